What follows belongs to an exercise in optimizing a design on an open flow for small area, a short achievable clock period and few clock cycles per item; a production flow would make more cautious choices. RTL that was checked went through simulation tests only; none was proved equivalent to the original. The runs stand in the order in which they began. Some may have run side by side, so a run need not build on the results above it, and the first need not be the original design. Some runs may be left out. An edit can pass the tests and still lose a function that they never use. No functional check of the RTL was part of runs 2 to 8, 11 to 21, 23, 24 and 30 to 39. Power and IR drop assume default switching activity.

==> flow/design.v <==
module pfs_ham_enc_byte (
  input  wire [7:0]  d,
  output wire [13:0] code
);
  function [6:0] enc7(input [3:0] n);
    enc7 = {n, n[1]^n[2]^n[3], n[0]^n[2]^n[3], n[0]^n[1]^n[3]};
  endfunction
  assign code = {enc7(d[7:4]), enc7(d[3:0])};
endmodule
module pfs_ham_dec_byte (
  input  wire [13:0] code,
  output wire [7:0]  d
);
  function [3:0] dec7(input [6:0] r);
    reg [3:0] n;
    reg [2:0] s;
    begin
      n = r[6:3];
      s[0] = r[0] ^ n[0] ^ n[1] ^ n[3];
      s[1] = r[1] ^ n[0] ^ n[2] ^ n[3];
      s[2] = r[2] ^ n[1] ^ n[2] ^ n[3];
      case (s)
        3'd3: n[0] = ~n[0];
        3'd5: n[1] = ~n[1];
        3'd6: n[2] = ~n[2];
        3'd7: n[3] = ~n[3];
        default: ;
      endcase
      dec7 = n;
    end
  endfunction
  assign d = {dec7(code[13:7]), dec7(code[6:0])};
endmodule
module pfs_key_unit (
  input  wire        clk,
  input  wire        clear,
  input  wire        upd,
  input  wire [7:0]  b,
  input  wire [2:0]  ed,
  output reg  [31:0] key       
);
  reg [7:0]  sum8;
  reg [7:0]  crc8;
  reg [15:0] crc16;
  reg [23:0] crc24;
  reg [31:0] crc32;
  function [7:0] crc8_step(input [7:0] c, input [7:0] x);
    integer i;
    reg [7:0] r;
    begin
      r = c ^ x;
      for (i = 0; i < 8; i = i + 1)
        r = r[7] ? ((r << 1) ^ 8'h07) : (r << 1);
      crc8_step = r;
    end
  endfunction
  function [15:0] crc16_step(input [15:0] c, input [7:0] x);
    integer i;
    reg [15:0] r;
    begin
      r = c ^ {x, 8'h00};
      for (i = 0; i < 8; i = i + 1)
        r = r[15] ? ((r << 1) ^ 16'h1021) : (r << 1);
      crc16_step = r;
    end
  endfunction
  function [23:0] crc24_step(input [23:0] c, input [7:0] x);
    integer i;
    reg [23:0] r;
    begin
      r = c ^ {x, 16'h0000};
      for (i = 0; i < 8; i = i + 1)
        r = r[23] ? ((r << 1) ^ 24'h864CFB) : (r << 1);
      crc24_step = r;
    end
  endfunction
  function [31:0] crc32_step(input [31:0] c, input [7:0] x);
    integer i;
    reg [31:0] r;
    begin
      r = c ^ {x, 24'h000000};
      for (i = 0; i < 8; i = i + 1)
        r = r[31] ? ((r << 1) ^ 32'h04C11DB7) : (r << 1);
      crc32_step = r;
    end
  endfunction
  always @(posedge clk) begin
    if (clear) begin
      sum8  <= 8'h00;
      crc8  <= 8'h00;
      crc16 <= 16'hFFFF;
      crc24 <= 24'hB704CE;
      crc32 <= 32'hFFFFFFFF;
    end else if (upd) begin
      sum8  <= sum8 + b;
      crc8  <= crc8_step(crc8, b);
      crc16 <= crc16_step(crc16, b);
      crc24 <= crc24_step(crc24, b);
      crc32 <= crc32_step(crc32, b);
    end
  end
  always @(*) begin
    case (ed)
      3'd2:    key = {24'h0, 8'h00 - sum8};
      3'd3:    key = {24'h0, crc8};
      3'd4:    key = {16'h0, crc16};
      3'd5:    key = {8'h0, crc24};
      3'd6:    key = ~crc32;
      default: key = 32'h0;
    endcase
  end
endmodule
module pfs_fec_enc (
  input  wire        clk,
  input  wire        rst,
  input  wire        start,
  input  wire        en,
  input  wire [19:0] n,
  input  wire        in_valid,
  output wire        in_ready,
  input  wire [7:0]  in_data,
  output reg         out_valid,
  input  wire        out_ready,
  output reg  [7:0]  out_data,
  output reg         busy
);
  reg        en_r;
  reg [19:0] n_r;
  reg [19:0] icnt;
  reg [21:0] bits;      
  reg [4:0]  cnt;
  wire [13:0] code;
  pfs_ham_enc_byte u_enc (.d(in_data), .code(code));
  wire       last_in   = (icnt == n_r);
  wire       have_byte = (cnt >= 5'd8) || (last_in && cnt != 5'd0);
  wire       can_load  = !out_valid || out_ready;
  wire       emit      = busy && have_byte && can_load;
  wire [4:0] cnt_after = emit ? ((cnt >= 5'd8) ? cnt - 5'd8 : 5'd0) : cnt;
  assign     in_ready  = busy && !last_in && (cnt_after < 5'd8);
  wire       take      = in_valid && in_ready;
  wire [21:0] hi_part  = bits >> (cnt - 5'd8);
  wire [21:0] lo_part  = bits << (5'd8 - cnt);
  wire [7:0]  emit_byte = (cnt >= 5'd8) ? hi_part[7:0] : lo_part[7:0];
  always @(posedge clk) begin
    if (rst) begin
      busy      <= 1'b0;
      out_valid <= 1'b0;
      cnt       <= 5'd0;
    end else if (start) begin
      busy      <= 1'b1;
      out_valid <= 1'b0;
      cnt       <= 5'd0;
      icnt      <= 20'd0;
      en_r      <= en;
      n_r       <= n;
    end else if (busy) begin
      if (emit) begin
        out_valid <= 1'b1;
        out_data  <= emit_byte;
      end else if (out_ready) begin
        out_valid <= 1'b0;
      end
      if (take) begin
        icnt <= icnt + 20'd1;
        if (en_r) begin
          bits <= (bits << 14) | {8'h00, code};
          cnt  <= cnt_after + 5'd14;
        end else begin
          bits <= (bits << 8) | {14'h0000, in_data};
          cnt  <= cnt_after + 5'd8;
        end
      end else begin
        cnt <= cnt_after;
      end
      if (last_in && cnt == 5'd0 && !out_valid)
        busy <= 1'b0;
    end else if (out_ready) begin
      out_valid <= 1'b0;
    end
  end
endmodule
module pfs_fec_dec (
  input  wire        clk,
  input  wire        rst,
  input  wire        start,
  input  wire        en,
  input  wire [19:0] n,        
  input  wire        in_valid,
  output wire        in_ready,
  input  wire [7:0]  in_data,
  output reg         out_valid,
  input  wire        out_ready,
  output reg  [7:0]  out_data,
  output reg         busy
);
  reg        en_r;
  reg [19:0] n_r;
  reg [19:0] nin_r;
  reg [19:0] icnt;
  reg [19:0] ocnt;
  reg [21:0] bits;
  reg [4:0]  cnt;
  wire [4:0]  need     = en_r ? 5'd14 : 5'd8;
  wire        can_load = !out_valid || out_ready;
  wire        emit     = busy && (ocnt != n_r) && (cnt >= need) && can_load;
  wire [4:0]  cnt_after = emit ? cnt - need : cnt;
  assign      in_ready = busy && (icnt != nin_r) && (cnt_after < need);
  wire        take     = in_valid && in_ready;
  wire [21:0] word = bits >> (cnt - need);
  wire [7:0]  dec_byte;
  pfs_ham_dec_byte u_dec (.code(word[13:0]), .d(dec_byte));
  always @(posedge clk) begin
    if (rst) begin
      busy      <= 1'b0;
      out_valid <= 1'b0;
      cnt       <= 5'd0;
    end else if (start) begin
      busy      <= 1'b1;
      out_valid <= 1'b0;
      cnt       <= 5'd0;
      icnt      <= 20'd0;
      ocnt      <= 20'd0;
      en_r      <= en;
      n_r       <= n;
      nin_r     <= en ? ((n * 20'd7 + 20'd3) >> 2) : n;
    end else if (busy) begin
      if (emit) begin
        out_valid <= 1'b1;
        out_data  <= en_r ? dec_byte : word[7:0];
        ocnt      <= ocnt + 20'd1;
      end else if (out_ready) begin
        out_valid <= 1'b0;
      end
      if (take) begin
        icnt <= icnt + 20'd1;
        bits <= (bits << 8) | {14'h0000, in_data};
        cnt  <= cnt_after + 5'd8;
      end else begin
        cnt <= cnt_after;
      end
      if (icnt == nin_r && ocnt == n_r && !out_valid)
        busy <= 1'b0;
    end else if (out_ready) begin
      out_valid <= 1'b0;
    end
  end
endmodule
module pfs_key_gen (
  input  wire        clk,
  input  wire        rst,
  input  wire        start,
  input  wire [2:0]  ed,
  input  wire [2:0]  klen,
  input  wire [15:0] n,
  input  wire        in_valid,
  output wire        in_ready,
  input  wire [7:0]  in_data,
  output reg         out_valid,
  input  wire        out_ready,
  output reg  [7:0]  out_data,
  output reg         busy
);
  reg [2:0]  ed_r;
  reg [2:0]  klen_r;
  reg [15:0] n_r;
  reg [15:0] icnt;
  reg [2:0]  kcnt;
  wire        can_load = !out_valid || out_ready;
  wire        msg_done = (icnt == n_r);
  assign      in_ready = busy && !msg_done && can_load;
  wire        take     = in_valid && in_ready;
  wire        key_emit = busy && msg_done && (kcnt != klen_r) && can_load;
  wire [31:0] key;
  pfs_key_unit u_key (
    .clk(clk), .clear(start), .upd(busy && take), .b(in_data), .ed(ed_r), .key(key)
  );
  wire [2:0]  kidx     = klen_r - kcnt - 3'd1;
  wire [31:0] key_sh   = key >> {kidx, 3'b000};
  always @(posedge clk) begin
    if (rst) begin
      busy      <= 1'b0;
      out_valid <= 1'b0;
    end else if (start) begin
      busy      <= 1'b1;
      out_valid <= 1'b0;
      icnt      <= 16'd0;
      kcnt      <= 3'd0;
      ed_r      <= ed;
      klen_r    <= klen;
      n_r       <= n;
    end else if (busy) begin
      if (take) begin
        out_valid <= 1'b1;
        out_data  <= in_data;
        icnt      <= icnt + 16'd1;
      end else if (key_emit) begin
        out_valid <= 1'b1;
        out_data  <= key_sh[7:0];
        kcnt      <= kcnt + 3'd1;
      end else if (out_ready) begin
        out_valid <= 1'b0;
      end
      if (msg_done && kcnt == klen_r && !out_valid)
        busy <= 1'b0;
    end else if (out_ready) begin
      out_valid <= 1'b0;
    end
  end
endmodule
module pfs_key_chk (
  input  wire        clk,
  input  wire        rst,
  input  wire        start,
  input  wire [2:0]  ed,
  input  wire [2:0]  klen,
  input  wire [15:0] n,
  input  wire        in_valid,
  output wire        in_ready,
  input  wire [7:0]  in_data,
  output reg         out_valid,
  input  wire        out_ready,
  output reg  [7:0]  out_data,
  output reg         busy,
  output reg         ok
);
  reg [2:0]  ed_r;
  reg [2:0]  klen_r;
  reg [15:0] n_r;
  reg [15:0] icnt;
  reg [2:0]  kcnt;
  wire        can_load = !out_valid || out_ready;
  wire        msg_done = (icnt == n_r);
  wire        key_done = msg_done && (kcnt == klen_r);
  assign      in_ready = busy && !key_done && (msg_done || can_load);
  wire        take     = in_valid && in_ready;
  wire [31:0] key;
  pfs_key_unit u_key (
    .clk(clk), .clear(start), .upd(take && !msg_done), .b(in_data), .ed(ed_r), .key(key)
  );
  wire [2:0]  kidx   = klen_r - kcnt - 3'd1;
  wire [31:0] key_sh = key >> {kidx, 3'b000};
  always @(posedge clk) begin
    if (rst) begin
      busy      <= 1'b0;
      out_valid <= 1'b0;
    end else if (start) begin
      busy      <= 1'b1;
      out_valid <= 1'b0;
      ok        <= 1'b1;
      icnt      <= 16'd0;
      kcnt      <= 3'd0;
      ed_r      <= ed;
      klen_r    <= klen;
      n_r       <= n;
    end else if (busy) begin
      if (take && !msg_done) begin
        out_valid <= 1'b1;
        out_data  <= in_data;
        icnt      <= icnt + 16'd1;
      end else if (out_ready) begin
        out_valid <= 1'b0;
      end
      if (take && msg_done) begin
        kcnt <= kcnt + 3'd1;
        if (in_data != key_sh[7:0])
          ok <= 1'b0;
      end
      if (key_done && !out_valid)
        busy <= 1'b0;
    end else if (out_ready) begin
      out_valid <= 1'b0;
    end
  end
endmodule
module pfs_codec (
  input  wire        clk,
  input  wire        rst,
  input  wire        cmd_valid,
  output wire        cmd_ready,
  input  wire        cmd_decode,
  input  wire [15:0] cmd_len,
  input  wire [2:0]  cmd_ed,
  input  wire [1:0]  cmd_inner,
  input  wire [1:0]  cmd_outer,
  input  wire        in_valid,
  output wire        in_ready,
  input  wire [7:0]  in_data,
  output wire        out_valid,
  input  wire        out_ready,
  output wire [7:0]  out_data,
  output reg         res_valid,
  output reg         res_ok
);
  localparam S_IDLE = 2'd0, S_START = 2'd1, S_RUN = 2'd2, S_RES = 2'd3;
  localparam FEC_HAMMING = 2'd2;
  reg [1:0]  state;
  reg        dec_r;
  reg [15:0] len_r;
  reg [2:0]  ed_r;
  reg [2:0]  klen_r;
  reg        inner_h, outer_h;
  wire [19:0] l1 = {4'd0, len_r} + {17'd0, klen_r};
  wire [19:0] l2 = inner_h ? ((l1 * 20'd7 + 20'd3) >> 2) : l1;
  function [2:0] key_len(input [2:0] ed);
    case (ed)
      3'd2, 3'd3: key_len = 3'd1;
      3'd4:       key_len = 3'd2;
      3'd5:       key_len = 3'd3;
      3'd6:       key_len = 3'd4;
      default:    key_len = 3'd0;
    endcase
  endfunction
  assign cmd_ready = (state == S_IDLE);
  wire   start     = (state == S_START);
  wire   enc_start = start && !dec_r;
  wire   dec_start = start &&  dec_r;
  wire       kg_in_ready, kg_ov, kg_busy;  wire [7:0] kg_od;
  wire       ei_in_ready, ei_ov, ei_busy;  wire [7:0] ei_od;
  wire       eo_in_ready, eo_ov, eo_busy;  wire [7:0] eo_od;
  wire       do_in_ready, do_ov, do_busy;  wire [7:0] do_od;
  wire       di_in_ready, di_ov, di_busy;  wire [7:0] di_od;
  wire       kc_in_ready, kc_ov, kc_busy, kc_ok;  wire [7:0] kc_od;
  pfs_key_gen u_kg (
    .clk(clk), .rst(rst), .start(enc_start), .ed(ed_r), .klen(klen_r), .n(len_r),
    .in_valid(in_valid && !dec_r), .in_ready(kg_in_ready), .in_data(in_data),
    .out_valid(kg_ov), .out_ready(ei_in_ready), .out_data(kg_od), .busy(kg_busy)
  );
  pfs_fec_enc u_ei (
    .clk(clk), .rst(rst), .start(enc_start), .en(inner_h), .n(l1),
    .in_valid(kg_ov), .in_ready(ei_in_ready), .in_data(kg_od),
    .out_valid(ei_ov), .out_ready(eo_in_ready), .out_data(ei_od), .busy(ei_busy)
  );
  pfs_fec_enc u_eo (
    .clk(clk), .rst(rst), .start(enc_start), .en(outer_h), .n(l2),
    .in_valid(ei_ov), .in_ready(eo_in_ready), .in_data(ei_od),
    .out_valid(eo_ov), .out_ready(out_ready && !dec_r), .out_data(eo_od), .busy(eo_busy)
  );
  pfs_fec_dec u_do (
    .clk(clk), .rst(rst), .start(dec_start), .en(outer_h), .n(l2),
    .in_valid(in_valid && dec_r), .in_ready(do_in_ready), .in_data(in_data),
    .out_valid(do_ov), .out_ready(di_in_ready), .out_data(do_od), .busy(do_busy)
  );
  pfs_fec_dec u_di (
    .clk(clk), .rst(rst), .start(dec_start), .en(inner_h), .n(l1),
    .in_valid(do_ov), .in_ready(di_in_ready), .in_data(do_od),
    .out_valid(di_ov), .out_ready(kc_in_ready), .out_data(di_od), .busy(di_busy)
  );
  pfs_key_chk u_kc (
    .clk(clk), .rst(rst), .start(dec_start), .ed(ed_r), .klen(klen_r), .n(len_r),
    .in_valid(di_ov), .in_ready(kc_in_ready), .in_data(di_od),
    .out_valid(kc_ov), .out_ready(out_ready && dec_r), .out_data(kc_od), .busy(kc_busy),
    .ok(kc_ok)
  );
  wire running = (state == S_RUN);
  assign in_ready  = running && (dec_r ? do_in_ready : kg_in_ready);
  assign out_valid = running && (dec_r ? kc_ov : eo_ov);
  assign out_data  = dec_r ? kc_od : eo_od;
  wire all_idle = dec_r ? !(do_busy || di_busy || kc_busy)
                        : !(kg_busy || ei_busy || eo_busy);
  always @(posedge clk) begin
    if (rst) begin
      state     <= S_IDLE;
      res_valid <= 1'b0;
      res_ok    <= 1'b0;
    end else begin
      res_valid <= 1'b0;
      case (state)
        S_IDLE: if (cmd_valid) begin
          dec_r   <= cmd_decode;
          len_r   <= cmd_len;
          ed_r    <= cmd_ed;
          klen_r  <= key_len(cmd_ed);
          inner_h <= (cmd_inner == FEC_HAMMING);
          outer_h <= (cmd_outer == FEC_HAMMING);
          state   <= S_START;
        end
        S_START: state <= S_RUN;
        S_RUN: if (all_idle) begin
          res_valid <= 1'b1;
          res_ok    <= dec_r ? kc_ok : 1'b1;
          state     <= S_RES;
        end
        default: state <= S_IDLE;
      endcase
    end
  end
endmodule
==> flow/run.sh <==
#!/bin/bash
# synth_recipe.tcl (not shown) runs the flow's synth.tcl, then flattens the netlist and writes it again
# the make line also repeats each setting of config.mk as NAME=value (left out here)
make -C /OpenROAD-flow-scripts/flow DESIGN_CONFIG=/design/flow/config.mk WORK_HOME=/design/flow/orfs CLKGATE_MAP_FILE= SYNTH_SCRIPT=/design/flow/synth_recipe.tcl finish
==> flow/config.mk <==
export PLATFORM = sky130hd
export DESIGN_NAME = pfs_codec
export DESIGN_NICKNAME = pfs_codec
export VERILOG_FILES = /design/flow/design.v
export SDC_FILE = /design/flow/constraint.sdc
export NUM_CORES = 4
export LEC_CHECK = 0
export CAP_MARGIN = 20
export CORE_MARGIN = 2
export CORE_UTILIZATION = 40
export SLEW_MARGIN = 20
==> flow/constraint.sdc <==
create_clock -name core_clock -period 10.0 [get_ports {clk}]
set_input_delay 2.0000 -clock core_clock [delete_from_list [all_inputs] [get_ports {clk}]]
set_output_delay 2.0000 -clock core_clock [all_outputs]
set_load 0.01 [all_outputs]
==> impl_metrics.tcl, run 1 <==
set metrics [dict create \
    synth.yosys.warnings 8 \
    synth_flop_cell "edfxtp_1" \
    dpl_cell_area_mm2 0.0429 \
    setup.worst_path.class "in2out" \
    root_buffer "clkbuf_16" \
    worst-r2r-cell-count 27 \
    dr.pass1.iters 5 \
    yosysTopAreaCellShare_pct 33.4 \
    vias_per_cell 5.38 \
    pre_cts_ws_ns 1.03 \
    syn_area_per_cell_um2 10.4 \
    path_clk_slew_ns 0.06 \
    clk_latency_ns 0.65 \
    hp-start "u_do.out_data[3]$_DFFE_PP_" \
    use_met2_pct 30.5 \
    post-cts-setup-buffers 0 \
    postCtsHoldBufs 0 \
    use_met1_pct 27.2 \
    drt_iter0_drc 2264 \
    yosysSeqAreaShare_pct 43.5 \
    grt_pass1_wl_mm 160 \
    finalCritPeriodShare_pct 90.2 \
    clock-sinks 664 \
    crit_arrival_ns 7.02 \
    fillers 9581 \
    nNetsFinal 4144 \
    power_density_mw_per_mm2 300 \
    period_needed_ns 9.02 \
    rsz0062_at_grt "false" \
    hold_viol_final 0 \
    antenna_found_initial 10 \
    ant_nets 0 \
    post-route-util_pct 45.0 \
    syn_nets 4164 \
    num_vias 28922 \
    dp_hpwl_mm 71.5 \
    reg2reg_to "u_do.nin_r[14]$_DFFE_PP_" \
    r2r_setup_slack_ns 1.86 \
    setup_ws_ns 0.982 \
    wl_per_cell_um 19.0 \
    synth-edff-count 456 \
    grtUsageTotal_pct 19.4 \
    required_ns 8.00 \
    cp_max_fo 7 \
    die_area_mm2 0.105 \
    drv_slew 0 \
    max-cap-violations 0 \
    p_leak_uw 0.0167 \
    slew_headroom_pct 25.7 \
    grt_start_max_net_pins 89 \
    drc 0 \
    final.setup.tns_ns 0 \
    cts_buffers 78 \
    grt_pass1_vias 27726 \
    num_io_pins 50 \
    fp-row-count 117 \
    drt_wl_total_mm 102 \
    cts_max_level 3 \
    fmax_mhz 111 \
    ctsLongestPathBuffers 3 \
    syn_inst 3959 \
    start_kind "primary input" \
    synth_area_mm2 0.0410 \
    tightest_slew_ns 1.11 \
    cts_resized 0 \
    status "no timing/DRC/antenna violations" \
    end_kind "output port" \
    grt-busiest-layer "met2" \
    io_buffers 49 \
    fin_area_mm2 0.0458 \
    area_growth_pct 11.6 \
    skew_ns 0.0429 \
    min_path_cells 0 \
    drive_gt1_share_pct 8.79 \
    grt_overflow 0 \
    die_w_um 324 \
    ys_types 94 \
    vdd_drop_max_mv 0.427 \
    core_area_mm2 0.102 \
    cts_tree "done" \
    rr_startpoint "klen_r[1]$_DFFE_PP_" \
    synth-async-reset-ratio_pct 0 \
    synth-seq-cells 664 \
    setup_viol 0 \
    synth.area.top_cells "edfxtp_1 (33%), dfxtp_1 (10%), xnor2_1 (9.9%), xor2_1 (6.2%), ha_1 (4.4%)" \
    hold_path_class "reg2reg" \
    fin_total_pwr_uw 13700 \
    gp_congestion 0.888 \
    initial_utilization_pct 40.3 \
    holdPathEnd "u_di.bits[3]$_DFFE_PP_" \
    die_y_um 324 \
    grt_use_met3_pct 2.98 \
    yosysTopAreaCell "edfxtp_1" \
]
worst max-delay path by stage:
stage	slack, ns	endpoint	cells past startpoint	start
floorplan	2.86	in_ready	19	out_ready
global placement	1.03	in_ready	21	out_ready
detailed placement	1.03	in_ready	21	out_ready
CTS	1.02	in_ready	21	out_ready
global route	0.65	in_ready	21	out_ready
finish	0.98	in_ready	21	out_ready
synth_stat cells (19+ instances only):
master,instances
o21ai_1,50
o211ai_1,61
dfxtp_1,208
mux2_2,62
nand4_1,55
or3_1,29
and3_1,35
o21ai_0,64
ha_1,145
nor2b_1,30
nand2_1,325
o311ai_1,53
edfxtp_1,456
xnor2_1,465
mux2i_1,127
inv_1,122
mux4_2,37
a31oi_1,24
and2_1,32
buf_1,23
a21o_1,28
o22ai_1,25
nand3_1,98
a21oi_1,178
xor2_1,292
fa_1,23
nor2_1,369
nor3_1,51
o31ai_1,19
clkbuf_1,163
a211oi_1,25
per-layer routing:
metal  share of wire (%)  wire length (um)  vias up
met5               0.023                24        -
met4                 2.7              2730        4
met3                 5.0              5090      160
met2                  46             47000      680
met1                  46             47500    13973
li1                    -                 -    14105
placed cells by master, fill, tap and decap left out, types with 50 or more instances in the layout:
master | Yosys | routed
nand3_1 | 98 | 98
inv_1 | 122 | 122
a21oi_1 | 178 | 172
o21ai_1 | 50 | 50
nor3_1 | 51 | 51
edfxtp_1 | 456 | 456
dfxtp_1 | 208 | 208
buf_4 | 1 | 52
mux2_2 | 62 | 62
xor2_1 | 292 | 292
clkbuf_16 | 0 | 80
o311ai_1 | 53 | 53
nand4_1 | 55 | 55
o211ai_1 | 61 | 61
o21ai_0 | 64 | 64
mux2i_1 | 127 | 127
ha_1 | 145 | 144
nor2_1 | 369 | 361
xnor2_1 | 465 | 465
nand2_1 | 325 | 324
stage by stage:
step           cells  hold slack [ns]
2_1_floorplan   3959            0.400
3_3_place_gp    5226            0.406
3_5_place_dp    5226            0.415
4_1_cts         5371            0.423
5_1_grt         5376            0.418
6_report        5376            0.423
critical path, stage by stage:
cell and delay [ns]:
clkdlybuf4s50_1 0.56, nand2_1 0.08, nand2_1 0.15, nand2_1 0.08, mux2_2 0.31, a21o_1 0.26
nand2_1 0.09, nand2_1 0.07, ha_1 0.28, o21ai_0 0.27, a41oi_2 0.13, o21ai_2 0.33
mux2i_1 0.14, or2_1 0.24, ha_1 0.22, nand4_1 0.12, o2111ai_1 0.12, a211oi_1 0.42
a31oi_1 0.14, nor2b_1 0.37, clkdlybuf4s50_1 0.62
registers in the layout, summed over array words and instances, names as in the netlist, 20 cells and up:
signal	flops
u_kg.u_key.crc32	32
u_kc.u_key.crc24	24
u_ei.icnt	20
u_ei.bits	22
u_do.icnt	20
u_di.ocnt	20
u_do.ocnt	20
u_eo.bits	22
u_di.icnt	20
u_eo.icnt	20
u_di.bits	22
u_kg.u_key.crc24	24
u_kc.u_key.crc32	32
u_do.bits	22
area by class of cell:
| cell class | count | area (um2) | share of cell area, % |
|---|---|---|---|
| multi-input cells | 2960 | 22000 | 48.0 |
| flip-flops and latches | 664 | 17900 | 39.0 |
| clock buffers | 103 | 2180 | 4.76 |
| well taps | 1368 | 1710 | 3.74 |
| repair buffers | 103 | 902 | 1.97 |
| clock inverters | 42 | 634 | 1.39 |
| inverters | 132 | 498 | 1.09 |
| diodes | 4 | 10.0 | 0.0219 |
kinds of logic after synthesis:
family	share of synthesized area (%)
DFF	43.5
adders and majority gates	5.64
xor gates and xnor gates	17.5
AOI/OAI and AO/OA	10.6
muxes	6.83
and+or+nand+nor	12.7
buffers and inverters	3.17
power by group:
group	switching [uW]	total [uW]	internal, uW
clock network	1210	3100	1890
registers	349	3830	3480
logic	3790	6800	3010
total	5350	13700	8380
Testbench counts, summed over its fixed seeds: cycles 37,137, items 17,067.
==> run 2: changes to the inputs <==
==> flow/design.v (replaced) <==
module pfs_codec (
  input  wire        clk,
  input  wire        rst,
  input  wire        cmd_valid,
  output wire        cmd_ready,
  input  wire        cmd_decode,
  input  wire [15:0] cmd_len,
  input  wire [2:0]  cmd_ed,
  input  wire [1:0]  cmd_inner,
  input  wire [1:0]  cmd_outer,
  input  wire        in_valid,
  output wire        in_ready,
  input  wire [7:0]  in_data,
  output wire        out_valid,
  input  wire        out_ready,
  output wire [7:0]  out_data,
  output reg         res_valid,
  output reg         res_ok
);
  function [6:0] enc7(input [3:0] n);
    enc7 = {n, n[1]^n[2]^n[3], n[0]^n[2]^n[3], n[0]^n[1]^n[3]};
  endfunction
  function [13:0] henc(input [7:0] d);
    henc = {enc7(d[7:4]), enc7(d[3:0])};
  endfunction
  function [3:0] dec7(input [6:0] r);
    reg [3:0] n;
    reg [2:0] s;
    begin
      n = r[6:3];
      s[0] = r[0] ^ n[0] ^ n[1] ^ n[3];
      s[1] = r[1] ^ n[0] ^ n[2] ^ n[3];
      s[2] = r[2] ^ n[1] ^ n[2] ^ n[3];
      case (s)
        3'd3: n[0] = ~n[0];
        3'd5: n[1] = ~n[1];
        3'd6: n[2] = ~n[2];
        3'd7: n[3] = ~n[3];
        default: ;
      endcase
      dec7 = n;
    end
  endfunction
  function [7:0] hdec(input [13:0] c);
    hdec = {dec7(c[13:7]), dec7(c[6:0])};
  endfunction
  function [31:0] crct(input [7:0] v, input [31:0] pl);
    integer i;
    reg [31:0] r;
    begin
      r = {v, 24'h000000};
      for (i = 0; i < 8; i = i + 1)
        r = r[31] ? ((r << 1) ^ pl) : (r << 1);
      crct = r;
    end
  endfunction
  reg        idle;
  reg        dec_r, ih, oh;
  reg        k8, k16, k24, k32, kcs;
  reg [15:0] mcnt;
  reg        mz;
  reg [2:0]  kcnt;
  reg        kz;
  reg        ok;
  assign cmd_ready = idle;
  wire accept = cmd_valid && idle;
  wire enc = !dec_r;
  reg  [7:0] im, is;
  reg        imv, isv, in_rdy;
  assign in_ready = in_rdy;
  wire take_in = in_valid && in_rdy;
  wire ir_cons;
  reg  [7:0] om, os;
  reg        omv, osv;
  assign out_valid = omv;
  assign out_data  = om;
  wire       push_out;
  wire [7:0] push_byte;
  reg  [31:0] kr;
  wire [7:0]  keybyte = kr[31:24] ^ {8{k32}};
  reg [20:0] b1, b2;
  reg [4:0]  c1, c2;
  reg        pad1, pad2;
  wire [4:0]  s1 = c1 - 5'd8;
  wire [26:0] x1 = {b1, 6'b0} >> s1;
  wire [13:0] t1 = x1[13:0];           
  wire [7:0]  t1b = t1[13:6];          
  wire [4:0]  s2 = c2 - 5'd8;
  wire [26:0] x2 = {b2, 6'b0} >> s2;
  wire [13:0] t2 = x2[13:0];
  wire [7:0]  t2b = t2[13:6];
  reg  [7:0] dr;
  reg        drv, drk;
  wire srcdone = mz && kz;
  wire w2_14   = dec_r && ih;                        
  wire avail2  = w2_14 ? (c2 >= 5'd14) : (c2 >= 5'd8);
  wire dr_cons = drv && (drk || !osv);
  wire pop2    = avail2 && (enc ? !osv : ((!drv || dr_cons) && !srcdone));
  wire [4:0] c2a = pop2 ? (c2 - (w2_14 ? 5'd14 : 5'd8)) : c2;
  wire w1_14   = dec_r && oh;
  wire avail1  = w1_14 ? (c1 >= 5'd14) : (c1 >= 5'd8);
  wire p2_14   = enc && oh;                           
  wire room2   = p2_14 ? (c2a <= 5'd7) : (c2a <= 5'd13);
  wire pop1    = avail1 && room2;
  wire [4:0] c1a = pop1 ? (c1 - (w1_14 ? 5'd14 : 5'd8)) : c1;
  wire up2done = srcdone && (c1 == 5'd0);
  wire padp2   = enc && up2done && !pad2 && (c2 != 5'd0) && (c2 < 5'd8);
  wire [7:0]  mid8  = (dec_r && oh) ? hdec(t1) : t1b;
  wire [13:0] mid14 = henc(t1b);
  wire p1_14   = enc && ih;
  wire room1   = p1_14 ? (c1a <= 5'd7) : (c1a <= 5'd13);
  wire src_av  = mz ? !kz : imv;
  wire push_src = enc && src_av && room1;           
  wire push_in  = dec_r && imv && room1;
  wire padp1   = enc && srcdone && !pad1 && (c1 != 5'd0) && (c1 < 5'd8);
  assign ir_cons = enc ? (push_src && !mz) : push_in;
  wire [7:0]  srcb  = mz ? keybyte : im;
  wire [13:0] src14 = henc(srcb);
  wire [7:0]  in8   = padp1 ? 8'h00 : (enc ? srcb : im);
  assign push_out  = enc ? pop2 : (dr_cons && !drk);
  assign push_byte = enc ? t2b : dr;
  wire kupd = enc ? (push_src && !mz) : (dr_cons && !drk);
  wire kshf = enc ? (push_src && mz)  : (dr_cons && drk);
  wire [7:0]  kx = enc ? im : dr;
  wire [7:0]  kv = kr[31:24] ^ kx;
  wire [31:0] kt = ({32{k8}}  & crct(kv, 32'h07000000)) ^
                   ({32{k16}} & crct(kv, 32'h10210000)) ^
                   ({32{k24}} & crct(kv, 32'h864CFB00)) ^
                   ({32{k32}} & crct(kv, 32'h04C11DB7));
  wire [31:0] kr_upd = {kcs ? (kr[31:24] - kx) : (kr[23:16] ^ kt[31:24]),
                        {kr[15:0], 8'h00} ^ kt[23:0]};
  wire cnt_ev = enc ? push_src : pop2;
  wire fin = idle ? 1'b0 :
             enc ? (srcdone && (c1 == 5'd0) && (c2 == 5'd0) && !omv && !osv)
                 : (srcdone && !drv && !omv && !osv);
  always @(posedge clk) begin
    if (rst) begin
      idle      <= 1'b1;
      res_valid <= 1'b0;
      res_ok    <= 1'b0;
      imv <= 1'b0; isv <= 1'b0; in_rdy <= 1'b1;
      omv <= 1'b0; osv <= 1'b0;
      drv <= 1'b0;
      c1 <= 5'd0; c2 <= 5'd0;
      mz <= 1'b1; kz <= 1'b1;
    end else begin
      res_valid <= fin;
      if (fin) begin
        idle   <= 1'b1;
        res_ok <= enc || ok;
      end
      if (accept) begin
        idle  <= 1'b0;
        dec_r <= cmd_decode;
        ih    <= (cmd_inner == 2'd2);
        oh    <= (cmd_outer == 2'd2);
        kcs   <= (cmd_ed == 3'd2);
        k8    <= (cmd_ed == 3'd3);
        k16   <= (cmd_ed == 3'd4);
        k24   <= (cmd_ed == 3'd5);
        k32   <= (cmd_ed == 3'd6);
        mcnt  <= cmd_len;
        mz    <= 1'b0;
        case (cmd_ed)
          3'd2, 3'd3: kcnt <= 3'd1;
          3'd4:       kcnt <= 3'd2;
          3'd5:       kcnt <= 3'd3;
          3'd6:       kcnt <= 3'd4;
          default:    kcnt <= 3'd0;
        endcase
        kz    <= (cmd_ed == 3'd1) || (cmd_ed == 3'd0) || (cmd_ed == 3'd7);
        ok    <= 1'b1;
        case (cmd_ed)
          3'd4:    kr <= 32'hFFFF0000;
          3'd5:    kr <= 32'hB704CE00;
          3'd6:    kr <= 32'hFFFFFFFF;
          default: kr <= 32'h00000000;
        endcase
        c1 <= 5'd0; c2 <= 5'd0;
        pad1 <= 1'b0; pad2 <= 1'b0;
        drv <= 1'b0;
      end else if (!idle) begin
        if (cnt_ev) begin
          if (!mz) begin
            mcnt <= mcnt - 16'd1;
            mz   <= (mcnt == 16'd1);
          end else begin
            kcnt <= kcnt - 3'd1;
            kz   <= (kcnt == 3'd1);
          end
        end
        if (kupd)
          kr <= kr_upd;
        else if (kshf)
          kr <= {kr[23:0], 8'h00};
        if (dec_r && dr_cons && drk && (dr != keybyte))
          ok <= 1'b0;
        if (push_src && p1_14)
          b1 <= {b1[6:0], src14};
        else if (push_src || push_in || padp1)
          b1 <= {b1[12:0], in8};
        if (padp1) pad1 <= 1'b1;
        if (pop1 && pad1)
          c1 <= 5'd0;
        else
          c1 <= c1a + ((push_src && p1_14) ? 5'd14 :
                       (push_src || push_in || padp1) ? 5'd8 : 5'd0);
        if (pop1 && p2_14)
          b2 <= {b2[6:0], mid14};
        else if (pop1 || padp2)
          b2 <= {b2[12:0], padp2 ? 8'h00 : mid8};
        if (padp2) pad2 <= 1'b1;
        if (pop2 && pad2)
          c2 <= 5'd0;
        else
          c2 <= c2a + ((pop1 && p2_14) ? 5'd14 : (pop1 || padp2) ? 5'd8 : 5'd0);
        if (dec_r && pop2) begin
          dr  <= ih ? hdec(t2) : t2b;
          drv <= 1'b1;
          drk <= mz;
        end else if (dr_cons)
          drv <= 1'b0;
      end
      if (!imv || ir_cons) begin
        if (isv) begin
          im  <= is;
          imv <= 1'b1;
          isv <= 1'b0;
        end else begin
          im  <= in_data;
          imv <= take_in;
        end
        in_rdy <= 1'b1;
      end else begin
        if (take_in) begin
          is  <= in_data;
          isv <= 1'b1;
        end
        in_rdy <= !(isv || take_in);
      end
      if (!omv || out_ready) begin
        if (osv) begin
          om  <= os;
          omv <= 1'b1;
          osv <= 1'b0;
        end else begin
          om  <= push_byte;
          omv <= push_out;
        end
      end else if (push_out) begin
        os  <= push_byte;
        osv <= 1'b1;
      end
    end
  end
endmodule
==> run 2 against run 1 <==
Compared with the run above:
- still clean
- sequential cell count shrank 500
- design area shrank 68%
- register-to-register slack gained 2.6 ns
- non-clock buffer count shrank 33
- critical path depth shrank 7
- hold slack gained 0.10 ns
- clock skew shrank 0.030 ns
- clock power shrank 78%
- area after synthesis shrank 68%
- utilization shrank 0.20 points
- maximum frequency grew 63%
==> impl_metrics.tcl, run 2 <==
set metrics [dict create \
    final_common_cell "edfxtp_1" \
    num_io_pins 50 \
    initial_utilization_pct 40.3 \
    yosys-mux-area-fraction_pct 11.7 \
    grt_pass1_wl_mm 52.7 \
    seqPwrFrac_pct 37.0 \
    synth_comb_area_leader "XOR/XNOR gates" \
    num_vias 10071 \
    post-cts-setup-buffers 0 \
    grt_pass1_vias 9560 \
    synth_area_mm2 0.0130 \
    die_area_mm2 0.0340 \
    fmax_mhz 181 \
    root_buffer "clkbuf_16" \
    regArea_mm2 0.00473 \
    cts_tree "done" \
    max-cap-violations 0 \
    power_density_mw_per_mm2 154 \
    fillers 3085 \
    wl_per_cell_um 18.4 \
    yosysSeqAreaShare_pct 36.4 \
    hold_path_class "reg2reg" \
    cts_buffers 17 \
    syn_nets 1419 \
    p_sw_share_pct 34.9 \
    slew_headroom_pct 23.3 \
    route.met3.wl_mm 1.71 \
    skew_ns 0.0131 \
    fp-row-count 66 \
    max_stage_delay_ns 0.72 \
    met1_length_mm 15.2 \
    vdd_drop_max_mv 0.115 \
    synthXorXnorAreaFrac_pct 15.0 \
    synth.yosys.warnings 1 \
    cts_max_level 4 \
    vias_per_cell 5.60 \
    ant_nets 0 \
    clock-sinks 164 \
    path_clk_slew_ns 0.08 \
    io_buffers 49 \
    p_int_uw 1440 \
    gp_congestion 0.901 \
    clkPwrFrac_pct 30.7 \
    tightest_slew_ns 1.14 \
    crit_arrival_ns 5.85 \
    multi_input_area_mm2 0.00775 \
    p_leak_uw 0.00500 \
    grt_overflow 0 \
    cp_max_fo 26 \
    drive_gt1_share_pct 11.1 \
    drc 0 \
    cp_top_family "compound AO/OA/AOI/OAI gates" \
    area_growth_pct 11.2 \
    clk_latency_ns 0.44 \
    switching_power_uw 776 \
    crit_slowest_cell "edfxtp_1" \
    synth_fa_ha_area_share_pct 3.46 \
    postCtsHoldBufs 0 \
    period_needed_ns 5.52 \
    ctsLongestPathBuffers 2 \
    setup.worst_path.class "reg2reg" \
    status "no timing/DRC/antenna violations" \
    diodes 0 \
    synth-async-reset-ratio_pct 0 \
    synth-seq-cells 164 \
    post-route-util_pct 44.8 \
    core_area_mm2 0.0323 \
    dr.pass1.iters 5 \
    dr_wl_met2_mm 15.5 \
    largest_reg_flops 32 \
    setup_viol 0 \
    yosysTopAreaCell "edfxtp_1" \
    synth.area.top_cells "edfxtp_1 (33%), xnor2_1 (9.0%), xor2_1 (4.8%), mux2_2 (4.7%), nand2_1 (4.1%)" \
    crit_path_cell_trace "nand2_4 > ha_1 > nor2b_1 > o21ai_0 > nor4b_1 > a211o_1 > or3_1 > inv_1 > ha_1 > a21o_1 > a21oi_1 > mux2_2 > a211o_1 > a221oi_1" \
    synth_compound_area_share_pct 14.8 \
    top_layer "met4" \
    drt_wl_total_mm 33.1 \
    regMostFlops "kr" \
    synth_flop_cell "edfxtp_1" \
    grtUsageTotal_pct 19.7 \
    ys_types 84 \
    nNetsFinal 1415 \
    p_comb_share_pct 32.4 \
    syn_inst 1349 \
    grt_start_max_net_pins 59 \
    finalCritPeriodShare_pct 55.2 \
    critical_path_buf_inv_count 1 \
    antenna_found_initial 0 \
    dp_hpwl_mm 24.0 \
    synth-edff-count 145 \
    final.setup.tns_ns 0 \
    drv_slew 0 \
    yosysMostFrequentCell "edfxtp_1" \
    mostFrequentLayoutCells "edfxtp_1 (145), nand2_1 (141), xnor2_1 (134), nor2_1 (90), o21ai_0 (80)" \
    synth_commonest_cells "edfxtp_1 (145), nand2_1 (141), xnor2_1 (134)" \
    rsz0062_at_grt "false" \
    end_kind "register" \
    syn_area_per_cell_um2 9.64 \
    die_y_um 184 \
    largest_registers "kr x32, b1 x21, b2 x21" \
    drt_iter0_drc 736 \
    yosysTopAreaCellShare_pct 33.5 \
    start_kind "register" \
    required_ns 10.33 \
    hold_viol_final 0 \
    die_w_um 184 \
    cts_resized 0 \
    synth-simple-area-share_pct 14.4 \
]
==> run 2: cells by family after synthesis <==
kind of cell,Yosys count
xor+xnor,213
compound gates,301
mux,118
flops,164
fa+ha+maj,33
buf+inv,134
simple gates,386
==> run 2: area by class of cell <==
class	count	share of cell area (%)
clock buffer	17	2.94
clock inverter	15	1.37
inverter	41	1.06
multi-input combinational	1051	53.6
sequential	164	32.7
tap	442	3.82
timing repair buffer	70	4.48
==> run 2: power by group through the flow <==
stage,registers (uW),logic (uW),clock network (uW)
3_3_place_gp,836,707,0
2_1_floorplan,820,562,0
3_5_place_dp,836,709,0
4_1_cts,820,715,696
6_report,821,719,681
5_1_grt,825,788,721
==> run 2: final timing paths <==
check	startpoint	to	slack, ns	depth (start not counted)
setup / recovery	ih$_DFFE_PP_	c2[4]$_SDFFE_PP0N_	4.48	14
hold / removal	drv$_SDFFE_PP0P_	drv$_SDFFE_PP0P_	0.52	2
hold reg to reg	drv$_SDFFE_PP0P_	drv$_SDFFE_PP0P_	0.52	2
setup reg to reg	ih$_DFFE_PP_	c2[4]$_SDFFE_PP0N_	4.48	14
==> run 2: metrics by stage <==
stage | instances | total power [uW] | hold slack (ns) | area (um2) | setup WS [ns]
2_1_floorplan | 1349 | 1380 | 0.425 | 13000 | 4.99
3_3_place_gp | 1768 | 1540 | 0.502 | 13800 | 4.60
3_5_place_dp | 1768 | 1540 | 0.502 | 13800 | 4.54
4_1_cts | 1800 | 2230 | 0.512 | 14500 | 4.53
5_1_grt | 1800 | 2330 | 0.538 | 14500 | 4.05
6_report | 1800 | 2220 | 0.523 | 14500 | 4.48
==> run 2: metal layers <==
layer / global-route usage, % / up-vias
met4: 5.47 / 0
li1: - / 4885
met3: 2.94 / 51
met5: 0 / -
met1: 27.5 / 4821
met2: 31.8 / 314
==> run 2: worst register-to-register path: stages (launching register included) <==
cell and delay (ns):
edfxtp_1 0.72, nand2_4 0.15, ha_1 0.30, nor2b_1 0.12, o21ai_0 0.40, nor4b_1 0.39
a211o_1 0.22, or3_1 0.67, inv_1 0.54, ha_1 0.42, a21o_1 0.17, a21oi_1 0.36
mux2_2 0.39, a211o_1 0.29, a221oi_1 0.26
==> run 3: changes to the inputs <==
--- a/flow/config.mk
+++ b/flow/config.mk
@@ -6,6 +6,8 @@
 export NUM_CORES = 4
 export LEC_CHECK = 0
+export ABC_AREA = 1
 export CAP_MARGIN = 20
 export CORE_MARGIN = 2
 export CORE_UTILIZATION = 40
+export SETUP_SLACK_MARGIN = 5
 export SLEW_MARGIN = 20
==> run 3 against run 2 <==
Compared with the run above:
- still clean
- first-iteration DRC count is 46% higher
- synthesized cell count rose by 34%
- critical path depth up 7
- sequential power rose by 1%
- critical path type unchanged
- critical endpoint is now c2[2]$_SDFFE_PP0N_
- largest cell class unchanged
- largest power group unchanged
==> impl_metrics.tcl, run 3 <==
set metrics [dict create \
    status "no timing/DRC/antenna violations" \
    fp-row-count 66 \
    final_common_cell "nand2_1" \
    largest_reg_flops 32 \
    synth_commonest_cells "nand2_1 (585), inv_1 (155), o21ai_0 (153)" \
    yosysTopAreaCell "edfxtp_1" \
    multi_input_area_mm2 0.00748 \
    final.setup.tns_ns 0 \
    p_comb_share_pct 33.9 \
    worst-r2r-cell-count 21 \
    area_growth_pct 10.3 \
    holdPathEnd "kz$_SDFFE_PP1P_" \
    hp-start "kz$_SDFFE_PP1P_" \
    synth-async-reset-ratio_pct 0 \
    power_density_mw_per_mm2 156 \
    p_leak_uw 0.00629 \
    die_area_mm2 0.0345 \
    drive_gt1_share_pct 6.66 \
    antenna_found_initial 0 \
    cp_max_fo 34 \
    synth-seq-cells 164 \
    cts_resized 0 \
    regMostFlops "kr" \
    mostFrequentLayoutCells "nand2_1 (585), inv_1 (155), o21ai_0 (153), edfxtp_1 (145), nor2_1 (124)" \
    reg2reg_to "c2[2]$_SDFFE_PP0N_" \
    ys_types 62 \
    io_buffers 49 \
    drt_wl_total_mm 35.9 \
    hold_ws_ns 0.491 \
    slew_headroom_pct 37.6 \
    gp_congestion 0.936 \
    r2r_setup_slack_ns 5.41 \
    cts_tree "done" \
    synth.yosys.warnings 1 \
    max-cap-violations 0 \
    wl_per_cell_um 15.9 \
    synth-edff-count 145 \
    min_path_cells 2 \
    start_kind "register" \
    finalCritPeriodShare_pct 45.9 \
    hold_viol_final 0 \
    required_ns 10.38 \
    synth_flop_cell "edfxtp_1" \
    syn_nets 1871 \
    period_needed_ns 4.59 \
    post-cts-setup-buffers 0 \
    syn_area_per_cell_um2 7.34 \
    synth.area.top_cells "edfxtp_1 (33%), nand2_1 (17%), xor2_1 (6.7%), o21ai_0 (5.8%), inv_1 (4.4%)" \
    grtUsageTotal_pct 21.4 \
    grt_start_max_net_pins 48 \
    clkPwrFrac_pct 29.6 \
    vdd_drop_max_mv 0.117 \
    setup_viol 0 \
    yosysTopAreaCellShare_pct 32.9 \
    ant_nets 0 \
    post-route-util_pct 44.9 \
    cts_max_level 4 \
    die_y_um 186 \
    grt_pass1_wl_mm 57.6 \
    num_io_pins 50 \
    nNetsFinal 1874 \
    core_area_mm2 0.0325 \
    grt_overflow 0 \
    regArea_mm2 0.00474 \
    num_vias 11769 \
    crit_arrival_ns 4.97 \
    fin_area_mm2 0.0146 \
    yosysSeqAreaShare_pct 35.8 \
    p_sw_share_pct 37.1 \
    diodes 0 \
    cts_buffers 17 \
    largest_registers "kr x32, b1 x21, b2 x21" \
    syn_inst 1801 \
    setup.worst_path.class "reg2reg" \
    seqPwrFrac_pct 36.5 \
    clock-sinks 164 \
    root_buffer "clkbuf_16" \
    tightest_slew_ns 0.933 \
    clk_latency_ns 0.45 \
    path_clk_slew_ns 0.07 \
    postCtsHoldBufs 0 \
    drv_slew 0 \
    dpl_cell_area_mm2 0.0140 \
    rsz0062_at_grt "false" \
    dp_hpwl_mm 27.1 \
    grt_pass1_vias 10969 \
    fillers 3345 \
    end_kind "register" \
    vias_per_cell 5.21 \
    hold_path_class "reg2reg" \
    drt_iter0_drc 1071 \
    yosysMostFrequentCell "nand2_1" \
    fmax_mhz 218 \
    p_int_uw 1430 \
    die_w_um 186 \
    switching_power_uw 842 \
    dr.pass1.iters 7 \
    drc 0 \
    fin_total_pwr_uw 2270 \
    initial_utilization_pct 40.7 \
    skew_ns 0.0149 \
    rr_startpoint "dec_r$_DFFE_PP_" \
    ctsLongestPathBuffers 2 \
    synth_area_mm2 0.0132 \
]
run 3: worst max-delay path by stage:
stage / from / endpoint / slack (ns) / cells after the start
2_1_floorplan: cmd_valid / kr[0]$_DFFE_PP_ / 5.36 / 3
3_3_place_gp: c2[1]$_SDFFE_PP0N_ / c2[2]$_SDFFE_PP0N_ / 5.39 / 18
3_5_place_dp: c2[1]$_SDFFE_PP0N_ / c2[2]$_SDFFE_PP0N_ / 5.28 / 18
4_1_cts: c2[1]$_SDFFE_PP0N_ / c2[2]$_SDFFE_PP0N_ / 5.22 / 18
5_1_grt: dec_r$_DFFE_PP_ / c2[2]$_SDFFE_PP0N_ / 5.01 / 21
6_report: dec_r$_DFFE_PP_ / c2[2]$_SDFFE_PP0N_ / 5.41 / 21
run 3: layer usage:
| layer | up-vias | wire length [um] | track usage, % |
|---|---|---|---|
| met5 | - | 0 | 0 |
| met4 | 0 | 669 | 6.39 |
| met3 | 48 | 1950 | 3.11 |
| met2 | 368 | 16800 | 35.4 |
| met1 | 5459 | 16400 | 28.9 |
| li1 | 5894 | - | - |
run 3: layout make-up:
type	instances	share of cell area [%]
Multi-Input combinational cell	1393	51.3
Sequential cell	164	32.5
Inverter	171	4.43
Timing Repair Buffer	57	3.91
Tap cell	442	3.79
Clock buffer	20	3.28
Clock inverter	12	0.857
run 3: metrics by stage:
step	cells	worst slack [ns]
finish	2259	5.41
CTS	2258	5.22
floorplan	1801	5.36
global route	2259	5.01
detailed placement	2226	5.28
global placement	2226	5.39
run 3: worst max-delay path, stage by stage, from the launching register on:
cell and delay, ns:
edfxtp_1 0.32, buf_4 0.37, nand2_4 0.13, inv_1 0.08, ha_1 0.14, inv_1 0.07
fa_1 0.50, nand4_1 0.11, nand2_2 0.12, nand2_2 0.06, nand2_2 0.06, nand2_2 0.08
nand2_4 0.11, inv_2 0.06, nand2_1 0.58, clkinv_1 0.54, ha_1 0.35, inv_1 0.09
fa_1 0.42, nor2_1 0.13, a22oi_1 0.09, nor2_1 0.12
run 3: kinds of logic (layout without fill, tap and decap cells):
kind of cell	count (synthesis)	after routing	share of synthesized area, %
xor+xnor	161	161	11.2
flops	164	164	35.8
mux	2	2	0.151
fa+ha+maj	33	33	3.41
compound gates	302	302	12.8
simple gates	895	895	28.7
buf+inv	244	260	7.89
run 3: power groups by stage:
| stage | combinational [uW] | clock (uW) | sequential (uW) |
|---|---|---|---|
| after floorplan | 590 | 0 | 825 |
| after global placement | 750 | 0 | 843 |
| after global routing | 863 | 705 | 833 |
| after detailed placement | 757 | 0 | 843 |
| after CTS | 764 | 683 | 828 |
| final | 771 | 672 | 829 |
==> run 4: changes to the inputs <==
--- a/flow/config.mk
+++ b/flow/config.mk
@@ -6,5 +6,4 @@
 export NUM_CORES = 4
 export LEC_CHECK = 0
-export ABC_AREA = 1
 export CAP_MARGIN = 20
 export CORE_MARGIN = 2
==> run 4 against run 3 <==
Compared with the run above:
- still clean on timing, DRC and antenna
- largest power group unchanged
- count of clock-buffer cells in the layout down 3
- register-to-register slack lost 0.18 ns
- area after synthesis is 1.7% lower
- synthesized cell count fell by 25%
- critical endpoint is now c2[4]$_SDFFE_PP0N_
- maximum frequency down 3.7%
- global-route usage shrank 1.4 points
==> impl_metrics.tcl, run 4 <==
set metrics [dict create \
    status "no timing/DRC/antenna violations" \
    wl_per_cell_um 18.5 \
    yosysSeqAreaShare_pct 36.4 \
    io_buffers 49 \
    end_kind "register" \
    grt_use_met3_pct 3.54 \
    dp_hpwl_mm 24.0 \
    skew_ns 0.0156 \
    mostFrequentLayoutCells "edfxtp_1 (145), nand2_1 (140), xnor2_1 (134), nor2_1 (89), o21ai_0 (79)" \
    ctsLongestPathBuffers 2 \
    num_io_pins 50 \
    fillers 3106 \
    synth.area.top_cells "edfxtp_1 (33%), xnor2_1 (9.0%), xor2_1 (4.8%), mux2_2 (4.7%), nand2_1 (4.1%)" \
    synth-edff-count 145 \
    fp-row-count 66 \
    gp_congestion 0.898 \
    dr.pass1.iters 7 \
    drv_slew 0 \
    drc 0 \
    hold_path_class "reg2reg" \
    synth_flop_cell "edfxtp_1" \
    switching_power_uw 774 \
    nNetsFinal 1418 \
    max-cap-violations 0 \
    synth_area_mm2 0.0130 \
    cts_buffers 17 \
    initial_utilization_pct 40.3 \
    start_kind "register" \
    die_y_um 184 \
    rsz0062_at_grt "true" \
    p_leak_uw 0.00501 \
    yosysTopAreaCell "edfxtp_1" \
    slew_headroom_pct 27.5 \
    diodes 0 \
    cts_max_level 4 \
    required_ns 10.35 \
    clock-sinks 164 \
    drive_gt1_share_pct 12.0 \
    core_area_mm2 0.0323 \
    synth-async-reset-ratio_pct 0 \
    synth-seq-cells 164 \
    crit_arrival_ns 5.12 \
    syn_inst 1349 \
    clkPwrFrac_pct 31.2 \
    grt_start_max_net_pins 59 \
    vdd_drop_max_mv 0.122 \
    clk_latency_ns 0.45 \
    postCtsHoldBufs 0 \
    grt_pass1_vias 9542 \
    period_needed_ns 4.77 \
    yosysTopAreaCellShare_pct 33.5 \
    root_buffer "clkbuf_16" \
    hold_viol_final 0 \
    p_sw_share_pct 34.6 \
    setup.worst_path.class "reg2reg" \
    antenna_found_initial 0 \
    grt-busiest-layer "met2" \
    die_w_um 184 \
    final_common_cell "edfxtp_1" \
    grt_overflow 0 \
    vias_per_cell 5.58 \
    hold_ws_ns 0.499 \
    tightest_slew_ns 1.08 \
    synth_commonest_cells "edfxtp_1 (145), nand2_1 (141), xnor2_1 (134)" \
    largest_registers "kr x32, b1 x21, b2 x21" \
    use_met1_pct 27.8 \
    fmax_mhz 210 \
    die_area_mm2 0.0340 \
    cp_max_fo 33 \
    regArea_mm2 0.00474 \
    drt_iter0_drc 865 \
    grt_pass1_wl_mm 53.5 \
    largest_reg_flops 32 \
    area_growth_pct 11.7 \
    ys_types 84 \
    path_clk_slew_ns 0.08 \
    setup_viol 0 \
    drt_wl_total_mm 33.4 \
    seqPwrFrac_pct 36.7 \
    p_int_uw 1470 \
    yosysMostFrequentCell "edfxtp_1" \
    final.setup.tns_ns 0 \
    finalCritPeriodShare_pct 47.7 \
    cts_tree "done" \
    grtUsageTotal_pct 20.0 \
    syn_area_per_cell_um2 9.64 \
    power_density_mw_per_mm2 154 \
    syn_nets 1419 \
    synth.yosys.warnings 1 \
    regMostFlops "kr" \
    num_vias 10058 \
    ant_nets 0 \
    use_met2_pct 32.7 \
    p_comb_share_pct 32.1 \
    multi_input_area_mm2 0.00778 \
]
## run 4: changes by cell type in the layout (fill, tap and decap cells not counted), moves of 29 or more
| cell | change |
|---|---|
| inv_1 | -118 |
| mux2_2 | +54 |
| mux2i_1 | +40 |
| nand2_1 | -445 |
| xor2_1 | -29 |
| nand3_1 | -80 |
| o21ai_0 | -74 |
| nor2_1 | -35 |
| xnor2_1 | +81 |
## run 4: timing repair
action / CTS / global route
endpoints found under the setup margin: 17 / 31
gates resized for setup: 4 / 7
setup buffers: 1 / 0
cloned: 1 / 0
pin swaps: 0 / 0
## run 4: metal layers
metal / share of wire, % / wire [um]
met1: 47 / 15500
met3: 4.8 / 1610
met2: 48 / 15900
met5: 0 / 0
met4: 1.0 / 333
## run 4: kinds of logic after synthesis
kind of cell	after synthesis	synth area share, %
AND/OR/NAND/NOR	386	14.4
AO/OA/AOI/OAI	301	14.8
adder cells (fa/ha/maj)	33	3.46
buffers and inverters	134	4.13
XOR/XNOR	213	15.0
flip-flops	164	36.4
multiplexers	118	11.7
## run 4: worst max-delay path: stages, from the launching register on
cell,delay (ns)
dfxtp_1,0.32
buf_4,0.38
inv_1,0.18
ha_1,0.25
nor2b_1,0.12
o21ai_1,0.14
nor4b_1,0.20
a211o_1,0.32
or3_2,0.77
clkinvlp_4,0.29
ha_1,0.25
a21o_1,0.18
a21oi_1,0.35
mux2_2,0.38
a211o_1,0.28
a221oi_1,0.24
## run 4: stage by stage
stage / power (uW) / instance area [um2] / std cells / setup slack, ns / utilization (%)
after CTS: 2250 / 14500 / 1802 / 5.07 / 44.9
final: 2240 / 14500 / 1803 / 5.23 / 45.0
after floorplan: 1380 / 13000 / 1349 / 5.21 / -
after global routing: 2350 / 14500 / 1803 / 4.92 / 45.0
after detailed placement: 1550 / 13800 / 1768 / 4.52 / 42.9
after global placement: 1540 / 13800 / 1768 / 4.58 / 42.9
## run 4: worst paths after layout
path                  startpoint                  end  slack [ns]  cells after the start
min          res_ok$_SDFFE_PP0P_  res_ok$_SDFFE_PP0P_        0.50                      2
max           c2[1]$_SDFFE_PP0N_   c2[4]$_SDFFE_PP0N_        5.23                     15
min reg2reg  res_ok$_SDFFE_PP0P_  res_ok$_SDFFE_PP0P_        0.50                      2
max reg2reg   c2[1]$_SDFFE_PP0N_   c2[4]$_SDFFE_PP0N_        5.23                     15
## run 4: cell type report
type | count | share of cell area [%]
Clock buffer | 17 | 2.93
Clock inverter | 15 | 1.38
Inverter | 41 | 1.09
Multi-Input combinational cell | 1051 | 53.5
Sequential cell | 164 | 32.6
Tap cell | 442 | 3.81
Timing Repair Buffer | 72 | 4.60
Timing Repair inverter | 1 | 0.0345
## run 4: power groups by stage
stage / logic (uW) / clock network, uW / registers [uW]
after floorplan: 562 / 0 / 820
after CTS: 716 / 712 / 821
after detailed placement: 709 / 0 / 837
final: 720 / 699 / 821
after global routing: 792 / 738 / 825
after global placement: 702 / 0 / 837
==> run 5: changes to the inputs <==
==> flow/flow/run.sh (new file) <==
#!/bin/bash
cp standard.sh standard_sh_copy.log
cp config.mk config_mk_copy.log
export SETUP_SLACK_MARGIN=7
bash standard.sh > standard.log 2>&1
==> flow/standard.sh (new file) <==
#!/bin/bash
# synth_recipe.tcl (not shown) runs the flow's synth.tcl, then flattens the netlist and writes it again
# the make line also repeats each setting of config.mk as NAME=value (left out here)
make -C /OpenROAD-flow-scripts/flow DESIGN_CONFIG=/design/flow/config.mk WORK_HOME=/design/flow/orfs CLKGATE_MAP_FILE= SYNTH_SCRIPT=/design/flow/synth_recipe.tcl "${@:-finish}"
--- a/flow/config.mk
+++ b/flow/config.mk
@@ -9,4 +9,3 @@
 export CORE_MARGIN = 2
 export CORE_UTILIZATION = 40
-export SETUP_SLACK_MARGIN = 5
 export SLEW_MARGIN = 20
removed: flow/run.sh
==> run 5 against run 4 <==
Compared with the run above:
- highest routed layer unchanged
- combinational power rose by 32%
- largest cell class unchanged
- global-route usage grew 2.2 points
- utilization up 8.7 points
- count of clock-buffer cells in the layout rose by 3
- critical path type unchanged
==> impl_metrics.tcl, run 5 <==
set metrics [dict create \
    max-cap-violations 0 \
    cp_max_fo 5 \
    slew_headroom_pct 39.8 \
    diodes 0 \
    hold_viol_final 0 \
    die_w_um 184 \
    crit_path_cell_trace "buf_12 > nand2_8 > buf_4 > ha_4 > nor2b_2 > o21ai_2 > nand3_2 > a211o_4 > or3_4 > inv_8 > ha_4 > a21o_1 > a21oi_4 > mux2_4 > a211o_1 > a221oi_1" \
    largest_reg_flops 32 \
    rsz0062_at_grt "true" \
    start_kind "register" \
    syn_nets 1419 \
    largest_registers "kr x32, b1 x21, b2 x21" \
    grt-busiest-layer "met2" \
    yosysMostFrequentCell "edfxtp_1" \
    die_y_um 184 \
    synth_commonest_cells "edfxtp_1 (145), nand2_1 (141), xnor2_1 (134)" \
    setup_viol 0 \
    max_stage_delay_ns 0.44 \
    drc 0 \
    hold_path_class "reg2reg" \
    drive_gt1_share_pct 33.2 \
    fin_total_pwr_uw 2470 \
    nNetsFinal 1562 \
    period_needed_ns 3.88 \
    ys_types 84 \
    mostFrequentLayoutCells "edfxtp_1 (145), nand2_1 (132), xnor2_1 (121), buf_4 (106), nor2_1 (82)" \
    use_met1_pct 29.2 \
    cts_max_level 4 \
    initial_utilization_pct 40.3 \
    path_clk_slew_ns 0.08 \
    fp-row-count 66 \
    drv_slew 0 \
    dp_cells 1763 \
    cpMostUsedCell "ha_4" \
    ctsLongestPathBuffers 2 \
    synth_flop_cell "edfxtp_1" \
    crit_slowest_cell "or3_4" \
    die_area_mm2 0.0340 \
    setup_ws_ns 6.12 \
    synth.yosys.warnings 1 \
    regMostFlops "kr" \
    r2r_setup_slack_ns 6.12 \
    yosysTopAreaCellShare_pct 33.5 \
    cts_tree "done" \
    dr.pass1.iters 5 \
    gp_congestion 0.872 \
    p_leak_uw 0.00626 \
    required_ns 10.35 \
    skew_ns 0.0146 \
    ant_nets 0 \
    synth-edff-count 145 \
    setup.worst_path.class "reg2reg" \
    fmax_mhz 258 \
    yosysSeqAreaShare_pct 36.4 \
    vias_per_cell 5.70 \
    cp_top_family "compound AO/OA/AOI/OAI gates" \
    fillers 2775 \
    use_met2_pct 37.8 \
    crit_arrival_ns 4.23 \
    grt_start_max_net_pins 37 \
    grt_pass1_vias 10616 \
    yosysTopAreaCell "edfxtp_1" \
    syn_inst 1349 \
    wl_per_cell_um 20.0 \
    finalCritPeriodShare_pct 38.8 \
    drt_wl_total_mm 38.9 \
    end_kind "register" \
    final_common_cell "edfxtp_1" \
    num_vias 11092 \
    synth-seq-cells 164 \
    synth.area.top_cells "edfxtp_1 (33%), xnor2_1 (9.0%), xor2_1 (4.8%), mux2_2 (4.7%), nand2_1 (4.1%)" \
    grtUsageTotal_pct 22.2 \
    power_density_mw_per_mm2 142 \
    root_buffer "clkbuf_16" \
    final.setup.tns_ns 0 \
    critical_path_buf_inv_count 3 \
    drt_iter0_drc 913 \
    clock-sinks 164 \
    instances_no_fill 1947 \
    status "no timing/DRC/antenna violations" \
    io_buffers 49 \
    grt_overflow 0 \
    grt_use_met3_pct 2.67 \
    area_growth_pct 33.4 \
    cts_buffers 17 \
    synth_area_mm2 0.0130 \
    antenna_found_initial 0 \
    synth-async-reset-ratio_pct 0 \
    syn_area_per_cell_um2 9.64 \
    grt_pass1_wl_mm 58.6 \
    tightest_slew_ns 0.893 \
    clk_latency_ns 0.44 \
    pre_cts_ws_ns 4.75 \
    dp_hpwl_mm 24.1 \
    vdd_drop_max_mv 0.143 \
    num_io_pins 50 \
    core_area_mm2 0.0323 \
]
[run 5: cell type report]
class | instances | area [um2] | share of cell area [%]
flip-flops and latches | 164 | 4760 | 27.4
clock buffers | 20 | 447 | 2.58
repair inverters | 3 | 27.5 | 0.159
clock inverters | 12 | 161 | 0.931
multi-input cells | 1060 | 9140 | 52.7
repair buffers | 205 | 2070 | 11.9
well taps | 442 | 553 | 3.19
inverters | 41 | 188 | 1.08
[run 5: tightest hold or removal path: stages, from the launching register on]
cell,delay (ns)
dfxtp_1,0.33
o21ai_0,0.08
a21oi_1,0.07
[run 5: path summary, 6_finish.rpt]
path | from | end | cells after the start
min | drv$_SDFFE_PP0P_ | drv$_SDFFE_PP0P_ | 2
max reg2reg | dec_r$_DFFE_PP_ | c2[4]$_SDFFE_PP0N_ | 16
max | dec_r$_DFFE_PP_ | c2[4]$_SDFFE_PP0N_ | 16
min reg2reg | drv$_SDFFE_PP0P_ | drv$_SDFFE_PP0P_ | 2
[run 5: power by group]
group / leakage (uW) / switching, uW / total [uW] / internal (uW)
sequential: 0.00151 / 34.8 / 821 / 787
combinational: 0.00445 / 511 / 953 / 442
clock: 0.000295 / 306 / 692 / 386
total: 0.00626 / 852 / 2470 / 1610
[run 5: through the flow]
stage               cell area (um2)  hold WS [ns]  utilization [%]
global placement              14200         0.499             43.9
floorplan                     13600         0.425                -
finish                        17300         0.522             53.7
detailed placement            14200         0.508             43.9
CTS                           16100         0.519             49.8
global route                  17300         0.557             53.7
[run 5: per-layer routing]
metal,routed length (um),vias up
li1,-,5192
met1,16700,5506
met2,19200,317
met3,1780,77
met4,1240,0
met5,0,-
[run 5: cell families (layout without fill, tap and decap cells)]
kind of cell,after synthesis,after routing,share of synthesized area (%)
AND/OR/NAND/NOR,386,391,14.4
buffers and inverters,134,281,4.13
AO/OA/AOI/OAI,301,305,14.8
flip-flops,164,164,36.4
adder cells (fa/ha/maj),33,33,3.46
XOR/XNOR,213,213,15.0
multiplexers,118,118,11.7
[run 5: repair_timing]
item,in CTS,in global routing
setup buffers,69,64
hold buffers,0,0
pin swaps,54,64
cloned,13,6
setup endpoints to repair,282,222
gates resized for setup,199,141
==> run 6: changes to the inputs <==
--- a/flow/config.mk
+++ b/flow/config.mk
@@ -6,4 +6,5 @@
 export NUM_CORES = 4
 export LEC_CHECK = 0
+export ABC_AREA = 1
 export CAP_MARGIN = 20
 export CORE_MARGIN = 2
==> run 6 against run 5 <==
Compared with the run above:
- still clean
- setup slack better by 0.39 ns
- area after synthesis up 1.7%
- global-route usage up 2.2 points
- sequential cell count unchanged
- via count up 17%
- design area up 2.3%
- wire length up 9.0%
- utilization up 0.80 points
- die area up 1.7%
- synthesized cell count up 34%
- cell count up 24%
- largest cell class unchanged
==> impl_metrics.tcl, run 6 <==
set metrics [dict create \
    hold_path_class "reg2reg" \
    power_density_mw_per_mm2 148 \
    start_kind "register" \
    drive_gt1_share_pct 25.7 \
    vias_per_cell 5.36 \
    critical_path_buf_inv_count 3 \
    fp-row-count 66 \
    max_stage_delay_ns 0.42 \
    finalCritPeriodShare_pct 35.0 \
    yosysSeqAreaShare_pct 35.8 \
    status "no timing/DRC/antenna violations" \
    grt_overflow 0 \
    min_path_cells 2 \
    synth-async-reset-ratio_pct 0 \
    regMostFlops "kr" \
    num_io_pins 50 \
    mostFrequentLayoutCells "nand2_1 (522), edfxtp_1 (145), inv_1 (133), o21ai_0 (133), nor2_1 (105)" \
    antenna_found_initial 0 \
    die_y_um 186 \
    synth_commonest_cells "nand2_1 (585), inv_1 (155), o21ai_0 (153)" \
    grt_pass1_vias 12284 \
    crit_slowest_cell "edfxtp_1" \
    synth_flop_cell "edfxtp_1" \
    synth.area.top_cells "edfxtp_1 (33%), nand2_1 (17%), xor2_1 (6.7%), o21ai_0 (5.8%), inv_1 (4.4%)" \
    dp_hpwl_mm 27.2 \
    die_area_mm2 0.0345 \
    fin_total_pwr_uw 2630 \
    drt_iter0_drc 1208 \
    setup_viol 0 \
    required_ns 10.37 \
    syn_area_per_cell_um2 7.34 \
    cts_tree "done" \
    setup.worst_path.class "reg2reg" \
    final_common_cell "nand2_1" \
    dp_cells 2224 \
    regArea_mm2 0.00476 \
    fillers 2935 \
    max-cap-violations 0 \
    drt_wl_total_mm 42.4 \
    drv_slew 0 \
    yosysTopAreaCellShare_pct 32.9 \
    pre_cts_ws_ns 5.62 \
    syn_nets 1871 \
    largest_registers "kr x32, b1 x21, b2 x21" \
    vdd_drop_max_mv 0.136 \
    dr.pass1.iters 6 \
    grt_pass1_wl_mm 65.5 \
    clk_latency_ns 0.44 \
    ys_types 62 \
    core_area_mm2 0.0325 \
    initial_utilization_pct 40.7 \
    multi_input_area_mm2 0.00899 \
    synth_area_mm2 0.0132 \
    hold_ws_ns 0.488 \
    instances_no_fill 2418 \
    synth.yosys.warnings 1 \
    cp_top_family "simple AND/OR/NAND/NOR gates" \
    wl_per_cell_um 17.5 \
    diodes 0 \
    hold_viol_final 0 \
    yosysTopAreaCell "edfxtp_1" \
    final.setup.tns_ns 0 \
    grtUsageTotal_pct 24.5 \
    p_leak_uw 0.00755 \
    setup_ws_ns 6.50 \
    grt_start_max_net_pins 40 \
    path_clk_slew_ns 0.07 \
    root_buffer "clkbuf_16" \
    ant_nets 0 \
    worst-r2r-cell-count 25 \
    fmax_mhz 286 \
    synth-edff-count 145 \
    io_buffers 49 \
    end_kind "register" \
    ctsLongestPathBuffers 2 \
    crit_arrival_ns 3.87 \
    largest_reg_flops 32 \
    skew_ns 0.0163 \
    num_vias 12954 \
    syn_inst 1801 \
    rsz0062_at_grt "true" \
    cts_max_level 4 \
    clock-sinks 164 \
    tightest_slew_ns 1.13 \
    cp_max_fo 6 \
    cts_buffers 17 \
    gp_congestion 0.915 \
    drc 0 \
    die_w_um 186 \
    yosysMostFrequentCell "nand2_1" \
    period_needed_ns 3.50 \
    synth-seq-cells 164 \
    slew_headroom_pct 24.2 \
    nNetsFinal 2033 \
    area_growth_pct 34.1 \
    cp.depth 25 \
]
==> run 6: changes by cell type after synthesis, sizes merged, moves of 33 or more <==
cell	change
inv	+127
nand2	+471
o21ai	+89
mux2i	-40
mux2	-54
xnor2	-80
nand3	+82
nor2	+37
clkbuf	-33
==> run 6: worst reg2reg max path: cells and delay by family, from the launching register on <==
kind,cells,cell delay [ns]
DFF,1,0.42
adders and majority gates,3,0.79
xor gates and xnor gates,1,0.15
AOI/OAI and AO/OA,3,0.43
and+or+nand+nor,15,1.39
buffers and inverters,3,0.23
==> run 6: logic make-up after synthesis <==
group,Yosys count,share of synthesized area (%)
AND/OR/NAND/NOR,895,28.7
AO/OA/AOI/OAI,302,12.8
buffers and inverters,244,7.89
flip-flops,164,35.8
XOR/XNOR,161,11.2
adder cells (fa/ha/maj),33,3.41
multiplexers,2,0.151
==> run 6: area by class of cell <==
type	instances	area share, %
clock buffer	17	2.40
clock inverter	15	1.20
tap	442	3.12
inverter	171	4.27
multi-input combinational	1405	50.7
timing repair buffer	202	11.4
sequential	164	26.8
timing repair inverter	2	0.0917
==> run 6: metrics by stage <==
stage               util (%)  area [um2]
floorplan                  -       13600
global placement        43.6       14200
detailed placement      43.6       14200
CTS                     52.8       17200
global route            54.5       17700
finish                  54.5       17700
==> run 6: timing repair <==
item                       CTS  global route
pin swaps                   78            24
setup buffers              115            27
gates resized for setup    335            74
cloned                      18             2
hold buffers                 0             0
setup endpoints to repair  258           222
==> run 6: final timing paths <==
path / slack (ns) / endpoint / start
setup reg to reg: 6.50 / c1[4]$_SDFFE_PP0N_ / dec_r$_DFFE_PP_
setup / recovery: 6.50 / c1[4]$_SDFFE_PP0N_ / dec_r$_DFFE_PP_
hold reg to reg: 0.49 / kz$_SDFFE_PP1P_ / kz$_SDFFE_PP1P_
hold / removal: 0.49 / kz$_SDFFE_PP1P_ / kz$_SDFFE_PP1P_
==> run 6: metal layers <==
layer	part of all wire, %	up-vias	track usage, %
met5	0	-	0
met4	3.3	0	9.26
met3	5.7	100	3.33
met2	49	469	42.1
met1	42	6141	31.2
li1	-	6244	-
==> run 6: report_power, final <==
part | internal, uW | leakage [uW] | switching, uW
sequential | 793 | 0.00150 | 34.3
combinational | 439 | 0.00573 | 635
clock | 426 | 0.000313 | 301
==> run 7: changes to the inputs <==
--- a/flow/design.v
+++ b/flow/design.v
@@ -56,5 +56,5 @@
   endfunction
   reg        idle;
-  reg        dec_r, ih, oh;
+  reg        dec_r;
   reg        k8, k16, k24, k32, kcs;
   reg [15:0] mcnt;
@@ -79,13 +79,26 @@
   reg  [31:0] kr;
   wire [7:0]  keybyte = kr[31:24] ^ {8{k32}};
+  reg        p1_14, w1_14, p2_14, w2_14;
   reg [20:0] b1, b2;
   reg [4:0]  c1, c2;
   reg        pad1, pad2;
-  wire [4:0]  s1 = c1 - 5'd8;
-  wire [26:0] x1 = {b1, 6'b0} >> s1;
+  reg        a1, r01, r11, z1, pd1;
+  reg        a2, r02, r12, z2, pd2;
+  function [4:0] cflags(input [4:0] c, input w14, input p14);
+    reg a, r0, r1, z, pd;
+    begin
+      a  = w14 ? (c >= 5'd14) : (c >= 5'd8);
+      r0 = p14 ? (c <= 5'd7) : (c <= 5'd13);
+      r1 = p14 ? (w14 ? (c <= 5'd21) : (c <= 5'd15))
+               : (w14 ? (c <= 5'd27) : (c <= 5'd21));
+      z  = (c == 5'd0);
+      pd = (c != 5'd0) && (c < 5'd8);
+      cflags = {a, r0, r1, z, pd};
+    end
+  endfunction
+  wire [26:0] x1 = {b1, 6'b0} >> {c1[4], c1[2:0]};
   wire [13:0] t1 = x1[13:0];           
   wire [7:0]  t1b = t1[13:6];          
-  wire [4:0]  s2 = c2 - 5'd8;
-  wire [26:0] x2 = {b2, 6'b0} >> s2;
+  wire [26:0] x2 = {b2, 6'b0} >> {c2[4], c2[2:0]};
   wire [13:0] t2 = x2[13:0];
   wire [7:0]  t2b = t2[13:6];
@@ -93,29 +106,57 @@
   reg        drv, drk;
   wire srcdone = mz && kz;
-  wire w2_14   = dec_r && ih;                        
-  wire avail2  = w2_14 ? (c2 >= 5'd14) : (c2 >= 5'd8);
   wire dr_cons = drv && (drk || !osv);
-  wire pop2    = avail2 && (enc ? !osv : ((!drv || dr_cons) && !srcdone));
-  wire [4:0] c2a = pop2 ? (c2 - (w2_14 ? 5'd14 : 5'd8)) : c2;
-  wire w1_14   = dec_r && oh;
-  wire avail1  = w1_14 ? (c1 >= 5'd14) : (c1 >= 5'd8);
-  wire p2_14   = enc && oh;                           
-  wire room2   = p2_14 ? (c2a <= 5'd7) : (c2a <= 5'd13);
-  wire pop1    = avail1 && room2;
-  wire [4:0] c1a = pop1 ? (c1 - (w1_14 ? 5'd14 : 5'd8)) : c1;
-  wire up2done = srcdone && (c1 == 5'd0);
-  wire padp2   = enc && up2done && !pad2 && (c2 != 5'd0) && (c2 < 5'd8);
-  wire [7:0]  mid8  = (dec_r && oh) ? hdec(t1) : t1b;
+  wire pop2    = a2 && (enc ? !osv : ((!drv || drk || !osv) && !srcdone));
+  wire padp2   = enc && srcdone && z1 && pd2 && !pad2;
+  wire room2   = r02 || (pop2 && r12);
+  wire pop1    = a1 && room2;
+  wire padp1   = enc && srcdone && pd1 && !pad1;
+  wire [7:0]  mid8  = w1_14 ? hdec(t1) : t1b;
   wire [13:0] mid14 = henc(t1b);
-  wire p1_14   = enc && ih;
-  wire room1   = p1_14 ? (c1a <= 5'd7) : (c1a <= 5'd13);
+  wire room1   = r01 || (pop1 && r11);
   wire src_av  = mz ? !kz : imv;
   wire push_src = enc && src_av && room1;           
   wire push_in  = dec_r && imv && room1;
-  wire padp1   = enc && srcdone && !pad1 && (c1 != 5'd0) && (c1 < 5'd8);
   assign ir_cons = enc ? (push_src && !mz) : push_in;
   wire [7:0]  srcb  = mz ? keybyte : im;
   wire [13:0] src14 = henc(srcb);
   wire [7:0]  in8   = padp1 ? 8'h00 : (enc ? srcb : im);
+  wire push1 = push_src || push_in;
+  wire push2 = pop1;
+  wire [4:0] c1_pop  = c1 - (w1_14 ? 5'd14 : 5'd8);
+  wire [4:0] c1_push = c1 + (p1_14 ? 5'd14 : 5'd8);
+  wire [4:0] c1_pp   = c1_pop + (p1_14 ? 5'd14 : 5'd8);
+  wire [4:0] c1_pad  = c1 + 5'd8;
+  wire [4:0] c2_pop  = c2 - (w2_14 ? 5'd14 : 5'd8);
+  wire [4:0] c2_push = c2 + (p2_14 ? 5'd14 : 5'd8);
+  wire [4:0] c2_pp   = c2_pop + (p2_14 ? 5'd14 : 5'd8);
+  wire [4:0] c2_pad  = c2 + 5'd8;
+  wire [4:0] c1n = (pop1 && pad1) ? 5'd0 :
+                   padp1 ? c1_pad :
+                   pop1 ? (push1 ? c1_pp : c1_pop) :
+                   push1 ? c1_push : c1;
+  wire [4:0] c2n = (pop2 && pad2) ? 5'd0 :
+                   padp2 ? c2_pad :
+                   pop2 ? (push2 ? c2_pp : c2_pop) :
+                   push2 ? c2_push : c2;
+  wire [4:0] f1_pop  = cflags(c1_pop,  w1_14, p1_14);
+  wire [4:0] f1_push = cflags(c1_push, w1_14, p1_14);
+  wire [4:0] f1_pp   = cflags(c1_pp,   w1_14, p1_14);
+  wire [4:0] f1_pad  = cflags(c1_pad,  w1_14, p1_14);
+  wire [4:0] f1_hold = cflags(c1,      w1_14, p1_14);
+  wire [4:0] f2_pop  = cflags(c2_pop,  w2_14, p2_14);
+  wire [4:0] f2_push = cflags(c2_push, w2_14, p2_14);
+  wire [4:0] f2_pp   = cflags(c2_pp,   w2_14, p2_14);
+  wire [4:0] f2_pad  = cflags(c2_pad,  w2_14, p2_14);
+  wire [4:0] f2_hold = cflags(c2,      w2_14, p2_14);
+  wire [4:0] f_zero  = 5'b01110;    
+  wire [4:0] f1n = (pop1 && pad1) ? f_zero :
+                   padp1 ? f1_pad :
+                   pop1 ? (push1 ? f1_pp : f1_pop) :
+                   push1 ? f1_push : f1_hold;
+  wire [4:0] f2n = (pop2 && pad2) ? f_zero :
+                   padp2 ? f2_pad :
+                   pop2 ? (push2 ? f2_pp : f2_pop) :
+                   push2 ? f2_push : f2_hold;
   assign push_out  = enc ? pop2 : (dr_cons && !drk);
   assign push_byte = enc ? t2b : dr;
@@ -131,7 +172,8 @@
                         {kr[15:0], 8'h00} ^ kt[23:0]};
   wire cnt_ev = enc ? push_src : pop2;
-  wire fin = idle ? 1'b0 :
-             enc ? (srcdone && (c1 == 5'd0) && (c2 == 5'd0) && !omv && !osv)
-                 : (srcdone && !drv && !omv && !osv);
+  wire out_drains = !osv && (!omv || out_ready);
+  wire key_bad    = drv && drk && (dr != keybyte);
+  wire fin = !idle && srcdone && out_drains &&
+             (enc ? (z1 && z2) : (!drv || drk));
   always @(posedge clk) begin
     if (rst) begin
@@ -143,4 +185,6 @@
       drv <= 1'b0;
       c1 <= 5'd0; c2 <= 5'd0;
+      {a1, r01, r11, z1, pd1} <= 5'b01110;
+      {a2, r02, r12, z2, pd2} <= 5'b01110;
       mz <= 1'b1; kz <= 1'b1;
     end else begin
@@ -148,11 +192,15 @@
       if (fin) begin
         idle   <= 1'b1;
-        res_ok <= enc || ok;
+        res_ok <= enc || (ok && !key_bad);
       end
       if (accept) begin
         idle  <= 1'b0;
         dec_r <= cmd_decode;
-        ih    <= (cmd_inner == 2'd2);
-        oh    <= (cmd_outer == 2'd2);
+        p1_14 <= !cmd_decode && (cmd_inner == 2'd2);
+        w1_14 <=  cmd_decode && (cmd_outer == 2'd2);
+        p2_14 <= !cmd_decode && (cmd_outer == 2'd2);
+        w2_14 <=  cmd_decode && (cmd_inner == 2'd2);
+        {a1, r01, r11, z1, pd1} <= 5'b01110;
+        {a2, r02, r12, z2, pd2} <= 5'b01110;
         kcs   <= (cmd_ed == 3'd2);
         k8    <= (cmd_ed == 3'd3);
@@ -198,12 +246,9 @@
         if (push_src && p1_14)
           b1 <= {b1[6:0], src14};
-        else if (push_src || push_in || padp1)
+        else if (push1 || padp1)
           b1 <= {b1[12:0], in8};
         if (padp1) pad1 <= 1'b1;
-        if (pop1 && pad1)
-          c1 <= 5'd0;
-        else
-          c1 <= c1a + ((push_src && p1_14) ? 5'd14 :
-                       (push_src || push_in || padp1) ? 5'd8 : 5'd0);
+        c1 <= c1n;
+        {a1, r01, r11, z1, pd1} <= f1n;
         if (pop1 && p2_14)
           b2 <= {b2[6:0], mid14};
@@ -211,10 +256,8 @@
           b2 <= {b2[12:0], padp2 ? 8'h00 : mid8};
         if (padp2) pad2 <= 1'b1;
-        if (pop2 && pad2)
-          c2 <= 5'd0;
-        else
-          c2 <= c2a + ((pop1 && p2_14) ? 5'd14 : (pop1 || padp2) ? 5'd8 : 5'd0);
+        c2 <= c2n;
+        {a2, r02, r12, z2, pd2} <= f2n;
         if (dec_r && pop2) begin
-          dr  <= ih ? hdec(t2) : t2b;
+          dr  <= w2_14 ? hdec(t2) : t2b;
           drv <= 1'b1;
           drk <= mz;
==> run 7 against run 6 <==
Compared with the run above:
- non-clock buffer count shrank 71
- global-route usage down 0.60 points
- hold slack worse by 0.019 ns
- sequential share of layout area is 1.2 points higher
- cell count is 12% higher
- register-to-register slack gained 0.49 ns
- highest routed layer unchanged
- die area grew 13%
- design area is 0.90% higher
- count of clock-buffer cells in the layout up 2
- critical path depth fell by 10
- first-iteration DRC count down 13%
==> impl_metrics.tcl, run 7 <==
set metrics [dict create \
    clkPwrFrac_pct 29.3 \
    synth_commonest_cells "nand2_1 (682), inv_1 (217), nand3_1 (189)" \
    hold_path_class "reg2reg" \
    yosysSeqAreaShare_pct 33.3 \
    ant_nets 0 \
    clock-sinks 176 \
    wl_per_cell_um 17.2 \
    syn_inst 2144 \
    dpl_cell_area_mm2 0.0158 \
    fp-row-count 70 \
    cts_max_level 4 \
    ys_types 63 \
    drt_wl_total_mm 46.3 \
    drt_iter0_drc 1047 \
    die_y_um 198 \
    path_clk_slew_ns 0.08 \
    postCtsHoldBufs 0 \
    largest_reg_flops 32 \
    min_path_cells 2 \
    dr.pass1.iters 6 \
    period_needed_ns 3.01 \
    cts_buffers 17 \
    setup.worst_path.class "reg2reg" \
    root_buffer "clkbuf_16" \
    rr_startpoint "dec_r$_DFFE_PP_" \
    pre_cts_ws_ns 5.44 \
    grt_start_max_net_pins 40 \
    yosysTopAreaCell "edfxtp_1" \
    hp-start "r11$_SDFFE_PP1N_" \
    grt_pass1_wl_mm 73.4 \
    cp_max_fo 11 \
    required_ns 10.20 \
    vias_per_cell 5.41 \
    num_vias 14584 \
    area_growth_pct 19.2 \
    antenna_found_initial 0 \
    ctsLongestPathBuffers 2 \
    dp_hpwl_mm 32.7 \
    seqPwrFrac_pct 36.8 \
    setup_ws_ns 6.99 \
    status "no timing/DRC/antenna violations" \
    yosysMostFrequentCell "nand2_1" \
    end_kind "register" \
    initial_utilization_pct 40.8 \
    hold_viol_final 0 \
    final_common_cell "nand2_1" \
    setup_viol 0 \
    num_io_pins 50 \
    crit_arrival_ns 3.21 \
    diodes 0 \
    nNetsFinal 2298 \
    reg2reg_to "kr[29]$_DFFE_PP_" \
    gp_congestion 0.915 \
    drc 0 \
    synth-async-reset-ratio_pct 0 \
    p_sw_share_pct 36.7 \
    syn_area_per_cell_um2 7.00 \
    worst-r2r-cell-count 15 \
    rsz0062_at_grt "true" \
    grt_pass1_vias 13730 \
    grt_overflow 0 \
    p_comb_share_pct 33.9 \
    regMostFlops "kr" \
    max-cap-violations 0 \
    synth.area.top_cells "edfxtp_1 (29%), nand2_1 (17%), nand3_1 (6.3%), o21ai_0 (5.4%), inv_1 (5.4%)" \
    synth-edff-count 147 \
    skew_ns 0.0228 \
    largest_registers "kr x32, b1 x21, b2 x21" \
    drv_slew 0 \
    drive_gt1_share_pct 15.7 \
    switching_power_uw 856 \
    mostFrequentLayoutCells "nand2_1 (645), inv_1 (197), nand3_1 (182), o21ai_0 (155), edfxtp_1 (147)" \
    clk_latency_ns 0.46 \
    core_area_mm2 0.0368 \
    die_w_um 198 \
    vdd_drop_max_mv 0.125 \
    slew_headroom_pct 47.3 \
    p_int_uw 1470 \
    fmax_mhz 333 \
    yosysTopAreaCellShare_pct 29.4 \
    r2r_setup_slack_ns 6.99 \
    start_kind "register" \
    cts_tree "done" \
    synth_flop_cell "edfxtp_1" \
    finalCritPeriodShare_pct 30.1 \
    grtUsageTotal_pct 23.9 \
    power_density_mw_per_mm2 130 \
    holdPathEnd "r11$_SDFFE_PP1N_" \
    synth_area_mm2 0.0150 \
    syn_nets 2226 \
    p_leak_uw 0.00766 \
    hold_ws_ns 0.469 \
    synth-seq-cells 176 \
    fin_area_mm2 0.0179 \
    tightest_slew_ns 0.787 \
    die_area_mm2 0.0391 \
    synth.yosys.warnings 1 \
    io_buffers 49 \
    final.setup.tns_ns 0 \
]
run 7: cell types whose count changed in the layout (fill, tap and decap cells not counted), sizes merged, moves of 10 or more:
cell and delta:
xor2 -30, nand2 +90, ha +10, nand3 +95, nor3 +16, o211ai +12, a21oi +39, dfxtp +10
o21ai +15, inv +60, buf -70
run 7: logic make-up (layout without fill, tap and decap cells):
group                    after synthesis  after routing  share of synthesized area [%]
AND/OR/NAND/NOR                     1107           1110                           31.6
AO/OA/AOI/OAI                        369            372                           14.2
buffers and inverters                323            402                           9.09
flip-flops                           176            176                           33.3
XOR/XNOR                             121            121                           7.50
adder cells (fa/ha/maj)               45             45                           4.10
multiplexers                           3              3                          0.225
run 7: worst max path at each step:
stage / to / from / slack, ns
after floorplan: kr[0]$_DFFE_PP_ / cmd_valid / 6.64
after global placement: z2$_SDFFE_PP1N_ / cmd_valid / 5.45
after detailed placement: z2$_SDFFE_PP1N_ / cmd_valid / 5.44
after CTS: cmd_ready / idle$_SDFFE_PP1P_ / 6.91
after global routing: kr[18]$_DFFE_PP_ / dec_r$_DFFE_PP_ / 6.84
final: kr[29]$_DFFE_PP_ / dec_r$_DFFE_PP_ / 6.99
run 7: final cells by class:
type	instances	area, um2
fill	3620	18900
multi-input combinational	1651	9440
sequential	176	5010
timing repair buffer	131	1310
inverter	238	960
tap	468	586
clock buffer	19	453
clock inverter	13	143
timing repair inverter	1	7.51
run 7: power groups by stage:
| stage | Clock [uW] | Combinational, uW | Sequential [uW] |
|---|---|---|---|
| after floorplan | 0 | 495 | 865 |
| after global placement | 0 | 637 | 878 |
| after detailed placement | 0 | 644 | 878 |
| after CTS | 692 | 713 | 858 |
| after global routing | 719 | 871 | 861 |
| final | 682 | 789 | 858 |
run 7: metal layers:
| layer | GRT usage [%] | part of all wire [%] |
|---|---|---|
| met5 | 0 | 0 |
| met4 | 9.83 | 3.9 |
| met3 | 3.24 | 5.4 |
| met2 | 39.9 | 48 |
| met1 | 31.2 | 43 |
run 7: per-stage QoR:
| step | util (%) | cells | total power (uW) |
|---|---|---|---|
| after detailed placement | 43.0 | 2588 | 1520 |
| final | 48.7 | 2697 | 2330 |
| after global routing | 48.7 | 2697 | 2450 |
| after CTS | 46.6 | 2664 | 2260 |
| after floorplan | - | 2144 | 1360 |
| after global placement | 43.0 | 2588 | 1510 |
run 7: repair_timing:
item / 4_1_cts / 5_1_grt
resized for setup: 134 / 109
pin swaps: 15 / 50
setup endpoints to repair: 231 / 88
setup buffers: 34 / 31
gates cloned: 10 / 2
endpoints found under the hold margin: 0 / 0
run 7: worst max-delay path, stage by stage, from the launching register on:
cell and delay, ns:
edfxtp_1 0.46, buf_12 0.19, o21a_1 0.21, ha_4 0.37, ha_4 0.24, xnor2_2 0.18
nand2_1 0.11, xnor2_2 0.21, xor2_1 0.20, inv_1 0.06, nand2_1 0.09, nand3_1 0.07
nand3_1 0.11, nand2_1 0.10, o211ai_1 0.09, nand2_1 0.07
==> run 8: changes to the inputs <==
==> flow/flow/run.sh (replaced) <==
#!/bin/bash
cp standard.sh standard_sh_copy.log
cp config.mk config_mk_copy.log
export SETUP_SLACK_MARGIN=6
bash standard.sh > standard.log 2>&1
==> run 8 against run 7 <==
Compared with the run above:
- still clean
- die area is the same
- first-iteration DRC count is 2.2% higher
- highest routed layer unchanged
- count of clock-buffer cells in the layout stayed put
- area after synthesis unchanged
- maximum frequency decreased by 21%
- utilization down 4.1 points
- global-route usage fell by 1.2 points
- via count down 3.7%
- combinational power is 17% lower
==> impl_metrics.tcl, run 8 <==
set metrics [dict create \
    syn_inst 2144 \
    nNetsFinal 2221 \
    num_vias 14041 \
    start_kind "primary input" \
    ys_types 63 \
    p_comb_share_pct 30.0 \
    ctsLongestPathBuffers 2 \
    grt_start_max_net_pins 45 \
    grtUsageTotal_pct 22.7 \
    cts_max_level 4 \
    wl_per_cell_um 16.6 \
    final.setup.tns_ns 0 \
    syn_nets 2226 \
    gp_congestion 0.925 \
    finalCritPeriodShare_pct 38.1 \
    dr.pass1.iters 8 \
    ant_nets 0 \
    final_common_cell "nand2_1" \
    synth-edff-count 147 \
    die_w_um 198 \
    fin_total_pwr_uw 2180 \
    post-route-util_pct 44.5 \
    synth-seq-cells 176 \
    postCtsHoldBufs 0 \
    crit_arrival_ns 3.89 \
    clock-sinks 176 \
    core_area_mm2 0.0368 \
    num_io_pins 50 \
    root_buffer "clkbuf_16" \
    area_growth_pct 9.08 \
    hold_path_class "reg2reg" \
    synth_flop_cell "edfxtp_1" \
    fillers 3816 \
    instances_no_fill 2620 \
    rsz0062_at_grt "false" \
    regMostFlops "kr" \
    synth-async-reset-ratio_pct 0 \
    p_leak_uw 0.00710 \
    synth_compound_area_share_pct 14.2 \
    yosysMostFrequentCell "nand2_1" \
    hold_viol_final 0 \
    drt_iter0_drc 1070 \
    fp-row-count 70 \
    largest_reg_flops 32 \
    fmax_mhz 262 \
    power_density_mw_per_mm2 133 \
    grt_pass1_vias 13206 \
    synth-simple-area-share_pct 31.6 \
    tightest_slew_ns 1.08 \
    dp_cells 2587 \
    synth.area.top_cells "edfxtp_1 (29%), nand2_1 (17%), nand3_1 (6.3%), o21ai_0 (5.4%), inv_1 (5.4%)" \
    cts_tree "done" \
    setup.worst_path.class "in2reg" \
    cts_buffers 17 \
    grt_overflow 0 \
    die_y_um 198 \
    drive_gt1_share_pct 6.60 \
    drt_wl_total_mm 43.4 \
    synth_comb_area_leader "simple AND/OR/NAND/NOR gates" \
    p_int_uw 1410 \
    slew_headroom_pct 27.6 \
    status "no timing/DRC/antenna violations" \
    synth_commonest_cells "nand2_1 (682), inv_1 (217), nand3_1 (189)" \
    path_clk_slew_ns 0.07 \
    synth_area_mm2 0.0150 \
    cp_max_fo 21 \
    yosysSeqAreaShare_pct 33.3 \
    antenna_found_initial 0 \
    dp_hpwl_mm 33.0 \
    vias_per_cell 5.36 \
    synth_fa_ha_area_share_pct 4.10 \
    clk_latency_ns 0.45 \
    grt_pass1_wl_mm 69.9 \
    skew_ns 0.0166 \
    diodes 0 \
    syn_area_per_cell_um2 7.00 \
    setup_viol 0 \
    mostFrequentLayoutCells "nand2_1 (682), inv_1 (217), nand3_1 (189), o21ai_0 (163), edfxtp_1 (147)" \
    die_area_mm2 0.0391 \
    largest_registers "kr x32, b1 x21, b2 x21" \
    io_buffers 49 \
    max-cap-violations 0 \
    initial_utilization_pct 40.8 \
    yosysTopAreaCell "edfxtp_1" \
    drc 0 \
    clkPwrFrac_pct 30.5 \
    synth.yosys.warnings 1 \
    synthXorXnorAreaFrac_pct 7.50 \
    period_needed_ns 3.81 \
    p_sw_share_pct 35.5 \
    vdd_drop_max_mv 0.125 \
    switching_power_uw 775 \
    end_kind "register" \
    yosys-mux-area-fraction_pct 0.225 \
    yosysTopAreaCellShare_pct 29.4 \
    drv_slew 0 \
    seqPwrFrac_pct 39.5 \
    required_ns 10.08 \
]
[run 8: cell counts after synthesis]
No cell type changed its count.
[run 8: final cells by class]
class / count / area, um2 / area share (%)
Multi-Input combinational cell: 1645 / 8710 / 53.2
Sequential cell: 176 / 5000 / 30.5
Inverter: 238 / 910 / 5.56
Timing Repair Buffer: 61 / 604 / 3.69
Tap cell: 468 / 586 / 3.58
Clock buffer: 19 / 443 / 2.71
Clock inverter: 13 / 129 / 0.787
[run 8: metrics by stage]
stage / hold slack, ns / cell area (um2) / setup slack [ns]
after floorplan: 0.429 / 15000 / 6.01
after global placement: 0.453 / 15700 / 5.46
after detailed placement: 0.454 / 15700 / 5.45
after CTS: 0.472 / 16300 / 6.01
after global routing: 0.494 / 16400 / 6.02
final: 0.469 / 16400 / 6.19
[run 8: final timing paths]
| check | startpoint | slack, ns | cells after the start | endpoint |
|---|---|---|---|---|
| max reg2reg | dec_r$_DFFE_PP_ | 6.25 | 18 | kr[22]$_DFFE_PP_ |
| max | rst | 6.19 | 4 | b2[18]$_DFFE_PP_ |
| min | kz$_SDFFE_PP1P_ | 0.47 | 2 | kz$_SDFFE_PP1P_ |
| min reg2reg | kz$_SDFFE_PP1P_ | 0.47 | 2 | kz$_SDFFE_PP1P_ |
[run 8: cells by family (layout without fill, tap and decap cells)]
family | Yosys count | after routing
mux | 3 | 3
compound gates | 369 | 369
simple gates | 1107 | 1107
xor+xnor | 121 | 121
buf+inv | 323 | 331
flops | 176 | 176
fa+ha+maj | 45 | 45
[run 8: repair_timing]
action | in CTS | in global routing
gates resized for setup | 1 | 6
setup buffers | 0 | 0
setup endpoints to repair | 21 | 15
[run 8: power by group through the flow]
stage | combinational [uW] | sequential (uW) | clock (uW)
5_1_grt | 736 | 865 | 704
3_5_place_dp | 643 | 878 | 0
2_1_floorplan | 487 | 865 | 0
6_report | 654 | 862 | 666
3_3_place_gp | 633 | 877 | 0
4_1_cts | 647 | 861 | 675
[run 8: routing by layer]
metal  vias up  wire (um)  track usage (%)  share of wire, %
met3        87       2200             3.34               5.1
met2       392      20400             37.4                47
met4         0       1640             9.66               3.8
met5         -          0                0                 0
li1       7077          -                -                 -
met1      6485      19200             29.8                44
[run 8: worst max-delay path, cell delays in order]
cell             delay [ns]
clkdlybuf4s50_1        0.68
inv_1                  0.30
nand2_1                0.27
a21oi_4                0.62
==> run 9: changes to the inputs <==
--- a/flow/design.v
+++ b/flow/design.v
@@ -64,5 +64,4 @@
   reg        ok;
   assign cmd_ready = idle;
-  wire accept = cmd_valid && idle;
   wire enc = !dec_r;
   reg  [7:0] im, is;
@@ -80,25 +79,24 @@
   wire [7:0]  keybyte = kr[31:24] ^ {8{k32}};
   reg        p1_14, w1_14, p2_14, w2_14;
-  reg [20:0] b1, b2;
-  reg [4:0]  c1, c2;
+  reg [19:0] b1, b2;
+  reg [3:0]  h1, h2;
   reg        pad1, pad2;
   reg        a1, r01, r11, z1, pd1;
   reg        a2, r02, r12, z2, pd2;
-  function [4:0] cflags(input [4:0] c, input w14, input p14);
+  function [4:0] cflags(input [3:0] h, input w14, input p14);
     reg a, r0, r1, z, pd;
     begin
-      a  = w14 ? (c >= 5'd14) : (c >= 5'd8);
-      r0 = p14 ? (c <= 5'd7) : (c <= 5'd13);
-      r1 = p14 ? (w14 ? (c <= 5'd21) : (c <= 5'd15))
-               : (w14 ? (c <= 5'd27) : (c <= 5'd21));
-      z  = (c == 5'd0);
-      pd = (c != 5'd0) && (c < 5'd8);
+      a  = w14 ? (h >= 4'd7) : (h >= 4'd4);
+      r0 = p14 ? (h <= 4'd3) : (h <= 4'd6);
+      r1 = p14 ? (h <= 4'd7) : 1'b1;
+      z  = (h == 4'd0);
+      pd = (h != 4'd0) && (h < 4'd4);
       cflags = {a, r0, r1, z, pd};
     end
   endfunction
-  wire [26:0] x1 = {b1, 6'b0} >> {c1[4], c1[2:0]};
+  wire [25:0] x1 = {b1, 6'b0} >> {h1[3], h1[1:0], 1'b0};
   wire [13:0] t1 = x1[13:0];           
   wire [7:0]  t1b = t1[13:6];          
-  wire [26:0] x2 = {b2, 6'b0} >> {c2[4], c2[2:0]};
+  wire [25:0] x2 = {b2, 6'b0} >> {h2[3], h2[1:0], 1'b0};
   wire [13:0] t2 = x2[13:0];
   wire [7:0]  t2b = t2[13:6];
@@ -124,39 +122,22 @@
   wire push1 = push_src || push_in;
   wire push2 = pop1;
-  wire [4:0] c1_pop  = c1 - (w1_14 ? 5'd14 : 5'd8);
-  wire [4:0] c1_push = c1 + (p1_14 ? 5'd14 : 5'd8);
-  wire [4:0] c1_pp   = c1_pop + (p1_14 ? 5'd14 : 5'd8);
-  wire [4:0] c1_pad  = c1 + 5'd8;
-  wire [4:0] c2_pop  = c2 - (w2_14 ? 5'd14 : 5'd8);
-  wire [4:0] c2_push = c2 + (p2_14 ? 5'd14 : 5'd8);
-  wire [4:0] c2_pp   = c2_pop + (p2_14 ? 5'd14 : 5'd8);
-  wire [4:0] c2_pad  = c2 + 5'd8;
-  wire [4:0] c1n = (pop1 && pad1) ? 5'd0 :
-                   padp1 ? c1_pad :
-                   pop1 ? (push1 ? c1_pp : c1_pop) :
-                   push1 ? c1_push : c1;
-  wire [4:0] c2n = (pop2 && pad2) ? 5'd0 :
-                   padp2 ? c2_pad :
-                   pop2 ? (push2 ? c2_pp : c2_pop) :
-                   push2 ? c2_push : c2;
-  wire [4:0] f1_pop  = cflags(c1_pop,  w1_14, p1_14);
-  wire [4:0] f1_push = cflags(c1_push, w1_14, p1_14);
-  wire [4:0] f1_pp   = cflags(c1_pp,   w1_14, p1_14);
-  wire [4:0] f1_pad  = cflags(c1_pad,  w1_14, p1_14);
-  wire [4:0] f1_hold = cflags(c1,      w1_14, p1_14);
-  wire [4:0] f2_pop  = cflags(c2_pop,  w2_14, p2_14);
-  wire [4:0] f2_push = cflags(c2_push, w2_14, p2_14);
-  wire [4:0] f2_pp   = cflags(c2_pp,   w2_14, p2_14);
-  wire [4:0] f2_pad  = cflags(c2_pad,  w2_14, p2_14);
-  wire [4:0] f2_hold = cflags(c2,      w2_14, p2_14);
-  wire [4:0] f_zero  = 5'b01110;    
-  wire [4:0] f1n = (pop1 && pad1) ? f_zero :
-                   padp1 ? f1_pad :
-                   pop1 ? (push1 ? f1_pp : f1_pop) :
-                   push1 ? f1_push : f1_hold;
-  wire [4:0] f2n = (pop2 && pad2) ? f_zero :
-                   padp2 ? f2_pad :
-                   pop2 ? (push2 ? f2_pp : f2_pop) :
-                   push2 ? f2_push : f2_hold;
+  wire [3:0] h1_pop  = h1 - (w1_14 ? 4'd7 : 4'd4);
+  wire [3:0] h1_push = h1 + (p1_14 ? 4'd7 : 4'd4);
+  wire [3:0] h1_pp   = h1_pop + (p1_14 ? 4'd7 : 4'd4);
+  wire [3:0] h1_pad  = h1 + 4'd4;
+  wire [3:0] h2_pop  = h2 - (w2_14 ? 4'd7 : 4'd4);
+  wire [3:0] h2_push = h2 + (p2_14 ? 4'd7 : 4'd4);
+  wire [3:0] h2_pp   = h2_pop + (p2_14 ? 4'd7 : 4'd4);
+  wire [3:0] h2_pad  = h2 + 4'd4;
+  wire [3:0] h1n = (pop1 && pad1) ? 4'd0 :
+                   padp1 ? h1_pad :
+                   pop1 ? (push1 ? h1_pp : h1_pop) :
+                   push1 ? h1_push : h1;
+  wire [3:0] h2n = (pop2 && pad2) ? 4'd0 :
+                   padp2 ? h2_pad :
+                   pop2 ? (push2 ? h2_pp : h2_pop) :
+                   push2 ? h2_push : h2;
+  wire [4:0] f1n = cflags(h1n, w1_14, p1_14);
+  wire [4:0] f2n = cflags(h2n, w2_14, p2_14);
   assign push_out  = enc ? pop2 : (dr_cons && !drk);
   assign push_byte = enc ? t2b : dr;
@@ -184,5 +165,5 @@
       omv <= 1'b0; osv <= 1'b0;
       drv <= 1'b0;
-      c1 <= 5'd0; c2 <= 5'd0;
+      h1 <= 4'd0; h2 <= 4'd0;
       {a1, r01, r11, z1, pd1} <= 5'b01110;
       {a2, r02, r12, z2, pd2} <= 5'b01110;
@@ -194,6 +175,6 @@
         res_ok <= enc || (ok && !key_bad);
       end
-      if (accept) begin
-        idle  <= 1'b0;
+      if (idle) begin
+        idle  <= !cmd_valid;
         dec_r <= cmd_decode;
         p1_14 <= !cmd_decode && (cmd_inner == 2'd2);
@@ -225,5 +206,5 @@
           default: kr <= 32'h00000000;
         endcase
-        c1 <= 5'd0; c2 <= 5'd0;
+        h1 <= 4'd0; h2 <= 4'd0;
         pad1 <= 1'b0; pad2 <= 1'b0;
         drv <= 1'b0;
@@ -245,16 +226,16 @@
           ok <= 1'b0;
         if (push_src && p1_14)
-          b1 <= {b1[6:0], src14};
+          b1 <= {b1[5:0], src14};
         else if (push1 || padp1)
-          b1 <= {b1[12:0], in8};
+          b1 <= {b1[11:0], in8};
         if (padp1) pad1 <= 1'b1;
-        c1 <= c1n;
+        h1 <= h1n;
         {a1, r01, r11, z1, pd1} <= f1n;
         if (pop1 && p2_14)
-          b2 <= {b2[6:0], mid14};
+          b2 <= {b2[5:0], mid14};
         else if (pop1 || padp2)
-          b2 <= {b2[12:0], padp2 ? 8'h00 : mid8};
+          b2 <= {b2[11:0], padp2 ? 8'h00 : mid8};
         if (padp2) pad2 <= 1'b1;
-        c2 <= c2n;
+        h2 <= h2n;
         {a2, r02, r12, z2, pd2} <= f2n;
         if (dec_r && pop2) begin
==> flow/flow/run.sh (replaced) <==
#!/bin/bash
cp standard.sh standard_sh_copy.log
cp config.mk config_mk_copy.log
export SETUP_SLACK_MARGIN=7.5
bash standard.sh > standard.log 2>&1
--- a/flow/config.mk
+++ b/flow/config.mk
@@ -6,5 +6,4 @@
 export NUM_CORES = 4
 export LEC_CHECK = 0
-export ABC_AREA = 1
 export CAP_MARGIN = 20
 export CORE_MARGIN = 2
==> run 9 against run 8 <==
Compared with the run above:
- setup slack better by 0.68 ns
- area after synthesis is 14% lower
- sequential share of layout area is 3.1 points lower
- global-route usage is 0.18 points higher
- non-clock buffer count is 202 higher
- maximum frequency is 22% higher
- first-iteration DRC count is 2.1% lower
- critical path depth is 9 higher
- via count is 22% lower
- design area is 10% higher
- die area is 14% lower
- critical path type is now reg2reg
- critical endpoint is now kr[24]$_DFFE_PP_
- largest power group is now combinational logic
- highest routed layer is now met5
==> impl_metrics.tcl, run 9 <==
set metrics [dict create \
    drive_gt1_share_pct 37.3 \
    finalCritPeriodShare_pct 31.3 \
    regArea_mm2 0.00496 \
    multi_input_area_mm2 0.00904 \
    root_buffer "clkbuf_16" \
    instances_no_fill 1916 \
    start_kind "register" \
    post-route-util_pct 57.0 \
    yosysTopAreaCellShare_pct 33.6 \
    fmax_mhz 319 \
    postCtsHoldBufs 0 \
    dr.pass1.iters 5 \
    io_buffers 49 \
    dp_cells 1677 \
    power_density_mw_per_mm2 144 \
    yosysTopAreaCell "edfxtp_1" \
    grt_pass1_vias 10767 \
    synth.yosys.warnings 1 \
    drt_iter0_drc 1048 \
    antenna_found_initial 1 \
    largest_reg_flops 32 \
    hold_viol_final 0 \
    max-cap-violations 0 \
    cp_top_family "buffers and inverters" \
    drt_wl_total_mm 39.2 \
    fp-row-count 65 \
    gp_congestion 0.863 \
    yosysMostFrequentCell "edfxtp_1" \
    setup.worst_path.class "reg2reg" \
    nNetsFinal 1568 \
    pre_cts_ws_ns 6.04 \
    synth_flop_cell "edfxtp_1" \
    area_growth_pct 39.7 \
    crit_slowest_cell "edfxtp_1" \
    diodes 0 \
    fillers 2595 \
    tightest_slew_ns 0.816 \
    die_area_mm2 0.0338 \
    setup_viol 0 \
    vias_per_cell 5.75 \
    num_vias 11012 \
    clock-sinks 174 \
    core_area_mm2 0.0317 \
    period_needed_ns 3.13 \
    initial_utilization_pct 40.8 \
    synth-edff-count 145 \
    crit_path_cell_trace "buf_4 > buf_4 > bufbuf_16 > mux2i_4 > buf_6 > xor2_4 > buf_12 > xnor2_4 > nor3_1 > a21oi_1 > xor2_1 > mux2i_1 > o311ai_0" \
    final_common_cell "edfxtp_1" \
    vdd_drop_max_mv 0.122 \
    synth_compound_area_share_pct 13.3 \
    status "no timing/DRC/antenna violations" \
    ys_types 85 \
    end_kind "register" \
    drv_slew 0 \
    cts_buffers 17 \
    syn_nets 1355 \
    die_w_um 184 \
    synth_fa_ha_area_share_pct 3.31 \
    max_stage_delay_ns 0.43 \
    cpMostUsedCell "buf_4" \
    cp_max_fo 10 \
    yosys-mux-area-fraction_pct 13.0 \
    grtUsageTotal_pct 22.9 \
    synth-simple-area-share_pct 13.0 \
    final.setup.tns_ns 0 \
    synth_comb_area_leader "XOR/XNOR gates" \
    skew_ns 0.0120 \
    drc 0 \
    setup_ws_ns 6.87 \
    hold_path_class "reg2reg" \
    grt_start_max_net_pins 76 \
    grt_pass1_wl_mm 60.3 \
    num_io_pins 50 \
    synth_area_mm2 0.0129 \
    syn_area_per_cell_um2 10.0 \
    mostFrequentLayoutCells "edfxtp_1 (145), buf_4 (135), nand2_1 (112), xnor2_1 (110), nor2_1 (86)" \
    synth.area.top_cells "edfxtp_1 (34%), xnor2_1 (9.7%), mux4_2 (5.0%), dfxtp_1 (4.5%), o21ai_0 (4.1%)" \
    die_y_um 184 \
    ctsLongestPathBuffers 2 \
    p_leak_uw 0.00667 \
    grt_overflow 0 \
    synth-seq-cells 174 \
    dp_hpwl_mm 23.9 \
    critical_path_buf_inv_count 5 \
    slew_headroom_pct 45.6 \
    regMostFlops "kr" \
    ant_nets 0 \
    clk_latency_ns 0.44 \
    cts_tree "done" \
    wl_per_cell_um 20.5 \
    crit_arrival_ns 3.29 \
    synth-async-reset-ratio_pct 0 \
    cts_max_level 4 \
    rsz0062_at_grt "true" \
    required_ns 10.16 \
    synth_commonest_cells "edfxtp_1 (145), xnor2_1 (144), nand2_1 (122)" \
    fin_total_pwr_uw 2610 \
    synthXorXnorAreaFrac_pct 15.4 \
    path_clk_slew_ns 0.07 \
    yosysSeqAreaShare_pct 38.1 \
    largest_registers "kr x32, b1 x20, b2 x20" \
    syn_inst 1288 \
]
## run 9: changes by cell type in the layout (fill, tap and decap cells not counted), moves of 48 or more
cell | previous run | this run
xnor2_1 | 44 | 110
nand3_1 | 189 | 23
o21ai_0 | 163 | 80
nand2_1 | 682 | 112
buf_4 | 10 | 135
buf_6 | 1 | 49
inv_1 | 217 | 30
## run 9: per-layer routing
layer	track usage, %	wire, um
met4	5.09	744
met2	38.4	19000
met1	31.2	17400
met3	3.59	2060
met5	0	13
## run 9: where the power goes
group / switching, uW / internal, uW
logic: 506 / 530
clock network: 338 / 365
registers: 42.7 / 828
total: 886 / 1720
## run 9: worst paths after layout
check / startpoint / end / slack, ns / cells past startpoint
hold reg to reg: res_ok$_SDFFE_PP0P_ / res_ok$_SDFFE_PP0P_ / 0.49 / 2
setup reg to reg: dec_r$_DFFE_PP_ / kr[24]$_DFFE_PP_ / 6.87 / 13
setup / recovery: dec_r$_DFFE_PP_ / kr[24]$_DFFE_PP_ / 6.87 / 13
hold / removal: res_ok$_SDFFE_PP0P_ / res_ok$_SDFFE_PP0P_ / 0.49 / 2
## run 9: logic make-up after synthesis
kind of cell / Yosys count
compound gates: 279
xor+xnor: 206
fa+ha+maj: 30
buf+inv: 119
flops: 174
mux: 121
simple gates: 359
## run 9: what timing repair did
action	4_1_cts	5_1_grt
resized for setup	258	105
setup buffers	142	52
hold endpoints to repair	0	0
setup endpoints to repair	289	242
pin swaps	61	59
cloned	12	1
## run 9: tightest hold or removal path: cells and delay by family, from the launching register on
family           cells  cell delay (ns)
flip-flops           1             0.35
AO/OA/AOI/OAI        1             0.05
AND/OR/NAND/NOR      1             0.06
## run 9: final cells by class
| class | count | area share (%) |
|---|---|---|
| Clock buffer | 18 | 2.43 |
| Clock inverter | 14 | 0.934 |
| Inverter | 46 | 1.20 |
| Multi-Input combinational cell | 999 | 50.0 |
| Sequential cell | 174 | 27.4 |
| Tap cell | 402 | 2.78 |
| Timing Repair Buffer | 263 | 15.2 |
## run 9: per-stage QoR
stage	area [um2]	hold WS, ns
after global routing	18100	0.527
final	18100	0.487
after floorplan	13600	0.473
after CTS	17200	0.485
after global placement	14100	0.485
after detailed placement	14200	0.484
Testbench counts for the RTL of run 9, summed over its fixed seeds: cycles 35,540, items 17,067.
==> run 10: changes to the inputs <==
==> flow/flow/run.sh (replaced) <==
#!/bin/bash
cp standard.sh standard_sh_copy.log
cp config.mk config_mk_copy.log
export SETUP_SLACK_MARGIN=7
bash standard.sh > standard.log 2>&1
==> run 10 against run 9 <==
Compared with the run above:
- critical path type unchanged
- die area did not move
- sequential cell count did not move
- setup slack got worse by 0.0047 ns
- critical endpoint is now kr[10]$_DFFE_PP_
- combinational power fell by 13%
- hold slack got worse by 0.0078 ns
- maximum frequency fell by 0.15%
- synthesized cell count did not move
- still clean
==> impl_metrics.tcl, run 10 <==
set metrics [dict create \
    status "no timing/DRC/antenna violations" \
    area_growth_pct 25.5 \
    drt_wl_total_mm 36.4 \
    use_met1_pct 29.7 \
    grt-busiest-layer "met2" \
    setup_viol 0 \
    core_area_mm2 0.0317 \
    required_ns 10.18 \
    synth_commonest_cells "edfxtp_1 (145), xnor2_1 (144), nand2_1 (122)" \
    cts_max_level 4 \
    cts_buffers 17 \
    io_buffers 49 \
    drt_iter0_drc 781 \
    synth_area_mm2 0.0129 \
    die_y_um 184 \
    synth-seq-cells 174 \
    synth-async-reset-ratio_pct 0 \
    cts_tree "done" \
    setup.worst_path.class "reg2reg" \
    antenna_found_initial 0 \
    p_leak_uw 0.00581 \
    num_io_pins 50 \
    postCtsHoldBufs 0 \
    path_clk_slew_ns 0.08 \
    r2r_setup_slack_ns 6.86 \
    min_path_cells 2 \
    nNetsFinal 1468 \
    ant_nets 0 \
    holdPathEnd "res_ok$_SDFFE_PP0P_" \
    syn_inst 1288 \
    slew_headroom_pct 45.0 \
    fillers 2855 \
    rsz0062_at_grt "true" \
    diodes 0 \
    clk_latency_ns 0.45 \
    finalCritPeriodShare_pct 31.4 \
    synth-edff-count 145 \
    ys_types 85 \
    cp_max_fo 10 \
    gp_congestion 0.862 \
    yosysSeqAreaShare_pct 38.1 \
    yosysTopAreaCell "edfxtp_1" \
    reg2reg_to "kr[10]$_DFFE_PP_" \
    dp_hpwl_mm 24.3 \
    drv_slew 0 \
    syn_area_per_cell_um2 10.0 \
    syn_nets 1355 \
    crit_arrival_ns 3.32 \
    root_buffer "clkbuf_16" \
    yosysTopAreaCellShare_pct 33.6 \
    grt_pass1_wl_mm 56.3 \
    max-cap-violations 0 \
    power_density_mw_per_mm2 153 \
    drc 0 \
    hp-start "res_ok$_SDFFE_PP0P_" \
    fin_total_pwr_uw 2490 \
    synth.yosys.warnings 1 \
    mostFrequentLayoutCells "edfxtp_1 (145), xnor2_1 (126), nand2_1 (118), nor2_1 (95), buf_4 (93)" \
    worst-r2r-cell-count 14 \
    synth_flop_cell "edfxtp_1" \
    clock-sinks 174 \
    dr.pass1.iters 5 \
    fmax_mhz 319 \
    largest_registers "kr x32, b1 x20, b2 x20" \
    num_vias 10412 \
    skew_ns 0.0160 \
    grt_use_met3_pct 3.21 \
    fp-row-count 65 \
    hold_path_class "reg2reg" \
    die_area_mm2 0.0338 \
    drive_gt1_share_pct 26.4 \
    initial_utilization_pct 40.8 \
    vias_per_cell 5.73 \
    hold_viol_final 0 \
    end_kind "register" \
    grt_overflow 0 \
    period_needed_ns 3.14 \
    vdd_drop_max_mv 0.109 \
    tightest_slew_ns 0.822 \
    grt_start_max_net_pins 76 \
    use_met2_pct 35.0 \
    wl_per_cell_um 20.0 \
    ctsLongestPathBuffers 2 \
    die_w_um 184 \
    yosysMostFrequentCell "edfxtp_1" \
    regMostFlops "kr" \
    largest_reg_flops 32 \
    grtUsageTotal_pct 21.4 \
    start_kind "register" \
    synth.area.top_cells "edfxtp_1 (34%), xnor2_1 (9.7%), mux4_2 (5.0%), dfxtp_1 (4.5%), o21ai_0 (4.1%)" \
    grt_pass1_vias 10183 \
    final_common_cell "edfxtp_1" \
    rr_startpoint "dec_r$_DFFE_PP_" \
    final.setup.tns_ns 0 \
]
==> run 10: critical path: stages (launching register included) <==
cell and delay, ns:
edfxtp_1 0.44, buf_12 0.18, nand2_1 0.08, a21boi_4 0.20, ha_4 0.24, buf_4 0.16
xnor3_2 0.42, xnor2_4 0.29, buf_4 0.16, xnor2_1 0.10, nor2_1 0.06, xnor2_1 0.15
nor2_1 0.15, xnor2_1 0.14, o21ai_0 0.09
==> run 10: cell type report <==
class / instances / area [um2] / share of cell area [%]
Multi-Input combinational cell: 998 / 8410 / 51.8
Sequential cell: 174 / 4950 / 30.5
Timing Repair Buffer: 164 / 1550 / 9.53
Tap cell: 402 / 503 / 3.10
Clock buffer: 17 / 425 / 2.62
Clock inverter: 15 / 220 / 1.36
Inverter: 46 / 185 / 1.14
==> run 10: kinds of logic after synthesis <==
logic type	after synthesis	share of synthesized area (%)
simple gates	359	13.0
fa+ha+maj	30	3.31
mux	121	13.0
flops	174	38.1
compound gates	279	13.3
xor+xnor	206	15.4
buf+inv	119	3.86
==> run 10: stage by stage <==
stage               instance area (um2)  util (%)  instances  hold WS (ns)  setup slack [ns]
global route                      16200      51.2       1816         0.492              6.76
global placement                  13900      43.8       1680         0.482              6.08
floorplan                         13200         -       1288         0.473              6.75
detailed placement                13900      43.8       1680         0.482              6.07
CTS                               15500      48.9       1771         0.475              6.87
finish                            16200      51.2       1816         0.479              6.86
==> run 10: how the worst max path moves through the flow <==
stage | startpoint | end | slack [ns] | cells after the start
CTS | dec_r$_DFFE_PP_ | r01$_SDFF_PP1_ | 6.87 | 10
floorplan | rst | kr[0]$_DFFE_PP_ | 6.75 | 3
finish | dec_r$_DFFE_PP_ | kr[10]$_DFFE_PP_ | 6.86 | 14
global route | dec_r$_DFFE_PP_ | kr[10]$_DFFE_PP_ | 6.76 | 14
global placement | rst | kr[4]$_DFFE_PP_ | 6.08 | 3
detailed placement | rst | kr[4]$_DFFE_PP_ | 6.07 | 3
==> run 10: report_power, final <==
group / leakage [uW] / switching, uW / internal [uW] / total, uW
Clock: 0.000311 / 360 / 352 / 711
Sequential: 0.00161 / 41.0 / 829 / 870
Combinational: 0.00389 / 462 / 448 / 909
==> run 10: timing repair <==
action,CTS,global route
gates cloned,6,2
resized for setup,151,71
setup endpoints to repair,246,157
hold endpoints to repair,0,0
setup buffers,53,43
pin swaps,26,45
==> run 10: layer usage <==
| metal | up-vias | wire, um |
|---|---|---|
| li1 | 4934 | - |
| met1 | 5138 | 16500 |
| met2 | 294 | 17300 |
| met3 | 46 | 1880 |
| met4 | 0 | 696 |
| met5 | - | 0 |
==> run 11: changes to the inputs <==
--- a/flow/design.v
+++ b/flow/design.v
@@ -104,5 +104,5 @@
   reg        drv, drk;
   wire srcdone = mz && kz;
-  wire dr_cons = drv && (drk || !osv);
+  wire dr_cons = drv && (drk || enc || !osv);
   wire pop2    = a2 && (enc ? !osv : ((!drv || drk || !osv) && !srcdone));
   wire padp2   = enc && srcdone && z1 && pd2 && !pad2;
@@ -113,5 +113,5 @@
   wire [13:0] mid14 = henc(t1b);
   wire room1   = r01 || (pop1 && r11);
-  wire src_av  = mz ? !kz : imv;
+  wire src_av  = mz ? (!kz && !drv) : imv;
   wire push_src = enc && src_av && room1;           
   wire push_in  = dec_r && imv && room1;
@@ -140,14 +140,24 @@
   wire [4:0] f1n = cflags(h1n, w1_14, p1_14);
   wire [4:0] f2n = cflags(h2n, w2_14, p2_14);
-  assign push_out  = enc ? pop2 : (dr_cons && !drk);
+  assign push_out  = enc ? pop2 : (drv && !drk && !osv);
   assign push_byte = enc ? t2b : dr;
-  wire kupd = enc ? (push_src && !mz) : (dr_cons && !drk);
+  wire kupd = dr_cons && !drk;
   wire kshf = enc ? (push_src && mz)  : (dr_cons && drk);
-  wire [7:0]  kx = enc ? im : dr;
+  wire [7:0]  kx = dr;
   wire [7:0]  kv = kr[31:24] ^ kx;
-  wire [31:0] kt = ({32{k8}}  & crct(kv, 32'h07000000)) ^
-                   ({32{k16}} & crct(kv, 32'h10210000)) ^
-                   ({32{k24}} & crct(kv, 32'h864CFB00)) ^
-                   ({32{k32}} & crct(kv, 32'h04C11DB7));
+  wire [31:0] m8  = 32'h0;
+  reg  [31:0] km [0:7];
+  integer ki;
+  always @(*) begin
+    for (ki = 0; ki < 8; ki = ki + 1)
+      km[ki] = ({32{k8}}  & crct(8'd1 << ki, 32'h07000000)) |
+               ({32{k16}} & crct(8'd1 << ki, 32'h10210000)) |
+               ({32{k24}} & crct(8'd1 << ki, 32'h864CFB00)) |
+               ({32{k32}} & crct(8'd1 << ki, 32'h04C11DB7));
+  end
+  wire [31:0] kt = ({32{kv[0]}} & km[0]) ^ ({32{kv[1]}} & km[1]) ^
+                   ({32{kv[2]}} & km[2]) ^ ({32{kv[3]}} & km[3]) ^
+                   ({32{kv[4]}} & km[4]) ^ ({32{kv[5]}} & km[5]) ^
+                   ({32{kv[6]}} & km[6]) ^ ({32{kv[7]}} & km[7]);
   wire [31:0] kr_upd = {kcs ? (kr[31:24] - kx) : (kr[23:16] ^ kt[31:24]),
                         {kr[15:0], 8'h00} ^ kt[23:0]};
@@ -239,5 +249,9 @@
         h2 <= h2n;
         {a2, r02, r12, z2, pd2} <= f2n;
-        if (dec_r && pop2) begin
+        if (push_src && !mz) begin
+          dr  <= im;
+          drv <= 1'b1;
+          drk <= 1'b0;
+        end else if (dec_r && pop2) begin
           dr  <= w2_14 ? hdec(t2) : t2b;
           drv <= 1'b1;
==> run 11 against run 10 <==
Compared with the run above:
- wire length decreased by 1.3%
- via count about the same
- sequential power decreased by 0.8%
- sequential cell count unchanged
==> impl_metrics.tcl, run 11 <==
set metrics [dict create \
    status "no timing/DRC/antenna violations" \
    grtUsageTotal_pct 21.0 \
    syn_nets 1426 \
    drc 0 \
    die_w_um 186 \
    grt-busiest-layer "met2" \
    synth.yosys.warnings 2 \
    crit_arrival_ns 3.33 \
    cp_max_fo 6 \
    path_clk_slew_ns 0.08 \
    drt_iter0_drc 709 \
    grt_pass1_wl_mm 55.7 \
    yosysTopAreaCell "edfxtp_1" \
    power_density_mw_per_mm2 133 \
    postCtsHoldBufs 0 \
    vdd_drop_max_mv 0.115 \
    cts_tree "done" \
    antenna_found_initial 0 \
    slew_headroom_pct 37.9 \
    multi_input_area_mm2 0.00825 \
    instances_no_fill 1863 \
    yosysSeqAreaShare_pct 37.3 \
    dp_hpwl_mm 24.6 \
    syn_area_per_cell_um2 9.73 \
    dr.pass1.iters 6 \
    drt_wl_total_mm 35.9 \
    diodes 0 \
    use_met2_pct 33.6 \
    clock-sinks 174 \
    synth.area.top_cells "edfxtp_1 (33%), xnor2_1 (9.4%), dfxtp_1 (4.4%), o21ai_0 (4.1%), mux4_2 (3.7%)" \
    rsz0062_at_grt "true" \
    core_area_mm2 0.0325 \
    tightest_slew_ns 0.932 \
    num_vias 10410 \
    regArea_mm2 0.00496 \
    mostFrequentLayoutCells "edfxtp_1 (145), xnor2_1 (136), nand2_1 (118), o21ai_0 (103), nor2_1 (86)" \
    start_kind "register" \
    io_buffers 49 \
    synth-edff-count 145 \
    hold_viol_final 0 \
    skew_ns 0.0160 \
    use_met1_pct 29.3 \
    drv_slew 0 \
    period_needed_ns 3.04 \
    ys_types 80 \
    grt_use_met3_pct 2.33 \
    wl_per_cell_um 19.3 \
    area_growth_pct 18.5 \
    regMostFlops "kr" \
    synth-async-reset-ratio_pct 0 \
    required_ns 10.29 \
    synth_flop_cell "edfxtp_1" \
    fin_area_mm2 0.0157 \
    die_y_um 186 \
    max-cap-violations 0 \
    synth_commonest_cells "edfxtp_1 (145), xnor2_1 (142), nand2_1 (123)" \
    ant_nets 0 \
    drive_gt1_share_pct 19.8 \
    final_common_cell "edfxtp_1" \
    setup.worst_path.class "reg2reg" \
    root_buffer "clkbuf_16" \
    clk_latency_ns 0.45 \
    cts_buffers 17 \
    nNetsFinal 1475 \
    end_kind "register" \
    hold_ws_ns 0.530 \
    ctsLongestPathBuffers 2 \
    cts_max_level 4 \
    yosysTopAreaCellShare_pct 32.9 \
    largest_reg_flops 32 \
    grt_pass1_vias 9900 \
    syn_inst 1359 \
    initial_utilization_pct 40.6 \
    vias_per_cell 5.59 \
    fillers 3049 \
    gp_congestion 0.839 \
    hold_path_class "reg2reg" \
    synth-seq-cells 174 \
    finalCritPeriodShare_pct 30.4 \
    grt_start_max_net_pins 71 \
    fp-row-count 66 \
    final.setup.tns_ns 0 \
    setup_viol 0 \
    dpl_cell_area_mm2 0.0141 \
    synth_area_mm2 0.0132 \
    largest_registers "kr x32, b1 x20, b2 x20" \
    p_leak_uw 0.00545 \
    fmax_mhz 329 \
    die_area_mm2 0.0345 \
    dp_cells 1777 \
    num_io_pins 50 \
    yosysMostFrequentCell "edfxtp_1" \
    grt_overflow 0 \
]
## run 11: changes by cell type in the layout (fill, tap and decap cells not counted), moves of 9 or more
cell and delta:
xnor2_1 +10, nor2_1 -9, xor2_1 +11, xnor2_4 -9, o21ai_0 +11, buf_4 -43, a21oi_1 +16
## run 11: what timing repair did
item	CTS	global route
gates resized for setup	110	69
setup buffers	21	26
pin swaps	10	20
gates cloned	4	3
setup endpoints to repair	240	146
## run 11: power breakdown
group          leakage (uW)  switching [uW]  total, uW  internal, uW
Sequential          0.00161            35.8        863           827
Combinational       0.00355             310        557           247
Clock              0.000291             325        666           341
## run 11: layout make-up
type	count	area share [%]
clock inverters	14	0.926
multi-input cells	1055	52.7
clock buffers	18	2.80
flip-flops and latches	174	31.7
well taps	442	3.53
repair buffers	118	7.23
inverters	42	1.15
## run 11: critical path, cell delays in order (launching register included)
cell and delay, ns:
dfxtp_4 0.37, buf_4 0.12, clkbuf_16 0.13, buf_4 0.11, mux4_2 0.49, mux2_4 0.31, xor2_1 0.20, or4_4 0.54
nand2_1 0.09, mux2_1 0.37, o21ai_1 0.15
## run 11: path summary, 6_finish.rpt
kind                             from             endpoint  slack (ns)  cells past startpoint
hold reg to reg   res_ok$_SDFFE_PP0P_  res_ok$_SDFFE_PP0P_        0.53                      2
setup reg to reg     h2[0]$_SDFF_PP0_      dr[7]$_DFFE_PP_        6.96                     10
hold / removal    res_ok$_SDFFE_PP0P_  res_ok$_SDFFE_PP0P_        0.53                      2
setup / recovery     h2[0]$_SDFF_PP0_      dr[7]$_DFFE_PP_        6.96                     10
## run 11: logic make-up (layout without fill, tap and decap cells)
family | Yosys count | after routing | synth area share (%)
xor+xnor | 206 | 206 | 14.2
mux | 118 | 118 | 12.2
compound gates | 320 | 322 | 14.9
buf+inv | 133 | 192 | 4.16
flops | 174 | 174 | 37.3
simple gates | 378 | 379 | 13.9
fa+ha+maj | 30 | 30 | 3.24
## run 11: through the flow
step           setup WS, ns  power (uW)  util [%]
6_report               6.96        2090      48.2
5_1_grt                6.83        2180      48.2
4_1_cts                6.80        2060      46.2
3_5_place_dp           5.52        1390      43.3
3_3_place_gp           5.63        1380      43.3
2_1_floorplan          6.81        1260         -
## run 11: layer usage
layer | vias to the layer above | share of wire (%)
met4 | 0 | 3.1
met2 | 255 | 47
met1 | 5052 | 46
met5 | - | 0
met3 | 56 | 4.0
li1 | 5047 | -
==> run 12: changes to the inputs <==
--- a/flow/design.v
+++ b/flow/design.v
@@ -104,5 +104,5 @@
   reg        drv, drk;
   wire srcdone = mz && kz;
-  wire dr_cons = drv && (drk || enc || !osv);
+  wire dr_cons = drv && (drk || !osv);
   wire pop2    = a2 && (enc ? !osv : ((!drv || drk || !osv) && !srcdone));
   wire padp2   = enc && srcdone && z1 && pd2 && !pad2;
@@ -113,5 +113,5 @@
   wire [13:0] mid14 = henc(t1b);
   wire room1   = r01 || (pop1 && r11);
-  wire src_av  = mz ? (!kz && !drv) : imv;
+  wire src_av  = mz ? !kz : imv;
   wire push_src = enc && src_av && room1;           
   wire push_in  = dec_r && imv && room1;
@@ -140,9 +140,9 @@
   wire [4:0] f1n = cflags(h1n, w1_14, p1_14);
   wire [4:0] f2n = cflags(h2n, w2_14, p2_14);
-  assign push_out  = enc ? pop2 : (drv && !drk && !osv);
+  assign push_out  = enc ? pop2 : (dr_cons && !drk);
   assign push_byte = enc ? t2b : dr;
-  wire kupd = dr_cons && !drk;
+  wire kupd = enc ? (push_src && !mz) : (dr_cons && !drk);
   wire kshf = enc ? (push_src && mz)  : (dr_cons && drk);
-  wire [7:0]  kx = dr;
+  wire [7:0]  kx = enc ? im : dr;
   wire [7:0]  kv = kr[31:24] ^ kx;
   wire [31:0] m8  = 32'h0;
@@ -249,9 +249,5 @@
         h2 <= h2n;
         {a2, r02, r12, z2, pd2} <= f2n;
-        if (push_src && !mz) begin
-          dr  <= im;
-          drv <= 1'b1;
-          drk <= 1'b0;
-        end else if (dec_r && pop2) begin
+        if (dec_r && pop2) begin
           dr  <= w2_14 ? hdec(t2) : t2b;
           drv <= 1'b1;
==> run 12 against run 11 <==
Compared with the run above:
- count of clock-buffer cells in the layout increased by 1
- clock skew is 0.0017 ns lower
- area after synthesis fell by 2.0%
- register-to-register slack lost 0.05 ns
- hold slack worse by 0.082 ns
- synthesized cell count fell by 2.4%
- combinational power increased by 41%
- sequential power up 0.9%
- sequential cell count stayed put
- critical endpoint is now kr[23]$_DFFE_PP_
==> impl_metrics.tcl, run 12 <==
set metrics [dict create \
    grt_use_met3_pct 3.33 \
    vdd_drop_max_mv 0.0796 \
    root_buffer "clkbuf_16" \
    cts_tree "done" \
    clk_latency_ns 0.44 \
    syn_area_per_cell_um2 9.77 \
    path_clk_slew_ns 0.07 \
    end_kind "register" \
    slew_headroom_pct 42.9 \
    largest_registers "kr x32, b1 x20, b2 x20" \
    pre_cts_ws_ns 6.06 \
    required_ns 10.18 \
    use_met2_pct 34.6 \
    regMostFlops "kr" \
    drive_gt1_share_pct 21.6 \
    final_common_cell "edfxtp_1" \
    holdPathEnd "res_ok$_SDFFE_PP0P_" \
    ys_types 82 \
    hold_viol_final 0 \
    yosysSeqAreaShare_pct 38.1 \
    power_density_mw_per_mm2 147 \
    clock-sinks 174 \
    synth.area.top_cells "edfxtp_1 (34%), xnor2_1 (8.6%), dfxtp_1 (4.5%), xor2_1 (4.5%), mux2i_1 (3.9%)" \
    ant_nets 0 \
    vias_per_cell 5.77 \
    fin_total_pwr_uw 2340 \
    grtUsageTotal_pct 21.0 \
    worst-r2r-cell-count 11 \
    grt_pass1_vias 10031 \
    critical_path_buf_inv_count 3 \
    synth.yosys.warnings 2 \
    period_needed_ns 3.09 \
    cts_buffers 17 \
    synth-edff-count 145 \
    setup_viol 0 \
    rr_startpoint "dec_r$_DFFE_PP_" \
    min_path_cells 2 \
    fp-row-count 65 \
    ctsLongestPathBuffers 2 \
    reg2reg_to "kr[23]$_DFFE_PP_" \
    num_vias 10526 \
    dp_hpwl_mm 24.1 \
    crit_slowest_cell "edfxtp_1" \
    hp-start "res_ok$_SDFFE_PP0P_" \
    synth_flop_cell "edfxtp_1" \
    drt_iter0_drc 751 \
    drt_wl_total_mm 35.8 \
    largest_reg_flops 32 \
    postCtsHoldBufs 0 \
    yosysTopAreaCell "edfxtp_1" \
    grt_overflow 0 \
    synth_area_mm2 0.0130 \
    r2r_setup_slack_ns 6.91 \
    core_area_mm2 0.0317 \
    gp_congestion 0.874 \
    synth_commonest_cells "edfxtp_1 (145), xnor2_1 (127), nand2_1 (126)" \
    cp_top_family "XOR/XNOR gates" \
    rsz0062_at_grt "true" \
    grt_start_max_net_pins 68 \
    synth-seq-cells 174 \
    cpMostUsedCell "buf_4" \
    crit_arrival_ns 3.27 \
    area_growth_pct 23.0 \
    grt_pass1_wl_mm 55.8 \
    fmax_mhz 324 \
    crit_path_cell_trace "buf_12 > mux2_4 > ha_4 > xor2_4 > buf_4 > buf_4 > a22o_1 > xnor2_1 > or3b_2 > nand4_1 > a211o_1" \
    dr.pass1.iters 5 \
    grt-busiest-layer "met2" \
    start_kind "register" \
    syn_nets 1394 \
    antenna_found_initial 1 \
    max_stage_delay_ns 0.43 \
    setup.worst_path.class "reg2reg" \
    diodes 0 \
    initial_utilization_pct 40.9 \
    mostFrequentLayoutCells "edfxtp_1 (145), nand2_1 (121), xnor2_1 (116), nor2_1 (81), o21ai_0 (81)" \
    use_met1_pct 28.1 \
    yosysMostFrequentCell "edfxtp_1" \
    num_io_pins 50 \
    drc 0 \
    max-cap-violations 0 \
    cp.depth 11 \
    status "no timing/DRC/antenna violations" \
    io_buffers 49 \
    yosysTopAreaCellShare_pct 33.6 \
    tightest_slew_ns 0.857 \
    drv_slew 0 \
    syn_inst 1326 \
    die_area_mm2 0.0339 \
    cts_max_level 4 \
    synth-async-reset-ratio_pct 0 \
    p_leak_uw 0.00568 \
    die_y_um 184 \
    final.setup.tns_ns 0 \
    die_w_um 184 \
    finalCritPeriodShare_pct 30.9 \
    post-route-util_pct 50.3 \
    hold_path_class "reg2reg" \
    skew_ns 0.0143 \
    nNetsFinal 1477 \
    setup_ws_ns 6.91 \
    wl_per_cell_um 19.6 \
    cp_max_fo 13 \
]
==> run 12: cell types whose count changed after synthesis, sizes merged, moves of 5 or more <==
cell    change
a21boi      +6
a32oi       -6
and2        -8
clkbuf      -5
inv         +7
mux2i       +8
nand2b     -10
nor3b       -9
o21ai      -17
o221ai      -7
xnor2      -19
xor2        +9
==> run 12: per-stage QoR <==
stage                     cell area (um2)  hold WS (ns)  instances
after global placement              13800         0.450       1708
after global routing                15900         0.488       1824
after CTS                           15200         0.454       1781
after detailed placement            13800         0.451       1708
after floorplan                     13200         0.406       1326
final                               15900         0.448       1824
==> run 12: worst max path at each step <==
stage | start | to | slack (ns)
2_1_floorplan | rst | b1[0]$_DFFE_PP_ | 6.83
3_3_place_gp | dec_r$_DFFE_PP_ | b1[18]$_DFFE_PP_ | 6.14
3_5_place_dp | dec_r$_DFFE_PP_ | b1[16]$_DFFE_PP_ | 6.06
4_1_cts | dec_r$_DFFE_PP_ | kr[23]$_DFFE_PP_ | 6.81
5_1_grt | dec_r$_DFFE_PP_ | kr[18]$_DFFE_PP_ | 6.84
6_report | dec_r$_DFFE_PP_ | kr[23]$_DFFE_PP_ | 6.91
==> run 12: logic make-up after synthesis <==
group | share of synthesized area (%)
flops | 38.1
mux | 12.0
fa+ha+maj | 3.40
buf+inv | 4.08
xor+xnor | 14.4
simple gates | 13.2
compound gates | 14.8
==> run 12: layer usage <==
| metal | share of wire [%] | vias to the layer above |
|---|---|---|
| met5 | 0.036 | - |
| met4 | 2.5 | 2 |
| met3 | 5.5 | 64 |
| met2 | 48 | 306 |
| met1 | 44 | 5128 |
| li1 | - | 5026 |
==> run 12: area by class of cell <==
| cell class | count | area, um2 |
|---|---|---|
| Multi-Input combinational cell | 1024 | 8270 |
| Tap cell | 402 | 503 |
| Sequential cell | 174 | 4950 |
| Timing Repair Buffer | 145 | 1440 |
| Clock buffer | 19 | 433 |
| Fill cell | 2845 | 15800 |
| Clock inverter | 13 | 151 |
| Inverter | 47 | 198 |
==> run 12: worst register-to-register path, delay by kind of cell (launching register included) <==
family | cells | cell delay [ns]
xor+xnor | 2 | 0.55
buf+inv | 3 | 0.51
compound gates | 2 | 0.46
flops | 1 | 0.43
mux | 1 | 0.33
fa+ha+maj | 1 | 0.29
simple gates | 2 | 0.27
==> run 12: what timing repair did <==
| action | in CTS | in global routing |
|---|---|---|
| pin swaps | 8 | 29 |
| setup buffers | 36 | 41 |
| setup endpoints to repair | 240 | 107 |
| resized for setup | 134 | 70 |
| gates cloned | 5 | 2 |
==> run 12: power breakdown <==
part | internal (uW) | leakage [uW] | switching, uW
combinational | 368 | 0.00378 | 418
sequential | 829 | 0.00161 | 41.5
clock | 375 | 0.000284 | 308
==> run 13: changes to the inputs <==
--- a/flow/design.v
+++ b/flow/design.v
@@ -102,9 +102,10 @@
   wire [7:0]  t2b = t2[13:6];
   reg  [7:0] dr;
-  reg        drv, drk;
+  reg        drv;
   wire srcdone = mz && kz;
-  wire dr_cons = drv && (drk || !osv);
-  wire pop2    = a2 && (enc ? !osv : ((!drv || drk || !osv) && !srcdone));
+  wire dr_cons = drv && (enc || !osv);
+  wire pop2    = a2 && (enc ? !osv : (!srcdone && (mz ? !drv : (!drv || !osv))));
   wire padp2   = enc && srcdone && z1 && pd2 && !pad2;
+  wire [7:0] dec2 = w2_14 ? hdec(t2) : t2b;
   wire room2   = r02 || (pop2 && r12);
   wire pop1    = a1 && room2;
@@ -112,12 +113,16 @@
   wire [7:0]  mid8  = w1_14 ? hdec(t1) : t1b;
   wire [13:0] mid14 = henc(t1b);
+  wire [7:0]  inb    = imv ? im : in_data;
+  wire        inb_av = imv || take_in;
   wire room1   = r01 || (pop1 && r11);
-  wire src_av  = mz ? !kz : imv;
+  wire src_av  = mz ? (!kz && !drv) : inb_av;
   wire push_src = enc && src_av && room1;           
-  wire push_in  = dec_r && imv && room1;
-  assign ir_cons = enc ? (push_src && !mz) : push_in;
-  wire [7:0]  srcb  = mz ? keybyte : im;
+  wire push_in  = dec_r && inb_av && room1;
+  wire in_used  = enc ? (push_src && !mz) : push_in;
+  assign ir_cons = imv && in_used;
+  wire direct   = !imv && in_used;
+  wire [7:0]  srcb  = (enc && mz) ? keybyte : inb;
   wire [13:0] src14 = henc(srcb);
-  wire [7:0]  in8   = padp1 ? 8'h00 : (enc ? srcb : im);
+  wire [7:0]  in8   = padp1 ? 8'h00 : srcb;
   wire push1 = push_src || push_in;
   wire push2 = pop1;
@@ -140,9 +145,9 @@
   wire [4:0] f1n = cflags(h1n, w1_14, p1_14);
   wire [4:0] f2n = cflags(h2n, w2_14, p2_14);
-  assign push_out  = enc ? pop2 : (dr_cons && !drk);
+  assign push_out  = enc ? pop2 : (drv && !osv);
   assign push_byte = enc ? t2b : dr;
-  wire kupd = enc ? (push_src && !mz) : (dr_cons && !drk);
-  wire kshf = enc ? (push_src && mz)  : (dr_cons && drk);
-  wire [7:0]  kx = enc ? im : dr;
+  wire kupd = dr_cons;
+  wire kshf = mz && (enc ? push_src : pop2);
+  wire [7:0]  kx = dr;
   wire [7:0]  kv = kr[31:24] ^ kx;
   wire [31:0] m8  = 32'h0;
@@ -164,7 +169,13 @@
   wire cnt_ev = enc ? push_src : pop2;
   wire out_drains = !osv && (!omv || out_ready);
-  wire key_bad    = drv && drk && (dr != keybyte);
-  wire fin = !idle && srcdone && out_drains &&
-             (enc ? (z1 && z2) : (!drv || drk));
+  wire key_pop    = dec_r && pop2 && mz;
+  wire [13:0] kcode   = henc(keybyte);
+  wire [13:0] kerr    = t2 ^ kcode;
+  wire        kmatch  = w2_14 ? (dec7(kerr[13:7]) == 4'd0) && (dec7(kerr[6:0]) == 4'd0)
+                              : (t2b == keybyte);
+  wire key_bad    = key_pop && !kmatch;
+  wire last_key   = key_pop && (kcnt == 3'd1);
+  wire fin = !idle && out_drains &&
+             (enc ? (srcdone && z1 && z2) : (!drv && (srcdone || last_key)));
   always @(posedge clk) begin
     if (rst) begin
@@ -233,5 +244,5 @@
         else if (kshf)
           kr <= {kr[23:0], 8'h00};
-        if (dec_r && dr_cons && drk && (dr != keybyte))
+        if (key_bad)
           ok <= 1'b0;
         if (push_src && p1_14)
@@ -249,8 +260,10 @@
         h2 <= h2n;
         {a2, r02, r12, z2, pd2} <= f2n;
-        if (dec_r && pop2) begin
-          dr  <= w2_14 ? hdec(t2) : t2b;
+        if (push_src && !mz) begin
+          dr  <= inb;
           drv <= 1'b1;
-          drk <= mz;
+        end else if (dec_r && pop2 && !mz) begin
+          dr  <= dec2;
+          drv <= 1'b1;
         end else if (dr_cons)
           drv <= 1'b0;
@@ -263,5 +276,5 @@
         end else begin
           im  <= in_data;
-          imv <= take_in;
+          imv <= take_in && !direct;
         end
         in_rdy <= 1'b1;
==> run 13 against run 12 <==
Compared with the run above:
- largest power group unchanged
- total power up 0.18%
- critical endpoint is now z1$_SDFF_PP1_
- synthesized cell count up 9.5%
- sequential cell count down 1
- via count up 9.5%
- highest routed layer is now met4
- critical path type is now in2reg
==> impl_metrics.tcl, run 13 <==
set metrics [dict create \
    mostFrequentLayoutCells "nand2_1 (161), edfxtp_1 (144), xnor2_1 (142), o21ai_0 (127), buf_4 (97)" \
    hold_path_class "reg2reg" \
    hold_ws_ns 0.516 \
    grt_pass1_wl_mm 60.2 \
    syn_area_per_cell_um2 9.28 \
    yosysTopAreaCell "edfxtp_1" \
    io_buffers 49 \
    grt_start_max_net_pins 68 \
    synth.yosys.warnings 2 \
    yosysTopAreaCellShare_pct 32.1 \
    ys_types 75 \
    dr.pass1.iters 5 \
    cts_buffers 17 \
    ctsLongestPathBuffers 2 \
    fillers 3023 \
    largest_registers "kr x32, b1 x20, b2 x20" \
    dp_hpwl_mm 26.0 \
    yosysSeqAreaShare_pct 36.4 \
    synth-async-reset-ratio_pct 0 \
    drv_slew 0 \
    post-route-util_pct 51.4 \
    largest_reg_flops 32 \
    rsz0062_at_grt "true" \
    clock-sinks 173 \
    end_kind "register" \
    skew_ns 0.0190 \
    die_area_mm2 0.0352 \
    drt_iter0_drc 1066 \
    cp_max_fo 4 \
    area_growth_pct 27.3 \
    required_ns 10.36 \
    setup_ws_ns 6.76 \
    start_kind "primary input" \
    finalCritPeriodShare_pct 32.4 \
    fp-row-count 67 \
    clk_latency_ns 0.45 \
    die_w_um 188 \
    max-cap-violations 0 \
    period_needed_ns 3.24 \
    num_vias 11523 \
    multi_input_area_mm2 0.00917 \
    fmax_mhz 309 \
    hold_viol_final 0 \
    synth-edff-count 144 \
    die_y_um 188 \
    initial_utilization_pct 40.4 \
    ant_nets 0 \
    cts_max_level 4 \
    wl_per_cell_um 19.4 \
    diodes 0 \
    crit_arrival_ns 3.60 \
    fin_total_pwr_uw 2340 \
    core_area_mm2 0.0334 \
    regArea_mm2 0.00493 \
    setup.worst_path.class "in2reg" \
    synth_area_mm2 0.0135 \
    r2r_setup_slack_ns 6.99 \
    synth-seq-cells 173 \
    synth_commonest_cells "nand2_1 (168), xnor2_1 (162), edfxtp_1 (144)" \
    tightest_slew_ns 0.997 \
    syn_inst 1452 \
    slew_headroom_pct 33.5 \
    final_common_cell "nand2_1" \
    syn_nets 1519 \
    power_density_mw_per_mm2 137 \
    gp_congestion 0.866 \
    nNetsFinal 1628 \
    drive_gt1_share_pct 24.9 \
    p_leak_uw 0.00614 \
    drc 0 \
    vdd_drop_max_mv 0.144 \
    synth.area.top_cells "edfxtp_1 (32%), xnor2_1 (11%), o21ai_0 (5.2%), mux2i_1 (4.7%), nand2_1 (4.7%)" \
    yosysMostFrequentCell "nand2_1" \
    grtUsageTotal_pct 21.5 \
    grt_overflow 0 \
    final.setup.tns_ns 0 \
    root_buffer "clkbuf_16" \
    synth_flop_cell "edfxtp_1" \
    vias_per_cell 5.70 \
    pre_cts_ws_ns 5.40 \
    path_clk_slew_ns 0.07 \
    cts_tree "done" \
    status "no timing/DRC/antenna violations" \
    grt_pass1_vias 10856 \
    num_io_pins 50 \
    setup_viol 0 \
    regMostFlops "kr" \
    drt_wl_total_mm 39.2 \
    antenna_found_initial 0 \
]
run 13: cell types whose count changed after synthesis, sizes merged, moves of 6 or more:
cell,previous run,this run
mux2,47,33
mux2i,54,66
xnor3,7,1
xnor2,127,164
nor3,22,29
nor2,89,103
a21boi,8,0
xor2,66,60
and2,4,15
o21ai,102,139
nand2,126,168
a21oi,75,83
run 13: cells by family (layout without fill, tap and decap cells):
kind of cell	count (synthesis)	in the layout	share of synthesized area [%]
compound gates	330	333	14.7
flops	173	173	36.4
fa+ha+maj	32	32	3.33
simple gates	430	432	14.9
buf+inv	140	257	4.09
mux	122	122	11.8
xor+xnor	225	225	14.8
run 13: where the power goes:
group,switching [uW],internal [uW]
clock network,332,336
registers,42.6,828
logic,449,356
total,823,1520
run 13: worst paths after layout:
kind,start,end,cells after the start
worst max-delay path,in_valid,z1$_SDFF_PP1_,10
worst min register to register,res_ok$_SDFFE_PP0P_,res_ok$_SDFFE_PP0P_,2
worst min-delay path,res_ok$_SDFFE_PP0P_,res_ok$_SDFFE_PP0P_,2
worst max register to register,h1[0]$_SDFF_PP0_,z1$_SDFF_PP1_,13
run 13: layout make-up:
class                      count  area share (%)
inverter                      46            1.18
clock inverter                15            1.01
multi-input combinational   1144            53.4
sequential                   173            28.7
clock buffer                  17            2.48
timing repair buffer         179            9.88
tap                          448            3.27
run 13: repair_timing:
| item | in CTS | in global routing |
|---|---|---|
| hold buffers | 0 | 0 |
| gates cloned | 6 | 3 |
| setup buffers | 67 | 44 |
| pin swaps | 37 | 36 |
| gates resized for setup | 187 | 92 |
| endpoints found under the setup margin | 236 | 157 |
run 13: routing by layer:
layer / GRT usage [%] / up-vias / wire, um
met5: 0 / - / 0
met3: 3.22 / 55 / 3060
met4: 5.94 / 0 / 724
met2: 33.9 / 430 / 18000
met1: 30.9 / 5597 / 17500
li1: - / 5441 / -
run 13: stage by stage:
step | std cells | cell area (um2)
detailed placement | 1870 | 14400
CTS | 1975 | 16300
finish | 2022 | 17200
floorplan | 1452 | 13700
global route | 2022 | 17200
global placement | 1870 | 14400
run 13: worst max-delay path, stage by stage:
cell and delay [ns]:
buf_6 0.10, a21oi_4 0.21, o21ai_4 0.12, o21ai_2 0.11, nor2_2 0.06, xor2_1 0.16
a2111o_1 0.36, o211ai_1 0.13, nand2_1 0.14, o31ai_1 0.20
==> run 14: changes to the inputs <==
--- a/flow/design.v
+++ b/flow/design.v
@@ -116,8 +116,9 @@
   wire        inb_av = imv || take_in;
   wire room1   = r01 || (pop1 && r11);
-  wire src_av  = mz ? (!kz && !drv) : inb_av;
-  wire push_src = enc && src_av && room1;           
+  wire key_push = enc && mz && !kz && !drv && room1;
+  wire msg_push = enc && !mz && inb_av && room1;
+  wire push_src = key_push || msg_push;
   wire push_in  = dec_r && inb_av && room1;
-  wire in_used  = enc ? (push_src && !mz) : push_in;
+  wire in_used  = enc ? msg_push : push_in;
   assign ir_cons = imv && in_used;
   wire direct   = !imv && in_used;
@@ -135,18 +136,21 @@
   wire [3:0] h2_pp   = h2_pop + (p2_14 ? 4'd7 : 4'd4);
   wire [3:0] h2_pad  = h2 + 4'd4;
-  wire [3:0] h1n = (pop1 && pad1) ? 4'd0 :
-                   padp1 ? h1_pad :
-                   pop1 ? (push1 ? h1_pp : h1_pop) :
-                   push1 ? h1_push : h1;
+  wire [3:0] h1n_np = (pop1 && pad1) ? 4'd0 :
+                      padp1 ? h1_pad :
+                      pop1 ? h1_pop : h1;
+  wire [3:0] h1n_p  = pop1 ? h1_pp : h1_push;
+  wire [4:0] f1n_np = cflags(h1n_np, w1_14, p1_14);
+  wire [4:0] f1n_p  = cflags(h1n_p,  w1_14, p1_14);
+  wire [3:0] h1n = push1 ? h1n_p : h1n_np;
   wire [3:0] h2n = (pop2 && pad2) ? 4'd0 :
                    padp2 ? h2_pad :
                    pop2 ? (push2 ? h2_pp : h2_pop) :
                    push2 ? h2_push : h2;
-  wire [4:0] f1n = cflags(h1n, w1_14, p1_14);
+  wire [4:0] f1n = push1 ? f1n_p : f1n_np;
   wire [4:0] f2n = cflags(h2n, w2_14, p2_14);
   assign push_out  = enc ? pop2 : (drv && !osv);
   assign push_byte = enc ? t2b : dr;
   wire kupd = dr_cons;
-  wire kshf = mz && (enc ? push_src : pop2);
+  wire kshf = enc ? key_push : (mz && pop2);
   wire [7:0]  kx = dr;
   wire [7:0]  kv = kr[31:24] ^ kx;
@@ -167,5 +171,5 @@
   wire [31:0] kr_upd = {kcs ? (kr[31:24] - kx) : (kr[23:16] ^ kt[31:24]),
                         {kr[15:0], 8'h00} ^ kt[23:0]};
-  wire cnt_ev = enc ? push_src : pop2;
+  wire cnt_ev = enc ? ((!mz && dr_cons) || key_push) : pop2;
   wire out_drains = !osv && (!omv || out_ready);
   wire key_pop    = dec_r && pop2 && mz;
@@ -260,5 +264,5 @@
         h2 <= h2n;
         {a2, r02, r12, z2, pd2} <= f2n;
-        if (push_src && !mz) begin
+        if (msg_push) begin
           dr  <= inb;
           drv <= 1'b1;
==> flow/flow/run.sh (replaced) <==
#!/bin/bash
cp standard.sh standard_sh_copy.log
cp config.mk config_mk_copy.log
export SETUP_SLACK_MARGIN=7
export BUFFER_PORTS_ARGS="-buffer_cell sky130_fd_sc_hd__buf_2"
bash standard.sh > standard.log 2>&1
==> run 14 against run 13 <==
Compared with the run above:
- utilization decreased by 2.0 points
- non-clock buffer count decreased by 46
- setup slack improved by 0.097 ns
- wire length decreased by 2.3%
- area after synthesis decreased by 0.30%
- sequential share of layout area increased by 1.2 points
- critical path type unchanged
==> impl_metrics.tcl, run 14 <==
set metrics [dict create \
    status "no timing/DRC/antenna violations" \
    start_kind "primary input" \
    min_path_cells 1 \
    wl_per_cell_um 19.6 \
    use_met2_pct 33.8 \
    syn_area_per_cell_um2 9.42 \
    period_needed_ns 3.14 \
    synth-edff-count 144 \
    grt_pass1_vias 10459 \
    synth_flop_cell "edfxtp_1" \
    yosysTopAreaCell "edfxtp_1" \
    power_density_mw_per_mm2 138 \
    drive_gt1_share_pct 25.1 \
    largest_reg_flops 32 \
    grt_overflow 0 \
    die_area_mm2 0.0351 \
    diodes 0 \
    fin_total_pwr_uw 2280 \
    grt-busiest-layer "met2" \
    die_w_um 187 \
    vdd_drop_max_mv 0.123 \
    yosysMostFrequentCell "xnor2_1" \
    ant_nets 0 \
    ys_types 84 \
    antenna_found_initial 0 \
    reg2reg_to "b1[17]$_DFFE_PP_" \
    grt_pass1_wl_mm 59.2 \
    syn_inst 1427 \
    fillers 3050 \
    drv_slew 0 \
    holdPathEnd "om[0]$_DFFE_PP_" \
    drt_iter0_drc 1116 \
    finalCritPeriodShare_pct 31.4 \
    cts_buffers 17 \
    crit_arrival_ns 3.34 \
    regMostFlops "kr" \
    final_common_cell "xnor2_1" \
    yosysTopAreaCellShare_pct 32.2 \
    synth_area_mm2 0.0134 \
    num_vias 11258 \
    fp-row-count 67 \
    path_clk_slew_ns 0.07 \
    setup_viol 0 \
    syn_nets 1494 \
    grtUsageTotal_pct 21.1 \
    num_io_pins 50 \
    gp_congestion 0.886 \
    grt_use_met3_pct 3.70 \
    max-cap-violations 0 \
    ctsLongestPathBuffers 2 \
    worst-r2r-cell-count 9 \
    mostFrequentLayoutCells "xnor2_1 (151), edfxtp_1 (144), o21ai_0 (108), nand2_1 (105), nor2_1 (101)" \
    synth-async-reset-ratio_pct 0 \
    drt_wl_total_mm 38.3 \
    postCtsHoldBufs 0 \
    hp-start "os[0]$_DFFE_PP_" \
    slew_headroom_pct 49.9 \
    r2r_setup_slack_ns 6.98 \
    use_met1_pct 29.6 \
    p_leak_uw 0.00580 \
    synth_commonest_cells "xnor2_1 (165), edfxtp_1 (144), o21ai_0 (112)" \
    hold_path_class "reg2reg" \
    end_kind "register" \
    skew_ns 0.0189 \
    required_ns 10.20 \
    drc 0 \
    dr.pass1.iters 5 \
    setup.worst_path.class "in2reg" \
    dp_hpwl_mm 26.0 \
    synth-seq-cells 173 \
    cts_max_level 4 \
    cts_tree "done" \
    hold_ws_ns 0.546 \
    largest_registers "kr x32, b1 x20, b2 x20" \
    clk_latency_ns 0.45 \
    nNetsFinal 1558 \
    final.setup.tns_ns 0 \
    io_buffers 49 \
    vias_per_cell 5.77 \
    yosysSeqAreaShare_pct 36.5 \
    cp_max_fo 7 \
    rr_startpoint "drv$_SDFFE_PP0P_" \
    die_y_um 187 \
    clock-sinks 173 \
    synth.yosys.warnings 2 \
    fmax_mhz 318 \
    root_buffer "clkbuf_16" \
    tightest_slew_ns 0.730 \
    area_growth_pct 22.6 \
    synth.area.top_cells "edfxtp_1 (32%), xnor2_1 (11%), mux2i_1 (4.9%), dfxtp_1 (4.3%), o21ai_0 (4.2%)" \
    rsz0062_at_grt "true" \
    grt_start_max_net_pins 68 \
    core_area_mm2 0.0333 \
    hold_viol_final 0 \
    initial_utilization_pct 40.4 \
]
==> run 14: report_power, final <==
part           internal, uW  switching [uW]  total, uW
logic                   318             396        714
clock network           397             299        697
registers               827            41.8        869
==> run 14: worst max path at each step <==
stage	start	end	slack, ns	cells after the start
after floorplan	in_valid	b1[0]$_DFFE_PP_	6.62	6
after global placement	in_valid	b1[14]$_DFFE_PP_	6.29	7
after detailed placement	in_valid	b1[16]$_DFFE_PP_	6.30	7
after CTS	dec_r$_DFFE_PP_	r02$_SDFF_PP1_	6.94	10
after global routing	h2[0]$_SDFF_PP0_	r02$_SDFF_PP1_	6.81	15
final	in_valid	b1[17]$_DFFE_PP_	6.86	7
==> run 14: routing by layer <==
metal  up-vias  wire length (um)
li1       5303                 -
met1      5518             17300
met2       394             18000
met3        43              2280
met4         0               690
met5         -                 0
==> run 14: cells by family after synthesis <==
family                   after synthesis  share of synthesized area [%]
multiplexers                         125                           10.8
adder cells (fa/ha/maj)               31                           3.26
AO/OA/AOI/OAI                        356                           16.8
AND/OR/NAND/NOR                      377                           13.5
XOR/XNOR                             226                           14.9
flip-flops                           173                           36.5
buffers and inverters                139                           4.22
==> run 14: stage by stage <==
| stage | setup slack, ns | area (um2) | util [%] | std cells |
|---|---|---|---|---|
| 4_1_cts | 6.94 | 15400 | 46.1 | 1904 |
| 3_3_place_gp | 6.29 | 14100 | 42.3 | 1847 |
| 2_1_floorplan | 6.62 | 13600 | - | 1427 |
| 5_1_grt | 6.81 | 16500 | 49.5 | 1952 |
| 3_5_place_dp | 6.30 | 14100 | 42.3 | 1847 |
| 6_report | 6.86 | 16500 | 49.5 | 1952 |
==> run 14: area by class of cell <==
cell class	instances	area [um2]	area share (%)
clock buffer	21	440	2.67
timing repair buffer	133	1170	7.11
inverter	48	199	1.21
clock inverter	11	158	0.957
multi-input combinational	1118	9010	54.7
sequential	173	4920	29.9
tap	448	561	3.40
==> run 14: worst max-delay path, stage by stage <==
cell       delay (ns)
buf_6            0.09
and2_4           0.16
nor2_4           0.16
nor4_4           0.08
o21ai_4          0.30
clkbuf_16        0.22
mux2_2           0.32
==> run 14: what timing repair did <==
action	in CTS	in global routing
gates resized for setup	85	121
gates cloned	4	4
pin swaps	14	32
setup buffers	21	43
endpoints found under the setup margin	169	147
==> run 15: changes to the inputs <==
--- a/flow/design.v
+++ b/flow/design.v
@@ -65,6 +65,6 @@
   assign cmd_ready = idle;
   wire enc = !dec_r;
-  reg  [7:0] im, is;
-  reg        imv, isv, in_rdy;
+  reg  [7:0] im;
+  reg        imv, in_rdy;
   assign in_ready = in_rdy;
   wire take_in = in_valid && in_rdy;
@@ -82,17 +82,20 @@
   reg [3:0]  h1, h2;
   reg        pad1, pad2;
-  reg        a1, r01, r11, z1, pd1;
-  reg        a2, r02, r12, z2, pd2;
-  function [4:0] cflags(input [3:0] h, input w14, input p14);
-    reg a, r0, r1, z, pd;
+  reg        a1, r01;
+  reg        a2, r02;
+  function [1:0] cflags(input [3:0] h, input w14, input p14);
+    reg a, r0;
     begin
       a  = w14 ? (h >= 4'd7) : (h >= 4'd4);
       r0 = p14 ? (h <= 4'd3) : (h <= 4'd6);
-      r1 = p14 ? (h <= 4'd7) : 1'b1;
-      z  = (h == 4'd0);
-      pd = (h != 4'd0) && (h < 4'd4);
-      cflags = {a, r0, r1, z, pd};
+      cflags = {a, r0};
     end
   endfunction
+  wire r11 = !p1_14 || !h1[3];
+  wire r12 = !p2_14 || !h2[3];
+  wire z1  = (h1 == 4'd0);
+  wire z2  = (h2 == 4'd0);
+  wire pd1 = !z1 && (h1 < 4'd4);
+  wire pd2 = !z2 && (h2 < 4'd4);
   wire [25:0] x1 = {b1, 6'b0} >> {h1[3], h1[1:0], 1'b0};
   wire [13:0] t1 = x1[13:0];           
@@ -140,6 +143,6 @@
                       pop1 ? h1_pop : h1;
   wire [3:0] h1n_p  = pop1 ? h1_pp : h1_push;
-  wire [4:0] f1n_np = cflags(h1n_np, w1_14, p1_14);
-  wire [4:0] f1n_p  = cflags(h1n_p,  w1_14, p1_14);
+  wire [1:0] f1n_np = cflags(h1n_np, w1_14, p1_14);
+  wire [1:0] f1n_p  = cflags(h1n_p,  w1_14, p1_14);
   wire [3:0] h1n = push1 ? h1n_p : h1n_np;
   wire [3:0] h2n = (pop2 && pad2) ? 4'd0 :
@@ -147,6 +150,6 @@
                    pop2 ? (push2 ? h2_pp : h2_pop) :
                    push2 ? h2_push : h2;
-  wire [4:0] f1n = push1 ? f1n_p : f1n_np;
-  wire [4:0] f2n = cflags(h2n, w2_14, p2_14);
+  wire [1:0] f1n = push1 ? f1n_p : f1n_np;
+  wire [1:0] f2n = cflags(h2n, w2_14, p2_14);
   assign push_out  = enc ? pop2 : (drv && !osv);
   assign push_byte = enc ? t2b : dr;
@@ -187,10 +190,10 @@
       res_valid <= 1'b0;
       res_ok    <= 1'b0;
-      imv <= 1'b0; isv <= 1'b0; in_rdy <= 1'b1;
+      imv <= 1'b0; in_rdy <= 1'b1;
       omv <= 1'b0; osv <= 1'b0;
       drv <= 1'b0;
       h1 <= 4'd0; h2 <= 4'd0;
-      {a1, r01, r11, z1, pd1} <= 5'b01110;
-      {a2, r02, r12, z2, pd2} <= 5'b01110;
+      {a1, r01} <= 2'b01;
+      {a2, r02} <= 2'b01;
       mz <= 1'b1; kz <= 1'b1;
     end else begin
@@ -207,6 +210,6 @@
         p2_14 <= !cmd_decode && (cmd_outer == 2'd2);
         w2_14 <=  cmd_decode && (cmd_inner == 2'd2);
-        {a1, r01, r11, z1, pd1} <= 5'b01110;
-        {a2, r02, r12, z2, pd2} <= 5'b01110;
+        {a1, r01} <= 2'b01;
+        {a2, r02} <= 2'b01;
         kcs   <= (cmd_ed == 3'd2);
         k8    <= (cmd_ed == 3'd3);
@@ -256,5 +259,5 @@
         if (padp1) pad1 <= 1'b1;
         h1 <= h1n;
-        {a1, r01, r11, z1, pd1} <= f1n;
+        {a1, r01} <= f1n;
         if (pop1 && p2_14)
           b2 <= {b2[5:0], mid14};
@@ -263,5 +266,5 @@
         if (padp2) pad2 <= 1'b1;
         h2 <= h2n;
-        {a2, r02, r12, z2, pd2} <= f2n;
+        {a2, r02} <= f2n;
         if (msg_push) begin
           dr  <= inb;
@@ -274,20 +277,9 @@
       end
       if (!imv || ir_cons) begin
-        if (isv) begin
-          im  <= is;
-          imv <= 1'b1;
-          isv <= 1'b0;
-        end else begin
-          im  <= in_data;
-          imv <= take_in && !direct;
-        end
-        in_rdy <= 1'b1;
-      end else begin
-        if (take_in) begin
-          is  <= in_data;
-          isv <= 1'b1;
-        end
-        in_rdy <= !(isv || take_in);
-      end
+        im     <= in_data;
+        imv    <= take_in && !direct;
+        in_rdy <= !(take_in && !direct);
+      end else
+        in_rdy <= 1'b0;
       if (!omv || out_ready) begin
         if (osv) begin
==> run 15 against run 14 <==
Compared with the run above:
- setup slack improved by 0.082 ns
- wire length decreased by 7.1%
- clock skew decreased by 0.0029 ns
- still clean
- sequential power decreased by 7.5%
- die area decreased by 4.2%
- maximum frequency increased by 2.7%
- critical path type is now reg2out
- non-clock buffer count increased by 5
- global-route usage decreased by 0.38 points
- design area decreased by 5.1%
- clock power decreased by about 10%
==> impl_metrics.tcl, run 15 <==
set metrics [dict create \
    status "no timing/DRC/antenna violations" \
    grt_pass1_wl_mm 54.6 \
    cts_buffers 17 \
    grt_overflow 0 \
    root_buffer "clkbuf_16" \
    synth_compound_area_share_pct 15.2 \
    vdd_drop_max_mv 0.122 \
    skew_ns 0.0160 \
    synthXorXnorAreaFrac_pct 16.1 \
    max-cap-violations 0 \
    post-route-util_pct 49.4 \
    crit_slowest_cell "edfxtp_1" \
    dp_hpwl_mm 23.9 \
    syn_nets 1417 \
    grt_pass1_vias 9839 \
    setup.worst_path.class "reg2out" \
    drive_gt1_share_pct 25.1 \
    hold_viol_final 0 \
    final.setup.tns_ns 0 \
    postCtsHoldBufs 0 \
    setup_viol 0 \
    die_area_mm2 0.0336 \
    synth_commonest_cells "xnor2_1 (165), edfxtp_1 (136), nor2_1 (119)" \
    synth-async-reset-ratio_pct 0 \
    max_stage_delay_ns 0.46 \
    diodes 0 \
    yosysTopAreaCell "edfxtp_1" \
    synth_fa_ha_area_share_pct 3.69 \
    area_growth_pct 21.5 \
    fp-row-count 65 \
    power_density_mw_per_mm2 139 \
    start_kind "register" \
    yosysMostFrequentCell "xnor2_1" \
    yosysTopAreaCellShare_pct 31.7 \
    synth.yosys.warnings 2 \
    clk_latency_ns 0.45 \
    synth_area_mm2 0.0129 \
    p_leak_uw 0.00558 \
    largest_registers "kr x32, b1 x20, b2 x20" \
    crit_arrival_ns 1.06 \
    regMostFlops "kr" \
    end_kind "output port" \
    clock-sinks 158 \
    required_ns 8.00 \
    final_common_cell "xnor2_1" \
    cts_tree "done" \
    tightest_slew_ns 0.879 \
    critical_path_buf_inv_count 1 \
    rsz0062_at_grt "true" \
    dr.pass1.iters 5 \
    die_w_um 183 \
    synth_flop_cell "edfxtp_1" \
    synth_comb_area_leader "XOR/XNOR gates" \
    io_buffers 49 \
    slew_headroom_pct 41.3 \
    largest_reg_flops 32 \
    period_needed_ns 3.06 \
    finalCritPeriodShare_pct 30.6 \
    fmax_mhz 327 \
    cts_max_level 4 \
    yosysSeqAreaShare_pct 35.2 \
    fillers 2858 \
    synth-seq-cells 158 \
    fin_area_mm2 0.0156 \
    dpl_cell_area_mm2 0.0134 \
    antenna_found_initial 0 \
    cp_top_family "flip-flops" \
    num_vias 10537 \
    grt_start_max_net_pins 69 \
    wl_per_cell_um 19.4 \
    syn_inst 1348 \
    synth-simple-area-share_pct 13.5 \
    grtUsageTotal_pct 20.8 \
    syn_area_per_cell_um2 9.54 \
    synth.area.top_cells "edfxtp_1 (32%), xnor2_1 (11%), mux2i_1 (4.4%), xor2_1 (3.7%), o21ai_0 (3.5%)" \
    drt_wl_total_mm 35.6 \
    synth-edff-count 136 \
    core_area_mm2 0.0316 \
    die_y_um 183 \
    cp_max_fo 1 \
    initial_utilization_pct 40.7 \
    vias_per_cell 5.73 \
    drt_iter0_drc 893 \
    drc 0 \
    gp_congestion 0.865 \
    nNetsFinal 1494 \
    mostFrequentLayoutCells "xnor2_1 (150), edfxtp_1 (136), nor2_1 (112), o21ai_0 (87), nand2_1 (78)" \
    ys_types 93 \
    hold_path_class "reg2reg" \
    crit_path_cell_trace "buf_6" \
    yosys-mux-area-fraction_pct 11.6 \
    drv_slew 0 \
    num_io_pins 50 \
    ctsLongestPathBuffers 2 \
    path_clk_slew_ns 0.06 \
    ant_nets 0 \
]
## run 15: changes by cell type in the layout (fill, tap and decap cells not counted), moves of 9 or more
cell     delta
mux2i_4    -12
nor2_1     +11
mux2_2     -19
nand2_1    -27
mux2i_1    +10
o21ai_0    -21
and3_1      -9
xor2_1      -9
## run 15: final timing paths
check / slack, ns / cells past startpoint / end / start
worst max-delay path: 6.94 / 1 / out_data[6] / om[6]$_DFFE_PP_
worst min-delay path: 0.55 / 2 / mcnt[6]$_DFFE_PP_ / idle$_SDFF_PP1_
worst max register to register: 7.01 / 12 / ok$_SDFFCE_PP1P_ / h2[1]$_SDFF_PP0_
worst min register to register: 0.55 / 2 / mcnt[6]$_DFFE_PP_ / idle$_SDFF_PP1_
## run 15: report_power, final
| part | switching [uW] | total (uW) | internal (uW) |
|---|---|---|---|
| clock network | 284 | 627 | 343 |
| logic | 406 | 738 | 332 |
| registers | 39.8 | 804 | 764 |
| total | 730 | 2170 | 1440 |
## run 15: cells by family after synthesis
kind of cell             after synthesis
adder cells (fa/ha/maj)               34
AO/OA/AOI/OAI                        311
multiplexers                         118
AND/OR/NAND/NOR                      360
XOR/XNOR                             228
buffers and inverters                139
flip-flops                           158
## run 15: layout make-up
| class | count | area [um2] | share of cell area [%] |
|---|---|---|---|
| repair buffers | 138 | 1230 | 7.87 |
| clock buffers | 19 | 433 | 2.77 |
| flip-flops and latches | 158 | 4550 | 29.1 |
| well taps | 402 | 503 | 3.22 |
| inverters | 54 | 216 | 1.39 |
| clock inverters | 13 | 115 | 0.737 |
| multi-input cells | 1056 | 8580 | 54.9 |
## run 15: metal layers
layer / wire length, um / global-route usage [%]
met5: 0 / 0
met4: 675 / 5.76
met3: 2040 / 3.16
met2: 16200 / 32.4
met1: 16700 / 29.9
## run 15: per-stage QoR
step,cells,power (uW),hold WS [ns],worst slack (ns)
after floorplan,1348,1310,0.513,6.60
after global placement,1727,1440,0.532,5.78
after detailed placement,1727,1450,0.528,5.76
after CTS,1799,2110,0.549,6.93
after global routing,1840,2270,0.577,6.89
final,1840,2170,0.548,6.94
## run 15: tightest hold or removal path, delay by kind of cell, from the launching register on
| family | cells | cell delay (ns) |
|---|---|---|
| compound gates | 1 | 0.05 |
| flops | 1 | 0.34 |
| simple gates | 1 | 0.05 |
## run 15: timing repair
item                       CTS  global route
resized for setup           78            92
setup endpoints to repair  201           163
setup buffers               33            37
gates cloned                 7             4
hold endpoints to repair     0             0
pin swaps                   14            29
==> run 16: changes to the inputs <==
--- a/flow/config.mk
+++ b/flow/config.mk
@@ -10,2 +10,3 @@
 export CORE_UTILIZATION = 40
 export SLEW_MARGIN = 20
+export TNS_END_PERCENT = 20
==> run 16 against run 15 <==
Compared with the run above:
- non-clock buffer count shrank 9
- maximum frequency shrank 1.5%
- sequential share of layout area grew 0.56 points
- hold slack gained 0.0065 ns
- cell count shrank 0.49%
- highest routed layer unchanged
==> impl_metrics.tcl, run 16 <==
set metrics [dict create \
    ys_types 93 \
    synth.area.top_cells "edfxtp_1 (32%), xnor2_1 (11%), mux2i_1 (4.4%), xor2_1 (3.7%), o21ai_0 (3.5%)" \
    critical_path_buf_inv_count 1 \
    diodes 0 \
    grt_pass1_vias 9684 \
    yosysSeqAreaShare_pct 35.2 \
    setup_ws_ns 6.90 \
    dp_hpwl_mm 23.8 \
    synth_flop_cell "edfxtp_1" \
    max-cap-violations 0 \
    p_comb_share_pct 32.4 \
    fillers 2887 \
    final.setup.tns_ns 0 \
    core_area_mm2 0.0316 \
    cp_top_family "compound AO/OA/AOI/OAI gates" \
    hold_path_class "reg2reg" \
    period_needed_ns 3.10 \
    finalCritPeriodShare_pct 31.0 \
    hold_viol_final 0 \
    drc 0 \
    crit_slowest_cell "a21oi_1" \
    cp_max_fo 23 \
    grt_pass1_wl_mm 53.8 \
    clkPwrFrac_pct 31.4 \
    crit_path_cell_trace "buf_2 > a21oi_1" \
    max_stage_delay_ns 0.85 \
    setup_viol 0 \
    multi_input_area_mm2 0.00835 \
    antenna_found_initial 0 \
    num_vias 10403 \
    yosysTopAreaCellShare_pct 31.7 \
    synth_commonest_cells "xnor2_1 (165), edfxtp_1 (136), nor2_1 (119)" \
    p_sw_share_pct 32.2 \
    num_io_pins 50 \
    end_kind "register" \
    regArea_mm2 0.00454 \
    wl_per_cell_um 19.2 \
    largest_reg_flops 32 \
    p_int_uw 1500 \
    grt_start_max_net_pins 70 \
    largest_registers "kr x32, b1 x20, b2 x20" \
    postCtsHoldBufs 0 \
    slew_headroom_pct 33.3 \
    p_leak_uw 0.00548 \
    clk_latency_ns 0.44 \
    syn_area_per_cell_um2 9.54 \
    ant_nets 0 \
    switching_power_uw 714 \
    area_growth_pct 19.1 \
    tightest_slew_ns 0.996 \
    synth-edff-count 136 \
    die_w_um 183 \
    vias_per_cell 5.68 \
    setup.worst_path.class "in2reg" \
    drv_slew 0 \
    io_buffers 49 \
    ctsLongestPathBuffers 2 \
    drive_gt1_share_pct 22.7 \
    crit_arrival_ns 3.16 \
    rsz0062_at_grt "true" \
    fmax_mhz 322 \
    fin_total_pwr_uw 2220 \
    die_area_mm2 0.0336 \
    post-route-util_pct 48.4 \
    synth.yosys.warnings 2 \
    nNetsFinal 1485 \
    yosysTopAreaCell "edfxtp_1" \
    start_kind "primary input" \
    root_buffer "clkbuf_16" \
    cts_buffers 17 \
    path_clk_slew_ns 0.06 \
    die_y_um 183 \
    drt_iter0_drc 844 \
    fp-row-count 65 \
    cts_tree "done" \
    status "no timing/DRC/antenna violations" \
    required_ns 10.05 \
    skew_ns 0.00831 \
    fin_area_mm2 0.0153 \
    pre_cts_ws_ns 5.83 \
    clock-sinks 158 \
    syn_nets 1417 \
    mostFrequentLayoutCells "xnor2_1 (156), edfxtp_1 (136), nor2_1 (115), o21ai_0 (88), a21oi_1 (81)" \
    initial_utilization_pct 40.7 \
    regMostFlops "kr" \
    vdd_drop_max_mv 0.121 \
    final_common_cell "xnor2_1" \
    synth_area_mm2 0.0129 \
    power_density_mw_per_mm2 145 \
    grtUsageTotal_pct 20.4 \
    synth-seq-cells 158 \
    dr.pass1.iters 5 \
    cts_max_level 4 \
    synth-async-reset-ratio_pct 0 \
    gp_congestion 0.838 \
    yosysMostFrequentCell "xnor2_1" \
    seqPwrFrac_pct 36.2 \
    grt_overflow 0 \
    dpl_cell_area_mm2 0.0134 \
    drt_wl_total_mm 35.1 \
    syn_inst 1348 \
]
==> run 16: cell counts after synthesis <==
No cell type changed its count.
==> run 16: what timing repair did <==
| action | in CTS | in global routing |
|---|---|---|
| gates cloned | 5 | 6 |
| resized for setup | 31 | 89 |
| setup buffers | 20 | 41 |
| pin swaps | 9 | 25 |
| endpoints found under the setup margin | 217 | 213 |
==> run 16: cell type report <==
cell class              count  share of cell area (%)
inverters                  54                    1.40
flip-flops and latches    158                    29.6
clock inverters            14                    1.24
well taps                 402                    3.28
clock buffers              18                    2.80
repair buffers            129                    7.14
multi-input cells        1056                    54.5
==> run 16: metal layers <==
layer	track usage, %	routed length, um	share of wire (%)	up-vias
met5	0	0	0	-
met4	6.18	580	1.7	0
met3	3.12	1770	5.0	37
met2	31.9	16300	46	308
met1	29.3	16500	47	5083
li1	-	-	-	4975
==> run 16: path summary, 6_finish.rpt <==
kind | startpoint | endpoint | slack (ns) | depth (start not counted)
setup / recovery | rst | im[0]$_DFFE_PP_ | 6.90 | 2
hold / removal | os[6]$_DFFE_PP_ | om[6]$_DFFE_PP_ | 0.55 | 1
setup reg to reg | h2[0]$_SDFF_PP0_ | ok$_SDFFCE_PP1P_ | 6.99 | 11
hold reg to reg | os[6]$_DFFE_PP_ | om[6]$_DFFE_PP_ | 0.55 | 1
==> run 16: logic make-up (layout without fill, tap and decap cells) <==
| logic type | Yosys count | after routing | share of synthesized area (%) |
|---|---|---|---|
| simple gates | 360 | 362 | 13.5 |
| buf+inv | 139 | 215 | 4.68 |
| compound gates | 311 | 314 | 15.2 |
| mux | 118 | 118 | 11.6 |
| flops | 158 | 158 | 35.2 |
| xor+xnor | 228 | 228 | 16.1 |
| fa+ha+maj | 34 | 34 | 3.69 |
==> run 16: through the flow <==
step,std cells,hold slack [ns]
final,1831,0.555
after global routing,1831,0.570
after CTS,1784,0.555
after detailed placement,1727,0.546
after global placement,1727,0.533
after floorplan,1348,0.513
==> run 16: power groups by stage <==
stage               sequential (uW)  combinational [uW]  clock, uW
floorplan                       800                 509          0
global placement                817                 619          0
detailed placement              818                 626          0
CTS                             802                 656        705
global route                    807                 786        731
finish                          802                 719        695
==> run 16: worst reg2reg max path, stage by stage, from the launching register on <==
cell and delay (ns):
dfxtp_4 0.38, buf_12 0.13, buf_4 0.12, mux4_2 0.56, mux2i_4 0.39, xnor2_2 0.18
xnor2_1 0.18, a311oi_1 0.33, o2bb2ai_2 0.16, o211ai_2 0.13, nand4bb_4 0.13, a21oi_2 0.07
==> run 17: changes to the inputs <==
--- a/flow/config.mk
+++ b/flow/config.mk
@@ -8,5 +8,4 @@
 export CAP_MARGIN = 20
 export CORE_MARGIN = 2
-export CORE_UTILIZATION = 40
+export CORE_UTILIZATION = 60
 export SLEW_MARGIN = 20
-export TNS_END_PERCENT = 20
==> run 17 against run 16 <==
Compared with the run above:
- setup slack worse by 0.15 ns
- non-clock buffer count is 16 higher
- die area is 33% lower
- largest power group unchanged
- combinational power is 3% higher
- sequential power hardly changed
- highest routed layer unchanged
- still clean on timing, DRC and antenna
- sequential share of layout area is 0.099 points lower
- sequential cell count stayed put
- clock power is 8.9% lower
==> impl_metrics.tcl, run 17 <==
set metrics [dict create \
    synth_area_mm2 0.0129 \
    fillers 1522 \
    vdd_drop_max_mv 0.115 \
    path_clk_slew_ns 0.07 \
    regArea_mm2 0.00455 \
    diodes 0 \
    syn_inst 1348 \
    largest_registers "kr x32, b1 x20, b2 x20" \
    area_growth_pct 19.6 \
    grt_overflow 0 \
    grt_pass1_vias 9700 \
    cts_buffers 17 \
    final_common_cell "xnor2_1" \
    io_buffers 49 \
    synth.yosys.warnings 2 \
    drive_gt1_share_pct 24.3 \
    clk_latency_ns 0.44 \
    wl_per_cell_um 20.6 \
    antenna_found_initial 0 \
    fp-row-count 53 \
    final.setup.tns_ns 0 \
    synth-async-reset-ratio_pct 0 \
    multi_input_area_mm2 0.00839 \
    regMostFlops "kr" \
    p_int_uw 1440 \
    crit_arrival_ns 3.43 \
    synth_compound_area_share_pct 15.2 \
    ctsLongestPathBuffers 2 \
    num_io_pins 50 \
    clock-sinks 158 \
    switching_power_uw 731 \
    tightest_slew_ns 0.888 \
    dr_wl_met2_mm 17.0 \
    dr.pass1.iters 5 \
    synth-edff-count 136 \
    synth_flop_cell "edfxtp_1" \
    ys_types 93 \
    mostFrequentLayoutCells "xnor2_1 (156), edfxtp_1 (136), nor2_1 (114), o21ai_0 (84), a21oi_1 (82)" \
    gp_congestion 0.908 \
    yosysSeqAreaShare_pct 35.2 \
    largest_reg_flops 32 \
    cp_max_fo 6 \
    die_y_um 150 \
    finalCritPeriodShare_pct 32.5 \
    core_area_mm2 0.0210 \
    hold_viol_final 0 \
    setup_viol 0 \
    num_vias 10517 \
    cts_max_level 4 \
    p_sw_share_pct 33.6 \
    root_buffer "clkbuf_16" \
    drt_iter0_drc 1054 \
    top_layer "met4" \
    postCtsHoldBufs 0 \
    skew_ns 0.0176 \
    required_ns 10.18 \
    slew_headroom_pct 40.8 \
    dpl_cell_area_mm2 0.0133 \
    nNetsFinal 1500 \
    status "no timing/DRC/antenna violations" \
    synthXorXnorAreaFrac_pct 16.1 \
    initial_utilization_pct 61.2 \
    hold_path_class "reg2reg" \
    dp_hpwl_mm 23.7 \
    vias_per_cell 6.12 \
    cts_tree "done" \
    p_comb_share_pct 33.9 \
    synth_fa_ha_area_share_pct 3.69 \
    power_density_mw_per_mm2 141 \
    p_leak_uw 0.00558 \
    seqPwrFrac_pct 37.0 \
    die_w_um 150 \
    met1_length_mm 15.7 \
    max-cap-violations 0 \
    yosys-mux-area-fraction_pct 11.6 \
    synth-simple-area-share_pct 13.5 \
    synth-seq-cells 158 \
    end_kind "register" \
    ant_nets 0 \
    synth.area.top_cells "edfxtp_1 (32%), xnor2_1 (11%), mux2i_1 (4.4%), xor2_1 (3.7%), o21ai_0 (3.5%)" \
    die_area_mm2 0.0226 \
    route.met3.wl_mm 2.00 \
    setup.worst_path.class "in2reg" \
    syn_nets 1417 \
    yosysMostFrequentCell "xnor2_1" \
    start_kind "primary input" \
    grtUsageTotal_pct 31.0 \
    drv_slew 0 \
    fin_area_mm2 0.0154 \
    yosysTopAreaCell "edfxtp_1" \
    yosysTopAreaCellShare_pct 31.7 \
    period_needed_ns 3.25 \
    drt_wl_total_mm 35.5 \
    drc 0 \
    rsz0062_at_grt "true" \
    clkPwrFrac_pct 29.1 \
    synth_commonest_cells "xnor2_1 (165), edfxtp_1 (136), nor2_1 (119)" \
    syn_area_per_cell_um2 9.54 \
    fmax_mhz 308 \
    synth_comb_area_leader "XOR/XNOR gates" \
    grt_start_max_net_pins 50 \
    grt_pass1_wl_mm 53.8 \
]
## run 17: cell counts after synthesis
No cell type changed its count.
## run 17: power by group through the flow
stage               registers (uW)  logic, uW  clock network (uW)
floorplan                      800        513                   0
global placement               818        618                   0
detailed placement             818        625                   0
CTS                            804        674                 636
global route                   808        802                 659
finish                         805        739                 633
## run 17: cell families after synthesis
family	after synthesis
fa+ha+maj	34
flops	158
buf+inv	139
xor+xnor	228
simple gates	360
compound gates	311
mux	118
## run 17: through the flow
step / utilization [%] / total power (uW) / hold slack (ns) / instances / setup slack, ns
floorplan: - / 1310 / 0.513 / 1348 / 6.60
global placement: 63.1 / 1440 / 0.528 / 1601 / 5.77
detailed placement: 63.1 / 1440 / 0.537 / 1601 / 5.75
CTS: 69.2 / 2110 / 0.553 / 1669 / 6.79
global route: 73.2 / 2270 / 0.574 / 1719 / 6.70
finish: 73.2 / 2180 / 0.548 / 1719 / 6.75
## run 17: final timing paths
kind / slack (ns) / startpoint / to / depth (start not counted)
setup / recovery: 6.75 / in_valid / b1[14]$_DFFE_PP_ / 11
hold / removal: 0.55 / os[0]$_DFFE_PP_ / om[0]$_DFFE_PP_ / 1
setup reg to reg: 6.95 / h2[1]$_SDFF_PP0_ / ok$_SDFFCE_PP1P_ / 11
hold reg to reg: 0.55 / os[0]$_DFFE_PP_ / om[0]$_DFFE_PP_ / 1
## run 17: per-layer routing
metal,track usage (%),vias up
met5,0,-
met2,50.4,378
met4,9.39,0
li1,-,4995
met1,43.7,5083
met3,3.70,61
## run 17: critical path, stage by stage
cell	delay [ns]
buf_6	0.09
and2_4	0.13
nor2_4	0.11
buf_6	0.12
nor3_4	0.03
nand2_2	0.13
o21ai_4	0.09
nand2_4	0.14
buf_6	0.13
buf_12	0.11
mux2_2	0.33
## run 17: final cells by class
class	instances	area share, %
Sequential cell	158	29.5
Clock inverter	14	0.854
Inverter	54	1.44
Timing Repair Buffer	145	8.58
Multi-Input combinational cell	1055	54.6
Clock buffer	18	2.79
Tap cell	275	2.24
## run 17: what timing repair did
action | 4_1_cts | 5_1_grt
resized for setup | 71 | 74
setup endpoints to repair | 200 | 176
gates cloned | 8 | 1
setup buffers | 28 | 49
pin swaps | 12 | 24
==> run 18: changes to the inputs <==
==> flow/flow/run.sh (replaced) <==
#!/bin/bash
cp standard.sh standard_sh_copy.log
cp config.mk config_mk_copy.log
export SETUP_SLACK_MARGIN=6.9
export BUFFER_PORTS_ARGS="-buffer_cell sky130_fd_sc_hd__buf_2"
bash standard.sh > standard.log 2>&1
--- a/flow/config.mk
+++ b/flow/config.mk
@@ -8,4 +8,4 @@
 export CAP_MARGIN = 20
 export CORE_MARGIN = 2
-export CORE_UTILIZATION = 60
+export CORE_UTILIZATION = 40
 export SLEW_MARGIN = 20
==> run 18 against run 17 <==
Compared with the run above:
- hold slack gained 0.0043 ns
- still clean
- clock skew shrank 0.0022 ns
- cell count grew 4.3%
- wire length shrank 2.2%
- sequential cell count is the same
- highest routed layer unchanged
- critical path type is now reg2out
- first-iteration DRC count shrank 17%
- non-clock buffer count shrank 54
==> impl_metrics.tcl, run 18 <==
set metrics [dict create \
    status "no timing/DRC/antenna violations" \
    num_io_pins 50 \
    seqPwrFrac_pct 36.8 \
    crit_arrival_ns 1.07 \
    r2r_setup_slack_ns 6.94 \
    die_y_um 183 \
    dr.pass1.iters 5 \
    clkPwrFrac_pct 31.6 \
    reg2reg_to "ok$_SDFFCE_PP1P_" \
    max-cap-violations 0 \
    pre_cts_ws_ns 5.74 \
    largest_registers "kr x32, b1 x20, b2 x20" \
    max_stage_delay_ns 0.46 \
    p_int_uw 1470 \
    grt_pass1_vias 9707 \
    hp-start "os[0]$_DFFE_PP_" \
    synthXorXnorAreaFrac_pct 16.1 \
    yosys-mux-area-fraction_pct 11.6 \
    diodes 0 \
    mostFrequentLayoutCells "xnor2_1 (159), edfxtp_1 (136), nor2_1 (114), o21ai_0 (88), a21oi_1 (82)" \
    fmax_mhz 325 \
    die_w_um 183 \
    grt_pass1_wl_mm 54.4 \
    ys_types 93 \
    grt_overflow 0 \
    cts_tree "done" \
    drt_wl_total_mm 34.7 \
    period_needed_ns 3.07 \
    drt_iter0_drc 880 \
    synth_comb_area_leader "XOR/XNOR gates" \
    vias_per_cell 5.68 \
    area_growth_pct 14.8 \
    tightest_slew_ns 0.872 \
    grtUsageTotal_pct 20.8 \
    yosysMostFrequentCell "xnor2_1" \
    drive_gt1_share_pct 19.3 \
    finalCritPeriodShare_pct 30.7 \
    gp_congestion 0.867 \
    path_clk_slew_ns 0.06 \
    power_density_mw_per_mm2 148 \
    synth.area.top_cells "edfxtp_1 (32%), xnor2_1 (11%), mux2i_1 (4.4%), xor2_1 (3.7%), o21ai_0 (3.5%)" \
    synth_commonest_cells "xnor2_1 (165), edfxtp_1 (136), nor2_1 (119)" \
    clk_latency_ns 0.45 \
    core_area_mm2 0.0316 \
    drc 0 \
    hold_viol_final 0 \
    ctsLongestPathBuffers 2 \
    die_area_mm2 0.0336 \
    setup_viol 0 \
    antenna_found_initial 0 \
    synth-seq-cells 158 \
    end_kind "output port" \
    synth_compound_area_share_pct 15.2 \
    yosysTopAreaCellShare_pct 31.7 \
    min_path_cells 1 \
    cts_max_level 4 \
    cp_top_family "flip-flops" \
    synth-simple-area-share_pct 13.5 \
    root_buffer "clkbuf_16" \
    final.setup.tns_ns 0 \
    yosysSeqAreaShare_pct 35.2 \
    cts_buffers 17 \
    final_common_cell "xnor2_1" \
    nNetsFinal 1447 \
    critical_path_buf_inv_count 1 \
    setup.worst_path.class "reg2out" \
    syn_nets 1417 \
    p_sw_share_pct 32.7 \
    worst-r2r-cell-count 11 \
    vdd_drop_max_mv 0.127 \
    cp_max_fo 1 \
    drv_slew 0 \
    switching_power_uw 714 \
    ant_nets 0 \
    dp_hpwl_mm 24.0 \
    wl_per_cell_um 19.4 \
    synth_fa_ha_area_share_pct 3.69 \
    synth_area_mm2 0.0129 \
    yosysTopAreaCell "edfxtp_1" \
    setup_ws_ns 6.93 \
    p_leak_uw 0.00520 \
    synth-async-reset-ratio_pct 0 \
    slew_headroom_pct 41.8 \
    initial_utilization_pct 40.7 \
    clock-sinks 158 \
    required_ns 8.00 \
    start_kind "register" \
    num_vias 10189 \
    largest_reg_flops 32 \
    crit_slowest_cell "edfxtp_1" \
    p_comb_share_pct 31.6 \
    synth_flop_cell "edfxtp_1" \
    rr_startpoint "h2[1]$_SDFF_PP0_" \
    skew_ns 0.0154 \
    hold_path_class "reg2reg" \
    grt_start_max_net_pins 70 \
    holdPathEnd "om[0]$_DFFE_PP_" \
    synth-edff-count 136 \
    synth.yosys.warnings 2 \
    syn_inst 1348 \
    regMostFlops "kr" \
    io_buffers 49 \
    rsz0062_at_grt "true" \
    crit_path_cell_trace "buf_2" \
    fp-row-count 65 \
    syn_area_per_cell_um2 9.54 \
]
==> run 18: cell counts after synthesis <==
No cell type changed its count.
==> run 18: logic make-up (layout without fill, tap and decap cells) <==
family | after synthesis | after routing
AO/OA/AOI/OAI | 311 | 314
buffers and inverters | 139 | 177
XOR/XNOR | 228 | 228
multiplexers | 118 | 118
flip-flops | 158 | 158
adder cells (fa/ha/maj) | 34 | 34
AND/OR/NAND/NOR | 360 | 362
==> run 18: per-layer routing <==
| layer | track usage, % | wire (um) | vias up |
|---|---|---|---|
| met5 | 0 | 0 | - |
| met4 | 6.66 | 740 | 0 |
| met3 | 2.90 | 1830 | 52 |
| met2 | 32.2 | 15700 | 308 |
| met1 | 29.8 | 16400 | 4938 |
| li1 | - | - | 4891 |
==> run 18: power groups by stage <==
stage / registers, uW / logic [uW] / clock network, uW
CTS: 803 / 658 / 694
global route: 807 / 754 / 722
detailed placement: 818 / 628 / 0
finish: 803 / 688 / 688
global placement: 818 / 620 / 0
floorplan: 800 / 510 / 0
==> run 18: layout make-up <==
class,instances,area (um2)
Clock inverter,12,160
Multi-Input combinational cell,1056,8160
Sequential cell,158,4550
Fill cell,2972,16900
Clock buffer,20,447
Timing Repair Buffer,91,742
Inverter,54,211
Tap cell,402,503
==> run 18: worst max path at each step <==
stage / startpoint / endpoint / slack [ns] / cells past startpoint
floorplan: in_valid / b1[15]$_DFFE_PP_ / 6.60 / 8
global placement: in_valid / b1[13]$_DFFE_PP_ / 5.77 / 8
detailed placement: in_valid / b1[11]$_DFFE_PP_ / 5.74 / 8
CTS: h1[3]$_SDFF_PP0_ / a2$_SDFF_PP0_ / 6.87 / 11
global route: h2[1]$_SDFF_PP0_ / ok$_SDFFCE_PP1P_ / 6.84 / 11
finish: om[6]$_DFFE_PP_ / out_data[6] / 6.93 / 1
==> run 18: through the flow <==
step | power (uW) | utilization (%) | cell area (um2) | hold slack (ns) | std cells
after floorplan | 1310 | - | 13000 | 0.513 | 1348
after global placement | 1440 | 42.4 | 13400 | 0.534 | 1727
after detailed placement | 1450 | 42.4 | 13400 | 0.536 | 1727
after CTS | 2150 | 45.5 | 14400 | 0.557 | 1784
after global routing | 2280 | 46.7 | 14800 | 0.575 | 1793
final | 2180 | 46.7 | 14800 | 0.552 | 1793
==> run 18: timing repair <==
item	CTS	global route
hold buffers	0	0
gates resized for setup	34	47
endpoints found under the setup margin	185	130
gates cloned	5	4
pin swaps	6	6
hold endpoints to repair	0	0
setup buffers	20	5
==> run 19: changes to the inputs <==
==> flow/flow/run.sh (replaced) <==
#!/bin/bash
cp standard.sh standard_sh_copy.log
cp config.mk config_mk_copy.log
export SETUP_SLACK_MARGIN=7
export BUFFER_PORTS_ARGS="-buffer_cell sky130_fd_sc_hd__buf_2"
bash standard.sh > standard.log 2>&1
--- a/flow/config.mk
+++ b/flow/config.mk
@@ -6,4 +6,5 @@
 export NUM_CORES = 4
 export LEC_CHECK = 0
+export ABC_AREA = 1
 export CAP_MARGIN = 20
 export CORE_MARGIN = 2
==> run 19 against run 18 <==
Compared with the run above:
- setup slack gained 0.092 ns
- wire length rose by 17%
- utilization decreased by 0.73 points
- critical path depth stayed put
- sequential cell count unchanged
- clock power shrank 6.4%
- hold slack lost 0.033 ns
- via count is 27% higher
- die area is 5.3% higher
- cell count rose by 36%
- design area up 4.1%
- critical endpoint is now out_data[3]
- highest routed layer is now met5
==> impl_metrics.tcl, run 19 <==
set metrics [dict create \
    path_clk_slew_ns 0.06 \
    die_area_mm2 0.0354 \
    dp_hpwl_mm 30.5 \
    synth-seq-cells 158 \
    grtUsageTotal_pct 23.1 \
    antenna_found_initial 2 \
    synth-async-reset-ratio_pct 0 \
    synth.area.top_cells "edfxtp_1 (30%), nand2_1 (18%), xor2_1 (7.5%), nand3_1 (5.3%), inv_1 (5.2%)" \
    crit_slowest_cell "edfxtp_1" \
    required_ns 8.00 \
    max_stage_delay_ns 0.39 \
    ctsLongestPathBuffers 2 \
    cts_tree "done" \
    die_w_um 188 \
    wl_per_cell_um 16.6 \
    setup.worst_path.class "reg2out" \
    worstSetupEndpoint "out_data[3]" \
    largest_reg_flops 32 \
    num_vias 12946 \
    yosysMostFrequentCell "nand2_1" \
    slew_headroom_pct 43.3 \
    postCtsHoldBufs 0 \
    nNetsFinal 2054 \
    tightest_slew_ns 0.848 \
    syn_nets 1992 \
    end_kind "output port" \
    synth.yosys.warnings 2 \
    drt_iter0_drc 1226 \
    dr.pass1.iters 8 \
    final_common_cell "nand2_1" \
    drc 0 \
    skew_ns 0.0114 \
    pre_cts_ws_ns 6.33 \
    synth_area_mm2 0.0136 \
    synth_flop_cell "edfxtp_1" \
    multi_input_area_mm2 0.00819 \
    cp-startpoint "om[3]$_DFFE_PP_" \
    fp-row-count 67 \
    period_needed_ns 2.98 \
    clk_latency_ns 0.44 \
    vias_per_cell 5.29 \
    yosysSeqAreaShare_pct 33.4 \
    drv_slew 0 \
    hold_path_class "reg2reg" \
    clock-sinks 158 \
    setup_viol 0 \
    cp.depth 1 \
    grt_overflow 0 \
    rr_startpoint "kr[29]$_DFFE_PP_" \
    start_kind "register" \
    drt_wl_total_mm 40.6 \
    yosysTopAreaCellShare_pct 30.1 \
    vdd_drop_max_mv 0.106 \
    core_area_mm2 0.0334 \
    synth_commonest_cells "nand2_1 (644), inv_1 (188), nand3_1 (144)" \
    largest_registers "kr x32, b1 x20, b2 x20" \
    root_buffer "clkbuf_16" \
    crit_path_cell_trace "buf_2" \
    final.setup.tns_ns 0 \
    regMostFlops "kr" \
    cp_top_family "flip-flops" \
    synth-edff-count 136 \
    io_buffers 49 \
    num_io_pins 50 \
    p_leak_uw 0.00694 \
    critical_path_buf_inv_count 1 \
    ys_types 59 \
    ant_nets 0 \
    finalCritPeriodShare_pct 29.8 \
    crit_arrival_ns 0.98 \
    regArea_mm2 0.00454 \
    max-cap-violations 0 \
    status "no timing/DRC/antenna violations" \
    worst-r2r-cell-count 10 \
    grt_pass1_wl_mm 65.2 \
    power_density_mw_per_mm2 139 \
    fillers 3421 \
    cp_max_fo 1 \
    initial_utilization_pct 40.5 \
    syn_inst 1923 \
    gp_congestion 0.956 \
    hold_viol_final 0 \
    grt_start_max_net_pins 53 \
    rsz0062_at_grt "true" \
    cts_buffers 17 \
    drive_gt1_share_pct 13.9 \
    syn_area_per_cell_um2 7.05 \
    mostFrequentLayoutCells "nand2_1 (638), inv_1 (180), nand3_1 (144), edfxtp_1 (136), o21ai_0 (120)" \
    cts_max_level 4 \
    r2r_setup_slack_ns 7.10 \
    yosysTopAreaCell "edfxtp_1" \
    grt_pass1_vias 12111 \
    setup_ws_ns 7.02 \
    area_growth_pct 13.3 \
    fin_total_pwr_uw 2140 \
    reg2reg_to "kr[8]$_DFFE_PP_" \
    fmax_mhz 335 \
    die_y_um 188 \
]
run 19: cell types whose count changed in the layout (fill, tap and decap cells not counted), moves of 17 or more:
| cell | delta |
|---|---|
| buf_4 | +18 |
| inv_1 | +131 |
| mux2_2 | -29 |
| mux2i_1 | -54 |
| mux4_2 | -17 |
| nand2_1 | +558 |
| nand2_2 | +22 |
| nand2b_1 | -22 |
| nand3_1 | +116 |
| nor2b_1 | -20 |
| o21ai_0 | +32 |
| o21ai_1 | +39 |
| xnor2_1 | -124 |
| xor2_1 | +68 |
run 19: kinds of logic after synthesis:
kind of cell             Yosys count  synth area share, %
AND/OR/NAND/NOR                  999                 31.3
AO/OA/AOI/OAI                    307                 12.8
buffers and inverters            267                 8.32
XOR/XNOR                         160                 10.9
flip-flops                       158                 33.4
adder cells (fa/ha/maj)           32                 3.34
run 19: stage by stage:
step	cells	cell area, um2	hold WS, ns	utilization [%]
final	2447	15400	0.519	45.9
after global routing	2446	15400	0.549	45.9
after CTS	2414	15000	0.510	44.9
after detailed placement	2363	14200	0.497	42.3
after global placement	2363	14200	0.490	42.3
after floorplan	1923	13700	0.475	-
run 19: worst min path at each step:
stage,slack [ns],cells past startpoint,endpoint,from
3_5_place_dp,0.50,2,res_ok$_SDFFE_PP0P_,ok$_SDFFCE_PP1P_
5_1_grt,0.55,2,res_ok$_SDFFE_PP0P_,ok$_SDFFCE_PP1P_
6_report,0.52,2,om[4]$_DFFE_PP_,os[4]$_DFFE_PP_
3_3_place_gp,0.49,2,res_ok$_SDFFE_PP0P_,ok$_SDFFCE_PP1P_
2_1_floorplan,0.48,2,res_ok$_SDFFE_PP0P_,ok$_SDFFCE_PP1P_
4_1_cts,0.51,2,res_ok$_SDFFE_PP0P_,ok$_SDFFCE_PP1P_
run 19: layout make-up:
cell class                      instances  share of cell area, %
Antenna cell                            1                 0.0163
Multi-Input combinational cell       1501                   53.3
Sequential cell                       158                   29.5
Clock buffer                           19                   2.82
Clock inverter                         13                  0.887
Timing Repair inverter                  1                 0.0326
Tap cell                              448                   3.65
Inverter                              204                   5.20
Timing Repair Buffer                  102                   4.58
run 19: power by group:
part | internal [uW] | leakage (uW) | switching [uW]
combinational | 239 | 0.00520 | 454
sequential | 767 | 0.00147 | 36.2
clock | 368 | 0.000272 | 277
total | 1370 | 0.00694 | 767
run 19: repair_timing:
item,in CTS,in global routing
endpoints found under the hold margin,0,0
setup buffers,15,32
resized for setup,24,29
gates cloned,4,0
setup endpoints to repair,172,157
pin swaps,6,4
run 19: metal layers:
metal / track usage, % / wire length [um]
met1: 33.5 / 19300
met2: 35.6 / 17700
met3: 3.41 / 2650
met4: 6.87 / 902
met5: 0 / 13
==> run 20: changes to the inputs <==
--- a/flow/design.v
+++ b/flow/design.v
@@ -158,18 +158,8 @@
   wire [7:0]  kx = dr;
   wire [7:0]  kv = kr[31:24] ^ kx;
-  wire [31:0] m8  = 32'h0;
-  reg  [31:0] km [0:7];
-  integer ki;
-  always @(*) begin
-    for (ki = 0; ki < 8; ki = ki + 1)
-      km[ki] = ({32{k8}}  & crct(8'd1 << ki, 32'h07000000)) |
-               ({32{k16}} & crct(8'd1 << ki, 32'h10210000)) |
-               ({32{k24}} & crct(8'd1 << ki, 32'h864CFB00)) |
-               ({32{k32}} & crct(8'd1 << ki, 32'h04C11DB7));
-  end
-  wire [31:0] kt = ({32{kv[0]}} & km[0]) ^ ({32{kv[1]}} & km[1]) ^
-                   ({32{kv[2]}} & km[2]) ^ ({32{kv[3]}} & km[3]) ^
-                   ({32{kv[4]}} & km[4]) ^ ({32{kv[5]}} & km[5]) ^
-                   ({32{kv[6]}} & km[6]) ^ ({32{kv[7]}} & km[7]);
+  wire [31:0] kt = ({32{k8}}  & crct(kv, 32'h07000000)) |
+                   ({32{k16}} & crct(kv, 32'h10210000)) |
+                   ({32{k24}} & crct(kv, 32'h864CFB00)) |
+                   ({32{k32}} & crct(kv, 32'h04C11DB7));
   wire [31:0] kr_upd = {kcs ? (kr[31:24] - kx) : (kr[23:16] ^ kt[31:24]),
                         {kr[15:0], 8'h00} ^ kt[23:0]};
==> flow/flow/run.sh (replaced) <==
#!/bin/bash
cp standard.sh standard_sh_copy.log
cp config.mk config_mk_copy.log
export SETUP_SLACK_MARGIN=6.9
export BUFFER_PORTS_ARGS="-buffer_cell sky130_fd_sc_hd__buf_2"
bash standard.sh > standard.log 2>&1
--- a/flow/config.mk
+++ b/flow/config.mk
@@ -6,5 +6,4 @@
 export NUM_CORES = 4
 export LEC_CHECK = 0
-export ABC_AREA = 1
 export CAP_MARGIN = 20
 export CORE_MARGIN = 2
==> run 20 against run 19 <==
Compared with the run above:
- total power rose by 1.7%
- non-clock buffer count rose by 85
- clock skew rose by 0.0039 ns
- setup slack got worse by 0.24 ns
- combinational power rose by 7.8%
- cell count fell by 27%
- synthesized cell count fell by 36%
- register-to-register slack got worse by 0.32 ns
- utilization rose by 4.9 points
- sequential power barely moved
- count of clock-buffer cells in the layout fell by 1
- largest cell class unchanged
- highest routed layer is now met4
==> impl_metrics.tcl, run 20 <==
set metrics [dict create \
    synthXorXnorAreaFrac_pct 15.2 \
    ys_types 81 \
    fmax_mhz 311 \
    synth-seq-cells 158 \
    critical_path_buf_inv_count 1 \
    synth_flop_cell "edfxtp_1" \
    drive_gt1_share_pct 28.4 \
    drt_iter0_drc 1068 \
    mostFrequentLayoutCells "edfxtp_1 (136), xnor2_1 (112), buf_4 (111), nand2_1 (94), o21ai_0 (90)" \
    grtUsageTotal_pct 21.4 \
    cts_max_level 4 \
    syn_nets 1312 \
    area_growth_pct 25.5 \
    final.setup.tns_ns 0 \
    post-route-util_pct 50.8 \
    synth_comb_area_leader "XOR/XNOR gates" \
    hp-start "os[6]$_DFFE_PP_" \
    grt_start_max_net_pins 70 \
    diodes 0 \
    num_vias 10377 \
    synth.area.top_cells "edfxtp_1 (33%), xnor2_1 (9.0%), mux2i_1 (4.8%), xor2_1 (4.8%), mux4_2 (4.4%)" \
    end_kind "register" \
    synth_area_mm2 0.0123 \
    p_leak_uw 0.00565 \
    min_path_cells 1 \
    setup_ws_ns 6.78 \
    die_y_um 180 \
    antenna_found_initial 0 \
    ant_nets 0 \
    yosysTopAreaCellShare_pct 33.1 \
    num_io_pins 50 \
    crit_slowest_cell "edfxtp_1" \
    syn_inst 1240 \
    tightest_slew_ns 0.952 \
    grt_pass1_wl_mm 55.1 \
    cp_top_family "XOR/XNOR gates" \
    period_needed_ns 3.22 \
    regMostFlops "kr" \
    reg2reg_to "kr[22]$_DFFE_PP_" \
    setup_viol 0 \
    synth_fa_ha_area_share_pct 4.22 \
    holdPathEnd "om[6]$_DFFE_PP_" \
    die_w_um 180 \
    fin_total_pwr_uw 2180 \
    power_density_mw_per_mm2 141 \
    grt_pass1_vias 9655 \
    cts_tree "done" \
    largest_reg_flops 32 \
    max_stage_delay_ns 0.47 \
    crit_path_cell_trace "ha_4 > xnor3_2 > xnor3_2 > xnor2_4 > buf_6 > xor2_1 > a222oi_1 > nor2_1 > xnor2_1 > o21ai_1" \
    hold_viol_final 0 \
    dp_cells 1613 \
    yosysSeqAreaShare_pct 36.7 \
    pre_cts_ws_ns 5.71 \
    cpMostUsedCell "xnor3_2" \
    crit_arrival_ns 3.39 \
    cts_buffers 17 \
    synth_commonest_cells "edfxtp_1 (136), xnor2_1 (126), nand2_1 (95)" \
    vdd_drop_max_mv 0.115 \
    ctsLongestPathBuffers 2 \
    core_area_mm2 0.0304 \
    required_ns 10.17 \
    hold_path_class "reg2reg" \
    drv_slew 0 \
    instances_no_fill 1781 \
    dp_hpwl_mm 23.2 \
    final_common_cell "edfxtp_1" \
    synth-async-reset-ratio_pct 0 \
    clk_latency_ns 0.45 \
    synth_compound_area_share_pct 14.1 \
    synth-simple-area-share_pct 12.2 \
    rsz0062_at_grt "true" \
    drc 0 \
    start_kind "register" \
    synth.yosys.warnings 1 \
    drt_wl_total_mm 36.3 \
    finalCritPeriodShare_pct 32.2 \
    slew_headroom_pct 36.4 \
    postCtsHoldBufs 0 \
    syn_area_per_cell_um2 9.94 \
    largest_registers "kr x32, b1 x20, b2 x20" \
    root_buffer "clkbuf_16" \
    vias_per_cell 5.83 \
    path_clk_slew_ns 0.07 \
    yosysTopAreaCell "edfxtp_1" \
    gp_congestion 0.880 \
    die_area_mm2 0.0322 \
    max-cap-violations 0 \
    r2r_setup_slack_ns 6.78 \
    yosysMostFrequentCell "edfxtp_1" \
    worst-r2r-cell-count 10 \
    io_buffers 49 \
    cp_max_fo 3 \
    nNetsFinal 1444 \
    setup.worst_path.class "reg2reg" \
    rr_startpoint "kr[29]$_DFFE_PP_" \
    status "no timing/DRC/antenna violations" \
    initial_utilization_pct 40.5 \
    clock-sinks 158 \
    grt_overflow 0 \
    wl_per_cell_um 20.4 \
    yosys-mux-area-fraction_pct 13.1 \
    skew_ns 0.0153 \
    dr.pass1.iters 8 \
    synth-edff-count 136 \
    fp-row-count 64 \
]
==> run 20: cell count changes after synthesis, moves of 28 or more <==
cell / change
xor2_1: -49
nand3_1: -113
clkbuf_1: +28
nor2_1: -45
xnor2_1: +90
mux2_2: +36
o21ai_1: -39
o21ai_0: -36
inv_1: -133
nand2_1: -549
mux2i_1: +59
==> run 20: layout make-up <==
class / instances / area [um2]
clock inverters: 14 / 109
fillers: 2718 / 15000
flip-flops and latches: 158 / 4550
well taps: 396 / 495
repair buffers: 187 / 1600
multi-input cells: 951 / 8040
inverters: 57 / 230
clock buffers: 18 / 439
==> run 20: through the flow <==
| step | instance area (um2) | hold WS (ns) |
|---|---|---|
| detailed placement | 12900 | 0.530 |
| floorplan | 12500 | 0.494 |
| global route | 15500 | 0.577 |
| CTS | 14400 | 0.552 |
| finish | 15500 | 0.548 |
| global placement | 12900 | 0.531 |
==> run 20: cell families after synthesis <==
| logic type | after synthesis |
|---|---|
| buffers and inverters | 136 |
| AOI/OAI and AO/OA | 274 |
| adders and majority gates | 38 |
| and+or+nand+nor | 310 |
| xor gates and xnor gates | 201 |
| muxes | 123 |
| DFF | 158 |
==> run 20: routing by layer <==
layer	routed length (um)	part of all wire, %	track usage (%)	vias up
met5	0	0	0	-
met4	846	2.3	6.02	0
met3	2600	7.2	3.61	67
met2	16700	46	33.8	461
met1	16100	44	30.4	5038
li1	-	-	-	4811
==> run 20: where the power goes <==
| part | switching, uW | internal, uW | leakage, uW |
|---|---|---|---|
| clock network | 298 | 329 | 0.000265 |
| registers | 39.1 | 763 | 0.00147 |
| logic | 395 | 352 | 0.00392 |
| total | 732 | 1440 | 0.00565 |
==> run 20: worst max-delay path by stage <==
stage	start	endpoint	slack [ns]	cells after the start
floorplan	in_valid	b1[10]$_DFFE_PP_	6.65	6
global placement	in_valid	b1[17]$_DFFE_PP_	5.75	7
detailed placement	in_valid	b1[16]$_DFFE_PP_	5.71	7
CTS	in_valid	b1[10]$_DFFE_PP_	6.78	6
global route	dr[1]$_DFFE_PP_	kr[16]$_DFFE_PP_	6.75	11
finish	kr[29]$_DFFE_PP_	kr[22]$_DFFE_PP_	6.78	10
==> run 20: what timing repair did <==
action,CTS,global route
cloned,7,3
setup buffers,57,69
resized for setup,69,78
pin swaps,17,35
setup endpoints to repair,188,147
hold endpoints to repair,0,0
==> run 21: changes to the inputs <==
--- a/flow/design.v
+++ b/flow/design.v
@@ -105,8 +105,8 @@
   wire [7:0]  t2b = t2[13:6];
   reg  [7:0] dr;
-  reg        drv;
+  reg        drv, drk;    
   wire srcdone = mz && kz;
-  wire dr_cons = drv && (enc || !osv);
-  wire pop2    = a2 && (enc ? !osv : (!srcdone && (mz ? !drv : (!drv || !osv))));
+  wire dr_cons = drv && (enc || drk || !osv);
+  wire pop2    = a2 && (enc ? !osv : (!srcdone && (!drv || drk || !osv)));
   wire padp2   = enc && srcdone && z1 && pd2 && !pad2;
   wire [7:0] dec2 = w2_14 ? hdec(t2) : t2b;
@@ -152,27 +152,30 @@
   wire [1:0] f1n = push1 ? f1n_p : f1n_np;
   wire [1:0] f2n = cflags(h2n, w2_14, p2_14);
-  assign push_out  = enc ? pop2 : (drv && !osv);
+  assign push_out  = enc ? pop2 : (drv && !drk && !osv);
   assign push_byte = enc ? t2b : dr;
-  wire kupd = dr_cons;
-  wire kshf = enc ? key_push : (mz && pop2);
+  wire kupd = dr_cons && !drk;
+  wire kshf = enc ? key_push : (dr_cons && drk);
   wire [7:0]  kx = dr;
   wire [7:0]  kv = kr[31:24] ^ kx;
-  wire [31:0] kt = ({32{k8}}  & crct(kv, 32'h07000000)) |
-                   ({32{k16}} & crct(kv, 32'h10210000)) |
-                   ({32{k24}} & crct(kv, 32'h864CFB00)) |
-                   ({32{k32}} & crct(kv, 32'h04C11DB7));
+  reg  [31:0] km [0:7];
+  integer ki;
+  always @(*) begin
+    for (ki = 0; ki < 8; ki = ki + 1)
+      km[ki] = ({32{k8}}  & crct(8'd1 << ki, 32'h07000000)) |
+               ({32{k16}} & crct(8'd1 << ki, 32'h10210000)) |
+               ({32{k24}} & crct(8'd1 << ki, 32'h864CFB00)) |
+               ({32{k32}} & crct(8'd1 << ki, 32'h04C11DB7));
+  end
+  wire [31:0] kt = ({32{kv[0]}} & km[0]) ^ ({32{kv[1]}} & km[1]) ^
+                   ({32{kv[2]}} & km[2]) ^ ({32{kv[3]}} & km[3]) ^
+                   ({32{kv[4]}} & km[4]) ^ ({32{kv[5]}} & km[5]) ^
+                   ({32{kv[6]}} & km[6]) ^ ({32{kv[7]}} & km[7]);
   wire [31:0] kr_upd = {kcs ? (kr[31:24] - kx) : (kr[23:16] ^ kt[31:24]),
                         {kr[15:0], 8'h00} ^ kt[23:0]};
   wire cnt_ev = enc ? ((!mz && dr_cons) || key_push) : pop2;
   wire out_drains = !osv && (!omv || out_ready);
-  wire key_pop    = dec_r && pop2 && mz;
-  wire [13:0] kcode   = henc(keybyte);
-  wire [13:0] kerr    = t2 ^ kcode;
-  wire        kmatch  = w2_14 ? (dec7(kerr[13:7]) == 4'd0) && (dec7(kerr[6:0]) == 4'd0)
-                              : (t2b == keybyte);
-  wire key_bad    = key_pop && !kmatch;
-  wire last_key   = key_pop && (kcnt == 3'd1);
-  wire fin = !idle && out_drains &&
-             (enc ? (srcdone && z1 && z2) : (!drv && (srcdone || last_key)));
+  wire key_bad    = drv && drk && (dr != keybyte);
+  wire fin = !idle && srcdone && out_drains &&
+             (enc ? (z1 && z2) : (!drv || drk));
   always @(posedge clk) begin
     if (rst) begin
@@ -242,5 +245,5 @@
           kr <= {kr[23:0], 8'h00};
         if (key_bad)
-          ok <= 1'b0;
+          ok <= 1'b0;    
         if (push_src && p1_14)
           b1 <= {b1[5:0], src14};
@@ -260,7 +263,9 @@
           dr  <= inb;
           drv <= 1'b1;
-        end else if (dec_r && pop2 && !mz) begin
+          drk <= 1'b0;
+        end else if (dec_r && pop2) begin
           dr  <= dec2;
           drv <= 1'b1;
+          drk <= mz;
         end else if (dr_cons)
           drv <= 1'b0;
==> run 21 against run 20 <==
Compared with the run above:
- cell count is 1.3% lower
- sequential power grew 0.9%
- critical path depth is 2 lower
- clock skew is 0.0028 ns lower
- first-iteration DRC count shrank 5.5%
- utilization fell by 4.6 points
- register-to-register slack improved by 0.23 ns
- maximum frequency up 3.0%
- count of clock-buffer cells in the layout down 1
- highest routed layer unchanged
==> impl_metrics.tcl, run 21 <==
set metrics [dict create \
    root_buffer "clkbuf_16" \
    cts_buffers 17 \
    grtUsageTotal_pct 20.7 \
    io_buffers 49 \
    antenna_found_initial 0 \
    seqPwrFrac_pct 38.4 \
    gp_congestion 0.890 \
    cp_top_family "simple AND/OR/NAND/NOR gates" \
    syn_area_per_cell_um2 9.66 \
    r2r_setup_slack_ns 7.01 \
    diodes 0 \
    ys_types 87 \
    worstSetupEndpoint "b1[2]$_DFFE_PP_" \
    slew_headroom_pct 32.8 \
    dp_cells 1691 \
    syn_nets 1379 \
    crit_slowest_cell "o21ai_4" \
    end_kind "register" \
    skew_ns 0.0125 \
    synth-edff-count 137 \
    grt_overflow 0 \
    clkPwrFrac_pct 31.0 \
    grt_pass1_vias 9652 \
    num_vias 10235 \
    status "no timing/DRC/antenna violations" \
    rr_startpoint "k24$_DFFE_PP_" \
    crit_arrival_ns 3.31 \
    drv_slew 0 \
    cts_tree "done" \
    p_comb_share_pct 30.6 \
    setup_viol 0 \
    fillers 2899 \
    largest_registers "kr x32, b1 x20, b2 x20" \
    regMostFlops "kr" \
    synth_commonest_cells "xnor2_1 (143), edfxtp_1 (137), nand2_1 (109)" \
    die_y_um 182 \
    finalCritPeriodShare_pct 31.2 \
    start_kind "primary input" \
    ctsLongestPathBuffers 2 \
    mostFrequentLayoutCells "xnor2_1 (138), edfxtp_1 (137), nand2_1 (108), o21ai_0 (100), nor2_1 (89)" \
    dr.pass1.iters 6 \
    drt_iter0_drc 1009 \
    postCtsHoldBufs 0 \
    vias_per_cell 5.83 \
    p_leak_uw 0.00511 \
    yosysMostFrequentCell "xnor2_1" \
    ant_nets 0 \
    cts_max_level 4 \
    critical_path_buf_inv_count 2 \
    hold_path_class "reg2reg" \
    vdd_drop_max_mv 0.116 \
    synth-seq-cells 159 \
    synth.yosys.warnings 2 \
    max_stage_delay_ns 0.29 \
    power_density_mw_per_mm2 146 \
    drive_gt1_share_pct 19.8 \
    path_clk_slew_ns 0.07 \
    wl_per_cell_um 19.8 \
    cp-startpoint "in_valid" \
    setup.worst_path.class "in2reg" \
    final_common_cell "xnor2_1" \
    switching_power_uw 727 \
    drt_wl_total_mm 34.9 \
    hold_viol_final 0 \
    worst-r2r-cell-count 9 \
    rsz0062_at_grt "true" \
    dp_hpwl_mm 24.1 \
    drc 0 \
    initial_utilization_pct 40.4 \
    die_w_um 182 \
    syn_inst 1310 \
    max-cap-violations 0 \
    regArea_mm2 0.00457 \
    largest_reg_flops 32 \
    p_sw_share_pct 34.5 \
    reg2reg_to "kr[24]$_DFFE_PP_" \
    cp.depth 8 \
    synth_area_mm2 0.0127 \
    multi_input_area_mm2 0.00797 \
    clk_latency_ns 0.44 \
    cpMostUsedCell "nor2_4" \
    yosysTopAreaCell "edfxtp_1" \
    clock-sinks 159 \
    yosysSeqAreaShare_pct 36.0 \
    nNetsFinal 1411 \
    p_int_uw 1380 \
    area_growth_pct 14.4 \
    fmax_mhz 320 \
    cp_max_fo 7 \
    instances_no_fill 1757 \
    crit_path_cell_trace "buf_6 > and2_4 > nor2_4 > nor4_4 > buf_4 > o21ai_4 > nor2_4 > mux2_4" \
    fp-row-count 65 \
    synth-async-reset-ratio_pct 0 \
    yosysTopAreaCellShare_pct 32.5 \
    synth.area.top_cells "edfxtp_1 (33%), xnor2_1 (9.9%), xor2_1 (4.2%), mux2i_1 (4.0%), o21ai_0 (4.0%)" \
    die_area_mm2 0.0331 \
    grt_pass1_wl_mm 53.9 \
    num_io_pins 50 \
    final.setup.tns_ns 0 \
    core_area_mm2 0.0313 \
    tightest_slew_ns 1.01 \
    period_needed_ns 3.12 \
    required_ns 10.19 \
    synth_flop_cell "edfxtp_1" \
    grt_start_max_net_pins 61 \
]
run 21: cell count changes after synthesis, moves of 9 or more:
cell      change
nand2_1      +14
mux2i_1       -9
xnor2_1      +17
nor2_1       +23
a21oi_1      +10
a222oi_1     -10
run 21: worst min-delay path, cell delays in order, from the launching register on:
cell and delay [ns]:
dfxtp_1 0.33, nor2b_1 0.11, nor3_1 0.05
run 21: through the flow:
stage | total power, uW | hold WS (ns) | util (%) | area [um2] | setup WS, ns
finish | 2110 | 0.530 | 46.2 | 14500 | 6.88
detailed placement | 1410 | 0.514 | 42.2 | 13200 | 5.68
CTS | 2090 | 0.533 | 45.3 | 14200 | 6.82
floorplan | 1270 | 0.518 | - | 12800 | 6.49
global route | 2200 | 0.543 | 46.2 | 14500 | 6.84
global placement | 1400 | 0.516 | 42.2 | 13200 | 5.86
run 21: final cells by class:
type | count | area share, %
Multi-Input combinational cell | 1022 | 55.0
Sequential cell | 159 | 31.6
Timing Repair Buffer | 91 | 4.37
Tap cell | 402 | 3.48
Clock buffer | 17 | 2.94
Inverter | 51 | 1.42
Clock inverter | 15 | 1.17
run 21: per-layer routing:
metal / vias to the layer above / wire length [um] / GRT usage [%]
met5: - / 0 / 0
met4: 0 / 892 / 6.45
met3: 62 / 1690 / 2.89
met2: 317 / 16800 / 34.4
met1: 4997 / 15500 / 28.2
li1: 4859 / - / -
run 21: worst min path at each step:
| stage | from | to | depth (start not counted) |
|---|---|---|---|
| 6_report | res_ok$_SDFFE_PP0P_ | res_ok$_SDFFE_PP0P_ | 2 |
| 5_1_grt | res_ok$_SDFFE_PP0P_ | res_ok$_SDFFE_PP0P_ | 2 |
| 3_5_place_dp | res_ok$_SDFFE_PP0P_ | res_ok$_SDFFE_PP0P_ | 2 |
| 2_1_floorplan | res_ok$_SDFFE_PP0P_ | res_ok$_SDFFE_PP0P_ | 2 |
| 3_3_place_gp | res_ok$_SDFFE_PP0P_ | res_ok$_SDFFE_PP0P_ | 2 |
| 4_1_cts | res_ok$_SDFFE_PP0P_ | res_ok$_SDFFE_PP0P_ | 2 |
run 21: repair_timing:
item	4_1_cts	5_1_grt
endpoints found under the setup margin	184	104
pin swaps	8	12
gates cloned	5	0
resized for setup	40	38
setup buffers	15	14
run 21: logic make-up (layout without fill, tap and decap cells):
kind of cell / after synthesis / in the layout / share of synthesized area, %
AND/OR/NAND/NOR: 353 / 355 / 13.5
AO/OA/AOI/OAI: 305 / 308 / 15.2
XOR/XNOR: 208 / 208 / 14.8
flip-flops: 159 / 159 / 36.0
buffers and inverters: 134 / 174 / 4.72
multiplexers: 118 / 118 / 12.2
adder cells (fa/ha/maj): 33 / 33 / 3.66
run 21: power groups by stage:
stage               Clock (uW)  Sequential (uW)  Combinational (uW)
floorplan                    0              804                 468
global placement             0              824                 578
detailed placement           0              825                 586
CTS                        668              809                 616
global route               694              813                 697
finish                     654              809                 644
==> run 22: changes to the inputs <==
--- a/flow/design.v
+++ b/flow/design.v
@@ -158,17 +158,8 @@
   wire [7:0]  kx = dr;
   wire [7:0]  kv = kr[31:24] ^ kx;
-  reg  [31:0] km [0:7];
-  integer ki;
-  always @(*) begin
-    for (ki = 0; ki < 8; ki = ki + 1)
-      km[ki] = ({32{k8}}  & crct(8'd1 << ki, 32'h07000000)) |
-               ({32{k16}} & crct(8'd1 << ki, 32'h10210000)) |
-               ({32{k24}} & crct(8'd1 << ki, 32'h864CFB00)) |
-               ({32{k32}} & crct(8'd1 << ki, 32'h04C11DB7));
-  end
-  wire [31:0] kt = ({32{kv[0]}} & km[0]) ^ ({32{kv[1]}} & km[1]) ^
-                   ({32{kv[2]}} & km[2]) ^ ({32{kv[3]}} & km[3]) ^
-                   ({32{kv[4]}} & km[4]) ^ ({32{kv[5]}} & km[5]) ^
-                   ({32{kv[6]}} & km[6]) ^ ({32{kv[7]}} & km[7]);
+  wire [31:0] kt = ({32{k8}}  & crct(kv, 32'h07000000)) |
+                   ({32{k16}} & crct(kv, 32'h10210000)) |
+                   ({32{k24}} & crct(kv, 32'h864CFB00)) |
+                   ({32{k32}} & crct(kv, 32'h04C11DB7));
   wire [31:0] kr_upd = {kcs ? (kr[31:24] - kx) : (kr[23:16] ^ kt[31:24]),
                         {kr[15:0], 8'h00} ^ kt[23:0]};
==> run 22 against run 21 <==
Compared with the run above:
- largest power group unchanged
- utilization is 0.54 points higher
- maximum frequency is 0.22% higher
- critical path type unchanged
- clock power is 8.1% higher
- hold slack better by 0.018 ns
- via count is 7.3% lower
- area after synthesis is 4.3% lower
- critical path depth is 1 lower
- die area is 4.2% lower
==> impl_metrics.tcl, run 22 <==
set metrics [dict create \
    synth-async-reset-ratio_pct 0 \
    synth_area_mm2 0.0121 \
    yosysMostFrequentCell "edfxtp_1" \
    cp_top_family "simple AND/OR/NAND/NOR gates" \
    gp_congestion 0.894 \
    crit_slowest_cell "a21oi_4" \
    p_comb_share_pct 27.8 \
    instances_no_fill 1655 \
    drive_gt1_share_pct 20.6 \
    grt_pass1_wl_mm 49.2 \
    largest_reg_flops 32 \
    critical_path_buf_inv_count 2 \
    syn_nets 1283 \
    diodes 0 \
    antenna_found_initial 0 \
    hold_viol_final 0 \
    clk_latency_ns 0.44 \
    final_common_cell "edfxtp_1" \
    max_stage_delay_ns 0.33 \
    mostFrequentLayoutCells "edfxtp_1 (137), xnor2_1 (114), nand2_1 (108), o21ai_0 (82), nor2_1 (74)" \
    grtUsageTotal_pct 20.0 \
    slew_headroom_pct 33.1 \
    grt_pass1_vias 8858 \
    dp_hpwl_mm 22.3 \
    synth.yosys.warnings 1 \
    regMostFlops "kr" \
    pre_cts_ws_ns 6.35 \
    setup_viol 0 \
    num_io_pins 50 \
    vias_per_cell 5.73 \
    area_growth_pct 14.8 \
    syn_area_per_cell_um2 9.98 \
    p_sw_share_pct 32.0 \
    die_y_um 178 \
    skew_ns 0.0113 \
    cts_tree "done" \
    drc 0 \
    final.setup.tns_ns 0 \
    ctsLongestPathBuffers 2 \
    hold_path_class "reg2reg" \
    yosysTopAreaCell "edfxtp_1" \
    dr.pass1.iters 9 \
    nNetsFinal 1322 \
    die_w_um 178 \
    crit_path_cell_trace "buf_2 > and2_4 > buf_4 > o21ai_2 > a21oi_4 > nor2_2 > nor2_4" \
    cts_max_level 4 \
    required_ns 10.11 \
    tightest_slew_ns 0.994 \
    ys_types 91 \
    synth_commonest_cells "edfxtp_1 (137), xnor2_1 (117), nand2_1 (110)" \
    switching_power_uw 669 \
    synth.area.top_cells "edfxtp_1 (34%), xnor2_1 (8.5%), xor2_1 (4.1%), dfxtp_1 (3.6%), o21ai_0 (3.6%)" \
    multi_input_area_mm2 0.00738 \
    synth-seq-cells 159 \
    crit_arrival_ns 3.22 \
    finalCritPeriodShare_pct 31.1 \
    fp-row-count 63 \
    synth_flop_cell "edfxtp_1" \
    period_needed_ns 3.11 \
    cts_buffers 17 \
    grt_overflow 0 \
    path_clk_slew_ns 0.07 \
    cp_max_fo 10 \
    io_buffers 49 \
    wl_per_cell_um 19.2 \
    num_vias 9486 \
    largest_registers "kr x32, b1 x20, b2 x20" \
    start_kind "primary input" \
    fillers 2726 \
    hold_ws_ns 0.548 \
    yosysSeqAreaShare_pct 37.6 \
    clock-sinks 159 \
    setup.worst_path.class "in2reg" \
    root_buffer "clkbuf_16" \
    drt_iter0_drc 1046 \
    core_area_mm2 0.0297 \
    setup_ws_ns 6.89 \
    p_leak_uw 0.00494 \
    drv_slew 0 \
    seqPwrFrac_pct 38.5 \
    yosysTopAreaCellShare_pct 34.0 \
    drt_wl_total_mm 31.7 \
    regArea_mm2 0.00457 \
    ant_nets 0 \
    dp_cells 1590 \
    rsz0062_at_grt "true" \
    max-cap-violations 0 \
    syn_inst 1213 \
    power_density_mw_per_mm2 151 \
    clkPwrFrac_pct 33.7 \
    grt_start_max_net_pins 69 \
    status "no timing/DRC/antenna violations" \
    p_int_uw 1430 \
    fmax_mhz 321 \
    end_kind "register" \
    vdd_drop_max_mv 0.126 \
    die_area_mm2 0.0317 \
    initial_utilization_pct 40.7 \
    synth-edff-count 137 \
]
==> run 22: cell count changes in the layout (fill, tap and decap cells not counted), moves of 13 or more <==
cell and delta:
nor2_1 -15, a222oi_1 +13, xnor2_1 -24, o21ai_0 -18, a21oi_1 -16, o22ai_1 -13, a221oi_1 +14
==> run 22: layer usage <==
| metal | wire [um] | GRT usage (%) | share of wire [%] |
|---|---|---|---|
| met1 | 14800 | 28.5 | 47 |
| met2 | 14500 | 31.4 | 46 |
| met3 | 1830 | 3.11 | 5.8 |
| met4 | 583 | 5.57 | 1.8 |
| met5 | 0 | 0 | 0 |
==> run 22: kinds of logic after synthesis <==
family | after synthesis | share of synthesized area (%)
AND/OR/NAND/NOR | 340 | 13.7
buffers and inverters | 122 | 4.43
adder cells (fa/ha/maj) | 34 | 3.93
multiplexers | 101 | 11.1
AO/OA/AOI/OAI | 276 | 15.5
XOR/XNOR | 181 | 13.7
flip-flops | 159 | 37.6
==> run 22: power groups by stage <==
stage	clock (uW)	sequential (uW)	combinational, uW
floorplan	0	805	433
global placement	0	821	528
detailed placement	0	821	533
CTS	715	806	550
global route	741	811	636
finish	707	806	581
==> run 22: metrics by stage <==
stage / util [%] / power [uW] / area, um2
final: 46.8 / 2090 / 13900
after global routing: 46.8 / 2190 / 13900
after CTS: 45.5 / 2070 / 13500
after detailed placement: 42.7 / 1350 / 12700
after global placement: 42.7 / 1350 / 12700
after floorplan: - / 1240 / 12300
==> run 22: worst min-delay path: stages (launching register included) <==
cell	delay, ns
dfxtp_1	0.35
nor2_1	0.11
nor3_1	0.05
==> run 22: final timing paths <==
kind	slack (ns)	cells past startpoint	end	start
worst max-delay path	6.89	7	b1[0]$_DFFE_PP_	in_valid
worst min-delay path	0.55	2	res_ok$_SDFFE_PP0P_	res_ok$_SDFFE_PP0P_
worst max register to register	6.98	8	kr[31]$_DFFE_PP_	dr[7]$_DFFE_PP_
worst min register to register	0.55	2	res_ok$_SDFFE_PP0P_	res_ok$_SDFFE_PP0P_
==> run 22: timing repair <==
action | CTS | global route
hold buffers | 0 | 0
pin swaps | 4 | 4
resized for setup | 22 | 35
gates cloned | 2 | 4
endpoints found under the setup margin | 126 | 134
setup buffers | 9 | 18
==> run 22: final cells by class <==
class | count | area share [%]
clock buffers | 17 | 3.06
repair buffers | 92 | 4.68
well taps | 390 | 3.51
clock inverters | 15 | 1.46
multi-input cells | 935 | 53.1
inverters | 47 | 1.32
flip-flops and latches | 159 | 32.9
Testbench counts for the RTL of run 22, summed over its fixed seeds: cycles 35,194, items 17,067.
==> run 23: changes to the inputs <==
--- a/flow/design.v
+++ b/flow/design.v
@@ -156,10 +156,11 @@
   wire kupd = dr_cons && !drk;
   wire kshf = enc ? key_push : (dr_cons && drk);
+  wire kfix = enc ? mz : drk;
   wire [7:0]  kx = dr;
   wire [7:0]  kv = kr[31:24] ^ kx;
-  wire [31:0] kt = ({32{k8}}  & crct(kv, 32'h07000000)) |
-                   ({32{k16}} & crct(kv, 32'h10210000)) |
-                   ({32{k24}} & crct(kv, 32'h864CFB00)) |
-                   ({32{k32}} & crct(kv, 32'h04C11DB7));
+  wire [31:0] kt = ({32{k8  && !kfix}} & crct(kv, 32'h07000000)) |
+                   ({32{k16 && !kfix}} & crct(kv, 32'h10210000)) |
+                   ({32{k24 && !kfix}} & crct(kv, 32'h864CFB00)) |
+                   ({32{k32 && !kfix}} & crct(kv, 32'h04C11DB7));
   wire [31:0] kr_upd = {kcs ? (kr[31:24] - kx) : (kr[23:16] ^ kt[31:24]),
                         {kr[15:0], 8'h00} ^ kt[23:0]};
@@ -231,8 +232,6 @@
           end
         end
-        if (kupd)
+        if (kupd || kshf)
           kr <= kr_upd;
-        else if (kshf)
-          kr <= {kr[23:0], 8'h00};
         if (key_bad)
           ok <= 1'b0;    
==> run 23 against run 22 <==
Compared with the run above:
- combinational power up 4.6%
- largest cell class unchanged
- global-route usage grew 0.45 points
- non-clock buffer count fell by 16
- synthesized cell count down 3.5%
- critical endpoint is now b1[13]$_DFFE_PP_
==> impl_metrics.tcl, run 23 <==
set metrics [dict create \
    status "no timing/DRC/antenna violations" \
    switching_power_uw 684 \
    dr.pass1.iters 6 \
    grtUsageTotal_pct 20.4 \
    ctsLongestPathBuffers 2 \
    hold_path_class "reg2reg" \
    yosysMostFrequentCell "edfxtp_1" \
    yosysSeqAreaShare_pct 38.5 \
    clkPwrFrac_pct 32.8 \
    synth-async-reset-ratio_pct 0 \
    num_io_pins 50 \
    slew_headroom_pct 38.0 \
    diodes 0 \
    clock-sinks 159 \
    initial_utilization_pct 40.9 \
    drt_iter0_drc 893 \
    pre_cts_ws_ns 6.15 \
    synth_fa_ha_area_share_pct 4.01 \
    die_area_mm2 0.0310 \
    largest_registers "kr x32, b1 x20, b2 x20" \
    cp-startpoint "in_valid" \
    die_w_um 176 \
    drc 0 \
    required_ns 10.18 \
    worst-r2r-cell-count 8 \
    hold_ws_ns 0.510 \
    finalCritPeriodShare_pct 31.5 \
    fillers 2630 \
    p_leak_uw 0.00488 \
    synth.area.top_cells "edfxtp_1 (35%), xnor2_1 (7.0%), xor2_1 (5.1%), mux4_2 (4.8%), o21ai_0 (3.8%)" \
    path_clk_slew_ns 0.07 \
    hold_viol_final 0 \
    yosysTopAreaCell "edfxtp_1" \
    end_kind "register" \
    grt_pass1_vias 8686 \
    nNetsFinal 1272 \
    setup_viol 0 \
    final.setup.tns_ns 0 \
    cts_tree "done" \
    worstSetupEndpoint "b1[13]$_DFFE_PP_" \
    mostFrequentLayoutCells "edfxtp_1 (137), nand2_1 (94), xnor2_1 (92), o21ai_0 (90), nor2_1 (74)" \
    gp_congestion 0.911 \
    die_y_um 176 \
    setup_ws_ns 6.85 \
    yosys-mux-area-fraction_pct 12.5 \
    setup.worst_path.class "in2reg" \
    synth_compound_area_share_pct 14.1 \
    clk_latency_ns 0.44 \
    vdd_drop_max_mv 0.111 \
    power_density_mw_per_mm2 156 \
    drv_slew 0 \
    fp-row-count 62 \
    core_area_mm2 0.0289 \
    wl_per_cell_um 19.8 \
    r2r_setup_slack_ns 6.94 \
    cts_buffers 17 \
    synth_area_mm2 0.0118 \
    io_buffers 49 \
    p_int_uw 1430 \
    largest_reg_flops 32 \
    syn_inst 1170 \
    multi_input_area_mm2 0.00714 \
    vias_per_cell 5.80 \
    synth-simple-area-share_pct 13.3 \
    cts_max_level 4 \
    grt_start_max_net_pins 35 \
    yosysTopAreaCellShare_pct 34.7 \
    drt_wl_total_mm 31.7 \
    num_vias 9270 \
    fmax_mhz 317 \
    regMostFlops "kr" \
    start_kind "primary input" \
    rsz0062_at_grt "true" \
    synth_commonest_cells "edfxtp_1 (137), nand2_1 (96), xnor2_1 (94)" \
    reg2reg_to "b1[18]$_DFFE_PP_" \
    p_sw_share_pct 32.3 \
    syn_nets 1240 \
    tightest_slew_ns 0.926 \
    regArea_mm2 0.00457 \
    synth-edff-count 137 \
    skew_ns 0.0141 \
    synth_comb_area_leader "compound AO/OA/AOI/OAI gates" \
    antenna_found_initial 0 \
    seqPwrFrac_pct 38.5 \
    synthXorXnorAreaFrac_pct 13.6 \
    grt_overflow 0 \
    ys_types 86 \
    dp_hpwl_mm 22.1 \
    grt_pass1_wl_mm 49.6 \
    period_needed_ns 3.15 \
    ant_nets 0 \
    synth_flop_cell "edfxtp_1" \
    fin_total_pwr_uw 2120 \
    rr_startpoint "p2_14$_DFFE_PP_" \
    synth.yosys.warnings 1 \
    max-cap-violations 0 \
    drive_gt1_share_pct 20.2 \
    crit_arrival_ns 3.34 \
    postCtsHoldBufs 0 \
    final_common_cell "edfxtp_1" \
    root_buffer "clkbuf_16" \
    p_comb_share_pct 28.7 \
    synth-seq-cells 159 \
    syn_area_per_cell_um2 10.1 \
    cp_max_fo 6 \
    area_growth_pct 14.9 \
]
[run 23: cell families (layout without fill, tap and decap cells)]
kind of cell    after synthesis  count (layout)
mux                         108             108
buf+inv                     111             152
simple gates                322             323
compound gates              262             265
xor+xnor                    174             174
flops                       159             159
fa+ha+maj                    34              34
[run 23: metrics by stage]
stage,utilization (%),area [um2],cells
3_3_place_gp,42.9,12400,1542
4_1_cts,46.2,13400,1592
6_report,47.0,13600,1599
5_1_grt,47.0,13600,1599
3_5_place_dp,42.9,12400,1542
2_1_floorplan,-,12000,1170
[run 23: routing by layer]
layer | routed length, um | part of all wire (%) | GRT usage (%) | vias to the layer above
met5 | 0 | 0 | 0 | -
met4 | 561 | 1.8 | 5.96 | 0
met3 | 1950 | 6.1 | 3.45 | 37
met2 | 14300 | 45 | 31.0 | 317
met1 | 14900 | 47 | 30.0 | 4553
li1 | - | - | - | 4363
[run 23: power groups by stage]
stage	Combinational (uW)	Clock (uW)	Sequential, uW
2_1_floorplan	450	0	811
3_3_place_gp	545	0	829
3_5_place_dp	554	0	830
4_1_cts	583	704	815
5_1_grt	660	728	819
6_report	608	695	815
[run 23: how the worst min path moves through the flow]
stage,startpoint,to,depth (start not counted)
2_1_floorplan,kz$_SDFFE_PP1P_,kz$_SDFFE_PP1P_,2
3_3_place_gp,res_ok$_SDFFE_PP0P_,res_ok$_SDFFE_PP0P_,2
3_5_place_dp,res_ok$_SDFFE_PP0P_,res_ok$_SDFFE_PP0P_,2
4_1_cts,res_ok$_SDFFE_PP0P_,res_ok$_SDFFE_PP0P_,2
5_1_grt,res_ok$_SDFFE_PP0P_,res_ok$_SDFFE_PP0P_,2
6_report,res_ok$_SDFFE_PP0P_,res_ok$_SDFFE_PP0P_,2
[run 23: cell type report]
type                       count  share of cell area, %
multi-input combinational    904                   52.5
timing repair buffer          76                   4.63
sequential                   159                   33.6
tap                          384                   3.53
inverter                      44                   1.23
clock inverter                14                   1.33
clock buffer                  18                   3.15
[run 23: critical path, stage by stage]
cell and delay, ns:
buf_6 0.09, and2_4 0.16, nor2_4 0.16, nor4_4 0.05, buf_6 0.13, o21ai_4 0.19
buf_6 0.14, buf_12 0.12, mux2_4 0.29
[run 23: timing repair]
| action | CTS | global route |
|---|---|---|
| setup buffers | 11 | 7 |
| setup endpoints to repair | 150 | 113 |
| hold endpoints to repair | 0 | 0 |
| gates resized for setup | 30 | 35 |
| pin swaps | 5 | 5 |
| cloned | 7 | 0 |
==> run 24: changes to the inputs <==
--- a/flow/config.mk
+++ b/flow/config.mk
@@ -6,4 +6,5 @@
 export NUM_CORES = 4
 export LEC_CHECK = 0
+export ABC_AREA = 1
 export CAP_MARGIN = 20
 export CORE_MARGIN = 2
==> run 24 against run 23 <==
Compared with the run above:
- via count increased by 26%
- sequential power about the same
- die area increased by 6.9%
- critical path type is now reg2out
- largest cell class unchanged
- largest power group unchanged
==> impl_metrics.tcl, run 24 <==
set metrics [dict create \
    period_needed_ns 3.05 \
    clk_latency_ns 0.44 \
    core_area_mm2 0.0314 \
    yosysSeqAreaShare_pct 35.9 \
    antenna_found_initial 0 \
    ant_nets 0 \
    final.setup.tns_ns 0 \
    cts_tree "done" \
    die_w_um 182 \
    status "no timing/DRC/antenna violations" \
    yosysMostFrequentCell "nand2_1" \
    power_density_mw_per_mm2 153 \
    path_clk_slew_ns 0.07 \
    slew_headroom_pct 46.5 \
    setup_viol 0 \
    io_buffers 49 \
    end_kind "output port" \
    wl_per_cell_um 16.2 \
    hold_path_class "reg2reg" \
    nNetsFinal 1863 \
    multi_input_area_mm2 0.00734 \
    fp-row-count 65 \
    cp_max_fo 7 \
    largest_registers "kr x32, b1 x20, b2 x20" \
    fmax_mhz 328 \
    tightest_slew_ns 0.795 \
    synth-seq-cells 159 \
    mostFrequentLayoutCells "nand2_1 (577), nand3_1 (173), inv_1 (147), edfxtp_1 (137), o21ai_0 (115)" \
    rsz0062_at_grt "false" \
    yosysTopAreaCellShare_pct 32.4 \
    start_kind "register" \
    drv_slew 0 \
    synth-edff-count 137 \
    required_ns 8.00 \
    largest_reg_flops 32 \
    grt_pass1_wl_mm 57.6 \
    grtUsageTotal_pct 21.8 \
    crit_slowest_cell "dfxtp_2" \
    num_vias 11672 \
    regArea_mm2 0.00456 \
    yosysTopAreaCell "edfxtp_1" \
    postCtsHoldBufs 0 \
    syn_nets 1824 \
    fillers 3175 \
    dp_hpwl_mm 26.2 \
    p_leak_uw 0.00628 \
    num_io_pins 50 \
    synth_commonest_cells "nand2_1 (582), nand3_1 (174), inv_1 (150)" \
    regMostFlops "kr" \
    die_y_um 182 \
    crit_arrival_ns 1.05 \
    finalCritPeriodShare_pct 30.5 \
    synth_area_mm2 0.0127 \
    drt_wl_total_mm 35.7 \
    syn_area_per_cell_um2 7.23 \
    root_buffer "clkbuf_16" \
    vias_per_cell 5.29 \
    hold_viol_final 0 \
    initial_utilization_pct 40.4 \
    final_common_cell "nand2_1" \
    drive_gt1_share_pct 14.0 \
    grt_overflow 0 \
    diodes 0 \
    ys_types 64 \
    syn_inst 1754 \
    fin_total_pwr_uw 2170 \
    drc 0 \
    vdd_drop_max_mv 0.140 \
    setup.worst_path.class "reg2out" \
    crit_path_cell_trace "buf_12 > buf_2" \
    die_area_mm2 0.0331 \
    synth.yosys.warnings 1 \
    skew_ns 0.0162 \
    grt_start_max_net_pins 40 \
    clock-sinks 159 \
    gp_congestion 0.962 \
    max-cap-violations 0 \
    area_growth_pct 11.7 \
    cts_max_level 4 \
    dr.pass1.iters 7 \
    synth.area.top_cells "edfxtp_1 (32%), nand2_1 (17%), nand3_1 (6.9%), o21ai_0 (4.5%), inv_1 (4.4%)" \
    grt_pass1_vias 11106 \
    synth_flop_cell "edfxtp_1" \
    max_stage_delay_ns 0.37 \
    ctsLongestPathBuffers 2 \
    cts_buffers 17 \
    synth-async-reset-ratio_pct 0 \
    drt_iter0_drc 951 \
]
[run 24: cell families (layout without fill, tap and decap cells)]
group,count (synthesis),count (layout),synth area share [%]
XOR/XNOR,92,92,6.70
buffers and inverters,238,286,8.27
flip-flops,159,159,35.9
multiplexers,1,1,0.0789
AND/OR/NAND/NOR,952,952,32.5
AO/OA/AOI/OAI,279,283,12.9
adder cells (fa/ha/maj),33,33,3.67
[run 24: power breakdown]
| group | switching, uW | internal (uW) |
|---|---|---|
| Sequential | 33.6 | 780 |
| Combinational | 474 | 245 |
| Clock | 291 | 347 |
[run 24: area by class of cell]
class	count	share of cell area [%]
tap	402	3.55
clock buffer	19	3.05
inverter	175	4.78
timing repair buffer	79	3.73
sequential	159	32.2
multi-input combinational	1361	51.8
clock inverter	13	0.918
[run 24: worst paths after layout]
path         cells past startpoint  slack, ns                end            start
max                              2       6.95          cmd_ready  idle$_SDFF_PP1_
min                              0       0.51  drk$_SDFFCE_PP0P_  mz$_SDFFE_PP1P_
max reg2reg                     11       7.06   kr[11]$_DFFE_PP_  dr[0]$_DFFE_PP_
min reg2reg                      0       0.51  drk$_SDFFCE_PP0P_  mz$_SDFFE_PP1P_
[run 24: worst max-delay path: cells and delay by family (launching register included)]
kind	cells	cell delay, ns
buffers and inverters	2	0.24
DFF	1	0.37
[run 24: layer usage]
| metal | share of wire, % | global-route usage, % | up-vias |
|---|---|---|---|
| li1 | - | - | 5903 |
| met1 | 44 | 27.4 | 5386 |
| met2 | 48 | 37.8 | 318 |
| met3 | 5.0 | 3.63 | 65 |
| met4 | 3.1 | 8.06 | 0 |
| met5 | 0 | 0 | - |
[run 24: per-stage QoR]
stage	hold WS [ns]	instances	util, %	setup WS (ns)	instance area [um2]
finish	0.508	2208	45.1	6.95	14200
global route	0.541	2208	45.1	6.90	14200
CTS	0.507	2190	44.3	6.84	13900
detailed placement	0.485	2150	42.0	5.97	13200
global placement	0.485	2150	42.0	6.02	13200
floorplan	0.452	1754	-	6.75	12800
[run 24: what timing repair did]
item | 4_1_cts | 5_1_grt
setup buffers | 3 | 18
setup endpoints to repair | 116 | 147
gates cloned | 5 | 0
pin swaps | 3 | 4
resized for setup | 14 | 24
==> run 25: changes to the inputs <==
--- a/flow/design.v
+++ b/flow/design.v
@@ -236,15 +236,11 @@
         if (key_bad)
           ok <= 1'b0;    
-        if (push_src && p1_14)
-          b1 <= {b1[5:0], src14};
-        else if (push1 || padp1)
-          b1 <= {b1[11:0], in8};
+        if (push1 || padp1)
+          b1 <= (p1_14 && !padp1) ? {b1[5:0], src14} : {b1[11:0], in8};
         if (padp1) pad1 <= 1'b1;
         h1 <= h1n;
         {a1, r01} <= f1n;
-        if (pop1 && p2_14)
-          b2 <= {b2[5:0], mid14};
-        else if (pop1 || padp2)
-          b2 <= {b2[11:0], padp2 ? 8'h00 : mid8};
+        if (pop1 || padp2)
+          b2 <= (p2_14 && !padp2) ? {b2[5:0], mid14} : {b2[11:0], padp2 ? 8'h00 : mid8};
         if (padp2) pad2 <= 1'b1;
         h2 <= h2n;
--- a/flow/config.mk
+++ b/flow/config.mk
@@ -6,5 +6,4 @@
 export NUM_CORES = 4
 export LEC_CHECK = 0
-export ABC_AREA = 1
 export CAP_MARGIN = 20
 export CORE_MARGIN = 2
==> run 25 against run 24 <==
Compared with the run above:
- wire length decreased by 9.8%
- clock skew increased by 0.0065 ns
- cell count shrank 26%
- critical endpoint is now dr[1]$_DFFE_PP_
- sequential share of layout area grew 0.90 points
- critical path depth up 4
- via count is 20% lower
- highest routed layer unchanged
- critical path type is now in2reg
- clock power grew 7.7%
==> impl_metrics.tcl, run 25 <==
set metrics [dict create \
    hold_viol_final 0 \
    status "no timing/DRC/antenna violations" \
    die_w_um 177 \
    largest_registers "kr x32, b1 x20, b2 x20" \
    grt_start_max_net_pins 68 \
    largest_reg_flops 32 \
    dp_hpwl_mm 22.6 \
    synth-seq-cells 159 \
    cts_tree "done" \
    syn_area_per_cell_um2 10.1 \
    diodes 0 \
    syn_inst 1183 \
    num_vias 9299 \
    core_area_mm2 0.0295 \
    final.setup.tns_ns 0 \
    vias_per_cell 5.71 \
    cts_max_level 4 \
    grt_pass1_vias 8854 \
    rsz0062_at_grt "true" \
    cp_max_fo 19 \
    fp-row-count 63 \
    die_area_mm2 0.0312 \
    holdPathEnd "res_ok$_SDFFE_PP0P_" \
    root_buffer "clkbuf_16" \
    yosysTopAreaCellShare_pct 34.5 \
    synth_commonest_cells "edfxtp_1 (137), xnor2_1 (111), nand2_1 (96)" \
    drc 0 \
    crit_slowest_cell "or4_4" \
    gp_congestion 0.884 \
    r2r_setup_slack_ns 7.04 \
    ant_nets 0 \
    setup_viol 0 \
    skew_ns 0.0227 \
    mostFrequentLayoutCells "edfxtp_1 (137), xnor2_1 (105), nand2_1 (93), o21ai_0 (85), nor2_1 (71)" \
    yosysMostFrequentCell "edfxtp_1" \
    drt_wl_total_mm 32.2 \
    hold_path_class "reg2reg" \
    dr.pass1.iters 5 \
    antenna_found_initial 0 \
    worst-r2r-cell-count 8 \
    initial_utilization_pct 40.5 \
    period_needed_ns 3.08 \
    synth-async-reset-ratio_pct 0 \
    required_ns 10.28 \
    ys_types 89 \
    yosysTopAreaCell "edfxtp_1" \
    drt_iter0_drc 787 \
    grtUsageTotal_pct 20.5 \
    yosysSeqAreaShare_pct 38.2 \
    nNetsFinal 1295 \
    clk_latency_ns 0.44 \
    rr_startpoint "dr[2]$_DFFE_PP_" \
    synth.area.top_cells "edfxtp_1 (34%), xnor2_1 (8.1%), xor2_1 (5.0%), mux2_2 (4.7%), dfxtp_1 (3.7%)" \
    start_kind "primary input" \
    ctsLongestPathBuffers 2 \
    synth.yosys.warnings 1 \
    path_clk_slew_ns 0.08 \
    end_kind "register" \
    clock-sinks 159 \
    finalCritPeriodShare_pct 30.8 \
    min_path_cells 2 \
    fin_area_mm2 0.0138 \
    final_common_cell "edfxtp_1" \
    synth_flop_cell "edfxtp_1" \
    num_io_pins 50 \
    p_leak_uw 0.00490 \
    power_density_mw_per_mm2 153 \
    synth-edff-count 137 \
    die_y_um 177 \
    crit_path_cell_trace "buf_2 > and2_4 > nor2_2 > or4_4 > mux2_2 > a31oi_1" \
    crit_arrival_ns 3.36 \
    area_growth_pct 15.7 \
    grt_pass1_wl_mm 49.9 \
    reg2reg_to "kr[28]$_DFFE_PP_" \
    setup.worst_path.class "in2reg" \
    tightest_slew_ns 0.898 \
    regMostFlops "kr" \
    vdd_drop_max_mv 0.103 \
    postCtsHoldBufs 0 \
    io_buffers 49 \
    hp-start "res_ok$_SDFFE_PP0P_" \
    wl_per_cell_um 19.8 \
    slew_headroom_pct 40.0 \
    fmax_mhz 325 \
    drv_slew 0 \
    drive_gt1_share_pct 22.3 \
    max_stage_delay_ns 0.61 \
    syn_nets 1253 \
    synth_area_mm2 0.0119 \
    dpl_cell_area_mm2 0.0125 \
    grt_overflow 0 \
    max-cap-violations 0 \
    post-route-util_pct 46.8 \
    cts_buffers 17 \
]
-- run 25: cell count changes in the layout (fill, tap and decap cells not counted), moves of 15 or more --
cell     delta
nand2_1   -484
nand3_1   -156
inv_1     -109
xnor2_1    +79
mux2_2     +48
mux2i_1    +34
nand2_2    -30
o21ai_0    -30
o21ai_1    -30
o21ai_2    -20
nor2_1     -17
nor2b_1    +17
mux4_2     +16
inv_2      -15
-- run 25: worst max-delay path by stage --
stage	from	endpoint	slack, ns
6_report	in_valid	dr[1]$_DFFE_PP_	6.92
4_1_cts	rst	kcnt[0]$_DFFE_PP_	6.84
5_1_grt	dr[1]$_DFFE_PP_	kr[31]$_DFFE_PP_	6.86
3_3_place_gp	dec_r$_DFFE_PP_	dr[5]$_DFFE_PP_	6.10
3_5_place_dp	dec_r$_DFFE_PP_	dr[5]$_DFFE_PP_	6.04
2_1_floorplan	in_valid	dr[0]$_DFFE_PP_	6.56
-- run 25: per-stage QoR --
| step | cells | hold slack [ns] | setup WS [ns] | total power (uW) |
|---|---|---|---|---|
| 6_report | 1628 | 0.535 | 6.92 | 2110 |
| 5_1_grt | 1628 | 0.572 | 6.86 | 2200 |
| 4_1_cts | 1602 | 0.530 | 6.84 | 2080 |
| 3_5_place_dp | 1557 | 0.512 | 6.04 | 1380 |
| 3_3_place_gp | 1557 | 0.492 | 6.10 | 1370 |
| 2_1_floorplan | 1183 | 0.518 | 6.56 | 1250 |
-- run 25: cell families after synthesis --
group                      share of synthesized area [%]
and+or+nand+nor                                     12.1
xor gates and xnor gates                            13.8
buffers and inverters                               4.19
adders and majority gates                           3.98
DFF                                                 38.2
muxes                                               13.2
AOI/OAI and AO/OA                                   14.6
-- run 25: critical path: cells and delay by family --
family                 cells  cell delay (ns)
AND/OR/NAND/NOR            3             0.81
multiplexers               1             0.32
AO/OA/AOI/OAI              1             0.15
buffers and inverters      1             0.08
-- run 25: timing repair --
| action | 4_1_cts | 5_1_grt |
|---|---|---|
| endpoints found under the setup margin | 154 | 103 |
| gates cloned | 3 | 2 |
| pin swaps | 3 | 8 |
| setup buffers | 10 | 24 |
| gates resized for setup | 32 | 38 |
-- run 25: layer usage --
layer | wire length [um] | GRT usage (%) | part of all wire (%)
met1 | 14400 | 28.4 | 45
met2 | 15700 | 34.1 | 49
met3 | 1600 | 2.77 | 5.0
met4 | 486 | 4.96 | 1.5
met5 | 0 | 0 | 0
-- run 25: final cells by class --
| type | instances | area, um2 |
|---|---|---|
| Timing Repair Buffer | 91 | 648 |
| Clock inverter | 15 | 193 |
| Clock buffer | 17 | 425 |
| Multi-Input combinational cell | 910 | 7300 |
| Sequential cell | 159 | 4570 |
| Tap cell | 390 | 488 |
| Inverter | 46 | 186 |
| Fill cell | 2704 | 15700 |
-- run 25: report_power, final --
part	switching [uW]	internal (uW)
clock	326	362
combinational	344	266
sequential	37.3	773
Testbench counts for the RTL of run 25, summed over its fixed seeds: cycles 35,194, items 17,067.
==> run 26: changes to the inputs <==
--- a/flow/config.mk
+++ b/flow/config.mk
@@ -6,6 +6,6 @@
 export NUM_CORES = 4
 export LEC_CHECK = 0
-export CAP_MARGIN = 20
+export CAP_MARGIN = 5
 export CORE_MARGIN = 2
 export CORE_UTILIZATION = 40
-export SLEW_MARGIN = 20
+export SLEW_MARGIN = 5
==> run 26 against run 25 <==
Compared with the run above:
- critical path type unchanged
- cell count stayed put
- total power stayed put
- still clean
- combinational power hardly changed
- largest cell class unchanged
- hold slack stayed put
- sequential power hardly changed
- count of clock-buffer cells in the layout stayed put
- first-iteration DRC count stayed put
==> impl_metrics.tcl, run 26 <==
set metrics [dict create \
    mostFrequentLayoutCells "edfxtp_1 (137), xnor2_1 (105), nand2_1 (93), o21ai_0 (85), nor2_1 (71)" \
    final.setup.tns_ns 0 \
    grt_overflow 0 \
    pre_cts_ws_ns 6.04 \
    use_met1_pct 28.4 \
    grt_start_max_net_pins 68 \
    postCtsHoldBufs 0 \
    gp_congestion 0.884 \
    fp-row-count 63 \
    grt_pass1_wl_mm 49.9 \
    synth.area.top_cells "edfxtp_1 (34%), xnor2_1 (8.1%), xor2_1 (5.0%), mux2_2 (4.7%), dfxtp_1 (3.7%)" \
    required_ns 10.28 \
    synth-seq-cells 159 \
    yosysSeqAreaShare_pct 38.2 \
    p_comb_share_pct 28.9 \
    instances_no_fill 1628 \
    tightest_slew_ns 0.898 \
    p_int_uw 1400 \
    power_density_mw_per_mm2 153 \
    die_y_um 177 \
    initial_utilization_pct 40.5 \
    largest_registers "kr x32, b1 x20, b2 x20" \
    syn_inst 1183 \
    synth_flop_cell "edfxtp_1" \
    grt_pass1_vias 8854 \
    drv_slew 0 \
    vias_per_cell 5.71 \
    largest_reg_flops 32 \
    drc 0 \
    syn_nets 1253 \
    p_leak_uw 0.00490 \
    regMostFlops "kr" \
    synth_commonest_cells "edfxtp_1 (137), xnor2_1 (111), nand2_1 (96)" \
    syn_area_per_cell_um2 10.1 \
    path_clk_slew_ns 0.08 \
    crit_arrival_ns 3.36 \
    hold_viol_final 0 \
    start_kind "primary input" \
    diodes 0 \
    hold_path_class "reg2reg" \
    cts_tree "done" \
    clkPwrFrac_pct 32.6 \
    core_area_mm2 0.0295 \
    grtUsageTotal_pct 20.5 \
    yosysTopAreaCell "edfxtp_1" \
    drt_wl_total_mm 32.2 \
    synth.yosys.warnings 1 \
    r2r_setup_slack_ns 7.04 \
    cp_max_fo 19 \
    area_growth_pct 15.7 \
    ctsLongestPathBuffers 2 \
    fmax_mhz 325 \
    synth-async-reset-ratio_pct 0 \
    max-cap-violations 0 \
    grt-busiest-layer "met2" \
    die_area_mm2 0.0312 \
    setup_viol 0 \
    end_kind "register" \
    io_buffers 49 \
    synth_area_mm2 0.0119 \
    root_buffer "clkbuf_16" \
    drt_iter0_drc 787 \
    dp_hpwl_mm 22.6 \
    wl_per_cell_um 19.8 \
    ys_types 89 \
    cts_buffers 17 \
    antenna_found_initial 0 \
    vdd_drop_max_mv 0.103 \
    setup.worst_path.class "in2reg" \
    switching_power_uw 708 \
    yosysTopAreaCellShare_pct 34.5 \
    rsz0062_at_grt "true" \
    num_vias 9299 \
    num_io_pins 50 \
    hp-start "res_ok$_SDFFE_PP0P_" \
    skew_ns 0.0227 \
    setup_ws_ns 6.92 \
    period_needed_ns 3.08 \
    slew_headroom_pct 40.0 \
    seqPwrFrac_pct 38.4 \
    fin_area_mm2 0.0138 \
    die_w_um 177 \
    clk_latency_ns 0.44 \
    use_met2_pct 34.1 \
    min_path_cells 2 \
    final_common_cell "edfxtp_1" \
    ant_nets 0 \
    holdPathEnd "res_ok$_SDFFE_PP0P_" \
    dp_cells 1557 \
    reg2reg_to "kr[28]$_DFFE_PP_" \
    rr_startpoint "dr[2]$_DFFE_PP_" \
    worst-r2r-cell-count 8 \
    yosysMostFrequentCell "edfxtp_1" \
    dpl_cell_area_mm2 0.0125 \
    p_sw_share_pct 33.6 \
    grt_use_met3_pct 2.77 \
    nNetsFinal 1295 \
    synth-edff-count 137 \
    cts_max_level 4 \
    clock-sinks 159 \
    status "no timing/DRC/antenna violations" \
    fillers 2704 \
    drive_gt1_share_pct 22.3 \
    dr.pass1.iters 5 \
    fin_total_pwr_uw 2110 \
    finalCritPeriodShare_pct 30.8 \
]
==> run 26: cell counts after synthesis <==
No cell type changed its count.
==> run 26: power groups by stage <==
stage / logic (uW) / registers (uW) / clock network (uW)
5_1_grt: 666 / 814 / 721
3_3_place_gp: 546 / 826 / 0
2_1_floorplan: 445 / 808 / 0
4_1_cts: 573 / 810 / 702
6_report: 610 / 810 / 688
3_5_place_dp: 548 / 827 / 0
==> run 26: cells by family after synthesis <==
kind of cell	synth area share, %
AND/OR/NAND/NOR	12.1
flip-flops	38.2
multiplexers	13.2
buffers and inverters	4.19
AO/OA/AOI/OAI	14.6
adder cells (fa/ha/maj)	3.98
XOR/XNOR	13.8
==> run 26: routing by layer <==
metal | wire length (um) | share of wire, %
met2 | 15700 | 49
met1 | 14400 | 45
met3 | 1600 | 5.0
met4 | 486 | 1.5
met5 | 0 | 0
==> run 26: cell type report <==
type	instances	area [um2]	share of cell area, %
multi-input cells	910	7300	52.9
well taps	390	488	3.53
clock inverters	15	193	1.40
repair buffers	91	648	4.69
clock buffers	17	425	3.08
inverters	46	186	1.35
flip-flops and latches	159	4570	33.1
==> run 26: per-stage QoR <==
step	hold slack, ns	utilization (%)
floorplan	0.518	-
global placement	0.492	42.3
detailed placement	0.512	42.3
CTS	0.530	45.3
global route	0.572	46.8
finish	0.535	46.8
==> run 26: critical path, cell delays in order <==
cell	delay (ns)
buf_2	0.08
and2_4	0.16
nor2_2	0.04
or4_4	0.61
mux2_2	0.32
a31oi_1	0.15
==> run 26: how the worst max path moves through the flow <==
stage / to / slack (ns) / startpoint
4_1_cts: kcnt[0]$_DFFE_PP_ / 6.84 / rst
6_report: dr[1]$_DFFE_PP_ / 6.92 / in_valid
3_5_place_dp: dr[5]$_DFFE_PP_ / 6.04 / dec_r$_DFFE_PP_
2_1_floorplan: dr[0]$_DFFE_PP_ / 6.56 / in_valid
5_1_grt: kr[31]$_DFFE_PP_ / 6.86 / dr[1]$_DFFE_PP_
3_3_place_gp: dr[5]$_DFFE_PP_ / 6.10 / dec_r$_DFFE_PP_
==> run 26: timing repair <==
action | CTS | global route
setup buffers | 10 | 24
setup endpoints to repair | 154 | 103
pin swaps | 3 | 8
gates cloned | 3 | 2
gates resized for setup | 32 | 38
==> run 27: changes to the inputs <==
--- a/flow/design.v
+++ b/flow/design.v
@@ -96,6 +96,6 @@
   wire z1  = (h1 == 4'd0);
   wire z2  = (h2 == 4'd0);
-  wire pd1 = !z1 && (h1 < 4'd4);
-  wire pd2 = !z2 && (h2 < 4'd4);
+  wire pd1 = (h1[1:0] != 2'd0);
+  wire pd2 = (h2[1:0] != 2'd0);
   wire [25:0] x1 = {b1, 6'b0} >> {h1[3], h1[1:0], 1'b0};
   wire [13:0] t1 = x1[13:0];           
@@ -109,9 +109,9 @@
   wire dr_cons = drv && (enc || drk || !osv);
   wire pop2    = a2 && (enc ? !osv : (!srcdone && (!drv || drk || !osv)));
-  wire padp2   = enc && srcdone && z1 && pd2 && !pad2;
+  wire padp2   = enc && srcdone && z1 && pd2 && !pad2 && (pop2 ? (h2 <= 4'd10) : (h2 <= 4'd6));
   wire [7:0] dec2 = w2_14 ? hdec(t2) : t2b;
   wire room2   = r02 || (pop2 && r12);
   wire pop1    = a1 && room2;
-  wire padp1   = enc && srcdone && pd1 && !pad1;
+  wire padp1   = enc && srcdone && pd1 && !pad1 && (pop1 ? (h1 <= 4'd10) : (h1 <= 4'd6));
   wire [7:0]  mid8  = w1_14 ? hdec(t1) : t1b;
   wire [13:0] mid14 = henc(t1b);
@@ -139,6 +139,6 @@
   wire [3:0] h2_pp   = h2_pop + (p2_14 ? 4'd7 : 4'd4);
   wire [3:0] h2_pad  = h2 + 4'd4;
-  wire [3:0] h1n_np = (pop1 && pad1) ? 4'd0 :
-                      padp1 ? h1_pad :
+  wire [3:0] h1n_np = (pop1 && pad1 && (h1 < 4'd8)) ? 4'd0 :
+                      padp1 ? (pop1 ? h1 : h1_pad) :
                       pop1 ? h1_pop : h1;
   wire [3:0] h1n_p  = pop1 ? h1_pp : h1_push;
@@ -146,6 +146,6 @@
   wire [1:0] f1n_p  = cflags(h1n_p,  w1_14, p1_14);
   wire [3:0] h1n = push1 ? h1n_p : h1n_np;
-  wire [3:0] h2n = (pop2 && pad2) ? 4'd0 :
-                   padp2 ? h2_pad :
+  wire [3:0] h2n = (pop2 && pad2 && (h2 < 4'd8)) ? 4'd0 :
+                   padp2 ? (pop2 ? h2 : h2_pad) :
                    pop2 ? (push2 ? h2_pp : h2_pop) :
                    push2 ? h2_push : h2;
--- a/flow/config.mk
+++ b/flow/config.mk
@@ -6,6 +6,7 @@
 export NUM_CORES = 4
 export LEC_CHECK = 0
-export CAP_MARGIN = 5
+export CAP_MARGIN = 20
 export CORE_MARGIN = 2
 export CORE_UTILIZATION = 40
-export SLEW_MARGIN = 5
+export CTS_BUF_LIST = sky130_fd_sc_hd__clkbuf_8
+export SLEW_MARGIN = 20
==> run 27 against run 26 <==
Compared with the run above:
- hold slack better by 0.015 ns
- area after synthesis about the same
- non-clock buffer count down 4
- sequential cell count unchanged
- setup slack worse by 0.051 ns
- count of clock-buffer cells in the layout unchanged
- via count down 1.8%
- design area down 2.2%
==> impl_metrics.tcl, run 27 <==
set metrics [dict create \
    cts_tree "done" \
    critical_path_buf_inv_count 1 \
    max-cap-violations 0 \
    synth-edff-count 137 \
    path_clk_slew_ns 0.10 \
    mostFrequentLayoutCells "edfxtp_1 (137), xnor2_1 (100), nand2_1 (97), o21ai_0 (84), xor2_1 (74)" \
    drc 0 \
    synth_commonest_cells "edfxtp_1 (137), xnor2_1 (103), nand2_1 (99)" \
    dp_hpwl_mm 22.6 \
    worst-r2r-cell-count 10 \
    setup_viol 0 \
    rsz0062_at_grt "true" \
    synth-async-reset-ratio_pct 0 \
    clk_latency_ns 0.48 \
    p_sw_share_pct 35.4 \
    clkPwrFrac_pct 25.9 \
    drt_iter0_drc 840 \
    p_comb_share_pct 32.2 \
    drv_slew 0 \
    yosysMostFrequentCell "edfxtp_1" \
    syn_inst 1172 \
    setup_ws_ns 6.87 \
    area_growth_pct 13.1 \
    io_buffers 49 \
    fp-row-count 63 \
    synth_area_mm2 0.0119 \
    r2r_setup_slack_ns 6.98 \
    vias_per_cell 5.66 \
    hold_path_class "reg2reg" \
    die_area_mm2 0.0313 \
    synth_flop_cell "edfxtp_1" \
    period_needed_ns 3.13 \
    antenna_found_initial 1 \
    ys_types 81 \
    slew_headroom_pct 46.7 \
    yosysTopAreaCell "edfxtp_1" \
    required_ns 10.24 \
    worstSetupEndpoint "b1[1]$_DFFE_PP_" \
    cp_max_fo 3 \
    cts_max_level 4 \
    initial_utilization_pct 40.4 \
    grtUsageTotal_pct 20.4 \
    status "no timing/DRC/antenna violations" \
    core_area_mm2 0.0296 \
    rr_startpoint "dr[6]$_DFFE_PP_" \
    p_int_uw 1250 \
    largest_registers "kr x32, b1 x20, b2 x20" \
    crit_arrival_ns 3.37 \
    num_vias 9127 \
    setup.worst_path.class "in2reg" \
    end_kind "register" \
    drive_gt1_share_pct 21.5 \
    gp_congestion 0.887 \
    vdd_drop_max_mv 0.0924 \
    max_stage_delay_ns 0.63 \
    finalCritPeriodShare_pct 31.3 \
    grt_pass1_wl_mm 49.1 \
    cts_buffers 17 \
    yosysTopAreaCellShare_pct 34.4 \
    cp.depth 7 \
    cp_top_family "compound AO/OA/AOI/OAI gates" \
    syn_nets 1247 \
    drt_wl_total_mm 31.7 \
    wl_per_cell_um 19.7 \
    die_y_um 177 \
    yosysSeqAreaShare_pct 38.1 \
    seqPwrFrac_pct 41.9 \
    skew_ns 0.0173 \
    start_kind "primary input" \
    cp-startpoint "in_data[0]" \
    grt_overflow 0 \
    grt_start_max_net_pins 70 \
    final.setup.tns_ns 0 \
    grt_pass1_vias 8686 \
    synth.area.top_cells "edfxtp_1 (34%), xnor2_1 (7.6%), xor2_1 (5.6%), mux2i_1 (5.1%), mux4_2 (4.7%)" \
    tightest_slew_ns 0.798 \
    root_buffer "clkbuf_8" \
    largest_reg_flops 32 \
    syn_area_per_cell_um2 10.2 \
    final_common_cell "edfxtp_1" \
    reg2reg_to "kr[24]$_DFFE_PP_" \
    pre_cts_ws_ns 5.67 \
    power_density_mw_per_mm2 143 \
    ctsLongestPathBuffers 2 \
    clock-sinks 159 \
    hold_viol_final 0 \
    fin_total_pwr_uw 1930 \
    num_io_pins 50 \
    die_w_um 177 \
    crit_slowest_cell "a21oi_1" \
    p_leak_uw 0.00475 \
    crit_path_cell_trace "buf_2 > mux2i_1 > a21oi_1 > xnor2_1 > xnor2_1 > mux2i_1 > nor2_1" \
    regMostFlops "kr" \
    nNetsFinal 1283 \
    fmax_mhz 319 \
    synth-seq-cells 159 \
    synth.yosys.warnings 1 \
    ant_nets 0 \
    switching_power_uw 684 \
    dr.pass1.iters 5 \
]
==> run 27: through the flow <==
step / hold WS [ns] / instance area, um2 / util [%] / cells
2_1_floorplan: 0.515 / 12100 / - / 1172
3_5_place_dp: 0.524 / 12500 / 42.1 / 1547
6_report: 0.550 / 13500 / 45.7 / 1612
4_1_cts: 0.555 / 13100 / 44.4 / 1589
3_3_place_gp: 0.529 / 12500 / 42.1 / 1547
5_1_grt: 0.582 / 13500 / 45.7 / 1611
==> run 27: cells by family (layout without fill, tap and decap cells) <==
family	after synthesis	after routing	synth area share, %
and+or+nand+nor	296	297	11.7
xor gates and xnor gates	187	187	14.4
DFF	159	159	38.1
AOI/OAI and AO/OA	255	256	13.3
muxes	126	126	13.8
buffers and inverters	110	157	4.11
other	0	1	0
adders and majority gates	39	39	4.50
==> run 27: final cells by class <==
type                    count  area [um2]
well taps                 390         488
multi-input cells         905        7250
repair buffers             87         627
flip-flops and latches    159        4570
fillers                  2793       16100
diodes                      1        2.50
inverters                  38         158
clock inverters            15         171
clock buffers              17         234
==> run 27: metal layers <==
metal  track usage, %  wire length [um]
met1             28.9             14700
met5                0                13
met3             3.69              1810
met4             6.71               690
met2             31.4             14500
==> run 27: worst min-delay path by stage <==
stage,start,end,slack [ns],cells past startpoint
6_report,omv$_SDFFE_PP0N_,osv$_SDFFE_PP0P_,0.55,2
5_1_grt,os[5]$_DFFE_PP_,om[5]$_DFFE_PP_,0.58,1
4_1_cts,omv$_SDFFE_PP0N_,osv$_SDFFE_PP0P_,0.55,2
3_5_place_dp,omv$_SDFFE_PP0N_,osv$_SDFFE_PP0P_,0.52,2
3_3_place_gp,omv$_SDFFE_PP0N_,osv$_SDFFE_PP0P_,0.53,2
2_1_floorplan,res_ok$_SDFFE_PP0P_,res_ok$_SDFFE_PP0P_,0.52,2
==> run 27: power by group through the flow <==
| stage | logic, uW | clock network (uW) | registers (uW) |
|---|---|---|---|
| 2_1_floorplan | 449 | 0 | 809 |
| 3_3_place_gp | 552 | 0 | 827 |
| 3_5_place_dp | 557 | 0 | 828 |
| 4_1_cts | 590 | 510 | 811 |
| 5_1_grt | 678 | 535 | 815 |
| 6_report | 621 | 500 | 810 |
==> run 27: what timing repair did <==
item | in CTS | in global routing
resized for setup | 41 | 35
pin swaps | 3 | 5
setup endpoints to repair | 191 | 94
setup buffers | 9 | 18
endpoints found under the hold margin | 0 | 0
cloned | 1 | 3
hold buffers | 0 | 0
==> run 27: worst reg2reg max path: cells and delay by family, from the launching register on <==
kind	cells	cell delay, ns
AOI/OAI and AO/OA	2	0.29
muxes	1	0.27
adders and majority gates	1	0.40
buffers and inverters	2	0.27
DFF	1	0.50
xor gates and xnor gates	4	1.14
Testbench counts for the RTL of run 27, summed over its fixed seeds: cycles 35,076, items 17,067.
==> run 28: changes to the inputs <==
--- a/flow/config.mk
+++ b/flow/config.mk
@@ -9,4 +9,3 @@
 export CORE_MARGIN = 2
 export CORE_UTILIZATION = 40
-export CTS_BUF_LIST = sky130_fd_sc_hd__clkbuf_8
 export SLEW_MARGIN = 20
==> run 28 against run 27 <==
Compared with the run above:
- sequential power hardly changed
- first-iteration DRC count rose by 7.4%
- critical path depth fell by 1
- hold slack better by 0.0044 ns
- via count is 0.91% higher
- still clean on timing, DRC and antenna
- clock skew shrank 0.0084 ns
- global-route usage up 0.15 points
- cell count rose by 0.31%
- setup slack improved by 0.063 ns
- highest routed layer unchanged
- wire length rose by 1.0%
- critical endpoint is now b1[8]$_DFFE_PP_
==> impl_metrics.tcl, run 28 <==
set metrics [dict create \
    die_area_mm2 0.0313 \
    drive_gt1_share_pct 22.2 \
    tightest_slew_ns 0.841 \
    slew_headroom_pct 43.8 \
    clk_latency_ns 0.44 \
    regMostFlops "kr" \
    r2r_setup_slack_ns 7.02 \
    fmax_mhz 326 \
    mostFrequentLayoutCells "edfxtp_1 (137), xnor2_1 (100), nand2_1 (97), o21ai_0 (84), xor2_1 (73)" \
    synth_flop_cell "edfxtp_1" \
    final_common_cell "edfxtp_1" \
    synth-simple-area-share_pct 11.7 \
    syn_nets 1247 \
    p_sw_share_pct 33.6 \
    rsz0062_at_grt "true" \
    crit_path_cell_trace "buf_2 > mux2i_1 > a21oi_2 > xor2_1 > xnor2_1 > o21ai_0" \
    wl_per_cell_um 19.8 \
    largest_reg_flops 32 \
    dp_hpwl_mm 22.6 \
    crit_arrival_ns 3.26 \
    cts_buffers 17 \
    worstSetupEndpoint "b1[8]$_DFFE_PP_" \
    core_area_mm2 0.0296 \
    p_comb_share_pct 29.7 \
    hp-start "omv$_SDFFE_PP0N_" \
    p_leak_uw 0.00488 \
    synth_comb_area_leader "XOR/XNOR gates" \
    die_y_um 177 \
    clkPwrFrac_pct 31.7 \
    period_needed_ns 3.07 \
    synth_area_mm2 0.0119 \
    vias_per_cell 5.70 \
    cp-startpoint "in_data[6]" \
    grt_pass1_wl_mm 49.3 \
    largest_registers "kr x32, b1 x20, b2 x20" \
    pre_cts_ws_ns 5.67 \
    antenna_found_initial 1 \
    root_buffer "clkbuf_16" \
    nNetsFinal 1289 \
    synth.area.top_cells "edfxtp_1 (34%), xnor2_1 (7.6%), xor2_1 (5.6%), mux2i_1 (5.1%), mux4_2 (4.7%)" \
    syn_inst 1172 \
    ant_nets 0 \
    grt_start_max_net_pins 70 \
    final.setup.tns_ns 0 \
    cp_max_fo 3 \
    power_density_mw_per_mm2 152 \
    synthXorXnorAreaFrac_pct 14.4 \
    fin_area_mm2 0.0138 \
    synth_compound_area_share_pct 13.3 \
    dpl_cell_area_mm2 0.0125 \
    seqPwrFrac_pct 38.6 \
    grt_pass1_vias 8722 \
    initial_utilization_pct 40.4 \
    vdd_drop_max_mv 0.106 \
    end_kind "register" \
    gp_congestion 0.887 \
    num_vias 9210 \
    hold_viol_final 0 \
    p_int_uw 1400 \
    cts_tree "done" \
    clock-sinks 159 \
    setup.worst_path.class "in2reg" \
    grtUsageTotal_pct 20.5 \
    synth-seq-cells 159 \
    num_io_pins 50 \
    yosysTopAreaCell "edfxtp_1" \
    postCtsHoldBufs 0 \
    finalCritPeriodShare_pct 30.7 \
    diodes 0 \
    max_stage_delay_ns 0.38 \
    multi_input_area_mm2 0.00733 \
    rr_startpoint "w1_14$_DFFE_PP_" \
    synth-edff-count 137 \
    setup_ws_ns 6.93 \
    post-route-util_pct 46.7 \
    crit_slowest_cell "mux2i_1" \
    yosysSeqAreaShare_pct 38.1 \
    drc 0 \
    yosys-mux-area-fraction_pct 13.8 \
    synth_commonest_cells "edfxtp_1 (137), xnor2_1 (103), nand2_1 (99)" \
    yosysTopAreaCellShare_pct 34.4 \
    yosysMostFrequentCell "edfxtp_1" \
    drt_iter0_drc 902 \
    syn_area_per_cell_um2 10.2 \
    drv_slew 0 \
    ys_types 81 \
    hold_path_class "reg2reg" \
    synth.yosys.warnings 1 \
    worst-r2r-cell-count 10 \
    area_growth_pct 15.6 \
    instances_no_fill 1617 \
    skew_ns 0.00888 \
    start_kind "primary input" \
    dr.pass1.iters 5 \
    ctsLongestPathBuffers 2 \
    setup_viol 0 \
    required_ns 10.19 \
    max-cap-violations 0 \
    die_w_um 177 \
    fp-row-count 63 \
    dp_cells 1547 \
    fillers 2752 \
    switching_power_uw 706 \
    synth_fa_ha_area_share_pct 4.50 \
    io_buffers 49 \
    status "no timing/DRC/antenna violations" \
    cts_max_level 4 \
    drt_wl_total_mm 32.0 \
    reg2reg_to "a1$_SDFF_PN0_" \
    synth-async-reset-ratio_pct 0 \
    grt_overflow 0 \
    path_clk_slew_ns 0.07 \
    regArea_mm2 0.00457 \
]
## run 28: critical path, delay by kind of cell
family	cells	cell delay [ns]
XOR/XNOR	2	0.46
multiplexers	1	0.38
AO/OA/AOI/OAI	2	0.30
buffers and inverters	1	0.11
## run 28: layout make-up
type / instances / area share (%)
Sequential cell: 159 / 33.1
Timing Repair Buffer: 91 / 4.77
Timing Repair inverter: 1 / 0.0363
Multi-Input combinational cell: 906 / 53.1
Clock inverter: 15 / 1.24
Inverter: 38 / 1.14
Clock buffer: 17 / 3.08
Tap cell: 390 / 3.53
## run 28: worst min path at each step
stage	to	cells past startpoint
2_1_floorplan	res_ok$_SDFFE_PP0P_	2
3_3_place_gp	osv$_SDFFE_PP0P_	2
3_5_place_dp	osv$_SDFFE_PP0P_	2
4_1_cts	osv$_SDFFE_PP0P_	2
5_1_grt	om[5]$_DFFE_PP_	1
6_report	osv$_SDFFE_PP0P_	2
## run 28: kinds of logic (layout without fill, tap and decap cells)
family / count (synthesis) / after routing
fa+ha+maj: 39 / 39
buf+inv: 110 / 162
flops: 159 / 159
xor+xnor: 187 / 187
mux: 126 / 126
simple gates: 296 / 297
compound gates: 255 / 257
## run 28: what timing repair did
item	4_1_cts	5_1_grt
pin swaps	4	7
setup endpoints to repair	186	92
setup buffers	9	23
cloned	3	3
resized for setup	46	41
## run 28: per-layer routing
| metal | global-route usage, % | part of all wire [%] |
|---|---|---|
| met1 | 28.8 | 45 |
| met2 | 31.7 | 46 |
| met3 | 3.99 | 6.5 |
| met4 | 7.02 | 2.5 |
| met5 | 0 | 0.041 |
## run 28: power by group through the flow
| stage | combinational (uW) | sequential [uW] | clock (uW) |
|---|---|---|---|
| after floorplan | 449 | 809 | 0 |
| after global placement | 552 | 827 | 0 |
| after detailed placement | 557 | 828 | 0 |
| after CTS | 592 | 811 | 675 |
| after global routing | 682 | 816 | 702 |
| final | 625 | 812 | 667 |
## run 28: through the flow
step	total power (uW)	hold WS, ns
6_report	2100	0.555
5_1_grt	2200	0.574
4_1_cts	2080	0.547
3_5_place_dp	1390	0.524
3_3_place_gp	1380	0.529
2_1_floorplan	1260	0.515
==> run 29: changes to the inputs <==
==> flow/flow/run.sh (replaced) <==
#!/bin/bash
cp standard.sh standard_sh_copy.log
cp config.mk config_mk_copy.log
export SETUP_SLACK_MARGIN=6.95
export BUFFER_PORTS_ARGS="-buffer_cell sky130_fd_sc_hd__buf_2"
bash standard.sh > standard.log 2>&1
==> run 29 against run 28 <==
Compared with the run above:
- register-to-register slack about the same
- global-route usage increased by 0.15 points
- critical path depth is the same
- design area grew 0.34%
- largest cell class unchanged
==> impl_metrics.tcl, run 29 <==
set metrics [dict create \
    synth.yosys.warnings 1 \
    grt-busiest-layer "met2" \
    diodes 0 \
    vias_per_cell 5.77 \
    setup.worst_path.class "in2reg" \
    clk_latency_ns 0.44 \
    regArea_mm2 0.00457 \
    synth-async-reset-ratio_pct 0 \
    fillers 2760 \
    ctsLongestPathBuffers 2 \
    hold_path_class "reg2reg" \
    status "no timing/DRC/antenna violations" \
    cts_tree "done" \
    post-route-util_pct 46.9 \
    cp_max_fo 6 \
    hold_viol_final 0 \
    area_growth_pct 16.0 \
    dr.pass1.iters 5 \
    drv_slew 0 \
    yosysMostFrequentCell "edfxtp_1" \
    syn_inst 1172 \
    yosysTopAreaCell "edfxtp_1" \
    end_kind "register" \
    required_ns 10.18 \
    num_vias 9344 \
    die_y_um 177 \
    ys_types 81 \
    p_leak_uw 0.00489 \
    use_met2_pct 33.1 \
    path_clk_slew_ns 0.07 \
    syn_area_per_cell_um2 10.2 \
    synth-edff-count 137 \
    cts_max_level 4 \
    postCtsHoldBufs 0 \
    vdd_drop_max_mv 0.0869 \
    grt_start_max_net_pins 70 \
    setup_viol 0 \
    grt_pass1_wl_mm 50.0 \
    yosysSeqAreaShare_pct 38.1 \
    synth_area_mm2 0.0119 \
    start_kind "primary input" \
    wl_per_cell_um 20.0 \
    power_density_mw_per_mm2 152 \
    crit_path_cell_trace "buf_2 > and2_4 > nor2_4 > or4_2 > mux2i_1 > a21boi_0" \
    synth.area.top_cells "edfxtp_1 (34%), xnor2_1 (7.6%), xor2_1 (5.6%), mux2i_1 (5.1%), mux4_2 (4.7%)" \
    grt_use_met3_pct 4.34 \
    tightest_slew_ns 0.926 \
    skew_ns 0.0161 \
    cts_buffers 17 \
    root_buffer "clkbuf_16" \
    final_common_cell "edfxtp_1" \
    finalCritPeriodShare_pct 30.9 \
    drt_wl_total_mm 32.5 \
    hold_ws_ns 0.549 \
    num_io_pins 50 \
    multi_input_area_mm2 0.00740 \
    crit_arrival_ns 3.27 \
    final.setup.tns_ns 0 \
    grt_overflow 0 \
    drt_iter0_drc 789 \
    die_area_mm2 0.0313 \
    pre_cts_ws_ns 5.79 \
    period_needed_ns 3.09 \
    synth_commonest_cells "edfxtp_1 (137), xnor2_1 (103), nand2_1 (99)" \
    fp-row-count 63 \
    yosysTopAreaCellShare_pct 34.4 \
    mostFrequentLayoutCells "edfxtp_1 (137), xnor2_1 (100), nand2_1 (97), o21ai_0 (84), xor2_1 (71)" \
    initial_utilization_pct 40.4 \
    antenna_found_initial 0 \
    instances_no_fill 1619 \
    synth_flop_cell "edfxtp_1" \
    largest_reg_flops 32 \
    die_w_um 177 \
    clock-sinks 159 \
    max-cap-violations 0 \
    setup_ws_ns 6.91 \
    synth-seq-cells 159 \
    nNetsFinal 1291 \
    gp_congestion 0.899 \
    crit_slowest_cell "or4_2" \
    rsz0062_at_grt "true" \
    fmax_mhz 323 \
    grt_pass1_vias 8903 \
    grtUsageTotal_pct 20.7 \
    io_buffers 49 \
    dp_hpwl_mm 22.9 \
    ant_nets 0 \
    syn_nets 1247 \
    dp_cells 1547 \
    largest_registers "kr x32, b1 x20, b2 x20" \
    core_area_mm2 0.0296 \
    drc 0 \
    use_met1_pct 28.4 \
    max_stage_delay_ns 0.69 \
    regMostFlops "kr" \
    slew_headroom_pct 38.2 \
    drive_gt1_share_pct 22.4 \
]
## run 29: cell counts after synthesis
Identical to the previous run, type by type.
## run 29: kinds of logic (layout without fill, tap and decap cells)
kind of cell / count (synthesis) / count (layout) / synth area share [%]
flip-flops: 159 / 159 / 38.1
AO/OA/AOI/OAI: 255 / 257 / 13.3
buffers and inverters: 110 / 163 / 4.11
multiplexers: 126 / 126 / 13.8
AND/OR/NAND/NOR: 296 / 298 / 11.7
adder cells (fa/ha/maj): 39 / 39 / 4.50
XOR/XNOR: 187 / 187 / 14.4
## run 29: critical path, delay by kind of cell
family / cells / cell delay (ns)
compound gates: 1 / 0.13
mux: 1 / 0.17
buf+inv: 1 / 0.07
simple gates: 3 / 0.90
## run 29: layer usage
layer	vias to the layer above	share of wire [%]
met3	42	6.5
li1	4375	-
met5	-	0
met1	4600	44
met2	327	47
met4	0	2.1
## run 29: layout make-up
| cell class | count | area share, % |
|---|---|---|
| clock buffers | 18 | 3.10 |
| clock inverters | 14 | 1.11 |
| inverters | 38 | 1.11 |
| multi-input cells | 907 | 53.4 |
| flip-flops and latches | 159 | 33.0 |
| well taps | 390 | 3.52 |
| repair buffers | 93 | 4.78 |
## run 29: final timing paths
check | start | to | slack, ns | depth (start not counted)
worst max-delay path | in_valid | dr[1]$_DFFE_PP_ | 6.91 | 6
worst min-delay path | os[6]$_DFFE_PP_ | om[6]$_DFFE_PP_ | 0.55 | 1
worst min register to register | os[6]$_DFFE_PP_ | om[6]$_DFFE_PP_ | 0.55 | 1
worst max register to register | h2[0]$_SDFF_PN0_ | dr[1]$_DFFE_PP_ | 7.03 | 11
## run 29: where the power goes
group	switching, uW	total [uW]	internal [uW]
registers	36.8	810	773
logic	365	633	268
clock network	294	666	372
## run 29: per-stage QoR
step / power (uW) / instance area, um2
2_1_floorplan: 1260 / 12100
3_3_place_gp: 1380 / 12500
3_5_place_dp: 1390 / 12500
4_1_cts: 2080 / 13400
5_1_grt: 2200 / 13900
6_report: 2110 / 13900
## run 29: repair_timing
item,CTS,global route
setup buffers,13,22
pin swaps,3,13
gates cloned,3,2
resized for setup,44,45
endpoints found under the setup margin,190,107
==> run 30: changes to the inputs <==
--- a/flow/design.v
+++ b/flow/design.v
@@ -76,4 +76,6 @@
   wire       push_out;
   wire [7:0] push_byte;
+  reg        pend, pend_ok;      
+  wire       oready = !osv && !pend;
   reg  [31:0] kr;
   wire [7:0]  keybyte = kr[31:24] ^ {8{k32}};
@@ -107,6 +109,6 @@
   reg        drv, drk;    
   wire srcdone = mz && kz;
-  wire dr_cons = drv && (enc || drk || !osv);
-  wire pop2    = a2 && (enc ? !osv : (!srcdone && (!drv || drk || !osv)));
+  wire dr_cons = drv && (enc || drk || oready);
+  wire pop2    = a2 && (enc ? oready : (!srcdone && (!drv || drk || oready)));
   wire padp2   = enc && srcdone && z1 && pd2 && !pad2 && (pop2 ? (h2 <= 4'd10) : (h2 <= 4'd6));
   wire [7:0] dec2 = w2_14 ? hdec(t2) : t2b;
@@ -152,5 +154,5 @@
   wire [1:0] f1n = push1 ? f1n_p : f1n_np;
   wire [1:0] f2n = cflags(h2n, w2_14, p2_14);
-  assign push_out  = enc ? pop2 : (drv && !drk && !osv);
+  assign push_out  = enc ? pop2 : (drv && !drk && oready);
   assign push_byte = enc ? t2b : dr;
   wire kupd = dr_cons && !drk;
@@ -166,8 +168,9 @@
                         {kr[15:0], 8'h00} ^ kt[23:0]};
   wire cnt_ev = enc ? ((!mz && dr_cons) || key_push) : pop2;
+  wire key_bad    = drv && drk && (dr != keybyte);
+  wire done = !idle && srcdone &&
+              (enc ? (z1 && (z2 || (pop2 && !h2[3] && (pad2 || (h2[1:0] == 2'd0))))) : (!drv || drk));
   wire out_drains = !osv && (!omv || out_ready);
-  wire key_bad    = drv && drk && (dr != keybyte);
-  wire fin = !idle && srcdone && out_drains &&
-             (enc ? (z1 && z2) : (!drv || drk));
+  wire res_now    = pend && out_drains;
   always @(posedge clk) begin
     if (rst) begin
@@ -175,4 +178,5 @@
       res_valid <= 1'b0;
       res_ok    <= 1'b0;
+      pend      <= 1'b0;
       imv <= 1'b0; in_rdy <= 1'b1;
       omv <= 1'b0; osv <= 1'b0;
@@ -183,8 +187,13 @@
       mz <= 1'b1; kz <= 1'b1;
     end else begin
-      res_valid <= fin;
-      if (fin) begin
-        idle   <= 1'b1;
-        res_ok <= enc || (ok && !key_bad);
+      res_valid <= res_now;
+      if (res_now) begin
+        res_ok <= pend_ok;
+        pend   <= 1'b0;
+      end
+      if (done) begin
+        idle    <= 1'b1;
+        pend    <= 1'b1;
+        pend_ok <= enc || (ok && !key_bad);
       end
       if (idle) begin
==> flow/flow/run.sh (replaced) <==
#!/bin/bash
cp standard.sh standard_sh_copy.log
cp config.mk config_mk_copy.log
export SETUP_SLACK_MARGIN=6.9
export BUFFER_PORTS_ARGS="-buffer_cell sky130_fd_sc_hd__buf_2"
bash standard.sh > standard.log 2>&1
==> run 30 against run 29 <==
Compared with the run above:
- synthesized cell count shrank 0.43%
- first-iteration DRC count down 3.5%
- maximum frequency up 0.85%
- cell count is 0.31% lower
- critical endpoint unchanged
- highest routed layer unchanged
- via count fell by 3.1%
- utilization down 0.37 points
- non-clock buffer count fell by 6
- clock skew is 0.0055 ns lower
- count of clock-buffer cells in the layout decreased by 1
- clock power rose by 2%
==> impl_metrics.tcl, run 30 <==
set metrics [dict create \
    setup.worst_path.class "in2reg" \
    largest_reg_flops 32 \
    fin_area_mm2 0.0137 \
    dp_hpwl_mm 21.7 \
    finalCritPeriodShare_pct 30.7 \
    syn_inst 1167 \
    fillers 2750 \
    yosysTopAreaCellShare_pct 34.7 \
    regMostFlops "kr" \
    syn_area_per_cell_um2 10.2 \
    drv_slew 0 \
    num_io_pins 50 \
    vdd_drop_max_mv 0.135 \
    final.setup.tns_ns 0 \
    fp-row-count 63 \
    die_area_mm2 0.0313 \
    largest_registers "kr x32, b1 x20, b2 x20" \
    hold_viol_final 0 \
    min_path_cells 2 \
    hold_ws_ns 0.487 \
    fmax_mhz 326 \
    synth.area.top_cells "edfxtp_1 (35%), xnor2_1 (7.8%), xor2_1 (5.1%), mux2i_1 (4.9%), mux4_2 (4.7%)" \
    instances_no_fill 1614 \
    area_growth_pct 15.0 \
    max-cap-violations 0 \
    cts_max_level 4 \
    synth-simple-area-share_pct 12.0 \
    synth-edff-count 138 \
    num_vias 9050 \
    synth_flop_cell "edfxtp_1" \
    drt_wl_total_mm 30.2 \
    grt_pass1_wl_mm 47.9 \
    synth-async-reset-ratio_pct 0 \
    ant_nets 0 \
    drive_gt1_share_pct 21.9 \
    power_density_mw_per_mm2 165 \
    mostFrequentLayoutCells "edfxtp_1 (138), xnor2_1 (99), nand2_1 (95), o21ai_0 (86), nor2_1 (78)" \
    synth_area_mm2 0.0120 \
    hold_path_class "reg2reg" \
    final_common_cell "edfxtp_1" \
    wl_per_cell_um 18.7 \
    required_ns 10.26 \
    tightest_slew_ns 0.846 \
    cts_buffers 17 \
    dr.pass1.iters 5 \
    start_kind "primary input" \
    antenna_found_initial 0 \
    drt_iter0_drc 761 \
    drc 0 \
    nNetsFinal 1286 \
    synthXorXnorAreaFrac_pct 14.5 \
    clock-sinks 161 \
    end_kind "register" \
    core_area_mm2 0.0296 \
    root_buffer "clkbuf_16" \
    die_w_um 177 \
    p_leak_uw 0.00484 \
    postCtsHoldBufs 0 \
    crit_arrival_ns 3.33 \
    grt_pass1_vias 8833 \
    synth_commonest_cells "edfxtp_1 (138), xnor2_1 (106), nand2_1 (96)" \
    vias_per_cell 5.61 \
    worst-r2r-cell-count 9 \
    die_y_um 177 \
    grt_overflow 0 \
    cts_tree "done" \
    synth_fa_ha_area_share_pct 4.50 \
    yosysMostFrequentCell "edfxtp_1" \
    ctsLongestPathBuffers 2 \
    synth_comb_area_leader "XOR/XNOR gates" \
    slew_headroom_pct 43.6 \
    yosys-mux-area-fraction_pct 13.8 \
    cp_max_fo 12 \
    post-route-util_pct 46.5 \
    io_buffers 49 \
    status "no timing/DRC/antenna violations" \
    yosysTopAreaCell "edfxtp_1" \
    dpl_cell_area_mm2 0.0125 \
    ys_types 86 \
    dp_cells 1549 \
    initial_utilization_pct 40.4 \
    setup_viol 0 \
    period_needed_ns 3.07 \
    clk_latency_ns 0.45 \
    grtUsageTotal_pct 19.7 \
    syn_nets 1242 \
    gp_congestion 0.878 \
    synth-seq-cells 161 \
    path_clk_slew_ns 0.07 \
    synth_compound_area_share_pct 12.9 \
    rsz0062_at_grt "true" \
    synth.yosys.warnings 1 \
    diodes 0 \
    grt_start_max_net_pins 70 \
    yosysSeqAreaShare_pct 38.5 \
    skew_ns 0.0106 \
]
==> run 30: worst max-delay path: stages <==
cell      delay [ns]
buf_2           0.08
and2_4          0.15
nor2_2          0.05
or4_4           0.57
and2_1          0.24
a21boi_0        0.24
==> run 30: repair_timing <==
item	CTS	global route
endpoints found under the setup margin	138	120
gates resized for setup	22	49
pin swaps	3	17
setup buffers	7	23
cloned	3	0
==> run 30: logic make-up (layout without fill, tap and decap cells) <==
family | count (synthesis) | in the layout
and+or+nand+nor | 300 | 301
AOI/OAI and AO/OA | 247 | 249
xor gates and xnor gates | 186 | 186
DFF | 161 | 161
muxes | 125 | 125
buffers and inverters | 109 | 163
adders and majority gates | 39 | 39
==> run 30: metal layers <==
metal	GRT usage (%)	share of wire, %
met4	6.16	2.2
met3	4.10	5.9
met5	0	0
met2	31.5	46
met1	26.8	46
==> run 30: where the power goes <==
group	internal, uW	leakage (uW)	switching, uW
registers	795	0.00150	41.4
logic	327	0.00306	424
clock network	375	0.000286	304
total	1500	0.00484	769
==> run 30: final timing paths <==
check / startpoint / end / slack (ns)
setup / recovery: in_valid / dr[1]$_DFFE_PP_ / 6.93
hold / removal: res_ok$_SDFFE_PP0P_ / res_ok$_SDFFE_PP0P_ / 0.49
setup reg to reg: dr[5]$_DFFE_PP_ / kr[23]$_DFFE_PP_ / 7.01
hold reg to reg: res_ok$_SDFFE_PP0P_ / res_ok$_SDFFE_PP0P_ / 0.49
==> run 30: final cells by class <==
type / instances / area [um2] / share of cell area, %
sequential: 161 / 4610 / 33.5
inverter: 44 / 175 / 1.27
multi-input combinational: 900 / 7290 / 53.0
clock buffer: 17 / 425 / 3.10
clock inverter: 15 / 171 / 1.25
timing repair buffer: 87 / 584 / 4.25
tap: 390 / 488 / 3.55
==> run 30: stage by stage <==
step	power (uW)	worst slack, ns
4_1_cts	2230	6.88
5_1_grt	2370	6.84
6_report	2270	6.93
3_5_place_dp	1520	6.29
3_3_place_gp	1520	6.30
2_1_floorplan	1380	6.63
==> run 31: changes to the inputs <==
--- a/flow/design.v
+++ b/flow/design.v
@@ -169,6 +169,6 @@
   wire cnt_ev = enc ? ((!mz && dr_cons) || key_push) : pop2;
   wire key_bad    = drv && drk && (dr != keybyte);
-  wire done = !idle && srcdone &&
-              (enc ? (z1 && (z2 || (pop2 && !h2[3] && (pad2 || (h2[1:0] == 2'd0))))) : (!drv || drk));
+  wire done = !idle && (enc ? (srcdone && z1 && (z2 || (pop2 && !h2[3] && (pad2 || (h2[1:0] == 2'd0)))))
+                            : ((srcdone && !drv) || (pop2 && mz && (kcnt == 3'd1))));
   wire out_drains = !osv && (!omv || out_ready);
   wire res_now    = pend && out_drains;
@@ -189,7 +189,9 @@
       res_valid <= res_now;
       if (res_now) begin
-        res_ok <= pend_ok;
+        res_ok <= pend_ok && !key_bad;
         pend   <= 1'b0;
       end
+      if (pend && key_bad)
+        pend_ok <= 1'b0;
       if (done) begin
         idle    <= 1'b1;
==> run 31 against run 30 <==
Compared with the run above:
- via count up 5.5%
- count of clock-buffer cells in the layout up 2
- sequential power down 0.7%
- design area up 2.4%
- still clean on timing, DRC and antenna
- global-route usage up 0.84 points
- non-clock buffer count down 1
- total power down 3.2%
- cell count up 3.0%
- register-to-register slack worse by 0.03 ns
- wire length up 8.9%
- hold slack worse by 0.028 ns
- clock power up 0.9%
==> impl_metrics.tcl, run 31 <==
set metrics [dict create \
    fp-row-count 64 \
    antenna_found_initial 1 \
    io_buffers 49 \
    cp_max_fo 5 \
    yosysSeqAreaShare_pct 37.5 \
    num_vias 9549 \
    post-route-util_pct 46.3 \
    ant_nets 0 \
    ctsLongestPathBuffers 2 \
    synth.area.top_cells "edfxtp_1 (34%), xnor2_1 (7.6%), mux2i_1 (5.0%), mux4_2 (4.8%), xor2_1 (4.6%)" \
    diodes 0 \
    crit_arrival_ns 3.33 \
    finalCritPeriodShare_pct 31.4 \
    drt_iter0_drc 1101 \
    required_ns 10.19 \
    fillers 2867 \
    dp_cells 1597 \
    tightest_slew_ns 0.926 \
    cts_buffers 17 \
    vias_per_cell 5.74 \
    drv_slew 0 \
    p_leak_uw 0.00510 \
    syn_nets 1291 \
    syn_inst 1216 \
    largest_registers "kr x32, b1 x20, b2 x20" \
    synth.yosys.warnings 1 \
    fmax_mhz 319 \
    synth_commonest_cells "edfxtp_1 (138), nand2_1 (123), xnor2_1 (107)" \
    yosysMostFrequentCell "edfxtp_1" \
    wl_per_cell_um 19.8 \
    path_clk_slew_ns 0.07 \
    ys_types 87 \
    grt_pass1_vias 9111 \
    mostFrequentLayoutCells "edfxtp_1 (138), nand2_1 (120), xnor2_1 (106), nor2_1 (86), o21ai_0 (66)" \
    synth_area_mm2 0.0123 \
    area_growth_pct 14.5 \
    start_kind "primary input" \
    num_io_pins 50 \
    final.setup.tns_ns 0 \
    multi_input_area_mm2 0.00748 \
    holdPathEnd "res_ok$_SDFFE_PP0P_" \
    clk_latency_ns 0.45 \
    synth-seq-cells 161 \
    max_stage_delay_ns 0.56 \
    clock-sinks 161 \
    synth_flop_cell "edfxtp_1" \
    initial_utilization_pct 40.4 \
    drc 0 \
    drive_gt1_share_pct 20.3 \
    skew_ns 0.0137 \
    yosysTopAreaCell "edfxtp_1" \
    crit_slowest_cell "or4_4" \
    grtUsageTotal_pct 20.5 \
    grt_start_max_net_pins 34 \
    slew_headroom_pct 38.2 \
    cts_tree "done" \
    largest_reg_flops 32 \
    dr.pass1.iters 5 \
    crit_path_cell_trace "buf_6 > and2_4 > nor2_4 > or4_4 > clkbuf_4 > mux2i_1 > a21boi_1" \
    die_y_um 179 \
    cts_max_level 4 \
    regArea_mm2 0.00462 \
    worst-r2r-cell-count 5 \
    hp-start "res_ok$_SDFFE_PP0P_" \
    hold_viol_final 0 \
    hold_ws_ns 0.460 \
    reg2reg_to "b1[12]$_DFFE_PP_" \
    grt_pass1_wl_mm 50.7 \
    die_w_um 179 \
    period_needed_ns 3.14 \
    hold_path_class "reg2reg" \
    nNetsFinal 1329 \
    dp_hpwl_mm 22.6 \
    status "no timing/DRC/antenna violations" \
    drt_wl_total_mm 32.9 \
    grt_overflow 0 \
    synth-async-reset-ratio_pct 0 \
    synth-edff-count 138 \
    die_area_mm2 0.0321 \
    regMostFlops "kr" \
    final_common_cell "edfxtp_1" \
    setup_viol 0 \
    gp_congestion 0.892 \
    vdd_drop_max_mv 0.124 \
    root_buffer "clkbuf_16" \
    max-cap-violations 0 \
    instances_no_fill 1663 \
    yosysTopAreaCellShare_pct 33.7 \
    power_density_mw_per_mm2 156 \
    r2r_setup_slack_ns 6.98 \
    end_kind "register" \
    min_path_cells 2 \
    core_area_mm2 0.0304 \
    rsz0062_at_grt "true" \
    rr_startpoint "mz$_SDFFE_PP1P_" \
    setup.worst_path.class "in2reg" \
    syn_area_per_cell_um2 10.1 \
]
run 31: power by group:
group,switching [uW],internal [uW]
registers,43.7,787
clock network,304,380
logic,380,298
total,728,1470
run 31: worst max-delay path: cells and delay by family:
family	cells	cell delay, ns
buffers and inverters	2	0.26
AND/OR/NAND/NOR	3	0.77
AO/OA/AOI/OAI	1	0.15
multiplexers	1	0.13
run 31: through the flow:
stage	cell area, um2	power [uW]	setup slack [ns]
after floorplan	12400	1330	6.66
after global placement	12800	1460	5.85
after detailed placement	12800	1470	5.71
after CTS	13700	2170	6.72
after global routing	14100	2290	6.83
final	14100	2190	6.86
run 31: cells by family (layout without fill, tap and decap cells):
family | Yosys count | after routing | share of synthesized area [%]
AND/OR/NAND/NOR | 335 | 336 | 12.8
AO/OA/AOI/OAI | 256 | 258 | 13.7
flip-flops | 161 | 161 | 37.5
adder cells (fa/ha/maj) | 39 | 39 | 4.38
XOR/XNOR | 182 | 182 | 13.9
multiplexers | 125 | 125 | 13.4
buffers and inverters | 118 | 166 | 4.33
run 31: area by class of cell:
cell class	instances	area share, %
multi-input cells	940	53.2
well taps	396	3.52
flip-flops and latches	161	32.8
repair buffers	86	4.87
inverters	48	1.37
clock inverters	13	1.08
clock buffers	19	3.15
run 31: worst max-delay path by stage:
| stage | from | end | slack (ns) | cells after the start |
|---|---|---|---|---|
| 4_1_cts | dec_r$_DFFE_PP_ | b2[1]$_DFFE_PP_ | 6.72 | 7 |
| 3_3_place_gp | dec_r$_DFFE_PP_ | b2[1]$_DFFE_PP_ | 5.85 | 7 |
| 3_5_place_dp | dec_r$_DFFE_PP_ | b2[1]$_DFFE_PP_ | 5.71 | 7 |
| 5_1_grt | rst | b2[13]$_DFFE_PP_ | 6.83 | 4 |
| 2_1_floorplan | in_valid | dr[0]$_DFFE_PP_ | 6.66 | 5 |
| 6_report | in_valid | dr[0]$_DFFE_PP_ | 6.86 | 7 |
run 31: repair_timing:
item                       CTS  global route
pin swaps                    5             3
setup buffers               11            17
hold endpoints to repair     0             0
cloned                       4             2
setup endpoints to repair  166           130
hold buffers                 0             0
gates resized for setup     29            40
run 31: per-layer routing:
metal  global-route usage [%]  wire length (um)  vias to the layer above
met5                        0                13                        -
met4                     6.22               570                        2
met3                     4.79              2450                       49
met2                     31.7             15300                      350
met1                     28.5             14600                     4638
li1                         -                 -                     4510
==> run 32: changes to the inputs <==
--- a/flow/config.mk
+++ b/flow/config.mk
@@ -9,3 +9,4 @@
 export CORE_MARGIN = 2
 export CORE_UTILIZATION = 40
+export PLACE_DENSITY = 0.75
 export SLEW_MARGIN = 20
==> run 32 against run 31 <==
Compared with the run above:
- first-iteration DRC count is 6.4% lower
- sequential power hardly changed
- critical path type unchanged
- design area is 0.84% lower
- critical path depth is 3 lower
- largest cell class unchanged
- register-to-register slack worse by 0.02 ns
- count of clock-buffer cells in the layout is 2 lower
==> impl_metrics.tcl, run 32 <==
set metrics [dict create \
    die_w_um 179 \
    hold_viol_final 0 \
    synth_commonest_cells "edfxtp_1 (138), nand2_1 (123), xnor2_1 (107)" \
    die_y_um 179 \
    drc 0 \
    synth_comb_area_leader "XOR/XNOR gates" \
    drt_iter0_drc 1030 \
    cts_buffers 17 \
    grt_start_max_net_pins 63 \
    ctsLongestPathBuffers 2 \
    cp-startpoint "rst" \
    crit_arrival_ns 3.21 \
    core_area_mm2 0.0304 \
    largest_reg_flops 32 \
    die_area_mm2 0.0321 \
    yosysMostFrequentCell "edfxtp_1" \
    slew_headroom_pct 34.0 \
    syn_area_per_cell_um2 10.1 \
    diodes 0 \
    period_needed_ns 3.14 \
    post-route-util_pct 45.9 \
    path_clk_slew_ns 0.07 \
    synth.area.top_cells "edfxtp_1 (34%), xnor2_1 (7.6%), mux2i_1 (5.0%), mux4_2 (4.8%), xor2_1 (4.6%)" \
    syn_nets 1291 \
    grt_overflow 0 \
    fp-row-count 64 \
    yosysSeqAreaShare_pct 37.5 \
    fmax_mhz 319 \
    area_growth_pct 13.6 \
    rr_startpoint "drk$_SDFFCE_PP0P_" \
    dp_cells 1599 \
    cp_max_fo 19 \
    wl_per_cell_um 18.7 \
    clock-sinks 161 \
    synth_flop_cell "edfxtp_1" \
    crit_path_cell_trace "buf_2 > inv_8 > nand2_4 > a21oi_2" \
    power_density_mw_per_mm2 158 \
    gp_congestion 0.916 \
    fillers 2762 \
    synth_fa_ha_area_share_pct 4.38 \
    cp_top_family "compound AO/OA/AOI/OAI gates" \
    grt_pass1_vias 9061 \
    setup.worst_path.class "in2reg" \
    syn_inst 1216 \
    hold_path_class "reg2reg" \
    setup_viol 0 \
    dpl_cell_area_mm2 0.0128 \
    largest_registers "kr x32, b1 x20, b2 x20" \
    num_vias 9607 \
    synth-seq-cells 161 \
    skew_ns 0.0120 \
    grt_pass1_wl_mm 48.1 \
    drt_wl_total_mm 31.0 \
    drive_gt1_share_pct 19.9 \
    yosysTopAreaCell "edfxtp_1" \
    root_buffer "clkbuf_16" \
    synth.yosys.warnings 1 \
    synth-edff-count 138 \
    drv_slew 0 \
    dp_hpwl_mm 21.5 \
    status "no timing/DRC/antenna violations" \
    clk_latency_ns 0.44 \
    tightest_slew_ns 0.990 \
    finalCritPeriodShare_pct 31.4 \
    ys_types 87 \
    regMostFlops "kr" \
    final.setup.tns_ns 0 \
    critical_path_buf_inv_count 2 \
    io_buffers 49 \
    synth-async-reset-ratio_pct 0 \
    p_leak_uw 0.00503 \
    hp-start "res_ok$_SDFFE_PP0P_" \
    instances_no_fill 1660 \
    antenna_found_initial 1 \
    start_kind "primary input" \
    synth-simple-area-share_pct 12.8 \
    vias_per_cell 5.79 \
    synthXorXnorAreaFrac_pct 13.9 \
    crit_slowest_cell "a21oi_2" \
    yosys-mux-area-fraction_pct 13.4 \
    synth_area_mm2 0.0123 \
    fin_area_mm2 0.0140 \
    yosysTopAreaCellShare_pct 33.7 \
    max-cap-violations 0 \
    cts_tree "done" \
    ant_nets 0 \
    mostFrequentLayoutCells "edfxtp_1 (138), nand2_1 (121), xnor2_1 (107), nor2_1 (86), o21ai_0 (67)" \
    synth_compound_area_share_pct 13.7 \
    num_io_pins 50 \
    grtUsageTotal_pct 19.1 \
    initial_utilization_pct 40.4 \
    required_ns 10.08 \
    dr.pass1.iters 6 \
    final_common_cell "edfxtp_1" \
    max_stage_delay_ns 0.55 \
    rsz0062_at_grt "true" \
    vdd_drop_max_mv 0.0949 \
    nNetsFinal 1326 \
    end_kind "register" \
    cts_max_level 4 \
]
[run 32: cell counts after synthesis]
No cell type changed its count.
[run 32: routing by layer]
layer / wire length (um) / vias to the layer above / GRT usage [%] / share of wire [%]
met4: 598 / 2 / 6.05 / 1.9
met5: 11 / - / 0 / 0.035
met1: 13600 / 4612 / 26.3 / 44
met2: 14300 / 438 / 29.7 / 46
met3: 2550 / 54 / 4.30 / 8.2
li1: - / 4501 / - / -
[run 32: layout make-up]
class	instances	area [um2]	area share (%)
timing repair buffer	83	583	4.18
clock buffer	17	425	3.05
inverter	48	196	1.41
multi-input combinational	940	7450	53.4
sequential	161	4610	33.1
clock inverter	15	196	1.41
tap	396	495	3.55
[run 32: power breakdown]
part | internal (uW) | switching [uW] | total (uW)
combinational | 288 | 377 | 665
clock | 402 | 302 | 704
sequential | 788 | 42.3 | 830
[run 32: timing repair]
action,in CTS,in global routing
pin swaps,3,5
hold buffers,0,0
setup buffers,8,17
setup endpoints to repair,160,120
cloned,2,2
gates resized for setup,23,30
[run 32: through the flow]
| step | worst slack (ns) | power [uW] | hold slack (ns) |
|---|---|---|---|
| after detailed placement | 5.79 | 1460 | 0.443 |
| after global routing | 6.81 | 2290 | 0.499 |
| after global placement | 5.91 | 1440 | 0.443 |
| after floorplan | 6.66 | 1330 | 0.467 |
| after CTS | 6.75 | 2170 | 0.464 |
| final | 6.86 | 2200 | 0.456 |
[run 32: tightest hold or removal path, cell delays in order, from the launching register on]
cell and delay [ns]:
dfxtp_1 0.31, nand2_1 0.05, a21oi_1 0.05
[run 32: worst paths after layout]
path	depth (start not counted)	slack (ns)	to
worst max register to register	8	6.96	b2[1]$_DFFE_PP_
worst min-delay path	2	0.46	res_ok$_SDFFE_PP0P_
worst min register to register	2	0.46	res_ok$_SDFFE_PP0P_
worst max-delay path	4	6.86	b2[17]$_DFFE_PP_
[run 32: cell families after synthesis]
logic type,after synthesis
simple gates,335
compound gates,256
xor+xnor,182
flops,161
mux,125
buf+inv,118
fa+ha+maj,39
==> run 33: changes to the inputs <==
--- a/flow/config.mk
+++ b/flow/config.mk
@@ -6,7 +6,7 @@
 export NUM_CORES = 4
 export LEC_CHECK = 0
+export ABC_AREA = 1
 export CAP_MARGIN = 20
 export CORE_MARGIN = 2
 export CORE_UTILIZATION = 40
-export PLACE_DENSITY = 0.75
 export SLEW_MARGIN = 20
==> run 33 against run 32 <==
Compared with the run above:
- critical path type is now reg2out
- largest cell class unchanged
- sequential cell count is the same
- register-to-register slack improved by 0.10 ns
- maximum frequency up 3.2%
- hold slack gained 0.020 ns
- sequential power shrank 1%
- count of clock-buffer cells in the layout grew 3
- critical path depth down 3
- still clean
- global-route usage is 2.5 points higher
- via count rose by 25%
- first-iteration DRC count grew 8.3%
- non-clock buffer count rose by 4
- sequential share of layout area shrank 1.4 points
==> impl_metrics.tcl, run 33 <==
set metrics [dict create \
    tightest_slew_ns 1.07 \
    p_int_uw 1420 \
    grt_start_max_net_pins 48 \
    synth-async-reset-ratio_pct 0 \
    cts_tree "done" \
    fp-row-count 65 \
    grt_overflow 0 \
    io_buffers 49 \
    switching_power_uw 727 \
    setup_viol 0 \
    drive_gt1_share_pct 14.1 \
    die_area_mm2 0.0337 \
    ys_types 57 \
    skew_ns 0.0114 \
    mostFrequentLayoutCells "nand2_1 (619), nand3_1 (156), inv_1 (153), edfxtp_1 (138), o21ai_0 (122)" \
    regMostFlops "kr" \
    wl_per_cell_um 15.8 \
    grtUsageTotal_pct 21.5 \
    nNetsFinal 1949 \
    synth_flop_cell "edfxtp_1" \
    dr.pass1.iters 7 \
    largest_reg_flops 32 \
    area_growth_pct 12.8 \
    drt_wl_total_mm 36.2 \
    required_ns 8.00 \
    fin_total_pwr_uw 2150 \
    finalCritPeriodShare_pct 30.4 \
    hold_path_class "reg2reg" \
    dp_hpwl_mm 26.8 \
    max-cap-violations 0 \
    clkPwrFrac_pct 33.0 \
    syn_area_per_cell_um2 7.05 \
    syn_inst 1831 \
    setup.worst_path.class "reg2out" \
    largest_registers "kr x32, b1 x20, b2 x20" \
    root_buffer "clkbuf_16" \
    critical_path_buf_inv_count 1 \
    fmax_mhz 329 \
    clk_latency_ns 0.45 \
    grt_pass1_wl_mm 57.4 \
    instances_no_fill 2289 \
    synth.area.top_cells "edfxtp_1 (32%), nand2_1 (18%), nand3_1 (6.1%), o21ai_0 (4.9%), inv_1 (4.8%)" \
    final.setup.tns_ns 0 \
    vdd_drop_max_mv 0.124 \
    rsz0062_at_grt "true" \
    initial_utilization_pct 40.8 \
    end_kind "output port" \
    drc 0 \
    postCtsHoldBufs 0 \
    cp_top_family "flip-flops" \
    start_kind "register" \
    gp_congestion 0.953 \
    die_w_um 184 \
    syn_nets 1906 \
    slew_headroom_pct 27.7 \
    power_density_mw_per_mm2 148 \
    cts_max_level 4 \
    drt_iter0_drc 1116 \
    cts_buffers 17 \
    drv_slew 0 \
    yosysTopAreaCellShare_pct 32.1 \
    yosysMostFrequentCell "nand2_1" \
    core_area_mm2 0.0316 \
    status "no timing/DRC/antenna violations" \
    num_io_pins 50 \
    synth-seq-cells 161 \
    ctsLongestPathBuffers 2 \
    grt_pass1_vias 11048 \
    cp_max_fo 2 \
    p_leak_uw 0.00655 \
    period_needed_ns 3.04 \
    seqPwrFrac_pct 38.1 \
    dp_cells 2222 \
    antenna_found_initial 0 \
    final_common_cell "nand2_1" \
    p_comb_share_pct 28.9 \
    diodes 0 \
    synth.yosys.warnings 1 \
    vias_per_cell 5.25 \
    synth_commonest_cells "nand2_1 (629), inv_1 (164), nand3_1 (157)" \
    clock-sinks 161 \
    hold_viol_final 0 \
    max_stage_delay_ns 0.42 \
    crit_path_cell_trace "buf_2" \
    crit_slowest_cell "dfxtp_1" \
    p_sw_share_pct 33.8 \
    crit_arrival_ns 1.04 \
    yosysSeqAreaShare_pct 35.7 \
    synth-edff-count 138 \
    synth_area_mm2 0.0129 \
    die_y_um 184 \
    num_vias 12017 \
    path_clk_slew_ns 0.07 \
    yosysTopAreaCell "edfxtp_1" \
    ant_nets 0 \
]
[run 33: cell count changes after synthesis, moves of 23 or more]
cell	change
nand3_1	+139
o21ai_0	+60
xnor2_1	-78
nand2_2	+31
mux2_2	-26
nand2_1	+506
inv_1	+124
o21ai_1	+23
mux4_2	-26
mux2i_1	-61
[run 33: layer usage]
| metal | routed length [um] | GRT usage, % | part of all wire (%) | vias up |
|---|---|---|---|---|
| met1 | 16500 | 29.1 | 46 | 5548 |
| met3 | 1700 | 3.31 | 4.7 | 49 |
| met4 | 733 | 5.98 | 2.0 | 0 |
| li1 | - | - | - | 6114 |
| met5 | 0 | 0 | 0 | - |
| met2 | 17200 | 35.9 | 48 | 306 |
[run 33: kinds of logic (layout without fill, tap and decap cells)]
| kind of cell | Yosys count | in the layout | share of synthesized area [%] |
|---|---|---|---|
| and+or+nand+nor | 996 | 996 | 32.7 |
| AOI/OAI and AO/OA | 297 | 300 | 12.9 |
| buffers and inverters | 254 | 307 | 8.65 |
| DFF | 161 | 161 | 35.7 |
| xor gates and xnor gates | 85 | 85 | 5.89 |
| adders and majority gates | 38 | 38 | 4.09 |
[run 33: final timing paths]
check | startpoint | end | slack (ns) | cells past startpoint
setup / recovery | in_rdy$_SDFF_PP1_ | in_ready | 6.96 | 1
hold / removal | pend$_SDFFE_PP0P_ | res_valid$_SDFF_PP0_ | 0.48 | 2
setup reg to reg | dr[3]$_DFFE_PP_ | kr[11]$_DFFE_PP_ | 7.06 | 18
hold reg to reg | pend$_SDFFE_PP0P_ | res_valid$_SDFF_PP0_ | 0.48 | 2
[run 33: area by class of cell]
class                      count  area [um2]
fill                        3231       17100
timing repair buffer          87         583
sequential                   161        4610
inverter                     188         732
clock buffer                  20         447
clock inverter                12         183
tap                          402         503
multi-input combinational   1419        7500
[run 33: power groups by stage]
stage	combinational [uW]	clock (uW)	sequential (uW)
after floorplan	452	0	821
after global placement	569	0	834
after detailed placement	575	0	835
after CTS	590	721	820
after global routing	697	747	826
final	621	709	821
[run 33: through the flow]
step           cell area, um2  setup WS [ns]  util, %  hold slack, ns
2_1_floorplan           13000           6.83        -           0.439
3_3_place_gp            13400           6.43     42.3           0.469
4_1_cts                 14100           6.80     44.6           0.486
6_report                14600           6.96     46.0           0.475
5_1_grt                 14600           6.89     46.0           0.520
3_5_place_dp            13400           6.36     42.3           0.476
[run 33: worst min-delay path, delay by kind of cell (launching register included)]
kind / cells / cell delay [ns]
and+or+nand+nor: 2 / 0.13
DFF: 1 / 0.31
[run 33: repair_timing]
action / CTS / global route
pin swaps: 2 / 2
gates cloned: 1 / 2
setup endpoints to repair: 140 / 145
hold endpoints to repair: 0 / 0
setup buffers: 3 / 29
gates resized for setup: 18 / 44
==> run 34: changes to the inputs <==
--- a/flow/design.v
+++ b/flow/design.v
@@ -76,6 +76,4 @@
   wire       push_out;
   wire [7:0] push_byte;
-  reg        pend, pend_ok;      
-  wire       oready = !osv && !pend;
   reg  [31:0] kr;
   wire [7:0]  keybyte = kr[31:24] ^ {8{k32}};
@@ -109,6 +107,6 @@
   reg        drv, drk;    
   wire srcdone = mz && kz;
-  wire dr_cons = drv && (enc || drk || oready);
-  wire pop2    = a2 && (enc ? oready : (!srcdone && (!drv || drk || oready)));
+  wire dr_cons = drv && (enc || drk || !osv);
+  wire pop2    = a2 && (enc ? !osv : (!srcdone && (!drv || drk || !osv)));
   wire padp2   = enc && srcdone && z1 && pd2 && !pad2 && (pop2 ? (h2 <= 4'd10) : (h2 <= 4'd6));
   wire [7:0] dec2 = w2_14 ? hdec(t2) : t2b;
@@ -154,5 +152,5 @@
   wire [1:0] f1n = push1 ? f1n_p : f1n_np;
   wire [1:0] f2n = cflags(h2n, w2_14, p2_14);
-  assign push_out  = enc ? pop2 : (drv && !drk && oready);
+  assign push_out  = enc ? pop2 : (drv && !drk && !osv);
   assign push_byte = enc ? t2b : dr;
   wire kupd = dr_cons && !drk;
@@ -168,9 +166,8 @@
                         {kr[15:0], 8'h00} ^ kt[23:0]};
   wire cnt_ev = enc ? ((!mz && dr_cons) || key_push) : pop2;
+  wire out_drains = !osv && (!omv || out_ready);
   wire key_bad    = drv && drk && (dr != keybyte);
-  wire done = !idle && (enc ? (srcdone && z1 && (z2 || (pop2 && !h2[3] && (pad2 || (h2[1:0] == 2'd0)))))
-                            : ((srcdone && !drv) || (pop2 && mz && (kcnt == 3'd1))));
-  wire out_drains = !osv && (!omv || out_ready);
-  wire res_now    = pend && out_drains;
+  wire fin = !idle && srcdone && out_drains &&
+             (enc ? (z1 && z2) : (!drv || drk));
   always @(posedge clk) begin
     if (rst) begin
@@ -178,7 +175,7 @@
       res_valid <= 1'b0;
       res_ok    <= 1'b0;
-      pend      <= 1'b0;
       imv <= 1'b0; in_rdy <= 1'b1;
       omv <= 1'b0; osv <= 1'b0;
+      om  <= 8'h00;    
       drv <= 1'b0;
       h1 <= 4'd0; h2 <= 4'd0;
@@ -187,15 +184,8 @@
       mz <= 1'b1; kz <= 1'b1;
     end else begin
-      res_valid <= res_now;
-      if (res_now) begin
-        res_ok <= pend_ok && !key_bad;
-        pend   <= 1'b0;
-      end
-      if (pend && key_bad)
-        pend_ok <= 1'b0;
-      if (done) begin
-        idle    <= 1'b1;
-        pend    <= 1'b1;
-        pend_ok <= enc || (ok && !key_bad);
+      res_valid <= fin;
+      if (fin) begin
+        idle   <= 1'b1;
+        res_ok <= enc || (ok && !key_bad);
       end
       if (idle) begin
--- a/flow/config.mk
+++ b/flow/config.mk
@@ -6,5 +6,4 @@
 export NUM_CORES = 4
 export LEC_CHECK = 0
-export ABC_AREA = 1
 export CAP_MARGIN = 20
 export CORE_MARGIN = 2
==> run 34 against run 33 <==
Compared with the run above:
- via count down 22%
- critical endpoint is now a1$_SDFF_PN0_
- hold slack worse by 0.026 ns
- area after synthesis down 6.9%
- critical path type is now in2reg
- die area down 6.8%
- wire length down 13%
==> impl_metrics.tcl, run 34 <==
set metrics [dict create \
    synth_compound_area_share_pct 14.2 \
    drt_iter0_drc 836 \
    grt_start_max_net_pins 38 \
    hold_viol_final 0 \
    finalCritPeriodShare_pct 30.9 \
    synth_commonest_cells "edfxtp_1 (129), xnor2_1 (101), nand2_1 (100)" \
    r2r_setup_slack_ns 7.00 \
    drt_wl_total_mm 31.6 \
    status "no timing/DRC/antenna violations" \
    final.setup.tns_ns 0 \
    rr_startpoint "dr[0]$_DFFE_PP_" \
    yosys-mux-area-fraction_pct 13.6 \
    fmax_mhz 324 \
    max_stage_delay_ns 0.40 \
    period_needed_ns 3.09 \
    cp_max_fo 4 \
    setup_viol 0 \
    gp_congestion 0.873 \
    synth-seq-cells 159 \
    holdPathEnd "om[6]$_SDFFE_PP0N_" \
    fin_area_mm2 0.0139 \
    synth-simple-area-share_pct 11.9 \
    reg2reg_to "kr[31]$_DFFE_PP_" \
    dp_cells 1565 \
    synth_fa_ha_area_share_pct 4.48 \
    skew_ns 0.0178 \
    root_buffer "clkbuf_16" \
    num_vias 9416 \
    die_y_um 177 \
    grt_pass1_vias 8835 \
    fillers 2795 \
    ant_nets 0 \
    hold_path_class "reg2reg" \
    yosysSeqAreaShare_pct 37.3 \
    dp_hpwl_mm 21.9 \
    max-cap-violations 0 \
    largest_reg_flops 32 \
    slew_headroom_pct 32.1 \
    worst-r2r-cell-count 9 \
    setup.worst_path.class "in2reg" \
    dr.pass1.iters 5 \
    syn_nets 1268 \
    grt_overflow 0 \
    tightest_slew_ns 1.02 \
    num_io_pins 50 \
    rsz0062_at_grt "true" \
    initial_utilization_pct 40.5 \
    postCtsHoldBufs 0 \
    synth_flop_cell "edfxtp_1" \
    synth-edff-count 129 \
    end_kind "register" \
    yosysTopAreaCellShare_pct 32.3 \
    instances_no_fill 1649 \
    crit_path_cell_trace "buf_2 > and2_4 > nor2_2 > o21a_1 > o221ai_2 > o32a_1 > o221a_2" \
    antenna_found_initial 2 \
    io_buffers 49 \
    syn_area_per_cell_um2 10.1 \
    area_growth_pct 15.9 \
    wl_per_cell_um 19.2 \
    vdd_drop_max_mv 0.100 \
    drive_gt1_share_pct 20.8 \
    path_clk_slew_ns 0.07 \
    start_kind "primary input" \
    regMostFlops "kr" \
    clk_latency_ns 0.44 \
    synth_comb_area_leader "XOR/XNOR gates" \
    synth.area.top_cells "edfxtp_1 (32%), xnor2_1 (7.4%), mux2i_1 (5.3%), xor2_1 (5.3%), dfxtp_1 (5.0%)" \
    synth.yosys.warnings 1 \
    drc 0 \
    synth-async-reset-ratio_pct 0 \
    cts_buffers 17 \
    grtUsageTotal_pct 20.1 \
    min_path_cells 2 \
    synthXorXnorAreaFrac_pct 14.2 \
    vias_per_cell 5.71 \
    p_leak_uw 0.00510 \
    ys_types 81 \
    required_ns 10.31 \
    clock-sinks 159 \
    largest_registers "kr x32, b1 x20, b2 x20" \
    final_common_cell "edfxtp_1" \
    fp-row-count 63 \
    grt_pass1_wl_mm 49.2 \
    cp-startpoint "in_valid" \
    dpl_cell_area_mm2 0.0125 \
    cts_tree "done" \
    yosysMostFrequentCell "edfxtp_1" \
    synth_area_mm2 0.0120 \
    nNetsFinal 1320 \
    drv_slew 0 \
    crit_arrival_ns 3.40 \
    cts_max_level 4 \
    die_area_mm2 0.0314 \
    hp-start "om[6]$_SDFFE_PP0N_" \
    power_density_mw_per_mm2 148 \
    yosysTopAreaCell "edfxtp_1" \
    die_w_um 177 \
    mostFrequentLayoutCells "edfxtp_1 (129), nand2_1 (98), xnor2_1 (98), o21ai_0 (79), nor2_1 (73)" \
    syn_inst 1193 \
    ctsLongestPathBuffers 2 \
    core_area_mm2 0.0296 \
    crit_slowest_cell "o32a_1" \
]
[run 34: changes by cell type after synthesis, sizes merged, moves of 18 or more]
cell / change
nand2: -564
inv: -146
nand3: -134
xnor2: +75
o21ai: -74
mux2i: +67
nor2: -42
mux2: +31
mux4: +26
or2: -18
xor2: +18
[run 34: how the worst max path moves through the flow]
stage	end	slack (ns)	depth (start not counted)
6_report	a1$_SDFF_PN0_	6.91	7
5_1_grt	kr[31]$_DFFE_PP_	6.81	10
4_1_cts	dr[4]$_DFFE_PP_	6.90	5
3_5_place_dp	b2[12]$_DFFE_PP_	6.01	4
2_1_floorplan	b1[0]$_DFFE_PP_	6.62	6
3_3_place_gp	b2[10]$_DFFE_PP_	6.07	4
[run 34: area by class of cell]
| type | instances | area (um2) | area share, % |
|---|---|---|---|
| multi-input combinational | 923 | 7430 | 53.4 |
| sequential | 159 | 4490 | 32.3 |
| timing repair buffer | 104 | 807 | 5.80 |
| tap | 390 | 488 | 3.51 |
| clock buffer | 19 | 443 | 3.18 |
| inverter | 40 | 154 | 1.11 |
| clock inverter | 13 | 103 | 0.737 |
| antenna | 1 | 2.50 | 0.0180 |
[run 34: timing repair]
item / in CTS / in global routing
resized for setup: 43 / 36
gates cloned: 5 / 2
endpoints found under the setup margin: 181 / 89
pin swaps: 2 / 15
endpoints found under the hold margin: 0 / 0
setup buffers: 8 / 36
[run 34: cell families (layout without fill, tap and decap cells)]
kind of cell               count (synthesis)  in the layout
and+or+nand+nor                          303            305
AOI/OAI and AO/OA                        270            272
xor gates and xnor gates                 183            183
DFF                                      159            159
muxes                                    124            124
buffers and inverters                    115            176
adders and majority gates                 39             39
other                                      0              1
[run 34: metal layers]
layer  vias to the layer above  track usage, %  part of all wire [%]
li1                       4485               -                     -
met1                      4578            29.0                    46
met2                       324            31.5                    46
met3                        27            3.29                   6.3
met4                         2            4.54                  0.98
met5                         -               0                 0.054
[run 34: report_power, final]
group	internal, uW	switching (uW)
Combinational	284	352
Sequential	768	38.2
Clock	330	289
[run 34: worst max-delay path, delay by kind of cell]
kind	cells	cell delay, ns
and+or+nand+nor	2	0.27
buffers and inverters	1	0.10
AOI/OAI and AO/OA	4	1.02
[run 34: metrics by stage]
stage / hold WS [ns] / setup slack [ns] / utilization, % / power [uW]
final: 0.449 / 6.91 / 47.0 / 2060
after global routing: 0.471 / 6.81 / 47.0 / 2160
after CTS: 0.453 / 6.90 / 45.3 / 2040
after detailed placement: 0.445 / 6.01 / 42.3 / 1390
after global placement: 0.437 / 6.07 / 42.3 / 1380
after floorplan: 0.473 / 6.62 / - / 1260
==> run 35: changes to the inputs <==
--- a/flow/design.v
+++ b/flow/design.v
@@ -76,4 +76,6 @@
   wire       push_out;
   wire [7:0] push_byte;
+  reg        pend, pend_ok;      
+  wire       oready = !osv && !pend;
   reg  [31:0] kr;
   wire [7:0]  keybyte = kr[31:24] ^ {8{k32}};
@@ -107,6 +109,6 @@
   reg        drv, drk;    
   wire srcdone = mz && kz;
-  wire dr_cons = drv && (enc || drk || !osv);
-  wire pop2    = a2 && (enc ? !osv : (!srcdone && (!drv || drk || !osv)));
+  wire dr_cons = drv && (enc || drk || oready);
+  wire pop2    = a2 && (enc ? oready : (!srcdone && (!drv || drk || oready)));
   wire padp2   = enc && srcdone && z1 && pd2 && !pad2 && (pop2 ? (h2 <= 4'd10) : (h2 <= 4'd6));
   wire [7:0] dec2 = w2_14 ? hdec(t2) : t2b;
@@ -152,5 +154,5 @@
   wire [1:0] f1n = push1 ? f1n_p : f1n_np;
   wire [1:0] f2n = cflags(h2n, w2_14, p2_14);
-  assign push_out  = enc ? pop2 : (drv && !drk && !osv);
+  assign push_out  = enc ? pop2 : (drv && !drk && oready);
   assign push_byte = enc ? t2b : dr;
   wire kupd = dr_cons && !drk;
@@ -166,8 +168,9 @@
                         {kr[15:0], 8'h00} ^ kt[23:0]};
   wire cnt_ev = enc ? ((!mz && dr_cons) || key_push) : pop2;
+  wire key_bad    = drv && drk && (dr != keybyte);
+  wire done = !idle && (enc ? (srcdone && z1 && (z2 || (pop2 && !h2[3] && (pad2 || (h2[1:0] == 2'd0)))))
+                            : ((srcdone && !drv) || (pop2 && mz && (kcnt == 3'd1))));
   wire out_drains = !osv && (!omv || out_ready);
-  wire key_bad    = drv && drk && (dr != keybyte);
-  wire fin = !idle && srcdone && out_drains &&
-             (enc ? (z1 && z2) : (!drv || drk));
+  wire res_now    = pend && out_drains;
   always @(posedge clk) begin
     if (rst) begin
@@ -175,4 +178,5 @@
       res_valid <= 1'b0;
       res_ok    <= 1'b0;
+      pend      <= 1'b0;
       imv <= 1'b0; in_rdy <= 1'b1;
       omv <= 1'b0; osv <= 1'b0;
@@ -184,8 +188,15 @@
       mz <= 1'b1; kz <= 1'b1;
     end else begin
-      res_valid <= fin;
-      if (fin) begin
-        idle   <= 1'b1;
-        res_ok <= enc || (ok && !key_bad);
+      res_valid <= res_now;
+      if (res_now) begin
+        res_ok <= pend_ok && !key_bad;
+        pend   <= 1'b0;
+      end
+      if (pend && key_bad)
+        pend_ok <= 1'b0;
+      if (done) begin
+        idle    <= 1'b1;
+        pend    <= 1'b1;
+        pend_ok <= enc || (ok && !key_bad);
       end
       if (idle) begin
==> run 35 against run 34 <==
Compared with the run above:
- sequential share of layout area down 0.47 points
- clock power increased by 12%
- global-route usage rose by 0.38 points
- utilization up 0.15 points
- total power rose by 5.7%
- sequential power increased by 1%
- count of clock-buffer cells in the layout is 1 lower
==> impl_metrics.tcl, run 35 <==
set metrics [dict create \
    fmax_mhz 325 \
    drv_slew 0 \
    holdPathEnd "om[4]$_SDFFE_PP0N_" \
    antenna_found_initial 5 \
    power_density_mw_per_mm2 152 \
    ant_nets 0 \
    dp_hpwl_mm 22.3 \
    p_leak_uw 0.00516 \
    required_ns 10.18 \
    synth.area.top_cells "edfxtp_1 (32%), xnor2_1 (8.1%), mux2i_1 (5.6%), dfxtp_1 (5.1%), mux4_2 (5.0%)" \
    synth.yosys.warnings 1 \
    instances_no_fill 1699 \
    setup_viol 0 \
    fp-row-count 64 \
    grt_pass1_vias 9287 \
    syn_inst 1233 \
    min_path_cells 2 \
    post-route-util_pct 47.1 \
    yosysMostFrequentCell "edfxtp_1" \
    drt_iter0_drc 801 \
    drt_wl_total_mm 33.0 \
    setup.worst_path.class "in2reg" \
    synth-edff-count 130 \
    regArea_mm2 0.00454 \
    nNetsFinal 1363 \
    path_clk_slew_ns 0.08 \
    ys_types 86 \
    ctsLongestPathBuffers 2 \
    io_buffers 49 \
    die_area_mm2 0.0320 \
    rr_startpoint "h1[3]$_SDFF_PN0_" \
    area_growth_pct 16.8 \
    die_w_um 179 \
    dr_wl_met2_mm 15.4 \
    max-cap-violations 0 \
    setup_ws_ns 6.92 \
    synth_area_mm2 0.0122 \
    crit_arrival_ns 3.26 \
    hold_path_class "reg2reg" \
    num_vias 9625 \
    grt_start_max_net_pins 37 \
    largest_reg_flops 32 \
    yosysTopAreaCell "edfxtp_1" \
    hold_viol_final 0 \
    cts_max_level 4 \
    period_needed_ns 3.08 \
    tightest_slew_ns 0.854 \
    route.met3.wl_mm 1.88 \
    root_buffer "clkbuf_16" \
    clk_latency_ns 0.44 \
    worst-r2r-cell-count 11 \
    pre_cts_ws_ns 6.08 \
    start_kind "primary input" \
    cp_max_fo 3 \
    core_area_mm2 0.0303 \
    synth_flop_cell "edfxtp_1" \
    yosysSeqAreaShare_pct 37.0 \
    dp_cells 1614 \
    drive_gt1_share_pct 21.8 \
    drc 0 \
    fillers 2837 \
    yosysTopAreaCellShare_pct 31.9 \
    cts_tree "done" \
    top_layer "met5" \
    synth_commonest_cells "edfxtp_1 (130), xnor2_1 (113), nand2_1 (111)" \
    wl_per_cell_um 19.4 \
    reg2reg_to "a1$_SDFF_PN0_" \
    vias_per_cell 5.67 \
    regMostFlops "kr" \
    hp-start "om[4]$_SDFFE_PP0N_" \
    skew_ns 0.0129 \
    final.setup.tns_ns 0 \
    slew_headroom_pct 43.1 \
    synth-async-reset-ratio_pct 0 \
    final_common_cell "edfxtp_1" \
    rsz0062_at_grt "true" \
    largest_registers "kr x32, b1 x20, b2 x20" \
    crit_slowest_cell "xor2_1" \
    gp_congestion 0.863 \
    die_y_um 179 \
    finalCritPeriodShare_pct 30.8 \
    vdd_drop_max_mv 0.100 \
    end_kind "register" \
    crit_path_cell_trace "buf_2 > mux2i_2 > a21oi_2 > xor2_1 > xnor2_1 > o21ai_0" \
    met1_length_mm 15.0 \
    grt_pass1_wl_mm 50.7 \
    syn_nets 1308 \
    max_stage_delay_ns 0.36 \
    dr.pass1.iters 5 \
    status "no timing/DRC/antenna violations" \
    cts_buffers 17 \
    multi_input_area_mm2 0.00764 \
    postCtsHoldBufs 0 \
    num_io_pins 50 \
    syn_area_per_cell_um2 9.93 \
    clock-sinks 161 \
    r2r_setup_slack_ns 7.01 \
    grt_overflow 0 \
    fin_total_pwr_uw 2180 \
    grtUsageTotal_pct 20.4 \
    initial_utilization_pct 40.3 \
    synth-seq-cells 161 \
    mostFrequentLayoutCells "edfxtp_1 (130), nand2_1 (109), xnor2_1 (106), o21ai_0 (91), nor2_1 (82)" \
]
-- run 35: timing repair --
item | in CTS | in global routing
setup buffers | 18 | 26
pin swaps | 6 | 9
resized for setup | 39 | 47
cloned | 4 | 3
endpoints found under the setup margin | 179 | 124
-- run 35: per-layer routing --
layer | track usage [%] | vias to the layer above
met4 | 4.67 | 4
met2 | 33.8 | 270
met1 | 27.5 | 4679
li1 | - | 4627
met3 | 4.26 | 45
met5 | 0 | -
-- run 35: final cells by class --
cell class / count / area share (%)
tap: 396 / 3.47
multi-input combinational: 957 / 53.4
timing repair buffer: 105 / 5.71
clock inverter: 14 / 1.09
inverter: 46 / 1.34
clock buffer: 18 / 3.15
sequential: 161 / 31.8
antenna: 2 / 0.0350
-- run 35: logic make-up (layout without fill, tap and decap cells) --
family          count (synthesis)  in the layout  synth area share, %
simple gates                  332            334                 13.2
compound gates                280            281                 14.5
xor+xnor                      177            177                 13.2
flops                         161            161                 37.0
mux                           126            126                 13.5
buf+inv                       118            183                 4.22
fa+ha+maj                      39             39                 4.39
other cells                     0              2                    0
-- run 35: how the worst max path moves through the flow --
stage	end	cells past startpoint	slack, ns	start
floorplan	b1[0]$_DFFE_PP_	4	6.70	in_valid
CTS	cmd_ready	2	6.80	idle$_SDFF_PP1_
finish	b1[9]$_DFFE_PP_	6	6.92	in_data[7]
detailed placement	b2[16]$_DFFE_PP_	6	6.08	dec_r$_DFFE_PP_
global route	a2$_SDFF_PN0_	13	6.85	w2_14$_DFFE_PP_
global placement	b2[19]$_DFFE_PP_	6	6.13	dec_r$_DFFE_PP_
-- run 35: power breakdown --
group | internal [uW] | switching, uW | total [uW]
logic | 297 | 373 | 670
clock network | 353 | 338 | 691
registers | 779 | 38.5 | 818
total | 1430 | 750 | 2180
-- run 35: per-stage QoR --
step	hold slack, ns	instance area (um2)
2_1_floorplan	0.467	12400
3_3_place_gp	0.438	12800
3_5_place_dp	0.443	12800
4_1_cts	0.462	13800
5_1_grt	0.480	14300
6_report	0.453	14300
-- run 35: critical path, delay by kind of cell --
| family | cells | cell delay, ns |
|---|---|---|
| buf+inv | 1 | 0.11 |
| xor+xnor | 2 | 0.53 |
| mux | 1 | 0.33 |
| compound gates | 2 | 0.29 |
==> run 36: changes to the inputs <==
==> flow/flow/run.sh (replaced) <==
#!/bin/bash
cp standard.sh standard_sh_copy.log
cp config.mk config_mk_copy.log
export SETUP_SLACK_MARGIN=7
export BUFFER_PORTS_ARGS="-buffer_cell sky130_fd_sc_hd__buf_2"
bash standard.sh > standard.log 2>&1
==> run 36 against run 35 <==
Compared with the run above:
- cell count increased by 0.59%
- combinational power increased by 4.6%
- design area increased by 2.2%
- clock power increased by 3.6%
- sequential power about the same
- critical path type unchanged
- sequential cell count unchanged
- clock skew increased by 0.0032 ns
- area after synthesis unchanged
- total power increased by 2.7%
==> impl_metrics.tcl, run 36 <==
set metrics [dict create \
    synth-simple-area-share_pct 13.2 \
    ys_types 86 \
    power_density_mw_per_mm2 153 \
    ctsLongestPathBuffers 2 \
    finalCritPeriodShare_pct 29.7 \
    synth-async-reset-ratio_pct 0 \
    yosysSeqAreaShare_pct 37.0 \
    largest_registers "kr x32, b1 x20, b2 x20" \
    io_buffers 49 \
    mostFrequentLayoutCells "edfxtp_1 (130), nand2_1 (107), xnor2_1 (103), o21ai_0 (87), nor2_1 (81)" \
    cts_buffers 17 \
    ant_nets 0 \
    root_buffer "clkbuf_16" \
    synth.area.top_cells "edfxtp_1 (32%), xnor2_1 (8.1%), mux2i_1 (5.6%), dfxtp_1 (5.1%), mux4_2 (5.0%)" \
    die_area_mm2 0.0320 \
    grt_pass1_vias 9035 \
    hold_ws_ns 0.449 \
    reg2reg_to "dr[6]$_DFFE_PP_" \
    rr_startpoint "h2[1]$_SDFF_PN0_" \
    die_y_um 179 \
    slew_headroom_pct 31.5 \
    nNetsFinal 1374 \
    grt_overflow 0 \
    end_kind "register" \
    drt_iter0_drc 998 \
    postCtsHoldBufs 0 \
    synth-seq-cells 161 \
    r2r_setup_slack_ns 7.05 \
    syn_inst 1233 \
    wl_per_cell_um 20.2 \
    period_needed_ns 2.97 \
    dp_hpwl_mm 23.8 \
    clock-sinks 161 \
    largest_reg_flops 32 \
    vias_per_cell 5.81 \
    regMostFlops "kr" \
    hp-start "om[7]$_SDFFE_PP0N_" \
    rsz0062_at_grt "true" \
    clk_latency_ns 0.44 \
    drive_gt1_share_pct 24.2 \
    initial_utilization_pct 40.3 \
    cts_max_level 4 \
    final_common_cell "edfxtp_1" \
    die_w_um 179 \
    synth-edff-count 130 \
    grtUsageTotal_pct 21.0 \
    hold_viol_final 0 \
    max-cap-violations 0 \
    fp-row-count 64 \
    synth_commonest_cells "edfxtp_1 (130), xnor2_1 (113), nand2_1 (111)" \
    synth_area_mm2 0.0122 \
    syn_nets 1308 \
    setup.worst_path.class "in2reg" \
    dr.pass1.iters 6 \
    yosysTopAreaCell "edfxtp_1" \
    synth_fa_ha_area_share_pct 4.39 \
    drc 0 \
    antenna_found_initial 2 \
    max_stage_delay_ns 0.29 \
    synth_flop_cell "edfxtp_1" \
    synthXorXnorAreaFrac_pct 13.2 \
    vdd_drop_max_mv 0.122 \
    p_leak_uw 0.00525 \
    status "no timing/DRC/antenna violations" \
    path_clk_slew_ns 0.07 \
    cp_max_fo 18 \
    drv_slew 0 \
    syn_area_per_cell_um2 9.93 \
    num_vias 9929 \
    grt_start_max_net_pins 68 \
    start_kind "primary input" \
    area_growth_pct 19.3 \
    required_ns 10.15 \
    grt_pass1_wl_mm 51.6 \
    min_path_cells 2 \
    yosys-mux-area-fraction_pct 13.5 \
    holdPathEnd "om[7]$_SDFFE_PP0N_" \
    crit_arrival_ns 3.13 \
    cts_tree "done" \
    drt_wl_total_mm 34.5 \
    synth_comb_area_leader "compound AO/OA/AOI/OAI gates" \
    crit_path_cell_trace "buf_2 > inv_8 > nand2_4 > a31oi_4 > buf_12" \
    setup_viol 0 \
    fmax_mhz 336 \
    synth_compound_area_share_pct 14.5 \
    hold_path_class "reg2reg" \
    tightest_slew_ns 1.03 \
    crit_slowest_cell "a31oi_4" \
    worst-r2r-cell-count 9 \
    final.setup.tns_ns 0 \
    skew_ns 0.0161 \
    gp_congestion 0.871 \
    core_area_mm2 0.0303 \
    yosysTopAreaCellShare_pct 31.9 \
    num_io_pins 50 \
    synth.yosys.warnings 1 \
    yosysMostFrequentCell "edfxtp_1" \
]
run 36: changes by cell type in the layout (fill, tap and decap cells not counted), moves of 5 or more:
cell and change:
buf_12 +5, xor2_1 -5, inv_8 -5, xor2_2 +5
buf_4 +8
run 36: critical path, delay by kind of cell:
family,cells,cell delay [ns]
buffers and inverters,3,0.61
AOI/OAI and AO/OA,1,0.29
and+or+nand+nor,1,0.19
run 36: how the worst max path moves through the flow:
stage | start | endpoint | slack (ns) | depth (start not counted)
3_5_place_dp | in_valid | b1[10]$_DFFE_PP_ | 6.24 | 5
3_3_place_gp | in_valid | b1[14]$_DFFE_PP_ | 6.29 | 5
4_1_cts | h2[3]$_SDFF_PN0_ | kr[19]$_DFFE_PP_ | 6.90 | 7
5_1_grt | dec_r$_DFFE_PP_ | kr[26]$_DFFE_PP_ | 6.93 | 9
2_1_floorplan | in_valid | b1[0]$_DFFE_PP_ | 6.70 | 4
6_report | rst | b1[6]$_DFFE_PP_ | 7.03 | 5
run 36: final cells by class:
type	instances	area [um2]
Antenna cell	1	2.50
Tap cell	396	495
Clock inverter	8	71.3
Clock buffer	24	578
Sequential cell	161	4550
Fill cell	2712	15700
Timing Repair Buffer	116	923
Multi-Input combinational cell	957	7790
Inverter	46	193
run 36: what timing repair did:
item                       4_1_cts  5_1_grt
pin swaps                        8       27
setup buffers                   14       42
gates resized for setup         44       71
cloned                           3        2
setup endpoints to repair      160      182
run 36: cells by family (layout without fill, tap and decap cells):
kind of cell	after synthesis	in the layout
AO/OA/AOI/OAI	280	281
XOR/XNOR	177	177
adder cells (fa/ha/maj)	39	39
buffers and inverters	118	194
flip-flops	161	161
multiplexers	126	126
other	0	1
AND/OR/NAND/NOR	332	334
run 36: per-layer routing:
layer	part of all wire, %	vias up	routed length, um	track usage [%]
met5	0.038	-	13	0
met3	6.2	55	2160	3.41
met1	45	4852	15600	30.2
met4	2.0	2	678	5.62
li1	-	4645	-	-
met2	47	375	16100	32.8
run 36: per-stage QoR:
step	std cells	total power (uW)	setup WS [ns]	utilization [%]	cell area [um2]
2_1_floorplan	1233	1310	6.70	-	12400
3_3_place_gp	1615	1430	6.29	42.3	12800
3_5_place_dp	1615	1440	6.24	42.3	12800
4_1_cts	1664	2180	6.90	45.6	13800
5_1_grt	1708	2330	6.93	48.1	14600
6_report	1709	2240	7.03	48.1	14600
run 36: power by group:
part	internal [uW]	switching, uW	total, uW
logic	312	389	701
registers	780	40.6	821
clock network	413	303	716
total	1500	732	2240
==> run 37: changes to the inputs <==
--- a/flow/design.v
+++ b/flow/design.v
@@ -76,6 +76,4 @@
   wire       push_out;
   wire [7:0] push_byte;
-  reg        pend, pend_ok;      
-  wire       oready = !osv && !pend;
   reg  [31:0] kr;
   wire [7:0]  keybyte = kr[31:24] ^ {8{k32}};
@@ -109,6 +107,6 @@
   reg        drv, drk;    
   wire srcdone = mz && kz;
-  wire dr_cons = drv && (enc || drk || oready);
-  wire pop2    = a2 && (enc ? oready : (!srcdone && (!drv || drk || oready)));
+  wire dr_cons = drv && (enc || drk || !osv);
+  wire pop2    = a2 && (enc ? !osv : (!srcdone && (!drv || drk || !osv)));
   wire padp2   = enc && srcdone && z1 && pd2 && !pad2 && (pop2 ? (h2 <= 4'd10) : (h2 <= 4'd6));
   wire [7:0] dec2 = w2_14 ? hdec(t2) : t2b;
@@ -154,5 +152,5 @@
   wire [1:0] f1n = push1 ? f1n_p : f1n_np;
   wire [1:0] f2n = cflags(h2n, w2_14, p2_14);
-  assign push_out  = enc ? pop2 : (drv && !drk && oready);
+  assign push_out  = enc ? pop2 : (drv && !drk && !osv);
   assign push_byte = enc ? t2b : dr;
   wire kupd = dr_cons && !drk;
@@ -168,9 +166,8 @@
                         {kr[15:0], 8'h00} ^ kt[23:0]};
   wire cnt_ev = enc ? ((!mz && dr_cons) || key_push) : pop2;
+  wire out_drains = !osv && (!omv || out_ready);
   wire key_bad    = drv && drk && (dr != keybyte);
-  wire done = !idle && (enc ? (srcdone && z1 && (z2 || (pop2 && !h2[3] && (pad2 || (h2[1:0] == 2'd0)))))
-                            : ((srcdone && !drv) || (pop2 && mz && (kcnt == 3'd1))));
-  wire out_drains = !osv && (!omv || out_ready);
-  wire res_now    = pend && out_drains;
+  wire fin = !idle && srcdone && out_drains &&
+             (enc ? (z1 && z2) : (!drv || drk));
   always @(posedge clk) begin
     if (rst) begin
@@ -178,5 +175,4 @@
       res_valid <= 1'b0;
       res_ok    <= 1'b0;
-      pend      <= 1'b0;
       imv <= 1'b0; in_rdy <= 1'b1;
       omv <= 1'b0; osv <= 1'b0;
@@ -188,15 +184,8 @@
       mz <= 1'b1; kz <= 1'b1;
     end else begin
-      res_valid <= res_now;
-      if (res_now) begin
-        res_ok <= pend_ok && !key_bad;
-        pend   <= 1'b0;
-      end
-      if (pend && key_bad)
-        pend_ok <= 1'b0;
-      if (done) begin
-        idle    <= 1'b1;
-        pend    <= 1'b1;
-        pend_ok <= enc || (ok && !key_bad);
+      res_valid <= fin;
+      if (fin) begin
+        idle   <= 1'b1;
+        res_ok <= enc || (ok && !key_bad);
       end
       if (idle) begin
==> run 37 against run 36 <==
Compared with the run above:
- clock power fell by 5.4%
- largest cell class unchanged
- still clean on timing, DRC and antenna
- combinational power fell by 6.8%
- non-clock buffer count rose by 9
- count of clock-buffer cells in the layout fell by 7
- sequential share of layout area rose by 0.44 points
- maximum frequency fell by 0.28%
==> impl_metrics.tcl, run 37 <==
set metrics [dict create \
    synth.yosys.warnings 1 \
    fin_total_pwr_uw 2140 \
    start_kind "primary input" \
    vdd_drop_max_mv 0.0984 \
    fmax_mhz 335 \
    ys_types 81 \
    grtUsageTotal_pct 20.5 \
    vias_per_cell 5.75 \
    drt_wl_total_mm 32.1 \
    hp-start "om[7]$_SDFFE_PP0N_" \
    drc 0 \
    max-cap-violations 0 \
    synth_area_mm2 0.0120 \
    required_ns 10.16 \
    status "no timing/DRC/antenna violations" \
    rsz0062_at_grt "true" \
    fp-row-count 63 \
    yosysTopAreaCellShare_pct 32.3 \
    ant_nets 0 \
    setup_viol 0 \
    dp_hpwl_mm 22.0 \
    synth-edff-count 129 \
    path_clk_slew_ns 0.07 \
    regMostFlops "kr" \
    nNetsFinal 1340 \
    yosysMostFrequentCell "edfxtp_1" \
    period_needed_ns 2.98 \
    hold_viol_final 0 \
    crit_arrival_ns 3.15 \
    final.setup.tns_ns 0 \
    drv_slew 0 \
    finalCritPeriodShare_pct 29.8 \
    synth-seq-cells 159 \
    syn_area_per_cell_um2 10.1 \
    largest_registers "kr x32, b1 x20, b2 x20" \
    r2r_setup_slack_ns 7.07 \
    initial_utilization_pct 40.5 \
    yosysTopAreaCell "edfxtp_1" \
    ctsLongestPathBuffers 2 \
    cts_max_level 4 \
    holdPathEnd "om[7]$_SDFFE_PP0N_" \
    cts_buffers 17 \
    syn_nets 1268 \
    rr_startpoint "h2[1]$_SDFF_PN0_" \
    synth-async-reset-ratio_pct 0 \
    num_io_pins 50 \
    root_buffer "clkbuf_16" \
    yosysSeqAreaShare_pct 37.3 \
    min_path_cells 2 \
    grt_start_max_net_pins 39 \
    skew_ns 0.0169 \
    grt_overflow 0 \
    wl_per_cell_um 19.2 \
    area_growth_pct 18.5 \
    die_w_um 177 \
    worst-r2r-cell-count 9 \
    gp_congestion 0.855 \
    cts_tree "done" \
    p_leak_uw 0.00523 \
    synth_commonest_cells "edfxtp_1 (129), xnor2_1 (101), nand2_1 (100)" \
    tightest_slew_ns 0.787 \
    grt_pass1_wl_mm 50.4 \
    hold_path_class "reg2reg" \
    drive_gt1_share_pct 23.7 \
    reg2reg_to "dr[2]$_DFFE_PP_" \
    mostFrequentLayoutCells "edfxtp_1 (129), nand2_1 (98), xnor2_1 (98), o21ai_0 (78), nor2_1 (72)" \
    drt_iter0_drc 756 \
    end_kind "register" \
    setup.worst_path.class "in2reg" \
    diodes 0 \
    dr.pass1.iters 5 \
    die_y_um 177 \
    largest_reg_flops 32 \
    grt_pass1_vias 9084 \
    final_common_cell "edfxtp_1" \
    io_buffers 49 \
    clk_latency_ns 0.44 \
    postCtsHoldBufs 0 \
    synth_flop_cell "edfxtp_1" \
    antenna_found_initial 0 \
    cp_max_fo 10 \
    num_vias 9587 \
    die_area_mm2 0.0314 \
    power_density_mw_per_mm2 150 \
    clock-sinks 159 \
    core_area_mm2 0.0296 \
    syn_inst 1193 \
    slew_headroom_pct 47.5 \
    synth.area.top_cells "edfxtp_1 (32%), xnor2_1 (7.4%), mux2i_1 (5.3%), xor2_1 (5.3%), dfxtp_1 (5.0%)" \
]
[run 37: cell types whose count changed in the layout (fill, tap and decap cells not counted), sizes merged, moves of 6 or more]
cell / previous run / this run
xor2: 57 / 73
nand2: 112 / 100
xnor2: 117 / 105
nand3: 16 / 27
nor2: 88 / 78
buf: 114 / 123
clkbuf: 26 / 18
nand2b: 18 / 10
and2: 15 / 8
a221oi: 2 / 8
nor4: 6 / 12
o31ai: 6 / 0
[run 37: logic make-up (layout without fill, tap and decap cells)]
logic type | Yosys count | in the layout | synth area share, %
flip-flops | 159 | 159 | 37.3
adder cells (fa/ha/maj) | 39 | 39 | 4.48
multiplexers | 124 | 124 | 13.6
XOR/XNOR | 183 | 183 | 14.2
AO/OA/AOI/OAI | 270 | 272 | 14.2
AND/OR/NAND/NOR | 303 | 304 | 11.9
buffers and inverters | 115 | 197 | 4.27
[run 37: repair_timing]
| action | in CTS | in global routing |
|---|---|---|
| gates cloned | 4 | 1 |
| setup endpoints to repair | 193 | 104 |
| pin swaps | 8 | 15 |
| setup buffers | 18 | 47 |
| resized for setup | 50 | 55 |
[run 37: per-layer routing]
layer,vias up,track usage [%],wire length (um)
met5,-,0,0
met3,31,3.65,2030
met2,329,31.9,14800
li1,4529,-,-
met4,0,4.85,342
met1,4698,29.5,15000
[run 37: power by group]
part	total, uW	internal [uW]	switching, uW	leakage, uW
Clock	677	358	319	0.000297
Sequential	806	768	37.6	0.00147
Combinational	653	292	360	0.00346
[run 37: how the worst max path moves through the flow]
stage	from	slack, ns	to	cells after the start
3_3_place_gp	rst	6.08	b2[10]$_DFFE_PP_	4
3_5_place_dp	rst	6.01	b2[12]$_DFFE_PP_	4
5_1_grt	w1_14$_DFFE_PP_	6.87	r01$_SDFF_PN1_	11
6_report	in_valid	7.02	dr[2]$_DFFE_PP_	6
4_1_cts	rst	6.96	a1$_SDFF_PN0_	6
2_1_floorplan	in_valid	6.62	b1[0]$_DFFE_PP_	6
[run 37: stage by stage]
stage	hold WS, ns	instance area [um2]	setup WS, ns	instances	util (%)
after CTS	0.457	13600	6.96	1620	45.8
final	0.454	14200	7.02	1668	48.0
after detailed placement	0.446	12600	6.01	1566	42.4
after floorplan	0.473	12200	6.62	1193	-
after global placement	0.440	12600	6.08	1566	42.4
after global routing	0.480	14200	6.87	1668	48.0
[run 37: cell type report]
class,count,area [um2]
Fill cell,2829,15400
Multi-Input combinational cell,922,7560
Inverter,40,159
Tap cell,390,488
Clock inverter,15,171
Sequential cell,159,4500
Clock buffer,17,425
Timing Repair Buffer,125,935
[run 37: critical path, stage by stage]
cell	delay, ns
buf_2	0.08
and2_4	0.17
nor2_4	0.04
or4_4	0.53
a21oi_4	0.18
buf_12	0.14
==> run 38: changes to the inputs <==
--- a/flow/design.v
+++ b/flow/design.v
@@ -76,4 +76,6 @@
   wire       push_out;
   wire [7:0] push_byte;
+  reg        pend, pend_ok;      
+  wire       oready = !osv && !pend;
   reg  [31:0] kr;
   wire [7:0]  keybyte = kr[31:24] ^ {8{k32}};
@@ -107,6 +109,6 @@
   reg        drv, drk;    
   wire srcdone = mz && kz;
-  wire dr_cons = drv && (enc || drk || !osv);
-  wire pop2    = a2 && (enc ? !osv : (!srcdone && (!drv || drk || !osv)));
+  wire dr_cons = drv && (enc || drk || oready);
+  wire pop2    = a2 && (enc ? oready : (!srcdone && (!drv || drk || oready)));
   wire padp2   = enc && srcdone && z1 && pd2 && !pad2 && (pop2 ? (h2 <= 4'd10) : (h2 <= 4'd6));
   wire [7:0] dec2 = w2_14 ? hdec(t2) : t2b;
@@ -152,5 +154,5 @@
   wire [1:0] f1n = push1 ? f1n_p : f1n_np;
   wire [1:0] f2n = cflags(h2n, w2_14, p2_14);
-  assign push_out  = enc ? pop2 : (drv && !drk && !osv);
+  assign push_out  = enc ? pop2 : (drv && !drk && oready);
   assign push_byte = enc ? t2b : dr;
   wire kupd = dr_cons && !drk;
@@ -166,8 +168,9 @@
                         {kr[15:0], 8'h00} ^ kt[23:0]};
   wire cnt_ev = enc ? ((!mz && dr_cons) || key_push) : pop2;
+  wire key_bad    = drv && drk && (dr != keybyte);
+  wire done = !idle && srcdone &&
+              (enc ? (z1 && (z2 || (pop2 && !h2[3] && (pad2 || (h2[1:0] == 2'd0))))) : (!drv || drk));
   wire out_drains = !osv && (!omv || out_ready);
-  wire key_bad    = drv && drk && (dr != keybyte);
-  wire fin = !idle && srcdone && out_drains &&
-             (enc ? (z1 && z2) : (!drv || drk));
+  wire res_now    = pend && out_drains;
   always @(posedge clk) begin
     if (rst) begin
@@ -175,4 +178,5 @@
       res_valid <= 1'b0;
       res_ok    <= 1'b0;
+      pend      <= 1'b0;
       imv <= 1'b0; in_rdy <= 1'b1;
       omv <= 1'b0; osv <= 1'b0;
@@ -184,8 +188,13 @@
       mz <= 1'b1; kz <= 1'b1;
     end else begin
-      res_valid <= fin;
-      if (fin) begin
-        idle   <= 1'b1;
-        res_ok <= enc || (ok && !key_bad);
+      res_valid <= res_now;
+      if (res_now) begin
+        res_ok <= pend_ok;
+        pend   <= 1'b0;
+      end
+      if (done) begin
+        idle    <= 1'b1;
+        pend    <= 1'b1;
+        pend_ok <= enc || (ok && !key_bad);
       end
       if (idle) begin
==> run 38 against run 37 <==
Compared with the run above:
- still clean
- sequential cell count rose by 2
- cell count fell by 0.42%
- register-to-register slack barely moved
- die area fell by 0.23%
- global-route usage rose by 0.13 points
- critical path depth fell by 4
- clock skew fell by 0.0059 ns
- combinational power rose by 24%
- clock power rose by 0.6%
- sequential power rose by 3.6%
- critical endpoint is now cmd_ready
- largest cell class unchanged
==> impl_metrics.tcl, run 38 <==
set metrics [dict create \
    drv_slew 0 \
    hold_path_class "reg2reg" \
    fillers 2708 \
    syn_inst 1185 \
    route.met3.wl_mm 1.80 \
    grtUsageTotal_pct 20.6 \
    regMostFlops "kr" \
    dp_hpwl_mm 21.9 \
    initial_utilization_pct 40.5 \
    antenna_found_initial 0 \
    power_density_mw_per_mm2 161 \
    ctsLongestPathBuffers 2 \
    syn_nets 1260 \
    drt_iter0_drc 883 \
    setup_viol 0 \
    drive_gt1_share_pct 24.0 \
    clk_latency_ns 0.43 \
    clock-sinks 161 \
    yosysTopAreaCell "edfxtp_1" \
    post-route-util_pct 48.8 \
    slew_headroom_pct 29.6 \
    drt_wl_total_mm 32.6 \
    max-cap-violations 0 \
    final.setup.tns_ns 0 \
    area_growth_pct 20.3 \
    status "no timing/DRC/antenna violations" \
    fmax_mhz 331 \
    wl_per_cell_um 19.6 \
    gp_congestion 0.912 \
    instances_no_fill 1661 \
    fp-row-count 63 \
    crit_arrival_ns 1.02 \
    syn_area_per_cell_um2 10.1 \
    largest_reg_flops 32 \
    num_io_pins 50 \
    yosysMostFrequentCell "edfxtp_1" \
    top_layer "met4" \
    path_clk_slew_ns 0.07 \
    largest_registers "kr x32, b1 x20, b2 x20" \
    setup_ws_ns 6.98 \
    cp_max_fo 2 \
    io_buffers 49 \
    dr.pass1.iters 6 \
    drc 0 \
    finalCritPeriodShare_pct 30.2 \
    period_needed_ns 3.02 \
    cts_tree "done" \
    hp-start "om[0]$_SDFFE_PP0N_" \
    synth.yosys.warnings 1 \
    synth.area.top_cells "edfxtp_1 (33%), xnor2_1 (6.9%), xor2_1 (5.7%), mux2i_1 (5.7%), dfxtp_1 (5.2%)" \
    rsz0062_at_grt "true" \
    final_common_cell "edfxtp_1" \
    tightest_slew_ns 1.05 \
    end_kind "output port" \
    p_leak_uw 0.00524 \
    die_y_um 177 \
    hold_viol_final 0 \
    ys_types 82 \
    grt_overflow 0 \
    yosysSeqAreaShare_pct 37.8 \
    synth_area_mm2 0.0120 \
    synth-seq-cells 161 \
    synth-edff-count 130 \
    rr_startpoint "dr[1]$_DFFE_PP_" \
    synth-async-reset-ratio_pct 0 \
    die_area_mm2 0.0313 \
    yosysTopAreaCellShare_pct 32.6 \
    grt_pass1_vias 9043 \
    die_w_um 177 \
    cp-startpoint "idle$_SDFF_PP1_" \
    skew_ns 0.0109 \
    root_buffer "clkbuf_16" \
    grt_start_max_net_pins 35 \
    cts_buffers 17 \
    vdd_drop_max_mv 0.119 \
    cts_max_level 4 \
    vias_per_cell 5.74 \
    pre_cts_ws_ns 6.25 \
    grt_pass1_wl_mm 50.7 \
    start_kind "register" \
    dr_wl_met2_mm 15.1 \
    core_area_mm2 0.0296 \
    dp_cells 1564 \
    met1_length_mm 15.1 \
    ant_nets 0 \
    mostFrequentLayoutCells "edfxtp_1 (130), nand2_1 (95), xnor2_1 (88), nor2_1 (81), o21ai_0 (76)" \
    setup.worst_path.class "reg2out" \
    nNetsFinal 1333 \
    diodes 0 \
    synth_flop_cell "edfxtp_1" \
    num_vias 9533 \
    required_ns 8.00 \
    synth_commonest_cells "edfxtp_1 (130), nand2_1 (97), xnor2_1 (94)" \
]
-- run 38: cell count changes in the layout (fill, tap and decap cells not counted), moves of 6 or more --
cell       change
xnor2_1       -10
dfxtp_1        +6
mux2i_4        +7
mux2_2         +7
buf_4         -13
o2bb2ai_1      +6
o21ai_1        -9
nand2b_1      +10
nor2_1         +9
nand3_1        -7
o221ai_1       -6
-- run 38: power by group --
group          internal, uW  total (uW)  switching [uW]
clock                   373         681             308
combinational           363         811             448
sequential              789         835            45.2
total                  1530        2330             801
-- run 38: repair_timing --
item	in CTS	in global routing
hold buffers	0	0
setup endpoints to repair	173	144
setup buffers	17	39
pin swaps	7	21
gates resized for setup	59	55
cloned	7	2
-- run 38: kinds of logic (layout without fill, tap and decap cells) --
family / count (synthesis) / count (layout) / share of synthesized area (%)
multiplexers: 127 / 127 / 13.9
AO/OA/AOI/OAI: 253 / 256 / 13.3
buffers and inverters: 111 / 193 / 4.02
adder cells (fa/ha/maj): 39 / 39 / 4.49
XOR/XNOR: 181 / 181 / 14.0
AND/OR/NAND/NOR: 313 / 314 / 12.6
flip-flops: 161 / 161 / 37.8
-- run 38: final cells by class --
cell class,count,area [um2],area share (%)
tap,390,488,3.39
multi-input combinational,917,7590,52.7
clock buffer,21,504,3.50
sequential,161,4540,31.5
clock inverter,11,104,0.720
timing repair buffer,118,1000,6.96
inverter,43,185,1.28
-- run 38: path summary, 6_finish.rpt --
check | end | depth (start not counted) | slack (ns)
worst min-delay path | om[0]$_SDFFE_PP0N_ | 2 | 0.45
worst max-delay path | cmd_ready | 2 | 6.98
worst min register to register | om[0]$_SDFFE_PP0N_ | 2 | 0.45
worst max register to register | kr[18]$_DFFE_PP_ | 9 | 7.08
-- run 38: per-stage QoR --
| step | instance area (um2) | hold WS (ns) | power (uW) |
|---|---|---|---|
| floorplan | 12200 | 0.465 | 1380 |
| global placement | 12600 | 0.436 | 1520 |
| detailed placement | 12600 | 0.442 | 1520 |
| CTS | 13800 | 0.460 | 2260 |
| global route | 14400 | 0.475 | 2430 |
| finish | 14400 | 0.452 | 2330 |
-- run 38: worst max-delay path, stage by stage, from the launching register on --
cell     delay (ns)
dfxtp_4        0.35
buf_12         0.13
buf_6          0.11
-- run 38: layer usage --
layer / global-route usage [%] / vias up
met5: 0 / -
met4: 5.96 / 0
met3: 2.86 / 43
met2: 32.8 / 361
met1: 29.2 / 4652
li1: - / 4477
==> run 39: changes to the inputs <==
==> flow/flow/run.sh (replaced) <==
#!/bin/bash
cp standard.sh standard_sh_copy.log
cp config.mk config_mk_copy.log
export SETUP_SLACK_MARGIN=6.9
export BUFFER_PORTS_ARGS="-buffer_cell sky130_fd_sc_hd__buf_2"
bash standard.sh > standard.log 2>&1
==> run 39 against run 38 <==
Compared with the run above:
- global-route usage is 0.24 points lower
- hold slack improved by 0.00065 ns
- register-to-register slack got worse by 0.11 ns
- combinational power down 9.1%
- utilization down 2.0 points
- design area decreased by 4.1%
- setup slack lost 0.13 ns
- sequential cell count is the same
- non-clock buffer count is 33 lower
- critical endpoint is now dr[3]$_DFFE_PP_
==> impl_metrics.tcl, run 39 <==
set metrics [dict create \
    core_area_mm2 0.0296 \
    min_path_cells 2 \
    cp_max_fo 11 \
    p_leak_uw 0.00496 \
    grt_start_max_net_pins 38 \
    crit_arrival_ns 3.39 \
    die_y_um 177 \
    period_needed_ns 3.15 \
    synth.area.top_cells "edfxtp_1 (33%), xnor2_1 (6.9%), xor2_1 (5.7%), mux2i_1 (5.7%), dfxtp_1 (5.2%)" \
    cts_buffers 17 \
    setup_viol 0 \
    grtUsageTotal_pct 20.3 \
    start_kind "primary input" \
    die_w_um 177 \
    yosysTopAreaCellShare_pct 32.6 \
    clock-sinks 161 \
    nNetsFinal 1299 \
    hold_path_class "reg2reg" \
    drt_wl_total_mm 32.0 \
    fp-row-count 63 \
    drc 0 \
    final_common_cell "edfxtp_1" \
    max-cap-violations 0 \
    largest_reg_flops 32 \
    ys_types 82 \
    yosysTopAreaCell "edfxtp_1" \
    skew_ns 0.0166 \
    power_density_mw_per_mm2 162 \
    num_io_pins 50 \
    final.setup.tns_ns 0 \
    drv_slew 0 \
    gp_congestion 0.884 \
    required_ns 10.24 \
    syn_nets 1260 \
    num_vias 9400 \
    grt_pass1_wl_mm 50.1 \
    syn_inst 1185 \
    diodes 0 \
    fmax_mhz 317 \
    wl_per_cell_um 19.7 \
    worst-r2r-cell-count 9 \
    yosysMostFrequentCell "edfxtp_1" \
    hold_ws_ns 0.452 \
    synth.yosys.warnings 1 \
    hp-start "om[0]$_SDFFE_PP0N_" \
    mostFrequentLayoutCells "edfxtp_1 (130), nand2_1 (95), xnor2_1 (90), nor2_1 (81), o21ai_0 (78)" \
    synth_flop_cell "edfxtp_1" \
    hold_viol_final 0 \
    tightest_slew_ns 0.950 \
    drt_iter0_drc 780 \
    antenna_found_initial 0 \
    slew_headroom_pct 36.5 \
    synth_commonest_cells "edfxtp_1 (130), nand2_1 (97), xnor2_1 (94)" \
    met1_length_mm 14.5 \
    cts_tree "done" \
    path_clk_slew_ns 0.07 \
    holdPathEnd "om[0]$_SDFFE_PP0N_" \
    reg2reg_to "b2[4]$_DFFE_PP_" \
    grt_overflow 0 \
    cts_max_level 4 \
    end_kind "register" \
    dr.pass1.iters 5 \
    root_buffer "clkbuf_16" \
    area_growth_pct 15.4 \
    drive_gt1_share_pct 20.6 \
    finalCritPeriodShare_pct 31.5 \
    syn_area_per_cell_um2 10.1 \
    ant_nets 0 \
    ctsLongestPathBuffers 2 \
    synth-async-reset-ratio_pct 0 \
    regMostFlops "kr" \
    largest_registers "kr x32, b1 x20, b2 x20" \
    status "no timing/DRC/antenna violations" \
    dr_wl_met2_mm 15.1 \
    r2r_setup_slack_ns 6.97 \
    setup.worst_path.class "in2reg" \
    grt_pass1_vias 8961 \
    postCtsHoldBufs 0 \
    rsz0062_at_grt "true" \
    synth-edff-count 130 \
    synth_area_mm2 0.0120 \
    rr_startpoint "h1[0]$_SDFF_PN0_" \
    dp_hpwl_mm 22.4 \
    vdd_drop_max_mv 0.118 \
    fin_total_pwr_uw 2240 \
    synth-seq-cells 161 \
    io_buffers 49 \
    top_layer "met4" \
    yosysSeqAreaShare_pct 37.8 \
    vias_per_cell 5.78 \
    route.met3.wl_mm 1.66 \
    die_area_mm2 0.0313 \
    initial_utilization_pct 40.5 \
    clk_latency_ns 0.44 \
]
run 39: changes by cell type in the layout (fill, tap and decap cells not counted), moves of 3 or more:
cell,change
a21boi_1,+3
a21boi_2,-3
a21oi_1,+3
buf_12,-3
buf_4,-26
bufbuf_16,-3
clkinv_2,+3
mux2i_2,+3
mux2i_4,-5
run 39: how the worst max path moves through the flow:
stage          slack, ns  depth (start not counted)                to       startpoint
3_3_place_gp        6.25                          6  b1[15]$_DFFE_PP_  dec_r$_DFFE_PP_
2_1_floorplan       6.62                          5   dr[0]$_DFFE_PP_         in_valid
4_1_cts             6.88                          7   b1[0]$_DFFE_PP_       in_data[1]
6_report            6.85                          6   dr[3]$_DFFE_PP_         in_valid
5_1_grt             6.87                          6   dr[3]$_DFFE_PP_         in_valid
3_5_place_dp        6.13                          6  b1[15]$_DFFE_PP_  dec_r$_DFFE_PP_
run 39: per-stage QoR:
stage	worst slack (ns)	instance area, um2	cells	utilization [%]
5_1_grt	6.87	13800	1627	46.8
3_5_place_dp	6.13	12600	1565	42.5
3_3_place_gp	6.25	12600	1565	42.5
6_report	6.85	13800	1627	46.8
4_1_cts	6.88	13400	1608	45.4
2_1_floorplan	6.62	12100	1185	-
run 39: logic make-up after synthesis:
kind of cell,share of synthesized area [%]
muxes,13.9
DFF,37.8
buffers and inverters,4.02
and+or+nand+nor,12.6
adders and majority gates,4.49
AOI/OAI and AO/OA,13.3
xor gates and xnor gates,14.0
run 39: area by class of cell:
class / count / area (um2)
sequential: 161 / 4540
timing repair buffer: 85 / 606
inverter: 43 / 179
multi-input combinational: 916 / 7420
fill: 2757 / 15700
tap: 390 / 488
clock inverter: 13 / 111
clock buffer: 19 / 475
run 39: routing by layer:
| metal | global-route usage [%] | up-vias |
|---|---|---|
| li1 | - | 4418 |
| met4 | 6.13 | 0 |
| met2 | 32.7 | 354 |
| met1 | 28.6 | 4572 |
| met3 | 2.58 | 56 |
| met5 | 0 | - |
run 39: power by group:
group | total, uW | leakage, uW | internal, uW | switching, uW
registers | 836 | 0.00149 | 789 | 46.5
logic | 737 | 0.00318 | 316 | 420
clock network | 666 | 0.000295 | 357 | 309
total | 2240 | 0.00496 | 1460 | 776
run 39: what timing repair did:
action,4_1_cts,5_1_grt
resized for setup,36,45
endpoints found under the hold margin,0,0
setup endpoints to repair,203,158
pin swaps,4,11
cloned,3,1
setup buffers,8,18
run 39: critical path, stage by stage:
cell and delay [ns]:
buf_2 0.08, and2_4 0.17, nor2_4 0.04, or4_4 0.57
and2_1 0.25, a21boi_1 0.27

## separate check: timing with driven ports
Ports are ideal in the flow. The routed layouts listed here were re-timed in OpenROAD.
Step 1: set_driving_cell puts a clkbuf_16 on clk and a buf_2 on each other input, an assumption about the parent block.
Step 2 adds t to the input delays and takes it off the output delays; t is the mean of the earliest and latest rising clock arrival at the registers after step 1. Input paths then give back, and output paths get back, about the clock's delay inside the block.
a / b / c = no drivers / after step 1 / after step 2; a / b = the first two.
| run | t (ns) | setup WS [ns] | pins driven straight from the clock port |
|---|---|---|---|
| run 1 | 0.702 | 0.982 / 0.949 / 0.949 | 1 |
| run 2 | 0.480 | 4.481 / 4.481 / 4.481 | 1 |
| run 3 | 0.497 | 5.407 / 5.407 / 5.407 | 1 |
| run 4 | 0.498 | 5.231 / 5.231 / 4.786 | 1 |
| run 5 | 0.487 | 6.118 / 6.118 / 5.897 | 1 |
| run 6 | 0.492 | 6.504 / 6.504 / 6.411 | 1 |
| run 7 | 0.496 | 6.993 / 6.962 / 6.535 | 1 |
| run 8 | 0.499 | 6.189 / 6.223 / 5.723 | 1 |
| run 9 | 0.486 | 6.866 / 6.866 / 6.710 | 1 |
| run 10 | 0.496 | 6.861 / 6.861 / 6.590 | 1 |
| run 11 | 0.489 | 6.965 / 6.965 / 6.590 | 1 |
| run 12 | 0.486 | 6.912 / 6.912 / 6.589 | 1 |
| run 13 | 0.491 | 6.762 / 6.782 / 6.291 | 1 |
| run 14 | 0.489 | 6.859 / 6.876 / 6.386 | 1 |
| run 15 | 0.487 | 6.941 / 6.892 / 6.480 | 1 |
| run 16 | 0.482 | 6.895 / 6.888 / 6.444 | 1 |
| run 17 | 0.480 | 6.750 / 6.764 / 6.284 | 1 |
| run 18 | 0.493 | 6.927 / 6.878 / 6.476 | 1 |
| run 19 | 0.480 | 7.019 / 6.970 / 6.606 | 1 |
| run 20 | 0.489 | 6.783 / 6.783 / 6.451 | 1 |
| run 21 | 0.482 | 6.878 / 6.894 / 6.412 | 1 |
| run 22 | 0.482 | 6.885 / 6.911 / 6.429 | 1 |
| run 23 | 0.486 | 6.846 / 6.867 / 6.381 | 1 |
| run 24 | 0.486 | 6.951 / 6.899 / 6.506 | 1 |
| run 25 | 0.482 | 6.919 / 6.949 / 6.466 | 1 |
| run 26 | 0.482 | 6.919 / 6.949 / 6.466 | 1 |
| run 27 | 0.520 | 6.868 / 6.876 / 6.372 | 1 |
| run 28 | 0.484 | 6.931 / 6.919 / 6.480 | 1 |
| run 29 | 0.482 | 6.908 / 6.934 / 6.452 | 1 |
| run 30 | 0.490 | 6.934 / 6.948 / 6.457 | 1 |
| run 31 | 0.487 | 6.865 / 6.869 / 6.382 | 1 |
| run 32 | 0.484 | 6.863 / 6.893 / 6.409 | 1 |
| run 33 | 0.490 | 6.962 / 6.913 / 6.504 | 1 |
| run 34 | 0.478 | 6.913 / 6.882 / 6.449 | 1 |
| run 35 | 0.482 | 6.918 / 6.904 / 6.465 | 1 |
| run 36 | 0.486 | 7.026 / 6.979 / 6.559 | 1 |
| run 37 | 0.481 | 7.018 / 7.019 / 6.559 | 1 |
| run 38 | 0.476 | 6.983 / 6.934 / 6.534 | 1 |
| run 39 | 0.477 | 6.848 / 6.874 / 6.397 | 1 |
After both steps setup and hold are still met in every run listed. The setup slack of run 27, which loses most, moves by +0.008 ns with the drivers and by -0.496 ns with both steps.
